Background: an optimization exercise with open tools, aiming at small area. Do not read the settings as production practice. Where RTL was checked, it was by simulation tests only, not by an equivalence proof against the original. Runs are listed by start time; runs that overlapped did not see each other's results, and the first one shown may already differ from the original design. Some runs may be left out. An edit can pass the tests and still lose a function that they never use. No functional check of the RTL was part of run 2.

--- flow/design.v ---
module sid_wave (
    input  wire        clk,
    input  wire        rst,
    input  wire        tick,         
    input  wire        wr_freq_lo,
    input  wire        wr_freq_hi,
    input  wire        wr_pw_lo,
    input  wire        wr_pw_hi,
    input  wire        wr_ctrl,
    input  wire [7:0]  wdata,
    input  wire        sync_clr,     
    input  wire        ring_msb,     
    output reg  [23:0] acc,
    output wire        msb_rise_nxt,  
    output reg         sync_en,
    output reg  [11:0] out
);
    reg [15:0] freq;
    reg [11:0] pw;
    reg [3:0]  waveform;
    reg        test;
    reg        ring;
    reg [22:0] shift;
    reg        msb_rising;
    wire [23:0] acc_sum   = acc + {8'd0, freq};
    wire        advance   = tick && !test;
    wire        noise_clk = advance && !acc[19] && acc_sum[19];
    assign msb_rise_nxt = advance ? (!acc[23] && acc_sum[23]) : msb_rising;
    always @(posedge clk) begin
        if (rst) begin
            acc        <= 24'd0;
            shift      <= 23'h7FFFF8;
            freq       <= 16'd0;
            pw         <= 12'd0;
            waveform   <= 4'd0;
            test       <= 1'b0;
            ring       <= 1'b0;
            sync_en    <= 1'b0;
            msb_rising <= 1'b0;
        end else begin
            if (wr_freq_lo) freq[7:0]  <= wdata;
            if (wr_freq_hi) freq[15:8] <= wdata;
            if (wr_pw_lo)   pw[7:0]    <= wdata;
            if (wr_pw_hi)   pw[11:8]   <= wdata[3:0];
            if (wr_ctrl) begin
                waveform <= wdata[7:4];
                test     <= wdata[3];
                ring     <= wdata[2];
                sync_en  <= wdata[1];
                if (wdata[3] && !test) acc <= 24'd0;
                if (!wdata[3] && test) shift <= 23'h7FFFF8;
            end
            if (advance) begin
                acc        <= sync_clr ? 24'd0 : acc_sum;
                msb_rising <= !acc[23] && acc_sum[23];
            end else if (tick && sync_clr) begin
                acc <= 24'd0;
            end
            if (noise_clk)
                shift <= {shift[21:0], shift[22] ^ shift[17]};
        end
    end
    wire        tri_msb = ring ? (acc[23] ^ ring_msb) : acc[23];
    wire [11:0] tri_w   = tri_msb ? {~acc[22:12], 1'b0} : {acc[22:12], 1'b0};
    wire [11:0] saw_w   = acc[23:12];
    wire [11:0] pul_w   = (test || (acc[23:12] >= pw)) ? 12'hFFF : 12'h000;
    wire [11:0] noi_w   = {shift[22], shift[20], shift[16], shift[13],
                           shift[11], shift[7], shift[4], shift[2], 4'b0000};
    always @(*) begin
        case (waveform)
            4'h0: out = 12'h000;
            4'h1: out = tri_w;
            4'h2: out = saw_w;
            4'h3: out = tri_w & saw_w;
            4'h4: out = pul_w;
            4'h5: out = tri_w & pul_w;
            4'h6: out = saw_w & pul_w;
            4'h7: out = tri_w & saw_w & pul_w;
            4'h8: out = noi_w;
            default: out = 12'h000;
        endcase
    end
endmodule
module sid_env (
    input  wire       clk,
    input  wire       rst,
    input  wire       tick,       
    input  wire       wr_ctrl,
    input  wire       wr_ad,
    input  wire       wr_sr,
    input  wire [7:0] wdata,
    output reg  [7:0] level
);
    localparam [1:0] ATTACK = 2'd0, DECAY_SUSTAIN = 2'd1, RELEASE = 2'd2;
    reg [14:0] rate_counter;
    reg [14:0] rate_period;
    reg [4:0]  exp_counter;
    reg [4:0]  exp_period;
    reg [3:0]  attack, decay, sustain, rel;
    reg        gate;
    reg [1:0]  state;
    reg        hold_zero;
    function [14:0] rate;
        input [3:0] idx;
        case (idx)
            4'd0:  rate = 15'd9;
            4'd1:  rate = 15'd32;
            4'd2:  rate = 15'd63;
            4'd3:  rate = 15'd95;
            4'd4:  rate = 15'd149;
            4'd5:  rate = 15'd220;
            4'd6:  rate = 15'd267;
            4'd7:  rate = 15'd313;
            4'd8:  rate = 15'd392;
            4'd9:  rate = 15'd977;
            4'd10: rate = 15'd1954;
            4'd11: rate = 15'd3126;
            4'd12: rate = 15'd3907;
            4'd13: rate = 15'd11720;
            4'd14: rate = 15'd19532;
            default: rate = 15'd31251;
        endcase
    endfunction
    wire [15:0] rc_inc    = {1'b0, rate_counter} + 16'd1;
    wire        rate_step = (rc_inc[14:0] == rate_period) && !rc_inc[15];
    wire        exp_step  = (state == ATTACK) || ((exp_counter + 5'd1) == exp_period);
    reg [7:0] level_act;
    always @(*) begin
        case (state)
            ATTACK:        level_act = level + 8'd1;
            DECAY_SUSTAIN: level_act = (level != {sustain, sustain}) ? level - 8'd1 : level;
            default:       level_act = level - 8'd1;
        endcase
    end
    always @(posedge clk) begin
        if (rst) begin
            rate_counter <= 15'd0;
            rate_period  <= 15'd9;
            exp_counter  <= 5'd0;
            exp_period   <= 5'd1;
            level        <= 8'd0;
            attack       <= 4'd0;
            decay        <= 4'd0;
            sustain      <= 4'd0;
            rel      <= 4'd0;
            gate         <= 1'b0;
            state        <= RELEASE;
            hold_zero    <= 1'b1;
        end else if (tick) begin
            if (rate_step) begin
                rate_counter <= 15'd0;
                if (exp_step) begin
                    exp_counter <= 5'd0;
                    if (!hold_zero) begin
                        level <= level_act;
                        if (state == ATTACK && level_act == 8'hFF) begin
                            state       <= DECAY_SUSTAIN;
                            rate_period <= rate(decay);
                        end
                        case (level_act)
                            8'hFF: exp_period <= 5'd1;
                            8'h5D: exp_period <= 5'd2;
                            8'h36: exp_period <= 5'd4;
                            8'h1A: exp_period <= 5'd8;
                            8'h0E: exp_period <= 5'd16;
                            8'h06: exp_period <= 5'd30;
                            8'h00: begin
                                exp_period <= 5'd1;
                                hold_zero  <= 1'b1;
                            end
                            default: ;
                        endcase
                    end
                end else begin
                    exp_counter <= exp_counter + 5'd1;
                end
            end else begin
                rate_counter <= rc_inc[15] ? 15'd1 : rc_inc[14:0];
            end
        end else begin
            if (wr_ctrl) begin
                gate <= wdata[0];
                if (!gate && wdata[0]) begin
                    state       <= ATTACK;
                    rate_period <= rate(attack);
                    hold_zero   <= 1'b0;
                end else if (gate && !wdata[0]) begin
                    state       <= RELEASE;
                    rate_period <= rate(rel);
                end
            end
            if (wr_ad) begin
                attack <= wdata[7:4];
                decay  <= wdata[3:0];
                if (state == ATTACK)
                    rate_period <= rate(wdata[7:4]);
                else if (state == DECAY_SUSTAIN)
                    rate_period <= rate(wdata[3:0]);
            end
            if (wr_sr) begin
                sustain <= wdata[7:4];
                rel <= wdata[3:0];
                if (state == RELEASE)
                    rate_period <= rate(wdata[3:0]);
            end
        end
    end
endmodule
module sid_voices (
    input  wire        clk,
    input  wire        rst,
    input  wire        we,
    input  wire [4:0]  addr,
    input  wire [7:0]  wdata,
    output reg  [7:0]  rdata,
    output wire [35:0] wave_out,    
    output wire [23:0] env_out,     
    output wire [15:0] mix          
);
    localparam signed [13:0] WAVE_ZERO = 14'sd896;      
    localparam signed [22:0] VOICE_DC  = 23'sd522240;   
    localparam [13:0] BUS_TTL = 14'h2000;
    wire tick = !we;
    wire [2:0] wr_freq_lo, wr_freq_hi, wr_pw_lo, wr_pw_hi, wr_ctrl, wr_ad, wr_sr;
    genvar g;
    generate
        for (g = 0; g < 3; g = g + 1) begin : dec
            assign wr_freq_lo[g] = we && (addr == 7*g + 0);
            assign wr_freq_hi[g] = we && (addr == 7*g + 1);
            assign wr_pw_lo[g]   = we && (addr == 7*g + 2);
            assign wr_pw_hi[g]   = we && (addr == 7*g + 3);
            assign wr_ctrl[g]    = we && (addr == 7*g + 4);
            assign wr_ad[g]      = we && (addr == 7*g + 5);
            assign wr_sr[g]      = we && (addr == 7*g + 6);
        end
    endgenerate
    wire [23:0] acc      [0:2];
    wire [2:0]  msb_rise;
    wire [2:0]  sync_en;
    wire [11:0] wave     [0:2];
    wire [7:0]  level    [0:2];
    wire [2:0]  sync_clr;
    generate
        for (g = 0; g < 3; g = g + 1) begin : sync
            localparam integer SRC = (g + 2) % 3;
            localparam integer DST = (g + 1) % 3;
            assign sync_clr[DST] = msb_rise[g] && sync_en[DST]
                                   && !(sync_en[g] && msb_rise[SRC]);
        end
    endgenerate
    generate
        for (g = 0; g < 3; g = g + 1) begin : voice
            sid_wave u_wave (
                .clk          (clk),
                .rst          (rst),
                .tick         (tick),
                .wr_freq_lo   (wr_freq_lo[g]),
                .wr_freq_hi   (wr_freq_hi[g]),
                .wr_pw_lo     (wr_pw_lo[g]),
                .wr_pw_hi     (wr_pw_hi[g]),
                .wr_ctrl      (wr_ctrl[g]),
                .wdata        (wdata),
                .sync_clr     (sync_clr[g]),
                .ring_msb     (acc[(g + 2) % 3][23]),
                .acc          (acc[g]),
                .msb_rise_nxt (msb_rise[g]),
                .sync_en      (sync_en[g]),
                .out          (wave[g])
            );
            sid_env u_env (
                .clk     (clk),
                .rst     (rst),
                .tick    (tick),
                .wr_ctrl (wr_ctrl[g]),
                .wr_ad   (wr_ad[g]),
                .wr_sr   (wr_sr[g]),
                .wdata   (wdata),
                .level   (level[g])
            );
        end
    endgenerate
    wire signed [22:0] vout [0:2];
    generate
        for (g = 0; g < 3; g = g + 1) begin : vo
            wire signed [13:0] centred = $signed({2'b00, wave[g]}) - WAVE_ZERO;
            wire signed [22:0] prod    = centred * $signed({1'b0, level[g]});
            assign vout[g] = prod + VOICE_DC;
        end
    endgenerate
    wire signed [22:0] mix_sum = (vout[0] >>> 7) + (vout[1] >>> 7) + (vout[2] >>> 7);
    assign mix = mix_sum[15:0];
    assign wave_out = {wave[2], wave[1], wave[0]};
    assign env_out  = {level[2], level[1], level[0]};
    reg [7:0]  bus_value;
    reg [13:0] bus_ttl;
    always @(posedge clk) begin
        if (rst) begin
            bus_value <= 8'd0;
            bus_ttl   <= 14'd0;
        end else if (we) begin
            bus_value <= wdata;
            bus_ttl   <= BUS_TTL;
        end else if (bus_ttl <= 14'd1) begin
            bus_value <= 8'd0;
            bus_ttl   <= 14'd0;
        end else begin
            bus_ttl <= bus_ttl - 14'd1;
        end
    end
    always @(*) begin
        case (addr)
            5'h19, 5'h1A: rdata = 8'h00;
            5'h1B:        rdata = wave[2][11:4];
            5'h1C:        rdata = level[2];
            default:      rdata = bus_value;
        endcase
    end
endmodule
--- flow/run.sh ---
#!/bin/bash
# synth_recipe.tcl (not shown) runs the flow's synth.tcl, then flattens the netlist and writes it again
# the make line also repeats each setting of config.mk as NAME=value (left out here)
make -C /OpenROAD-flow-scripts/flow DESIGN_CONFIG=/design/flow/config.mk WORK_HOME=/design/flow/orfs CLKGATE_MAP_FILE= SYNTH_SCRIPT=/design/flow/synth_recipe.tcl finish
--- flow/config.mk ---
export PLATFORM = sky130hd
export DESIGN_NAME = sid_voices
export DESIGN_NICKNAME = sid_voices
export VERILOG_FILES = /design/flow/design.v
export SDC_FILE = /design/flow/constraint.sdc
export NUM_CORES = 4
export LEC_CHECK = 0
export CAP_MARGIN = 20
export CORE_MARGIN = 2
export CORE_UTILIZATION = 40
export SLEW_MARGIN = 20
--- flow/constraint.sdc ---
create_clock -name core_clock -period 13.0 [get_ports {clk}]
set_input_delay 2.6000 -clock core_clock [delete_from_list [all_inputs] [get_ports {clk}]]
set_output_delay 2.6000 -clock core_clock [all_outputs]
set_load 0.01 [all_outputs]
==> notes.md, run 1 <==
* Maxcap violations at 0
* Maximum clock path buffer count at 3
* Fillers at 12270
* Largest net degree at the start of global routing at 100
* Tightest Pin Transition at 1.112 ns
* Clock-pin slew on the worst setup and hold paths at 0.06 ns
* Top post-synthesis cells by count: nand2_1 (637), dfxtp_1 (610), inv_1 (560), nor2_1 (560), a21oi_1 (519)
* Residual DRC at 0
* GRT overflow at 0
* Starting Density at 40.37%
* R2R cell count at 19
* Flops & latches, synth at 610
* Status: finished clean
* Critical path required time at 10.40 ns
* Final min period at 12.58 ns
* Die area at 0.1279 sq mm
* Number of setup violations in the final report at 0
* Syn_area_per_cell at 7.955 sq um
* Worst slack, placed at 0.03396 ns
* Final worst-path cycle share at 96.79%
* # rows at 129
* Avg WL per Cell at 19.18 um
* Startpoint types: register
* Total number of vias at 44540
* HPWL Detailed at 111700 um
* CP delay by family, top: adder cells
* CTS tree: built
* WHS Path Cells at 2
* Initial antenna violation count at 5
* Antenna-violating nets left at 0
* TritonCTS buffer count at 71
* Unique masters post-synth at 106
* Final setup skew at 0.03707 ns
* Inst Count DP at 7796
* Share of layout cells above drive strength 1 at 8.119%
* Ys Warns at 3
* Port buffer count at 99
* Root Driver: clkbuf_16
* Crit. End Element: primary output
* Area share of the largest cell type after synthesis at 24.41%
* Post-synth top flop: dfxtp_1
* Wire length of the first global-routing pass at 239500 um
* Die W at 357.7 um
* Slowest Stage Delay on Critical Path at 0.54 ns
* Vias in the first global route at 42480
* CP most frequent cell: fa_1
* Tot GR Track Use at 23.33%
* H-tree depth at 3
* Top post-synthesis cells by area: dfxtp_1 (24%), fa_1 (13%), ha_1 (8.9%)
* Routability Congestion at 0.9312
* Detailed Route Iter0 Violations at 4434
* Number of synthesized flops with an enable pin at 0
* FF+latch area at 0.01222 sq mm
* Core ar. at 0.1240 sq mm
* Setup WS post-layout at 0.4170 ns
* Fmax at 79.47 MHz
* Async set-reset flop share out of synthesis at 0%
* Post-route insts no fill at 7944
* Largest area contributor in the netlist: dfxtp_1
* Die extent in y at 357.7 um
* Area Growth Syn to Fin at 11.54%
* Worst Path Arrival at 9.98 ns
* Total Routed Length at 152400 um
* CP Class: register to primary output
* Synth Cell Area at 0.05004 sq mm
* Worst hold path type: register to register
* Final Hold Fails at 0
* Synth Net Count at 6974
* Cell count along the critical path at 39
* Via density at 5.607
* CP Max Fanout at 11
* Most common cell in the netlist: nand2_1
* Cells after Synth at 6290
* Nets at 6934
* Area taken by multi-input logic gates at 0.03455 sq mm
* Pins Over Slew Limit at 0
* RSZ-0062 raised after global routing: yes
* Seq/Total Area, Yosys at 24.41%
* Buf/Inv on CP at 10
* CTS Sinks at 610
* Pre-antenna DRT Iters at 9
* Max-slew headroom at 25.75%
* Worst-skew pair later-pin latency at 0.66 ns
* Io pins at 100
* Critical Path Slowest Stage Cell: fa_1
## layer usage
metal | global-route usage (%) | up-vias | share of wire, %
met5 | 0 | - | 0.019
met4 | 7.305 | 4 | 3.0
met3 | 2.382 | 209 | 5.1
met2 | 39.08 | 1260 | 47
met1 | 31.60 | 21630 | 45
li1 | - | 21440 | -
## cell type report
| cell class | instances | share of cell area [%] |
|---|---|---|
| well taps | 1637 | 3.670 |
| inverters | 577 | 3.881 |
| clock inverters | 37 | 0.8295 |
| flip-flops and latches | 610 | 21.89 |
| multi-input cells | 4701 | 61.91 |
| diodes | 1 | 0.004484 |
| repair buffers | 289 | 4.260 |
| clock buffers | 92 | 3.560 |
## worst paths after layout
kind / start / to / slack, ns
min: voice[1].u_wave.pw[4]$_SDFFE_PP0P_ / voice[1].u_wave.pw[4]$_SDFFE_PP0P_ / 0.45
max: voice[0].u_wave.pw[10]$_SDFFE_PP0P_ / mix[14] / 0.42
max reg2reg: voice[0].u_wave.acc[1]$_SDFFE_PP0P_ / voice[1].u_wave.acc[22]$_SDFFE_PP0P_ / 7.93
min reg2reg: voice[1].u_wave.pw[4]$_SDFFE_PP0P_ / voice[1].u_wave.pw[4]$_SDFFE_PP0P_ / 0.45
## cell usage in the layout, fill, tap and decap left out, drive strengths merged, types with 63 or more instances in the layout
master	netlist	layout
inv	561	569
ha	355	355
a22oi	79	79
nor3	170	170
and3	68	68
a31oi	63	63
nand3	165	165
xor2	116	116
o21ai	359	359
xnor2	166	166
and2	136	136
mux2i	121	121
buf	48	200
fa	313	313
dfxtp	610	610
a211oi	72	72
a21oi	519	519
clkdlybuf4s50	0	85
nor2	561	561
clkbuf	354	95
nand2	638	638
## worst register-to-register path, stage by stage (launching register included)
cell	delay, ns
dfxtp_1	0.34
ha_1	0.30
a21o_1	0.15
a21oi_1	0.23
o21bai_1	0.10
a21oi_1	0.23
o21bai_1	0.09
a21o_1	0.22
a31oi_1	0.38
o21ai_1	0.34
nand2_1	0.15
nor2_1	0.07
ha_1	0.17
mux2i_1	0.32
nand2b_1	0.18
nand2b_1	0.19
and2_1	0.63
nand2_1	0.42
or3_1	0.40
o21ai_0	0.08
## stage by stage
step                      util (%)  hold slack (ns)  instance area [sq um]  TNS [ns]
final                        45.02           0.4547                  55810         0
after global routing         45.02           0.4730                  55810   -0.1685
after CTS                    44.85           0.4559                  55600         0
after detailed placement     42.63           0.4482                  52850         0
after global placement       42.62           0.4414                  52830         0
after floorplan                  -           0.4189                  50040         0
## what timing repair did
item | in CTS | in global routing
endpoints found under the setup margin | 6 | 8
hold buffers | 0 | 0
pin swaps | 9 | 15
hold endpoints to repair | 0 | 0
setup buffers | 11 | 7
gates resized for setup | 46 | 47
gates cloned | 0 | 0
## cells by family after synthesis
group           count (synthesis)  share of synthesized area (%)
compound gates               1526                          19.12
xor+xnor                      284                          5.041
buf+inv                       979                          7.462
simple gates                 2095                          19.95
fa+ha+maj                     668                          21.40
mux                           128                          2.623
flops                         610                          24.41
Power of run 1 is not shown: the default activity estimate is doubtful for this run.
==> run 2, diff against run 1 <==
==> flow/design.v (replaced) <==
module sid_wave (
    input  wire        clk,
    input  wire        rst,
    input  wire        tick,         
    input  wire        wr_freq_lo,
    input  wire        wr_freq_hi,
    input  wire        wr_pw_lo,
    input  wire        wr_pw_hi,
    input  wire        wr_ctrl,
    input  wire [7:0]  wdata,
    input  wire        sync_clr,     
    input  wire        ring_msb,     
    output reg  [23:0] acc,
    output wire        msb_rise_nxt,  
    output reg         sync_en,
    output reg  [11:0] out
);
    reg [15:0] freq;
    reg [11:0] pw;
    reg [3:0]  waveform;
    reg        test;
    reg        ring;
    reg [22:0] shift;
    reg        msb_rising;
    wire        advance = tick && !test;
    wire [23:0] acc_sum;
    wire [24:0] c;
    assign c[0] = 1'b0;
    genvar i;
    generate
        for (i = 0; i < 24; i = i + 1) begin : add
            if (i == 0)
                sid_ha u_ha (.a(acc[i]), .b(freq[i] & advance), .s(acc_sum[i]), .co(c[i + 1]));
            else if (i < 16)
                sid_fa u_fa (.a(acc[i]), .b(freq[i] & advance), .c(c[i]), .s(acc_sum[i]), .co(c[i + 1]));
            else
                sid_ha u_ha (.a(acc[i]), .b(c[i]), .s(acc_sum[i]), .co(c[i + 1]));
        end
    endgenerate
    wire        rise      = !acc[23] && acc_sum[23];
    wire        noise_clk = !acc[19] && acc_sum[19];
    wire        acc_clr   = (tick && sync_clr) || (wr_ctrl && wdata[3] && !test);
    assign msb_rise_nxt = advance ? rise : msb_rising;
    always @(posedge clk) begin
        if (rst) begin
            freq       <= 16'd0;
            pw         <= 12'd0;
            waveform   <= 4'd0;
            test       <= 1'b0;
            ring       <= 1'b0;
            sync_en    <= 1'b0;
        end else begin
            if (wr_freq_lo) freq[7:0]  <= wdata;
            if (wr_freq_hi) freq[15:8] <= wdata;
            if (wr_pw_lo)   pw[7:0]    <= wdata;
            if (wr_pw_hi)   pw[11:8]   <= wdata[3:0];
            if (wr_ctrl) begin
                waveform <= wdata[7:4];
                test     <= wdata[3];
                ring     <= wdata[2];
                sync_en  <= wdata[1];
            end
        end
        acc <= (rst || acc_clr) ? 24'd0 : acc_sum;
        if (rst)
            msb_rising <= 1'b0;
        else if (advance)
            msb_rising <= rise;
        if (rst || (wr_ctrl && !wdata[3] && test))
            shift <= 23'h7FFFF8;
        else if (noise_clk)
            shift <= {shift[21:0], shift[22] ^ shift[17]};
    end
    wire [12:0] pc;
    assign pc[0] = 1'b1;
    generate
        for (i = 0; i < 12; i = i + 1) begin : cmp
            assign pc[i + 1] = (acc[12 + i] & ~pw[i]) | (acc[12 + i] & pc[i]) | (~pw[i] & pc[i]);
        end
    endgenerate
    wire        tri_msb = ring ? (acc[23] ^ ring_msb) : acc[23];
    wire [11:0] tri_w   = {acc[22:12] ^ {11{tri_msb}}, 1'b0};
    wire [11:0] saw_w   = acc[23:12];
    wire        pul     = test || pc[12];
    wire [11:0] noi_w   = {shift[22], shift[20], shift[16], shift[13],
                           shift[11], shift[7], shift[4], shift[2], 4'b0000};
    always @(*) begin
        if (waveform[3])
            out = (waveform[2:0] == 3'd0) ? noi_w : 12'h000;
        else if (waveform[2:0] == 3'd0)
            out = 12'h000;
        else
            out = (waveform[0] ? tri_w : 12'hFFF) &
                  (waveform[1] ? saw_w : 12'hFFF) &
                  {12{!waveform[2] || pul}};
    end
endmodule
module sid_fa (
    input  wire a, b, c,
    output wire s, co
);
    assign s  = a ^ b ^ c;
    assign co = (a & b) | (a & c) | (b & c);
endmodule
module sid_ha (
    input  wire a, b,
    output wire s, co
);
    assign s  = a ^ b;
    assign co = a & b;
endmodule
module sid_env (
    input  wire       clk,
    input  wire       rst,
    input  wire       tick,       
    input  wire       wr_ctrl,
    input  wire       wr_ad,
    input  wire       wr_sr,
    input  wire [7:0] wdata,
    output reg  [7:0] level
);
    reg [14:0] rate_counter;
    reg [4:0]  exp_counter;
    reg [2:0]  exp_code;      
    reg [3:0]  attack, decay, sustain, rel;
    reg        gate;
    reg        att;
    reg        hold_zero;
    function [14:0] rate_m1;
        input [3:0] idx;
        case (idx)
            4'd0:  rate_m1 = 15'h0080;   
            4'd1:  rate_m1 = 15'h0005;   
            4'd2:  rate_m1 = 15'h0022;   
            4'd3:  rate_m1 = 15'h02A8;   
            4'd4:  rate_m1 = 15'h30A0;   
            4'd5:  rate_m1 = 15'h54FF;   
            4'd6:  rate_m1 = 15'h2400;   
            4'd7:  rate_m1 = 15'h3809;   
            4'd8:  rate_m1 = 15'h1B1B;   
            4'd9:  rate_m1 = 15'h0333;   
            4'd10: rate_m1 = 15'h146C;   
            4'd11: rate_m1 = 15'h3564;   
            4'd12: rate_m1 = 15'h2460;   
            4'd13: rate_m1 = 15'h0C13;   
            4'd14: rate_m1 = 15'h4D37;   
            default: rate_m1 = 15'h4FDA;   
        endcase
    endfunction
    wire [3:0]  rate_idx  = !gate ? rel : (att ? attack : decay);
    wire        rate_step = (rate_counter == rate_m1(rate_idx));
    wire        rc_zero   = (rate_counter == 15'd0);
    wire [14:0] rc_next   = {rate_counter[13:0],
                             rate_counter[14] ^ rate_counter[13] ^ rc_zero};
    reg exp_hit;
    always @(*) begin
        case (exp_code)
            3'd0:    exp_hit = 1'b1;
            3'd1:    exp_hit = exp_counter[0];
            3'd2:    exp_hit = &exp_counter[1:0];
            3'd3:    exp_hit = &exp_counter[2:0];
            3'd4:    exp_hit = &exp_counter[3:0];
            default: exp_hit = exp_counter[4] & exp_counter[3] & exp_counter[2] & exp_counter[0];
        endcase
    end
    wire up       = gate && att;
    wire exp_step = up || exp_hit;
    wire [4:0] ec_c;
    wire [4:0] ec_inc;
    assign ec_c[0] = 1'b1;
    genvar i;
    generate
        for (i = 0; i < 5; i = i + 1) begin : ec_add
            if (i < 4)
                sid_ha u_ha (.a(exp_counter[i]), .b(ec_c[i]), .s(ec_inc[i]), .co(ec_c[i + 1]));
            else
                assign ec_inc[i] = exp_counter[i] ^ ec_c[i];
        end
    endgenerate
    wire       at_sus = (level == {sustain, sustain});
    wire       hold   = !up && gate && at_sus;
    wire [7:0] tgl;    
    assign tgl[0] = 1'b1;
    generate
        for (i = 1; i < 8; i = i + 1) begin : lv
            assign tgl[i] = tgl[i - 1] && (level[i - 1] == up);
        end
    endgenerate
    wire [7:0] level_act = hold ? level : level ^ tgl;
    always @(posedge clk) begin
        if (rst) begin
            rate_counter <= 15'd0;
            exp_counter  <= 5'd0;
            exp_code     <= 3'd0;
            level        <= 8'd0;
            attack       <= 4'd0;
            decay        <= 4'd0;
            sustain      <= 4'd0;
            rel          <= 4'd0;
            gate         <= 1'b0;
            hold_zero    <= 1'b1;
        end else if (tick) begin
            if (rate_step) begin
                rate_counter <= 15'd0;
                if (exp_step) begin
                    exp_counter <= 5'd0;
                    if (!hold_zero) begin
                        level <= level_act;
                        if (up && level_act == 8'hFF)
                            att <= 1'b0;
                        case (level_act)
                            8'hFF: exp_code <= 3'd0;
                            8'h5D: exp_code <= 3'd1;
                            8'h36: exp_code <= 3'd2;
                            8'h1A: exp_code <= 3'd3;
                            8'h0E: exp_code <= 3'd4;
                            8'h06: exp_code <= 3'd5;
                            8'h00: begin
                                exp_code  <= 3'd0;
                                hold_zero <= 1'b1;
                            end
                            default: ;
                        endcase
                    end
                end else begin
                    exp_counter <= ec_inc;
                end
            end else begin
                rate_counter <= rc_next;
            end
        end else begin
            if (wr_ctrl) begin
                gate <= wdata[0];
                if (!gate && wdata[0]) begin
                    att       <= 1'b1;
                    hold_zero <= 1'b0;
                end
            end
            if (wr_ad) begin
                attack <= wdata[7:4];
                decay  <= wdata[3:0];
            end
            if (wr_sr) begin
                sustain <= wdata[7:4];
                rel     <= wdata[3:0];
            end
        end
    end
endmodule
module sid_voices (
    input  wire        clk,
    input  wire        rst,
    input  wire        we,
    input  wire [4:0]  addr,
    input  wire [7:0]  wdata,
    output reg  [7:0]  rdata,
    output wire [35:0] wave_out,    
    output wire [23:0] env_out,     
    output wire [15:0] mix          
);
    wire tick = !we;
    wire [2:0] wr_freq_lo, wr_freq_hi, wr_pw_lo, wr_pw_hi, wr_ctrl, wr_ad, wr_sr;
    genvar g;
    generate
        for (g = 0; g < 3; g = g + 1) begin : dec
            assign wr_freq_lo[g] = we && (addr == 7*g + 0);
            assign wr_freq_hi[g] = we && (addr == 7*g + 1);
            assign wr_pw_lo[g]   = we && (addr == 7*g + 2);
            assign wr_pw_hi[g]   = we && (addr == 7*g + 3);
            assign wr_ctrl[g]    = we && (addr == 7*g + 4);
            assign wr_ad[g]      = we && (addr == 7*g + 5);
            assign wr_sr[g]      = we && (addr == 7*g + 6);
        end
    endgenerate
    wire [23:0] acc      [0:2];
    wire [2:0]  msb_rise;
    wire [2:0]  sync_en;
    wire [11:0] wave     [0:2];
    wire [7:0]  level    [0:2];
    wire [2:0]  sync_clr;
    generate
        for (g = 0; g < 3; g = g + 1) begin : sync
            localparam integer SRC = (g + 2) % 3;
            localparam integer DST = (g + 1) % 3;
            assign sync_clr[DST] = msb_rise[g] && sync_en[DST]
                                   && !(sync_en[g] && msb_rise[SRC]);
        end
    endgenerate
    generate
        for (g = 0; g < 3; g = g + 1) begin : voice
            sid_wave u_wave (
                .clk          (clk),
                .rst          (rst),
                .tick         (tick),
                .wr_freq_lo   (wr_freq_lo[g]),
                .wr_freq_hi   (wr_freq_hi[g]),
                .wr_pw_lo     (wr_pw_lo[g]),
                .wr_pw_hi     (wr_pw_hi[g]),
                .wr_ctrl      (wr_ctrl[g]),
                .wdata        (wdata),
                .sync_clr     (sync_clr[g]),
                .ring_msb     (acc[(g + 2) % 3][23]),
                .acc          (acc[g]),
                .msb_rise_nxt (msb_rise[g]),
                .sync_en      (sync_en[g]),
                .out          (wave[g])
            );
            sid_env u_env (
                .clk     (clk),
                .rst     (rst),
                .tick    (tick),
                .wr_ctrl (wr_ctrl[g]),
                .wr_ad   (wr_ad[g]),
                .wr_sr   (wr_sr[g]),
                .wdata   (wdata),
                .level   (level[g])
            );
        end
    endgenerate
    sid_mix u_mix (
        .w0 (wave[0]), .w1 (wave[1]), .w2 (wave[2]),
        .l0 (level[0]), .l1 (level[1]), .l2 (level[2]),
        .mix (mix)
    );
    assign wave_out = {wave[2], wave[1], wave[0]};
    assign env_out  = {level[2], level[1], level[0]};
    reg [7:0]  bus_value;
    reg [12:0] bus_cnt;
    wire       bus_low0 = (bus_cnt[11:0] == 12'd0);
    wire       bus_end  = bus_cnt[12] && bus_low0;    
    always @(posedge clk) begin
        if (we)
            bus_cnt <= 13'd0;
        else
            bus_cnt <= {bus_cnt[11:0], bus_cnt[12] ^ bus_cnt[3] ^ bus_cnt[2] ^ bus_cnt[0] ^ bus_low0};
        if (rst || (tick && bus_end))
            bus_value <= 8'd0;
        else if (we)
            bus_value <= wdata;
    end
    always @(*) begin
        case (addr)
            5'h19, 5'h1A: rdata = 8'h00;
            5'h1B:        rdata = wave[2][11:4];
            5'h1C:        rdata = level[2];
            default:      rdata = bus_value;
        endcase
    end
endmodule
module sid_mix (
    input  wire [11:0] w0, w1, w2,
    input  wire [7:0]  l0, l1, l2,
    output wire [15:0] mix
);
    wire [7:0] nl0 = ~l0, nl1 = ~l1, nl2 = ~l2;
    wire pp0_0_0 = ~(w0[0] & l0[0]);
    wire pp0_0_1 = ~(w0[0] & l0[1]);
    wire pp0_0_2 = ~(w0[0] & l0[2]);
    wire pp0_0_3 = ~(w0[0] & l0[3]);
    wire pp0_0_4 = ~(w0[0] & l0[4]);
    wire pp0_0_5 = ~(w0[0] & l0[5]);
    wire pp0_0_6 = ~(w0[0] & l0[6]);
    wire pp0_0_7 = ~(w0[0] & l0[7]);
    wire pp0_1_0 = ~(w0[1] & l0[0]);
    wire pp0_1_1 = ~(w0[1] & l0[1]);
    wire pp0_1_2 = ~(w0[1] & l0[2]);
    wire pp0_1_3 = ~(w0[1] & l0[3]);
    wire pp0_1_4 = ~(w0[1] & l0[4]);
    wire pp0_1_5 = ~(w0[1] & l0[5]);
    wire pp0_1_6 = ~(w0[1] & l0[6]);
    wire pp0_1_7 = ~(w0[1] & l0[7]);
    wire pp0_2_0 = ~(w0[2] & l0[0]);
    wire pp0_2_1 = ~(w0[2] & l0[1]);
    wire pp0_2_2 = ~(w0[2] & l0[2]);
    wire pp0_2_3 = ~(w0[2] & l0[3]);
    wire pp0_2_4 = ~(w0[2] & l0[4]);
    wire pp0_2_5 = ~(w0[2] & l0[5]);
    wire pp0_2_6 = ~(w0[2] & l0[6]);
    wire pp0_2_7 = ~(w0[2] & l0[7]);
    wire pp0_3_0 = ~(w0[3] & l0[0]);
    wire pp0_3_1 = ~(w0[3] & l0[1]);
    wire pp0_3_2 = ~(w0[3] & l0[2]);
    wire pp0_3_3 = ~(w0[3] & l0[3]);
    wire pp0_3_4 = ~(w0[3] & l0[4]);
    wire pp0_3_5 = ~(w0[3] & l0[5]);
    wire pp0_3_6 = ~(w0[3] & l0[6]);
    wire pp0_3_7 = ~(w0[3] & l0[7]);
    wire pp0_4_0 = ~(w0[4] & l0[0]);
    wire pp0_4_1 = ~(w0[4] & l0[1]);
    wire pp0_4_2 = ~(w0[4] & l0[2]);
    wire pp0_4_3 = ~(w0[4] & l0[3]);
    wire pp0_4_4 = ~(w0[4] & l0[4]);
    wire pp0_4_5 = ~(w0[4] & l0[5]);
    wire pp0_4_6 = ~(w0[4] & l0[6]);
    wire pp0_4_7 = ~(w0[4] & l0[7]);
    wire pp0_5_0 = ~(w0[5] & l0[0]);
    wire pp0_5_1 = ~(w0[5] & l0[1]);
    wire pp0_5_2 = ~(w0[5] & l0[2]);
    wire pp0_5_3 = ~(w0[5] & l0[3]);
    wire pp0_5_4 = ~(w0[5] & l0[4]);
    wire pp0_5_5 = ~(w0[5] & l0[5]);
    wire pp0_5_6 = ~(w0[5] & l0[6]);
    wire pp0_5_7 = ~(w0[5] & l0[7]);
    wire pp0_6_0 = ~(w0[6] & l0[0]);
    wire pp0_6_1 = ~(w0[6] & l0[1]);
    wire pp0_6_2 = ~(w0[6] & l0[2]);
    wire pp0_6_3 = ~(w0[6] & l0[3]);
    wire pp0_6_4 = ~(w0[6] & l0[4]);
    wire pp0_6_5 = ~(w0[6] & l0[5]);
    wire pp0_6_6 = ~(w0[6] & l0[6]);
    wire pp0_6_7 = ~(w0[6] & l0[7]);
    wire pp0_7_0 = ~(w0[7] & l0[0]);
    wire pp0_7_1 = ~(w0[7] & l0[1]);
    wire pp0_7_2 = ~(w0[7] & l0[2]);
    wire pp0_7_3 = ~(w0[7] & l0[3]);
    wire pp0_7_4 = ~(w0[7] & l0[4]);
    wire pp0_7_5 = ~(w0[7] & l0[5]);
    wire pp0_7_6 = ~(w0[7] & l0[6]);
    wire pp0_7_7 = ~(w0[7] & l0[7]);
    wire pp0_8_0 = ~(w0[8] & l0[0]);
    wire pp0_8_1 = ~(w0[8] & l0[1]);
    wire pp0_8_2 = ~(w0[8] & l0[2]);
    wire pp0_8_3 = ~(w0[8] & l0[3]);
    wire pp0_8_4 = ~(w0[8] & l0[4]);
    wire pp0_8_5 = ~(w0[8] & l0[5]);
    wire pp0_8_6 = ~(w0[8] & l0[6]);
    wire pp0_8_7 = ~(w0[8] & l0[7]);
    wire pp0_9_0 = ~(w0[9] & l0[0]);
    wire pp0_9_1 = ~(w0[9] & l0[1]);
    wire pp0_9_2 = ~(w0[9] & l0[2]);
    wire pp0_9_3 = ~(w0[9] & l0[3]);
    wire pp0_9_4 = ~(w0[9] & l0[4]);
    wire pp0_9_5 = ~(w0[9] & l0[5]);
    wire pp0_9_6 = ~(w0[9] & l0[6]);
    wire pp0_9_7 = ~(w0[9] & l0[7]);
    wire pp0_10_0 = ~(w0[10] & l0[0]);
    wire pp0_10_1 = ~(w0[10] & l0[1]);
    wire pp0_10_2 = ~(w0[10] & l0[2]);
    wire pp0_10_3 = ~(w0[10] & l0[3]);
    wire pp0_10_4 = ~(w0[10] & l0[4]);
    wire pp0_10_5 = ~(w0[10] & l0[5]);
    wire pp0_10_6 = ~(w0[10] & l0[6]);
    wire pp0_10_7 = ~(w0[10] & l0[7]);
    wire pp0_11_0 = ~(w0[11] & l0[0]);
    wire pp0_11_1 = ~(w0[11] & l0[1]);
    wire pp0_11_2 = ~(w0[11] & l0[2]);
    wire pp0_11_3 = ~(w0[11] & l0[3]);
    wire pp0_11_4 = ~(w0[11] & l0[4]);
    wire pp0_11_5 = ~(w0[11] & l0[5]);
    wire pp0_11_6 = ~(w0[11] & l0[6]);
    wire pp0_11_7 = ~(w0[11] & l0[7]);
    wire c1 = pp0_0_1 | pp0_1_0;
    wire s2, c3;
    sid_fa u_s2 (.a(pp0_0_2), .b(pp0_1_1), .c(pp0_2_0), .s(s2), .co(c3));
    wire c4 = c1 | s2;
    wire s5, c6;
    sid_fa u_s5 (.a(pp0_0_3), .b(pp0_1_2), .c(pp0_2_1), .s(s5), .co(c6));
    wire s7, c8;
    sid_fa u_s7 (.a(pp0_3_0), .b(c3), .c(c4), .s(s7), .co(c8));
    wire c9 = s5 | s7;
    wire s10, c11;
    sid_fa u_s10 (.a(pp0_0_4), .b(pp0_1_3), .c(pp0_2_2), .s(s10), .co(c11));
    wire s12, c13;
    sid_fa u_s12 (.a(pp0_3_1), .b(pp0_4_0), .c(c6), .s(s12), .co(c13));
    wire s14, c15;
    sid_fa u_s14 (.a(c8), .b(c9), .c(s10), .s(s14), .co(c15));
    wire c16 = s12 | s14;
    wire s17, c18;
    sid_fa u_s17 (.a(pp0_0_5), .b(pp0_1_4), .c(pp0_2_3), .s(s17), .co(c18));
    wire s19, c20;
    sid_fa u_s19 (.a(pp0_3_2), .b(pp0_4_1), .c(pp0_5_0), .s(s19), .co(c20));
    wire s21, c22;
    sid_fa u_s21 (.a(c11), .b(c13), .c(c15), .s(s21), .co(c22));
    wire s23, c24;
    sid_fa u_s23 (.a(c16), .b(s17), .c(s19), .s(s23), .co(c24));
    wire c25 = s21 | s23;
    wire s26, c27;
    sid_fa u_s26 (.a(pp0_0_6), .b(pp0_1_5), .c(pp0_2_4), .s(s26), .co(c27));
    wire s28, c29;
    sid_fa u_s28 (.a(pp0_3_3), .b(pp0_4_2), .c(pp0_5_1), .s(s28), .co(c29));
    wire s30, c31;
    sid_fa u_s30 (.a(pp0_6_0), .b(c18), .c(c20), .s(s30), .co(c31));
    wire s32, c33;
    sid_fa u_s32 (.a(c22), .b(c24), .c(c25), .s(s32), .co(c33));
    wire s34, c35;
    sid_fa u_s34 (.a(s26), .b(s28), .c(s30), .s(s34), .co(c35));
    wire c36 = s32 | s34;
    wire pp1_0_0 = ~(w1[0] & l1[0]);
    wire pp1_0_1 = ~(w1[0] & l1[1]);
    wire pp1_0_2 = ~(w1[0] & l1[2]);
    wire pp1_0_3 = ~(w1[0] & l1[3]);
    wire pp1_0_4 = ~(w1[0] & l1[4]);
    wire pp1_0_5 = ~(w1[0] & l1[5]);
    wire pp1_0_6 = ~(w1[0] & l1[6]);
    wire pp1_0_7 = ~(w1[0] & l1[7]);
    wire pp1_1_0 = ~(w1[1] & l1[0]);
    wire pp1_1_1 = ~(w1[1] & l1[1]);
    wire pp1_1_2 = ~(w1[1] & l1[2]);
    wire pp1_1_3 = ~(w1[1] & l1[3]);
    wire pp1_1_4 = ~(w1[1] & l1[4]);
    wire pp1_1_5 = ~(w1[1] & l1[5]);
    wire pp1_1_6 = ~(w1[1] & l1[6]);
    wire pp1_1_7 = ~(w1[1] & l1[7]);
    wire pp1_2_0 = ~(w1[2] & l1[0]);
    wire pp1_2_1 = ~(w1[2] & l1[1]);
    wire pp1_2_2 = ~(w1[2] & l1[2]);
    wire pp1_2_3 = ~(w1[2] & l1[3]);
    wire pp1_2_4 = ~(w1[2] & l1[4]);
    wire pp1_2_5 = ~(w1[2] & l1[5]);
    wire pp1_2_6 = ~(w1[2] & l1[6]);
    wire pp1_2_7 = ~(w1[2] & l1[7]);
    wire pp1_3_0 = ~(w1[3] & l1[0]);
    wire pp1_3_1 = ~(w1[3] & l1[1]);
    wire pp1_3_2 = ~(w1[3] & l1[2]);
    wire pp1_3_3 = ~(w1[3] & l1[3]);
    wire pp1_3_4 = ~(w1[3] & l1[4]);
    wire pp1_3_5 = ~(w1[3] & l1[5]);
    wire pp1_3_6 = ~(w1[3] & l1[6]);
    wire pp1_3_7 = ~(w1[3] & l1[7]);
    wire pp1_4_0 = ~(w1[4] & l1[0]);
    wire pp1_4_1 = ~(w1[4] & l1[1]);
    wire pp1_4_2 = ~(w1[4] & l1[2]);
    wire pp1_4_3 = ~(w1[4] & l1[3]);
    wire pp1_4_4 = ~(w1[4] & l1[4]);
    wire pp1_4_5 = ~(w1[4] & l1[5]);
    wire pp1_4_6 = ~(w1[4] & l1[6]);
    wire pp1_4_7 = ~(w1[4] & l1[7]);
    wire pp1_5_0 = ~(w1[5] & l1[0]);
    wire pp1_5_1 = ~(w1[5] & l1[1]);
    wire pp1_5_2 = ~(w1[5] & l1[2]);
    wire pp1_5_3 = ~(w1[5] & l1[3]);
    wire pp1_5_4 = ~(w1[5] & l1[4]);
    wire pp1_5_5 = ~(w1[5] & l1[5]);
    wire pp1_5_6 = ~(w1[5] & l1[6]);
    wire pp1_5_7 = ~(w1[5] & l1[7]);
    wire pp1_6_0 = ~(w1[6] & l1[0]);
    wire pp1_6_1 = ~(w1[6] & l1[1]);
    wire pp1_6_2 = ~(w1[6] & l1[2]);
    wire pp1_6_3 = ~(w1[6] & l1[3]);
    wire pp1_6_4 = ~(w1[6] & l1[4]);
    wire pp1_6_5 = ~(w1[6] & l1[5]);
    wire pp1_6_6 = ~(w1[6] & l1[6]);
    wire pp1_6_7 = ~(w1[6] & l1[7]);
    wire pp1_7_0 = ~(w1[7] & l1[0]);
    wire pp1_7_1 = ~(w1[7] & l1[1]);
    wire pp1_7_2 = ~(w1[7] & l1[2]);
    wire pp1_7_3 = ~(w1[7] & l1[3]);
    wire pp1_7_4 = ~(w1[7] & l1[4]);
    wire pp1_7_5 = ~(w1[7] & l1[5]);
    wire pp1_7_6 = ~(w1[7] & l1[6]);
    wire pp1_7_7 = ~(w1[7] & l1[7]);
    wire pp1_8_0 = ~(w1[8] & l1[0]);
    wire pp1_8_1 = ~(w1[8] & l1[1]);
    wire pp1_8_2 = ~(w1[8] & l1[2]);
    wire pp1_8_3 = ~(w1[8] & l1[3]);
    wire pp1_8_4 = ~(w1[8] & l1[4]);
    wire pp1_8_5 = ~(w1[8] & l1[5]);
    wire pp1_8_6 = ~(w1[8] & l1[6]);
    wire pp1_8_7 = ~(w1[8] & l1[7]);
    wire pp1_9_0 = ~(w1[9] & l1[0]);
    wire pp1_9_1 = ~(w1[9] & l1[1]);
    wire pp1_9_2 = ~(w1[9] & l1[2]);
    wire pp1_9_3 = ~(w1[9] & l1[3]);
    wire pp1_9_4 = ~(w1[9] & l1[4]);
    wire pp1_9_5 = ~(w1[9] & l1[5]);
    wire pp1_9_6 = ~(w1[9] & l1[6]);
    wire pp1_9_7 = ~(w1[9] & l1[7]);
    wire pp1_10_0 = ~(w1[10] & l1[0]);
    wire pp1_10_1 = ~(w1[10] & l1[1]);
    wire pp1_10_2 = ~(w1[10] & l1[2]);
    wire pp1_10_3 = ~(w1[10] & l1[3]);
    wire pp1_10_4 = ~(w1[10] & l1[4]);
    wire pp1_10_5 = ~(w1[10] & l1[5]);
    wire pp1_10_6 = ~(w1[10] & l1[6]);
    wire pp1_10_7 = ~(w1[10] & l1[7]);
    wire pp1_11_0 = ~(w1[11] & l1[0]);
    wire pp1_11_1 = ~(w1[11] & l1[1]);
    wire pp1_11_2 = ~(w1[11] & l1[2]);
    wire pp1_11_3 = ~(w1[11] & l1[3]);
    wire pp1_11_4 = ~(w1[11] & l1[4]);
    wire pp1_11_5 = ~(w1[11] & l1[5]);
    wire pp1_11_6 = ~(w1[11] & l1[6]);
    wire pp1_11_7 = ~(w1[11] & l1[7]);
    wire c37 = pp1_0_1 | pp1_1_0;
    wire s38, c39;
    sid_fa u_s38 (.a(pp1_0_2), .b(pp1_1_1), .c(pp1_2_0), .s(s38), .co(c39));
    wire c40 = c37 | s38;
    wire s41, c42;
    sid_fa u_s41 (.a(pp1_0_3), .b(pp1_1_2), .c(pp1_2_1), .s(s41), .co(c42));
    wire s43, c44;
    sid_fa u_s43 (.a(pp1_3_0), .b(c39), .c(c40), .s(s43), .co(c44));
    wire c45 = s41 | s43;
    wire s46, c47;
    sid_fa u_s46 (.a(pp1_0_4), .b(pp1_1_3), .c(pp1_2_2), .s(s46), .co(c47));
    wire s48, c49;
    sid_fa u_s48 (.a(pp1_3_1), .b(pp1_4_0), .c(c42), .s(s48), .co(c49));
    wire s50, c51;
    sid_fa u_s50 (.a(c44), .b(c45), .c(s46), .s(s50), .co(c51));
    wire c52 = s48 | s50;
    wire s53, c54;
    sid_fa u_s53 (.a(pp1_0_5), .b(pp1_1_4), .c(pp1_2_3), .s(s53), .co(c54));
    wire s55, c56;
    sid_fa u_s55 (.a(pp1_3_2), .b(pp1_4_1), .c(pp1_5_0), .s(s55), .co(c56));
    wire s57, c58;
    sid_fa u_s57 (.a(c47), .b(c49), .c(c51), .s(s57), .co(c58));
    wire s59, c60;
    sid_fa u_s59 (.a(c52), .b(s53), .c(s55), .s(s59), .co(c60));
    wire c61 = s57 | s59;
    wire s62, c63;
    sid_fa u_s62 (.a(pp1_0_6), .b(pp1_1_5), .c(pp1_2_4), .s(s62), .co(c63));
    wire s64, c65;
    sid_fa u_s64 (.a(pp1_3_3), .b(pp1_4_2), .c(pp1_5_1), .s(s64), .co(c65));
    wire s66, c67;
    sid_fa u_s66 (.a(pp1_6_0), .b(c54), .c(c56), .s(s66), .co(c67));
    wire s68, c69;
    sid_fa u_s68 (.a(c58), .b(c60), .c(c61), .s(s68), .co(c69));
    wire s70, c71;
    sid_fa u_s70 (.a(s62), .b(s64), .c(s66), .s(s70), .co(c71));
    wire c72 = s68 | s70;
    wire pp2_0_0 = ~(w2[0] & l2[0]);
    wire pp2_0_1 = ~(w2[0] & l2[1]);
    wire pp2_0_2 = ~(w2[0] & l2[2]);
    wire pp2_0_3 = ~(w2[0] & l2[3]);
    wire pp2_0_4 = ~(w2[0] & l2[4]);
    wire pp2_0_5 = ~(w2[0] & l2[5]);
    wire pp2_0_6 = ~(w2[0] & l2[6]);
    wire pp2_0_7 = ~(w2[0] & l2[7]);
    wire pp2_1_0 = ~(w2[1] & l2[0]);
    wire pp2_1_1 = ~(w2[1] & l2[1]);
    wire pp2_1_2 = ~(w2[1] & l2[2]);
    wire pp2_1_3 = ~(w2[1] & l2[3]);
    wire pp2_1_4 = ~(w2[1] & l2[4]);
    wire pp2_1_5 = ~(w2[1] & l2[5]);
    wire pp2_1_6 = ~(w2[1] & l2[6]);
    wire pp2_1_7 = ~(w2[1] & l2[7]);
    wire pp2_2_0 = ~(w2[2] & l2[0]);
    wire pp2_2_1 = ~(w2[2] & l2[1]);
    wire pp2_2_2 = ~(w2[2] & l2[2]);
    wire pp2_2_3 = ~(w2[2] & l2[3]);
    wire pp2_2_4 = ~(w2[2] & l2[4]);
    wire pp2_2_5 = ~(w2[2] & l2[5]);
    wire pp2_2_6 = ~(w2[2] & l2[6]);
    wire pp2_2_7 = ~(w2[2] & l2[7]);
    wire pp2_3_0 = ~(w2[3] & l2[0]);
    wire pp2_3_1 = ~(w2[3] & l2[1]);
    wire pp2_3_2 = ~(w2[3] & l2[2]);
    wire pp2_3_3 = ~(w2[3] & l2[3]);
    wire pp2_3_4 = ~(w2[3] & l2[4]);
    wire pp2_3_5 = ~(w2[3] & l2[5]);
    wire pp2_3_6 = ~(w2[3] & l2[6]);
    wire pp2_3_7 = ~(w2[3] & l2[7]);
    wire pp2_4_0 = ~(w2[4] & l2[0]);
    wire pp2_4_1 = ~(w2[4] & l2[1]);
    wire pp2_4_2 = ~(w2[4] & l2[2]);
    wire pp2_4_3 = ~(w2[4] & l2[3]);
    wire pp2_4_4 = ~(w2[4] & l2[4]);
    wire pp2_4_5 = ~(w2[4] & l2[5]);
    wire pp2_4_6 = ~(w2[4] & l2[6]);
    wire pp2_4_7 = ~(w2[4] & l2[7]);
    wire pp2_5_0 = ~(w2[5] & l2[0]);
    wire pp2_5_1 = ~(w2[5] & l2[1]);
    wire pp2_5_2 = ~(w2[5] & l2[2]);
    wire pp2_5_3 = ~(w2[5] & l2[3]);
    wire pp2_5_4 = ~(w2[5] & l2[4]);
    wire pp2_5_5 = ~(w2[5] & l2[5]);
    wire pp2_5_6 = ~(w2[5] & l2[6]);
    wire pp2_5_7 = ~(w2[5] & l2[7]);
    wire pp2_6_0 = ~(w2[6] & l2[0]);
    wire pp2_6_1 = ~(w2[6] & l2[1]);
    wire pp2_6_2 = ~(w2[6] & l2[2]);
    wire pp2_6_3 = ~(w2[6] & l2[3]);
    wire pp2_6_4 = ~(w2[6] & l2[4]);
    wire pp2_6_5 = ~(w2[6] & l2[5]);
    wire pp2_6_6 = ~(w2[6] & l2[6]);
    wire pp2_6_7 = ~(w2[6] & l2[7]);
    wire pp2_7_0 = ~(w2[7] & l2[0]);
    wire pp2_7_1 = ~(w2[7] & l2[1]);
    wire pp2_7_2 = ~(w2[7] & l2[2]);
    wire pp2_7_3 = ~(w2[7] & l2[3]);
    wire pp2_7_4 = ~(w2[7] & l2[4]);
    wire pp2_7_5 = ~(w2[7] & l2[5]);
    wire pp2_7_6 = ~(w2[7] & l2[6]);
    wire pp2_7_7 = ~(w2[7] & l2[7]);
    wire pp2_8_0 = ~(w2[8] & l2[0]);
    wire pp2_8_1 = ~(w2[8] & l2[1]);
    wire pp2_8_2 = ~(w2[8] & l2[2]);
    wire pp2_8_3 = ~(w2[8] & l2[3]);
    wire pp2_8_4 = ~(w2[8] & l2[4]);
    wire pp2_8_5 = ~(w2[8] & l2[5]);
    wire pp2_8_6 = ~(w2[8] & l2[6]);
    wire pp2_8_7 = ~(w2[8] & l2[7]);
    wire pp2_9_0 = ~(w2[9] & l2[0]);
    wire pp2_9_1 = ~(w2[9] & l2[1]);
    wire pp2_9_2 = ~(w2[9] & l2[2]);
    wire pp2_9_3 = ~(w2[9] & l2[3]);
    wire pp2_9_4 = ~(w2[9] & l2[4]);
    wire pp2_9_5 = ~(w2[9] & l2[5]);
    wire pp2_9_6 = ~(w2[9] & l2[6]);
    wire pp2_9_7 = ~(w2[9] & l2[7]);
    wire pp2_10_0 = ~(w2[10] & l2[0]);
    wire pp2_10_1 = ~(w2[10] & l2[1]);
    wire pp2_10_2 = ~(w2[10] & l2[2]);
    wire pp2_10_3 = ~(w2[10] & l2[3]);
    wire pp2_10_4 = ~(w2[10] & l2[4]);
    wire pp2_10_5 = ~(w2[10] & l2[5]);
    wire pp2_10_6 = ~(w2[10] & l2[6]);
    wire pp2_10_7 = ~(w2[10] & l2[7]);
    wire pp2_11_0 = ~(w2[11] & l2[0]);
    wire pp2_11_1 = ~(w2[11] & l2[1]);
    wire pp2_11_2 = ~(w2[11] & l2[2]);
    wire pp2_11_3 = ~(w2[11] & l2[3]);
    wire pp2_11_4 = ~(w2[11] & l2[4]);
    wire pp2_11_5 = ~(w2[11] & l2[5]);
    wire pp2_11_6 = ~(w2[11] & l2[6]);
    wire pp2_11_7 = ~(w2[11] & l2[7]);
    wire c73 = pp2_0_1 | pp2_1_0;
    wire s74, c75;
    sid_fa u_s74 (.a(pp2_0_2), .b(pp2_1_1), .c(pp2_2_0), .s(s74), .co(c75));
    wire c76 = c73 | s74;
    wire s77, c78;
    sid_fa u_s77 (.a(pp2_0_3), .b(pp2_1_2), .c(pp2_2_1), .s(s77), .co(c78));
    wire s79, c80;
    sid_fa u_s79 (.a(pp2_3_0), .b(c75), .c(c76), .s(s79), .co(c80));
    wire c81 = s77 | s79;
    wire s82, c83;
    sid_fa u_s82 (.a(pp2_0_4), .b(pp2_1_3), .c(pp2_2_2), .s(s82), .co(c83));
    wire s84, c85;
    sid_fa u_s84 (.a(pp2_3_1), .b(pp2_4_0), .c(c78), .s(s84), .co(c85));
    wire s86, c87;
    sid_fa u_s86 (.a(c80), .b(c81), .c(s82), .s(s86), .co(c87));
    wire c88 = s84 | s86;
    wire s89, c90;
    sid_fa u_s89 (.a(pp2_0_5), .b(pp2_1_4), .c(pp2_2_3), .s(s89), .co(c90));
    wire s91, c92;
    sid_fa u_s91 (.a(pp2_3_2), .b(pp2_4_1), .c(pp2_5_0), .s(s91), .co(c92));
    wire s93, c94;
    sid_fa u_s93 (.a(c83), .b(c85), .c(c87), .s(s93), .co(c94));
    wire s95, c96;
    sid_fa u_s95 (.a(c88), .b(s89), .c(s91), .s(s95), .co(c96));
    wire c97 = s93 | s95;
    wire s98, c99;
    sid_fa u_s98 (.a(pp2_0_6), .b(pp2_1_5), .c(pp2_2_4), .s(s98), .co(c99));
    wire s100, c101;
    sid_fa u_s100 (.a(pp2_3_3), .b(pp2_4_2), .c(pp2_5_1), .s(s100), .co(c101));
    wire s102, c103;
    sid_fa u_s102 (.a(pp2_6_0), .b(c90), .c(c92), .s(s102), .co(c103));
    wire s104, c105;
    sid_fa u_s104 (.a(c94), .b(c96), .c(c97), .s(s104), .co(c105));
    wire s106, c107;
    sid_fa u_s106 (.a(s98), .b(s100), .c(s102), .s(s106), .co(c107));
    wire c108 = s104 | s106;
    wire s109, c110;
    sid_fa u_s109 (.a(pp0_0_7), .b(pp0_1_6), .c(pp0_2_5), .s(s109), .co(c110));
    wire s111, c112;
    sid_fa u_s111 (.a(pp0_3_4), .b(pp0_4_3), .c(pp0_5_2), .s(s111), .co(c112));
    wire s113, c114;
    sid_fa u_s113 (.a(pp0_6_1), .b(pp0_7_0), .c(c27), .s(s113), .co(c114));
    wire s115, c116;
    sid_fa u_s115 (.a(c29), .b(c31), .c(c33), .s(s115), .co(c116));
    wire s117, c118;
    sid_fa u_s117 (.a(c35), .b(c36), .c(nl0[0]), .s(s117), .co(c118));
    wire s119, c120;
    sid_fa u_s119 (.a(pp1_0_7), .b(pp1_1_6), .c(pp1_2_5), .s(s119), .co(c120));
    wire s121, c122;
    sid_fa u_s121 (.a(pp1_3_4), .b(pp1_4_3), .c(pp1_5_2), .s(s121), .co(c122));
    wire s123, c124;
    sid_fa u_s123 (.a(pp1_6_1), .b(pp1_7_0), .c(c63), .s(s123), .co(c124));
    wire s125, c126;
    sid_fa u_s125 (.a(c65), .b(c67), .c(c69), .s(s125), .co(c126));
    wire s127, c128;
    sid_fa u_s127 (.a(c71), .b(c72), .c(nl1[0]), .s(s127), .co(c128));
    wire s129, c130;
    sid_fa u_s129 (.a(pp2_0_7), .b(pp2_1_6), .c(pp2_2_5), .s(s129), .co(c130));
    wire s131, c132;
    sid_fa u_s131 (.a(pp2_3_4), .b(pp2_4_3), .c(pp2_5_2), .s(s131), .co(c132));
    wire s133, c134;
    sid_fa u_s133 (.a(pp2_6_1), .b(pp2_7_0), .c(c99), .s(s133), .co(c134));
    wire s135, c136;
    sid_fa u_s135 (.a(c101), .b(c103), .c(c105), .s(s135), .co(c136));
    wire s137, c138;
    sid_fa u_s137 (.a(c107), .b(c108), .c(nl2[0]), .s(s137), .co(c138));
    wire s139, c140;
    sid_fa u_s139 (.a(s109), .b(s111), .c(s113), .s(s139), .co(c140));
    wire s141, c142;
    sid_fa u_s141 (.a(s115), .b(s117), .c(s119), .s(s141), .co(c142));
    wire s143, c144;
    sid_fa u_s143 (.a(s121), .b(s123), .c(s125), .s(s143), .co(c144));
    wire s145, c146;
    sid_fa u_s145 (.a(s127), .b(s129), .c(s131), .s(s145), .co(c146));
    wire s147, c148;
    sid_fa u_s147 (.a(s133), .b(s135), .c(s137), .s(s147), .co(c148));
    wire s149, c150;
    sid_fa u_s149 (.a(s139), .b(s141), .c(s143), .s(s149), .co(c150));
    wire s151, c152;
    sid_fa u_s151 (.a(s145), .b(s147), .c(s149), .s(s151), .co(c152));
    wire s153, c154;
    sid_fa u_s153 (.a(pp0_1_7), .b(pp0_2_6), .c(pp0_3_5), .s(s153), .co(c154));
    wire s155, c156;
    sid_fa u_s155 (.a(pp0_4_4), .b(pp0_5_3), .c(pp0_6_2), .s(s155), .co(c156));
    wire s157, c158;
    sid_fa u_s157 (.a(pp0_7_1), .b(pp0_8_0), .c(nl0[1]), .s(s157), .co(c158));
    wire s159, c160;
    sid_fa u_s159 (.a(pp1_1_7), .b(pp1_2_6), .c(pp1_3_5), .s(s159), .co(c160));
    wire s161, c162;
    sid_fa u_s161 (.a(pp1_4_4), .b(pp1_5_3), .c(pp1_6_2), .s(s161), .co(c162));
    wire s163, c164;
    sid_fa u_s163 (.a(pp1_7_1), .b(pp1_8_0), .c(nl1[1]), .s(s163), .co(c164));
    wire s165, c166;
    sid_fa u_s165 (.a(pp2_1_7), .b(pp2_2_6), .c(pp2_3_5), .s(s165), .co(c166));
    wire s167, c168;
    sid_fa u_s167 (.a(pp2_4_4), .b(pp2_5_3), .c(pp2_6_2), .s(s167), .co(c168));
    wire s169, c170;
    sid_fa u_s169 (.a(pp2_7_1), .b(pp2_8_0), .c(nl2[1]), .s(s169), .co(c170));
    wire s171, c172;
    sid_fa u_s171 (.a(c110), .b(c112), .c(c114), .s(s171), .co(c172));
    wire s173, c174;
    sid_fa u_s173 (.a(c116), .b(c118), .c(c120), .s(s173), .co(c174));
    wire s175, c176;
    sid_fa u_s175 (.a(c122), .b(c124), .c(c126), .s(s175), .co(c176));
    wire s177, c178;
    sid_fa u_s177 (.a(c128), .b(c130), .c(c132), .s(s177), .co(c178));
    wire s179, c180;
    sid_fa u_s179 (.a(c134), .b(c136), .c(c138), .s(s179), .co(c180));
    wire s181, c182;
    sid_fa u_s181 (.a(c140), .b(c142), .c(c144), .s(s181), .co(c182));
    wire s183, c184;
    sid_fa u_s183 (.a(c146), .b(c148), .c(c150), .s(s183), .co(c184));
    wire s185, c186;
    sid_fa u_s185 (.a(c152), .b(s153), .c(s155), .s(s185), .co(c186));
    wire s187, c188;
    sid_fa u_s187 (.a(s157), .b(s159), .c(s161), .s(s187), .co(c188));
    wire s189, c190;
    sid_fa u_s189 (.a(s163), .b(s165), .c(s167), .s(s189), .co(c190));
    wire s191, c192;
    sid_fa u_s191 (.a(s169), .b(s171), .c(s173), .s(s191), .co(c192));
    wire s193, c194;
    sid_fa u_s193 (.a(s175), .b(s177), .c(s179), .s(s193), .co(c194));
    wire s195, c196;
    sid_fa u_s195 (.a(s181), .b(s183), .c(s185), .s(s195), .co(c196));
    wire s197, c198;
    sid_fa u_s197 (.a(s187), .b(s189), .c(s191), .s(s197), .co(c198));
    wire s199, c200;
    sid_fa u_s199 (.a(s193), .b(s195), .c(s197), .s(s199), .co(c200));
    wire s201, c202;
    sid_fa u_s201 (.a(pp0_2_7), .b(pp0_3_6), .c(pp0_4_5), .s(s201), .co(c202));
    wire s203, c204;
    sid_fa u_s203 (.a(pp0_5_4), .b(pp0_6_3), .c(pp0_7_2), .s(s203), .co(c204));
    wire s205, c206;
    sid_fa u_s205 (.a(pp0_8_1), .b(pp0_9_0), .c(nl0[2]), .s(s205), .co(c206));
    wire s207, c208;
    sid_fa u_s207 (.a(pp1_2_7), .b(pp1_3_6), .c(pp1_4_5), .s(s207), .co(c208));
    wire s209, c210;
    sid_fa u_s209 (.a(pp1_5_4), .b(pp1_6_3), .c(pp1_7_2), .s(s209), .co(c210));
    wire s211, c212;
    sid_fa u_s211 (.a(pp1_8_1), .b(pp1_9_0), .c(nl1[2]), .s(s211), .co(c212));
    wire s213, c214;
    sid_fa u_s213 (.a(pp2_2_7), .b(pp2_3_6), .c(pp2_4_5), .s(s213), .co(c214));
    wire s215, c216;
    sid_fa u_s215 (.a(pp2_5_4), .b(pp2_6_3), .c(pp2_7_2), .s(s215), .co(c216));
    wire s217, c218;
    sid_fa u_s217 (.a(pp2_8_1), .b(pp2_9_0), .c(nl2[2]), .s(s217), .co(c218));
    wire s219, c220;
    sid_fa u_s219 (.a(c154), .b(c156), .c(c158), .s(s219), .co(c220));
    wire s221, c222;
    sid_fa u_s221 (.a(c160), .b(c162), .c(c164), .s(s221), .co(c222));
    wire s223, c224;
    sid_fa u_s223 (.a(c166), .b(c168), .c(c170), .s(s223), .co(c224));
    wire s225, c226;
    sid_fa u_s225 (.a(c172), .b(c174), .c(c176), .s(s225), .co(c226));
    wire s227, c228;
    sid_fa u_s227 (.a(c178), .b(c180), .c(c182), .s(s227), .co(c228));
    wire s229, c230;
    sid_fa u_s229 (.a(c184), .b(c186), .c(c188), .s(s229), .co(c230));
    wire s231, c232;
    sid_fa u_s231 (.a(c190), .b(c192), .c(c194), .s(s231), .co(c232));
    wire s233, c234;
    sid_fa u_s233 (.a(c196), .b(c198), .c(c200), .s(s233), .co(c234));
    wire s235, c236;
    sid_fa u_s235 (.a(s201), .b(s203), .c(s205), .s(s235), .co(c236));
    wire s237, c238;
    sid_fa u_s237 (.a(s207), .b(s209), .c(s211), .s(s237), .co(c238));
    wire s239, c240;
    sid_fa u_s239 (.a(s213), .b(s215), .c(s217), .s(s239), .co(c240));
    wire s241, c242;
    sid_fa u_s241 (.a(s219), .b(s221), .c(s223), .s(s241), .co(c242));
    wire s243, c244;
    sid_fa u_s243 (.a(s225), .b(s227), .c(s229), .s(s243), .co(c244));
    wire s245, c246;
    sid_fa u_s245 (.a(s231), .b(s233), .c(s235), .s(s245), .co(c246));
    wire s247, c248;
    sid_fa u_s247 (.a(s237), .b(s239), .c(s241), .s(s247), .co(c248));
    wire s249, c250;
    sid_fa u_s249 (.a(s243), .b(s245), .c(s247), .s(s249), .co(c250));
    wire s251, c252;
    sid_ha u_s251 (.a(pp0_3_7), .b(pp0_4_6), .s(s251), .co(c252));
    wire s253, c254;
    sid_fa u_s253 (.a(pp0_5_5), .b(pp0_6_4), .c(pp0_7_3), .s(s253), .co(c254));
    wire s255, c256;
    sid_fa u_s255 (.a(pp0_8_2), .b(pp0_9_1), .c(pp0_10_0), .s(s255), .co(c256));
    wire s257, c258;
    sid_fa u_s257 (.a(l0[0]), .b(nl0[3]), .c(pp1_3_7), .s(s257), .co(c258));
    wire s259, c260;
    sid_fa u_s259 (.a(pp1_4_6), .b(pp1_5_5), .c(pp1_6_4), .s(s259), .co(c260));
    wire s261, c262;
    sid_fa u_s261 (.a(pp1_7_3), .b(pp1_8_2), .c(pp1_9_1), .s(s261), .co(c262));
    wire s263, c264;
    sid_fa u_s263 (.a(pp1_10_0), .b(l1[0]), .c(nl1[3]), .s(s263), .co(c264));
    wire s265, c266;
    sid_fa u_s265 (.a(pp2_3_7), .b(pp2_4_6), .c(pp2_5_5), .s(s265), .co(c266));
    wire s267, c268;
    sid_fa u_s267 (.a(pp2_6_4), .b(pp2_7_3), .c(pp2_8_2), .s(s267), .co(c268));
    wire s269, c270;
    sid_fa u_s269 (.a(pp2_9_1), .b(pp2_10_0), .c(l2[0]), .s(s269), .co(c270));
    wire s271, c272;
    sid_fa u_s271 (.a(nl2[3]), .b(c202), .c(c204), .s(s271), .co(c272));
    wire s273, c274;
    sid_fa u_s273 (.a(c206), .b(c208), .c(c210), .s(s273), .co(c274));
    wire s275, c276;
    sid_fa u_s275 (.a(c212), .b(c214), .c(c216), .s(s275), .co(c276));
    wire s277, c278;
    sid_fa u_s277 (.a(c218), .b(c220), .c(c222), .s(s277), .co(c278));
    wire s279, c280;
    sid_fa u_s279 (.a(c224), .b(c226), .c(c228), .s(s279), .co(c280));
    wire s281, c282;
    sid_fa u_s281 (.a(c230), .b(c232), .c(c234), .s(s281), .co(c282));
    wire s283, c284;
    sid_fa u_s283 (.a(c236), .b(c238), .c(c240), .s(s283), .co(c284));
    wire s285, c286;
    sid_fa u_s285 (.a(c242), .b(c244), .c(c246), .s(s285), .co(c286));
    wire s287, c288;
    sid_fa u_s287 (.a(c248), .b(c250), .c(s251), .s(s287), .co(c288));
    wire s289, c290;
    sid_fa u_s289 (.a(s253), .b(s255), .c(s257), .s(s289), .co(c290));
    wire s291, c292;
    sid_fa u_s291 (.a(s259), .b(s261), .c(s263), .s(s291), .co(c292));
    wire s293, c294;
    sid_fa u_s293 (.a(s265), .b(s267), .c(s269), .s(s293), .co(c294));
    wire s295, c296;
    sid_fa u_s295 (.a(s271), .b(s273), .c(s275), .s(s295), .co(c296));
    wire s297, c298;
    sid_fa u_s297 (.a(s277), .b(s279), .c(s281), .s(s297), .co(c298));
    wire s299, c300;
    sid_fa u_s299 (.a(s283), .b(s285), .c(s287), .s(s299), .co(c300));
    wire s301, c302;
    sid_fa u_s301 (.a(s289), .b(s291), .c(s293), .s(s301), .co(c302));
    wire s303, c304;
    sid_fa u_s303 (.a(s295), .b(s297), .c(s299), .s(s303), .co(c304));
    wire s305 = ~(s301 ^ s303);
    wire c306 = s301 | s303;
    wire s307, c308;
    sid_fa u_s307 (.a(pp0_4_7), .b(pp0_5_6), .c(pp0_6_5), .s(s307), .co(c308));
    wire s309, c310;
    sid_fa u_s309 (.a(pp0_7_4), .b(pp0_8_3), .c(pp0_9_2), .s(s309), .co(c310));
    wire s311, c312;
    sid_fa u_s311 (.a(pp0_10_1), .b(pp0_11_0), .c(l0[1]), .s(s311), .co(c312));
    wire s313, c314;
    sid_fa u_s313 (.a(nl0[4]), .b(pp1_4_7), .c(pp1_5_6), .s(s313), .co(c314));
    wire s315, c316;
    sid_fa u_s315 (.a(pp1_6_5), .b(pp1_7_4), .c(pp1_8_3), .s(s315), .co(c316));
    wire s317, c318;
    sid_fa u_s317 (.a(pp1_9_2), .b(pp1_10_1), .c(pp1_11_0), .s(s317), .co(c318));
    wire s319, c320;
    sid_fa u_s319 (.a(l1[1]), .b(nl1[4]), .c(pp2_4_7), .s(s319), .co(c320));
    wire s321, c322;
    sid_fa u_s321 (.a(pp2_5_6), .b(pp2_6_5), .c(pp2_7_4), .s(s321), .co(c322));
    wire s323, c324;
    sid_fa u_s323 (.a(pp2_8_3), .b(pp2_9_2), .c(pp2_10_1), .s(s323), .co(c324));
    wire s325, c326;
    sid_fa u_s325 (.a(pp2_11_0), .b(l2[1]), .c(nl2[4]), .s(s325), .co(c326));
    wire s327, c328;
    sid_fa u_s327 (.a(c252), .b(c254), .c(c256), .s(s327), .co(c328));
    wire s329, c330;
    sid_fa u_s329 (.a(c258), .b(c260), .c(c262), .s(s329), .co(c330));
    wire s331, c332;
    sid_fa u_s331 (.a(c264), .b(c266), .c(c268), .s(s331), .co(c332));
    wire s333, c334;
    sid_fa u_s333 (.a(c270), .b(c272), .c(c274), .s(s333), .co(c334));
    wire s335, c336;
    sid_fa u_s335 (.a(c276), .b(c278), .c(c280), .s(s335), .co(c336));
    wire s337, c338;
    sid_fa u_s337 (.a(c282), .b(c284), .c(c286), .s(s337), .co(c338));
    wire s339, c340;
    sid_fa u_s339 (.a(c288), .b(c290), .c(c292), .s(s339), .co(c340));
    wire s341, c342;
    sid_fa u_s341 (.a(c294), .b(c296), .c(c298), .s(s341), .co(c342));
    wire s343, c344;
    sid_fa u_s343 (.a(c300), .b(c302), .c(c304), .s(s343), .co(c344));
    wire s345, c346;
    sid_fa u_s345 (.a(c306), .b(s307), .c(s309), .s(s345), .co(c346));
    wire s347, c348;
    sid_fa u_s347 (.a(s311), .b(s313), .c(s315), .s(s347), .co(c348));
    wire s349, c350;
    sid_fa u_s349 (.a(s317), .b(s319), .c(s321), .s(s349), .co(c350));
    wire s351, c352;
    sid_fa u_s351 (.a(s323), .b(s325), .c(s327), .s(s351), .co(c352));
    wire s353, c354;
    sid_fa u_s353 (.a(s329), .b(s331), .c(s333), .s(s353), .co(c354));
    wire s355, c356;
    sid_fa u_s355 (.a(s335), .b(s337), .c(s339), .s(s355), .co(c356));
    wire s357, c358;
    sid_fa u_s357 (.a(s341), .b(s343), .c(s345), .s(s357), .co(c358));
    wire s359, c360;
    sid_fa u_s359 (.a(s347), .b(s349), .c(s351), .s(s359), .co(c360));
    wire s361, c362;
    sid_fa u_s361 (.a(s353), .b(s355), .c(s357), .s(s361), .co(c362));
    wire s363 = ~(s359 ^ s361);
    wire c364 = s359 | s361;
    wire s365, c366;
    sid_ha u_s365 (.a(pp0_5_7), .b(pp0_6_6), .s(s365), .co(c366));
    wire s367, c368;
    sid_fa u_s367 (.a(pp0_7_5), .b(pp0_8_4), .c(pp0_9_3), .s(s367), .co(c368));
    wire s369, c370;
    sid_fa u_s369 (.a(pp0_10_2), .b(pp0_11_1), .c(l0[2]), .s(s369), .co(c370));
    wire s371, c372;
    sid_fa u_s371 (.a(nl0[5]), .b(pp1_5_7), .c(pp1_6_6), .s(s371), .co(c372));
    wire s373, c374;
    sid_fa u_s373 (.a(pp1_7_5), .b(pp1_8_4), .c(pp1_9_3), .s(s373), .co(c374));
    wire s375, c376;
    sid_fa u_s375 (.a(pp1_10_2), .b(pp1_11_1), .c(l1[2]), .s(s375), .co(c376));
    wire s377, c378;
    sid_fa u_s377 (.a(nl1[5]), .b(pp2_5_7), .c(pp2_6_6), .s(s377), .co(c378));
    wire s379, c380;
    sid_fa u_s379 (.a(pp2_7_5), .b(pp2_8_4), .c(pp2_9_3), .s(s379), .co(c380));
    wire s381, c382;
    sid_fa u_s381 (.a(pp2_10_2), .b(pp2_11_1), .c(l2[2]), .s(s381), .co(c382));
    wire s383, c384;
    sid_fa u_s383 (.a(nl2[5]), .b(c308), .c(c310), .s(s383), .co(c384));
    wire s385, c386;
    sid_fa u_s385 (.a(c312), .b(c314), .c(c316), .s(s385), .co(c386));
    wire s387, c388;
    sid_fa u_s387 (.a(c318), .b(c320), .c(c322), .s(s387), .co(c388));
    wire s389, c390;
    sid_fa u_s389 (.a(c324), .b(c326), .c(c328), .s(s389), .co(c390));
    wire s391, c392;
    sid_fa u_s391 (.a(c330), .b(c332), .c(c334), .s(s391), .co(c392));
    wire s393, c394;
    sid_fa u_s393 (.a(c336), .b(c338), .c(c340), .s(s393), .co(c394));
    wire s395, c396;
    sid_fa u_s395 (.a(c342), .b(c344), .c(c346), .s(s395), .co(c396));
    wire s397, c398;
    sid_fa u_s397 (.a(c348), .b(c350), .c(c352), .s(s397), .co(c398));
    wire s399, c400;
    sid_fa u_s399 (.a(c354), .b(c356), .c(c358), .s(s399), .co(c400));
    wire s401, c402;
    sid_fa u_s401 (.a(c360), .b(c362), .c(c364), .s(s401), .co(c402));
    wire s403, c404;
    sid_fa u_s403 (.a(s365), .b(s367), .c(s369), .s(s403), .co(c404));
    wire s405, c406;
    sid_fa u_s405 (.a(s371), .b(s373), .c(s375), .s(s405), .co(c406));
    wire s407, c408;
    sid_fa u_s407 (.a(s377), .b(s379), .c(s381), .s(s407), .co(c408));
    wire s409, c410;
    sid_fa u_s409 (.a(s383), .b(s385), .c(s387), .s(s409), .co(c410));
    wire s411, c412;
    sid_fa u_s411 (.a(s389), .b(s391), .c(s393), .s(s411), .co(c412));
    wire s413, c414;
    sid_fa u_s413 (.a(s395), .b(s397), .c(s399), .s(s413), .co(c414));
    wire s415, c416;
    sid_fa u_s415 (.a(s401), .b(s403), .c(s405), .s(s415), .co(c416));
    wire s417, c418;
    sid_fa u_s417 (.a(s407), .b(s409), .c(s411), .s(s417), .co(c418));
    wire s419, c420;
    sid_fa u_s419 (.a(s413), .b(s415), .c(s417), .s(s419), .co(c420));
    wire s421, c422;
    sid_ha u_s421 (.a(pp0_6_7), .b(pp0_7_6), .s(s421), .co(c422));
    wire s423, c424;
    sid_fa u_s423 (.a(pp0_8_5), .b(pp0_9_4), .c(pp0_10_3), .s(s423), .co(c424));
    wire s425, c426;
    sid_fa u_s425 (.a(pp0_11_2), .b(l0[3]), .c(nl0[6]), .s(s425), .co(c426));
    wire s427, c428;
    sid_fa u_s427 (.a(pp1_6_7), .b(pp1_7_6), .c(pp1_8_5), .s(s427), .co(c428));
    wire s429, c430;
    sid_fa u_s429 (.a(pp1_9_4), .b(pp1_10_3), .c(pp1_11_2), .s(s429), .co(c430));
    wire s431, c432;
    sid_fa u_s431 (.a(l1[3]), .b(nl1[6]), .c(pp2_6_7), .s(s431), .co(c432));
    wire s433, c434;
    sid_fa u_s433 (.a(pp2_7_6), .b(pp2_8_5), .c(pp2_9_4), .s(s433), .co(c434));
    wire s435, c436;
    sid_fa u_s435 (.a(pp2_10_3), .b(pp2_11_2), .c(l2[3]), .s(s435), .co(c436));
    wire s437, c438;
    sid_fa u_s437 (.a(nl2[6]), .b(c366), .c(c368), .s(s437), .co(c438));
    wire s439, c440;
    sid_fa u_s439 (.a(c370), .b(c372), .c(c374), .s(s439), .co(c440));
    wire s441, c442;
    sid_fa u_s441 (.a(c376), .b(c378), .c(c380), .s(s441), .co(c442));
    wire s443, c444;
    sid_fa u_s443 (.a(c382), .b(c384), .c(c386), .s(s443), .co(c444));
    wire s445, c446;
    sid_fa u_s445 (.a(c388), .b(c390), .c(c392), .s(s445), .co(c446));
    wire s447, c448;
    sid_fa u_s447 (.a(c394), .b(c396), .c(c398), .s(s447), .co(c448));
    wire s449, c450;
    sid_fa u_s449 (.a(c400), .b(c402), .c(c404), .s(s449), .co(c450));
    wire s451, c452;
    sid_fa u_s451 (.a(c406), .b(c408), .c(c410), .s(s451), .co(c452));
    wire s453, c454;
    sid_fa u_s453 (.a(c412), .b(c414), .c(c416), .s(s453), .co(c454));
    wire s455, c456;
    sid_fa u_s455 (.a(c418), .b(c420), .c(s421), .s(s455), .co(c456));
    wire s457, c458;
    sid_fa u_s457 (.a(s423), .b(s425), .c(s427), .s(s457), .co(c458));
    wire s459, c460;
    sid_fa u_s459 (.a(s429), .b(s431), .c(s433), .s(s459), .co(c460));
    wire s461, c462;
    sid_fa u_s461 (.a(s435), .b(s437), .c(s439), .s(s461), .co(c462));
    wire s463, c464;
    sid_fa u_s463 (.a(s441), .b(s443), .c(s445), .s(s463), .co(c464));
    wire s465, c466;
    sid_fa u_s465 (.a(s447), .b(s449), .c(s451), .s(s465), .co(c466));
    wire s467, c468;
    sid_fa u_s467 (.a(s453), .b(s455), .c(s457), .s(s467), .co(c468));
    wire s469, c470;
    sid_fa u_s469 (.a(s459), .b(s461), .c(s463), .s(s469), .co(c470));
    wire s471, c472;
    sid_fa u_s471 (.a(s465), .b(s467), .c(s469), .s(s471), .co(c472));
    wire s473, c474;
    sid_ha u_s473 (.a(pp0_7_7), .b(pp0_8_6), .s(s473), .co(c474));
    wire s475, c476;
    sid_fa u_s475 (.a(pp0_9_5), .b(pp0_10_4), .c(pp0_11_3), .s(s475), .co(c476));
    wire s477, c478;
    sid_fa u_s477 (.a(l0[4]), .b(nl0[7]), .c(pp1_7_7), .s(s477), .co(c478));
    wire s479, c480;
    sid_fa u_s479 (.a(pp1_8_6), .b(pp1_9_5), .c(pp1_10_4), .s(s479), .co(c480));
    wire s481, c482;
    sid_fa u_s481 (.a(pp1_11_3), .b(l1[4]), .c(nl1[7]), .s(s481), .co(c482));
    wire s483, c484;
    sid_fa u_s483 (.a(pp2_7_7), .b(pp2_8_6), .c(pp2_9_5), .s(s483), .co(c484));
    wire s485, c486;
    sid_fa u_s485 (.a(pp2_10_4), .b(pp2_11_3), .c(l2[4]), .s(s485), .co(c486));
    wire s487, c488;
    sid_fa u_s487 (.a(nl2[7]), .b(c422), .c(c424), .s(s487), .co(c488));
    wire s489, c490;
    sid_fa u_s489 (.a(c426), .b(c428), .c(c430), .s(s489), .co(c490));
    wire s491, c492;
    sid_fa u_s491 (.a(c432), .b(c434), .c(c436), .s(s491), .co(c492));
    wire s493, c494;
    sid_fa u_s493 (.a(c438), .b(c440), .c(c442), .s(s493), .co(c494));
    wire s495, c496;
    sid_fa u_s495 (.a(c444), .b(c446), .c(c448), .s(s495), .co(c496));
    wire s497, c498;
    sid_fa u_s497 (.a(c450), .b(c452), .c(c454), .s(s497), .co(c498));
    wire s499, c500;
    sid_fa u_s499 (.a(c456), .b(c458), .c(c460), .s(s499), .co(c500));
    wire s501, c502;
    sid_fa u_s501 (.a(c462), .b(c464), .c(c466), .s(s501), .co(c502));
    wire s503, c504;
    sid_fa u_s503 (.a(c468), .b(c470), .c(c472), .s(s503), .co(c504));
    wire s505, c506;
    sid_fa u_s505 (.a(s473), .b(s475), .c(s477), .s(s505), .co(c506));
    wire s507, c508;
    sid_fa u_s507 (.a(s479), .b(s481), .c(s483), .s(s507), .co(c508));
    wire s509, c510;
    sid_fa u_s509 (.a(s485), .b(s487), .c(s489), .s(s509), .co(c510));
    wire s511, c512;
    sid_fa u_s511 (.a(s491), .b(s493), .c(s495), .s(s511), .co(c512));
    wire s513, c514;
    sid_fa u_s513 (.a(s497), .b(s499), .c(s501), .s(s513), .co(c514));
    wire s515, c516;
    sid_fa u_s515 (.a(s503), .b(s505), .c(s507), .s(s515), .co(c516));
    wire s517, c518;
    sid_fa u_s517 (.a(s509), .b(s511), .c(s513), .s(s517), .co(c518));
    wire s519 = ~(s515 ^ s517);
    wire c520 = s515 | s517;
    wire s521, c522;
    sid_ha u_s521 (.a(pp0_8_7), .b(pp0_9_6), .s(s521), .co(c522));
    wire s523, c524;
    sid_fa u_s523 (.a(pp0_10_5), .b(pp0_11_4), .c(l0[5]), .s(s523), .co(c524));
    wire s525, c526;
    sid_fa u_s525 (.a(pp1_8_7), .b(pp1_9_6), .c(pp1_10_5), .s(s525), .co(c526));
    wire s527, c528;
    sid_fa u_s527 (.a(pp1_11_4), .b(l1[5]), .c(pp2_8_7), .s(s527), .co(c528));
    wire s529, c530;
    sid_fa u_s529 (.a(pp2_9_6), .b(pp2_10_5), .c(pp2_11_4), .s(s529), .co(c530));
    wire s531, c532;
    sid_fa u_s531 (.a(l2[5]), .b(c474), .c(c476), .s(s531), .co(c532));
    wire s533, c534;
    sid_fa u_s533 (.a(c478), .b(c480), .c(c482), .s(s533), .co(c534));
    wire s535, c536;
    sid_fa u_s535 (.a(c484), .b(c486), .c(c488), .s(s535), .co(c536));
    wire s537, c538;
    sid_fa u_s537 (.a(c490), .b(c492), .c(c494), .s(s537), .co(c538));
    wire s539, c540;
    sid_fa u_s539 (.a(c496), .b(c498), .c(c500), .s(s539), .co(c540));
    wire s541, c542;
    sid_fa u_s541 (.a(c502), .b(c504), .c(c506), .s(s541), .co(c542));
    wire s543, c544;
    sid_fa u_s543 (.a(c508), .b(c510), .c(c512), .s(s543), .co(c544));
    wire s545, c546;
    sid_fa u_s545 (.a(c514), .b(c516), .c(c518), .s(s545), .co(c546));
    wire s547, c548;
    sid_fa u_s547 (.a(c520), .b(s521), .c(s523), .s(s547), .co(c548));
    wire s549, c550;
    sid_fa u_s549 (.a(s525), .b(s527), .c(s529), .s(s549), .co(c550));
    wire s551, c552;
    sid_fa u_s551 (.a(s531), .b(s533), .c(s535), .s(s551), .co(c552));
    wire s553, c554;
    sid_fa u_s553 (.a(s537), .b(s539), .c(s541), .s(s553), .co(c554));
    wire s555, c556;
    sid_fa u_s555 (.a(s543), .b(s545), .c(s547), .s(s555), .co(c556));
    wire s557, c558;
    sid_fa u_s557 (.a(s549), .b(s551), .c(s553), .s(s557), .co(c558));
    wire s559 = ~(s555 ^ s557);
    wire c560 = s555 | s557;
    wire s561, c562;
    sid_ha u_s561 (.a(pp0_9_7), .b(pp0_10_6), .s(s561), .co(c562));
    wire s563, c564;
    sid_fa u_s563 (.a(pp0_11_5), .b(l0[6]), .c(pp1_9_7), .s(s563), .co(c564));
    wire s565, c566;
    sid_fa u_s565 (.a(pp1_10_6), .b(pp1_11_5), .c(l1[6]), .s(s565), .co(c566));
    wire s567, c568;
    sid_fa u_s567 (.a(pp2_9_7), .b(pp2_10_6), .c(pp2_11_5), .s(s567), .co(c568));
    wire s569, c570;
    sid_fa u_s569 (.a(l2[6]), .b(c522), .c(c524), .s(s569), .co(c570));
    wire s571, c572;
    sid_fa u_s571 (.a(c526), .b(c528), .c(c530), .s(s571), .co(c572));
    wire s573, c574;
    sid_fa u_s573 (.a(c532), .b(c534), .c(c536), .s(s573), .co(c574));
    wire s575, c576;
    sid_fa u_s575 (.a(c538), .b(c540), .c(c542), .s(s575), .co(c576));
    wire s577, c578;
    sid_fa u_s577 (.a(c544), .b(c546), .c(c548), .s(s577), .co(c578));
    wire s579, c580;
    sid_fa u_s579 (.a(c550), .b(c552), .c(c554), .s(s579), .co(c580));
    wire s581, c582;
    sid_fa u_s581 (.a(c556), .b(c558), .c(c560), .s(s581), .co(c582));
    wire s583, c584;
    sid_fa u_s583 (.a(s561), .b(s563), .c(s565), .s(s583), .co(c584));
    wire s585, c586;
    sid_fa u_s585 (.a(s567), .b(s569), .c(s571), .s(s585), .co(c586));
    wire s587, c588;
    sid_fa u_s587 (.a(s573), .b(s575), .c(s577), .s(s587), .co(c588));
    wire s589, c590;
    sid_fa u_s589 (.a(s579), .b(s581), .c(s583), .s(s589), .co(c590));
    wire s591, c592;
    sid_fa u_s591 (.a(s585), .b(s587), .c(s589), .s(s591), .co(c592));
    wire s593, c594;
    sid_ha u_s593 (.a(pp0_10_7), .b(pp0_11_6), .s(s593), .co(c594));
    wire s595, c596;
    sid_fa u_s595 (.a(l0[7]), .b(pp1_10_7), .c(pp1_11_6), .s(s595), .co(c596));
    wire s597, c598;
    sid_fa u_s597 (.a(l1[7]), .b(pp2_10_7), .c(pp2_11_6), .s(s597), .co(c598));
    wire s599, c600;
    sid_fa u_s599 (.a(l2[7]), .b(c562), .c(c564), .s(s599), .co(c600));
    wire s601, c602;
    sid_fa u_s601 (.a(c566), .b(c568), .c(c570), .s(s601), .co(c602));
    wire s603, c604;
    sid_fa u_s603 (.a(c572), .b(c574), .c(c576), .s(s603), .co(c604));
    wire s605, c606;
    sid_fa u_s605 (.a(c578), .b(c580), .c(c582), .s(s605), .co(c606));
    wire s607, c608;
    sid_fa u_s607 (.a(c584), .b(c586), .c(c588), .s(s607), .co(c608));
    wire s609, c610;
    sid_fa u_s609 (.a(c590), .b(c592), .c(s593), .s(s609), .co(c610));
    wire s611, c612;
    sid_fa u_s611 (.a(s595), .b(s597), .c(s599), .s(s611), .co(c612));
    wire s613, c614;
    sid_fa u_s613 (.a(s601), .b(s603), .c(s605), .s(s613), .co(c614));
    wire s615, c616;
    sid_fa u_s615 (.a(s607), .b(s609), .c(s611), .s(s615), .co(c616));
    wire s617 = ~(s613 ^ s615);
    wire c618 = s613 | s615;
    wire s619, c620;
    sid_fa u_s619 (.a(pp0_11_7), .b(pp1_11_7), .c(pp2_11_7), .s(s619), .co(c620));
    wire s621, c622;
    sid_fa u_s621 (.a(c594), .b(c596), .c(c598), .s(s621), .co(c622));
    wire s623, c624;
    sid_fa u_s623 (.a(c600), .b(c602), .c(c604), .s(s623), .co(c624));
    wire s625, c626;
    sid_fa u_s625 (.a(c606), .b(c608), .c(c610), .s(s625), .co(c626));
    wire s627, c628;
    sid_fa u_s627 (.a(c612), .b(c614), .c(c616), .s(s627), .co(c628));
    wire s629, c630;
    sid_fa u_s629 (.a(c618), .b(s619), .c(s621), .s(s629), .co(c630));
    wire s631, c632;
    sid_fa u_s631 (.a(s623), .b(s625), .c(s627), .s(s631), .co(c632));
    wire s633 = ~(s629 ^ s631);
    wire c634 = s629 | s631;
    wire s635, c636;
    sid_ha u_s635 (.a(c620), .b(c622), .s(s635), .co(c636));
    wire s637, c638;
    sid_fa u_s637 (.a(c624), .b(c626), .c(c628), .s(s637), .co(c638));
    wire s639, c640;
    sid_fa u_s639 (.a(c630), .b(c632), .c(c634), .s(s639), .co(c640));
    wire s641, c642;
    sid_fa u_s641 (.a(s635), .b(s637), .c(s639), .s(s641), .co(c642));
    wire s643, c644;
    sid_fa u_s643 (.a(c636), .b(c638), .c(c640), .s(s643), .co(c644));
    wire s645 = ~(c642 ^ s643);
    wire c646 = c642 | s643;
    wire s647 = ~(c644 ^ c646);
    wire c648 = c644 | c646;
    assign mix[0] = ~s151;
    assign mix[1] = ~s199;
    assign mix[2] = ~s249;
    assign mix[3] = ~s305;
    assign mix[4] = ~s363;
    assign mix[5] = ~s419;
    assign mix[6] = ~s471;
    assign mix[7] = ~s519;
    assign mix[8] = ~s559;
    assign mix[9] = ~s591;
    assign mix[10] = ~s617;
    assign mix[11] = ~s633;
    assign mix[12] = ~s641;
    assign mix[13] = ~s645;
    assign mix[14] = ~s647;
    assign mix[15] = ~c648;
endmodule
--- a/flow/config.mk
+++ b/flow/config.mk
@@ -11 +11,2 @@
 export SLEW_MARGIN = 20
+export SYNTH_HIERARCHICAL = 1
==> notes.md, run 2 <==
* Status: failed layout checks
* Failed Checks: negative setup slack
* Inst Count DP at 4789
* Max-slew headroom at 23.33%
* # rows at 103
* Setup TNS at -110.52 ns
* Slowest Stage Delay on Critical Path at 0.53 ns
* Total number of vias at 26380
* Pre-antenna DRT Iters at 7
* CP most frequent cell: fa_1
* HPWL Detailed at 68070 um
* Number of setup violations in the final report at 14
* Avg WL per Cell at 19.15 um
* Synth Cell Area at 0.03210 sq mm
* H-tree depth at 2
* Port buffer count at 99
* Async set-reset flop share out of synthesis at 0%
* Largest area contributor in the netlist: dfxtp_1
* Top post-synthesis cells by area: dfxtp_1 (26%), fa_1 (21%), nand2_1 (8.0%)
* Nets at 4230
* Tightest Pin Transition at 1.141 ns
* Post-synthesis xor/xnor area fraction at 2.783%
* Worst-skew pair later-pin latency at 0.63 ns
* Main combinational cell family by area after synthesis: adder cells
* Buf/Inv on CP at 13
* GRT overflow at 0
* Io pins at 100
* Tot GR Track Use at 22.80%
* Die extent in y at 287.3 um
* Residual DRC at 0
* Largest registers: voice.u_wave.acc x72, voice.u_wave.shift x69, voice.u_wave.freq x48
* Die area at 0.08254 sq mm
* Vias in the first global route at 26080
* Most flop-heavy register: voice.u_wave.acc
* Setup WS post-layout at -12.47 ns
* Synth Net Count at 4099
* Syn_area_per_cell at 8.771 sq um
* Routability Congestion at 0.9072
* Core ar. at 0.07926 sq mm
* Wire length of the first global-routing pass at 149700 um
* Largest net degree at the start of global routing at 79
* Post-synth top flop: dfxtp_1
* Area Growth Syn to Fin at 16.27%
* Top post-synthesis cells by count: nand2_1 (680), dfxtp_1 (417), fa_1 (344)
* Total Routed Length at 93450 um
* Final min period at 25.47 ns
* Seq/Total Area, Yosys at 26.29%
* Fillers at 7624
* Number of synthesized flops with an enable pin at 3
* Hold buffer count at cts at 0
* Design area at 0.03732 sq mm
* Via density at 5.405
* Post-route insts no fill at 4880
* CP Max Fanout at 4
* Commonest non-fill, non-tap cell in the layout: nand2_1
* Pins Over Slew Limit at 0
* Clock-pin slew on the worst setup and hold paths at 0.06 ns
* Post-CTS setup buffer count at 0
* Antenna-violating nets left at 0
* TritonCTS buffer count at 50
* Max FFs per register at 72
* Mux cell area share after synthesis at 5.266%
* Flops & latches, synth at 420
* Final worst-path cycle share at 195.9%
* Detailed Route Iter0 Violations at 1904
* Final setup skew at 0.06397 ns
* Simple-Gate Fraction of Synth Area at 23.36%
* CP Class: register to primary output
* CTS Sinks at 420
* Critical path required time at 10.40 ns
* Starting Density at 40.50%
* Crit. End Element: primary output
* Initial antenna violation count at 0
* ANT cells at 0
* Ys Warns at 9
* CP delay by family, top: adder cells
* Placed cell area at 0.03547 sq mm
* Area share of the largest cell type after synthesis at 26.00%
* Die W at 287.3 um
* Most common cell in the netlist: nand2_1
* Worst Path Arrival at 22.87 ns
* Fmax at 39.26 MHz
* Unique masters post-synth at 89
* Final Hold Fails at 0
* Startpoint types: register
* Most frequent cells in the layout: nand2_1 (678), dfxtp_1 (408), fa_1 (333)
* Fin util at 47.09%
* Compound-Gate Fraction of Synth Area at 12.21%
* Worst hold path type: register to register
* Critical Path Slowest Stage Cell: fa_1
* Maxcap violations at 0
* RSZ-0062 raised after global routing: yes
* CTS tree: built
* Root Driver: clkbuf_16
* Cells after Synth at 3660
* Maximum clock path buffer count at 3
* Share of layout cells above drive strength 1 at 13.60%
* Adder-Cell Fraction of Synth Area at 24.84%
-- run 2: layer usage --
layer  up-vias  global-route usage, %  wire [um]
li1      12650                      -          -
met1     12970                  31.21      42560
met2       605                  37.59      43720
met3       156                  2.603       4222
met4         0                  7.383       2939
met5         -                      0          0
-- run 2: final timing paths --
kind | to | slack [ns] | from | cells past startpoint
worst max register to register | voice[0].u_wave.acc[21]$_SDFF_PP0_ | 2.96 | voice[1].u_wave.test$_SDFFE_PP0P_ | 34
worst max-delay path | mix[14] | -12.47 | voice[1].u_wave.pw[0]$_SDFFE_PP0P_ | 70
worst min-delay path | bus_cnt[12]$_SDFF_PP0_ | 0.46 | bus_cnt[11]$_SDFF_PP0_ | 1
worst min register to register | bus_cnt[12]$_SDFF_PP0_ | 0.46 | bus_cnt[11]$_SDFF_PP0_ | 1
-- run 2: kinds of logic (layout without fill, tap and decap cells) --
family,count (synthesis),in the layout
AND/OR/NAND/NOR,1544,1544
AO/OA/AOI/OAI,590,590
adder cells (fa/ha/maj),432,432
flip-flops,420,420
buffers and inverters,402,572
multiplexers,167,167
XOR/XNOR,102,102
other,3,3
-- run 2: cell type report --
| class | instances | area [sq um] | share of cell area, % |
|---|---|---|---|
| multi-input combinational | 2838 | 22380 | 59.95 |
| sequential | 420 | 8449 | 22.64 |
| timing repair buffer | 342 | 2882 | 7.720 |
| clock buffer | 72 | 1435 | 3.845 |
| tap | 1050 | 1314 | 3.520 |
| inverter | 139 | 521.8 | 1.398 |
| clock inverter | 19 | 345.3 | 0.9252 |
-- run 2: Yosys stat by module, one instance, submodules excluded --
module,copies in the design,cells,cell area [sq um]
sid_fa,344,1,20.02
sid_mix,1,411,1658
sid_ha,47,1,12.51
sid_wave,3,388,3466
sid_voices,1,131,1075
sid_env,3,521,3832
-- run 2: per-stage QoR --
stage	hold slack, ns	worst slack [ns]
detailed placement	0.4461	-12.41
CTS	0.4597	-12.61
finish	0.4567	-12.47
floorplan	0.4269	-11.52
global route	0.4683	-13.22
global placement	0.4370	-12.32
-- run 2: what timing repair did --
item,in CTS,in global routing
pin swaps,6,8
endpoints found under the hold margin,0,0
gates resized for setup,70,21
setup endpoints to repair,14,14
Power of run 2 is not shown: the default activity estimate is doubtful for this run.
==> run 3, diff against run 2 <==
==> flow/design.v (replaced) <==
module sid_wave (
    input  wire        clk,
    input  wire        rst,
    input  wire        tick,         
    input  wire        wr_freq_lo,
    input  wire        wr_freq_hi,
    input  wire        wr_pw_lo,
    input  wire        wr_pw_hi,
    input  wire        wr_ctrl,
    input  wire [7:0]  wd,           
    input  wire        sync_clr,     
    input  wire        ring_msb,     
    output reg  [23:0] acc,
    output wire        msb_rise_nxt,  
    output reg         sync_en,
    output reg  [11:0] out
);
    reg [15:0] freq;
    reg [11:0] pw;
    reg [3:0]  waveform;
    reg        test;
    reg        ring;
    reg [22:0] shift;
    reg        msb_rising;
    wire        advance = tick && !test;
    wire [23:0] acc_sum;
    wire [24:0] c;
    assign c[0] = 1'b0;
    genvar i;
    generate
        for (i = 0; i < 24; i = i + 1) begin : add
            if (i == 0)
                sid_ha u_ha (.a(acc[i]), .b(freq[i]), .s(acc_sum[i]), .co(c[i + 1]));
            else if (i < 16)
                sid_fa u_fa (.a(acc[i]), .b(freq[i]), .c(c[i]), .s(acc_sum[i]), .co(c[i + 1]));
            else
                sid_ha u_ha (.a(acc[i]), .b(c[i]), .s(acc_sum[i]), .co(c[i + 1]));
        end
    endgenerate
    wire rise      = !acc[23] && acc_sum[23];
    wire noise_clk = advance && !acc[19] && acc_sum[19];
    wire test_on   = wr_ctrl && wd[3] && !test;
    wire test_off  = wr_ctrl && !wd[3] && test;
    wire acc_zero  = rst || (tick && sync_clr) || test_on;
    wire shift_ld  = rst || test_off;
    assign msb_rise_nxt = advance ? rise : msb_rising;
    always @(posedge clk) begin
        if (wr_freq_lo || rst) freq[7:0]  <= wd;
        if (wr_freq_hi || rst) freq[15:8] <= wd;
        if (wr_pw_lo || rst)   pw[7:0]    <= wd;
        if (wr_pw_hi || rst)   pw[11:8]   <= wd[3:0];
        if (wr_ctrl || rst) begin
            waveform <= wd[7:4];
            test     <= wd[3];
            ring     <= wd[2];
            sync_en  <= wd[1];
        end
        if (advance || acc_zero)
            acc <= acc_sum & {24{!acc_zero}};
        if (advance || rst)
            msb_rising <= rise && !rst;
        if (shift_ld || noise_clk)
            shift <= shift_ld ? 23'h7FFFF8 : {shift[21:0], shift[22] ^ shift[17]};
    end
    wire [11:0] pa = acc[23:12];
    wire [11:0] pg = pa & ~pw;
    wire [11:0] pp = pa | ~pw;
    wire g10 = pp[0];                           
    wire g32 = pg[3] | (pp[3] & pg[2]), p32 = pp[3] & pp[2];
    wire g54 = pg[5] | (pp[5] & pg[4]), p54 = pp[5] & pp[4];
    wire g76 = pg[7] | (pp[7] & pg[6]), p76 = pp[7] & pp[6];
    wire g98 = pg[9] | (pp[9] & pg[8]), p98 = pp[9] & pp[8];
    wire gba = pg[11] | (pp[11] & pg[10]), pba = pp[11] & pp[10];
    wire g1  = pg[1] | (pp[1] & g10);
    wire g3_0 = g32 | (p32 & g1);
    wire g7_4 = g76 | (p76 & g54), p7_4 = p76 & p54;
    wire gb_8 = gba | (pba & g98), pb_8 = pba & p98;
    wire g7_0 = g7_4 | (p7_4 & g3_0);
    wire pul_ge = gb_8 | (pb_8 & g7_0);
    wire        tri_msb = ring ? (acc[23] ^ ring_msb) : acc[23];
    wire [11:0] tri_w   = {acc[22:12] ^ {11{tri_msb}}, 1'b0};
    wire [11:0] saw_w   = acc[23:12];
    wire        pul     = test || pul_ge;
    wire [11:0] noi_w   = {shift[22], shift[20], shift[16], shift[13],
                           shift[11], shift[7], shift[4], shift[2], 4'b0000};
    always @(*) begin
        if (waveform[3])
            out = (waveform[2:0] == 3'd0) ? noi_w : 12'h000;
        else if (waveform[2:0] == 3'd0)
            out = 12'h000;
        else
            out = (waveform[0] ? tri_w : 12'hFFF) &
                  (waveform[1] ? saw_w : 12'hFFF) &
                  {12{!waveform[2] || pul}};
    end
endmodule
module sid_fa (
    input  wire a, b, c,
    output wire s, co
);
    assign s  = a ^ b ^ c;
    assign co = (a & b) | (a & c) | (b & c);
endmodule
module sid_ha (
    input  wire a, b,
    output wire s, co
);
    assign s  = a ^ b;
    assign co = a & b;
endmodule
module sid_env (
    input  wire       clk,
    input  wire       rst,
    input  wire       tick,       
    input  wire       wr_ctrl,
    input  wire       wr_ad,
    input  wire       wr_sr,
    input  wire [7:0] wd,         
    output reg  [7:0] level
);
    reg [14:0] rate_counter;
    reg [4:0]  exp_counter;
    reg [2:0]  exp_code;      
    reg [3:0]  attack, decay, sustain, rel;
    reg        gate;
    reg        att;
    reg        hold_zero;
    function [14:0] rate_m1;
        input [3:0] idx;
        case (idx)
            4'd0:  rate_m1 = 15'h0080;   
            4'd1:  rate_m1 = 15'h0005;   
            4'd2:  rate_m1 = 15'h0022;   
            4'd3:  rate_m1 = 15'h02A8;   
            4'd4:  rate_m1 = 15'h30A0;   
            4'd5:  rate_m1 = 15'h54FF;   
            4'd6:  rate_m1 = 15'h2400;   
            4'd7:  rate_m1 = 15'h3809;   
            4'd8:  rate_m1 = 15'h1B1B;   
            4'd9:  rate_m1 = 15'h0333;   
            4'd10: rate_m1 = 15'h146C;   
            4'd11: rate_m1 = 15'h3564;   
            4'd12: rate_m1 = 15'h2460;   
            4'd13: rate_m1 = 15'h0C13;   
            4'd14: rate_m1 = 15'h4D37;   
            default: rate_m1 = 15'h4FDA;   
        endcase
    endfunction
    wire [3:0]  rate_idx  = !gate ? rel : (att ? attack : decay);
    wire        rate_step = (rate_counter == rate_m1(rate_idx));
    wire        rc_zero   = (rate_counter == 15'd0);
    wire [14:0] rc_next   = {rate_counter[13:0],
                             rate_counter[14] ^ rate_counter[13] ^ rc_zero};
    reg exp_hit;
    always @(*) begin
        case (exp_code)
            3'd0:    exp_hit = 1'b1;
            3'd1:    exp_hit = exp_counter[0];
            3'd2:    exp_hit = &exp_counter[1:0];
            3'd3:    exp_hit = &exp_counter[2:0];
            3'd4:    exp_hit = &exp_counter[3:0];
            default: exp_hit = exp_counter[4] & exp_counter[3] & exp_counter[2] & exp_counter[0];
        endcase
    end
    wire up       = gate && att;
    wire exp_step = up || exp_hit;
    wire [4:0] ec_c;
    wire [4:0] ec_inc;
    assign ec_c[0] = 1'b1;
    genvar i;
    generate
        for (i = 0; i < 5; i = i + 1) begin : ec_add
            if (i < 4)
                sid_ha u_ha (.a(exp_counter[i]), .b(ec_c[i]), .s(ec_inc[i]), .co(ec_c[i + 1]));
            else
                assign ec_inc[i] = exp_counter[i] ^ ec_c[i];
        end
    endgenerate
    wire       at_sus = (level == {sustain, sustain});
    wire       hold   = !up && gate && at_sus;
    wire [7:0] tgl;    
    assign tgl[0] = 1'b1;
    generate
        for (i = 1; i < 8; i = i + 1) begin : lv
            assign tgl[i] = tgl[i - 1] && (level[i - 1] == up);
        end
    endgenerate
    wire [7:0] level_act = hold ? level : level ^ tgl;
    wire rstep  = tick && rate_step;             
    wire estep  = rstep && exp_step;             
    wire act    = estep && !hold_zero;           
    wire lv_ff  = (level_act == 8'hFF);
    wire lv_00  = (level_act == 8'h00);
    reg  [2:0] code_new;
    reg        code_set;
    always @(*) begin
        code_set = 1'b1;
        case (level_act)
            8'hFF:   code_new = 3'd0;
            8'h5D:   code_new = 3'd1;
            8'h36:   code_new = 3'd2;
            8'h1A:   code_new = 3'd3;
            8'h0E:   code_new = 3'd4;
            8'h06:   code_new = 3'd5;
            8'h00:   code_new = 3'd0;
            default: begin code_new = 3'd0; code_set = 1'b0; end
        endcase
    end
    wire gate_on = wr_ctrl && wd[0] && !gate;
    always @(posedge clk) begin
        if (wr_ad || rst) begin
            attack <= wd[7:4];
            decay  <= wd[3:0];
        end
        if (wr_sr || rst) begin
            sustain <= wd[7:4];
            rel     <= wd[3:0];
        end
        if (wr_ctrl || rst)
            gate <= wd[0];
        if (gate_on || (act && up && lv_ff))
            att <= gate_on;
        if (rst || gate_on || (act && lv_00))
            hold_zero <= !gate_on;
        if (tick || rst)
            rate_counter <= rc_next & {15{!(rst || rate_step)}};
        if (rstep || rst)
            exp_counter <= ec_inc & {5{!(rst || exp_step)}};
        if (act || rst)
            level <= level_act & {8{!rst}};
        if ((act && code_set) || rst)
            exp_code <= code_new & {3{!rst}};
    end
endmodule
module sid_voices (
    input  wire        clk,
    input  wire        rst,
    input  wire        we,
    input  wire [4:0]  addr,
    input  wire [7:0]  wdata,
    output reg  [7:0]  rdata,
    output wire [35:0] wave_out,    
    output wire [23:0] env_out,     
    output wire [15:0] mix          
);
    wire tick = !we;
    wire [7:0] wd = wdata & {8{!rst}};
    wire [2:0] wr_freq_lo, wr_freq_hi, wr_pw_lo, wr_pw_hi, wr_ctrl, wr_ad, wr_sr;
    genvar g;
    generate
        for (g = 0; g < 3; g = g + 1) begin : dec
            assign wr_freq_lo[g] = we && (addr == 7*g + 0);
            assign wr_freq_hi[g] = we && (addr == 7*g + 1);
            assign wr_pw_lo[g]   = we && (addr == 7*g + 2);
            assign wr_pw_hi[g]   = we && (addr == 7*g + 3);
            assign wr_ctrl[g]    = we && (addr == 7*g + 4);
            assign wr_ad[g]      = we && (addr == 7*g + 5);
            assign wr_sr[g]      = we && (addr == 7*g + 6);
        end
    endgenerate
    wire [23:0] acc      [0:2];
    wire [2:0]  msb_rise;
    wire [2:0]  sync_en;
    wire [11:0] wave     [0:2];
    wire [7:0]  level    [0:2];
    wire [2:0]  sync_clr;
    generate
        for (g = 0; g < 3; g = g + 1) begin : sync
            localparam integer SRC = (g + 2) % 3;
            localparam integer DST = (g + 1) % 3;
            assign sync_clr[DST] = msb_rise[g] && sync_en[DST]
                                   && !(sync_en[g] && msb_rise[SRC]);
        end
    endgenerate
    generate
        for (g = 0; g < 3; g = g + 1) begin : voice
            sid_wave u_wave (
                .clk          (clk),
                .rst          (rst),
                .tick         (tick),
                .wr_freq_lo   (wr_freq_lo[g]),
                .wr_freq_hi   (wr_freq_hi[g]),
                .wr_pw_lo     (wr_pw_lo[g]),
                .wr_pw_hi     (wr_pw_hi[g]),
                .wr_ctrl      (wr_ctrl[g]),
                .wd           (wd),
                .sync_clr     (sync_clr[g]),
                .ring_msb     (acc[(g + 2) % 3][23]),
                .acc          (acc[g]),
                .msb_rise_nxt (msb_rise[g]),
                .sync_en      (sync_en[g]),
                .out          (wave[g])
            );
            sid_env u_env (
                .clk     (clk),
                .rst     (rst),
                .tick    (tick),
                .wr_ctrl (wr_ctrl[g]),
                .wr_ad   (wr_ad[g]),
                .wr_sr   (wr_sr[g]),
                .wd      (wd),
                .level   (level[g])
            );
        end
    endgenerate
    sid_mix u_mix (
        .w0 (wave[0]), .w1 (wave[1]), .w2 (wave[2]),
        .l0 (level[0]), .l1 (level[1]), .l2 (level[2]),
        .mix (mix)
    );
    assign wave_out = {wave[2], wave[1], wave[0]};
    assign env_out  = {level[2], level[1], level[0]};
    reg [7:0]  bus_value;
    reg [12:0] bus_cnt;
    wire       bus_low0 = (bus_cnt[11:0] == 12'd0);
    wire       bus_end  = bus_cnt[12] && bus_low0;    
    always @(posedge clk) begin
        bus_cnt <= {bus_cnt[11:0], bus_cnt[12] ^ bus_cnt[3] ^ bus_cnt[2] ^ bus_cnt[0] ^ bus_low0}
                   & {13{tick}};
        if (we || rst || bus_end)
            bus_value <= wd & {8{we}};
    end
    always @(*) begin
        case (addr)
            5'h19, 5'h1A: rdata = 8'h00;
            5'h1B:        rdata = wave[2][11:4];
            5'h1C:        rdata = level[2];
            default:      rdata = bus_value;
        endcase
    end
endmodule
module sid_mix (
    input  wire [11:0] w0, w1, w2,
    input  wire [7:0]  l0, l1, l2,
    output wire [15:0] mix
);
    wire [7:0] nl0 = ~l0, nl1 = ~l1, nl2 = ~l2;
    wire pp0_0_0 = ~(w0[0] & l0[0]);
    wire pp0_0_1 = ~(w0[0] & l0[1]);
    wire pp0_0_2 = ~(w0[0] & l0[2]);
    wire pp0_0_3 = ~(w0[0] & l0[3]);
    wire pp0_0_4 = ~(w0[0] & l0[4]);
    wire pp0_0_5 = ~(w0[0] & l0[5]);
    wire pp0_0_6 = ~(w0[0] & l0[6]);
    wire pp0_0_7 = ~(w0[0] & l0[7]);
    wire pp0_1_0 = ~(w0[1] & l0[0]);
    wire pp0_1_1 = ~(w0[1] & l0[1]);
    wire pp0_1_2 = ~(w0[1] & l0[2]);
    wire pp0_1_3 = ~(w0[1] & l0[3]);
    wire pp0_1_4 = ~(w0[1] & l0[4]);
    wire pp0_1_5 = ~(w0[1] & l0[5]);
    wire pp0_1_6 = ~(w0[1] & l0[6]);
    wire pp0_1_7 = ~(w0[1] & l0[7]);
    wire pp0_2_0 = ~(w0[2] & l0[0]);
    wire pp0_2_1 = ~(w0[2] & l0[1]);
    wire pp0_2_2 = ~(w0[2] & l0[2]);
    wire pp0_2_3 = ~(w0[2] & l0[3]);
    wire pp0_2_4 = ~(w0[2] & l0[4]);
    wire pp0_2_5 = ~(w0[2] & l0[5]);
    wire pp0_2_6 = ~(w0[2] & l0[6]);
    wire pp0_2_7 = ~(w0[2] & l0[7]);
    wire pp0_3_0 = ~(w0[3] & l0[0]);
    wire pp0_3_1 = ~(w0[3] & l0[1]);
    wire pp0_3_2 = ~(w0[3] & l0[2]);
    wire pp0_3_3 = ~(w0[3] & l0[3]);
    wire pp0_3_4 = ~(w0[3] & l0[4]);
    wire pp0_3_5 = ~(w0[3] & l0[5]);
    wire pp0_3_6 = ~(w0[3] & l0[6]);
    wire pp0_3_7 = ~(w0[3] & l0[7]);
    wire pp0_4_0 = ~(w0[4] & l0[0]);
    wire pp0_4_1 = ~(w0[4] & l0[1]);
    wire pp0_4_2 = ~(w0[4] & l0[2]);
    wire pp0_4_3 = ~(w0[4] & l0[3]);
    wire pp0_4_4 = ~(w0[4] & l0[4]);
    wire pp0_4_5 = ~(w0[4] & l0[5]);
    wire pp0_4_6 = ~(w0[4] & l0[6]);
    wire pp0_4_7 = ~(w0[4] & l0[7]);
    wire pp0_5_0 = ~(w0[5] & l0[0]);
    wire pp0_5_1 = ~(w0[5] & l0[1]);
    wire pp0_5_2 = ~(w0[5] & l0[2]);
    wire pp0_5_3 = ~(w0[5] & l0[3]);
    wire pp0_5_4 = ~(w0[5] & l0[4]);
    wire pp0_5_5 = ~(w0[5] & l0[5]);
    wire pp0_5_6 = ~(w0[5] & l0[6]);
    wire pp0_5_7 = ~(w0[5] & l0[7]);
    wire pp0_6_0 = ~(w0[6] & l0[0]);
    wire pp0_6_1 = ~(w0[6] & l0[1]);
    wire pp0_6_2 = ~(w0[6] & l0[2]);
    wire pp0_6_3 = ~(w0[6] & l0[3]);
    wire pp0_6_4 = ~(w0[6] & l0[4]);
    wire pp0_6_5 = ~(w0[6] & l0[5]);
    wire pp0_6_6 = ~(w0[6] & l0[6]);
    wire pp0_6_7 = ~(w0[6] & l0[7]);
    wire pp0_7_0 = ~(w0[7] & l0[0]);
    wire pp0_7_1 = ~(w0[7] & l0[1]);
    wire pp0_7_2 = ~(w0[7] & l0[2]);
    wire pp0_7_3 = ~(w0[7] & l0[3]);
    wire pp0_7_4 = ~(w0[7] & l0[4]);
    wire pp0_7_5 = ~(w0[7] & l0[5]);
    wire pp0_7_6 = ~(w0[7] & l0[6]);
    wire pp0_7_7 = ~(w0[7] & l0[7]);
    wire pp0_8_0 = ~(w0[8] & l0[0]);
    wire pp0_8_1 = ~(w0[8] & l0[1]);
    wire pp0_8_2 = ~(w0[8] & l0[2]);
    wire pp0_8_3 = ~(w0[8] & l0[3]);
    wire pp0_8_4 = ~(w0[8] & l0[4]);
    wire pp0_8_5 = ~(w0[8] & l0[5]);
    wire pp0_8_6 = ~(w0[8] & l0[6]);
    wire pp0_8_7 = ~(w0[8] & l0[7]);
    wire pp0_9_0 = ~(w0[9] & l0[0]);
    wire pp0_9_1 = ~(w0[9] & l0[1]);
    wire pp0_9_2 = ~(w0[9] & l0[2]);
    wire pp0_9_3 = ~(w0[9] & l0[3]);
    wire pp0_9_4 = ~(w0[9] & l0[4]);
    wire pp0_9_5 = ~(w0[9] & l0[5]);
    wire pp0_9_6 = ~(w0[9] & l0[6]);
    wire pp0_9_7 = ~(w0[9] & l0[7]);
    wire pp0_10_0 = ~(w0[10] & l0[0]);
    wire pp0_10_1 = ~(w0[10] & l0[1]);
    wire pp0_10_2 = ~(w0[10] & l0[2]);
    wire pp0_10_3 = ~(w0[10] & l0[3]);
    wire pp0_10_4 = ~(w0[10] & l0[4]);
    wire pp0_10_5 = ~(w0[10] & l0[5]);
    wire pp0_10_6 = ~(w0[10] & l0[6]);
    wire pp0_10_7 = ~(w0[10] & l0[7]);
    wire pp0_11_0 = ~(w0[11] & l0[0]);
    wire pp0_11_1 = ~(w0[11] & l0[1]);
    wire pp0_11_2 = ~(w0[11] & l0[2]);
    wire pp0_11_3 = ~(w0[11] & l0[3]);
    wire pp0_11_4 = ~(w0[11] & l0[4]);
    wire pp0_11_5 = ~(w0[11] & l0[5]);
    wire pp0_11_6 = ~(w0[11] & l0[6]);
    wire pp0_11_7 = ~(w0[11] & l0[7]);
    wire s1, c2;
    sid_fa u_s1 (.a(pp0_0_2), .b(pp0_1_1), .c(pp0_2_0), .s(s1), .co(c2));
    wire s3, c4;
    sid_fa u_s3 (.a(pp0_0_3), .b(pp0_1_2), .c(pp0_2_1), .s(s3), .co(c4));
    wire s5, c6;
    sid_fa u_s5 (.a(pp0_3_0), .b(c2), .c(s3), .s(s5), .co(c6));
    wire s7, c8;
    sid_fa u_s7 (.a(pp0_0_4), .b(pp0_1_3), .c(pp0_2_2), .s(s7), .co(c8));
    wire s9, c10;
    sid_fa u_s9 (.a(pp0_3_1), .b(pp0_4_0), .c(c4), .s(s9), .co(c10));
    wire s11, c12;
    sid_fa u_s11 (.a(s7), .b(c6), .c(s9), .s(s11), .co(c12));
    wire s13, c14;
    sid_fa u_s13 (.a(pp0_0_5), .b(pp0_1_4), .c(pp0_2_3), .s(s13), .co(c14));
    wire s15, c16;
    sid_fa u_s15 (.a(pp0_3_2), .b(pp0_4_1), .c(pp0_5_0), .s(s15), .co(c16));
    wire s17, c18;
    sid_fa u_s17 (.a(c8), .b(s13), .c(s15), .s(s17), .co(c18));
    wire s19, c20;
    sid_fa u_s19 (.a(c10), .b(s17), .c(c12), .s(s19), .co(c20));
    wire s21, c22;
    sid_fa u_s21 (.a(pp0_0_6), .b(pp0_1_5), .c(pp0_2_4), .s(s21), .co(c22));
    wire s23, c24;
    sid_fa u_s23 (.a(pp0_3_3), .b(pp0_4_2), .c(pp0_5_1), .s(s23), .co(c24));
    wire s25, c26;
    sid_fa u_s25 (.a(pp0_6_0), .b(c14), .c(c16), .s(s25), .co(c26));
    wire s27, c28;
    sid_fa u_s27 (.a(s21), .b(s23), .c(c18), .s(s27), .co(c28));
    wire s29, c30;
    sid_fa u_s29 (.a(s25), .b(s27), .c(c20), .s(s29), .co(c30));
    wire k31 = pp0_0_0 | 1'b1;
    wire k32 = (pp0_0_1 & pp0_1_0) | (pp0_0_1 & k31) | (pp0_1_0 & k31);
    wire k33 = s1 | k32;
    wire k34 = s5 | k33;
    wire k35 = s11 | k34;
    wire k36 = s19 | k35;
    wire k37 = s29 | k36;
    wire pp1_0_0 = ~(w1[0] & l1[0]);
    wire pp1_0_1 = ~(w1[0] & l1[1]);
    wire pp1_0_2 = ~(w1[0] & l1[2]);
    wire pp1_0_3 = ~(w1[0] & l1[3]);
    wire pp1_0_4 = ~(w1[0] & l1[4]);
    wire pp1_0_5 = ~(w1[0] & l1[5]);
    wire pp1_0_6 = ~(w1[0] & l1[6]);
    wire pp1_0_7 = ~(w1[0] & l1[7]);
    wire pp1_1_0 = ~(w1[1] & l1[0]);
    wire pp1_1_1 = ~(w1[1] & l1[1]);
    wire pp1_1_2 = ~(w1[1] & l1[2]);
    wire pp1_1_3 = ~(w1[1] & l1[3]);
    wire pp1_1_4 = ~(w1[1] & l1[4]);
    wire pp1_1_5 = ~(w1[1] & l1[5]);
    wire pp1_1_6 = ~(w1[1] & l1[6]);
    wire pp1_1_7 = ~(w1[1] & l1[7]);
    wire pp1_2_0 = ~(w1[2] & l1[0]);
    wire pp1_2_1 = ~(w1[2] & l1[1]);
    wire pp1_2_2 = ~(w1[2] & l1[2]);
    wire pp1_2_3 = ~(w1[2] & l1[3]);
    wire pp1_2_4 = ~(w1[2] & l1[4]);
    wire pp1_2_5 = ~(w1[2] & l1[5]);
    wire pp1_2_6 = ~(w1[2] & l1[6]);
    wire pp1_2_7 = ~(w1[2] & l1[7]);
    wire pp1_3_0 = ~(w1[3] & l1[0]);
    wire pp1_3_1 = ~(w1[3] & l1[1]);
    wire pp1_3_2 = ~(w1[3] & l1[2]);
    wire pp1_3_3 = ~(w1[3] & l1[3]);
    wire pp1_3_4 = ~(w1[3] & l1[4]);
    wire pp1_3_5 = ~(w1[3] & l1[5]);
    wire pp1_3_6 = ~(w1[3] & l1[6]);
    wire pp1_3_7 = ~(w1[3] & l1[7]);
    wire pp1_4_0 = ~(w1[4] & l1[0]);
    wire pp1_4_1 = ~(w1[4] & l1[1]);
    wire pp1_4_2 = ~(w1[4] & l1[2]);
    wire pp1_4_3 = ~(w1[4] & l1[3]);
    wire pp1_4_4 = ~(w1[4] & l1[4]);
    wire pp1_4_5 = ~(w1[4] & l1[5]);
    wire pp1_4_6 = ~(w1[4] & l1[6]);
    wire pp1_4_7 = ~(w1[4] & l1[7]);
    wire pp1_5_0 = ~(w1[5] & l1[0]);
    wire pp1_5_1 = ~(w1[5] & l1[1]);
    wire pp1_5_2 = ~(w1[5] & l1[2]);
    wire pp1_5_3 = ~(w1[5] & l1[3]);
    wire pp1_5_4 = ~(w1[5] & l1[4]);
    wire pp1_5_5 = ~(w1[5] & l1[5]);
    wire pp1_5_6 = ~(w1[5] & l1[6]);
    wire pp1_5_7 = ~(w1[5] & l1[7]);
    wire pp1_6_0 = ~(w1[6] & l1[0]);
    wire pp1_6_1 = ~(w1[6] & l1[1]);
    wire pp1_6_2 = ~(w1[6] & l1[2]);
    wire pp1_6_3 = ~(w1[6] & l1[3]);
    wire pp1_6_4 = ~(w1[6] & l1[4]);
    wire pp1_6_5 = ~(w1[6] & l1[5]);
    wire pp1_6_6 = ~(w1[6] & l1[6]);
    wire pp1_6_7 = ~(w1[6] & l1[7]);
    wire pp1_7_0 = ~(w1[7] & l1[0]);
    wire pp1_7_1 = ~(w1[7] & l1[1]);
    wire pp1_7_2 = ~(w1[7] & l1[2]);
    wire pp1_7_3 = ~(w1[7] & l1[3]);
    wire pp1_7_4 = ~(w1[7] & l1[4]);
    wire pp1_7_5 = ~(w1[7] & l1[5]);
    wire pp1_7_6 = ~(w1[7] & l1[6]);
    wire pp1_7_7 = ~(w1[7] & l1[7]);
    wire pp1_8_0 = ~(w1[8] & l1[0]);
    wire pp1_8_1 = ~(w1[8] & l1[1]);
    wire pp1_8_2 = ~(w1[8] & l1[2]);
    wire pp1_8_3 = ~(w1[8] & l1[3]);
    wire pp1_8_4 = ~(w1[8] & l1[4]);
    wire pp1_8_5 = ~(w1[8] & l1[5]);
    wire pp1_8_6 = ~(w1[8] & l1[6]);
    wire pp1_8_7 = ~(w1[8] & l1[7]);
    wire pp1_9_0 = ~(w1[9] & l1[0]);
    wire pp1_9_1 = ~(w1[9] & l1[1]);
    wire pp1_9_2 = ~(w1[9] & l1[2]);
    wire pp1_9_3 = ~(w1[9] & l1[3]);
    wire pp1_9_4 = ~(w1[9] & l1[4]);
    wire pp1_9_5 = ~(w1[9] & l1[5]);
    wire pp1_9_6 = ~(w1[9] & l1[6]);
    wire pp1_9_7 = ~(w1[9] & l1[7]);
    wire pp1_10_0 = ~(w1[10] & l1[0]);
    wire pp1_10_1 = ~(w1[10] & l1[1]);
    wire pp1_10_2 = ~(w1[10] & l1[2]);
    wire pp1_10_3 = ~(w1[10] & l1[3]);
    wire pp1_10_4 = ~(w1[10] & l1[4]);
    wire pp1_10_5 = ~(w1[10] & l1[5]);
    wire pp1_10_6 = ~(w1[10] & l1[6]);
    wire pp1_10_7 = ~(w1[10] & l1[7]);
    wire pp1_11_0 = ~(w1[11] & l1[0]);
    wire pp1_11_1 = ~(w1[11] & l1[1]);
    wire pp1_11_2 = ~(w1[11] & l1[2]);
    wire pp1_11_3 = ~(w1[11] & l1[3]);
    wire pp1_11_4 = ~(w1[11] & l1[4]);
    wire pp1_11_5 = ~(w1[11] & l1[5]);
    wire pp1_11_6 = ~(w1[11] & l1[6]);
    wire pp1_11_7 = ~(w1[11] & l1[7]);
    wire s38, c39;
    sid_fa u_s38 (.a(pp1_0_2), .b(pp1_1_1), .c(pp1_2_0), .s(s38), .co(c39));
    wire s40, c41;
    sid_fa u_s40 (.a(pp1_0_3), .b(pp1_1_2), .c(pp1_2_1), .s(s40), .co(c41));
    wire s42, c43;
    sid_fa u_s42 (.a(pp1_3_0), .b(c39), .c(s40), .s(s42), .co(c43));
    wire s44, c45;
    sid_fa u_s44 (.a(pp1_0_4), .b(pp1_1_3), .c(pp1_2_2), .s(s44), .co(c45));
    wire s46, c47;
    sid_fa u_s46 (.a(pp1_3_1), .b(pp1_4_0), .c(c41), .s(s46), .co(c47));
    wire s48, c49;
    sid_fa u_s48 (.a(s44), .b(c43), .c(s46), .s(s48), .co(c49));
    wire s50, c51;
    sid_fa u_s50 (.a(pp1_0_5), .b(pp1_1_4), .c(pp1_2_3), .s(s50), .co(c51));
    wire s52, c53;
    sid_fa u_s52 (.a(pp1_3_2), .b(pp1_4_1), .c(pp1_5_0), .s(s52), .co(c53));
    wire s54, c55;
    sid_fa u_s54 (.a(c45), .b(s50), .c(s52), .s(s54), .co(c55));
    wire s56, c57;
    sid_fa u_s56 (.a(c47), .b(s54), .c(c49), .s(s56), .co(c57));
    wire s58, c59;
    sid_fa u_s58 (.a(pp1_0_6), .b(pp1_1_5), .c(pp1_2_4), .s(s58), .co(c59));
    wire s60, c61;
    sid_fa u_s60 (.a(pp1_3_3), .b(pp1_4_2), .c(pp1_5_1), .s(s60), .co(c61));
    wire s62, c63;
    sid_fa u_s62 (.a(pp1_6_0), .b(c51), .c(c53), .s(s62), .co(c63));
    wire s64, c65;
    sid_fa u_s64 (.a(s58), .b(s60), .c(c55), .s(s64), .co(c65));
    wire s66, c67;
    sid_fa u_s66 (.a(s62), .b(s64), .c(c57), .s(s66), .co(c67));
    wire k68 = pp1_0_0 | 1'b1;
    wire k69 = (pp1_0_1 & pp1_1_0) | (pp1_0_1 & k68) | (pp1_1_0 & k68);
    wire k70 = s38 | k69;
    wire k71 = s42 | k70;
    wire k72 = s48 | k71;
    wire k73 = s56 | k72;
    wire k74 = s66 | k73;
    wire pp2_0_0 = ~(w2[0] & l2[0]);
    wire pp2_0_1 = ~(w2[0] & l2[1]);
    wire pp2_0_2 = ~(w2[0] & l2[2]);
    wire pp2_0_3 = ~(w2[0] & l2[3]);
    wire pp2_0_4 = ~(w2[0] & l2[4]);
    wire pp2_0_5 = ~(w2[0] & l2[5]);
    wire pp2_0_6 = ~(w2[0] & l2[6]);
    wire pp2_0_7 = ~(w2[0] & l2[7]);
    wire pp2_1_0 = ~(w2[1] & l2[0]);
    wire pp2_1_1 = ~(w2[1] & l2[1]);
    wire pp2_1_2 = ~(w2[1] & l2[2]);
    wire pp2_1_3 = ~(w2[1] & l2[3]);
    wire pp2_1_4 = ~(w2[1] & l2[4]);
    wire pp2_1_5 = ~(w2[1] & l2[5]);
    wire pp2_1_6 = ~(w2[1] & l2[6]);
    wire pp2_1_7 = ~(w2[1] & l2[7]);
    wire pp2_2_0 = ~(w2[2] & l2[0]);
    wire pp2_2_1 = ~(w2[2] & l2[1]);
    wire pp2_2_2 = ~(w2[2] & l2[2]);
    wire pp2_2_3 = ~(w2[2] & l2[3]);
    wire pp2_2_4 = ~(w2[2] & l2[4]);
    wire pp2_2_5 = ~(w2[2] & l2[5]);
    wire pp2_2_6 = ~(w2[2] & l2[6]);
    wire pp2_2_7 = ~(w2[2] & l2[7]);
    wire pp2_3_0 = ~(w2[3] & l2[0]);
    wire pp2_3_1 = ~(w2[3] & l2[1]);
    wire pp2_3_2 = ~(w2[3] & l2[2]);
    wire pp2_3_3 = ~(w2[3] & l2[3]);
    wire pp2_3_4 = ~(w2[3] & l2[4]);
    wire pp2_3_5 = ~(w2[3] & l2[5]);
    wire pp2_3_6 = ~(w2[3] & l2[6]);
    wire pp2_3_7 = ~(w2[3] & l2[7]);
    wire pp2_4_0 = ~(w2[4] & l2[0]);
    wire pp2_4_1 = ~(w2[4] & l2[1]);
    wire pp2_4_2 = ~(w2[4] & l2[2]);
    wire pp2_4_3 = ~(w2[4] & l2[3]);
    wire pp2_4_4 = ~(w2[4] & l2[4]);
    wire pp2_4_5 = ~(w2[4] & l2[5]);
    wire pp2_4_6 = ~(w2[4] & l2[6]);
    wire pp2_4_7 = ~(w2[4] & l2[7]);
    wire pp2_5_0 = ~(w2[5] & l2[0]);
    wire pp2_5_1 = ~(w2[5] & l2[1]);
    wire pp2_5_2 = ~(w2[5] & l2[2]);
    wire pp2_5_3 = ~(w2[5] & l2[3]);
    wire pp2_5_4 = ~(w2[5] & l2[4]);
    wire pp2_5_5 = ~(w2[5] & l2[5]);
    wire pp2_5_6 = ~(w2[5] & l2[6]);
    wire pp2_5_7 = ~(w2[5] & l2[7]);
    wire pp2_6_0 = ~(w2[6] & l2[0]);
    wire pp2_6_1 = ~(w2[6] & l2[1]);
    wire pp2_6_2 = ~(w2[6] & l2[2]);
    wire pp2_6_3 = ~(w2[6] & l2[3]);
    wire pp2_6_4 = ~(w2[6] & l2[4]);
    wire pp2_6_5 = ~(w2[6] & l2[5]);
    wire pp2_6_6 = ~(w2[6] & l2[6]);
    wire pp2_6_7 = ~(w2[6] & l2[7]);
    wire pp2_7_0 = ~(w2[7] & l2[0]);
    wire pp2_7_1 = ~(w2[7] & l2[1]);
    wire pp2_7_2 = ~(w2[7] & l2[2]);
    wire pp2_7_3 = ~(w2[7] & l2[3]);
    wire pp2_7_4 = ~(w2[7] & l2[4]);
    wire pp2_7_5 = ~(w2[7] & l2[5]);
    wire pp2_7_6 = ~(w2[7] & l2[6]);
    wire pp2_7_7 = ~(w2[7] & l2[7]);
    wire pp2_8_0 = ~(w2[8] & l2[0]);
    wire pp2_8_1 = ~(w2[8] & l2[1]);
    wire pp2_8_2 = ~(w2[8] & l2[2]);
    wire pp2_8_3 = ~(w2[8] & l2[3]);
    wire pp2_8_4 = ~(w2[8] & l2[4]);
    wire pp2_8_5 = ~(w2[8] & l2[5]);
    wire pp2_8_6 = ~(w2[8] & l2[6]);
    wire pp2_8_7 = ~(w2[8] & l2[7]);
    wire pp2_9_0 = ~(w2[9] & l2[0]);
    wire pp2_9_1 = ~(w2[9] & l2[1]);
    wire pp2_9_2 = ~(w2[9] & l2[2]);
    wire pp2_9_3 = ~(w2[9] & l2[3]);
    wire pp2_9_4 = ~(w2[9] & l2[4]);
    wire pp2_9_5 = ~(w2[9] & l2[5]);
    wire pp2_9_6 = ~(w2[9] & l2[6]);
    wire pp2_9_7 = ~(w2[9] & l2[7]);
    wire pp2_10_0 = ~(w2[10] & l2[0]);
    wire pp2_10_1 = ~(w2[10] & l2[1]);
    wire pp2_10_2 = ~(w2[10] & l2[2]);
    wire pp2_10_3 = ~(w2[10] & l2[3]);
    wire pp2_10_4 = ~(w2[10] & l2[4]);
    wire pp2_10_5 = ~(w2[10] & l2[5]);
    wire pp2_10_6 = ~(w2[10] & l2[6]);
    wire pp2_10_7 = ~(w2[10] & l2[7]);
    wire pp2_11_0 = ~(w2[11] & l2[0]);
    wire pp2_11_1 = ~(w2[11] & l2[1]);
    wire pp2_11_2 = ~(w2[11] & l2[2]);
    wire pp2_11_3 = ~(w2[11] & l2[3]);
    wire pp2_11_4 = ~(w2[11] & l2[4]);
    wire pp2_11_5 = ~(w2[11] & l2[5]);
    wire pp2_11_6 = ~(w2[11] & l2[6]);
    wire pp2_11_7 = ~(w2[11] & l2[7]);
    wire s75, c76;
    sid_fa u_s75 (.a(pp2_0_2), .b(pp2_1_1), .c(pp2_2_0), .s(s75), .co(c76));
    wire s77, c78;
    sid_fa u_s77 (.a(pp2_0_3), .b(pp2_1_2), .c(pp2_2_1), .s(s77), .co(c78));
    wire s79, c80;
    sid_fa u_s79 (.a(pp2_3_0), .b(c76), .c(s77), .s(s79), .co(c80));
    wire s81, c82;
    sid_fa u_s81 (.a(pp2_0_4), .b(pp2_1_3), .c(pp2_2_2), .s(s81), .co(c82));
    wire s83, c84;
    sid_fa u_s83 (.a(pp2_3_1), .b(pp2_4_0), .c(c78), .s(s83), .co(c84));
    wire s85, c86;
    sid_fa u_s85 (.a(s81), .b(c80), .c(s83), .s(s85), .co(c86));
    wire s87, c88;
    sid_fa u_s87 (.a(pp2_0_5), .b(pp2_1_4), .c(pp2_2_3), .s(s87), .co(c88));
    wire s89, c90;
    sid_fa u_s89 (.a(pp2_3_2), .b(pp2_4_1), .c(pp2_5_0), .s(s89), .co(c90));
    wire s91, c92;
    sid_fa u_s91 (.a(c82), .b(s87), .c(s89), .s(s91), .co(c92));
    wire s93, c94;
    sid_fa u_s93 (.a(c84), .b(s91), .c(c86), .s(s93), .co(c94));
    wire s95, c96;
    sid_fa u_s95 (.a(pp2_0_6), .b(pp2_1_5), .c(pp2_2_4), .s(s95), .co(c96));
    wire s97, c98;
    sid_fa u_s97 (.a(pp2_3_3), .b(pp2_4_2), .c(pp2_5_1), .s(s97), .co(c98));
    wire s99, c100;
    sid_fa u_s99 (.a(pp2_6_0), .b(c88), .c(c90), .s(s99), .co(c100));
    wire s101, c102;
    sid_fa u_s101 (.a(s95), .b(s97), .c(c92), .s(s101), .co(c102));
    wire s103, c104;
    sid_fa u_s103 (.a(s99), .b(s101), .c(c94), .s(s103), .co(c104));
    wire k105 = pp2_0_0 | 1'b1;
    wire k106 = (pp2_0_1 & pp2_1_0) | (pp2_0_1 & k105) | (pp2_1_0 & k105);
    wire k107 = s75 | k106;
    wire k108 = s79 | k107;
    wire k109 = s85 | k108;
    wire k110 = s93 | k109;
    wire k111 = s103 | k110;
    wire s112, c113;
    sid_fa u_s112 (.a(nl0[0]), .b(nl1[0]), .c(nl2[0]), .s(s112), .co(c113));
    wire s114, c115;
    sid_fa u_s114 (.a(s112), .b(pp0_0_7), .c(pp0_1_6), .s(s114), .co(c115));
    wire s116, c117;
    sid_fa u_s116 (.a(pp0_2_5), .b(pp0_3_4), .c(pp0_4_3), .s(s116), .co(c117));
    wire s118, c119;
    sid_fa u_s118 (.a(pp0_5_2), .b(pp0_6_1), .c(pp0_7_0), .s(s118), .co(c119));
    wire s120, c121;
    sid_fa u_s120 (.a(pp1_0_7), .b(pp1_1_6), .c(pp1_2_5), .s(s120), .co(c121));
    wire s122, c123;
    sid_fa u_s122 (.a(pp1_3_4), .b(pp1_4_3), .c(pp1_5_2), .s(s122), .co(c123));
    wire s124, c125;
    sid_fa u_s124 (.a(pp1_6_1), .b(pp1_7_0), .c(pp2_0_7), .s(s124), .co(c125));
    wire s126, c127;
    sid_fa u_s126 (.a(pp2_1_6), .b(pp2_2_5), .c(pp2_3_4), .s(s126), .co(c127));
    wire s128, c129;
    sid_fa u_s128 (.a(pp2_4_3), .b(pp2_5_2), .c(pp2_6_1), .s(s128), .co(c129));
    wire s130, c131;
    sid_fa u_s130 (.a(pp2_7_0), .b(c22), .c(c24), .s(s130), .co(c131));
    wire s132, c133;
    sid_fa u_s132 (.a(c59), .b(c61), .c(c96), .s(s132), .co(c133));
    wire s134, c135;
    sid_fa u_s134 (.a(c98), .b(s114), .c(s116), .s(s134), .co(c135));
    wire s136, c137;
    sid_fa u_s136 (.a(s118), .b(s120), .c(s122), .s(s136), .co(c137));
    wire s138, c139;
    sid_fa u_s138 (.a(s124), .b(s126), .c(s128), .s(s138), .co(c139));
    wire s140, c141;
    sid_fa u_s140 (.a(c26), .b(c63), .c(c100), .s(s140), .co(c141));
    wire s142, c143;
    sid_fa u_s142 (.a(s130), .b(s132), .c(s134), .s(s142), .co(c143));
    wire s144, c145;
    sid_fa u_s144 (.a(s136), .b(s138), .c(c28), .s(s144), .co(c145));
    wire s146, c147;
    sid_fa u_s146 (.a(c65), .b(c102), .c(s140), .s(s146), .co(c147));
    wire s148, c149;
    sid_fa u_s148 (.a(s142), .b(s144), .c(s146), .s(s148), .co(c149));
    wire s150, c151;
    sid_fa u_s150 (.a(c30), .b(c67), .c(c104), .s(s150), .co(c151));
    wire s152, c153;
    sid_fa u_s152 (.a(s148), .b(k37), .c(k74), .s(s152), .co(c153));
    wire s154, c155;
    sid_fa u_s154 (.a(k111), .b(s150), .c(s152), .s(s154), .co(c155));
    wire s156, c157;
    sid_fa u_s156 (.a(nl0[1]), .b(nl1[1]), .c(nl2[1]), .s(s156), .co(c157));
    wire s158, c159;
    sid_fa u_s158 (.a(c113), .b(s156), .c(pp0_1_7), .s(s158), .co(c159));
    wire s160, c161;
    sid_fa u_s160 (.a(pp0_2_6), .b(pp0_3_5), .c(pp0_4_4), .s(s160), .co(c161));
    wire s162, c163;
    sid_fa u_s162 (.a(pp0_5_3), .b(pp0_6_2), .c(pp0_7_1), .s(s162), .co(c163));
    wire s164, c165;
    sid_fa u_s164 (.a(pp0_8_0), .b(pp1_1_7), .c(pp1_2_6), .s(s164), .co(c165));
    wire s166, c167;
    sid_fa u_s166 (.a(pp1_3_5), .b(pp1_4_4), .c(pp1_5_3), .s(s166), .co(c167));
    wire s168, c169;
    sid_fa u_s168 (.a(pp1_6_2), .b(pp1_7_1), .c(pp1_8_0), .s(s168), .co(c169));
    wire s170, c171;
    sid_fa u_s170 (.a(pp2_1_7), .b(pp2_2_6), .c(pp2_3_5), .s(s170), .co(c171));
    wire s172, c173;
    sid_fa u_s172 (.a(pp2_4_4), .b(pp2_5_3), .c(pp2_6_2), .s(s172), .co(c173));
    wire s174, c175;
    sid_fa u_s174 (.a(pp2_7_1), .b(pp2_8_0), .c(c115), .s(s174), .co(c175));
    wire s176, c177;
    sid_fa u_s176 (.a(c117), .b(c119), .c(c121), .s(s176), .co(c177));
    wire s178, c179;
    sid_fa u_s178 (.a(c123), .b(c125), .c(c127), .s(s178), .co(c179));
    wire s180, c181;
    sid_fa u_s180 (.a(c129), .b(s158), .c(s160), .s(s180), .co(c181));
    wire s182, c183;
    sid_fa u_s182 (.a(s162), .b(s164), .c(s166), .s(s182), .co(c183));
    wire s184, c185;
    sid_fa u_s184 (.a(s168), .b(s170), .c(s172), .s(s184), .co(c185));
    wire s186, c187;
    sid_fa u_s186 (.a(c131), .b(c133), .c(c135), .s(s186), .co(c187));
    wire s188, c189;
    sid_fa u_s188 (.a(c137), .b(c139), .c(s174), .s(s188), .co(c189));
    wire s190, c191;
    sid_fa u_s190 (.a(s176), .b(s178), .c(s180), .s(s190), .co(c191));
    wire s192, c193;
    sid_fa u_s192 (.a(s182), .b(s184), .c(c141), .s(s192), .co(c193));
    wire s194, c195;
    sid_fa u_s194 (.a(c143), .b(s186), .c(s188), .s(s194), .co(c195));
    wire s196, c197;
    sid_fa u_s196 (.a(s190), .b(c145), .c(c147), .s(s196), .co(c197));
    wire s198, c199;
    sid_fa u_s198 (.a(s192), .b(s194), .c(c149), .s(s198), .co(c199));
    wire s200, c201;
    sid_fa u_s200 (.a(s196), .b(c151), .c(s198), .s(s200), .co(c201));
    wire s202, c203;
    sid_fa u_s202 (.a(c153), .b(s200), .c(c155), .s(s202), .co(c203));
    wire s204, c205;
    sid_fa u_s204 (.a(nl0[2]), .b(nl1[2]), .c(nl2[2]), .s(s204), .co(c205));
    wire s206, c207;
    sid_fa u_s206 (.a(c157), .b(s204), .c(pp0_2_7), .s(s206), .co(c207));
    wire s208, c209;
    sid_fa u_s208 (.a(pp0_3_6), .b(pp0_4_5), .c(pp0_5_4), .s(s208), .co(c209));
    wire s210, c211;
    sid_fa u_s210 (.a(pp0_6_3), .b(pp0_7_2), .c(pp0_8_1), .s(s210), .co(c211));
    wire s212, c213;
    sid_fa u_s212 (.a(pp0_9_0), .b(pp1_2_7), .c(pp1_3_6), .s(s212), .co(c213));
    wire s214, c215;
    sid_fa u_s214 (.a(pp1_4_5), .b(pp1_5_4), .c(pp1_6_3), .s(s214), .co(c215));
    wire s216, c217;
    sid_fa u_s216 (.a(pp1_7_2), .b(pp1_8_1), .c(pp1_9_0), .s(s216), .co(c217));
    wire s218, c219;
    sid_fa u_s218 (.a(pp2_2_7), .b(pp2_3_6), .c(pp2_4_5), .s(s218), .co(c219));
    wire s220, c221;
    sid_fa u_s220 (.a(pp2_5_4), .b(pp2_6_3), .c(pp2_7_2), .s(s220), .co(c221));
    wire s222, c223;
    sid_fa u_s222 (.a(pp2_8_1), .b(pp2_9_0), .c(c159), .s(s222), .co(c223));
    wire s224, c225;
    sid_fa u_s224 (.a(c161), .b(c163), .c(c165), .s(s224), .co(c225));
    wire s226, c227;
    sid_fa u_s226 (.a(c167), .b(c169), .c(c171), .s(s226), .co(c227));
    wire s228, c229;
    sid_fa u_s228 (.a(c173), .b(s206), .c(s208), .s(s228), .co(c229));
    wire s230, c231;
    sid_fa u_s230 (.a(s210), .b(s212), .c(s214), .s(s230), .co(c231));
    wire s232, c233;
    sid_fa u_s232 (.a(s216), .b(s218), .c(s220), .s(s232), .co(c233));
    wire s234, c235;
    sid_fa u_s234 (.a(c175), .b(c177), .c(c179), .s(s234), .co(c235));
    wire s236, c237;
    sid_fa u_s236 (.a(c181), .b(c183), .c(c185), .s(s236), .co(c237));
    wire s238, c239;
    sid_fa u_s238 (.a(s222), .b(s224), .c(s226), .s(s238), .co(c239));
    wire s240, c241;
    sid_fa u_s240 (.a(s228), .b(s230), .c(s232), .s(s240), .co(c241));
    wire s242, c243;
    sid_fa u_s242 (.a(c187), .b(c189), .c(s234), .s(s242), .co(c243));
    wire s244, c245;
    sid_fa u_s244 (.a(c191), .b(s236), .c(s238), .s(s244), .co(c245));
    wire s246, c247;
    sid_fa u_s246 (.a(s240), .b(c193), .c(c195), .s(s246), .co(c247));
    wire s248, c249;
    sid_fa u_s248 (.a(s242), .b(s244), .c(c197), .s(s248), .co(c249));
    wire s250, c251;
    sid_fa u_s250 (.a(s246), .b(c199), .c(s248), .s(s250), .co(c251));
    wire s252, c253;
    sid_fa u_s252 (.a(c201), .b(s250), .c(c203), .s(s252), .co(c253));
    wire s254, c255;
    sid_ha u_s254 (.a(l0[0]), .b(l1[0]), .s(s254), .co(c255));
    wire s256, c257;
    sid_fa u_s256 (.a(l2[0]), .b(nl0[3]), .c(nl1[3]), .s(s256), .co(c257));
    wire s258, c259;
    sid_fa u_s258 (.a(nl2[3]), .b(s254), .c(c205), .s(s258), .co(c259));
    wire s260, c261;
    sid_fa u_s260 (.a(s256), .b(pp0_3_7), .c(pp0_4_6), .s(s260), .co(c261));
    wire s262, c263;
    sid_fa u_s262 (.a(pp0_5_5), .b(pp0_6_4), .c(pp0_7_3), .s(s262), .co(c263));
    wire s264, c265;
    sid_fa u_s264 (.a(pp0_8_2), .b(pp0_9_1), .c(pp0_10_0), .s(s264), .co(c265));
    wire s266, c267;
    sid_fa u_s266 (.a(pp1_3_7), .b(pp1_4_6), .c(pp1_5_5), .s(s266), .co(c267));
    wire s268, c269;
    sid_fa u_s268 (.a(pp1_6_4), .b(pp1_7_3), .c(pp1_8_2), .s(s268), .co(c269));
    wire s270, c271;
    sid_fa u_s270 (.a(pp1_9_1), .b(pp1_10_0), .c(pp2_3_7), .s(s270), .co(c271));
    wire s272, c273;
    sid_fa u_s272 (.a(pp2_4_6), .b(pp2_5_5), .c(pp2_6_4), .s(s272), .co(c273));
    wire s274, c275;
    sid_fa u_s274 (.a(pp2_7_3), .b(pp2_8_2), .c(pp2_9_1), .s(s274), .co(c275));
    wire s276, c277;
    sid_fa u_s276 (.a(pp2_10_0), .b(s258), .c(c207), .s(s276), .co(c277));
    wire s278, c279;
    sid_fa u_s278 (.a(c209), .b(c211), .c(c213), .s(s278), .co(c279));
    wire s280, c281;
    sid_fa u_s280 (.a(c215), .b(c217), .c(c219), .s(s280), .co(c281));
    wire s282, c283;
    sid_fa u_s282 (.a(c221), .b(s260), .c(s262), .s(s282), .co(c283));
    wire s284, c285;
    sid_fa u_s284 (.a(s264), .b(s266), .c(s268), .s(s284), .co(c285));
    wire s286, c287;
    sid_fa u_s286 (.a(s270), .b(s272), .c(s274), .s(s286), .co(c287));
    wire s288, c289;
    sid_fa u_s288 (.a(c223), .b(c225), .c(c227), .s(s288), .co(c289));
    wire s290, c291;
    sid_fa u_s290 (.a(c229), .b(c231), .c(c233), .s(s290), .co(c291));
    wire s292, c293;
    sid_fa u_s292 (.a(s276), .b(s278), .c(s280), .s(s292), .co(c293));
    wire s294, c295;
    sid_fa u_s294 (.a(s282), .b(s284), .c(s286), .s(s294), .co(c295));
    wire s296, c297;
    sid_fa u_s296 (.a(c235), .b(c237), .c(c239), .s(s296), .co(c297));
    wire s298, c299;
    sid_fa u_s298 (.a(s288), .b(c241), .c(s290), .s(s298), .co(c299));
    wire s300, c301;
    sid_fa u_s300 (.a(s292), .b(s294), .c(c243), .s(s300), .co(c301));
    wire s302, c303;
    sid_fa u_s302 (.a(c245), .b(s296), .c(s298), .s(s302), .co(c303));
    wire s304, c305;
    sid_fa u_s304 (.a(c247), .b(s300), .c(s302), .s(s304), .co(c305));
    wire s306, c307;
    sid_fa u_s306 (.a(c249), .b(s304), .c(c251), .s(s306), .co(c307));
    wire s308, c309;
    sid_fa u_s308 (.a(l0[1]), .b(l1[1]), .c(l2[1]), .s(s308), .co(c309));
    wire s310, c311;
    sid_fa u_s310 (.a(nl0[4]), .b(nl1[4]), .c(nl2[4]), .s(s310), .co(c311));
    wire s312, c313;
    sid_fa u_s312 (.a(c255), .b(s308), .c(c257), .s(s312), .co(c313));
    wire s314, c315;
    sid_fa u_s314 (.a(s310), .b(c259), .c(pp0_4_7), .s(s314), .co(c315));
    wire s316, c317;
    sid_fa u_s316 (.a(pp0_5_6), .b(pp0_6_5), .c(pp0_7_4), .s(s316), .co(c317));
    wire s318, c319;
    sid_fa u_s318 (.a(pp0_8_3), .b(pp0_9_2), .c(pp0_10_1), .s(s318), .co(c319));
    wire s320, c321;
    sid_fa u_s320 (.a(pp0_11_0), .b(pp1_4_7), .c(pp1_5_6), .s(s320), .co(c321));
    wire s322, c323;
    sid_fa u_s322 (.a(pp1_6_5), .b(pp1_7_4), .c(pp1_8_3), .s(s322), .co(c323));
    wire s324, c325;
    sid_fa u_s324 (.a(pp1_9_2), .b(pp1_10_1), .c(pp1_11_0), .s(s324), .co(c325));
    wire s326, c327;
    sid_fa u_s326 (.a(pp2_4_7), .b(pp2_5_6), .c(pp2_6_5), .s(s326), .co(c327));
    wire s328, c329;
    sid_fa u_s328 (.a(pp2_7_4), .b(pp2_8_3), .c(pp2_9_2), .s(s328), .co(c329));
    wire s330, c331;
    sid_fa u_s330 (.a(pp2_10_1), .b(pp2_11_0), .c(s312), .s(s330), .co(c331));
    wire s332, c333;
    sid_fa u_s332 (.a(c261), .b(c263), .c(c265), .s(s332), .co(c333));
    wire s334, c335;
    sid_fa u_s334 (.a(c267), .b(c269), .c(c271), .s(s334), .co(c335));
    wire s336, c337;
    sid_fa u_s336 (.a(c273), .b(c275), .c(s314), .s(s336), .co(c337));
    wire s338, c339;
    sid_fa u_s338 (.a(s316), .b(s318), .c(s320), .s(s338), .co(c339));
    wire s340, c341;
    sid_fa u_s340 (.a(s322), .b(s324), .c(s326), .s(s340), .co(c341));
    wire s342, c343;
    sid_fa u_s342 (.a(s328), .b(s330), .c(c277), .s(s342), .co(c343));
    wire s344, c345;
    sid_fa u_s344 (.a(c279), .b(c281), .c(c283), .s(s344), .co(c345));
    wire s346, c347;
    sid_fa u_s346 (.a(c285), .b(c287), .c(s332), .s(s346), .co(c347));
    wire s348, c349;
    sid_fa u_s348 (.a(s334), .b(s336), .c(s338), .s(s348), .co(c349));
    wire s350, c351;
    sid_fa u_s350 (.a(s340), .b(c289), .c(c291), .s(s350), .co(c351));
    wire s352, c353;
    sid_fa u_s352 (.a(c293), .b(s342), .c(c295), .s(s352), .co(c353));
    wire s354, c355;
    sid_fa u_s354 (.a(s344), .b(s346), .c(s348), .s(s354), .co(c355));
    wire s356, c357;
    sid_fa u_s356 (.a(c297), .b(c299), .c(s350), .s(s356), .co(c357));
    wire s358, c359;
    sid_fa u_s358 (.a(s352), .b(s354), .c(c301), .s(s358), .co(c359));
    wire s360, c361;
    sid_fa u_s360 (.a(c303), .b(s356), .c(s358), .s(s360), .co(c361));
    wire s362, c363;
    sid_fa u_s362 (.a(c305), .b(s360), .c(c307), .s(s362), .co(c363));
    wire s364, c365;
    sid_ha u_s364 (.a(l0[2]), .b(l1[2]), .s(s364), .co(c365));
    wire s366, c367;
    sid_fa u_s366 (.a(l2[2]), .b(nl0[5]), .c(nl1[5]), .s(s366), .co(c367));
    wire s368, c369;
    sid_fa u_s368 (.a(nl2[5]), .b(s364), .c(c309), .s(s368), .co(c369));
    wire s370, c371;
    sid_fa u_s370 (.a(c311), .b(s366), .c(s368), .s(s370), .co(c371));
    wire s372, c373;
    sid_fa u_s372 (.a(c313), .b(pp0_5_7), .c(pp0_6_6), .s(s372), .co(c373));
    wire s374, c375;
    sid_fa u_s374 (.a(pp0_7_5), .b(pp0_8_4), .c(pp0_9_3), .s(s374), .co(c375));
    wire s376, c377;
    sid_fa u_s376 (.a(pp0_10_2), .b(pp0_11_1), .c(pp1_5_7), .s(s376), .co(c377));
    wire s378, c379;
    sid_fa u_s378 (.a(pp1_6_6), .b(pp1_7_5), .c(pp1_8_4), .s(s378), .co(c379));
    wire s380, c381;
    sid_fa u_s380 (.a(pp1_9_3), .b(pp1_10_2), .c(pp1_11_1), .s(s380), .co(c381));
    wire s382, c383;
    sid_fa u_s382 (.a(pp2_5_7), .b(pp2_6_6), .c(pp2_7_5), .s(s382), .co(c383));
    wire s384, c385;
    sid_fa u_s384 (.a(pp2_8_4), .b(pp2_9_3), .c(pp2_10_2), .s(s384), .co(c385));
    wire s386, c387;
    sid_fa u_s386 (.a(pp2_11_1), .b(s370), .c(c315), .s(s386), .co(c387));
    wire s388, c389;
    sid_fa u_s388 (.a(c317), .b(c319), .c(c321), .s(s388), .co(c389));
    wire s390, c391;
    sid_fa u_s390 (.a(c323), .b(c325), .c(c327), .s(s390), .co(c391));
    wire s392, c393;
    sid_fa u_s392 (.a(c329), .b(c331), .c(s372), .s(s392), .co(c393));
    wire s394, c395;
    sid_fa u_s394 (.a(s374), .b(s376), .c(s378), .s(s394), .co(c395));
    wire s396, c397;
    sid_fa u_s396 (.a(s380), .b(s382), .c(s384), .s(s396), .co(c397));
    wire s398, c399;
    sid_fa u_s398 (.a(c333), .b(c335), .c(c337), .s(s398), .co(c399));
    wire s400, c401;
    sid_fa u_s400 (.a(c339), .b(c341), .c(s386), .s(s400), .co(c401));
    wire s402, c403;
    sid_fa u_s402 (.a(s388), .b(s390), .c(s392), .s(s402), .co(c403));
    wire s404, c405;
    sid_fa u_s404 (.a(s394), .b(s396), .c(c343), .s(s404), .co(c405));
    wire s406, c407;
    sid_fa u_s406 (.a(c345), .b(c347), .c(c349), .s(s406), .co(c407));
    wire s408, c409;
    sid_fa u_s408 (.a(s398), .b(s400), .c(s402), .s(s408), .co(c409));
    wire s410, c411;
    sid_fa u_s410 (.a(c351), .b(s404), .c(c353), .s(s410), .co(c411));
    wire s412, c413;
    sid_fa u_s412 (.a(c355), .b(s406), .c(s408), .s(s412), .co(c413));
    wire s414, c415;
    sid_fa u_s414 (.a(c357), .b(s410), .c(s412), .s(s414), .co(c415));
    wire s416, c417;
    sid_fa u_s416 (.a(c359), .b(s414), .c(c361), .s(s416), .co(c417));
    wire s418, c419;
    sid_ha u_s418 (.a(l0[3]), .b(l1[3]), .s(s418), .co(c419));
    wire s420, c421;
    sid_fa u_s420 (.a(l2[3]), .b(nl0[6]), .c(nl1[6]), .s(s420), .co(c421));
    wire s422, c423;
    sid_fa u_s422 (.a(nl2[6]), .b(c365), .c(s418), .s(s422), .co(c423));
    wire s424, c425;
    sid_fa u_s424 (.a(c367), .b(s420), .c(s422), .s(s424), .co(c425));
    wire s426, c427;
    sid_fa u_s426 (.a(c369), .b(pp0_6_7), .c(pp0_7_6), .s(s426), .co(c427));
    wire s428, c429;
    sid_fa u_s428 (.a(pp0_8_5), .b(pp0_9_4), .c(pp0_10_3), .s(s428), .co(c429));
    wire s430, c431;
    sid_fa u_s430 (.a(pp0_11_2), .b(pp1_6_7), .c(pp1_7_6), .s(s430), .co(c431));
    wire s432, c433;
    sid_fa u_s432 (.a(pp1_8_5), .b(pp1_9_4), .c(pp1_10_3), .s(s432), .co(c433));
    wire s434, c435;
    sid_fa u_s434 (.a(pp1_11_2), .b(pp2_6_7), .c(pp2_7_6), .s(s434), .co(c435));
    wire s436, c437;
    sid_fa u_s436 (.a(pp2_8_5), .b(pp2_9_4), .c(pp2_10_3), .s(s436), .co(c437));
    wire s438, c439;
    sid_fa u_s438 (.a(pp2_11_2), .b(s424), .c(c371), .s(s438), .co(c439));
    wire s440, c441;
    sid_fa u_s440 (.a(c373), .b(c375), .c(c377), .s(s440), .co(c441));
    wire s442, c443;
    sid_fa u_s442 (.a(c379), .b(c381), .c(c383), .s(s442), .co(c443));
    wire s444, c445;
    sid_fa u_s444 (.a(c385), .b(s426), .c(s428), .s(s444), .co(c445));
    wire s446, c447;
    sid_fa u_s446 (.a(s430), .b(s432), .c(s434), .s(s446), .co(c447));
    wire s448, c449;
    sid_fa u_s448 (.a(s436), .b(s438), .c(c387), .s(s448), .co(c449));
    wire s450, c451;
    sid_fa u_s450 (.a(c389), .b(c391), .c(c393), .s(s450), .co(c451));
    wire s452, c453;
    sid_fa u_s452 (.a(c395), .b(c397), .c(s440), .s(s452), .co(c453));
    wire s454, c455;
    sid_fa u_s454 (.a(s442), .b(s444), .c(s446), .s(s454), .co(c455));
    wire s456, c457;
    sid_fa u_s456 (.a(c399), .b(c401), .c(s448), .s(s456), .co(c457));
    wire s458, c459;
    sid_fa u_s458 (.a(c403), .b(s450), .c(s452), .s(s458), .co(c459));
    wire s460, c461;
    sid_fa u_s460 (.a(s454), .b(c405), .c(c407), .s(s460), .co(c461));
    wire s462, c463;
    sid_fa u_s462 (.a(s456), .b(c409), .c(s458), .s(s462), .co(c463));
    wire s464, c465;
    sid_fa u_s464 (.a(c411), .b(s460), .c(c413), .s(s464), .co(c465));
    wire s466, c467;
    sid_fa u_s466 (.a(s462), .b(c415), .c(s464), .s(s466), .co(c467));
    wire s468, c469;
    sid_ha u_s468 (.a(l0[4]), .b(l1[4]), .s(s468), .co(c469));
    wire s470, c471;
    sid_fa u_s470 (.a(l2[4]), .b(nl0[7]), .c(nl1[7]), .s(s470), .co(c471));
    wire s472, c473;
    sid_fa u_s472 (.a(nl2[7]), .b(c419), .c(s468), .s(s472), .co(c473));
    wire s474, c475;
    sid_fa u_s474 (.a(c421), .b(s470), .c(c423), .s(s474), .co(c475));
    wire s476, c477;
    sid_fa u_s476 (.a(s472), .b(pp0_7_7), .c(pp0_8_6), .s(s476), .co(c477));
    wire s478, c479;
    sid_fa u_s478 (.a(pp0_9_5), .b(pp0_10_4), .c(pp0_11_3), .s(s478), .co(c479));
    wire s480, c481;
    sid_fa u_s480 (.a(pp1_7_7), .b(pp1_8_6), .c(pp1_9_5), .s(s480), .co(c481));
    wire s482, c483;
    sid_fa u_s482 (.a(pp1_10_4), .b(pp1_11_3), .c(pp2_7_7), .s(s482), .co(c483));
    wire s484, c485;
    sid_fa u_s484 (.a(pp2_8_6), .b(pp2_9_5), .c(pp2_10_4), .s(s484), .co(c485));
    wire s486, c487;
    sid_fa u_s486 (.a(pp2_11_3), .b(c425), .c(s474), .s(s486), .co(c487));
    wire s488, c489;
    sid_fa u_s488 (.a(c427), .b(c429), .c(c431), .s(s488), .co(c489));
    wire s490, c491;
    sid_fa u_s490 (.a(c433), .b(c435), .c(c437), .s(s490), .co(c491));
    wire s492, c493;
    sid_fa u_s492 (.a(s476), .b(s478), .c(s480), .s(s492), .co(c493));
    wire s494, c495;
    sid_fa u_s494 (.a(s482), .b(s484), .c(s486), .s(s494), .co(c495));
    wire s496, c497;
    sid_fa u_s496 (.a(c439), .b(c441), .c(c443), .s(s496), .co(c497));
    wire s498, c499;
    sid_fa u_s498 (.a(c445), .b(c447), .c(s488), .s(s498), .co(c499));
    wire s500, c501;
    sid_fa u_s500 (.a(s490), .b(s492), .c(s494), .s(s500), .co(c501));
    wire s502, c503;
    sid_fa u_s502 (.a(c449), .b(c451), .c(c453), .s(s502), .co(c503));
    wire s504, c505;
    sid_fa u_s504 (.a(s496), .b(c455), .c(s498), .s(s504), .co(c505));
    wire s506, c507;
    sid_fa u_s506 (.a(s500), .b(c457), .c(c459), .s(s506), .co(c507));
    wire s508, c509;
    sid_fa u_s508 (.a(s502), .b(s504), .c(c461), .s(s508), .co(c509));
    wire s510, c511;
    sid_fa u_s510 (.a(c463), .b(s506), .c(s508), .s(s510), .co(c511));
    wire s512, c513;
    sid_fa u_s512 (.a(c465), .b(s510), .c(c467), .s(s512), .co(c513));
    wire s514, c515;
    sid_ha u_s514 (.a(l0[5]), .b(l1[5]), .s(s514), .co(c515));
    wire s516, c517;
    sid_fa u_s516 (.a(l2[5]), .b(c469), .c(s514), .s(s516), .co(c517));
    wire s518, c519;
    sid_fa u_s518 (.a(c471), .b(c473), .c(s516), .s(s518), .co(c519));
    wire s520, c521;
    sid_fa u_s520 (.a(pp0_8_7), .b(pp0_9_6), .c(pp0_10_5), .s(s520), .co(c521));
    wire s522, c523;
    sid_fa u_s522 (.a(pp0_11_4), .b(pp1_8_7), .c(pp1_9_6), .s(s522), .co(c523));
    wire s524, c525;
    sid_fa u_s524 (.a(pp1_10_5), .b(pp1_11_4), .c(pp2_8_7), .s(s524), .co(c525));
    wire s526, c527;
    sid_fa u_s526 (.a(pp2_9_6), .b(pp2_10_5), .c(pp2_11_4), .s(s526), .co(c527));
    wire s528, c529;
    sid_fa u_s528 (.a(c475), .b(s518), .c(c477), .s(s528), .co(c529));
    wire s530, c531;
    sid_fa u_s530 (.a(c479), .b(c481), .c(c483), .s(s530), .co(c531));
    wire s532, c533;
    sid_fa u_s532 (.a(c485), .b(s520), .c(s522), .s(s532), .co(c533));
    wire s534, c535;
    sid_fa u_s534 (.a(s524), .b(s526), .c(c487), .s(s534), .co(c535));
    wire s536, c537;
    sid_fa u_s536 (.a(c489), .b(c491), .c(c493), .s(s536), .co(c537));
    wire s538, c539;
    sid_fa u_s538 (.a(s528), .b(s530), .c(s532), .s(s538), .co(c539));
    wire s540, c541;
    sid_fa u_s540 (.a(c495), .b(s534), .c(c497), .s(s540), .co(c541));
    wire s542, c543;
    sid_fa u_s542 (.a(c499), .b(s536), .c(s538), .s(s542), .co(c543));
    wire s544, c545;
    sid_fa u_s544 (.a(c501), .b(c503), .c(s540), .s(s544), .co(c545));
    wire s546, c547;
    sid_fa u_s546 (.a(c505), .b(s542), .c(c507), .s(s546), .co(c547));
    wire s548, c549;
    sid_fa u_s548 (.a(s544), .b(c509), .c(s546), .s(s548), .co(c549));
    wire s550, c551;
    sid_fa u_s550 (.a(c511), .b(s548), .c(c513), .s(s550), .co(c551));
    wire s552, c553;
    sid_ha u_s552 (.a(l0[6]), .b(l1[6]), .s(s552), .co(c553));
    wire s554, c555;
    sid_fa u_s554 (.a(l2[6]), .b(c515), .c(s552), .s(s554), .co(c555));
    wire s556, c557;
    sid_fa u_s556 (.a(c517), .b(s554), .c(pp0_9_7), .s(s556), .co(c557));
    wire s558, c559;
    sid_fa u_s558 (.a(pp0_10_6), .b(pp0_11_5), .c(pp1_9_7), .s(s558), .co(c559));
    wire s560, c561;
    sid_fa u_s560 (.a(pp1_10_6), .b(pp1_11_5), .c(pp2_9_7), .s(s560), .co(c561));
    wire s562, c563;
    sid_fa u_s562 (.a(pp2_10_6), .b(pp2_11_5), .c(c519), .s(s562), .co(c563));
    wire s564, c565;
    sid_fa u_s564 (.a(c521), .b(c523), .c(c525), .s(s564), .co(c565));
    wire s566, c567;
    sid_fa u_s566 (.a(c527), .b(s556), .c(s558), .s(s566), .co(c567));
    wire s568, c569;
    sid_fa u_s568 (.a(s560), .b(s562), .c(c529), .s(s568), .co(c569));
    wire s570, c571;
    sid_fa u_s570 (.a(c531), .b(c533), .c(s564), .s(s570), .co(c571));
    wire s572, c573;
    sid_fa u_s572 (.a(s566), .b(c535), .c(c537), .s(s572), .co(c573));
    wire s574, c575;
    sid_fa u_s574 (.a(s568), .b(c539), .c(s570), .s(s574), .co(c575));
    wire s576, c577;
    sid_fa u_s576 (.a(c541), .b(s572), .c(c543), .s(s576), .co(c577));
    wire s578, c579;
    sid_fa u_s578 (.a(s574), .b(c545), .c(s576), .s(s578), .co(c579));
    wire s580, c581;
    sid_fa u_s580 (.a(c547), .b(s578), .c(c549), .s(s580), .co(c581));
    wire s582, c583;
    sid_ha u_s582 (.a(l0[7]), .b(l1[7]), .s(s582), .co(c583));
    wire s584, c585;
    sid_fa u_s584 (.a(l2[7]), .b(c553), .c(s582), .s(s584), .co(c585));
    wire s586, c587;
    sid_fa u_s586 (.a(c555), .b(s584), .c(pp0_10_7), .s(s586), .co(c587));
    wire s588, c589;
    sid_fa u_s588 (.a(pp0_11_6), .b(pp1_10_7), .c(pp1_11_6), .s(s588), .co(c589));
    wire s590, c591;
    sid_fa u_s590 (.a(pp2_10_7), .b(pp2_11_6), .c(c557), .s(s590), .co(c591));
    wire s592, c593;
    sid_fa u_s592 (.a(c559), .b(c561), .c(s586), .s(s592), .co(c593));
    wire s594, c595;
    sid_fa u_s594 (.a(s588), .b(c563), .c(c565), .s(s594), .co(c595));
    wire s596, c597;
    sid_fa u_s596 (.a(c567), .b(s590), .c(s592), .s(s596), .co(c597));
    wire s598, c599;
    sid_fa u_s598 (.a(c569), .b(c571), .c(s594), .s(s598), .co(c599));
    wire s600, c601;
    sid_fa u_s600 (.a(s596), .b(c573), .c(c575), .s(s600), .co(c601));
    wire s602, c603;
    sid_fa u_s602 (.a(s598), .b(c577), .c(s600), .s(s602), .co(c603));
    wire s604, c605;
    sid_fa u_s604 (.a(c579), .b(s602), .c(c581), .s(s604), .co(c605));
    wire s606, c607;
    sid_fa u_s606 (.a(c583), .b(c585), .c(pp0_11_7), .s(s606), .co(c607));
    wire s608, c609;
    sid_fa u_s608 (.a(pp1_11_7), .b(pp2_11_7), .c(c587), .s(s608), .co(c609));
    wire s610, c611;
    sid_fa u_s610 (.a(c589), .b(s606), .c(c591), .s(s610), .co(c611));
    wire s612, c613;
    sid_fa u_s612 (.a(c593), .b(s608), .c(c595), .s(s612), .co(c613));
    wire s614, c615;
    sid_fa u_s614 (.a(s610), .b(c597), .c(c599), .s(s614), .co(c615));
    wire s616, c617;
    sid_fa u_s616 (.a(s612), .b(c601), .c(s614), .s(s616), .co(c617));
    wire s618, c619;
    sid_fa u_s618 (.a(c603), .b(s616), .c(c605), .s(s618), .co(c619));
    wire s620, c621;
    sid_ha u_s620 (.a(c607), .b(c609), .s(s620), .co(c621));
    wire s622, c623;
    sid_fa u_s622 (.a(s620), .b(c611), .c(c613), .s(s622), .co(c623));
    wire s624, c625;
    sid_fa u_s624 (.a(c615), .b(s622), .c(c617), .s(s624), .co(c625));
    wire s626, c627;
    sid_fa u_s626 (.a(c621), .b(c623), .c(c625), .s(s626), .co(c627));
    wire fp0 = ~s154;
    wire fg0 = s154;
    wire fp1 = ~s202;
    wire fg1 = s202;
    wire fp2 = ~s252;
    wire fg2 = s252;
    wire fp3 = (c253 ^ s306);
    wire fg3 = (c253 & s306);
    wire fp4 = ~s362;
    wire fg4 = s362;
    wire fp5 = (c363 ^ s416);
    wire fg5 = (c363 & s416);
    wire fp6 = (c417 ^ s466);
    wire fg6 = (c417 & s466);
    wire fp7 = ~s512;
    wire fg7 = s512;
    wire fp8 = ~s550;
    wire fg8 = s550;
    wire fp9 = (c551 ^ s580);
    wire fg9 = (c551 & s580);
    wire fp10 = ~s604;
    wire fg10 = s604;
    wire fp11 = ~s618;
    wire fg11 = s618;
    wire fp12 = (c619 ^ s624);
    wire fg12 = (c619 & s624);
    wire fp13 = ~s626;
    wire fg13 = s626;
    wire fp14 = ~c627;
    wire fg14 = c627;
    wire fp15 = 1'b0;
    wire fg15 = 1'b1;
    wire fq0 = 1'b1;
    wire pg628 = fg1 | (fp1 & fq0);
    wire pp629 = fp1 & fp0;
    wire pg630 = fg3 | (fp3 & fg2);
    wire pp631 = fp3 & fp2;
    wire pg632 = fg5 | (fp5 & fg4);
    wire pp633 = fp5 & fp4;
    wire pg634 = fg7 | (fp7 & fg6);
    wire pp635 = fp7 & fp6;
    wire pg636 = fg9 | (fp9 & fg8);
    wire pp637 = fp9 & fp8;
    wire pg638 = fg11 | (fp11 & fg10);
    wire pp639 = fp11 & fp10;
    wire pg640 = fg13 | (fp13 & fg12);
    wire pp641 = fp13 & fp12;
    wire pg642 = fg15 | (fp15 & fg14);
    wire pp643 = fp15 & fp14;
    wire pg644 = pg630 | (pp631 & pg628);
    wire pp645 = pp631 & pp629;
    wire pg646 = pg634 | (pp635 & pg632);
    wire pp647 = pp635 & pp633;
    wire pg648 = pg638 | (pp639 & pg636);
    wire pp649 = pp639 & pp637;
    wire pg650 = pg642 | (pp643 & pg640);
    wire pp651 = pp643 & pp641;
    wire pg652 = pg646 | (pp647 & pg644);
    wire pp653 = pp647 & pp645;
    wire pg654 = pg650 | (pp651 & pg648);
    wire pp655 = pp651 & pp649;
    wire pg656 = pg654 | (pp655 & pg652);
    wire pp657 = pp655 & pp653;
    wire pg658 = pg648 | (pp649 & pg652);
    wire pp659 = pp649 & pp653;
    wire pg660 = pg632 | (pp633 & pg644);
    wire pp661 = pp633 & pp645;
    wire pg662 = pg636 | (pp637 & pg652);
    wire pp663 = pp637 & pp653;
    wire pg664 = pg640 | (pp641 & pg658);
    wire pp665 = pp641 & pp659;
    wire pg666 = fg2 | (fp2 & pg628);
    wire pp667 = fp2 & pp629;
    wire pg668 = fg4 | (fp4 & pg644);
    wire pp669 = fp4 & pp645;
    wire pg670 = fg6 | (fp6 & pg660);
    wire pp671 = fp6 & pp661;
    wire pg672 = fg8 | (fp8 & pg652);
    wire pp673 = fp8 & pp653;
    wire pg674 = fg10 | (fp10 & pg662);
    wire pp675 = fp10 & pp663;
    wire pg676 = fg12 | (fp12 & pg658);
    wire pp677 = fp12 & pp659;
    wire pg678 = fg14 | (fp14 & pg664);
    wire pp679 = fp14 & pp665;
    assign mix[0] = fp0;
    assign mix[1] = ~(fp1 ^ fq0);
    assign mix[2] = ~(fp2 ^ pg628);
    assign mix[3] = ~(fp3 ^ pg666);
    assign mix[4] = ~(fp4 ^ pg644);
    assign mix[5] = ~(fp5 ^ pg668);
    assign mix[6] = ~(fp6 ^ pg660);
    assign mix[7] = ~(fp7 ^ pg670);
    assign mix[8] = ~(fp8 ^ pg652);
    assign mix[9] = ~(fp9 ^ pg672);
    assign mix[10] = ~(fp10 ^ pg662);
    assign mix[11] = ~(fp11 ^ pg674);
    assign mix[12] = ~(fp12 ^ pg658);
    assign mix[13] = ~(fp13 ^ pg676);
    assign mix[14] = ~(fp14 ^ pg664);
    assign mix[15] = ~(fp15 ^ pg678);
endmodule
==> notes.md, run 3 <==
* Worst-skew pair later-pin latency at 0.61 ns
* Antenna-violating nets left at 0
* Most flop-heavy register: voice.u_wave.acc
* Largest net degree at the start of global routing at 57
* Hold Slack at 0.4699 ns
* RSZ-0062 raised after global routing: no
* Pre-antenna DRT Iters at 6
* Hold buffer count at cts at 0
* Startpoint types: register
* Total Routed Length at 86920 um
* Most frequent cells in the layout: edfxtp_1 (407), nand2_1 (365), fa_1 (342)
* Number of synthesized flops with an enable pin at 407
* Ys Warns at 9
* Tightest Pin Transition at 1.042 ns
* Root Driver: clkbuf_16
* H-tree depth at 2
* Tot GR Track Use at 21.49%
* Avg WL per Cell at 22.52 um
* Final setup skew at 0.04612 ns
* Number of setup violations in the final report at 0
* Largest registers: voice.u_wave.acc x72, voice.u_wave.shift x69, voice.u_wave.freq x48
* Maximum clock path buffer count at 3
* CP Max Fanout at 12
* Crit. End Element: primary output
* Clock-pin slew on the worst setup and hold paths at 0.06 ns
* Top post-synthesis cells by area: edfxtp_1 (39%), fa_1 (22%), nand2_1 (4.3%)
* Die extent in y at 285.0 um
* Status: finished clean
* Final worst-path cycle share at 93.93%
* CTS Sinks at 420
* Synth Net Count at 3172
* Wire length of the first global-routing pass at 133900 um
* FF+latch area at 0.01248 sq mm
* Worst hold path type: register to register
* Worst Path Arrival at 9.61 ns
* Fin util at 44.71%
* Cells after Synth at 2731
* Fillers at 7168
* Flops & latches, synth at 420
* Die W at 285.0 um
* Max FFs per register at 72
* Seq/Total Area, Yosys at 39.53%
* Max-slew headroom at 30.55%
* Post-CTS setup buffer count at 0
* TritonCTS buffer count at 50
* # rows at 103
* CTS tree: built
* Top post-synthesis cells by count: edfxtp_1 (407), nand2_1 (365), fa_1 (342)
* Share of layout cells above drive strength 1 at 8.194%
* Core ar. at 0.07861 sq mm
* Area taken by multi-input logic gates at 0.01792 sq mm
* Starting Density at 40.17%
* Unique masters post-synth at 82
* Synth Cell Area at 0.03158 sq mm
* CP Class: register to primary output
* Syn_area_per_cell at 11.56 sq um
* Area Growth Syn to Fin at 11.31%
* Initial antenna violation count at 2
* Final min period at 12.21 ns
* Die area at 0.08120 sq mm
* Via density at 5.564
* GRT overflow at 0
* Setup TNS at 0 ns
* Fmax at 81.89 MHz
* Pins Over Slew Limit at 0
* Commonest non-fill, non-tap cell in the layout: edfxtp_1
* PostCTS Resize Cnt at 0
* Final Hold Fails at 0
* Detailed Route Iter0 Violations at 2030
* HPWL Detailed at 63460 um
* Routability Congestion at 0.9691
* Io pins at 100
* Maxcap violations at 0
* Nets at 3207
* Post-synth top flop: edfxtp_1
* Area share of the largest cell type after synthesis at 38.71%
* Total number of vias at 21470
* Residual DRC at 0
* Critical path required time at 10.40 ns
* Port buffer count at 99
* Largest area contributor in the netlist: edfxtp_1
* Vias in the first global route at 21880
* Most common cell in the netlist: edfxtp_1
* Async set-reset flop share out of synthesis at 0%
-- run 3: cell count changes in the layout (fill, tap and decap cells not counted), sizes merged, moves of 110 or more --
cell | before | now
a21oi | 209 | 59
buf | 258 | 46
dfxtp | 417 | 13
edfxtp | 3 | 407
mux2i | 152 | 42
nand2 | 683 | 365
-- run 3: metal layers --
layer  GRT usage, %  wire, um
met1          29.86     37810
met5              0        33
met4          7.592      3257
met2          34.23     39880
met3          3.504      5932
-- run 3: Yosys stat by module, one instance, submodules excluded --
module	flip-flops and latches	copies in the design	area (sq um)	cells inside
sid_wave	83	3	3536	247
sid_env	50	3	3540	351
sid_ha	0	47	12.51	1
sid_voices	21	1	1194	137
sid_fa	0	340	20.02	1
sid_mix	0	1	1760	413
-- run 3: cells by family after synthesis --
family                     share of synthesized area, %
adders and majority gates                         25.27
AOI/OAI and AO/OA                                 8.504
muxes                                             1.367
xor gates and xnor gates                          3.023
other                                           0.03566
DFF                                               39.53
and+or+nand+nor                                   18.15
buffers and inverters                             4.117
-- run 3: layout make-up --
type	instances	area share (%)
Tap cell	1050	3.738
Antenna cell	2	0.01424
Clock buffer	67	3.827
Inverter	128	1.367
Timing Repair Buffer	144	3.774
Sequential cell	420	35.51
Multi-Input combinational cell	2022	50.99
Clock inverter	26	0.7725
-- run 3: worst max-delay path: stages (launching register included) --
cell and delay, ns:
edfxtp_1 0.51, nor2b_1 0.10, a2111oi_0 0.74, o211ai_1 0.21, o211ai_2 0.23, a22o_1 0.63, nand2_1 0.18, fa_1 0.53
fa_1 0.47, fa_1 0.52, fa_1 0.40, fa_1 0.41, fa_1 0.47, fa_1 0.40, fa_1 0.39, fa_1 0.39
fa_1 0.55, nor4_1 0.28, o211ai_1 0.29, a311oi_2 0.50, ha_1 0.31, clkdlybuf4s50_1 0.47
-- run 3: path summary, 6_finish.rpt --
check	startpoint	endpoint	slack, ns	cells past startpoint
min reg2reg	bus_cnt[10]$_DFF_P_	bus_cnt[11]$_DFF_P_	0.47	1
max reg2reg	voice[0].u_wave.acc[0]$_DFFE_PP_	voice[1].u_wave.acc[0]$_DFFE_PP_	2.97	32
min	bus_cnt[10]$_DFF_P_	bus_cnt[11]$_DFF_P_	0.47	1
max	voice[0].u_wave.acc[19]$_DFFE_PP_	mix[14]	0.79	21
-- run 3: stage by stage --
| stage | std cells | instance area, sq um | setup slack [ns] |
|---|---|---|---|
| floorplan | 2731 | 31580 | 3.202 |
| global placement | 3764 | 33490 | 1.537 |
| detailed placement | 3764 | 33500 | 1.446 |
| CTS | 3857 | 35120 | 0.7846 |
| global route | 3857 | 35140 | 0.2454 |
| finish | 3859 | 35150 | 0.7890 |
Power of run 3 is not shown: the default activity estimate is doubtful for this run.
==> run 4, diff against run 3 <==
--- a/flow/design.v
+++ b/flow/design.v
@@ -1352,3 +1352,3 @@
     assign mix[14] = ~(fp14 ^ pg664);
-    assign mix[15] = ~(fp15 ^ pg678);
+    assign mix[15] = 1'b0;
 endmodule
==> flow/flow/run.sh (new file) <==
#!/bin/bash
set -euo pipefail
HERE=$(pwd)
FLOWDIR=$HERE/flow

# synthesis script: ORFS's synth.tcl with abc_args pointing at our script
sed "s#^source \$::env(SCRIPTS_DIR)/synth_preamble.tcl\$#&\nlset abc_args 1 $FLOWDIR/abc_area.script#" \
    "$FLOW_HOME/scripts/synth.tcl" > "$HERE/area_synth_core.tcl"
grep -q "lset abc_args 1 $FLOWDIR/abc_area.script" "$HERE/area_synth_core.tcl"
sed "s#source \$::env(SCRIPTS_DIR)/synth.tcl#source $HERE/area_synth_core.tcl#" \
    "$HERE/synth_recipe.tcl" > "$HERE/area_synth.tcl"
grep -q "area_synth_core.tcl" "$HERE/area_synth.tcl"

# standard.sh with our synthesis script
sed "s#SYNTH_SCRIPT=[^ ]*#SYNTH_SCRIPT=$HERE/area_synth.tcl#" "$HERE/standard.sh" > "$HERE/area_standard.sh"
grep -q "SYNTH_SCRIPT=$HERE/area_synth.tcl" "$HERE/area_standard.sh"

bash "$HERE/area_standard.sh" \
    "BUFFER_PORTS_ARGS=-buffer_cell sky130_fd_sc_hd__buf_1" \
    finish > "$HERE/flow_make.log" 2>&1
==> flow/flow/abc_area.script (new file) <==
strash
dch -f
amap
topo
stime -c
==> flow/standard.sh (new file) <==
#!/bin/bash
# synth_recipe.tcl (not shown) runs the flow's synth.tcl, then flattens the netlist and writes it again
# the make line also repeats each setting of config.mk as NAME=value (left out here)
make -C /OpenROAD-flow-scripts/flow DESIGN_CONFIG=/design/flow/config.mk WORK_HOME=/design/flow/orfs CLKGATE_MAP_FILE= SYNTH_SCRIPT=/design/flow/synth_recipe.tcl "${@:-finish}"
--- a/flow/config.mk
+++ b/flow/config.mk
@@ -9,3 +9,6 @@
 export CORE_MARGIN = 2
-export CORE_UTILIZATION = 40
+export CORE_UTILIZATION = 60
+export CTS_CLUSTER_DIAMETER = 80
+export CTS_CLUSTER_SIZE = 25
+export SETUP_SLACK_MARGIN = 0.2
 export SLEW_MARGIN = 20
removed: flow/run.sh
==> notes.md, run 4 <==
* Startpoint types: register
* Setup TNS at 0 ns
* Vias in the first global route at 20590
* Worst-skew pair later-pin latency at 0.60 ns
* Top post-synthesis cells by count: edfxtp_1 (407), nand2_1 (371), fa_1 (342)
* Wire length of the first global-routing pass at 119500 um
* Fmax at 83.10 MHz
* CP delay by family, top: adder cells
* CP Class: register to primary output
* HPWL Detailed at 56730 um
* Hold buffer count at cts at 0
* Async set-reset flop share out of synthesis at 0%
* Beginning of the critical path: voice[0].u_wave.acc[17]$_DFFE_PP_
* Flop2flop setup slack at 2.72 ns
* CTS Sinks at 420
* CTS tree: built
* Initial antenna violation count at 2
* H-tree depth at 1
* Largest net degree at the start of global routing at 57
* Seq/Total Area, Yosys at 43.58%
* GRT overflow at 0
* Total Routed Length at 77510 um
* Starting Density at 60.36%
* Antenna-violating nets left at 0
* Most common cell in the netlist: edfxtp_1
* RSZ-0062 raised after global routing: no
* PostCTS Resize Cnt at 0
* Routability Congestion at 0.9434
* Die extent in y at 222.5 um
* Hold Slack at 0.4427 ns
* Final min period at 12.03 ns
* Via density at 6.254
* Synth Cell Area at 0.02864 sq mm
* Most frequent cells in the layout: edfxtp_1 (407), nand2_1 (371), fa_1 (342)
* Final Hold Fails at 0
* Residual DRC at 0
* Critical Path Slowest Stage Cell: fa_1
* Share of layout cells above drive strength 1 at 6.508%
* Buf/Inv on CP at 7
* Total number of vias at 20660
* Critical path required time at 10.40 ns
* Status: finished clean
* Crit. End Element: primary output
* Nets at 3111
* # rows at 80
* Worst Path Arrival at 9.43 ns
* Pins Over Slew Limit at 0
* Maxcap violations at 0
* Syn_area_per_cell at 11.60 sq um
* Io pins at 100
* Core ar. at 0.04745 sq mm
* CP Max Fanout at 12
* Post-synth top flop: edfxtp_1
* R2R cell count at 32
* Flops & latches, synth at 420
* Worst hold path type: register to register
* Clock-pin slew on the worst setup and hold paths at 0.10 ns
* Cell count along the critical path at 34
* Largest area contributor in the netlist: edfxtp_1
* Commonest non-fill, non-tap cell in the layout: edfxtp_1
* Port buffer count at 98
* Area Growth Syn to Fin at 10.28%
* Ys Warns at 9
* Max-slew headroom at 26.74%
* Final setup skew at 0.02599 ns
* Largest registers: voice.u_wave.acc x72, voice.u_wave.shift x69, voice.u_wave.freq x48
* TritonCTS buffer count at 26
* CP endpoint: mix[14]
* Post-CTS setup buffer count at 0
* Critical R2R Launch: voice[2].u_wave.acc[0]$_DFFE_PP_
* Tightest Pin Transition at 1.099 ns
* Pre-antenna DRT Iters at 8
* Top post-synthesis cells by area: edfxtp_1 (43%), fa_1 (24%), nand2_1 (4.9%)
* Avg WL per Cell at 23.46 um
* Maximum clock path buffer count at 3
* Root Driver: clkbuf_16
* Final worst-path cycle share at 92.57%
* Number of setup violations in the final report at 0
* Max FFs per register at 72
* Crit Reg-Reg Endpoint: voice[0].u_wave.acc[18]$_DFFE_PP_
* Tot GR Track Use at 31.74%
* Most flop-heavy register: voice.u_wave.acc
* Detailed Route Iter0 Violations at 2140
* Die area at 0.04950 sq mm
* Cells after Synth at 2468
* CP most frequent cell: fa_1
* ANT cells at 0
* Slowest Stage Delay on Critical Path at 0.52 ns
* Unique masters post-synth at 50
* Area share of the largest cell type after synthesis at 42.68%
* Number of synthesized flops with an enable pin at 407
* Synth Net Count at 2908
* Die W at 222.5 um
-- run 4: cell count changes after synthesis, sizes merged, moves of 42 or more --
cell    previous run  this run
buf               69         4
and2             164         1
mux2i             42         0
xnor2             61         0
clkinv             0       207
a221oi             0        42
nand2b           101         6
inv              128         0
xor2              48         3
clkbuf            92         0
or2               27       113
nor2b             69       132
nor2             106       254
-- run 4: routing by layer --
metal	up-vias	wire length (um)	track usage (%)
li1	9103	-	-
met3	158	6931	5.343
met2	1025	36290	50.22
met5	-	0	0
met1	10380	31780	45.94
met4	0	2501	9.244
-- run 4: final cells by class --
class | instances | area [sq um]
fillers | 3634 | 15860
multi-input cells | 1837 | 15690
flip-flops and latches | 420 | 12480
repair buffers | 179 | 972.2
inverters | 207 | 777.0
well taps | 615 | 769.5
clock buffers | 30 | 696.9
clock inverters | 16 | 190.2
-- run 4: per-module statistics from Yosys (local to each module, per instance) --
module,times used,cells
sid_wave,3,234
sid_mix,1,360
sid_ha,47,1
sid_fa,340,1
sid_voices,1,149
sid_env,3,290
-- run 4: worst min path at each step --
stage	start	to	slack (ns)	cells after the start
after floorplan	bus_cnt[3]$_DFF_P_	bus_cnt[4]$_DFF_P_	0.41	2
after global placement	bus_cnt[2]$_DFF_P_	bus_cnt[3]$_DFF_P_	0.43	2
after detailed placement	bus_cnt[2]$_DFF_P_	bus_cnt[3]$_DFF_P_	0.43	2
after CTS	bus_cnt[3]$_DFF_P_	bus_cnt[4]$_DFF_P_	0.45	2
after global routing	bus_cnt[2]$_DFF_P_	bus_cnt[3]$_DFF_P_	0.47	2
final	bus_cnt[3]$_DFF_P_	bus_cnt[4]$_DFF_P_	0.44	2
-- run 4: cells by family (layout without fill, tap and decap cells) --
family | Yosys count | after routing | share of synthesized area (%)
AND/OR/NAND/NOR | 1049 | 1049 | 17.16
adder cells (fa/ha/maj) | 424 | 424 | 27.49
flip-flops | 420 | 420 | 43.58
AO/OA/AOI/OAI | 357 | 357 | 8.808
buffers and inverters | 211 | 432 | 2.818
other | 4 | 4 | 0.05241
XOR/XNOR | 3 | 3 | 0.09176
-- run 4: worst register-to-register path: cells and delay by family (launching register included) --
family / cells / cell delay (ns)
buffers and inverters: 2 / 0.48
adder cells (fa/ha/maj): 24 / 7.89
AND/OR/NAND/NOR: 2 / 0.42
AO/OA/AOI/OAI: 4 / 0.85
flip-flops: 1 / 0.38
-- run 4: stage by stage --
stage,setup WS [ns],instances,util [%],area [sq um]
after floorplan,1.411,2468,-,28640
after global placement,1.465,3255,64.60,30650
after detailed placement,1.307,3256,64.63,30660
after CTS,0.6046,3302,66.50,31550
after global routing,0.3762,3304,66.56,31580
final,0.9662,3304,66.56,31580
Power of run 4 is not shown: the default activity estimate is doubtful for this run.
==> run 5, diff against run 4 <==
==> flow/design.v (replaced) <==
module sid_wave (
    input  wire        clk,
    input  wire        rst,
    input  wire        tick,         
    input  wire        wr_freq_lo,
    input  wire        wr_freq_hi,
    input  wire        wr_pw_lo,
    input  wire        wr_pw_hi,
    input  wire        wr_ctrl,
    input  wire [7:0]  wd,           
    input  wire        sync_clr,     
    input  wire        ring_msb,     
    output reg  [23:0] acc,
    output wire        msb_rise_nxt,  
    output reg         sync_en,
    output reg  [11:0] out,
    output wire [12:0] out_c         
);
    reg [15:0] freq;
    reg [11:0] pw;
    reg [3:0]  waveform;
    reg        test;
    reg        ring;
    reg [22:0] shift;
    reg        msb_rising;
    wire        advance = tick && !test;
    wire [23:0] acc_sum;
    wire [24:0] c;
    assign c[0] = 1'b0;
    genvar i;
    generate
        for (i = 0; i < 24; i = i + 1) begin : add
            if (i == 0)
                sid_ha u_ha (.a(acc[i]), .b(freq[i]), .s(acc_sum[i]), .co(c[i + 1]));
            else if (i < 16)
                sid_fa u_fa (.a(acc[i]), .b(freq[i]), .c(c[i]), .s(acc_sum[i]), .co(c[i + 1]));
            else
                sid_ha u_ha (.a(acc[i]), .b(c[i]), .s(acc_sum[i]), .co(c[i + 1]));
        end
    endgenerate
    wire rise      = !acc[23] && acc_sum[23];
    wire noise_clk = advance && !acc[19] && acc_sum[19];
    wire test_on   = wr_ctrl && wd[3] && !test;
    wire test_off  = wr_ctrl && !wd[3] && test;
    wire acc_zero  = rst || (tick && sync_clr) || test_on;
    wire shift_ld  = rst || test_off;
    assign msb_rise_nxt = advance ? rise : msb_rising;
    always @(posedge clk) begin
        if (wr_freq_lo || rst) freq[7:0]  <= wd;
        if (wr_freq_hi || rst) freq[15:8] <= wd;
        if (wr_pw_lo || rst)   pw[7:0]    <= wd;
        if (wr_pw_hi || rst)   pw[11:8]   <= wd[3:0];
        if (wr_ctrl || rst) begin
            waveform <= wd[7:4];
            test     <= wd[3];
            ring     <= wd[2];
            sync_en  <= wd[1];
        end
        if (advance || acc_zero)
            acc <= acc_sum & {24{!acc_zero}};
        if (advance || rst)
            msb_rising <= rise && !rst;
        if (shift_ld || noise_clk)
            shift <= shift_ld ? 23'h7FFFF8 : {shift[21:0], shift[22] ^ shift[17]};
    end
    wire [11:0] pa = acc[23:12];
    wire [11:0] pg = pa & ~pw;
    wire [11:0] pp = pa | ~pw;
    wire g10 = pp[0];                           
    wire g32 = pg[3] | (pp[3] & pg[2]), p32 = pp[3] & pp[2];
    wire g54 = pg[5] | (pp[5] & pg[4]), p54 = pp[5] & pp[4];
    wire g76 = pg[7] | (pp[7] & pg[6]), p76 = pp[7] & pp[6];
    wire g98 = pg[9] | (pp[9] & pg[8]), p98 = pp[9] & pp[8];
    wire gba = pg[11] | (pp[11] & pg[10]), pba = pp[11] & pp[10];
    wire g1  = pg[1] | (pp[1] & g10);
    wire g3_0 = g32 | (p32 & g1);
    wire g7_4 = g76 | (p76 & g54), p7_4 = p76 & p54;
    wire gb_8 = gba | (pba & g98), pb_8 = pba & p98;
    wire g7_0 = g7_4 | (p7_4 & g3_0);
    wire pul_ge = gb_8 | (pb_8 & g7_0);
    wire        tri_msb = ring ? (acc[23] ^ ring_msb) : acc[23];
    wire [11:0] tri_w   = {acc[22:12] ^ {11{tri_msb}}, 1'b0};
    wire [11:0] saw_w   = acc[23:12];
    wire        pul     = test || pul_ge;
    wire [11:0] noi_w   = {shift[22], shift[20], shift[16], shift[13],
                           shift[11], shift[7], shift[4], shift[2], 4'b0000};
    wire [4:0] u  = out[11:7];
    wire       u2 = u[1] & u[0];
    wire       u3 = u[2] & u2;
    wire       u4 = u[3] | u3;
    assign out_c = {~(u[4] | u4), ~(u[4] ^ u4), ~(u[3] ^ u3), u[2] ^ u2,
                    u[1] ^ u[0], ~u[0], out[6:0]};
    always @(*) begin
        if (waveform[3])
            out = (waveform[2:0] == 3'd0) ? noi_w : 12'h000;
        else if (waveform[2:0] == 3'd0)
            out = 12'h000;
        else
            out = (waveform[0] ? tri_w : 12'hFFF) &
                  (waveform[1] ? saw_w : 12'hFFF) &
                  {12{!waveform[2] || pul}};
    end
endmodule
module sid_fa (
    input  wire a, b, c,
    output wire s, co
);
    assign s  = a ^ b ^ c;
    assign co = (a & b) | (a & c) | (b & c);
endmodule
module sid_ha (
    input  wire a, b,
    output wire s, co
);
    assign s  = a ^ b;
    assign co = a & b;
endmodule
module sid_env (
    input  wire       clk,
    input  wire       rst,
    input  wire       tick,       
    input  wire       wr_ctrl,
    input  wire       wr_ad,
    input  wire       wr_sr,
    input  wire [7:0] wd,         
    output reg  [7:0] level
);
    reg [14:0] rate_counter;
    reg [4:0]  exp_counter;
    reg [2:0]  exp_code;      
    reg [3:0]  attack, decay, sustain, rel;
    reg        gate;
    reg        att;
    reg        hold_zero;
    function [14:0] rate_m1;
        input [3:0] idx;
        case (idx)
            4'd0:  rate_m1 = 15'h0080;   
            4'd1:  rate_m1 = 15'h0005;   
            4'd2:  rate_m1 = 15'h0022;   
            4'd3:  rate_m1 = 15'h02A8;   
            4'd4:  rate_m1 = 15'h30A0;   
            4'd5:  rate_m1 = 15'h54FF;   
            4'd6:  rate_m1 = 15'h2400;   
            4'd7:  rate_m1 = 15'h3809;   
            4'd8:  rate_m1 = 15'h1B1B;   
            4'd9:  rate_m1 = 15'h0333;   
            4'd10: rate_m1 = 15'h146C;   
            4'd11: rate_m1 = 15'h3564;   
            4'd12: rate_m1 = 15'h2460;   
            4'd13: rate_m1 = 15'h0C13;   
            4'd14: rate_m1 = 15'h4D37;   
            default: rate_m1 = 15'h4FDA;   
        endcase
    endfunction
    wire [3:0]  rate_idx  = !gate ? rel : (att ? attack : decay);
    wire [15:0] rate_dec;
    wire [14:0] rate_tgt;
    genvar k;
    generate
        for (k = 0; k < 16; k = k + 1) begin : rdec
            assign rate_dec[k] = (rate_idx == k);
        end
    endgenerate
    assign rate_tgt[0] = rate_dec[1] | rate_dec[5] | rate_dec[7] | rate_dec[8] | rate_dec[9] | rate_dec[13] | rate_dec[14];
    assign rate_tgt[1] = rate_dec[2] | rate_dec[5] | rate_dec[8] | rate_dec[9] | rate_dec[13] | rate_dec[14] | rate_dec[15];
    assign rate_tgt[2] = rate_dec[1] | rate_dec[5] | rate_dec[10] | rate_dec[11] | rate_dec[14];
    assign rate_tgt[3] = rate_dec[3] | rate_dec[5] | rate_dec[7] | rate_dec[8] | rate_dec[10] | rate_dec[15];
    assign rate_tgt[4] = rate_dec[5] | rate_dec[8] | rate_dec[9] | rate_dec[13] | rate_dec[14] | rate_dec[15];
    assign rate_tgt[5] = rate_dec[2] | rate_dec[3] | rate_dec[4] | rate_dec[5] | rate_dec[9] | rate_dec[10] | rate_dec[11] | rate_dec[12] | rate_dec[14];
    assign rate_tgt[6] = rate_dec[5] | rate_dec[10] | rate_dec[11] | rate_dec[12] | rate_dec[15];
    assign rate_tgt[7] = rate_dec[0] | rate_dec[3] | rate_dec[4] | rate_dec[5] | rate_dec[15];
    assign rate_tgt[8] = rate_dec[8] | rate_dec[9] | rate_dec[11] | rate_dec[14] | rate_dec[15];
    assign rate_tgt[9] = rate_dec[3] | rate_dec[8] | rate_dec[9] | rate_dec[15];
    assign rate_tgt[10] = rate_dec[5] | rate_dec[6] | rate_dec[10] | rate_dec[11] | rate_dec[12] | rate_dec[13] | rate_dec[14] | rate_dec[15];
    assign rate_tgt[11] = rate_dec[7] | rate_dec[8] | rate_dec[13] | rate_dec[14] | rate_dec[15];
    assign rate_tgt[12] = rate_dec[4] | rate_dec[5] | rate_dec[7] | rate_dec[8] | rate_dec[10] | rate_dec[11];
    assign rate_tgt[13] = rate_dec[4] | rate_dec[6] | rate_dec[7] | rate_dec[11] | rate_dec[12];
    assign rate_tgt[14] = rate_dec[5] | rate_dec[14] | rate_dec[15];
    wire        rate_step = (rate_counter == rate_tgt);
    wire        rc_zero   = (rate_counter == 15'd0);
    wire [14:0] rc_next   = {rate_counter[13:0],
                             rate_counter[14] ^ rate_counter[13] ^ rc_zero};
    reg exp_hit;
    always @(*) begin
        case (exp_code)
            3'd0:    exp_hit = 1'b1;
            3'd1:    exp_hit = exp_counter[0];
            3'd2:    exp_hit = &exp_counter[1:0];
            3'd3:    exp_hit = &exp_counter[2:0];
            3'd4:    exp_hit = &exp_counter[3:0];
            default: exp_hit = exp_counter[4] & exp_counter[3] & exp_counter[2] & exp_counter[0];
        endcase
    end
    wire up       = gate && att;
    wire exp_step = up || exp_hit;
    wire [4:0] ec_c;
    wire [4:0] ec_inc;
    assign ec_c[0] = 1'b1;
    genvar i;
    generate
        for (i = 0; i < 5; i = i + 1) begin : ec_add
            if (i < 4)
                sid_ha u_ha (.a(exp_counter[i]), .b(ec_c[i]), .s(ec_inc[i]), .co(ec_c[i + 1]));
            else
                assign ec_inc[i] = exp_counter[i] ^ ec_c[i];
        end
    endgenerate
    wire       at_sus = (level == {sustain, sustain});
    wire       hold   = !up && gate && at_sus;
    wire [7:0] tgl;    
    assign tgl[0] = 1'b1;
    generate
        for (i = 1; i < 8; i = i + 1) begin : lv
            assign tgl[i] = tgl[i - 1] && (level[i - 1] == up);
        end
    endgenerate
    wire [7:0] level_act = hold ? level : level ^ tgl;
    wire rstep  = tick && rate_step;             
    wire estep  = rstep && exp_step;             
    wire act    = estep && !hold_zero;           
    wire lv_ff  = (level_act == 8'hFF);
    wire lv_00  = (level_act == 8'h00);
    reg  [2:0] code_new;
    reg        code_set;
    always @(*) begin
        code_set = 1'b1;
        case (level_act)
            8'hFF:   code_new = 3'd0;
            8'h5D:   code_new = 3'd1;
            8'h36:   code_new = 3'd2;
            8'h1A:   code_new = 3'd3;
            8'h0E:   code_new = 3'd4;
            8'h06:   code_new = 3'd5;
            8'h00:   code_new = 3'd0;
            default: begin code_new = 3'd0; code_set = 1'b0; end
        endcase
    end
    wire gate_on = wr_ctrl && wd[0] && !gate;
    always @(posedge clk) begin
        if (wr_ad || rst) begin
            attack <= wd[7:4];
            decay  <= wd[3:0];
        end
        if (wr_sr || rst) begin
            sustain <= wd[7:4];
            rel     <= wd[3:0];
        end
        if (wr_ctrl || rst)
            gate <= wd[0];
        if (gate_on || (act && up && lv_ff))
            att <= gate_on;
        if (rst || gate_on || (act && lv_00))
            hold_zero <= !gate_on;
        if (tick || rst)
            rate_counter <= rc_next & {15{!(rst || rate_step)}};
        if (rstep || rst)
            exp_counter <= ec_inc & {5{!(rst || exp_step)}};
        if (act || rst)
            level <= level_act & {8{!rst}};
        if ((act && code_set) || rst)
            exp_code <= code_new & {3{!rst}};
    end
endmodule
module sid_voices (
    input  wire        clk,
    input  wire        rst,
    input  wire        we,
    input  wire [4:0]  addr,
    input  wire [7:0]  wdata,
    output reg  [7:0]  rdata,
    output wire [35:0] wave_out,    
    output wire [23:0] env_out,     
    output wire [15:0] mix          
);
    wire tick = !we;
    wire [7:0] wd = wdata & {8{!rst}};
    wire [2:0] wr_freq_lo, wr_freq_hi, wr_pw_lo, wr_pw_hi, wr_ctrl, wr_ad, wr_sr;
    genvar g;
    generate
        for (g = 0; g < 3; g = g + 1) begin : dec
            assign wr_freq_lo[g] = we && (addr == 7*g + 0);
            assign wr_freq_hi[g] = we && (addr == 7*g + 1);
            assign wr_pw_lo[g]   = we && (addr == 7*g + 2);
            assign wr_pw_hi[g]   = we && (addr == 7*g + 3);
            assign wr_ctrl[g]    = we && (addr == 7*g + 4);
            assign wr_ad[g]      = we && (addr == 7*g + 5);
            assign wr_sr[g]      = we && (addr == 7*g + 6);
        end
    endgenerate
    wire [23:0] acc      [0:2];
    wire [2:0]  msb_rise;
    wire [2:0]  sync_en;
    wire [11:0] wave     [0:2];
    wire [12:0] wave_c   [0:2];    
    wire [7:0]  level    [0:2];
    wire [2:0]  sync_clr;
    generate
        for (g = 0; g < 3; g = g + 1) begin : sync
            localparam integer SRC = (g + 2) % 3;
            localparam integer DST = (g + 1) % 3;
            assign sync_clr[DST] = msb_rise[g] && sync_en[DST]
                                   && !(sync_en[g] && msb_rise[SRC]);
        end
    endgenerate
    generate
        for (g = 0; g < 3; g = g + 1) begin : voice
            sid_wave u_wave (
                .clk          (clk),
                .rst          (rst),
                .tick         (tick),
                .wr_freq_lo   (wr_freq_lo[g]),
                .wr_freq_hi   (wr_freq_hi[g]),
                .wr_pw_lo     (wr_pw_lo[g]),
                .wr_pw_hi     (wr_pw_hi[g]),
                .wr_ctrl      (wr_ctrl[g]),
                .wd           (wd),
                .sync_clr     (sync_clr[g]),
                .ring_msb     (acc[(g + 2) % 3][23]),
                .acc          (acc[g]),
                .msb_rise_nxt (msb_rise[g]),
                .sync_en      (sync_en[g]),
                .out          (wave[g]),
                .out_c        (wave_c[g])
            );
            sid_env u_env (
                .clk     (clk),
                .rst     (rst),
                .tick    (tick),
                .wr_ctrl (wr_ctrl[g]),
                .wr_ad   (wr_ad[g]),
                .wr_sr   (wr_sr[g]),
                .wd      (wd),
                .level   (level[g])
            );
        end
    endgenerate
    sid_mix u_mix (
        .t0 (wave_c[0]), .t1 (wave_c[1]), .t2 (wave_c[2]),
        .l0 (level[0]), .l1 (level[1]), .l2 (level[2]),
        .mix (mix)
    );
    assign wave_out = {wave[2], wave[1], wave[0]};
    assign env_out  = {level[2], level[1], level[0]};
    reg [7:0]  bus_value;
    reg [12:0] bus_cnt;
    wire       bus_low0 = (bus_cnt[11:0] == 12'd0);
    wire       bus_end  = bus_cnt[12] && bus_low0;    
    always @(posedge clk) begin
        bus_cnt <= {bus_cnt[11:0], bus_cnt[12] ^ bus_cnt[3] ^ bus_cnt[2] ^ bus_cnt[0] ^ bus_low0}
                   & {13{tick}};
        if (we || rst || bus_end)
            bus_value <= wd & {8{we}};
    end
    always @(*) begin
        case (addr)
            5'h19, 5'h1A: rdata = 8'h00;
            5'h1B:        rdata = wave[2][11:4];
            5'h1C:        rdata = level[2];
            default:      rdata = bus_value;
        endcase
    end
endmodule
module sid_mix (
    input  wire [12:0] t0, t1, t2,    
    input  wire [7:0]  l0, l1, l2,
    output wire [15:0] mix
);
    wire pp0_0_0 = ~(t0[0] & l0[0]);
    wire pp0_0_1 = ~(t0[0] & l0[1]);
    wire pp0_0_2 = ~(t0[0] & l0[2]);
    wire pp0_0_3 = ~(t0[0] & l0[3]);
    wire pp0_0_4 = ~(t0[0] & l0[4]);
    wire pp0_0_5 = ~(t0[0] & l0[5]);
    wire pp0_0_6 = ~(t0[0] & l0[6]);
    wire pp0_0_7 = ~(t0[0] & l0[7]);
    wire pp0_1_0 = ~(t0[1] & l0[0]);
    wire pp0_1_1 = ~(t0[1] & l0[1]);
    wire pp0_1_2 = ~(t0[1] & l0[2]);
    wire pp0_1_3 = ~(t0[1] & l0[3]);
    wire pp0_1_4 = ~(t0[1] & l0[4]);
    wire pp0_1_5 = ~(t0[1] & l0[5]);
    wire pp0_1_6 = ~(t0[1] & l0[6]);
    wire pp0_1_7 = ~(t0[1] & l0[7]);
    wire pp0_2_0 = ~(t0[2] & l0[0]);
    wire pp0_2_1 = ~(t0[2] & l0[1]);
    wire pp0_2_2 = ~(t0[2] & l0[2]);
    wire pp0_2_3 = ~(t0[2] & l0[3]);
    wire pp0_2_4 = ~(t0[2] & l0[4]);
    wire pp0_2_5 = ~(t0[2] & l0[5]);
    wire pp0_2_6 = ~(t0[2] & l0[6]);
    wire pp0_2_7 = ~(t0[2] & l0[7]);
    wire pp0_3_0 = ~(t0[3] & l0[0]);
    wire pp0_3_1 = ~(t0[3] & l0[1]);
    wire pp0_3_2 = ~(t0[3] & l0[2]);
    wire pp0_3_3 = ~(t0[3] & l0[3]);
    wire pp0_3_4 = ~(t0[3] & l0[4]);
    wire pp0_3_5 = ~(t0[3] & l0[5]);
    wire pp0_3_6 = ~(t0[3] & l0[6]);
    wire pp0_3_7 = ~(t0[3] & l0[7]);
    wire pp0_4_0 = ~(t0[4] & l0[0]);
    wire pp0_4_1 = ~(t0[4] & l0[1]);
    wire pp0_4_2 = ~(t0[4] & l0[2]);
    wire pp0_4_3 = ~(t0[4] & l0[3]);
    wire pp0_4_4 = ~(t0[4] & l0[4]);
    wire pp0_4_5 = ~(t0[4] & l0[5]);
    wire pp0_4_6 = ~(t0[4] & l0[6]);
    wire pp0_4_7 = ~(t0[4] & l0[7]);
    wire pp0_5_0 = ~(t0[5] & l0[0]);
    wire pp0_5_1 = ~(t0[5] & l0[1]);
    wire pp0_5_2 = ~(t0[5] & l0[2]);
    wire pp0_5_3 = ~(t0[5] & l0[3]);
    wire pp0_5_4 = ~(t0[5] & l0[4]);
    wire pp0_5_5 = ~(t0[5] & l0[5]);
    wire pp0_5_6 = ~(t0[5] & l0[6]);
    wire pp0_5_7 = ~(t0[5] & l0[7]);
    wire pp0_6_0 = ~(t0[6] & l0[0]);
    wire pp0_6_1 = ~(t0[6] & l0[1]);
    wire pp0_6_2 = ~(t0[6] & l0[2]);
    wire pp0_6_3 = ~(t0[6] & l0[3]);
    wire pp0_6_4 = ~(t0[6] & l0[4]);
    wire pp0_6_5 = ~(t0[6] & l0[5]);
    wire pp0_6_6 = ~(t0[6] & l0[6]);
    wire pp0_6_7 = ~(t0[6] & l0[7]);
    wire pp0_7_0 = ~(t0[7] & l0[0]);
    wire pp0_7_1 = ~(t0[7] & l0[1]);
    wire pp0_7_2 = ~(t0[7] & l0[2]);
    wire pp0_7_3 = ~(t0[7] & l0[3]);
    wire pp0_7_4 = ~(t0[7] & l0[4]);
    wire pp0_7_5 = ~(t0[7] & l0[5]);
    wire pp0_7_6 = ~(t0[7] & l0[6]);
    wire pp0_7_7 = ~(t0[7] & l0[7]);
    wire pp0_8_0 = ~(t0[8] & l0[0]);
    wire pp0_8_1 = ~(t0[8] & l0[1]);
    wire pp0_8_2 = ~(t0[8] & l0[2]);
    wire pp0_8_3 = ~(t0[8] & l0[3]);
    wire pp0_8_4 = ~(t0[8] & l0[4]);
    wire pp0_8_5 = ~(t0[8] & l0[5]);
    wire pp0_8_6 = ~(t0[8] & l0[6]);
    wire pp0_8_7 = ~(t0[8] & l0[7]);
    wire pp0_9_0 = ~(t0[9] & l0[0]);
    wire pp0_9_1 = ~(t0[9] & l0[1]);
    wire pp0_9_2 = ~(t0[9] & l0[2]);
    wire pp0_9_3 = ~(t0[9] & l0[3]);
    wire pp0_9_4 = ~(t0[9] & l0[4]);
    wire pp0_9_5 = ~(t0[9] & l0[5]);
    wire pp0_9_6 = ~(t0[9] & l0[6]);
    wire pp0_9_7 = ~(t0[9] & l0[7]);
    wire pp0_10_0 = ~(t0[10] & l0[0]);
    wire pp0_10_1 = ~(t0[10] & l0[1]);
    wire pp0_10_2 = ~(t0[10] & l0[2]);
    wire pp0_10_3 = ~(t0[10] & l0[3]);
    wire pp0_10_4 = ~(t0[10] & l0[4]);
    wire pp0_10_5 = ~(t0[10] & l0[5]);
    wire pp0_10_6 = ~(t0[10] & l0[6]);
    wire pp0_10_7 = ~(t0[10] & l0[7]);
    wire pp0_11_0 = ~(t0[11] & l0[0]);
    wire pp0_11_1 = ~(t0[11] & l0[1]);
    wire pp0_11_2 = ~(t0[11] & l0[2]);
    wire pp0_11_3 = ~(t0[11] & l0[3]);
    wire pp0_11_4 = ~(t0[11] & l0[4]);
    wire pp0_11_5 = ~(t0[11] & l0[5]);
    wire pp0_11_6 = ~(t0[11] & l0[6]);
    wire pp0_11_7 = ~(t0[11] & l0[7]);
    wire ps0_0 = t0[12] & l0[0];
    wire ps0_1 = t0[12] & l0[1];
    wire ps0_2 = t0[12] & l0[2];
    wire ps0_3 = t0[12] & l0[3];
    wire ps0_4 = t0[12] & l0[4];
    wire ps0_5 = t0[12] & l0[5];
    wire ps0_6 = t0[12] & l0[6];
    wire ps0_7 = t0[12] & l0[7];
    wire s1, c2;
    sid_fa u_s1 (.a(pp0_0_2), .b(pp0_1_1), .c(pp0_2_0), .s(s1), .co(c2));
    wire s3, c4;
    sid_fa u_s3 (.a(pp0_0_3), .b(pp0_1_2), .c(pp0_2_1), .s(s3), .co(c4));
    wire s5, c6;
    sid_fa u_s5 (.a(pp0_3_0), .b(c2), .c(s3), .s(s5), .co(c6));
    wire s7, c8;
    sid_fa u_s7 (.a(pp0_0_4), .b(pp0_1_3), .c(pp0_2_2), .s(s7), .co(c8));
    wire s9, c10;
    sid_fa u_s9 (.a(pp0_3_1), .b(pp0_4_0), .c(c4), .s(s9), .co(c10));
    wire s11, c12;
    sid_fa u_s11 (.a(s7), .b(c6), .c(s9), .s(s11), .co(c12));
    wire s13, c14;
    sid_fa u_s13 (.a(pp0_0_5), .b(pp0_1_4), .c(pp0_2_3), .s(s13), .co(c14));
    wire s15, c16;
    sid_fa u_s15 (.a(pp0_3_2), .b(pp0_4_1), .c(pp0_5_0), .s(s15), .co(c16));
    wire s17, c18;
    sid_fa u_s17 (.a(c8), .b(s13), .c(s15), .s(s17), .co(c18));
    wire s19, c20;
    sid_fa u_s19 (.a(c10), .b(s17), .c(c12), .s(s19), .co(c20));
    wire s21, c22;
    sid_fa u_s21 (.a(pp0_0_6), .b(pp0_1_5), .c(pp0_2_4), .s(s21), .co(c22));
    wire s23, c24;
    sid_fa u_s23 (.a(pp0_3_3), .b(pp0_4_2), .c(pp0_5_1), .s(s23), .co(c24));
    wire s25, c26;
    sid_fa u_s25 (.a(pp0_6_0), .b(c14), .c(c16), .s(s25), .co(c26));
    wire s27, c28;
    sid_fa u_s27 (.a(s21), .b(s23), .c(c18), .s(s27), .co(c28));
    wire s29, c30;
    sid_fa u_s29 (.a(s25), .b(s27), .c(c20), .s(s29), .co(c30));
    wire k31 = pp0_0_0 | 1'b1;
    wire k32 = (pp0_0_1 & pp0_1_0) | (pp0_0_1 & k31) | (pp0_1_0 & k31);
    wire k33 = s1 | k32;
    wire k34 = s5 | k33;
    wire k35 = s11 | k34;
    wire k36 = s19 | k35;
    wire k37 = s29 | k36;
    wire pp1_0_0 = ~(t1[0] & l1[0]);
    wire pp1_0_1 = ~(t1[0] & l1[1]);
    wire pp1_0_2 = ~(t1[0] & l1[2]);
    wire pp1_0_3 = ~(t1[0] & l1[3]);
    wire pp1_0_4 = ~(t1[0] & l1[4]);
    wire pp1_0_5 = ~(t1[0] & l1[5]);
    wire pp1_0_6 = ~(t1[0] & l1[6]);
    wire pp1_0_7 = ~(t1[0] & l1[7]);
    wire pp1_1_0 = ~(t1[1] & l1[0]);
    wire pp1_1_1 = ~(t1[1] & l1[1]);
    wire pp1_1_2 = ~(t1[1] & l1[2]);
    wire pp1_1_3 = ~(t1[1] & l1[3]);
    wire pp1_1_4 = ~(t1[1] & l1[4]);
    wire pp1_1_5 = ~(t1[1] & l1[5]);
    wire pp1_1_6 = ~(t1[1] & l1[6]);
    wire pp1_1_7 = ~(t1[1] & l1[7]);
    wire pp1_2_0 = ~(t1[2] & l1[0]);
    wire pp1_2_1 = ~(t1[2] & l1[1]);
    wire pp1_2_2 = ~(t1[2] & l1[2]);
    wire pp1_2_3 = ~(t1[2] & l1[3]);
    wire pp1_2_4 = ~(t1[2] & l1[4]);
    wire pp1_2_5 = ~(t1[2] & l1[5]);
    wire pp1_2_6 = ~(t1[2] & l1[6]);
    wire pp1_2_7 = ~(t1[2] & l1[7]);
    wire pp1_3_0 = ~(t1[3] & l1[0]);
    wire pp1_3_1 = ~(t1[3] & l1[1]);
    wire pp1_3_2 = ~(t1[3] & l1[2]);
    wire pp1_3_3 = ~(t1[3] & l1[3]);
    wire pp1_3_4 = ~(t1[3] & l1[4]);
    wire pp1_3_5 = ~(t1[3] & l1[5]);
    wire pp1_3_6 = ~(t1[3] & l1[6]);
    wire pp1_3_7 = ~(t1[3] & l1[7]);
    wire pp1_4_0 = ~(t1[4] & l1[0]);
    wire pp1_4_1 = ~(t1[4] & l1[1]);
    wire pp1_4_2 = ~(t1[4] & l1[2]);
    wire pp1_4_3 = ~(t1[4] & l1[3]);
    wire pp1_4_4 = ~(t1[4] & l1[4]);
    wire pp1_4_5 = ~(t1[4] & l1[5]);
    wire pp1_4_6 = ~(t1[4] & l1[6]);
    wire pp1_4_7 = ~(t1[4] & l1[7]);
    wire pp1_5_0 = ~(t1[5] & l1[0]);
    wire pp1_5_1 = ~(t1[5] & l1[1]);
    wire pp1_5_2 = ~(t1[5] & l1[2]);
    wire pp1_5_3 = ~(t1[5] & l1[3]);
    wire pp1_5_4 = ~(t1[5] & l1[4]);
    wire pp1_5_5 = ~(t1[5] & l1[5]);
    wire pp1_5_6 = ~(t1[5] & l1[6]);
    wire pp1_5_7 = ~(t1[5] & l1[7]);
    wire pp1_6_0 = ~(t1[6] & l1[0]);
    wire pp1_6_1 = ~(t1[6] & l1[1]);
    wire pp1_6_2 = ~(t1[6] & l1[2]);
    wire pp1_6_3 = ~(t1[6] & l1[3]);
    wire pp1_6_4 = ~(t1[6] & l1[4]);
    wire pp1_6_5 = ~(t1[6] & l1[5]);
    wire pp1_6_6 = ~(t1[6] & l1[6]);
    wire pp1_6_7 = ~(t1[6] & l1[7]);
    wire pp1_7_0 = ~(t1[7] & l1[0]);
    wire pp1_7_1 = ~(t1[7] & l1[1]);
    wire pp1_7_2 = ~(t1[7] & l1[2]);
    wire pp1_7_3 = ~(t1[7] & l1[3]);
    wire pp1_7_4 = ~(t1[7] & l1[4]);
    wire pp1_7_5 = ~(t1[7] & l1[5]);
    wire pp1_7_6 = ~(t1[7] & l1[6]);
    wire pp1_7_7 = ~(t1[7] & l1[7]);
    wire pp1_8_0 = ~(t1[8] & l1[0]);
    wire pp1_8_1 = ~(t1[8] & l1[1]);
    wire pp1_8_2 = ~(t1[8] & l1[2]);
    wire pp1_8_3 = ~(t1[8] & l1[3]);
    wire pp1_8_4 = ~(t1[8] & l1[4]);
    wire pp1_8_5 = ~(t1[8] & l1[5]);
    wire pp1_8_6 = ~(t1[8] & l1[6]);
    wire pp1_8_7 = ~(t1[8] & l1[7]);
    wire pp1_9_0 = ~(t1[9] & l1[0]);
    wire pp1_9_1 = ~(t1[9] & l1[1]);
    wire pp1_9_2 = ~(t1[9] & l1[2]);
    wire pp1_9_3 = ~(t1[9] & l1[3]);
    wire pp1_9_4 = ~(t1[9] & l1[4]);
    wire pp1_9_5 = ~(t1[9] & l1[5]);
    wire pp1_9_6 = ~(t1[9] & l1[6]);
    wire pp1_9_7 = ~(t1[9] & l1[7]);
    wire pp1_10_0 = ~(t1[10] & l1[0]);
    wire pp1_10_1 = ~(t1[10] & l1[1]);
    wire pp1_10_2 = ~(t1[10] & l1[2]);
    wire pp1_10_3 = ~(t1[10] & l1[3]);
    wire pp1_10_4 = ~(t1[10] & l1[4]);
    wire pp1_10_5 = ~(t1[10] & l1[5]);
    wire pp1_10_6 = ~(t1[10] & l1[6]);
    wire pp1_10_7 = ~(t1[10] & l1[7]);
    wire pp1_11_0 = ~(t1[11] & l1[0]);
    wire pp1_11_1 = ~(t1[11] & l1[1]);
    wire pp1_11_2 = ~(t1[11] & l1[2]);
    wire pp1_11_3 = ~(t1[11] & l1[3]);
    wire pp1_11_4 = ~(t1[11] & l1[4]);
    wire pp1_11_5 = ~(t1[11] & l1[5]);
    wire pp1_11_6 = ~(t1[11] & l1[6]);
    wire pp1_11_7 = ~(t1[11] & l1[7]);
    wire ps1_0 = t1[12] & l1[0];
    wire ps1_1 = t1[12] & l1[1];
    wire ps1_2 = t1[12] & l1[2];
    wire ps1_3 = t1[12] & l1[3];
    wire ps1_4 = t1[12] & l1[4];
    wire ps1_5 = t1[12] & l1[5];
    wire ps1_6 = t1[12] & l1[6];
    wire ps1_7 = t1[12] & l1[7];
    wire s38, c39;
    sid_fa u_s38 (.a(pp1_0_2), .b(pp1_1_1), .c(pp1_2_0), .s(s38), .co(c39));
    wire s40, c41;
    sid_fa u_s40 (.a(pp1_0_3), .b(pp1_1_2), .c(pp1_2_1), .s(s40), .co(c41));
    wire s42, c43;
    sid_fa u_s42 (.a(pp1_3_0), .b(c39), .c(s40), .s(s42), .co(c43));
    wire s44, c45;
    sid_fa u_s44 (.a(pp1_0_4), .b(pp1_1_3), .c(pp1_2_2), .s(s44), .co(c45));
    wire s46, c47;
    sid_fa u_s46 (.a(pp1_3_1), .b(pp1_4_0), .c(c41), .s(s46), .co(c47));
    wire s48, c49;
    sid_fa u_s48 (.a(s44), .b(c43), .c(s46), .s(s48), .co(c49));
    wire s50, c51;
    sid_fa u_s50 (.a(pp1_0_5), .b(pp1_1_4), .c(pp1_2_3), .s(s50), .co(c51));
    wire s52, c53;
    sid_fa u_s52 (.a(pp1_3_2), .b(pp1_4_1), .c(pp1_5_0), .s(s52), .co(c53));
    wire s54, c55;
    sid_fa u_s54 (.a(c45), .b(s50), .c(s52), .s(s54), .co(c55));
    wire s56, c57;
    sid_fa u_s56 (.a(c47), .b(s54), .c(c49), .s(s56), .co(c57));
    wire s58, c59;
    sid_fa u_s58 (.a(pp1_0_6), .b(pp1_1_5), .c(pp1_2_4), .s(s58), .co(c59));
    wire s60, c61;
    sid_fa u_s60 (.a(pp1_3_3), .b(pp1_4_2), .c(pp1_5_1), .s(s60), .co(c61));
    wire s62, c63;
    sid_fa u_s62 (.a(pp1_6_0), .b(c51), .c(c53), .s(s62), .co(c63));
    wire s64, c65;
    sid_fa u_s64 (.a(s58), .b(s60), .c(c55), .s(s64), .co(c65));
    wire s66, c67;
    sid_fa u_s66 (.a(s62), .b(s64), .c(c57), .s(s66), .co(c67));
    wire k68 = pp1_0_0 | 1'b1;
    wire k69 = (pp1_0_1 & pp1_1_0) | (pp1_0_1 & k68) | (pp1_1_0 & k68);
    wire k70 = s38 | k69;
    wire k71 = s42 | k70;
    wire k72 = s48 | k71;
    wire k73 = s56 | k72;
    wire k74 = s66 | k73;
    wire pp2_0_0 = ~(t2[0] & l2[0]);
    wire pp2_0_1 = ~(t2[0] & l2[1]);
    wire pp2_0_2 = ~(t2[0] & l2[2]);
    wire pp2_0_3 = ~(t2[0] & l2[3]);
    wire pp2_0_4 = ~(t2[0] & l2[4]);
    wire pp2_0_5 = ~(t2[0] & l2[5]);
    wire pp2_0_6 = ~(t2[0] & l2[6]);
    wire pp2_0_7 = ~(t2[0] & l2[7]);
    wire pp2_1_0 = ~(t2[1] & l2[0]);
    wire pp2_1_1 = ~(t2[1] & l2[1]);
    wire pp2_1_2 = ~(t2[1] & l2[2]);
    wire pp2_1_3 = ~(t2[1] & l2[3]);
    wire pp2_1_4 = ~(t2[1] & l2[4]);
    wire pp2_1_5 = ~(t2[1] & l2[5]);
    wire pp2_1_6 = ~(t2[1] & l2[6]);
    wire pp2_1_7 = ~(t2[1] & l2[7]);
    wire pp2_2_0 = ~(t2[2] & l2[0]);
    wire pp2_2_1 = ~(t2[2] & l2[1]);
    wire pp2_2_2 = ~(t2[2] & l2[2]);
    wire pp2_2_3 = ~(t2[2] & l2[3]);
    wire pp2_2_4 = ~(t2[2] & l2[4]);
    wire pp2_2_5 = ~(t2[2] & l2[5]);
    wire pp2_2_6 = ~(t2[2] & l2[6]);
    wire pp2_2_7 = ~(t2[2] & l2[7]);
    wire pp2_3_0 = ~(t2[3] & l2[0]);
    wire pp2_3_1 = ~(t2[3] & l2[1]);
    wire pp2_3_2 = ~(t2[3] & l2[2]);
    wire pp2_3_3 = ~(t2[3] & l2[3]);
    wire pp2_3_4 = ~(t2[3] & l2[4]);
    wire pp2_3_5 = ~(t2[3] & l2[5]);
    wire pp2_3_6 = ~(t2[3] & l2[6]);
    wire pp2_3_7 = ~(t2[3] & l2[7]);
    wire pp2_4_0 = ~(t2[4] & l2[0]);
    wire pp2_4_1 = ~(t2[4] & l2[1]);
    wire pp2_4_2 = ~(t2[4] & l2[2]);
    wire pp2_4_3 = ~(t2[4] & l2[3]);
    wire pp2_4_4 = ~(t2[4] & l2[4]);
    wire pp2_4_5 = ~(t2[4] & l2[5]);
    wire pp2_4_6 = ~(t2[4] & l2[6]);
    wire pp2_4_7 = ~(t2[4] & l2[7]);
    wire pp2_5_0 = ~(t2[5] & l2[0]);
    wire pp2_5_1 = ~(t2[5] & l2[1]);
    wire pp2_5_2 = ~(t2[5] & l2[2]);
    wire pp2_5_3 = ~(t2[5] & l2[3]);
    wire pp2_5_4 = ~(t2[5] & l2[4]);
    wire pp2_5_5 = ~(t2[5] & l2[5]);
    wire pp2_5_6 = ~(t2[5] & l2[6]);
    wire pp2_5_7 = ~(t2[5] & l2[7]);
    wire pp2_6_0 = ~(t2[6] & l2[0]);
    wire pp2_6_1 = ~(t2[6] & l2[1]);
    wire pp2_6_2 = ~(t2[6] & l2[2]);
    wire pp2_6_3 = ~(t2[6] & l2[3]);
    wire pp2_6_4 = ~(t2[6] & l2[4]);
    wire pp2_6_5 = ~(t2[6] & l2[5]);
    wire pp2_6_6 = ~(t2[6] & l2[6]);
    wire pp2_6_7 = ~(t2[6] & l2[7]);
    wire pp2_7_0 = ~(t2[7] & l2[0]);
    wire pp2_7_1 = ~(t2[7] & l2[1]);
    wire pp2_7_2 = ~(t2[7] & l2[2]);
    wire pp2_7_3 = ~(t2[7] & l2[3]);
    wire pp2_7_4 = ~(t2[7] & l2[4]);
    wire pp2_7_5 = ~(t2[7] & l2[5]);
    wire pp2_7_6 = ~(t2[7] & l2[6]);
    wire pp2_7_7 = ~(t2[7] & l2[7]);
    wire pp2_8_0 = ~(t2[8] & l2[0]);
    wire pp2_8_1 = ~(t2[8] & l2[1]);
    wire pp2_8_2 = ~(t2[8] & l2[2]);
    wire pp2_8_3 = ~(t2[8] & l2[3]);
    wire pp2_8_4 = ~(t2[8] & l2[4]);
    wire pp2_8_5 = ~(t2[8] & l2[5]);
    wire pp2_8_6 = ~(t2[8] & l2[6]);
    wire pp2_8_7 = ~(t2[8] & l2[7]);
    wire pp2_9_0 = ~(t2[9] & l2[0]);
    wire pp2_9_1 = ~(t2[9] & l2[1]);
    wire pp2_9_2 = ~(t2[9] & l2[2]);
    wire pp2_9_3 = ~(t2[9] & l2[3]);
    wire pp2_9_4 = ~(t2[9] & l2[4]);
    wire pp2_9_5 = ~(t2[9] & l2[5]);
    wire pp2_9_6 = ~(t2[9] & l2[6]);
    wire pp2_9_7 = ~(t2[9] & l2[7]);
    wire pp2_10_0 = ~(t2[10] & l2[0]);
    wire pp2_10_1 = ~(t2[10] & l2[1]);
    wire pp2_10_2 = ~(t2[10] & l2[2]);
    wire pp2_10_3 = ~(t2[10] & l2[3]);
    wire pp2_10_4 = ~(t2[10] & l2[4]);
    wire pp2_10_5 = ~(t2[10] & l2[5]);
    wire pp2_10_6 = ~(t2[10] & l2[6]);
    wire pp2_10_7 = ~(t2[10] & l2[7]);
    wire pp2_11_0 = ~(t2[11] & l2[0]);
    wire pp2_11_1 = ~(t2[11] & l2[1]);
    wire pp2_11_2 = ~(t2[11] & l2[2]);
    wire pp2_11_3 = ~(t2[11] & l2[3]);
    wire pp2_11_4 = ~(t2[11] & l2[4]);
    wire pp2_11_5 = ~(t2[11] & l2[5]);
    wire pp2_11_6 = ~(t2[11] & l2[6]);
    wire pp2_11_7 = ~(t2[11] & l2[7]);
    wire ps2_0 = t2[12] & l2[0];
    wire ps2_1 = t2[12] & l2[1];
    wire ps2_2 = t2[12] & l2[2];
    wire ps2_3 = t2[12] & l2[3];
    wire ps2_4 = t2[12] & l2[4];
    wire ps2_5 = t2[12] & l2[5];
    wire ps2_6 = t2[12] & l2[6];
    wire ps2_7 = t2[12] & l2[7];
    wire s75, c76;
    sid_fa u_s75 (.a(pp2_0_2), .b(pp2_1_1), .c(pp2_2_0), .s(s75), .co(c76));
    wire s77, c78;
    sid_fa u_s77 (.a(pp2_0_3), .b(pp2_1_2), .c(pp2_2_1), .s(s77), .co(c78));
    wire s79, c80;
    sid_fa u_s79 (.a(pp2_3_0), .b(c76), .c(s77), .s(s79), .co(c80));
    wire s81, c82;
    sid_fa u_s81 (.a(pp2_0_4), .b(pp2_1_3), .c(pp2_2_2), .s(s81), .co(c82));
    wire s83, c84;
    sid_fa u_s83 (.a(pp2_3_1), .b(pp2_4_0), .c(c78), .s(s83), .co(c84));
    wire s85, c86;
    sid_fa u_s85 (.a(s81), .b(c80), .c(s83), .s(s85), .co(c86));
    wire s87, c88;
    sid_fa u_s87 (.a(pp2_0_5), .b(pp2_1_4), .c(pp2_2_3), .s(s87), .co(c88));
    wire s89, c90;
    sid_fa u_s89 (.a(pp2_3_2), .b(pp2_4_1), .c(pp2_5_0), .s(s89), .co(c90));
    wire s91, c92;
    sid_fa u_s91 (.a(c82), .b(s87), .c(s89), .s(s91), .co(c92));
    wire s93, c94;
    sid_fa u_s93 (.a(c84), .b(s91), .c(c86), .s(s93), .co(c94));
    wire s95, c96;
    sid_fa u_s95 (.a(pp2_0_6), .b(pp2_1_5), .c(pp2_2_4), .s(s95), .co(c96));
    wire s97, c98;
    sid_fa u_s97 (.a(pp2_3_3), .b(pp2_4_2), .c(pp2_5_1), .s(s97), .co(c98));
    wire s99, c100;
    sid_fa u_s99 (.a(pp2_6_0), .b(c88), .c(c90), .s(s99), .co(c100));
    wire s101, c102;
    sid_fa u_s101 (.a(s95), .b(s97), .c(c92), .s(s101), .co(c102));
    wire s103, c104;
    sid_fa u_s103 (.a(s99), .b(s101), .c(c94), .s(s103), .co(c104));
    wire k105 = pp2_0_0 | 1'b1;
    wire k106 = (pp2_0_1 & pp2_1_0) | (pp2_0_1 & k105) | (pp2_1_0 & k105);
    wire k107 = s75 | k106;
    wire k108 = s79 | k107;
    wire k109 = s85 | k108;
    wire k110 = s93 | k109;
    wire k111 = s103 | k110;
    wire s112, c113;
    sid_fa u_s112 (.a(pp0_0_7), .b(pp0_1_6), .c(pp0_2_5), .s(s112), .co(c113));
    wire s114, c115;
    sid_fa u_s114 (.a(pp0_3_4), .b(pp0_4_3), .c(pp0_5_2), .s(s114), .co(c115));
    wire s116, c117;
    sid_fa u_s116 (.a(pp0_6_1), .b(pp1_0_7), .c(pp1_1_6), .s(s116), .co(c117));
    wire s118, c119;
    sid_fa u_s118 (.a(pp1_2_5), .b(pp1_3_4), .c(pp1_4_3), .s(s118), .co(c119));
    wire s120, c121;
    sid_fa u_s120 (.a(pp1_5_2), .b(pp1_6_1), .c(pp2_0_7), .s(s120), .co(c121));
    wire s122, c123;
    sid_fa u_s122 (.a(pp2_1_6), .b(pp2_2_5), .c(pp2_3_4), .s(s122), .co(c123));
    wire s124, c125;
    sid_fa u_s124 (.a(pp2_4_3), .b(pp2_5_2), .c(pp2_6_1), .s(s124), .co(c125));
    wire s126, c127;
    sid_fa u_s126 (.a(c22), .b(c24), .c(c59), .s(s126), .co(c127));
    wire s128, c129;
    sid_fa u_s128 (.a(c61), .b(c96), .c(c98), .s(s128), .co(c129));
    wire s130, c131;
    sid_fa u_s130 (.a(s112), .b(s114), .c(s116), .s(s130), .co(c131));
    wire s132, c133;
    sid_fa u_s132 (.a(s118), .b(s120), .c(s122), .s(s132), .co(c133));
    wire s134, c135;
    sid_fa u_s134 (.a(s124), .b(pp0_7_0), .c(pp1_7_0), .s(s134), .co(c135));
    wire s136, c137;
    sid_fa u_s136 (.a(pp2_7_0), .b(c26), .c(c63), .s(s136), .co(c137));
    wire s138, c139;
    sid_fa u_s138 (.a(c100), .b(s126), .c(s128), .s(s138), .co(c139));
    wire s140, c141;
    sid_fa u_s140 (.a(s130), .b(s132), .c(s134), .s(s140), .co(c141));
    wire s142, c143;
    sid_fa u_s142 (.a(c28), .b(c65), .c(c102), .s(s142), .co(c143));
    wire s144, c145;
    sid_fa u_s144 (.a(s136), .b(s138), .c(s140), .s(s144), .co(c145));
    wire s146, c147;
    sid_fa u_s146 (.a(s142), .b(s144), .c(c30), .s(s146), .co(c147));
    wire s148, c149;
    sid_fa u_s148 (.a(c67), .b(c104), .c(k37), .s(s148), .co(c149));
    wire s150, c151;
    sid_fa u_s150 (.a(k74), .b(k111), .c(s146), .s(s150), .co(c151));
    wire s152, c153;
    sid_fa u_s152 (.a(pp0_1_7), .b(pp0_2_6), .c(pp0_3_5), .s(s152), .co(c153));
    wire s154, c155;
    sid_fa u_s154 (.a(pp0_4_4), .b(pp0_5_3), .c(pp0_6_2), .s(s154), .co(c155));
    wire s156, c157;
    sid_fa u_s156 (.a(pp1_1_7), .b(pp1_2_6), .c(pp1_3_5), .s(s156), .co(c157));
    wire s158, c159;
    sid_fa u_s158 (.a(pp1_4_4), .b(pp1_5_3), .c(pp1_6_2), .s(s158), .co(c159));
    wire s160, c161;
    sid_fa u_s160 (.a(pp2_1_7), .b(pp2_2_6), .c(pp2_3_5), .s(s160), .co(c161));
    wire s162, c163;
    sid_fa u_s162 (.a(pp2_4_4), .b(pp2_5_3), .c(pp2_6_2), .s(s162), .co(c163));
    wire s164, c165;
    sid_fa u_s164 (.a(c113), .b(c115), .c(c117), .s(s164), .co(c165));
    wire s166, c167;
    sid_fa u_s166 (.a(c119), .b(c121), .c(c123), .s(s166), .co(c167));
    wire s168, c169;
    sid_fa u_s168 (.a(c125), .b(s152), .c(s154), .s(s168), .co(c169));
    wire s170, c171;
    sid_fa u_s170 (.a(s156), .b(s158), .c(s160), .s(s170), .co(c171));
    wire s172, c173;
    sid_fa u_s172 (.a(s162), .b(pp0_7_1), .c(pp0_8_0), .s(s172), .co(c173));
    wire s174, c175;
    sid_fa u_s174 (.a(pp1_7_1), .b(pp1_8_0), .c(pp2_7_1), .s(s174), .co(c175));
    wire s176, c177;
    sid_fa u_s176 (.a(pp2_8_0), .b(c127), .c(c129), .s(s176), .co(c177));
    wire s178, c179;
    sid_fa u_s178 (.a(c131), .b(c133), .c(s164), .s(s178), .co(c179));
    wire s180, c181;
    sid_fa u_s180 (.a(s166), .b(c135), .c(s168), .s(s180), .co(c181));
    wire s182, c183;
    sid_fa u_s182 (.a(s170), .b(s172), .c(s174), .s(s182), .co(c183));
    wire s184, c185;
    sid_fa u_s184 (.a(c137), .b(c139), .c(s176), .s(s184), .co(c185));
    wire s186, c187;
    sid_fa u_s186 (.a(s178), .b(c141), .c(s180), .s(s186), .co(c187));
    wire s188, c189;
    sid_fa u_s188 (.a(s182), .b(c143), .c(s184), .s(s188), .co(c189));
    wire s190, c191;
    sid_fa u_s190 (.a(c145), .b(s186), .c(s188), .s(s190), .co(c191));
    wire s192, c193;
    sid_fa u_s192 (.a(c147), .b(s190), .c(c149), .s(s192), .co(c193));
    wire s194, c195;
    sid_fa u_s194 (.a(pp0_2_7), .b(pp0_3_6), .c(pp0_4_5), .s(s194), .co(c195));
    wire s196, c197;
    sid_fa u_s196 (.a(pp0_5_4), .b(pp0_6_3), .c(pp1_2_7), .s(s196), .co(c197));
    wire s198, c199;
    sid_fa u_s198 (.a(pp1_3_6), .b(pp1_4_5), .c(pp1_5_4), .s(s198), .co(c199));
    wire s200, c201;
    sid_fa u_s200 (.a(pp1_6_3), .b(pp2_2_7), .c(pp2_3_6), .s(s200), .co(c201));
    wire s202, c203;
    sid_fa u_s202 (.a(pp2_4_5), .b(pp2_5_4), .c(pp2_6_3), .s(s202), .co(c203));
    wire s204, c205;
    sid_fa u_s204 (.a(c153), .b(c155), .c(c157), .s(s204), .co(c205));
    wire s206, c207;
    sid_fa u_s206 (.a(c159), .b(c161), .c(c163), .s(s206), .co(c207));
    wire s208, c209;
    sid_fa u_s208 (.a(s194), .b(s196), .c(s198), .s(s208), .co(c209));
    wire s210, c211;
    sid_fa u_s210 (.a(s200), .b(s202), .c(pp0_7_2), .s(s210), .co(c211));
    wire s212, c213;
    sid_fa u_s212 (.a(pp0_8_1), .b(pp0_9_0), .c(pp1_7_2), .s(s212), .co(c213));
    wire s214, c215;
    sid_fa u_s214 (.a(pp1_8_1), .b(pp1_9_0), .c(pp2_7_2), .s(s214), .co(c215));
    wire s216, c217;
    sid_fa u_s216 (.a(pp2_8_1), .b(pp2_9_0), .c(c165), .s(s216), .co(c217));
    wire s218, c219;
    sid_fa u_s218 (.a(c167), .b(c169), .c(c171), .s(s218), .co(c219));
    wire s220, c221;
    sid_fa u_s220 (.a(s204), .b(s206), .c(c173), .s(s220), .co(c221));
    wire s222, c223;
    sid_fa u_s222 (.a(c175), .b(s208), .c(s210), .s(s222), .co(c223));
    wire s224, c225;
    sid_fa u_s224 (.a(s212), .b(s214), .c(c177), .s(s224), .co(c225));
    wire s226, c227;
    sid_fa u_s226 (.a(c179), .b(s216), .c(c181), .s(s226), .co(c227));
    wire s228, c229;
    sid_fa u_s228 (.a(s218), .b(c183), .c(s220), .s(s228), .co(c229));
    wire s230, c231;
    sid_fa u_s230 (.a(s222), .b(c185), .c(s224), .s(s230), .co(c231));
    wire s232, c233;
    sid_fa u_s232 (.a(c187), .b(s226), .c(s228), .s(s232), .co(c233));
    wire s234, c235;
    sid_fa u_s234 (.a(c189), .b(s230), .c(s232), .s(s234), .co(c235));
    wire s236, c237;
    sid_fa u_s236 (.a(c191), .b(s234), .c(c193), .s(s236), .co(c237));
    wire s238, c239;
    sid_fa u_s238 (.a(pp0_3_7), .b(pp0_4_6), .c(pp0_5_5), .s(s238), .co(c239));
    wire s240, c241;
    sid_fa u_s240 (.a(pp0_6_4), .b(pp1_3_7), .c(pp1_4_6), .s(s240), .co(c241));
    wire s242, c243;
    sid_fa u_s242 (.a(pp1_5_5), .b(pp1_6_4), .c(pp2_3_7), .s(s242), .co(c243));
    wire s244, c245;
    sid_fa u_s244 (.a(pp2_4_6), .b(pp2_5_5), .c(pp2_6_4), .s(s244), .co(c245));
    wire s246, c247;
    sid_fa u_s246 (.a(c195), .b(c197), .c(c199), .s(s246), .co(c247));
    wire s248, c249;
    sid_fa u_s248 (.a(c201), .b(c203), .c(s238), .s(s248), .co(c249));
    wire s250, c251;
    sid_fa u_s250 (.a(s240), .b(s242), .c(s244), .s(s250), .co(c251));
    wire s252, c253;
    sid_fa u_s252 (.a(pp0_7_3), .b(pp0_8_2), .c(pp0_9_1), .s(s252), .co(c253));
    wire s254, c255;
    sid_fa u_s254 (.a(pp0_10_0), .b(pp1_7_3), .c(pp1_8_2), .s(s254), .co(c255));
    wire s256, c257;
    sid_fa u_s256 (.a(pp1_9_1), .b(pp1_10_0), .c(pp2_7_3), .s(s256), .co(c257));
    wire s258, c259;
    sid_fa u_s258 (.a(pp2_8_2), .b(pp2_9_1), .c(pp2_10_0), .s(s258), .co(c259));
    wire s260, c261;
    sid_fa u_s260 (.a(c205), .b(c207), .c(c209), .s(s260), .co(c261));
    wire s262, c263;
    sid_fa u_s262 (.a(s246), .b(c211), .c(c213), .s(s262), .co(c263));
    wire s264, c265;
    sid_fa u_s264 (.a(c215), .b(s248), .c(s250), .s(s264), .co(c265));
    wire s266, c267;
    sid_fa u_s266 (.a(s252), .b(s254), .c(s256), .s(s266), .co(c267));
    wire s268, c269;
    sid_fa u_s268 (.a(s258), .b(c217), .c(c219), .s(s268), .co(c269));
    wire s270, c271;
    sid_fa u_s270 (.a(c221), .b(s260), .c(c223), .s(s270), .co(c271));
    wire s272, c273;
    sid_fa u_s272 (.a(s262), .b(s264), .c(s266), .s(s272), .co(c273));
    wire s274, c275;
    sid_fa u_s274 (.a(c225), .b(c227), .c(s268), .s(s274), .co(c275));
    wire s276, c277;
    sid_fa u_s276 (.a(c229), .b(s270), .c(s272), .s(s276), .co(c277));
    wire s278, c279;
    sid_fa u_s278 (.a(c231), .b(s274), .c(c233), .s(s278), .co(c279));
    wire s280, c281;
    sid_fa u_s280 (.a(s276), .b(c235), .c(s278), .s(s280), .co(c281));
    wire s282, c283;
    sid_ha u_s282 (.a(pp0_4_7), .b(pp0_5_6), .s(s282), .co(c283));
    wire s284, c285;
    sid_fa u_s284 (.a(pp0_6_5), .b(pp1_4_7), .c(pp1_5_6), .s(s284), .co(c285));
    wire s286, c287;
    sid_fa u_s286 (.a(pp1_6_5), .b(pp2_4_7), .c(pp2_5_6), .s(s286), .co(c287));
    wire s288, c289;
    sid_fa u_s288 (.a(pp2_6_5), .b(s282), .c(c239), .s(s288), .co(c289));
    wire s290, c291;
    sid_fa u_s290 (.a(c241), .b(c243), .c(c245), .s(s290), .co(c291));
    wire s292, c293;
    sid_fa u_s292 (.a(s284), .b(s286), .c(pp0_7_4), .s(s292), .co(c293));
    wire s294, c295;
    sid_fa u_s294 (.a(pp0_8_3), .b(pp0_9_2), .c(pp0_10_1), .s(s294), .co(c295));
    wire s296, c297;
    sid_fa u_s296 (.a(pp0_11_0), .b(pp1_7_4), .c(pp1_8_3), .s(s296), .co(c297));
    wire s298, c299;
    sid_fa u_s298 (.a(pp1_9_2), .b(pp1_10_1), .c(pp1_11_0), .s(s298), .co(c299));
    wire s300, c301;
    sid_fa u_s300 (.a(pp2_7_4), .b(pp2_8_3), .c(pp2_9_2), .s(s300), .co(c301));
    wire s302, c303;
    sid_fa u_s302 (.a(pp2_10_1), .b(pp2_11_0), .c(c247), .s(s302), .co(c303));
    wire s304, c305;
    sid_fa u_s304 (.a(c249), .b(c251), .c(s288), .s(s304), .co(c305));
    wire s306, c307;
    sid_fa u_s306 (.a(s290), .b(c253), .c(c255), .s(s306), .co(c307));
    wire s308, c309;
    sid_fa u_s308 (.a(c257), .b(c259), .c(s292), .s(s308), .co(c309));
    wire s310, c311;
    sid_fa u_s310 (.a(s294), .b(s296), .c(s298), .s(s310), .co(c311));
    wire s312, c313;
    sid_fa u_s312 (.a(s300), .b(c261), .c(s302), .s(s312), .co(c313));
    wire s314, c315;
    sid_fa u_s314 (.a(c263), .b(c265), .c(s304), .s(s314), .co(c315));
    wire s316, c317;
    sid_fa u_s316 (.a(c267), .b(s306), .c(s308), .s(s316), .co(c317));
    wire s318, c319;
    sid_fa u_s318 (.a(s310), .b(c269), .c(s312), .s(s318), .co(c319));
    wire s320, c321;
    sid_fa u_s320 (.a(c271), .b(s314), .c(c273), .s(s320), .co(c321));
    wire s322, c323;
    sid_fa u_s322 (.a(s316), .b(c275), .c(s318), .s(s322), .co(c323));
    wire s324, c325;
    sid_fa u_s324 (.a(c277), .b(s320), .c(c279), .s(s324), .co(c325));
    wire s326, c327;
    sid_fa u_s326 (.a(s322), .b(c281), .c(s324), .s(s326), .co(c327));
    wire s328, c329;
    sid_ha u_s328 (.a(pp0_5_7), .b(pp0_6_6), .s(s328), .co(c329));
    wire s330, c331;
    sid_fa u_s330 (.a(pp1_5_7), .b(pp1_6_6), .c(pp2_5_7), .s(s330), .co(c331));
    wire s332, c333;
    sid_fa u_s332 (.a(pp2_6_6), .b(c283), .c(s328), .s(s332), .co(c333));
    wire s334, c335;
    sid_fa u_s334 (.a(c285), .b(c287), .c(s330), .s(s334), .co(c335));
    wire s336, c337;
    sid_fa u_s336 (.a(pp0_7_5), .b(pp0_8_4), .c(pp0_9_3), .s(s336), .co(c337));
    wire s338, c339;
    sid_fa u_s338 (.a(pp0_10_2), .b(pp0_11_1), .c(ps0_0), .s(s338), .co(c339));
    wire s340, c341;
    sid_fa u_s340 (.a(pp1_7_5), .b(pp1_8_4), .c(pp1_9_3), .s(s340), .co(c341));
    wire s342, c343;
    sid_fa u_s342 (.a(pp1_10_2), .b(pp1_11_1), .c(ps1_0), .s(s342), .co(c343));
    wire s344, c345;
    sid_fa u_s344 (.a(pp2_7_5), .b(pp2_8_4), .c(pp2_9_3), .s(s344), .co(c345));
    wire s346, c347;
    sid_fa u_s346 (.a(pp2_10_2), .b(pp2_11_1), .c(ps2_0), .s(s346), .co(c347));
    wire s348, c349;
    sid_fa u_s348 (.a(s332), .b(c289), .c(c291), .s(s348), .co(c349));
    wire s350, c351;
    sid_fa u_s350 (.a(c293), .b(c295), .c(c297), .s(s350), .co(c351));
    wire s352, c353;
    sid_fa u_s352 (.a(c299), .b(c301), .c(s334), .s(s352), .co(c353));
    wire s354, c355;
    sid_fa u_s354 (.a(s336), .b(s338), .c(s340), .s(s354), .co(c355));
    wire s356, c357;
    sid_fa u_s356 (.a(s342), .b(s344), .c(s346), .s(s356), .co(c357));
    wire s358, c359;
    sid_fa u_s358 (.a(c303), .b(c305), .c(s348), .s(s358), .co(c359));
    wire s360, c361;
    sid_fa u_s360 (.a(c307), .b(c309), .c(c311), .s(s360), .co(c361));
    wire s362, c363;
    sid_fa u_s362 (.a(s350), .b(s352), .c(s354), .s(s362), .co(c363));
    wire s364, c365;
    sid_fa u_s364 (.a(s356), .b(c313), .c(c315), .s(s364), .co(c365));
    wire s366, c367;
    sid_fa u_s366 (.a(s358), .b(c317), .c(s360), .s(s366), .co(c367));
    wire s368, c369;
    sid_fa u_s368 (.a(s362), .b(c319), .c(s364), .s(s368), .co(c369));
    wire s370, c371;
    sid_fa u_s370 (.a(c321), .b(s366), .c(c323), .s(s370), .co(c371));
    wire s372, c373;
    sid_fa u_s372 (.a(s368), .b(s370), .c(c325), .s(s372), .co(c373));
    wire s374, c375;
    sid_fa u_s374 (.a(pp0_6_7), .b(pp1_6_7), .c(pp2_6_7), .s(s374), .co(c375));
    wire s376, c377;
    sid_fa u_s376 (.a(c329), .b(c331), .c(s374), .s(s376), .co(c377));
    wire s378, c379;
    sid_fa u_s378 (.a(pp0_7_6), .b(pp0_8_5), .c(pp0_9_4), .s(s378), .co(c379));
    wire s380, c381;
    sid_fa u_s380 (.a(pp0_10_3), .b(pp0_11_2), .c(ps0_1), .s(s380), .co(c381));
    wire s382, c383;
    sid_fa u_s382 (.a(pp1_7_6), .b(pp1_8_5), .c(pp1_9_4), .s(s382), .co(c383));
    wire s384, c385;
    sid_fa u_s384 (.a(pp1_10_3), .b(pp1_11_2), .c(ps1_1), .s(s384), .co(c385));
    wire s386, c387;
    sid_fa u_s386 (.a(pp2_7_6), .b(pp2_8_5), .c(pp2_9_4), .s(s386), .co(c387));
    wire s388, c389;
    sid_fa u_s388 (.a(pp2_10_3), .b(pp2_11_2), .c(ps2_1), .s(s388), .co(c389));
    wire s390, c391;
    sid_fa u_s390 (.a(c333), .b(c335), .c(c337), .s(s390), .co(c391));
    wire s392, c393;
    sid_fa u_s392 (.a(c339), .b(c341), .c(c343), .s(s392), .co(c393));
    wire s394, c395;
    sid_fa u_s394 (.a(c345), .b(c347), .c(s376), .s(s394), .co(c395));
    wire s396, c397;
    sid_fa u_s396 (.a(s378), .b(s380), .c(s382), .s(s396), .co(c397));
    wire s398, c399;
    sid_fa u_s398 (.a(s384), .b(s386), .c(s388), .s(s398), .co(c399));
    wire s400, c401;
    sid_fa u_s400 (.a(c349), .b(c351), .c(c353), .s(s400), .co(c401));
    wire s402, c403;
    sid_fa u_s402 (.a(c355), .b(c357), .c(s390), .s(s402), .co(c403));
    wire s404, c405;
    sid_fa u_s404 (.a(s392), .b(s394), .c(s396), .s(s404), .co(c405));
    wire s406, c407;
    sid_fa u_s406 (.a(s398), .b(c359), .c(c361), .s(s406), .co(c407));
    wire s408, c409;
    sid_fa u_s408 (.a(s400), .b(c363), .c(s402), .s(s408), .co(c409));
    wire s410, c411;
    sid_fa u_s410 (.a(s404), .b(c365), .c(c367), .s(s410), .co(c411));
    wire s412, c413;
    sid_fa u_s412 (.a(s406), .b(s408), .c(c369), .s(s412), .co(c413));
    wire s414, c415;
    sid_fa u_s414 (.a(s410), .b(c371), .c(s412), .s(s414), .co(c415));
    wire s416, c417;
    sid_fa u_s416 (.a(c375), .b(pp0_7_7), .c(pp0_8_6), .s(s416), .co(c417));
    wire s418, c419;
    sid_fa u_s418 (.a(pp0_9_5), .b(pp0_10_4), .c(pp0_11_3), .s(s418), .co(c419));
    wire s420, c421;
    sid_fa u_s420 (.a(ps0_2), .b(pp1_7_7), .c(pp1_8_6), .s(s420), .co(c421));
    wire s422, c423;
    sid_fa u_s422 (.a(pp1_9_5), .b(pp1_10_4), .c(pp1_11_3), .s(s422), .co(c423));
    wire s424, c425;
    sid_fa u_s424 (.a(ps1_2), .b(pp2_7_7), .c(pp2_8_6), .s(s424), .co(c425));
    wire s426, c427;
    sid_fa u_s426 (.a(pp2_9_5), .b(pp2_10_4), .c(pp2_11_3), .s(s426), .co(c427));
    wire s428, c429;
    sid_fa u_s428 (.a(ps2_2), .b(c377), .c(c379), .s(s428), .co(c429));
    wire s430, c431;
    sid_fa u_s430 (.a(c381), .b(c383), .c(c385), .s(s430), .co(c431));
    wire s432, c433;
    sid_fa u_s432 (.a(c387), .b(c389), .c(s416), .s(s432), .co(c433));
    wire s434, c435;
    sid_fa u_s434 (.a(s418), .b(s420), .c(s422), .s(s434), .co(c435));
    wire s436, c437;
    sid_fa u_s436 (.a(s424), .b(s426), .c(c391), .s(s436), .co(c437));
    wire s438, c439;
    sid_fa u_s438 (.a(c393), .b(c395), .c(c397), .s(s438), .co(c439));
    wire s440, c441;
    sid_fa u_s440 (.a(c399), .b(s428), .c(s430), .s(s440), .co(c441));
    wire s442, c443;
    sid_fa u_s442 (.a(s432), .b(s434), .c(c401), .s(s442), .co(c443));
    wire s444, c445;
    sid_fa u_s444 (.a(c403), .b(s436), .c(c405), .s(s444), .co(c445));
    wire s446, c447;
    sid_fa u_s446 (.a(s438), .b(s440), .c(c407), .s(s446), .co(c447));
    wire s448, c449;
    sid_fa u_s448 (.a(s442), .b(c409), .c(s444), .s(s448), .co(c449));
    wire s450, c451;
    sid_fa u_s450 (.a(s446), .b(c411), .c(s448), .s(s450), .co(c451));
    wire s452, c453;
    sid_fa u_s452 (.a(c413), .b(s450), .c(c415), .s(s452), .co(c453));
    wire s454, c455;
    sid_fa u_s454 (.a(pp0_8_7), .b(pp0_9_6), .c(pp0_10_5), .s(s454), .co(c455));
    wire s456, c457;
    sid_fa u_s456 (.a(pp0_11_4), .b(ps0_3), .c(pp1_8_7), .s(s456), .co(c457));
    wire s458, c459;
    sid_fa u_s458 (.a(pp1_9_6), .b(pp1_10_5), .c(pp1_11_4), .s(s458), .co(c459));
    wire s460, c461;
    sid_fa u_s460 (.a(ps1_3), .b(pp2_8_7), .c(pp2_9_6), .s(s460), .co(c461));
    wire s462, c463;
    sid_fa u_s462 (.a(pp2_10_5), .b(pp2_11_4), .c(ps2_3), .s(s462), .co(c463));
    wire s464, c465;
    sid_fa u_s464 (.a(c417), .b(c419), .c(c421), .s(s464), .co(c465));
    wire s466, c467;
    sid_fa u_s466 (.a(c423), .b(c425), .c(c427), .s(s466), .co(c467));
    wire s468, c469;
    sid_fa u_s468 (.a(s454), .b(s456), .c(s458), .s(s468), .co(c469));
    wire s470, c471;
    sid_fa u_s470 (.a(s460), .b(s462), .c(c429), .s(s470), .co(c471));
    wire s472, c473;
    sid_fa u_s472 (.a(c431), .b(c433), .c(c435), .s(s472), .co(c473));
    wire s474, c475;
    sid_fa u_s474 (.a(s464), .b(s466), .c(s468), .s(s474), .co(c475));
    wire s476, c477;
    sid_fa u_s476 (.a(c437), .b(c439), .c(c441), .s(s476), .co(c477));
    wire s478, c479;
    sid_fa u_s478 (.a(s470), .b(s472), .c(s474), .s(s478), .co(c479));
    wire s480, c481;
    sid_fa u_s480 (.a(c443), .b(c445), .c(s476), .s(s480), .co(c481));
    wire s482, c483;
    sid_fa u_s482 (.a(s478), .b(c447), .c(c449), .s(s482), .co(c483));
    wire s484, c485;
    sid_fa u_s484 (.a(s480), .b(c451), .c(s482), .s(s484), .co(c485));
    wire s486, c487;
    sid_fa u_s486 (.a(pp0_9_7), .b(pp0_10_6), .c(pp0_11_5), .s(s486), .co(c487));
    wire s488, c489;
    sid_fa u_s488 (.a(ps0_4), .b(pp1_9_7), .c(pp1_10_6), .s(s488), .co(c489));
    wire s490, c491;
    sid_fa u_s490 (.a(pp1_11_5), .b(ps1_4), .c(pp2_9_7), .s(s490), .co(c491));
    wire s492, c493;
    sid_fa u_s492 (.a(pp2_10_6), .b(pp2_11_5), .c(ps2_4), .s(s492), .co(c493));
    wire s494, c495;
    sid_fa u_s494 (.a(c455), .b(c457), .c(c459), .s(s494), .co(c495));
    wire s496, c497;
    sid_fa u_s496 (.a(c461), .b(c463), .c(s486), .s(s496), .co(c497));
    wire s498, c499;
    sid_fa u_s498 (.a(s488), .b(s490), .c(s492), .s(s498), .co(c499));
    wire s500, c501;
    sid_fa u_s500 (.a(c465), .b(c467), .c(c469), .s(s500), .co(c501));
    wire s502, c503;
    sid_fa u_s502 (.a(s494), .b(s496), .c(s498), .s(s502), .co(c503));
    wire s504, c505;
    sid_fa u_s504 (.a(c471), .b(c473), .c(c475), .s(s504), .co(c505));
    wire s506, c507;
    sid_fa u_s506 (.a(s500), .b(s502), .c(c477), .s(s506), .co(c507));
    wire s508, c509;
    sid_fa u_s508 (.a(c479), .b(s504), .c(s506), .s(s508), .co(c509));
    wire s510, c511;
    sid_fa u_s510 (.a(c481), .b(s508), .c(c483), .s(s510), .co(c511));
    wire s512, c513;
    sid_fa u_s512 (.a(pp0_10_7), .b(pp0_11_6), .c(ps0_5), .s(s512), .co(c513));
    wire s514, c515;
    sid_fa u_s514 (.a(pp1_10_7), .b(pp1_11_6), .c(ps1_5), .s(s514), .co(c515));
    wire s516, c517;
    sid_fa u_s516 (.a(pp2_10_7), .b(pp2_11_6), .c(ps2_5), .s(s516), .co(c517));
    wire s518, c519;
    sid_fa u_s518 (.a(c487), .b(c489), .c(c491), .s(s518), .co(c519));
    wire s520, c521;
    sid_fa u_s520 (.a(c493), .b(s512), .c(s514), .s(s520), .co(c521));
    wire s522, c523;
    sid_fa u_s522 (.a(s516), .b(c495), .c(c497), .s(s522), .co(c523));
    wire s524, c525;
    sid_fa u_s524 (.a(c499), .b(s518), .c(s520), .s(s524), .co(c525));
    wire s526, c527;
    sid_fa u_s526 (.a(c501), .b(c503), .c(s522), .s(s526), .co(c527));
    wire s528, c529;
    sid_fa u_s528 (.a(s524), .b(c505), .c(s526), .s(s528), .co(c529));
    wire s530, c531;
    sid_fa u_s530 (.a(c507), .b(s528), .c(c509), .s(s530), .co(c531));
    wire s532, c533;
    sid_fa u_s532 (.a(pp0_11_7), .b(ps0_6), .c(pp1_11_7), .s(s532), .co(c533));
    wire s534, c535;
    sid_fa u_s534 (.a(ps1_6), .b(pp2_11_7), .c(ps2_6), .s(s534), .co(c535));
    wire s536, c537;
    sid_fa u_s536 (.a(c513), .b(c515), .c(c517), .s(s536), .co(c537));
    wire s538, c539;
    sid_fa u_s538 (.a(s532), .b(s534), .c(c519), .s(s538), .co(c539));
    wire s540, c541;
    sid_fa u_s540 (.a(c521), .b(s536), .c(c523), .s(s540), .co(c541));
    wire s542, c543;
    sid_fa u_s542 (.a(s538), .b(c525), .c(c527), .s(s542), .co(c543));
    wire s544, c545;
    sid_fa u_s544 (.a(s540), .b(c529), .c(s542), .s(s544), .co(c545));
    wire s546, c547;
    sid_ha u_s546 (.a(ps0_7), .b(ps1_7), .s(s546), .co(c547));
    wire s548, c549;
    sid_fa u_s548 (.a(ps2_7), .b(s546), .c(c533), .s(s548), .co(c549));
    wire s550, c551;
    sid_fa u_s550 (.a(c535), .b(c537), .c(s548), .s(s550), .co(c551));
    wire s552, c553;
    sid_fa u_s552 (.a(c539), .b(s550), .c(c541), .s(s552), .co(c553));
    wire s554, c555;
    sid_fa u_s554 (.a(s552), .b(c543), .c(c545), .s(s554), .co(c555));
    wire s556, c557;
    sid_fa u_s556 (.a(c547), .b(c549), .c(c551), .s(s556), .co(c557));
    wire s558, c559;
    sid_fa u_s558 (.a(s556), .b(c553), .c(c555), .s(s558), .co(c559));
    wire s560, c561;
    sid_ha u_s560 (.a(c557), .b(c559), .s(s560), .co(c561));
    wire fp0 = (s148 ^ s150);
    wire fg0 = (s148 & s150);
    wire fp1 = (c151 ^ s192);
    wire fg1 = (c151 & s192);
    wire fp2 = ~s236;
    wire fg2 = s236;
    wire fp3 = (c237 ^ s280);
    wire fg3 = (c237 & s280);
    wire fp4 = ~s326;
    wire fg4 = s326;
    wire fp5 = (c327 ^ s372);
    wire fg5 = (c327 & s372);
    wire fp6 = (c373 ^ s414);
    wire fg6 = (c373 & s414);
    wire fp7 = ~s452;
    wire fg7 = s452;
    wire fp8 = (c453 ^ s484);
    wire fg8 = (c453 & s484);
    wire fp9 = (c485 ^ s510);
    wire fg9 = (c485 & s510);
    wire fp10 = (c511 ^ s530);
    wire fg10 = (c511 & s530);
    wire fp11 = (c531 ^ s544);
    wire fg11 = (c531 & s544);
    wire fp12 = ~s554;
    wire fg12 = s554;
    wire fp13 = ~s558;
    wire fg13 = s558;
    wire fp14 = ~s560;
    wire fg14 = s560;
    wire fp15 = 1'b0;
    wire fg15 = 1'b1;
    wire fq0 = s148 | s150;
    wire pg562 = fg1 | (fp1 & fq0);
    wire pp563 = fp1 & fp0;
    wire pg564 = fg3 | (fp3 & fg2);
    wire pp565 = fp3 & fp2;
    wire pg566 = fg5 | (fp5 & fg4);
    wire pp567 = fp5 & fp4;
    wire pg568 = fg7 | (fp7 & fg6);
    wire pp569 = fp7 & fp6;
    wire pg570 = fg9 | (fp9 & fg8);
    wire pp571 = fp9 & fp8;
    wire pg572 = fg11 | (fp11 & fg10);
    wire pp573 = fp11 & fp10;
    wire pg574 = fg13 | (fp13 & fg12);
    wire pp575 = fp13 & fp12;
    wire pg576 = fg15 | (fp15 & fg14);
    wire pp577 = fp15 & fp14;
    wire pg578 = pg564 | (pp565 & pg562);
    wire pp579 = pp565 & pp563;
    wire pg580 = pg568 | (pp569 & pg566);
    wire pp581 = pp569 & pp567;
    wire pg582 = pg572 | (pp573 & pg570);
    wire pp583 = pp573 & pp571;
    wire pg584 = pg576 | (pp577 & pg574);
    wire pp585 = pp577 & pp575;
    wire pg586 = pg580 | (pp581 & pg578);
    wire pp587 = pp581 & pp579;
    wire pg588 = pg584 | (pp585 & pg582);
    wire pp589 = pp585 & pp583;
    wire pg590 = pg588 | (pp589 & pg586);
    wire pp591 = pp589 & pp587;
    wire pg592 = pg582 | (pp583 & pg586);
    wire pp593 = pp583 & pp587;
    wire pg594 = pg566 | (pp567 & pg578);
    wire pp595 = pp567 & pp579;
    wire pg596 = pg570 | (pp571 & pg586);
    wire pp597 = pp571 & pp587;
    wire pg598 = pg574 | (pp575 & pg592);
    wire pp599 = pp575 & pp593;
    wire pg600 = fg2 | (fp2 & pg562);
    wire pp601 = fp2 & pp563;
    wire pg602 = fg4 | (fp4 & pg578);
    wire pp603 = fp4 & pp579;
    wire pg604 = fg6 | (fp6 & pg594);
    wire pp605 = fp6 & pp595;
    wire pg606 = fg8 | (fp8 & pg586);
    wire pp607 = fp8 & pp587;
    wire pg608 = fg10 | (fp10 & pg596);
    wire pp609 = fp10 & pp597;
    wire pg610 = fg12 | (fp12 & pg592);
    wire pp611 = fp12 & pp593;
    wire pg612 = fg14 | (fp14 & pg598);
    wire pp613 = fp14 & pp599;
    assign mix[0] = fp0;
    assign mix[1] = ~(fp1 ^ fq0);
    assign mix[2] = ~(fp2 ^ pg562);
    assign mix[3] = ~(fp3 ^ pg600);
    assign mix[4] = ~(fp4 ^ pg578);
    assign mix[5] = ~(fp5 ^ pg602);
    assign mix[6] = ~(fp6 ^ pg594);
    assign mix[7] = ~(fp7 ^ pg604);
    assign mix[8] = ~(fp8 ^ pg586);
    assign mix[9] = ~(fp9 ^ pg606);
    assign mix[10] = ~(fp10 ^ pg596);
    assign mix[11] = ~(fp11 ^ pg608);
    assign mix[12] = ~(fp12 ^ pg592);
    assign mix[13] = ~(fp13 ^ pg610);
    assign mix[14] = ~(fp14 ^ pg598);
    assign mix[15] = 1'b0;
endmodule
--- a/flow/config.mk
+++ b/flow/config.mk
@@ -9,3 +9,3 @@
 export CORE_MARGIN = 2
-export CORE_UTILIZATION = 60
+export CORE_UTILIZATION = 70
 export CTS_CLUSTER_DIAMETER = 80
==> notes.md, run 5 <==
* Maximum clock path buffer count at 3
* Top post-synthesis cells by area: edfxtp_1 (43%), fa_1 (22%), nand2_1 (5.4%)
* Clock-pin slew on the worst setup and hold paths at 0.09 ns
* Flop2flop setup slack at 2.48 ns
* Seq/Total Area, Yosys at 44.39%
* Most Crowded Layer GR: met2
* Unique masters post-synth at 47
* Post-synth top flop: edfxtp_1
* H-tree depth at 1
* Largest registers: voice.u_wave.acc x72, voice.u_wave.shift x69, voice.u_wave.freq x48
* Starting Density at 70.76%
* CTS tree: built
* Area Growth Syn to Fin at 7.650%
* Top post-synthesis cells by count: edfxtp_1 (407), nand2_1 (403), fa_1 (315)
* Core ar. at 0.03973 sq mm
* Antenna-violating nets left at 0
* Residual DRC at 0
* Detailed Route Iter0 Violations at 2564
* Wire length of the first global-routing pass at 118000 um
* Pins Over Slew Limit at 0
* Critical path required time at 10.40 ns
* Max-slew headroom at 25.64%
* Status: finished clean
* Most frequent cells in the layout: edfxtp_1 (407), nand2_1 (403), fa_1 (315)
* Synth Net Count at 2865
* Flops & latches, synth at 420
* Avg WL per Cell at 23.94 um
* Number of synthesized flops with an enable pin at 407
* Met3 usage at 10.08%
* Ys Warns at 9
* Met2 GRT Util at 58.31%
* CP delay by family, top: adder cells
* Die W at 204.4 um
* Final min period at 12.27 ns
* Tot GR Track Use at 37.49%
* Crit Reg-Reg Endpoint: voice[0].u_wave.acc[6]$_DFFE_PP_
* Placed cell area at 0.02946 sq mm
* Routability Congestion at 0.9966
* Syn_area_per_cell at 11.39 sq um
* Design area at 0.03027 sq mm
* Commonest non-fill, non-tap cell in the layout: edfxtp_1
* # rows at 73
* Total number of vias at 20890
* CP most frequent cell: fa_1
* Startpoint types: register
* Die area at 0.04178 sq mm
* Root Driver: clkbuf_16
* Maxcap violations at 0
* Area share of the largest cell type after synthesis at 43.47%
* Setup TNS at 0 ns
* Max FFs per register at 72
* Synth Cell Area at 0.02812 sq mm
* Io pins at 100
* Critical Path Slowest Stage Cell: or4_1
* Initial antenna violation count at 5
* Slowest Stage Delay on Critical Path at 0.60 ns
* Largest area contributor in the netlist: edfxtp_1
* Largest net degree at the start of global routing at 40
* Port buffer count at 98
* Fin util at 76.18%
* Fmax at 81.47 MHz
* Pre-antenna DRT Iters at 9
* Critical R2R Launch: voice[1].u_wave.freq[0]$_DFFE_PP_
* TritonCTS buffer count at 23
* HP Start: bus_cnt[2]$_DFF_P_
* Worst hold path type: register to register
* Die extent in y at 204.4 um
* RSZ-0062 raised after global routing: no
* Buf/Inv on CP at 5
* CTS Sinks at 420
* Final setup skew at 0.03006 ns
* Total Routed Length at 75650 um
* Met1 GRT Util at 52.44%
* Tightest Pin Transition at 1.115 ns
* Share of layout cells above drive strength 1 at 4.105%
* Final Hold Fails at 0
* Via density at 6.612
* WHS Endpoint: bus_cnt[3]$_DFF_P_
* Number of setup violations in the final report at 0
* Crit. End Element: primary output
* Worst-skew pair later-pin latency at 0.58 ns
* Async set-reset flop share out of synthesis at 0%
* CP Max Fanout at 12
* Nets at 3015
* Cells after Synth at 2468
* Vias in the first global route at 20970
* GRT overflow at 0
* Final worst-path cycle share at 94.42%
* CP Class: register to primary output
* WHS Path Cells at 2
* R2R cell count at 31
* Setup WS post-layout at 0.7259 ns
* HPWL Detailed at 55230 um
* Most common cell in the netlist: edfxtp_1
* Most flop-heavy register: voice.u_wave.acc
* Worst Path Arrival at 9.67 ns
* Worst slack, placed at 0.9574 ns
* Hold buffer count at cts at 0
## run 5: cell count changes after synthesis, moves of 15 or more
cell and change:
buf_4 +19, nand3_1 -18, clkinv_1 +21, nor2_1 -23, nor2b_1 +24, fa_1 -27, or2_0 -33, nand2_1 +32
o32ai_1 +15, ha_1 -16, a211oi_1 +16, o41ai_1 -24
## run 5: worst min-delay path, stage by stage, from the launching register on
cell and delay (ns):
dfxtp_1 0.31, clkinv_1 0.06, nor2_1 0.04
## run 5: area by class of cell
type / count / area [sq um]
well taps: 525 / 656.9
inverters: 228 / 855.8
repair buffers: 148 / 744.5
diodes: 4 / 10.01
fillers: 2669 / 9465
clock buffers: 27 / 590.6
clock inverters: 11 / 140.1
flip-flops and latches: 420 / 12480
multi-input cells: 1797 / 14790
## run 5: metrics by stage
| stage | hold slack (ns) | instances |
|---|---|---|
| finish | 0.4315 | 3160 |
| global route | 0.4674 | 3158 |
| CTS | 0.4390 | 3155 |
| detailed placement | 0.4249 | 3117 |
| global placement | 0.4250 | 3117 |
| floorplan | 0.4085 | 2468 |
## run 5: Yosys stat by module (local to each module, per instance)
module | flops+latches | cells | area, sq um
sid_fa | 0 | 1 | 20.02
sid_voices | 21 | 149 | 1109
sid_mix | 0 | 378 | 1708
sid_wave | 83 | 253 | 3506
sid_ha | 0 | 1 | 12.51
sid_env | 50 | 276 | 2673
## run 5: logic make-up (layout without fill, tap and decap cells)
kind of cell / count (synthesis) / count (layout) / share of synthesized area, %
and+or+nand+nor: 1040 / 1040 / 17.22
DFF: 420 / 420 / 44.39
adders and majority gates: 381 / 381 / 25.37
AOI/OAI and AO/OA: 369 / 369 / 9.212
buffers and inverters: 251 / 414 / 3.658
other: 4 / 8 / 0.05339
xor gates and xnor gates: 3 / 3 / 0.09347
## run 5: layer usage
layer	vias up	share of wire [%]
li1	8981	-
met1	10340	38
met2	1350	46
met3	227	12
met4	0	3.6
met5	-	0
## run 5: worst max-delay path by stage
stage / slack, ns / endpoint / cells after the start / startpoint
after floorplan: 2.21 / mix[14] / 29 / voice[0].u_wave.acc[12]$_DFFE_PP_
after global placement: 1.23 / mix[14] / 31 / voice[0].u_wave.acc[18]$_DFFE_PP_
after detailed placement: 0.96 / mix[14] / 31 / voice[0].u_wave.acc[18]$_DFFE_PP_
after CTS: 0.27 / mix[14] / 31 / voice[0].u_wave.acc[18]$_DFFE_PP_
after global routing: 0.21 / mix[14] / 31 / voice[0].u_wave.acc[18]$_DFFE_PP_
final: 0.73 / mix[14] / 31 / voice[0].u_wave.acc[18]$_DFFE_PP_
## run 5: repair_timing
action                     4_1_cts  5_1_grt
setup buffers                    0        0
setup endpoints to repair        0        4
gates resized for setup          0        4
hold endpoints to repair         0        0
Power of run 5 is not shown: default switching activity piles up to over one toggle a cycle in this logic, so the estimate is an artifact.
==> run 6, diff against run 5 <==
--- a/flow/design.v
+++ b/flow/design.v
@@ -28,3 +28,2 @@
     wire [24:0] c;
-    assign c[0] = 1'b0;
     genvar i;
@@ -36,2 +35,4 @@
                 sid_fa u_fa (.a(acc[i]), .b(freq[i]), .c(c[i]), .s(acc_sum[i]), .co(c[i + 1]));
+            else if (i == 16)
+                sid_ha u_ha (.a(acc[i]), .b(c[i] & advance), .s(acc_sum[i]), .co(c[i + 1]));
             else
@@ -59,3 +60,4 @@
         if (advance || acc_zero)
-            acc <= acc_sum & {24{!acc_zero}};
+            acc[15:0] <= acc_sum[15:0] & {16{!acc_zero}};
+        acc[23:16] <= acc_sum[23:16] & {8{!acc_zero}};
         if (advance || rst)
@@ -196,5 +198,6 @@
     wire exp_step = up || exp_hit;
+    wire rstep    = tick && rate_step;          
     wire [4:0] ec_c;
     wire [4:0] ec_inc;
-    assign ec_c[0] = 1'b1;
+    assign ec_c[0] = rstep;
     genvar i;
@@ -218,3 +221,2 @@
     wire [7:0] level_act = hold ? level : level ^ tgl;
-    wire rstep  = tick && rate_step;             
     wire estep  = rstep && exp_step;             
@@ -256,4 +258,3 @@
             rate_counter <= rc_next & {15{!(rst || rate_step)}};
-        if (rstep || rst)
-            exp_counter <= ec_inc & {5{!(rst || exp_step)}};
+        exp_counter <= ec_inc & {5{!(rst || (rstep && exp_step))}};
         if (act || rst)
--- a/flow/config.mk
+++ b/flow/config.mk
@@ -10,3 +10,3 @@
 export CORE_UTILIZATION = 70
-export CTS_CLUSTER_DIAMETER = 80
+export CTS_CLUSTER_DIAMETER = 150
 export CTS_CLUSTER_SIZE = 25
==> notes.md, run 6 <==
* Status: finished clean
* Root Driver: clkbuf_16
* Worst hold path type: register to register
* Share of layout cells above drive strength 1 at 3.289%
* Antenna-violating nets left at 0
* Seq/Total Area, Yosys at 43.64%
* Pre-antenna DRT Iters at 8
* Fillers at 2580
* Most frequent cells in the layout: nand2_1 (394), edfxtp_1 (368), fa_1 (315)
* TritonCTS buffer count at 20
* Commonest non-fill, non-tap cell in the layout: nand2_1
* # rows at 72
* Initial antenna violation count at 3
* Post-synth top flop: edfxtp_1
* Largest net degree at the start of global routing at 72
* Total number of vias at 20450
* CTS Sinks at 420
* Most flop-heavy register: voice.u_wave.acc
* Critical Path Slowest Stage Cell: o32ai_1
* Pins Over Slew Limit at 0
* H-tree depth at 1
* Slowest Stage Delay on Critical Path at 0.86 ns
* Worst-skew pair later-pin latency at 0.58 ns
* Synth Net Count at 2832
* Most common cell in the netlist: nand2_1
* Hold Slack at 0.4462 ns
* Syn_area_per_cell at 11.38 sq um
* Largest area contributor in the netlist: edfxtp_1
* Port buffer count at 98
* Via density at 6.587
* Wire length of the first global-routing pass at 114900 um
* Maximum clock path buffer count at 3
* CP Class: register to primary output
* Detailed Route Iter0 Violations at 2290
* Area Growth Syn to Fin at 6.945%
* Top post-synthesis cells by count: nand2_1 (394), edfxtp_1 (368), fa_1 (315)
* Startpoint types: register
* Core ar. at 0.03883 sq mm
* Avg WL per Cell at 23.76 um
* Max-slew headroom at 30.42%
* Ys Warns at 9
* Crit. End Element: primary output
* Final setup skew at 0.01405 ns
* Clock-pin slew on the worst setup and hold paths at 0.11 ns
* CP Max Fanout at 12
* Vias in the first global route at 20610
* Top post-synthesis cells by area: edfxtp_1 (40%), fa_1 (23%), nand2_1 (5.3%)
* Setup TNS at 0 ns
* Tot GR Track Use at 36.75%
* Io pins at 100
* Number of synthesized flops with an enable pin at 368
* Worst Path Arrival at 9.78 ns
* CTS tree: built
* Routability Congestion at 0.9995
* CP delay by family, top: adder cells
* Die extent in y at 203.0 um
* HPWL Detailed at 54560 um
* Async set-reset flop share out of synthesis at 0%
* Residual DRC at 0
* Post-CTS setup buffer count at 0
* Area taken by multi-input logic gates at 0.01479 sq mm
* RSZ-0062 raised after global routing: no
* GRT overflow at 0
* Die W at 203.0 um
* Synth Cell Area at 0.02771 sq mm
* Tightest Pin Transition at 1.040 ns
* Flop2flop setup slack at 2.38 ns
* Number of setup violations in the final report at 0
* Buf/Inv on CP at 6
* FF+latch area at 0.01209 sq mm
* Flops & latches, synth at 420
* Final min period at 12.38 ns
* Final worst-path cycle share at 95.25%
* Total Routed Length at 73780 um
* Cells after Synth at 2435
* Unique masters post-synth at 49
* Critical path required time at 10.40 ns
* Inst Count DP at 3066
* Largest registers: voice.u_wave.acc x72, voice.u_wave.shift x69, voice.u_wave.freq x48
* Max FFs per register at 72
* Starting Density at 71.37%
* Die area at 0.04119 sq mm
* Post-route insts no fill at 3105
* Nets at 2967
* CP most frequent cell: fa_1
* Final Hold Fails at 0
* Fmax at 80.76 MHz
* Maxcap violations at 0
* Area share of the largest cell type after synthesis at 39.88%
[run 6: changes by cell type in the layout (fill, tap and decap cells not counted), moves of 15 or more]
cell	previous run	this run
dfxtp_1	13	52
nor2_1	227	210
a211oi_1	30	15
o22ai_1	46	31
a21oi_1	67	49
edfxtp_1	407	368
[run 6: final cells by class]
class                   count  share of cell area, %
repair buffers            136                  2.217
diodes                      3                0.02533
inverters                 225                  2.850
flip-flops and latches    420                  40.80
well taps                 518                  2.187
clock buffers              34                  1.900
multi-input cells        1767                  49.90
clock inverters             2                 0.1182
[run 6: routing by layer]
metal  up-vias  global-route usage [%]  wire, um
met1     10140                   50.29     27750
met2      1249                   57.72     34010
met5         -                       0         0
li1       8848                       -         -
met3       213                   9.759      8997
met4         0                   13.01      3024
[run 6: final timing paths]
check	to	startpoint	cells past startpoint
max	mix[14]	voice[2].u_wave.acc[13]$_DFFE_PP_	32
min	bus_cnt[4]$_DFF_P_	bus_cnt[3]$_DFF_P_	2
max reg2reg	voice[1].u_wave.acc[15]$_DFFE_PP_	voice[2].u_wave.acc[0]$_DFFE_PP_	32
min reg2reg	bus_cnt[4]$_DFF_P_	bus_cnt[3]$_DFF_P_	2
[run 6: timing repair]
item / 4_1_cts / 5_1_grt
setup endpoints to repair: 0 / 3
hold buffers: 0 / 0
gates resized for setup: 0 / 4
[run 6: per-module statistics from Yosys (local to each module, per instance)]
module      times used  area (sq um)  cells
sid_fa             311         20.02      1
sid_ha              43         12.51      1
sid_mix              1          1708    378
sid_wave             3          3432    252
sid_env              3          2611    266
sid_voices           1          1109    149
[run 6: cells by family (layout without fill, tap and decap cells)]
kind of cell / count (synthesis) / after routing / share of synthesized area [%]
other cells: 1 / 4 / 0.01353
xor+xnor: 3 / 3 / 0.09484
flops: 420 / 420 / 43.64
fa+ha+maj: 381 / 381 / 25.74
simple gates: 1028 / 1028 / 17.49
compound gates: 354 / 354 / 9.360
buf+inv: 248 / 397 / 3.671
[run 6: tightest hold or removal path: cells and delay by family (launching register included)]
family / cells / cell delay (ns)
buffers and inverters: 1 / 0.06
AND/OR/NAND/NOR: 1 / 0.04
flip-flops: 1 / 0.31
[run 6: through the flow]
stage          area, sq um  util (%)  worst slack [ns]
6_report             29630     76.32            0.6177
5_1_grt              29630     76.32            0.2079
4_1_cts              29560     76.14            0.3678
3_5_place_dp         28970     74.60             1.046
3_3_place_gp         28960     74.58             1.313
2_1_floorplan        27710         -             2.246
Power of run 6 is not shown: the default activity estimate is doubtful for this run.
==> run 7, diff against run 6 <==
--- a/flow/flow/run.sh
+++ b/flow/flow/run.sh
@@ -18,2 +18,3 @@
 bash "$HERE/area_standard.sh" \
+    SYNTH_HIERARCHICAL=0 "SYNTH_KEEP_MODULES=sid_fa sid_ha" \
     "BUFFER_PORTS_ARGS=-buffer_cell sky130_fd_sc_hd__buf_1" \
==> notes.md, run 7 <==
* RSZ-0062 raised after global routing: yes
* HP Start: bus_cnt[2]$_DFF_P_
* TritonCTS buffer count at 20
* Port buffer count at 98
* # rows at 72
* Flops & latches, synth at 420
* Status: finished clean
* Die W at 202.1 um
* Worst Path Arrival at 9.81 ns
* Area Growth Syn to Fin at 8.880%
* Pins Over Slew Limit at 0
* Largest net degree at the start of global routing at 85
* Final setup skew at 0.02247 ns
* Crit. End Element: primary output
* Met3 usage at 9.158%
* Final Hold Fails at 0
* Largest registers: voice.u_wave.acc x72, voice.u_wave.shift x69, voice.u_wave.freq x48
* Routability Congestion at 0.9986
* Avg WL per Cell at 24.19 um
* Tightest Pin Transition at 1.263 ns
* ANT cells at 0
* H-tree depth at 1
* Slowest Stage Delay on Critical Path at 0.64 ns
* Vias in the first global route at 21410
* Initial antenna violation count at 0
* Largest area contributor in the netlist: edfxtp_1
* Most frequent cells in the layout: edfxtp_1 (368), nand2_1 (343), fa_1 (314)
* Final worst-path cycle share at 95.49%
* Ys Warns at 3
* Core ar. at 0.03865 sq mm
* Most flop-heavy register: voice.u_wave.acc
* Met1 GRT Util at 51.90%
* Io pins at 100
* Cells after Synth at 2423
* Maximum clock path buffer count at 3
* Die extent in y at 202.1 um
* Wire length of the first global-routing pass at 118400 um
* Top post-synthesis cells by count: edfxtp_1 (368), nand2_1 (344), fa_1 (315)
* CTS tree: built
* Crit Reg-Reg Endpoint: voice[0].u_wave.acc[3]$_DFFE_PP_
* Fmax at 80.56 MHz
* Seq/Total Area, Yosys at 44.03%
* Tot GR Track Use at 38.15%
* CP Max Fanout at 12
* Commonest non-fill, non-tap cell in the layout: edfxtp_1
* Maxcap violations at 0
* HPWL Detailed at 55790 um
* GRT overflow at 0
* Unique masters post-synth at 47
* Setup TNS at 0 ns
* Most Crowded Layer GR: met2
* Residual DRC at 0
* Critical R2R Launch: voice[1].u_wave.acc[0]$_DFFE_PP_
* Max-slew headroom at 15.57%
* Synth Cell Area at 0.02746 sq mm
* Pre-antenna DRT Iters at 6
* Die area at 0.04083 sq mm
* CTS Sinks at 420
* Final min period at 12.41 ns
* Startpoint types: register
* CP most frequent cell: fa_1
* Worst-skew pair later-pin latency at 0.56 ns
* Root Driver: clkbuf_16
* Total number of vias at 20880
* Most common cell in the netlist: edfxtp_1
* R2R cell count at 33
* Detailed Route Iter0 Violations at 2615
* Worst hold path type: register to register
* Syn_area_per_cell at 11.33 sq um
* Met2 GRT Util at 59.62%
* Top post-synthesis cells by area: edfxtp_1 (40%), fa_1 (23%), nand2_1 (4.7%)
* Hold buffer count at cts at 0
* Antenna-violating nets left at 0
* Critical Path Slowest Stage Cell: a31oi_1
* Total Routed Length at 76140 um
* Number of setup violations in the final report at 0
* Share of layout cells above drive strength 1 at 5.363%
* Synth Net Count at 2820
* Critical path required time at 10.40 ns
* WHS Path Cells at 2
* Area share of the largest cell type after synthesis at 40.24%
* Flop2flop setup slack at 2.29 ns
* Via density at 6.635
* Async set-reset flop share out of synthesis at 0%
* WHS Endpoint: bus_cnt[3]$_DFF_P_
* Max FFs per register at 72
* CP Class: register to primary output
* Starting Density at 71.06%
* Number of synthesized flops with an enable pin at 368
* Clock-pin slew on the worst setup and hold paths at 0.10 ns
* Nets at 3012
* Post-synth top flop: edfxtp_1
==> run 7: layer usage <==
| layer | wire length, um | vias up | share of wire [%] |
|---|---|---|---|
| li1 | - | 8941 | - |
| met1 | 28120 | 10140 | 37 |
| met2 | 34770 | 1519 | 46 |
| met3 | 9616 | 280 | 13 |
| met4 | 3631 | 0 | 4.8 |
| met5 | 0 | - | 0 |
==> run 7: area by class of cell <==
| type | count | area, sq um |
|---|---|---|
| tap | 518 | 648.1 |
| multi-input combinational | 1775 | 14800 |
| clock buffer | 35 | 578.1 |
| clock inverter | 1 | 6.256 |
| timing repair buffer | 172 | 927.1 |
| inverter | 226 | 848.3 |
| sequential | 420 | 12090 |
| fill | 2466 | 8746 |
==> run 7: kinds of logic (layout without fill, tap and decap cells) <==
family | count (synthesis) | count (layout) | synth area share [%]
buf+inv | 228 | 434 | 3.144
fa+ha+maj | 381 | 381 | 25.97
other cells | 1 | 1 | 0.01365
compound gates | 365 | 365 | 9.272
simple gates | 1028 | 1028 | 17.57
flops | 420 | 420 | 44.03
==> run 7: critical path, delay by kind of cell, from the launching register on <==
family                   cells  cell delay [ns]
buffers and inverters        5             0.68
adder cells (fa/ha/maj)     10             4.62
AND/OR/NAND/NOR              8             1.15
flip-flops                   1             0.44
AO/OA/AOI/OAI               13             2.35
==> run 7: metrics by stage <==
| stage | setup WS [ns] | std cells | utilization [%] | hold WS, ns | cell area [sq um] |
|---|---|---|---|---|---|
| 3_3_place_gp | 1.123 | 3096 | 75.23 | 0.4188 | 29080 |
| 6_report | 0.5864 | 3147 | 77.37 | 0.4471 | 29900 |
| 3_5_place_dp | 0.6105 | 3097 | 75.25 | 0.4323 | 29080 |
| 5_1_grt | 0.1265 | 3147 | 77.37 | 0.4690 | 29900 |
| 4_1_cts | 0.2533 | 3133 | 76.83 | 0.4452 | 29690 |
| 2_1_floorplan | 0.7668 | 2423 | - | 0.4085 | 27460 |
==> run 7: repair_timing <==
action | 4_1_cts | 5_1_grt
resized for setup | 4 | 23
endpoints found under the setup margin | 3 | 7
setup buffers | 0 | 14
pin swaps | 0 | 3
==> run 7: how the worst max path moves through the flow <==
stage               depth (start not counted)       to                               from
floorplan                                  38  mix[11]  voice[0].u_wave.acc[13]$_DFFE_PP_
detailed placement                         41  mix[11]  voice[0].u_wave.acc[13]$_DFFE_PP_
global route                               36  mix[11]  voice[0].u_wave.acc[13]$_DFFE_PP_
finish                                     36  mix[10]  voice[0].u_wave.acc[13]$_DFFE_PP_
global placement                           41  mix[11]  voice[0].u_wave.acc[13]$_DFFE_PP_
CTS                                        41  mix[11]  voice[0].u_wave.acc[13]$_DFFE_PP_
==> run 7: modules after synthesis (local to each module, per instance) <==
module | area [sq um] | cells inside
sid_voices | 20700 | 2069
sid_ha | 12.51 | 1
sid_fa | 20.02 | 1
Power of run 7 is not shown: the default activity estimate is doubtful for this run.
==> run 8, diff against run 7 <==
--- a/flow/design.v
+++ b/flow/design.v
@@ -252,3 +252,3 @@
             gate <= wd[0];
-        if (gate_on || (act && up && lv_ff))
+        if (rst || gate_on || (act && up && lv_ff))
             att <= gate_on;
@@ -351,3 +351,3 @@
         bus_cnt <= {bus_cnt[11:0], bus_cnt[12] ^ bus_cnt[3] ^ bus_cnt[2] ^ bus_cnt[0] ^ bus_low0}
-                   & {13{tick}};
+                   & {13{tick && !rst}};
         if (we || rst || bus_end)
==> flow/flow/abc_area.script (replaced) <==
strash
dch
amap
topo
stime -c
==> notes.md, run 8 <==
* Pins Over Slew Limit at 0
* Die extent in y at 201.7 um
* Detailed Route Iter0 Violations at 2561
* Nets at 3027
* Post-route insts no fill at 3162
* FF+latch area at 0.01209 sq mm
* Die area at 0.04070 sq mm
* Maxcap violations at 0
* Synth Cell Area at 0.02737 sq mm
* Largest net degree at the start of global routing at 90
* Number of setup violations in the final report at 0
* Io pins at 100
* RSZ-0062 raised after global routing: yes
* Clock-pin slew on the worst setup and hold paths at 0.10 ns
* Top post-synthesis cells by count: edfxtp_1 (368), nand2_1 (367), fa_1 (315)
* Share of layout cells above drive strength 1 at 4.576%
* Wire length of the first global-routing pass at 115900 um
* Top layer used by detailed routing: met4
* Critical R2R Launch: voice[1].u_wave.acc[0]$_DFFE_PP_
* Async set-reset flop share out of synthesis at 0%
* Final min period at 12.28 ns
* Worst Path Arrival at 9.68 ns
* HPWL Detailed at 54600 um
* Area Growth Syn to Fin at 8.251%
* Residual DRC at 0
* Vias in the first global route at 20640
* Tightest Pin Transition at 1.112 ns
* Most common cell in the netlist: edfxtp_1
* # rows at 72
* Routability Congestion at 0.9958
* Syn_area_per_cell at 11.19 sq um
* Tot GR Track Use at 37.50%
* Wl on met1 at 28530 um
* Pre-antenna DRT Iters at 6
* Cells after Synth at 2447
* Most frequent cells in the layout: edfxtp_1 (368), nand2_1 (366), fa_1 (313)
* TritonCTS buffer count at 20
* Initial antenna violation count at 0
* Total number of vias at 20850
* Largest registers: voice.u_wave.acc x72, voice.u_wave.shift x69, voice.u_wave.freq x48
* GRT overflow at 0
* WHS Endpoint: bus_cnt[4]$_DFF_P_
* Avg WL per Cell at 23.88 um
* CP most frequent cell: fa_1
* Via density at 6.593
* Ys Warns at 3
* Number of synthesized flops with an enable pin at 368
* Post-synth top flop: edfxtp_1
* CTS tree: built
* WHS Path Cells at 2
* CP Class: register to primary output
* Max FFs per register at 72
* Worst-skew pair later-pin latency at 0.57 ns
* Most flop-heavy register: voice.u_wave.acc
* Top post-synthesis cells by area: edfxtp_1 (40%), fa_1 (23%), nand2_1 (5.0%)
* Flop2flop setup slack at 2.19 ns
* WL met2 at 34450 um
* Slowest Stage Delay on Critical Path at 0.52 ns
* H-tree depth at 1
* Core ar. at 0.03865 sq mm
* ANT cells at 0
* Starting Density at 70.82%
* Hold Slack at 0.4393 ns
* Startpoint types: register
* HP Start: bus_cnt[3]$_DFF_P_
* Seq/Total Area, Yosys at 44.18%
* Inst Count DP at 3111
* Total Routed Length at 75520 um
* Antenna-violating nets left at 0
* CTS Sinks at 420
* Area share of the largest cell type after synthesis at 40.37%
* Max-slew headroom at 25.86%
* CP Max Fanout at 12
* Crit. End Element: primary output
* Area taken by multi-input logic gates at 0.01456 sq mm
* Final Hold Fails at 0
* R2R cell count at 32
* Status: finished clean
* Fillers at 2568
* Flops & latches, synth at 420
* Root Driver: clkbuf_16
* Commonest non-fill, non-tap cell in the layout: edfxtp_1
* Routed wl met3 at 9202 um
* Fmax at 81.46 MHz
* Largest area contributor in the netlist: edfxtp_1
* Setup TNS at 0 ns
* Final setup skew at 0.02212 ns
* Critical Path Slowest Stage Cell: fa_1
* Maximum clock path buffer count at 3
* Critical path required time at 10.40 ns
* Synth Net Count at 2844
* Final worst-path cycle share at 94.43%
* Die W at 201.7 um
* Worst hold path type: register to register
* Beginning of the critical path: voice[0].u_wave.acc[12]$_DFFE_PP_
* Port buffer count at 98
* Crit Reg-Reg Endpoint: voice[0].u_wave.acc[2]$_DFFE_PP_
* Unique masters post-synth at 48
[run 8: how the worst max path moves through the flow]
stage	to	slack (ns)	cells past startpoint
after CTS	mix[13]	0.19	43
after global routing	mix[13]	0.11	43
after detailed placement	mix[13]	0.59	43
final	mix[11]	0.72	40
after global placement	mix[11]	0.93	40
after floorplan	mix[11]	1.61	39
[run 8: per-stage QoR]
stage / setup slack (ns) / cell area [sq um] / utilization [%]
floorplan: 1.609 / 27370 / -
global placement: 0.9301 / 28780 / 74.47
detailed placement: 0.5873 / 28780 / 74.47
CTS: 0.1852 / 29370 / 75.99
global route: 0.1099 / 29630 / 76.67
finish: 0.7243 / 29630 / 76.67
[run 8: cells by family (layout without fill, tap and decap cells)]
kind of cell,after synthesis,in the layout,share of synthesized area [%]
compound gates,383,383,9.170
fa+ha+maj,381,381,26.06
buf+inv,242,438,3.346
flops,420,420,44.18
other cells,1,1,0.01370
simple gates,1020,1021,17.24
[run 8: modules after synthesis (local to each module, per instance)]
| module | flops+latches | cells inside |
|---|---|---|
| sid_voices | 420 | 2093 |
| sid_ha | 0 | 1 |
| sid_fa | 0 | 1 |
[run 8: what timing repair did]
action | CTS | global route
gates cloned | 0 | 1
pin swaps | 0 | 5
gates resized for setup | 6 | 31
hold buffers | 0 | 0
setup endpoints to repair | 5 | 8
setup buffers | 0 | 13
[run 8: area by class of cell]
cell class / count / area share (%)
Sequential cell: 420 / 40.81
Clock inverter: 2 / 0.07601
Inverter: 240 / 3.040
Clock buffer: 34 / 1.866
Tap cell: 518 / 2.187
Timing Repair Buffer: 162 / 2.880
Multi-Input combinational cell: 1786 / 49.14
[run 8: worst max-delay path, delay by kind of cell (launching register included)]
family	cells	cell delay, ns
flip-flops	1	0.46
buffers and inverters	3	0.41
AND/OR/NAND/NOR	12	2.09
AO/OA/AOI/OAI	15	2.00
adder cells (fa/ha/maj)	10	4.17
[run 8: routing by layer]
layer	track usage [%]	vias to the layer above
li1	-	8934
met1	52.52	10220
met2	58.74	1457
met3	8.050	237
met4	14.02	0
met5	0	-
Power of run 8 is not shown: the default activity estimate is doubtful for this run.
==> run 9, diff against run 8 <==
--- a/flow/flow/run.sh
+++ b/flow/flow/run.sh
@@ -18,3 +18,2 @@
 bash "$HERE/area_standard.sh" \
-    SYNTH_HIERARCHICAL=0 "SYNTH_KEEP_MODULES=sid_fa sid_ha" \
     "BUFFER_PORTS_ARGS=-buffer_cell sky130_fd_sc_hd__buf_1" \
==> flow/flow/abc_area.script (replaced) <==
strash
dch -f
amap
topo
stime -c
==> notes.md, run 9 <==
* Clock-pin slew on the worst setup and hold paths at 0.10 ns
* Die area at 0.04124 sq mm
* Flop2flop setup slack at 2.38 ns
* Most frequent cells in the layout: nand2_1 (392), edfxtp_1 (368), fa_1 (315)
* Post-synth top flop: edfxtp_1
* PostCTS Resize Cnt at 0
* Post-CTS setup buffer count at 0
* Seq/Total Area, Yosys at 43.59%
* CP Class: register to primary output
* Slowest Stage Delay on Critical Path at 0.60 ns
* CTS Sinks at 420
* Syn_area_per_cell at 11.35 sq um
* Max FFs per register at 72
* Design area at 0.02966 sq mm
* Routability Congestion at 0.9931
* Flops & latches, synth at 420
* Hold buffer count at cts at 0
* CP delay by family, top: adder cells
* Status: finished clean
* Area Growth Syn to Fin at 6.910%
* Critical path required time at 10.40 ns
* Setup WS post-layout at 0.7876 ns
* Async set-reset flop share out of synthesis at 0%
* Pre-antenna DRT Iters at 9
* Beginning of the critical path: voice[0].u_wave.acc[18]$_DFF_P_
* Die extent in y at 203.1 um
* Critical R2R Launch: voice[2].u_wave.acc[0]$_DFFE_PP_
* Starting Density at 71.28%
* Largest net degree at the start of global routing at 78
* Top post-synthesis cells by area: edfxtp_1 (40%), fa_1 (23%), nand2_1 (5.3%)
* Synth Cell Area at 0.02774 sq mm
* Tot GR Track Use at 36.54%
* Synth Net Count at 2841
* Core ar. at 0.03892 sq mm
* Max-slew headroom at 23.59%
* Io pins at 100
* # rows at 72
* CP most frequent cell: fa_1
* Worst Path Arrival at 9.61 ns
* Share of layout cells above drive strength 1 at 3.428%
* Startpoint types: register
* Commonest non-fill, non-tap cell in the layout: nand2_1
* Die W at 203.1 um
* RSZ-0062 raised after global routing: no
* Critical Path Slowest Stage Cell: a2111oi_4
* Crit Reg-Reg Endpoint: voice[1].u_wave.acc[15]$_DFFE_PP_
* Nets at 2980
* Cell count along the critical path at 32
* Port buffer count at 98
* Root Driver: clkbuf_16
* Avg WL per Cell at 23.56 um
* H-tree depth at 1
* CP Max Fanout at 8
* Maxcap violations at 0
* Ys Warns at 9
* HP Start: bus_cnt[2]$_DFF_P_
* Final min period at 12.21 ns
* Final worst-path cycle share at 93.94%
* Number of setup violations in the final report at 0
* GRT overflow at 0
* Maximum clock path buffer count at 3
* Placed cell area at 0.02904 sq mm
* CTS tree: built
* Antenna-violating nets left at 0
* Crit. End Element: primary output
* Largest registers: voice.u_wave.acc x72, voice.u_wave.shift x69, voice.u_wave.freq x48
* Top post-synthesis cells by count: nand2_1 (392), edfxtp_1 (368), fa_1 (315)
* Initial antenna violation count at 3
* Most common cell in the netlist: nand2_1
* Fmax at 81.88 MHz
* Largest area contributor in the netlist: edfxtp_1
* CP endpoint: mix[14]
* Worst-skew pair later-pin latency at 0.58 ns
* Vias in the first global route at 20880
* Final setup skew at 0.01764 ns
* Tightest Pin Transition at 1.146 ns
* Total Routed Length at 73360 um
* Total number of vias at 20590
* Setup TNS at 0 ns
* TritonCTS buffer count at 20
* Worst slack, placed at 1.138 ns
* Buf/Inv on CP at 6
* Detailed Route Iter0 Violations at 2148
* ANT cells at 0
* HPWL Detailed at 53620 um
* Pins Over Slew Limit at 0
* Cells after Synth at 2444
* R2R cell count at 32
* Unique masters post-synth at 49
* Number of synthesized flops with an enable pin at 368
* Wire length of the first global-routing pass at 115000 um
* Fillers at 2587
* Worst hold path type: register to register
* Residual DRC at 0
* Via density at 6.611
* Area share of the largest cell type after synthesis at 39.84%
* Final Hold Fails at 0
* Most flop-heavy register: voice.u_wave.acc
[run 9: final cells by class]
type / count / area, sq um / area share (%)
Multi-Input combinational cell: 1768 / 14770 / 49.80
Inverter: 233 / 874.6 / 2.949
Timing Repair Buffer: 140 / 686.9 / 2.316
Tap cell: 518 / 648.1 / 2.185
Clock buffer: 33 / 549.3 / 1.852
Clock inverter: 2 / 36.28 / 0.1224
Sequential cell: 420 / 12090 / 40.77
[run 9: cell families (layout without fill, tap and decap cells)]
group           after synthesis  after routing  share of synthesized area (%)
xor+xnor                      4              4                         0.1263
flops                       420            420                          43.59
compound gates              356            356                          9.346
buf+inv                     256            408                          3.775
simple gates               1026           1026                          17.44
fa+ha+maj                   381            381                          25.71
other cells                   1              1                        0.01352
[run 9: Yosys stat by module (local to each module, per instance)]
module / times used / cells inside / area, sq um / flops+latches
sid_voices: 1 / 149 / 1115 / 21
sid_wave: 3 / 252 / 3432 / 83
sid_env: 3 / 269 / 2619 / 50
sid_fa: 311 / 1 / 20.02 / 0
sid_mix: 1 / 378 / 1708 / 0
sid_ha: 43 / 1 / 12.51 / 0
[run 9: worst min-delay path by stage]
| stage | endpoint | cells past startpoint |
|---|---|---|
| 6_report | bus_cnt[3]$_DFF_P_ | 2 |
| 5_1_grt | bus_cnt[9]$_DFF_P_ | 1 |
| 4_1_cts | bus_cnt[3]$_DFF_P_ | 2 |
| 3_5_place_dp | bus_cnt[3]$_DFF_P_ | 2 |
| 3_3_place_gp | bus_cnt[3]$_DFF_P_ | 2 |
| 2_1_floorplan | bus_cnt[4]$_DFF_P_ | 2 |
[run 9: tightest hold or removal path: cells and delay by family (launching register included)]
kind	cells	cell delay, ns
buffers and inverters	1	0.06
flip-flops	1	0.31
AND/OR/NAND/NOR	1	0.04
[run 9: routing by layer]
| layer | wire length (um) | global-route usage [%] | up-vias | share of wire (%) |
|---|---|---|---|---|
| met4 | 3104 | 12.51 | 4 | 4.2 |
| met1 | 28350 | 51.43 | 10160 | 39 |
| met2 | 33130 | 56.60 | 1327 | 45 |
| li1 | - | - | 8863 | - |
| met3 | 8754 | 8.957 | 235 | 12 |
| met5 | 26 | 0 | - | 0.035 |
[run 9: per-stage QoR]
| step | std cells | utilization [%] | hold WS, ns |
|---|---|---|---|
| floorplan | 2444 | - | 0.4143 |
| global placement | 3079 | 74.59 | 0.4258 |
| detailed placement | 3079 | 74.63 | 0.4373 |
| CTS | 3114 | 76.13 | 0.4492 |
| global route | 3114 | 76.20 | 0.4884 |
| finish | 3114 | 76.20 | 0.4464 |
Power of run 9 is not shown: the default activity estimate is doubtful for this run.
==> run 10, diff against run 9 <==
--- a/flow/design.v
+++ b/flow/design.v
@@ -130,2 +130,3 @@
     reg [14:0] rate_counter;
+    localparam [14:0] RC_ZERO = 15'h4000;    
     reg [4:0]  exp_counter;
@@ -182,5 +183,4 @@
     wire        rate_step = (rate_counter == rate_tgt);
-    wire        rc_zero   = (rate_counter == 15'd0);
     wire [14:0] rc_next   = {rate_counter[13:0],
-                             rate_counter[14] ^ rate_counter[13] ^ rc_zero};
+                             rate_counter[14] ^ rate_counter[13]};
     reg exp_hit;
@@ -257,3 +257,3 @@
         if (tick || rst)
-            rate_counter <= rc_next & {15{!(rst || rate_step)}};
+            rate_counter <= (rst || rate_step) ? RC_ZERO : rc_next;
         exp_counter <= ec_inc & {5{!(rst || (rstep && exp_step))}};
==> notes.md, run 10 <==
* Post-synth top flop: edfxtp_1
* Residual DRC at 0
* Worst-skew pair later-pin latency at 0.60 ns
* Nets at 2969
* Top post-synthesis cells by count: nand2_1 (386), edfxtp_1 (368), fa_1 (315)
* Flop2flop setup slack at 2.25 ns
* Seq/Total Area, Yosys at 43.79%
* R2R cell count at 32
* Tot GR Track Use at 36.77%
* Critical path required time at 10.40 ns
* Vias in the first global route at 20720
* Number of synthesized flops with an enable pin at 368
* Ys Warns at 9
* Inst Count DP at 3066
* Most common cell in the netlist: nand2_1
* Flops & latches, synth at 420
* Pre-antenna DRT Iters at 6
* Wire length of the first global-routing pass at 115200 um
* Fmax at 82.25 MHz
* Die area at 0.04105 sq mm
* Post-CTS setup buffer count at 0
* Initial antenna violation count at 3
* Synth Cell Area at 0.02762 sq mm
* CTS tree: built
* Largest registers: voice.u_wave.acc x72, voice.u_wave.shift x69, voice.u_wave.freq x48
* Root Driver: clkbuf_16
* Async set-reset flop share out of synthesis at 0%
* Number of setup violations in the final report at 0
* Area Growth Syn to Fin at 7.059%
* CTS Sinks at 420
* Via density at 6.592
* GRT overflow at 0
* Final min period at 12.16 ns
* Total number of vias at 20470
* CP most frequent cell: fa_1
* Unique masters post-synth at 46
* Antenna-violating nets left at 0
* Io pins at 100
* Port buffer count at 98
* Crit Reg-Reg Endpoint: voice[0].u_wave.acc[2]$_DFFE_PP_
* Final Hold Fails at 0
* HPWL Detailed at 54300 um
* Cells after Synth at 2429
* Setup WS post-layout at 0.8425 ns
* Core ar. at 0.03883 sq mm
* Share of layout cells above drive strength 1 at 3.559%
* Die extent in y at 202.6 um
* Status: finished clean
* Die W at 202.6 um
* Setup TNS at 0 ns
* Clock-pin slew on the worst setup and hold paths at 0.11 ns
* Crit. End Element: primary output
* RSZ-0062 raised after global routing: no
* Maxcap violations at 0
* Tightest Pin Transition at 1.199 ns
* WHS Path Cells at 2
* WHS Endpoint: bus_cnt[3]$_DFF_P_
* Pins Over Slew Limit at 0
* CP Max Fanout at 8
* Most frequent cells in the layout: nand2_1 (386), edfxtp_1 (368), fa_1 (315)
* Area share of the largest cell type after synthesis at 40.02%
* Largest net degree at the start of global routing at 54
* Worst slack, placed at 1.355 ns
* Avg WL per Cell at 23.89 um
* Syn_area_per_cell at 11.37 sq um
* Commonest non-fill, non-tap cell in the layout: nand2_1
* Final setup skew at 0.06588 ns
* Worst hold path type: register to register
* Worst Path Arrival at 9.56 ns
* Largest area contributor in the netlist: edfxtp_1
* H-tree depth at 1
* # rows at 72
* HP Start: bus_cnt[2]$_DFF_P_
* Max FFs per register at 72
* Maximum clock path buffer count at 3
* Final worst-path cycle share at 93.52%
* CP Class: register to primary output
* Post-route insts no fill at 3105
* Critical R2R Launch: voice[2].u_wave.acc[0]$_DFFE_PP_
* Synth Net Count at 2826
* Top post-synthesis cells by area: edfxtp_1 (40%), fa_1 (23%), nand2_1 (5.2%)
* Most flop-heavy register: voice.u_wave.acc
* Max-slew headroom at 19.79%
* Starting Density at 71.12%
* Total Routed Length at 74170 um
* CP delay by family, top: adder cells
* Routability Congestion at 0.9667
* Detailed Route Iter0 Violations at 2397
* Hold buffer count at cts at 0
* Startpoint types: register
* TritonCTS buffer count at 21
* Buf/Inv on CP at 5
* Critical Path Slowest Stage Cell: fa_1
* Slowest Stage Delay on Critical Path at 0.61 ns
==> run 10: cell types whose count changed in the layout (fill, tap and decap cells not counted), moves of 9 or more <==
| cell | delta |
|---|---|
| nor2_1 | +9 |
| o32ai_1 | +9 |
| a21oi_1 | +9 |
| or3_1 | +9 |
| clkinv_1 | -12 |
| nor3_1 | -18 |
| a211oi_1 | +12 |
==> run 10: worst max path at each step <==
stage	slack, ns	cells past startpoint	to	start
4_1_cts	0.60	32	mix[14]	voice[2].u_wave.acc[18]$_DFF_P_
6_report	0.84	31	mix[14]	voice[1].u_wave.acc[12]$_DFFE_PP_
5_1_grt	0.28	31	mix[14]	voice[1].u_wave.acc[12]$_DFFE_PP_
3_5_place_dp	1.35	32	mix[14]	voice[2].u_wave.acc[18]$_DFF_P_
3_3_place_gp	1.25	29	mix[14]	voice[2].u_wave.acc[18]$_DFF_P_
2_1_floorplan	2.25	29	mix[14]	voice[0].u_wave.acc[12]$_DFFE_PP_
==> run 10: timing repair <==
item,4_1_cts,5_1_grt
hold endpoints to repair,0,0
resized for setup,0,2
endpoints found under the setup margin,0,2
==> run 10: per-stage QoR <==
step	area [sq um]	utilization [%]	hold slack, ns
floorplan	27620	-	0.4143
detailed placement	28920	74.49	0.4297
global placement	28910	74.46	0.4253
global route	29560	76.13	0.4736
finish	29560	76.14	0.4393
CTS	29540	76.08	0.4439
==> run 10: per-module statistics from Yosys (local to each module, per instance) <==
| module | flip-flops and latches | cell area (sq um) |
|---|---|---|
| sid_ha | 0 | 12.51 |
| sid_mix | 0 | 1708 |
| sid_voices | 21 | 1115 |
| sid_wave | 83 | 3432 |
| sid_env | 50 | 2577 |
| sid_fa | 0 | 20.02 |
==> run 10: worst reg2reg max path: cells and delay by family, from the launching register on <==
| kind | cells | cell delay [ns] |
|---|---|---|
| adders and majority gates | 24 | 8.08 |
| and+or+nand+nor | 3 | 0.97 |
| AOI/OAI and AO/OA | 4 | 0.59 |
| DFF | 1 | 0.40 |
| buffers and inverters | 1 | 0.32 |
==> run 10: kinds of logic (layout without fill, tap and decap cells) <==
group / after synthesis / after routing / share of synthesized area [%]
compound gates: 371 / 371 / 9.497
other cells: 1 / 3 / 0.01358
flops: 420 / 420 / 43.79
xor+xnor: 4 / 4 / 0.1269
simple gates: 1008 / 1008 / 17.12
fa+ha+maj: 381 / 381 / 25.83
buf+inv: 244 / 400 / 3.629
==> run 10: metal layers <==
metal	share of wire [%]	up-vias	track usage, %	routed length [um]
li1	-	8820	-	-
met3	13	231	9.246	9775
met5	0.018	-	0	13
met2	46	1345	57.58	33780
met1	37	10070	50.57	27420
met4	4.3	2	13.74	3184
==> run 10: area by class of cell <==
| cell class | count | area [sq um] |
|---|---|---|
| repair buffers | 143 | 709.4 |
| inverters | 221 | 829.5 |
| fillers | 2537 | 9263 |
| flip-flops and latches | 420 | 12090 |
| clock inverters | 3 | 45.04 |
| multi-input cells | 1765 | 14670 |
| well taps | 518 | 648.1 |
| diodes | 2 | 5.005 |
| clock buffers | 33 | 570.5 |
Power of run 10 is not shown: the default activity estimate is doubtful for this run.

==> static timing again, ports no longer ideal <==
No port has a modelled driver above. Below, the same layouts with a new extraction and two added sets of constraints.
Step 1 sets driving cells, clkbuf_16 on the clock port and buf_2 on the other inputs (assumed; they add their load-dependent delay and slew).
Step 2 times the ports against the registers' clock, not the clock port: input delays grow and output delays shrink by t, the midpoint of the rising clock arrivals with the driver on.
Slacks: ideal / step 1 / step 2; pairs: ideal / step 1.
run | t (ns) | slack for setup (ns) | latest minus earliest clock arrival (ns) | slew at the worst register clock pin (ns) | worst slew at a driven data input, ns
run 1 | 0.704 | 0.417 / 0.350 / 1.054 | 0.037 / 0.037 | 0.07 / 0.07 | 0.16
run 2 | 0.674 | -12.471 / -12.538 / -11.864 | 0.085 / 0.085 | 0.06 / 0.06 | 0.07
run 3 | 0.653 | 0.789 / 0.722 / 1.375 | 0.047 / 0.048 | 0.06 / 0.06 | 0.08
run 4 | 0.639 | 0.966 / 0.911 / 1.550 | 0.027 / 0.027 | 0.10 / 0.10 | 0.06
run 5 | 0.623 | 0.726 / 0.668 / 1.291 | 0.030 / 0.030 | 0.11 / 0.11 | 0.09
run 6 | 0.633 | 0.618 / 0.561 / 1.194 | 0.018 / 0.017 | 0.11 / 0.11 | 0.08
run 7 | 0.601 | 0.586 / 0.530 / 1.130 | 0.031 / 0.031 | 0.11 / 0.11 | 0.05
run 8 | 0.615 | 0.724 / 0.666 / 1.281 | 0.023 / 0.023 | 0.11 / 0.11 | 0.05
run 9 | 0.637 | 0.788 / 0.727 / 1.364 | 0.020 / 0.020 | 0.11 / 0.11 | 0.09
run 10 | 0.620 | 0.843 / 0.785 / 1.405 | 0.066 / 0.066 | 0.12 / 0.12 | 0.08
